Source: an optimization exercise on an open RTL-to-GDS flow (aim: small area, a short achievable clock period and few clock cycles). Production flows keep margins and buffers that such runs may drop. In this exercise RTL edits were held to simulation tests only and were not proved equivalent to the original. The runs stand in the order in which they began. Some may have run side by side, so a run need not build on the results above it, and the first need not be the original design. Not every run is shown, and edits may drop behaviour that the tests do not exercise. Power figures rest on the tool's default switching activity, not on a simulated workload.

$ cat config.mk
export PLATFORM = sky130hd
export DESIGN_NAME = cbs_rtb
export DESIGN_NICKNAME = cbs_rtb
export VERILOG_FILES = /design/flow/design.v
export SDC_FILE = /design/flow/constraint.sdc
export NUM_CORES = 8
export LEC_CHECK = 0
export CAP_MARGIN = 20
export CORE_MARGIN = 2
export CORE_UTILIZATION = 40
export PLACE_DENSITY = 0.6
export SLEW_MARGIN = 20
export SYNTH_MEMORY_MAX_BITS = 65536
$ cat constraint.sdc
create_clock -name core_clock -period 25.0 [get_ports {clk}]
set_input_delay 5.0000 -clock core_clock [delete_from_list [all_inputs] [get_ports {clk}]]
set_output_delay 5.0000 -clock core_clock [all_outputs]
set_load 0.01 [all_outputs]
$ cat design.v
module fp_round (
    input  wire        sign,
    input  wire [7:0]  e_field,
    input  wire [22:0] m,
    input  wire        g,
    input  wire        s,
    output wire [31:0] y
);
    wire inc = g & (s | m[0]);
    wire [30:0] mag = {e_field, m} + {30'd0, inc};
    assign y = {sign, mag};
endmodule
module fp_lzc48 (
    input  wire [47:0] x,
    output reg  [5:0]  n
);
    reg [63:0] v;
    always @(*) begin
        v = {x, 1'b1, 15'd0};
        n = 6'd0;
        if (v[63:32] == 0) begin n = n + 6'd32; v = v << 32; end
        if (v[63:48] == 0) begin n = n + 6'd16; v = v << 16; end
        if (v[63:56] == 0) begin n = n + 6'd8;  v = v << 8;  end
        if (v[63:60] == 0) begin n = n + 6'd4;  v = v << 4;  end
        if (v[63:62] == 0) begin n = n + 6'd2;  v = v << 2;  end
        if (v[63] == 0)    begin n = n + 6'd1;  end
    end
endmodule
module fp_add (
    input  wire [31:0] a,
    input  wire [31:0] b,
    output reg  [31:0] y
);
    wire a_nan = (a[30:23] == 8'hFF) && (a[22:0] != 0);
    wire b_nan = (b[30:23] == 8'hFF) && (b[22:0] != 0);
    wire a_inf = (a[30:23] == 8'hFF) && (a[22:0] == 0);
    wire b_inf = (b[30:23] == 8'hFF) && (b[22:0] == 0);
    wire        swap = b[30:0] > a[30:0];
    wire [31:0] x = swap ? b : a;
    wire [31:0] z = swap ? a : b;
    wire [7:0]  ex = (x[30:23] == 0) ? 8'd1 : x[30:23];
    wire [7:0]  ez = (z[30:23] == 0) ? 8'd1 : z[30:23];
    wire [23:0] mx = {x[30:23] != 0, x[22:0]};
    wire [23:0] mz = {z[30:23] != 0, z[22:0]};
    wire [7:0]  d  = ex - ez;
    wire        sub = x[31] ^ z[31];
    reg  [26:0] mz_al;
    reg  [50:0] mz_wide;
    always @(*) begin
        mz_wide = {mz, 27'd0} >> d;
        if (d > 8'd26)
            mz_al = {26'd0, mz != 0};
        else
            mz_al = {mz_wide[50:25], mz_wide[24:0] != 0};
    end
    wire [27:0] sum = sub ? ({1'b0, mx, 3'b000} - {1'b0, mz_al})
                          : ({1'b0, mx, 3'b000} + {1'b0, mz_al});
    wire [5:0] lz;
    fp_lzc48 u_lzc (.x({sum[26:0], 21'd0}), .n(lz));
    reg [26:0] nm;       
    reg [8:0]  ne;       
    reg [5:0]  sh;
    always @(*) begin
        if (sum[27]) begin
            nm = {sum[27:2], sum[1] | sum[0]};
            ne = {1'b0, ex} + 9'd1;
            sh = 6'd0;
        end else begin
            sh = ({3'd0, lz} < {1'b0, ex} - 9'd1) ? lz : (ex - 8'd1);
            nm = sum[26:0] << sh;
            ne = {1'b0, ex} - {3'd0, sh};
        end
    end
    wire [7:0] ef = nm[26] ? ne[7:0] : 8'd0;
    wire [31:0] rnd;
    fp_round u_rnd (.sign(x[31]), .e_field(ef), .m(nm[25:3]), .g(nm[2]),
                    .s(nm[1] | nm[0]), .y(rnd));
    always @(*) begin
        if (a_nan || b_nan || (a_inf && b_inf && (a[31] != b[31])))
            y = 32'h7FC00000;
        else if (a_inf)
            y = a;
        else if (b_inf)
            y = b;
        else if (sum == 0)
            y = {a[31] & b[31], 31'd0};
        else if (ne >= 9'd255)
            y = {x[31], 8'hFF, 23'd0};
        else
            y = rnd;
    end
endmodule
module fp_mul (
    input  wire [31:0] a,
    input  wire [31:0] b,
    output reg  [31:0] y
);
    wire sign = a[31] ^ b[31];
    wire a_nan = (a[30:23] == 8'hFF) && (a[22:0] != 0);
    wire b_nan = (b[30:23] == 8'hFF) && (b[22:0] != 0);
    wire a_inf = (a[30:23] == 8'hFF) && (a[22:0] == 0);
    wire b_inf = (b[30:23] == 8'hFF) && (b[22:0] == 0);
    wire a_zero = a[30:0] == 0;
    wire b_zero = b[30:0] == 0;
    wire [7:0]  ea = (a[30:23] == 0) ? 8'd1 : a[30:23];
    wire [7:0]  eb = (b[30:23] == 0) ? 8'd1 : b[30:23];
    wire [23:0] ma = {a[30:23] != 0, a[22:0]};
    wire [23:0] mb = {b[30:23] != 0, b[22:0]};
    wire [47:0] p  = ma * mb;
    wire [5:0] lz;
    fp_lzc48 u_lzc (.x(p), .n(lz));
    wire signed [10:0] e = $signed({3'd0, ea}) + $signed({3'd0, eb})
                           - 11'sd126 - $signed({5'd0, lz});
    reg [47:0] pn;
    reg [73:0] pw;
    reg [10:0] rs;
    always @(*) begin
        pn = p << lz;
        pw = 74'd0;
        rs = 11'd0;
        if (e < 1) begin
            rs = 11'd1 - e;
            if (rs > 11'd26)
                pn = {47'd0, pn != 0};
            else begin
                pw = {pn, 26'd0} >> rs;
                pn = {pw[73:27], pw[26:0] != 0};
            end
        end
    end
    wire [7:0] ef = (e < 1) ? 8'd0 : e[7:0];
    wire [31:0] rnd;
    fp_round u_rnd (.sign(sign), .e_field(ef), .m(pn[46:24]), .g(pn[23]),
                    .s(pn[22:0] != 0), .y(rnd));
    always @(*) begin
        if (a_nan || b_nan || (a_inf && b_zero) || (b_inf && a_zero))
            y = 32'h7FC00000;
        else if (a_inf || b_inf)
            y = {sign, 8'hFF, 23'd0};
        else if (a_zero || b_zero)
            y = {sign, 31'd0};
        else if (e >= 255)
            y = {sign, 8'hFF, 23'd0};
        else
            y = rnd;
    end
endmodule
module fp_div (
    input  wire        clk,
    input  wire        rst,
    input  wire        start,
    input  wire [31:0] a,
    input  wire [31:0] b,
    output reg  [31:0] y,
    output reg         done
);
    wire sign = a[31] ^ b[31];
    wire a_nan = (a[30:23] == 8'hFF) && (a[22:0] != 0);
    wire b_nan = (b[30:23] == 8'hFF) && (b[22:0] != 0);
    wire a_inf = (a[30:23] == 8'hFF) && (a[22:0] == 0);
    wire b_inf = (b[30:23] == 8'hFF) && (b[22:0] == 0);
    wire a_zero = a[30:0] == 0;
    wire b_zero = b[30:0] == 0;
    wire [7:0]  ea = (a[30:23] == 0) ? 8'd1 : a[30:23];
    wire [7:0]  eb = (b[30:23] == 0) ? 8'd1 : b[30:23];
    wire [23:0] ma = {a[30:23] != 0, a[22:0]};
    wire [23:0] mb = {b[30:23] != 0, b[22:0]};
    wire [5:0] lza, lzb;
    fp_lzc48 u_lza (.x({ma, 24'd0}), .n(lza));
    fp_lzc48 u_lzb (.x({mb, 24'd0}), .n(lzb));
    wire [23:0] na = ma << lza;
    wire [23:0] nb = mb << lzb;
    wire        a_lt = na < nb;
    wire signed [10:0] e0 = $signed({3'd0, ea}) - $signed({5'd0, lza})
                            - $signed({3'd0, eb}) + $signed({5'd0, lzb})
                            + 11'sd127 - (a_lt ? 11'sd1 : 11'sd0);
    reg         busy;
    reg  [4:0]  cnt;
    reg  [25:0] rem;
    reg  [23:0] dvs;
    reg  [25:0] q;
    reg         sgn;
    reg  signed [10:0] e;
    reg  [31:0] special;
    reg         is_special;
    wire [25:0] diff = rem - {2'b00, dvs};
    wire        ge   = rem >= {2'b00, dvs};
    reg  [73:0] qw;
    reg  [25:0] qs;
    reg  [10:0] rs;
    always @(*) begin
        qs = q;
        qw = 74'd0;
        rs = 11'd0;
        if (e < 1) begin
            rs = 11'd1 - e;
            if (rs > 11'd27)
                qs = {25'd0, 1'b1};
            else begin
                qw = {q, 48'd0} >> rs;
                qs = {qw[73:49], qw[48:0] != 0};
            end
        end
    end
    wire        sticky = (rem != 0) | qs[0];
    wire [7:0]  ef = (e < 1) ? 8'd0 : e[7:0];
    wire [31:0] rnd;
    fp_round u_rnd (.sign(sgn), .e_field(ef), .m(qs[24:2]), .g(qs[1]),
                    .s(sticky), .y(rnd));
    always @(posedge clk) begin
        if (rst) begin
            busy <= 1'b0;
            done <= 1'b0;
        end else begin
            done <= 1'b0;
            if (start) begin
                sgn <= sign;
                e   <= e0;
                rem <= a_lt ? {1'b0, na, 1'b0} : {2'b00, na};
                dvs <= nb;
                q   <= 26'd0;
                cnt <= 5'd0;
                is_special <= 1'b1;
                if (a_nan || b_nan || (a_zero && b_zero) || (a_inf && b_inf))
                    special <= 32'h7FC00000;
                else if (a_inf || b_zero)
                    special <= {sign, 8'hFF, 23'd0};
                else if (a_zero || b_inf)
                    special <= {sign, 31'd0};
                else
                    is_special <= 1'b0;
                busy <= 1'b1;
            end else if (busy) begin
                if (is_special) begin
                    y    <= special;
                    busy <= 1'b0;
                    done <= 1'b1;
                end else if (cnt == 5'd26) begin
                    if (e >= 255)
                        y <= {sgn, 8'hFF, 23'd0};
                    else
                        y <= rnd;
                    busy <= 1'b0;
                    done <= 1'b1;
                end else begin
                    q   <= {q[24:0], ge};
                    rem <= (ge ? diff : rem) << 1;
                    cnt <= cnt + 5'd1;
                end
            end
        end
    end
endmodule
module fp_from_u32 (
    input  wire [31:0] n,
    output reg  [31:0] y
);
    wire [5:0] lz;
    fp_lzc48 u_lzc (.x({n, 16'd0}), .n(lz));
    wire [31:0] m = n << lz;
    wire [7:0]  e = 8'd158 - {2'd0, lz};
    wire [31:0] rnd;
    fp_round u_rnd (.sign(1'b0), .e_field(e), .m(m[30:8]), .g(m[7]),
                    .s(m[6:0] != 0), .y(rnd));
    always @(*) y = (n == 0) ? 32'd0 : rnd;
endmodule
module sin_table (
    input  wire [8:0]  j,
    output reg  [31:0] y
);
    always @(*) begin
        case (j)
            9'd0: y = 32'h00000000;
            9'd1: y = 32'h3BC90F88;
            9'd2: y = 32'h3C490E90;
            9'd3: y = 32'h3C96C9B6;
            9'd4: y = 32'h3CC90AB0;
            9'd5: y = 32'h3CFB49BA;
            9'd6: y = 32'h3D16C32C;
            9'd7: y = 32'h3D2FE007;
            9'd8: y = 32'h3D48FB30;
            9'd9: y = 32'h3D621469;
            9'd10: y = 32'h3D7B2B74;
            9'd11: y = 32'h3D8A200A;
            9'd12: y = 32'h3D96A905;
            9'd13: y = 32'h3DA3308C;
            9'd14: y = 32'h3DAFB680;
            9'd15: y = 32'h3DBC3AC3;
            9'd16: y = 32'h3DC8BD36;
            9'd17: y = 32'h3DD53DB9;
            9'd18: y = 32'h3DE1BC2E;
            9'd19: y = 32'h3DEE3876;
            9'd20: y = 32'h3DFAB273;
            9'd21: y = 32'h3E039502;
            9'd22: y = 32'h3E09CF86;
            9'd23: y = 32'h3E1008B7;
            9'd24: y = 32'h3E164083;
            9'd25: y = 32'h3E1C76DE;
            9'd26: y = 32'h3E22ABB6;
            9'd27: y = 32'h3E28DEFC;
            9'd28: y = 32'h3E2F10A2;
            9'd29: y = 32'h3E354098;
            9'd30: y = 32'h3E3B6ECF;
            9'd31: y = 32'h3E419B37;
            9'd32: y = 32'h3E47C5C2;
            9'd33: y = 32'h3E4DEE60;
            9'd34: y = 32'h3E541501;
            9'd35: y = 32'h3E5A3997;
            9'd36: y = 32'h3E605C13;
            9'd37: y = 32'h3E667C66;
            9'd38: y = 32'h3E6C9A7F;
            9'd39: y = 32'h3E72B651;
            9'd40: y = 32'h3E78CFCC;
            9'd41: y = 32'h3E7EE6E1;
            9'd42: y = 32'h3E827DC0;
            9'd43: y = 32'h3E8586CE;
            9'd44: y = 32'h3E888E93;
            9'd45: y = 32'h3E8B9507;
            9'd46: y = 32'h3E8E9A22;
            9'd47: y = 32'h3E919DDD;
            9'd48: y = 32'h3E94A031;
            9'd49: y = 32'h3E97A117;
            9'd50: y = 32'h3E9AA086;
            9'd51: y = 32'h3E9D9E78;
            9'd52: y = 32'h3EA09AE5;
            9'd53: y = 32'h3EA395C5;
            9'd54: y = 32'h3EA68F12;
            9'd55: y = 32'h3EA986C4;
            9'd56: y = 32'h3EAC7CD4;
            9'd57: y = 32'h3EAF713A;
            9'd58: y = 32'h3EB263EF;
            9'd59: y = 32'h3EB554EC;
            9'd60: y = 32'h3EB8442A;
            9'd61: y = 32'h3EBB31A0;
            9'd62: y = 32'h3EBE1D4A;
            9'd63: y = 32'h3EC1071E;
            9'd64: y = 32'h3EC3EF15;
            9'd65: y = 32'h3EC6D529;
            9'd66: y = 32'h3EC9B953;
            9'd67: y = 32'h3ECC9B8B;
            9'd68: y = 32'h3ECF7BCA;
            9'd69: y = 32'h3ED25A09;
            9'd70: y = 32'h3ED53641;
            9'd71: y = 32'h3ED8106B;
            9'd72: y = 32'h3EDAE880;
            9'd73: y = 32'h3EDDBE79;
            9'd74: y = 32'h3EE0924F;
            9'd75: y = 32'h3EE363FA;
            9'd76: y = 32'h3EE63375;
            9'd77: y = 32'h3EE900B7;
            9'd78: y = 32'h3EEBCBBB;
            9'd79: y = 32'h3EEE9479;
            9'd80: y = 32'h3EF15AEA;
            9'd81: y = 32'h3EF41F07;
            9'd82: y = 32'h3EF6E0CB;
            9'd83: y = 32'h3EF9A02D;
            9'd84: y = 32'h3EFC5D27;
            9'd85: y = 32'h3EFF17B2;
            9'd86: y = 32'h3F00E7E4;
            9'd87: y = 32'h3F0242B1;
            9'd88: y = 32'h3F039C3D;
            9'd89: y = 32'h3F04F484;
            9'd90: y = 32'h3F064B82;
            9'd91: y = 32'h3F07A136;
            9'd92: y = 32'h3F08F59B;
            9'd93: y = 32'h3F0A48AD;
            9'd94: y = 32'h3F0B9A6B;
            9'd95: y = 32'h3F0CEAD0;
            9'd96: y = 32'h3F0E39DA;
            9'd97: y = 32'h3F0F8784;
            9'd98: y = 32'h3F10D3CD;
            9'd99: y = 32'h3F121EB0;
            9'd100: y = 32'h3F13682A;
            9'd101: y = 32'h3F14B039;
            9'd102: y = 32'h3F15F6D9;
            9'd103: y = 32'h3F173C07;
            9'd104: y = 32'h3F187FC0;
            9'd105: y = 32'h3F19C200;
            9'd106: y = 32'h3F1B02C6;
            9'd107: y = 32'h3F1C420C;
            9'd108: y = 32'h3F1D7FD1;
            9'd109: y = 32'h3F1EBC12;
            9'd110: y = 32'h3F1FF6CB;
            9'd111: y = 32'h3F212FF9;
            9'd112: y = 32'h3F226799;
            9'd113: y = 32'h3F239DA9;
            9'd114: y = 32'h3F24D225;
            9'd115: y = 32'h3F26050A;
            9'd116: y = 32'h3F273656;
            9'd117: y = 32'h3F286605;
            9'd118: y = 32'h3F299415;
            9'd119: y = 32'h3F2AC082;
            9'd120: y = 32'h3F2BEB4A;
            9'd121: y = 32'h3F2D1469;
            9'd122: y = 32'h3F2E3BDE;
            9'd123: y = 32'h3F2F61A5;
            9'd124: y = 32'h3F3085BB;
            9'd125: y = 32'h3F31A81D;
            9'd126: y = 32'h3F32C8C9;
            9'd127: y = 32'h3F33E7BC;
            9'd128: y = 32'h3F3504F3;
            9'd129: y = 32'h3F36206C;
            9'd130: y = 32'h3F373A23;
            9'd131: y = 32'h3F385216;
            9'd132: y = 32'h3F396842;
            9'd133: y = 32'h3F3A7CA4;
            9'd134: y = 32'h3F3B8F3B;
            9'd135: y = 32'h3F3CA003;
            9'd136: y = 32'h3F3DAEF9;
            9'd137: y = 32'h3F3EBC1B;
            9'd138: y = 32'h3F3FC767;
            9'd139: y = 32'h3F40D0DA;
            9'd140: y = 32'h3F41D870;
            9'd141: y = 32'h3F42DE29;
            9'd142: y = 32'h3F43E200;
            9'd143: y = 32'h3F44E3F5;
            9'd144: y = 32'h3F45E403;
            9'd145: y = 32'h3F46E22A;
            9'd146: y = 32'h3F47DE65;
            9'd147: y = 32'h3F48D8B3;
            9'd148: y = 32'h3F49D112;
            9'd149: y = 32'h3F4AC77F;
            9'd150: y = 32'h3F4BBBF8;
            9'd151: y = 32'h3F4CAE79;
            9'd152: y = 32'h3F4D9F02;
            9'd153: y = 32'h3F4E8D90;
            9'd154: y = 32'h3F4F7A1F;
            9'd155: y = 32'h3F5064AF;
            9'd156: y = 32'h3F514D3D;
            9'd157: y = 32'h3F5233C6;
            9'd158: y = 32'h3F531849;
            9'd159: y = 32'h3F53FAC3;
            9'd160: y = 32'h3F54DB31;
            9'd161: y = 32'h3F55B993;
            9'd162: y = 32'h3F5695E5;
            9'd163: y = 32'h3F577026;
            9'd164: y = 32'h3F584853;
            9'd165: y = 32'h3F591E6A;
            9'd166: y = 32'h3F59F26A;
            9'd167: y = 32'h3F5AC450;
            9'd168: y = 32'h3F5B941A;
            9'd169: y = 32'h3F5C61C7;
            9'd170: y = 32'h3F5D2D53;
            9'd171: y = 32'h3F5DF6BE;
            9'd172: y = 32'h3F5EBE05;
            9'd173: y = 32'h3F5F8327;
            9'd174: y = 32'h3F604621;
            9'd175: y = 32'h3F6106F2;
            9'd176: y = 32'h3F61C598;
            9'd177: y = 32'h3F628210;
            9'd178: y = 32'h3F633C5A;
            9'd179: y = 32'h3F63F473;
            9'd180: y = 32'h3F64AA59;
            9'd181: y = 32'h3F655E0B;
            9'd182: y = 32'h3F660F88;
            9'd183: y = 32'h3F66BECC;
            9'd184: y = 32'h3F676BD8;
            9'd185: y = 32'h3F6816A8;
            9'd186: y = 32'h3F68BF3C;
            9'd187: y = 32'h3F696591;
            9'd188: y = 32'h3F6A09A7;
            9'd189: y = 32'h3F6AAB7B;
            9'd190: y = 32'h3F6B4B0C;
            9'd191: y = 32'h3F6BE858;
            9'd192: y = 32'h3F6C835E;
            9'd193: y = 32'h3F6D1C1D;
            9'd194: y = 32'h3F6DB293;
            9'd195: y = 32'h3F6E46BE;
            9'd196: y = 32'h3F6ED89E;
            9'd197: y = 32'h3F6F6830;
            9'd198: y = 32'h3F6FF573;
            9'd199: y = 32'h3F708066;
            9'd200: y = 32'h3F710908;
            9'd201: y = 32'h3F718F57;
            9'd202: y = 32'h3F721352;
            9'd203: y = 32'h3F7294F8;
            9'd204: y = 32'h3F731447;
            9'd205: y = 32'h3F73913F;
            9'd206: y = 32'h3F740BDD;
            9'd207: y = 32'h3F748422;
            9'd208: y = 32'h3F74FA0B;
            9'd209: y = 32'h3F756D97;
            9'd210: y = 32'h3F75DEC6;
            9'd211: y = 32'h3F764D97;
            9'd212: y = 32'h3F76BA07;
            9'd213: y = 32'h3F772417;
            9'd214: y = 32'h3F778BC5;
            9'd215: y = 32'h3F77F110;
            9'd216: y = 32'h3F7853F8;
            9'd217: y = 32'h3F78B47B;
            9'd218: y = 32'h3F791298;
            9'd219: y = 32'h3F796E4E;
            9'd220: y = 32'h3F79C79D;
            9'd221: y = 32'h3F7A1E84;
            9'd222: y = 32'h3F7A7302;
            9'd223: y = 32'h3F7AC516;
            9'd224: y = 32'h3F7B14BE;
            9'd225: y = 32'h3F7B61FC;
            9'd226: y = 32'h3F7BACCD;
            9'd227: y = 32'h3F7BF531;
            9'd228: y = 32'h3F7C3B28;
            9'd229: y = 32'h3F7C7EB0;
            9'd230: y = 32'h3F7CBFC9;
            9'd231: y = 32'h3F7CFE73;
            9'd232: y = 32'h3F7D3AAC;
            9'd233: y = 32'h3F7D7474;
            9'd234: y = 32'h3F7DABCC;
            9'd235: y = 32'h3F7DE0B1;
            9'd236: y = 32'h3F7E1324;
            9'd237: y = 32'h3F7E4323;
            9'd238: y = 32'h3F7E70B0;
            9'd239: y = 32'h3F7E9BC9;
            9'd240: y = 32'h3F7EC46D;
            9'd241: y = 32'h3F7EEA9D;
            9'd242: y = 32'h3F7F0E58;
            9'd243: y = 32'h3F7F2F9D;
            9'd244: y = 32'h3F7F4E6D;
            9'd245: y = 32'h3F7F6AC7;
            9'd246: y = 32'h3F7F84AB;
            9'd247: y = 32'h3F7F9C18;
            9'd248: y = 32'h3F7FB10F;
            9'd249: y = 32'h3F7FC38F;
            9'd250: y = 32'h3F7FD397;
            9'd251: y = 32'h3F7FE129;
            9'd252: y = 32'h3F7FEC43;
            9'd253: y = 32'h3F7FF4E6;
            9'd254: y = 32'h3F7FFB11;
            9'd255: y = 32'h3F7FFEC4;
            9'd256: y = 32'h3F800000;
            default: y = 32'h3F800000;
        endcase
    end
endmodule
module cbs_rtb #(
    parameter integer CAP             = 16,
    parameter integer W               = 8,
    parameter [31:0]  NOMINAL_PERIOD  = 32'd1000,
    parameter [31:0]  PERIOD_MIN      = 32'd900,
    parameter [31:0]  PERIOD_MAX      = 32'd1100,
    parameter [31:0]  TICK_STEP       = 32'h3C23D70A,   
    parameter [31:0]  DUTY_FRACTION   = 32'h3E800000,   
    parameter [31:0]  CENTER_FRACTION = 32'h3F000000,   
    parameter [31:0]  OFF_DUTY        = 32'd0
) (
    input  wire          clk,
    input  wire          rst,
    input  wire          h_valid,
    input  wire [31:0]   h_data,
    output wire          ready,
    output reg           r_valid,
    output reg  [31:0]   r_data,
    input  wire          p_valid,
    input  wire [W-1:0]  p_data,
    input  wire          tick,
    output wire [31:0]   period_out,
    output wire [31:0]   duty_out
);
    localparam integer CW = $clog2(CAP + 1);    
    localparam integer AW = (CAP > 1) ? $clog2(CAP) : 1;
    localparam [CW-1:0] CAPC = CAP;
    localparam [31:0] INV_2PI   = 32'h3E22F983;   
    localparam [31:0] CANON_NAN = 32'h7FC00000;
    localparam [7:0] OP_AVAIL = 8'h01, OP_FLUSH = 8'h02, OP_PEEK   = 8'h03,
                     OP_REFS  = 8'h10, OP_SETC  = 8'h11, OP_RDREG  = 8'h20;
    localparam [4:0] S_IDLE   = 5'd0,
                     S_T_ST   = 5'd1,    
                     S_T_TSS  = 5'd2,    
                     S_T_SUB  = 5'd3,    
                     S_T_FMUL = 5'd4,    
                     S_T_PADD = 5'd5,    
                     S_T_SIN  = 5'd6,    
                     S_T_DA   = 5'd7,    
                     S_T_CE   = 5'd8,    
                     S_T_O1   = 5'd9,    
                     S_T_O2   = 5'd10,   
                     S_T_D    = 5'd11,   
                     S_T_CONV = 5'd12,   
                     S_R_INT  = 5'd13,   
                     S_R_DIVS = 5'd14,   
                     S_R_DIVW = 5'd15,   
                     S_R_Q    = 5'd16,   
                     S_R_FIN  = 5'd17;   
    reg [W-1:0]  fmem [0:CAP-1];
    reg [AW-1:0] wc, rc;
    reg [CW-1:0] ic, cc;
    reg          synced, err_ill, err_corr, err_duty;
    reg [31:0]   tsc, tols, st, tss, pcorr, period, duty;
    reg [31:0]   amp, freq, phase, start;
    reg [1:0]    hp_k;         
    reg [31:0]   hp_cmd;
    reg [31:0]   hp_op0, hp_op1;
    reg [4:0]    state;
    reg [31:0]   tref;
    reg [31:0]   t_r, theta_r, x_r, da_r, ce_r, o_r, d_r, q_r;
    assign ready      = (state == S_IDLE);
    assign period_out = period;
    assign duty_out   = duty;
    reg  [31:0] add_a, add_b, mul_a, mul_b;
    wire [31:0] add_y, mul_y, div_y, pf;
    wire        div_done;
    fp_add      u_add (.a(add_a), .b(add_b), .y(add_y));
    fp_mul      u_mul (.a(mul_a), .b(mul_b), .y(mul_y));
    fp_from_u32 u_cvt (.n(period), .y(pf));
    fp_div      u_div (.clk(clk), .rst(rst), .start(state == S_R_DIVS),
                       .a(tss), .b(t_r), .y(div_y), .done(div_done));
    wire [31:0] NOM_F;
    fp_from_u32 u_nom (.n(NOMINAL_PERIOD), .y(NOM_F));
    reg  [9:0]  sin_idx;
    reg  [23:0] sin_m;
    reg  [33:0] sin_sh;
    reg  [31:0] sin_y;
    wire [31:0] sin_mag;
    wire [8:0]  sin_j = sin_idx[8] ? (9'd256 - {1'b0, sin_idx[7:0]})
                                   : {1'b0, sin_idx[7:0]};
    sin_table u_sin (.j(sin_j), .y(sin_mag));
    always @(*) begin
        sin_m = {x_r[30:23] != 0, x_r[22:0]};
        sin_sh = 34'd0;
        if (x_r[30:23] == 0)
            sin_idx = 10'd0;
        else if (x_r[30:23] >= 8'd140) begin
            sin_sh  = {10'd0, sin_m} << (x_r[30:23] - 8'd140);
            sin_idx = (x_r[30:23] - 8'd140 >= 8'd10) ? 10'd0 : sin_sh[9:0];
        end else begin
            sin_sh  = {10'd0, sin_m} >> (8'd140 - x_r[30:23]);
            sin_idx = (8'd140 - x_r[30:23] >= 8'd24) ? 10'd0 : sin_sh[9:0];
        end
        if (theta_r[30:23] == 8'hFF)
            sin_y = CANON_NAN;
        else if (theta_r[30:0] == 0)
            sin_y = theta_r;
        else
            sin_y = {x_r[31] ^ sin_idx[9], sin_mag[30:0]};
    end
    always @(*) begin
        add_a = st;
        add_b = TICK_STEP;
        mul_a = freq;
        mul_b = t_r;
        case (state)
            S_T_ST:   begin add_a = st;   add_b = TICK_STEP; end
            S_T_TSS:  begin add_a = tss;  add_b = TICK_STEP; end
            S_T_SUB:  begin add_a = st;   add_b = {~start[31], start[30:0]}; end
            S_T_PADD: begin add_a = t_r;  add_b = phase; end
            S_T_D:    begin add_a = ce_r; add_b = o_r; end
            S_R_INT:  begin add_a = tref; add_b = {~tols[31], tols[30:0]}; end
            default:  ;
        endcase
        case (state)
            S_T_FMUL: begin mul_a = freq;            mul_b = t_r; end
            S_T_SIN:  begin mul_a = theta_r;         mul_b = INV_2PI; end
            S_T_DA:   begin mul_a = DUTY_FRACTION;   mul_b = pf; end
            S_T_CE:   begin mul_a = CENTER_FRACTION; mul_b = pf; end
            S_T_O1:   begin mul_a = da_r;            mul_b = amp; end
            S_T_O2:   begin mul_a = o_r;             mul_b = sin_y; end
            S_R_Q:    begin mul_a = q_r;             mul_b = NOM_F; end
            default:  ;
        endcase
    end
    function automatic [31:0] corr_clamp(input [31:0] q);
        reg [32:0] x2;      
        reg [32:0] r;
        begin
            if (q[31] || q[30:23] == 0)             
                corr_clamp = PERIOD_MIN;
            else if (q[30:23] >= 8'd159)            
                corr_clamp = PERIOD_MAX;
            else begin
                if (q[30:23] >= 8'd149)
                    x2 = {9'd0, 1'b1, q[22:0]} << (q[30:23] - 8'd149);
                else if (8'd149 - q[30:23] >= 8'd24)
                    x2 = 33'd0;
                else
                    x2 = {9'd0, 1'b1, q[22:0]} >> (8'd149 - q[30:23]);
                r = (x2 + 33'd1) >> 1;
                if (r < {1'b0, PERIOD_MIN})
                    corr_clamp = PERIOD_MIN;
                else if (r > {1'b0, PERIOD_MAX})
                    corr_clamp = PERIOD_MAX;
                else
                    corr_clamp = r[31:0];
            end
        end
    endfunction
    function automatic [31:0] duty_convert(input [31:0] d, input [31:0] per);
        reg [31:0] n;
        begin
            if (d[31] || d[30:23] < 8'd127)         
                duty_convert = 32'd0;
            else if (d[30:23] >= 8'd159)            
                duty_convert = per;
            else begin
                if (d[30:23] >= 8'd150)
                    n = {8'd0, 1'b1, d[22:0]} << (d[30:23] - 8'd150);
                else
                    n = {8'd0, 1'b1, d[22:0]} >> (8'd150 - d[30:23]);
                duty_convert = (n > per) ? per : n;
            end
        end
    endfunction
    wire d_is_nan = (d_r[30:23] == 8'hFF) && (d_r[22:0] != 0);
    wire q_is_nan = (q_r[30:23] == 8'hFF) && (q_r[22:0] != 0);
    wire amp_pos  = !amp[31] && (amp[30:0] != 0) &&
                    !((amp[30:23] == 8'hFF) && (amp[22:0] != 0));
    wire        h_acc  = h_valid && ready;
    wire        exec   = h_acc && (hp_k == 2'd0 || hp_k == 2'd1);
    wire [31:0] cmd    = (hp_k == 2'd0) ? h_data : hp_cmd;
    wire [7:0]  opc    = cmd[31:24];
    wire [23:0] arg    = cmd[23:0];
    wire        first_multi = h_acc && hp_k == 2'd0 &&
                              (h_data[31:24] == OP_REFS || h_data[31:24] == OP_SETC);
    wire        do_cmd = exec && !first_multi;
    wire          we  = p_valid;
    wire [AW-1:0] wc1 = we ? ((wc == CAP - 1) ? {AW{1'b0}} : wc + 1'b1) : wc;
    wire [CW-1:0] ic1 = (we && ic != CAP) ? ic + 1'b1 : ic;
    wire [CW:0]   avail_s   = {1'b0, cc} + {1'b0, ic1};
    wire [CW-1:0] avail_c   = (avail_s >= CAP) ? CAPC : avail_s[CW-1:0];
    wire [AW-1:0] peek_addr = ({1'b0, arg} + rc) % CAP;
    wire [W-1:0]  peek_data = (we && peek_addr == wc) ? p_data : fmem[peek_addr];
    reg        rd_ok;
    reg [31:0] rd_val;
    always @(*) begin
        rd_ok = 1'b1;
        case (arg[7:0])
            8'h00: rd_val = {28'd0, err_duty, err_corr, err_ill, synced};
            8'h01: rd_val = CAP;
            8'h02: rd_val = {{(32-AW){1'b0}}, wc1};
            8'h03: rd_val = {{(32-AW){1'b0}}, rc};
            8'h04: rd_val = {{(32-CW){1'b0}}, ic1};
            8'h05: rd_val = {{(32-CW){1'b0}}, cc};
            8'h10: rd_val = st;
            8'h11: rd_val = tsc;
            8'h12: rd_val = tols;
            8'h13: rd_val = tss;
            8'h14: rd_val = pcorr;
            8'h15: rd_val = period;
            8'h16: rd_val = duty;
            8'h17: rd_val = amp;
            8'h18: rd_val = freq;
            8'h19: rd_val = phase;
            8'h1A: rd_val = start;
            default: begin rd_val = 32'd0; rd_ok = 1'b0; end
        endcase
    end
    always @(posedge clk) begin
        if (we && !rst)
            fmem[wc] <= p_data;
    end
    always @(posedge clk) begin
        if (rst) begin
            wc <= 0; rc <= 0; ic <= 0; cc <= 0;
            synced <= 1'b0; err_ill <= 1'b0; err_corr <= 1'b0; err_duty <= 1'b0;
            tsc <= 32'd0; tols <= 32'd0; st <= 32'd0; tss <= 32'd0;
            pcorr <= NOMINAL_PERIOD; period <= NOMINAL_PERIOD; duty <= OFF_DUTY;
            amp <= 32'd0; freq <= 32'd0; phase <= 32'd0; start <= 32'd0;
            hp_k <= 2'd0;
            state <= S_IDLE;
            r_valid <= 1'b0;
            r_data <= 32'd0;
        end else begin
            r_valid <= 1'b0;
            wc <= wc1;
            ic <= ic1;
            if (h_acc) begin
                if (hp_k == 2'd0) begin
                    hp_cmd <= h_data;
                    if (h_data[31:24] == OP_REFS)
                        hp_k <= 2'd1;
                    else if (h_data[31:24] == OP_SETC)
                        hp_k <= 2'd3;
                end else begin
                    hp_k <= hp_k - 2'd1;
                    if (hp_k == 2'd3) hp_op0 <= h_data;
                    if (hp_k == 2'd2) hp_op1 <= h_data;
                end
            end
            if (do_cmd) begin
                r_valid <= 1'b1;
                r_data  <= 32'd0;
                case (opc)
                    OP_AVAIL:
                        if (arg != 0) err_ill <= 1'b1;
                        else begin
                            if (avail_s >= CAP) rc <= wc1;
                            cc <= avail_c;
                            ic <= 0;
                            r_data <= {{(32-CW){1'b0}}, avail_c};
                        end
                    OP_FLUSH: begin
                        rc <= ({1'b0, arg} + rc) % CAP;
                        cc <= ({{(24-CW){1'b0}}, cc} >= arg) ? cc - arg[CW-1:0] : 0;
                    end
                    OP_PEEK:
                        r_data <= {{(32-W){1'b0}}, peek_data};
                    OP_RDREG:
                        if (arg[23:8] != 0 || !rd_ok) err_ill <= 1'b1;
                        else r_data <= rd_val;
                    OP_REFS:
                        if (arg != 0) err_ill <= 1'b1;
                        else if (!synced) begin
                            tsc <= h_data; tols <= h_data; st <= h_data;
                            tss <= 32'd0;
                            synced <= 1'b1;
                        end else begin
                            r_valid <= 1'b0;
                            tref <= h_data;
                            state <= S_R_INT;
                        end
                    OP_SETC:
                        if (arg != 0) err_ill <= 1'b1;
                        else begin
                            amp <= hp_op0; freq <= hp_op1; phase <= h_data;
                            start <= st;
                        end
                    default:
                        err_ill <= 1'b1;
                endcase
            end
            case (state)
                S_IDLE:
                    if (tick) state <= S_T_ST;
                S_T_ST: begin
                    if (synced) st <= add_y;
                    state <= S_T_TSS;
                end
                S_T_TSS: begin
                    if (synced) tss <= add_y;
                    period <= synced ? pcorr : NOMINAL_PERIOD;
                    if (amp_pos)
                        state <= S_T_SUB;
                    else begin
                        duty <= OFF_DUTY;
                        state <= S_IDLE;
                    end
                end
                S_T_SUB:  begin t_r <= add_y;     state <= S_T_FMUL; end
                S_T_FMUL: begin t_r <= mul_y;     state <= S_T_PADD; end
                S_T_PADD: begin theta_r <= add_y; state <= S_T_SIN;  end
                S_T_SIN:  begin x_r <= mul_y;     state <= S_T_DA;   end
                S_T_DA:   begin da_r <= mul_y;    state <= S_T_CE;   end
                S_T_CE:   begin ce_r <= mul_y;    state <= S_T_O1;   end
                S_T_O1:   begin o_r <= mul_y;     state <= S_T_O2;   end
                S_T_O2:   begin o_r <= mul_y;     state <= S_T_D;    end
                S_T_D:    begin d_r <= add_y;     state <= S_T_CONV; end
                S_T_CONV: begin
                    if (d_is_nan) begin
                        err_duty <= 1'b1;
                        duty <= OFF_DUTY;
                    end else
                        duty <= duty_convert(d_r, period);
                    state <= S_IDLE;
                end
                S_R_INT:  begin t_r <= add_y; state <= S_R_DIVS; end
                S_R_DIVS: state <= S_R_DIVW;
                S_R_DIVW:
                    if (div_done) begin
                        q_r <= div_y;
                        state <= S_R_Q;
                    end
                S_R_Q:    begin q_r <= mul_y; state <= S_R_FIN; end
                S_R_FIN: begin
                    if (q_is_nan)
                        err_corr <= 1'b1;
                    else
                        pcorr <= corr_clamp(q_r);
                    tols <= tref;
                    tss <= 32'd0;
                    r_valid <= 1'b1;
                    r_data <= 32'd0;
                    state <= S_IDLE;
                end
                default: state <= S_IDLE;
            endcase
        end
    end
endmodule
$ cat run.sh
#!/bin/bash
# synth_recipe.tcl (not shown) runs the flow's synth.tcl, then flattens the netlist and writes it again
# the make line also repeats each setting of config.mk as NAME=value (left out here)
make -C /OpenROAD-flow-scripts/flow DESIGN_CONFIG=/design/flow/config.mk WORK_HOME=/design/flow/orfs CLKGATE_MAP_FILE= SYNTH_SCRIPT=/design/flow/synth_recipe.tcl finish
==> metrics.log, run 1 <==
INFO  metric outcome = no timing/DRC/antenna violations
INFO  metric num-fill-cells = 28400
INFO  metric grt_overflow_total = 0
INFO  metric postRouteWirelength = 614000 um
INFO  metric wl_met3 = 77300 um
INFO  metric setup.reg_to_reg.worst_slack = 0.87 ns
INFO  metric cts_buffer_depth = 3
INFO  metric comb_power_share = 0.721
INFO  metric synth_area = 114000 um2
INFO  metric dieHeight = 538 um
INFO  metric cp-start-kind = register
INFO  metric cts_root_buffer = sky130_fd_sc_hd__clkbuf_16
INFO  metric post_detail_place_hpwl = 464000 um
INFO  metric sequentialPowerShare = 0.144
INFO  metric cts-htree-levels = 3
INFO  metric yosysTopAreaCellShare = 0.169
INFO  metric core = 283000 um2
INFO  metric dr_total_vias = 124000
INFO  metric cp_data_arrival_time = 24.59 ns
INFO  metric synth_comb_area_leader = compound AO/OA/AOI/OAI gates
INFO  metric cts_hold_repair.buffers = 0
INFO  metric synth.top_cells.by_area = sky130_fd_sc_hd__edfxtp_1 17%, sky130_fd_sc_hd__fa_1 8.8%, sky130_fd_sc_hd__dfxtp_1 7.3%, sky130_fd_sc_hd__nand2_1 6.6%, sky130_fd_sc_hd__ha_1 5.2%
INFO  metric max_stage_delay = 0.64 ns
INFO  metric critical_path.max_fanout = 96
INFO  metric number_of_pins_with_negative_max_slew_slack_in_the_final_report = 0
INFO  metric chipWidth = 538 um
INFO  metric detail_route.drc_violations = 0
INFO  metric synth_enable_flop_cells = 641
INFO  metric synth_async_sr_flop_share = 0
INFO  metric critical_path.most_common_cell = sky130_fd_sc_hd__fa_1
INFO  metric wl_per_cell = 34.1 um
INFO  metric finalSetupViolations = 0
INFO  metric synthXorXnorAreaFrac = 0.0214
INFO  metric critical_path.endpoint_type = register
INFO  metric via_per_inst = 6.88
INFO  metric path_class = register to register
INFO  metric cts.sink_count = 1057
INFO  metric area_growth = 10.6%
INFO  metric synth-seq-area-share = 0.242
INFO  metric power.static_leakage = 45.6 nW
INFO  metric worst_slew_pin_slew = 1.43 ns
INFO  metric cell_internal_pwr = 5.44 mW
INFO  metric detail-route-antenna-nets = 0
INFO  metric totalPowerFinal = 12.9 mW
INFO  metric grt_max_degree = 129
INFO  metric numCtsBuffers = 111
INFO  metric ir_worst_vdd = 0.000310 V
INFO  metric final.setup.tns = 0 ns
INFO  metric quantity_of_i_o_buffers_inserted_on_ports = 142
INFO  metric max_flop_register = fmem
INFO  metric wire_length_of_the_first_global_routing_pass = 865000 um
INFO  metric number_of_global_route_vias_before_repair = 114000
INFO  metric detailedRoute.firstIterationViolations = 20200
INFO  metric ys_dominant_reg_cell = sky130_fd_sc_hd__edfxtp_1
INFO  metric total_global_routing_track_utilization = 0.411
INFO  metric cellPowerDensity = 103 nW/um2
INFO  metric gp_routability_congestion = 1.12
INFO  metric critical_path.slowest_cell = sky130_fd_sc_hd__ha_2
INFO  metric floorplan.initialDensity = 0.403
INFO  metric finalCriticalPeriod = 24.13 ns
INFO  metric hold_viol_final = 0
INFO  metric synth_simple_gate_area_frac = 0.220
INFO  metric drive_above_1_share = 0.101
INFO  metric cap_viol_max_count = 0
INFO  metric period_share = 0.965
INFO  metric synth.largest_area_cell = sky130_fd_sc_hd__edfxtp_1
INFO  metric ioPinCount = 143
INFO  metric clock_tree_from_tritoncts = done
INFO  metric min_delay_path_depth = 2
INFO  metric synth_cell_type_count = 129
INFO  metric power.switching = 7.50 mW
INFO  metric worstSkewPairLatency = 0.85 ns
INFO  metric highest-signal-layer = met5
INFO  metric max_slew_headroom = 0.0490
INFO  metric clock_skew = 0.0961 ns
INFO  metric sw_frac_of_total = 0.580
INFO  metric initial_antenna_violation_count = 59
INFO  metric syn_warnings = 7
INFO  metric utilization = 0.446
INFO  metric wl_met1 = 224000 um
INFO  metric timing.hold.worst.class = register to register
INFO  metric num_rows = 195
INFO  metric clock_power_share = 0.135
INFO  metric post_synth_fa_ha_maj_area_fraction = 0.140
INFO  metric largest_register_ff_count = 128
INFO  metric ff2ff_path_depth = 80
INFO  metric route.met2.wl = 254000 um
INFO  metric top_achievable_clock_speed = 41.4 MHz
INFO  metric synth_seq_cells = 1057
INFO  metric clk_pin_slew = 0.07 ns
INFO  metric wp_data_required = 25.46 ns
INFO  metric syn-instance-count = 14300
INFO  metric syn-mean-instance-area = 7.97 um2
INFO  metric synth-compound-area-share = 0.250
INFO  metric die_ar = 289000 um2
INFO  metric synth.mux.area_fraction = 0.0654
INFO  metric detailedRoute.firstPassIterationCount = 14
INFO  metric final_net_count = 15100
critical path, delay by kind of cell (launching register included):
kind	cells	cell delay, ns
flip-flops	1	0.45
buffers and inverters	15	2.50
AND/OR/NAND/NOR	22	5.98
adder cells (fa/ha/maj)	12	5.44
AO/OA/AOI/OAI	27	7.97
multiplexers	3	1.17
XOR/XNOR	1	0.12
synthesized netlist by cell type (all sizes together), types with 90 or more instances:
master and number:
nand2 2005, nor2 1205, a21oi 1098, clkbuf 900
inv 761, o21ai 742, edfxtp 641, fa 500
ha 471, nand3 458, dfxtp 416, nor3 378
mux2i 372, a211oi 260, a22oi 238, a31oi 227
and2 206, o211ai 194, nor4 189, xnor2 184
buf 181, and3 180, nand4 180, a221oi 154
a21o 122, o22ai 121, mux4 113, mux2 105
nand2b 98, xor2 95, nor2b 92, o31ai 90
cells in the final DEF, fill, tap and decap left out, drive strengths merged, types with 95 or more instances in the layout:
cell type,instances
ha,471
and2,206
o211ai,194
buf,646
a22oi,238
and3,180
mux4,113
a31oi,227
a21o,122
nor4,189
clkdlybuf4s50,141
edfxtp,641
fa,500
o21ai,742
dfxtp,416
clkbuf,137
nor3,378
mux2,105
nand2,2005
nand2b,98
a21oi,1098
a221oi,154
nor2,1205
a211oi,260
o22ai,121
xnor2,184
nand3,458
xor2,95
mux2i,372
nand4,180
inv,763
power by group through the flow:
stage | Combinational (mW) | Clock [mW] | Sequential, mW
2_1_floorplan | 5.26 | 0 | 1.90
3_3_place_gp | 8.81 | 0 | 1.90
3_5_place_dp | 8.67 | 0 | 1.90
4_1_cts | 8.71 | 1.73 | 1.87
5_1_grt | 9.57 | 1.80 | 1.87
6_report | 9.33 | 1.74 | 1.87
logic make-up (layout without fill, tap and decap cells):
kind of cell    count (synthesis)  after routing
compound gates               4217           4217
xor+xnor                      279            279
fa+ha+maj                     971            971
buf+inv                      1849           1767
flops                        1057           1057
mux                           590            590
other cells                     0             38
simple gates                 5340           5340
area by class of cell:
| class | count | area [um2] | share of cell area |
|---|---|---|---|
| clock inverter | 75 | 782 | 0.00621 |
| antenna | 38 | 95.1 | 0.000755 |
| sequential | 1057 | 27600 | 0.219 |
| inverter | 768 | 2890 | 0.0229 |
| clock buffer | 135 | 2970 | 0.0236 |
| timing repair buffer | 789 | 6470 | 0.0513 |
| multi-input combinational | 11400 | 80600 | 0.639 |
| tap | 3743 | 4680 | 0.0372 |
worst paths after layout:
kind              from       end
max            x_r[23]  ce_r[23]
min reg2reg  hp_op1[3]   freq[3]
max reg2reg    x_r[23]  ce_r[23]
min          hp_op1[3]   freq[3]
through the flow:
stage / worst slack [ns] / hold WS, ns / cells / cell area, um2
CTS: 0.350 / 0.443 / 18000 / 126000
global route: -0.00218 / 0.474 / 18000 / 126000
floorplan: 0.520 / 0.435 / 14300 / 114000
detailed placement: 0.520 / 0.446 / 17700 / 122000
global placement: 0.563 / 0.443 / 17700 / 122000
finish: 0.873 / 0.457 / 18000 / 126000
what timing repair did:
action                                  in CTS  in global routing
resized for setup                            0                 38
setup buffers                                0                  2
endpoints found under the setup margin       0                165
layer usage:
metal | vias to the layer above | GRT usage
met4 | 44 | 0.317
met1 | 59900 | 0.506
li1 | 52500 | -
met5 | - | 0.00247
met2 | 9069 | 0.593
met3 | 2295 | 0.134
Testbench counts, summed over its fixed seeds: cycles 140,604.
--- run 2: outline of the changes from run 1 ---
design.v: 876 -> 2367 lines; modules unchanged: 4
  fpa: new, 57 lines
  fpm: new, 59 lines
  fp_sinidx: new, 27 lines
  fp_duty: new, 50 lines
  mul24: new, 1017 lines, shown in part
  cmul_inv2pi: new, 441 lines, not shown
  cbs_rtb: edited, 343 -> 315 lines
  removed: fp_add, fp_mul, fp_from_u32
==> module fpa as of run 2 <==
module fpa (
    input  wire [31:0] a,
    input  wire [31:0] b,
    output reg  [31:0] y
);
    wire a_e1 = &a[30:23], b_e1 = &b[30:23];
    wire a_nan = a_e1 & (|a[22:0]);
    wire b_nan = b_e1 & (|b[22:0]);
    wire a_inf = a_e1 & ~(|a[22:0]);
    wire b_inf = b_e1 & ~(|b[22:0]);
    wire        swap = b[30:0] > a[30:0];
    wire [31:0] x = swap ? b : a;
    wire [31:0] z = swap ? a : b;
    wire        xn = |x[30:23], zn = |z[30:23];
    wire [7:0]  ex = {x[30:24], x[23] | ~xn};
    wire [7:0]  d  = ex - {z[30:24], z[23] | ~zn};
    wire [23:0] mx = {xn, x[22:0]};
    wire [23:0] mz = {zn, z[22:0]};
    wire        sub = x[31] ^ z[31];
    reg [26:0] al;
    integer i;
    always @(*) begin
        al = {mz, 3'b000};
        if (d > 8'd26) al = {26'd0, |mz};
        else begin
            for (i = 0; i < 5; i = i + 1)
                if (d[i]) al = (al >> (1 << i)) | {26'd0, |(al & ((27'd1 << (1 << i)) - 27'd1))};
        end
    end
    wire [27:0] sum = sub ? ({1'b0, mx, 3'b000} - {1'b0, al}) : ({1'b0, mx, 3'b000} + {1'b0, al});
    reg [4:0] lz;
    always @(*) begin
        lz = 5'd27;
        for (i = 0; i <= 26; i = i + 1)
            if (sum[i]) lz = 26 - i;
    end
    wire [7:0]  lim = ex - 8'd1;
    wire [4:0]  sh  = ({3'd0, lz} < lim) ? lz : lim[4:0];
    wire [26:0] nl  = sum[26:0] << sh;
    wire [26:0] nm  = sum[27] ? {sum[27:2], sum[1] | sum[0]} : nl;
    wire [8:0]  ne  = sum[27] ? {1'b0, ex} + 9'd1 : {1'b0, ex} - {4'd0, sh};
    wire [7:0]  ef  = nm[26] ? ne[7:0] : 8'd0;
    wire        inc = nm[2] & (nm[1] | nm[0] | nm[3]);
    wire [30:0] mag = {ef, nm[25:3]} + {30'd0, inc};
    always @(*) begin
        if (a_nan | b_nan | (a_inf & b_inf & (a[31] ^ b[31])))
            y = 32'h7FC00000;
        else if (a_inf | b_inf)
            y = x;
        else if (sum == 28'd0)
            y = {a[31] & b[31], 31'd0};
        else if (ne >= 9'd255)
            y = {x[31], 8'hFF, 23'd0};
        else
            y = {x[31], mag};
    end
endmodule
==> module fpm as of run 2 <==
module fpm (
    input  wire [31:0] a,
    input  wire [31:0] b,
    output reg  [31:0] y
);
    wire sign = a[31] ^ b[31];
    wire a_e0 = ~(|a[30:23]), b_e0 = ~(|b[30:23]);
    wire a_e1 = &a[30:23],    b_e1 = &b[30:23];
    wire a_fz = ~(|a[22:0]),  b_fz = ~(|b[22:0]);
    wire a_nan = a_e1 & ~a_fz, b_nan = b_e1 & ~b_fz;
    wire a_inf = a_e1 & a_fz,  b_inf = b_e1 & b_fz;
    wire a_zero = a_e0 & a_fz, b_zero = b_e0 & b_fz;
    wire [22:0] uf = a_e0 ? a[22:0] : b[22:0];
    reg  [4:0]  lzu;
    integer i;
    always @(*) begin
        lzu = 5'd0;
        for (i = 0; i <= 22; i = i + 1)
            if (uf[i]) lzu = 22 - i;
    end
    wire [23:0] un = {uf, 1'b0} << lzu;
    wire [23:0] ma = a_e0 ? un : {1'b1, a[22:0]};
    wire [23:0] mb = (b_e0 & ~a_e0) ? un : {1'b1, b[22:0]};
    wire signed [9:0] ea = a_e0 ? -$signed({5'd0, lzu}) : $signed({2'd0, a[30:23]});
    wire signed [9:0] eb = (b_e0 & ~a_e0) ? -$signed({5'd0, lzu}) : $signed({2'd0, b[30:23]});
    wire [47:0] p;
    mul24 u_mul (.a(ma), .b(mb), .p(p));
    wire        hi = p[47];
    wire [23:0] m24 = hi ? p[47:24] : p[46:23];
    wire        g   = hi ? p[23] : p[22];
    wire        st  = hi ? (|p[22:0]) : (|p[21:0]);
    wire signed [9:0] er = ea + eb - 10'sd127 + {9'd0, hi};
    wire [9:0]  rs = 10'sd1 - er;
    reg  [25:0] v;
    always @(*) begin
        v = {m24, g, st};
        if (er < 10'sd1) begin
            if (rs > 10'd25) v = {25'd0, |{m24, g, st}};
            else
                for (i = 0; i < 5; i = i + 1)
                    if (rs[i]) v = (v >> (1 << i)) | {25'd0, |(v & ((26'd1 << (1 << i)) - 26'd1))};
        end
    end
    wire [7:0]  ef  = (er < 10'sd1) ? 8'd0 : er[7:0];
    wire        inc = v[1] & (v[0] | v[2]);
    wire [30:0] mag = {ef, v[24:2]} + {30'd0, inc};
    always @(*) begin
        if (a_nan | b_nan | (a_inf & b_zero) | (b_inf & a_zero))
            y = 32'h7FC00000;
        else if (a_inf | b_inf)
            y = {sign, 8'hFF, 23'd0};
        else if (a_zero | b_zero | (a_e0 & b_e0))
            y = {sign, 31'd0};
        else if (er > 10'sd254)
            y = {sign, 8'hFF, 23'd0};
        else
            y = {sign, mag};
    end
endmodule
==> module fp_sinidx as of run 2 <==
module fp_sinidx (
    input  wire [31:0] th,
    output wire [9:0]  k
);
    wire [7:0]  et = th[30:23];
    wire [47:0] p;
    cmul_inv2pi u_cm (.a({1'b1, th[22:0]}), .p(p));
    wire        hi  = p[47];
    wire [23:0] m24 = hi ? p[47:24] : p[46:23];
    wire        g   = hi ? p[23] : p[22];
    wire        st  = hi ? (|p[22:0]) : (|p[21:0]);
    wire        inc = g & (st | m24[0]);
    wire [24:0] m25 = {1'b0, m24} + {24'd0, inc};
    wire [23:0] m   = m25[24] ? 24'h800000 : m25[23:0];
    wire [9:0]  ef  = {2'd0, et} - 10'd3 + {9'd0, hi} + {9'd0, m25[24]};
    reg  [9:0]  kk;
    always @(*) begin
        kk = 10'd0;
        if (et != 8'd0 && ef >= 10'd117 && ef < 10'd150) begin
            if (ef >= 10'd140)
                kk = m[9:0] << (ef - 10'd140);
            else
                kk = m >> (10'd140 - ef);
        end
    end
    assign k = kk;
endmodule
==> module fp_duty as of run 2 <==
module fp_duty (
    input  wire [31:0] o,
    input  wire [10:0] per,
    output reg  [10:0] duty,
    output wire        nan
);
    wire [7:0]  eo = o[30:23];
    assign nan = (&eo) & (|o[22:0]);
    wire [23:0] mo = {|eo, o[22:0]};
    wire [7:0]  e1 = (eo == 8'd0) ? 8'd1 : eo;
    reg  [34:0] A;
    reg         stk;
    reg  [58:0] w;
    always @(*) begin
        A = 35'd0; stk = 1'b0; w = 59'd0;
        if (e1 >= 8'd126) begin
            A = {11'd0, mo} << (e1 - 8'd126);
        end else if (e1 >= 8'd101) begin
            w = {11'd0, mo, 24'd0} >> (8'd126 - e1);
            A = w[58:24];
            stk = |w[23:0];
        end else begin
            stk = |mo;
        end
    end
    wire [36:0] ofs = o[31] ? -({2'd0, A} + {36'd0, stk}) : {2'd0, A};
    wire [36:0] vf  = {3'd0, per, 23'd0} + ofs;
    wire [12:0] n   = vf[36:24];
    wire [23:0] f   = vf[23:0];
    reg         up;
    integer i;
    always @(*) begin
        up = 1'b0;
        for (i = 0; i <= 11; i = i + 1)
            if (n[i]) up = &(f | ~(24'hFFFFFF << i));
    end
    wire [12:0] nr = n + {12'd0, up};
    always @(*) begin
        if (nan)
            duty = 11'd0;
        else if (eo >= 8'd138)                  
            duty = o[31] ? 11'd0 : per;
        else if (vf[36] || n == 13'd0)          
            duty = 11'd0;
        else if (nr > {2'd0, per})
            duty = per;
        else
            duty = nr[10:0];
    end
endmodule
==> module mul24 as of run 2, first 26 of 1017 lines <==
module mul24 (input wire [23:0] a, input wire [23:0] b, output wire [47:0] p);
    wire s1 = (a[0]&b[19])^(a[1]&b[18]);
    wire c2 = (a[0]&b[19])&(a[1]&b[18]);
    wire s3 = (a[0]&b[20])^(a[1]&b[19])^(a[2]&b[18]);
    wire c4 = ((a[0]&b[20])&(a[1]&b[19]))|((a[0]&b[20])&(a[2]&b[18]))|((a[1]&b[19])&(a[2]&b[18]));
    wire s5 = (a[3]&b[17])^(a[4]&b[16]);
    wire c6 = (a[3]&b[17])&(a[4]&b[16]);
    wire s7 = (a[0]&b[21])^(a[1]&b[20])^(a[2]&b[19]);
    wire c8 = ((a[0]&b[21])&(a[1]&b[20]))|((a[0]&b[21])&(a[2]&b[19]))|((a[1]&b[20])&(a[2]&b[19]));
    wire s9 = (a[3]&b[18])^(a[4]&b[17])^(a[5]&b[16]);
    wire c10 = ((a[3]&b[18])&(a[4]&b[17]))|((a[3]&b[18])&(a[5]&b[16]))|((a[4]&b[17])&(a[5]&b[16]));
    wire s11 = (a[6]&b[15])^(a[7]&b[14]);
    wire c12 = (a[6]&b[15])&(a[7]&b[14]);
    wire s13 = (a[0]&b[22])^(a[1]&b[21])^(a[2]&b[20]);
    wire c14 = ((a[0]&b[22])&(a[1]&b[21]))|((a[0]&b[22])&(a[2]&b[20]))|((a[1]&b[21])&(a[2]&b[20]));
    wire s15 = (a[3]&b[19])^(a[4]&b[18])^(a[5]&b[17]);
    wire c16 = ((a[3]&b[19])&(a[4]&b[18]))|((a[3]&b[19])&(a[5]&b[17]))|((a[4]&b[18])&(a[5]&b[17]));
    wire s17 = (a[6]&b[16])^(a[7]&b[15])^(a[8]&b[14]);
    wire c18 = ((a[6]&b[16])&(a[7]&b[15]))|((a[6]&b[16])&(a[8]&b[14]))|((a[7]&b[15])&(a[8]&b[14]));
    wire s19 = (a[9]&b[13])^(a[10]&b[12]);
    wire c20 = (a[9]&b[13])&(a[10]&b[12]);
    wire s21 = (a[0]&b[23])^(a[1]&b[22])^(a[2]&b[21]);
    wire c22 = ((a[0]&b[23])&(a[1]&b[22]))|((a[0]&b[23])&(a[2]&b[21]))|((a[1]&b[22])&(a[2]&b[21]));
    wire s23 = (a[3]&b[20])^(a[4]&b[19])^(a[5]&b[18]);
    wire c24 = ((a[3]&b[20])&(a[4]&b[19]))|((a[3]&b[20])&(a[5]&b[18]))|((a[4]&b[19])&(a[5]&b[18]));
    wire s25 = (a[6]&b[17])^(a[7]&b[16])^(a[8]&b[15]);
==> module cbs_rtb as of run 2 <==
module cbs_rtb (
    input  wire          clk,
    input  wire          rst,
    input  wire          h_valid,
    input  wire [31:0]   h_data,
    output wire          ready,
    output reg           r_valid,
    output reg  [31:0]   r_data,
    input  wire          p_valid,
    input  wire [7:0]    p_data,
    input  wire          tick,
    output wire [31:0]   period_out,
    output wire [31:0]   duty_out
);
    localparam [31:0] TICK_STEP = 32'h3C23D70A;   
    localparam [31:0] NOM_F     = 32'h447A0000;   
    localparam [10:0] NOMINAL   = 11'd1000;
    localparam [7:0] OP_AVAIL = 8'h01, OP_FLUSH = 8'h02, OP_PEEK = 8'h03,
                     OP_REFS  = 8'h10, OP_SETC  = 8'h11, OP_RDREG = 8'h20;
    reg [7:0]  fmem [0:15];
    reg [3:0]  wc, rc;
    reg [4:0]  ic, cc;
    reg        synced, err_ill, err_corr, err_duty;
    reg [31:0] tsc, tols, st, tss;
    reg [10:0] pcorr, period, duty;
    reg [31:0] amp, freq, phase, start;
    reg [1:0]  hp_k;          
    reg        hp_setc;       
    reg        hp_ok;         
    reg [31:0] hp_op0, hp_op1;
    reg        rdy;
    reg        pend;          
    assign ready      = rdy;
    assign period_out = {21'd0, period};
    assign duty_out   = {21'd0, duty};
    localparam [2:0] R_IDLE = 3'd0, R_INT = 3'd1, R_DIVS = 3'd2, R_DIVW = 3'd3,
                     R_Q = 3'd4, R_FIN = 3'd5;
    reg [2:0]  rstate;
    reg [31:0] tref, rq;
    reg [8:1]  v;
    reg [31:0] st_s, t_r, f_r, th_r, s_r, o_r, kk;
    reg [9:0]  k_r;
    reg        k_ok;
    reg [11:0] q0, q1;        
    reg [1:0]  qn;
    wire [10:0] per_n = synced ? pcorr : NOMINAL;
    wire [31:0] da = per_n[10] ? {1'b0, 8'd135, per_n[9:0], 13'd0}
                               : {1'b0, 8'd134, per_n[8:0], 14'd0};
    wire amp_pos = !amp[31] && (amp[30:0] != 31'd0) &&
                   !((amp[30:23] == 8'hFF) && (amp[22:0] != 23'd0));
    wire        r_int  = (rstate == R_INT);
    wire        r_q    = (rstate == R_Q);
    wire        k_calc = !k_ok && (rstate == R_IDLE);
    reg  [31:0] add_a, add_b, mul_a, mul_b;
    wire [31:0] add_y, mul_y;
    always @(*) begin
        if (r_int)     begin add_a = tref; add_b = {~tols[31], tols[30:0]}; end
        else if (v[1]) begin add_a = st_s; add_b = {~start[31], start[30:0]}; end
        else           begin add_a = f_r;  add_b = phase; end
        if (r_q)         begin mul_a = rq;    mul_b = NOM_F; end
        else if (k_calc) begin mul_a = amp;   mul_b = da; end
        else if (v[2])   begin mul_a = freq;  mul_b = t_r; end
        else             begin mul_a = kk;    mul_b = s_r; end
    end
    fpa u_add (.a(add_a), .b(add_b), .y(add_y));
    fpm u_mul (.a(mul_a), .b(mul_b), .y(mul_y));
    wire [31:0] st_s1, st1, tss1;
    fpa u_inc_s (.a(st_s), .b(TICK_STEP), .y(st_s1));
    fpa u_inc_a (.a(st),   .b(TICK_STEP), .y(st1));
    fpa u_inc_t (.a(tss),  .b(TICK_STEP), .y(tss1));
    wire [9:0]  kx;
    fp_sinidx u_idx (.th(th_r), .k(kx));
    wire [8:0]  sj = k_r[8] ? (9'd256 - {1'b0, k_r[7:0]}) : {1'b0, k_r[7:0]};
    wire [31:0] smag;
    sin_table u_sin (.j(sj), .y(smag));
    reg  [31:0] sv;
    always @(*) begin
        if (&th_r[30:23])              sv = 32'h7FC00000;
        else if (th_r[30:0] == 31'd0)  sv = th_r;
        else                           sv = {th_r[31] ^ k_r[9], smag[30:0]};
    end
    wire [10:0] dd;
    wire        dn;
    fp_duty u_duty (.o(o_r), .per(per_n), .duty(dd), .nan(dn));
    wire [11:0] dres = amp_pos ? {dn, dd} : 12'd0;
    wire mul_busy_x = r_q || k_calc;            
    wire adv = !r_int && !(mul_busy_x && (v[2] || v[7])) &&
               !(v[7] && !k_ok) && !(v[8] && qn == 2'd2);
    wire issue = adv && !v[1];
    wire        h_acc = h_valid && rdy;
    wire        t_acc = tick && rdy;
    wire        last  = h_acc && (hp_k == 2'd0 || hp_k == 2'd1);
    wire [7:0]  opc   = h_data[31:24];
    wire [23:0] arg   = h_data[23:0];
    wire        first_multi = h_acc && hp_k == 2'd0 && (opc == OP_REFS || opc == OP_SETC);
    wire        do1   = h_acc && hp_k == 2'd0 && !first_multi;    
    wire        do_refs = h_acc && hp_k == 2'd1 && !hp_setc;
    wire        do_setc = h_acc && hp_k == 2'd1 && hp_setc;
    wire       we  = p_valid;
    wire [3:0] wc1 = we ? wc + 4'd1 : wc;
    wire [4:0] ic1 = (we && ic != 5'd16) ? ic + 5'd1 : ic;
    wire [5:0] avail_s   = {1'b0, cc} + {1'b0, ic1};
    wire [4:0] avail_c   = (avail_s >= 6'd16) ? 5'd16 : avail_s[4:0];
    wire [3:0] peek_addr = arg[3:0] + rc;
    wire [7:0] peek_data = (we && peek_addr == wc) ? p_data : fmem[peek_addr];
    reg        rd_ok;
    reg [31:0] rd_val;
    always @(*) begin
        rd_ok = 1'b1;
        case (arg[7:0])
            8'h00: rd_val = {28'd0, err_duty, err_corr, err_ill, synced};
            8'h01: rd_val = 32'd16;
            8'h02: rd_val = {28'd0, wc1};
            8'h03: rd_val = {28'd0, rc};
            8'h04: rd_val = {27'd0, ic1};
            8'h05: rd_val = {27'd0, cc};
            8'h10: rd_val = st;
            8'h11: rd_val = tsc;
            8'h12: rd_val = tols;
            8'h13: rd_val = tss;
            8'h14: rd_val = {21'd0, pcorr};
            8'h15: rd_val = {21'd0, period};
            8'h16: rd_val = {21'd0, duty};
            8'h17: rd_val = amp;
            8'h18: rd_val = freq;
            8'h19: rd_val = phase;
            8'h1A: rd_val = start;
            default: begin rd_val = 32'd0; rd_ok = 1'b0; end
        endcase
    end
    always @(posedge clk) begin
        if (we && !rst)
            fmem[wc] <= p_data;
    end
    wire        q_here = (qn != 2'd0) || (v[8] && adv);
    wire        commit = (t_acc || pend) && q_here;
    wire [11:0] cres   = (qn != 2'd0) ? q0 : dres;
    wire        push   = v[8] && adv && !(commit && qn == 2'd0);
    wire        pop    = commit && qn != 2'd0;
    wire [31:0] div_y;
    wire        div_done;
    fp_div u_div (.clk(clk), .rst(rst), .start(rstate == R_DIVS),
                  .a(tss), .b(t_r), .y(div_y), .done(div_done));
    function automatic [10:0] corr_clamp(input [31:0] q);
        reg [32:0] x2;
        reg [32:0] r;
        begin
            if (q[31] || q[30:23] == 0)
                corr_clamp = 11'd900;
            else if (q[30:23] >= 8'd159)
                corr_clamp = 11'd1100;
            else begin
                if (q[30:23] >= 8'd149)
                    x2 = {9'd0, 1'b1, q[22:0]} << (q[30:23] - 8'd149);
                else if (8'd149 - q[30:23] >= 8'd24)
                    x2 = 33'd0;
                else
                    x2 = {9'd0, 1'b1, q[22:0]} >> (8'd149 - q[30:23]);
                r = (x2 + 33'd1) >> 1;
                if (r < 33'd900)
                    corr_clamp = 11'd900;
                else if (r > 33'd1100)
                    corr_clamp = 11'd1100;
                else
                    corr_clamp = r[10:0];
            end
        end
    endfunction
    wire q_nan = (rq[30:23] == 8'hFF) && (rq[22:0] != 0);
    reg restart;
    always @(posedge clk) begin
        if (rst) begin
            wc <= 0; rc <= 0; ic <= 0; cc <= 0;
            synced <= 1'b0; err_ill <= 1'b0; err_corr <= 1'b0; err_duty <= 1'b0;
            tsc <= 32'd0; tols <= 32'd0; st <= 32'd0; tss <= 32'd0;
            pcorr <= NOMINAL; period <= NOMINAL; duty <= 11'd0;
            amp <= 32'd0; freq <= 32'd0; phase <= 32'd0; start <= 32'd0;
            hp_k <= 2'd0; hp_setc <= 1'b0; hp_ok <= 1'b0;
            rdy <= 1'b1; pend <= 1'b0;
            r_valid <= 1'b0; r_data <= 32'd0;
            rstate <= R_IDLE;
            v <= 8'd0; k_ok <= 1'b0; qn <= 2'd0;
            st_s <= 32'd0;
        end else begin
            r_valid <= 1'b0;
            wc <= wc1;
            ic <= ic1;
            if (adv) begin
                v <= {v[7:1], issue};
                if (issue)
                    st_s <= synced ? st_s1 : st_s;
                if (v[1]) t_r <= add_y;
                if (v[2]) f_r <= mul_y;
                if (v[4]) begin th_r <= add_y; end
                if (v[5]) k_r <= kx;
                if (v[6]) s_r <= sv;
                if (v[7]) o_r <= mul_y;
            end
            if (k_calc) begin
                kk <= mul_y;
                k_ok <= 1'b1;
            end
            case ({push, pop})
                2'b10: begin
                    if (qn == 2'd0) q0 <= dres; else q1 <= dres;
                    qn <= qn + 2'd1;
                end
                2'b01: begin q0 <= q1; qn <= qn - 2'd1; end
                2'b11: begin
                    if (qn == 2'd1) q0 <= dres; else begin q0 <= q1; q1 <= dres; end
                end
                default: ;
            endcase
            if (commit) begin
                if (synced) begin
                    st  <= st1;
                    tss <= tss1;
                end
                period <= per_n;
                duty <= cres[10:0];
                if (cres[11]) err_duty <= 1'b1;
                pend <= 1'b0;
                rdy <= 1'b1;
            end else if (t_acc) begin
                pend <= 1'b1;
                rdy <= 1'b0;
            end
            if (h_acc) begin
                if (hp_k == 2'd0) begin
                    hp_ok <= (arg == 24'd0);
                    if (opc == OP_REFS) begin hp_k <= 2'd1; hp_setc <= 1'b0; end
                    else if (opc == OP_SETC) begin hp_k <= 2'd3; hp_setc <= 1'b1; end
                end else begin
                    hp_k <= hp_k - 2'd1;
                    if (hp_k == 2'd3) hp_op0 <= h_data;
                    if (hp_k == 2'd2) hp_op1 <= h_data;
                end
            end
            if (do1) begin
                r_valid <= 1'b1;
                r_data  <= 32'd0;
                case (opc)
                    OP_AVAIL:
                        if (arg != 0) err_ill <= 1'b1;
                        else begin
                            if (avail_s >= 6'd16) rc <= wc1;
                            cc <= avail_c;
                            ic <= 5'd0;
                            r_data <= {27'd0, avail_c};
                        end
                    OP_FLUSH: begin
                        rc <= rc + arg[3:0];
                        cc <= ({19'd0, cc} >= arg) ? cc - arg[4:0] : 5'd0;
                    end
                    OP_PEEK:
                        r_data <= {24'd0, peek_data};
                    OP_RDREG:
                        if (arg[23:8] != 0 || !rd_ok) err_ill <= 1'b1;
                        else r_data <= rd_val;
                    default:
                        err_ill <= 1'b1;
                endcase
            end
            if (do_setc) begin
                r_valid <= 1'b1;
                r_data  <= 32'd0;
                if (!hp_ok) err_ill <= 1'b1;
                else begin
                    amp <= hp_op0; freq <= hp_op1; phase <= h_data;
                    start <= st;
                    v <= 8'd0; k_ok <= 1'b0; qn <= 2'd0;
                    st_s <= st;
                end
            end
            if (do_refs) begin
                if (!hp_ok) begin
                    err_ill <= 1'b1;
                    r_valid <= 1'b1;
                    r_data  <= 32'd0;
                end else if (!synced) begin
                    tsc <= h_data; tols <= h_data; st <= h_data;
                    tss <= 32'd0;
                    synced <= 1'b1;
                    r_valid <= 1'b1;
                    r_data  <= 32'd0;
                    v <= 8'd0; k_ok <= 1'b0; qn <= 2'd0;
                    st_s <= h_data;
                end else begin
                    tref <= h_data;
                    rstate <= R_INT;
                    rdy <= 1'b0;
                    v <= 8'd0; k_ok <= 1'b0; qn <= 2'd0;
                    st_s <= st;
                end
            end
            case (rstate)
                R_INT:  begin t_r <= add_y; rstate <= R_DIVS; end
                R_DIVS: rstate <= R_DIVW;
                R_DIVW: if (div_done) begin rq <= div_y; rstate <= R_Q; end
                R_Q:    begin rq <= mul_y; rstate <= R_FIN; end
                R_FIN: begin
                    if (q_nan) err_corr <= 1'b1;
                    else pcorr <= corr_clamp(rq);
                    tols <= tref;
                    tss <= 32'd0;
                    r_valid <= 1'b1;
                    r_data <= 32'd0;
                    rstate <= R_IDLE;
                    rdy <= 1'b1;
                end
                default: ;
            endcase
        end
    end
endmodule
==> run 2 against run 1 <==
Still clean. Via count rose by 20%. Synthesized cell count rose by 29%. Sequential cell count fell by 48. Worst setup slack improved by 1.2 ns. Critical path depth fell by 7. Worst hold slack got worse by 0.092 ns. Clock-buffer cell count rose by 29.
==> metrics.log, run 2 <==
INFO  metric largest_register_ff_count = 128 (unchanged)
INFO  metric worstSkewPairLatency = 0.98 ns (+0.13 ns)
INFO  metric critical_path.most_common_cell = sky130_fd_sc_hd__inv_1
INFO  metric syn-instance-count = 18400 (+29%)
INFO  metric synthMostInstantiatedCell = sky130_fd_sc_hd__nand2_1
INFO  metric final.setup.tns = 0 ns (unchanged)
INFO  metric number_of_pins_with_negative_max_slew_slack_in_the_final_report = 0 (unchanged)
INFO  metric synth.largest_area_cell = sky130_fd_sc_hd__edfxtp_1
INFO  metric post_detail_place_hpwl = 543000 um (+17%)
INFO  metric synth_cell_type_count = 144 (+12%)
INFO  metric synth_async_sr_flop_share = 0 (unchanged)
INFO  metric synth_enable_flop_cells = 611 (-4.7%)
INFO  metric detailedRoute.firstIterationViolations = 21500 (+6.2%)
INFO  metric area_growth = 7.54%
INFO  metric min-delay-start = hp_op0[19]
INFO  metric timing.hold.worst.class = register to register
INFO  metric max_slew_headroom = 0.128 (+0.0785)
INFO  metric critical_path.max_fanout = 42 (-56%)
INFO  metric path_class = register to register
INFO  metric cap_viol_max_count = 0 (unchanged)
INFO  metric final_net_count = 19300 (+27%)
INFO  metric total_global_routing_track_utilization = 0.379 (-0.0321)
INFO  metric numCtsBuffers = 117 (+5.4%)
INFO  metric gp_routability_congestion = 1.06 (-5.8%)
INFO  metric syn_warnings = 8 (+1)
INFO  metric detail-route-antenna-nets = 0 (unchanged)
INFO  metric max_flop_register = fmem
INFO  metric layout.cells.most_common_list = 2260 x sky130_fd_sc_hd__nand2_1, 1822 x sky130_fd_sc_hd__nor2_1, 1469 x sky130_fd_sc_hd__a21oi_1
INFO  metric wl_per_cell = 30.9 um (-9.4%)
INFO  metric synth.top_cells.by_area = sky130_fd_sc_hd__edfxtp_1 13%, sky130_fd_sc_hd__fa_1 9.9%, sky130_fd_sc_hd__nand2_1 6.1%, sky130_fd_sc_hd__dfxtp_1 5.7%, sky130_fd_sc_hd__ha_1 5.5%
INFO  metric cp_data_arrival_time = 23.58 ns (-1.01 ns)
INFO  metric utilization = 0.432 (-0.0139)
INFO  metric synth-seq-area-share = 0.188 (-0.0541)
INFO  metric post_cts_buffers = 0 (unchanged)
INFO  metric initial_antenna_violation_count = 89 (+51%)
INFO  metric critical_path.slowest_cell = sky130_fd_sc_hd__or4_2
INFO  metric worst_slew_pin_slew = 1.29 ns (-0.131 ns)
INFO  metric top_achievable_clock_speed = 43.7 MHz (+5.3%)
INFO  metric via_per_inst = 6.54 (-4.9%)
INFO  metric grt_max_degree = 135 (+4.7%)
INFO  metric cp-start-kind = register
INFO  metric period_share = 0.916 (-0.0490)
INFO  metric finalSetupViolations = 0 (unchanged)
INFO  metric cts-htree-levels = 3 (unchanged)
INFO  metric cp-startpoint = rstate[0]
INFO  metric clock_tree_from_tritoncts = done
INFO  metric num_rows = 217 (+11%)
INFO  metric wire_length_of_the_first_global_routing_pass = 996000 um (+15%)
INFO  metric dieHeight = 596 um (+11%)
INFO  metric grt_setup_unrepaired = no
INFO  metric cts_hold_repair.buffers = 0 (unchanged)
INFO  metric clock_skew = 0.170 ns (+0.0735 ns)
INFO  metric wp_data_required = 25.68 ns (+0.22 ns)
INFO  metric detail_route.drc_violations = 0 (unchanged)
INFO  metric quantity_of_i_o_buffers_inserted_on_ports = 100 (-30%)
INFO  metric outcome = no timing/DRC/antenna violations
INFO  metric dr_total_vias = 148000 (+20%)
INFO  metric drive_above_1_share = 0.0770 (-0.0237)
INFO  metric critical_path.endpoint_type = register
INFO  metric detailedRoute.firstPassIterationCount = 8 (-6)
INFO  metric cts_repair_resize_count = 0 (unchanged)
INFO  metric cts_buffer_depth = 4 (+1)
INFO  metric cts_root_buffer = sky130_fd_sc_hd__clkbuf_16
INFO  metric number_of_global_route_vias_before_repair = 137000 (+20%)
INFO  metric ioPinCount = 143 (unchanged)
INFO  metric critical_path.reg2reg.startpoint = rstate[0]
INFO  metric synth_top_cells_by_count = 2264 x sky130_fd_sc_hd__nand2_1, 1847 x sky130_fd_sc_hd__nor2_1, 1475 x sky130_fd_sc_hd__a21oi_1, 1402 x sky130_fd_sc_hd__inv_1, 1070 x sky130_fd_sc_hd__o21ai_0
INFO  metric postRouteWirelength = 700000 um (+14%)
INFO  metric floorplan.initialDensity = 0.401 (-0.00149)
INFO  metric cts.sink_count = 1009 (-4.5%)
INFO  metric synth_seq_cells = 1009 (-4.5%)
INFO  metric mostFrequentLayoutCell = sky130_fd_sc_hd__nand2_1
INFO  metric grt_overflow_total = 0 (unchanged)
INFO  metric ys_dominant_reg_cell = sky130_fd_sc_hd__edfxtp_1
INFO  metric yosysTopAreaCellShare = 0.131 (-0.0379)
INFO  metric clk_pin_slew = 0.06 ns (about the same)
INFO  metric dp_cells = 22400 (+26%)
INFO  metric max_stage_delay = 1.13 ns (+0.49 ns)
INFO  metric finalCriticalPeriod = 22.90 ns (-1.23 ns)
INFO  metric hold_viol_final = 0 (unchanged)
INFO  metric finish.cell_count_without_fillers = 22700 (+26%)
INFO  metric die_ar = 355000 um2 (+23%)
INFO  metric syn-mean-instance-area = 7.60 um2 (-4.6%)
INFO  metric synth_area = 140000 um2 (+23%)
INFO  metric core = 349000 um2 (+23%)
INFO  metric chipWidth = 596 um (+11%)
==> run 2: cell types whose count changed after synthesis, moves of 192 or more <==
cell,delta
sky130_fd_sc_hd__xnor2_1,+197
sky130_fd_sc_hd__nand2_1,+263
sky130_fd_sc_hd__nor2_1,+642
sky130_fd_sc_hd__inv_1,+649
sky130_fd_sc_hd__fa_1,+192
sky130_fd_sc_hd__o21ai_0,+362
sky130_fd_sc_hd__a21oi_1,+379
sky130_fd_sc_hd__mux2i_1,+241
==> run 2: final timing paths <==
path	cells after the start	endpoint	slack, ns
min reg2reg	2	amp[19]	0.37
max	73	f_r[26]	2.10
max reg2reg	73	f_r[26]	2.10
min	2	amp[19]	0.37
==> run 2: critical path: cells and delay by family (launching register included) <==
kind                     cells  cell delay [ns]
AND/OR/NAND/NOR             15             6.26
flip-flops                   1             0.46
multiplexers                 3             0.99
adder cells (fa/ha/maj)     12             5.55
XOR/XNOR                     1             0.62
AO/OA/AOI/OAI               29             6.08
buffers and inverters       13             2.68
==> run 2: metrics by stage <==
stage	instance area [um2]	hold WS, ns	worst slack (ns)
final	151000	0.365	2.10
after global routing	151000	0.443	1.01
after CTS	150000	0.381	2.61
after detailed placement	146000	0.449	2.63
after global placement	146000	0.441	2.61
after floorplan	140000	0.435	6.19
==> run 2: logic make-up (layout without fill, tap and decap cells) <==
kind of cell	after synthesis	in the layout	synth area share
other	2	87	0.0000536
flip-flops	1009	1009	0.188
buffers and inverters	2713	2286	0.0759
AND/OR/NAND/NOR	6514	6514	0.214
multiplexers	909	909	0.0787
AO/OA/AOI/OAI	5397	5397	0.253
adder cells (fa/ha/maj)	1311	1311	0.154
XOR/XNOR	572	572	0.0358
==> run 2: area by class of cell <==
| class | count | area, um2 |
|---|---|---|
| Tap cell | 4599 | 5750 |
| Inverter | 1432 | 5380 |
| Clock buffer | 164 | 3420 |
| Fill cell | 35800 | 198000 |
| Sequential cell | 1009 | 26300 |
| Antenna cell | 39 | 97.6 |
| Timing Repair Buffer | 637 | 5120 |
| Multi-Input combinational cell | 14800 | 104000 |
| Clock inverter | 53 | 543 |
==> run 2: per-layer routing <==
layer,track usage,part of all wire
met2,0.562,0.42
met1,0.503,0.40
met5,0,0.00032
met4,0.218,0.067
met3,0.0883,0.11
Testbench counts for the RTL of run 2, summed over its fixed seeds: cycles 28,326.
Power of run 2 is not shown: the default activity estimate is doubtful for this run.
==> run 3, diff against run 2 <==
--- a/design.v
+++ b/design.v
@@ -141,6 +141,28 @@
     end
     assign k = kk;
 endmodule
+module fp_incp (
+    input  wire [31:0] x,
+    output wire [31:0] y
+);
+    localparam [26:0] MC = {24'hA3D70A, 3'b000};
+    wire [7:0]  d = x[30:23] - 8'd120;
+    reg  [26:0] al;
+    integer i;
+    always @(*) begin
+        al = MC;
+        if (d > 8'd26) al = 27'd1;
+        else
+            for (i = 0; i < 5; i = i + 1)
+                if (d[i]) al = (al >> (1 << i)) | {26'd0, |(al & ((27'd1 << (1 << i)) - 27'd1))};
+    end
+    wire [27:0] sum = {2'b01, x[22:0], 3'b000} + {1'b0, al};
+    wire [26:0] nm  = sum[27] ? {sum[27:2], sum[1] | sum[0]} : sum[26:0];
+    wire [7:0]  e   = x[30:23] + {7'd0, sum[27]};
+    wire        inc = nm[2] & (nm[1] | nm[0] | nm[3]);
+    wire [30:0] mag = {e, nm[25:3]} + {30'd0, inc};
+    assign y = (x[30:23] == 8'd0) ? 32'h3C23D70A : {1'b0, mag};
+endmodule
 module fp_duty (
     input  wire [31:0] o,
     input  wire [10:0] per,
@@ -150,32 +172,31 @@
     wire [7:0]  eo = o[30:23];
     assign nan = (&eo) & (|o[22:0]);
     wire [23:0] mo = {|eo, o[22:0]};
-    wire [7:0]  e1 = (eo == 8'd0) ? 8'd1 : eo;
-    reg  [34:0] A;
+    reg  [26:0] A;
     reg         stk;
-    reg  [58:0] w;
+    reg  [50:0] w;
     always @(*) begin
-        A = 35'd0; stk = 1'b0; w = 59'd0;
-        if (e1 >= 8'd126) begin
-            A = {11'd0, mo} << (e1 - 8'd126);
-        end else if (e1 >= 8'd101) begin
-            w = {11'd0, mo, 24'd0} >> (8'd126 - e1);
-            A = w[58:24];
+        w = 51'd0; A = 27'd0; stk = 1'b0;
+        if (eo >= 8'd134)
+            A = {3'd0, mo} << (eo - 8'd134);
+        else if (eo >= 8'd110) begin
+            w = {3'd0, mo, 24'd0} >> (8'd134 - eo);
+            A = w[50:24];
             stk = |w[23:0];
-        end else begin
-            stk = |mo;
-        end
+        end else
+            stk = |o[30:0];
     end
-    wire [36:0] ofs = o[31] ? -({2'd0, A} + {36'd0, stk}) : {2'd0, A};
-    wire [36:0] vf  = {3'd0, per, 23'd0} + ofs;
-    wire [12:0] n   = vf[36:24];
-    wire [23:0] f   = vf[23:0];
+    wire [28:0] ofs = o[31] ? ~{2'b00, A} + {28'd0, ~stk} : {2'b00, A};    
+    wire [28:0] vf  = {3'd0, per, 15'd0} + ofs;
+    wire [12:0] n   = vf[28:16];
+    wire [15:0] f   = vf[15:0];
     reg         up;
-    integer i;
     always @(*) begin
         up = 1'b0;
-        for (i = 0; i <= 11; i = i + 1)
-            if (n[i]) up = &(f | ~(24'hFFFFFF << i));
+        if (n[11])      up = &f[15:3];
+        else if (n[10]) up = &f[15:2];
+        else if (n[9])  up = &f[15:1];
+        else if (n[8])  up = &f[15:0];
     end
     wire [12:0] nr = n + {12'd0, up};
     always @(*) begin
@@ -183,7 +204,7 @@
             duty = 11'd0;
         else if (eo >= 8'd138)                  
             duty = o[31] ? 11'd0 : per;
-        else if (vf[36] || n == 13'd0)          
+        else if (vf[28] || n == 13'd0)          
             duty = 11'd0;
         else if (nr > {2'd0, per})
             duty = per;
@@ -191,6 +212,81 @@
             duty = nr[10:0];
     end
 endmodule
+module fp_qdiv (
+    input  wire        clk,
+    input  wire        rst,
+    input  wire        start,
+    input  wire [31:0] a,
+    input  wire [31:0] b,
+    output reg  [1:0]  cls,
+    output wire [31:0] q,
+    output reg         done
+);
+    wire a_zero = (a[30:23] == 8'd0);
+    wire b_e0   = (b[30:23] == 8'd0);
+    wire b_e1   = (&b[30:23]);
+    wire b_zero = b_e0 && (b[22:0] == 23'd0);
+    wire b_nan  = b_e1 && (b[22:0] != 23'd0);
+    wire [8:0] de = {1'b0, a[30:23]} - {1'b0, b[30:23]};    
+    wire [23:0] ma = {1'b1, a[22:0]};
+    wire [23:0] mb = {1'b1, b[22:0]};
+    wire        a_lt = ma < mb;
+    reg [1:0]  c0;
+    always @(*) begin
+        if (b_nan || (a_zero && b_zero))   c0 = 2'd3;
+        else if (a_zero)                   c0 = 2'd1;
+        else if (b_zero)                   c0 = b[31] ? 2'd1 : 2'd2;
+        else if (b[31] || b_e1)            c0 = 2'd1;         
+        else if (b_e0)                     c0 = 2'd2;         
+        else if (!de[8] && de[7:0] >= 8'd2) c0 = 2'd2;        
+        else if (de[8] && de[7:0] <= 8'hFE) c0 = 2'd1;        
+        else                               c0 = 2'd0;
+    end
+    reg  [24:0] r;
+    reg  [23:0] dv;
+    reg  [26:0] qq;
+    reg  [3:0]  cnt;
+    reg  [7:0]  e;
+    reg         busy;
+    wire [25:0] s1 = {1'b0, r} - {2'b0, dv};
+    wire        g1 = !s1[25];
+    wire [24:0] r1 = {(g1 ? s1[23:0] : r[23:0]), 1'b0};
+    wire [25:0] s2 = {1'b0, r1} - {2'b0, dv};
+    wire        g2 = !s2[25];
+    wire [24:0] r2 = {(g2 ? s2[23:0] : r1[23:0]), 1'b0};
+    wire [25:0] s3 = {1'b0, r2} - {2'b0, dv};
+    wire        g3 = !s3[25];
+    wire [24:0] r3 = {(g3 ? s3[23:0] : r2[23:0]), 1'b0};
+    wire        stk = qq[1] | qq[0] | (r != 25'd0);
+    wire        inc = qq[2] & (stk | qq[3]);
+    wire [24:0] m   = {1'b0, qq[26:3]} + {24'd0, inc};
+    assign q = m[24] ? {1'b0, e + 8'd1, 23'd0} : {1'b0, e, m[22:0]};
+    always @(posedge clk) begin
+        if (rst) begin
+            busy <= 1'b0;
+            done <= 1'b0;
+        end else begin
+            done <= 1'b0;
+            if (start) begin
+                cls <= c0;
+                r   <= a_lt ? {ma, 1'b0} : {1'b0, ma};
+                dv  <= mb;
+                e   <= de[7:0] + (a_lt ? 8'd126 : 8'd127);
+                cnt <= 4'd0;
+                busy <= (c0 == 2'd0);
+                done <= (c0 != 2'd0);
+            end else if (busy) begin
+                qq  <= {qq[23:0], g1, g2, g3};
+                r   <= r3;
+                cnt <= cnt + 4'd1;
+                if (cnt == 4'd8) begin
+                    busy <= 1'b0;
+                    done <= 1'b1;
+                end
+            end
+        end
+    end
+endmodule
 module mul24 (input wire [23:0] a, input wire [23:0] b, output wire [47:0] p);
     wire s1 = (a[0]&b[19])^(a[1]&b[18]);
     wire c2 = (a[0]&b[19])&(a[1]&b[18]);
@@ -1649,140 +1745,6 @@
     wire [47:0] r1 = {1'b0, 1'b0, a[22], s435, s433, s431, s429, s427, s425, s423, s421, s419, s417, s415, s413, s411, s409, s407, s405, s403, s401, s399, s397, s395, s393, s391, s389, s387, s385, s383, s381, s379, s377, s375, s373, s371, s369, s367, s365, s363, a[0], a[5], a[4], a[3], a[2], a[1], a[0], 1'b0};
     assign p = r0 + r1;
 endmodule
-module fp_round (
-    input  wire        sign,
-    input  wire [7:0]  e_field,
-    input  wire [22:0] m,
-    input  wire        g,
-    input  wire        s,
-    output wire [31:0] y
-);
-    wire inc = g & (s | m[0]);
-    wire [30:0] mag = {e_field, m} + {30'd0, inc};
-    assign y = {sign, mag};
-endmodule
-module fp_lzc48 (
-    input  wire [47:0] x,
-    output reg  [5:0]  n
-);
-    reg [63:0] v;
-    always @(*) begin
-        v = {x, 1'b1, 15'd0};
-        n = 6'd0;
-        if (v[63:32] == 0) begin n = n + 6'd32; v = v << 32; end
-        if (v[63:48] == 0) begin n = n + 6'd16; v = v << 16; end
-        if (v[63:56] == 0) begin n = n + 6'd8;  v = v << 8;  end
-        if (v[63:60] == 0) begin n = n + 6'd4;  v = v << 4;  end
-        if (v[63:62] == 0) begin n = n + 6'd2;  v = v << 2;  end
-        if (v[63] == 0)    begin n = n + 6'd1;  end
-    end
-endmodule
-module fp_div (
-    input  wire        clk,
-    input  wire        rst,
-    input  wire        start,
-    input  wire [31:0] a,
-    input  wire [31:0] b,
-    output reg  [31:0] y,
-    output reg         done
-);
-    wire sign = a[31] ^ b[31];
-    wire a_nan = (a[30:23] == 8'hFF) && (a[22:0] != 0);
-    wire b_nan = (b[30:23] == 8'hFF) && (b[22:0] != 0);
-    wire a_inf = (a[30:23] == 8'hFF) && (a[22:0] == 0);
-    wire b_inf = (b[30:23] == 8'hFF) && (b[22:0] == 0);
-    wire a_zero = a[30:0] == 0;
-    wire b_zero = b[30:0] == 0;
-    wire [7:0]  ea = (a[30:23] == 0) ? 8'd1 : a[30:23];
-    wire [7:0]  eb = (b[30:23] == 0) ? 8'd1 : b[30:23];
-    wire [23:0] ma = {a[30:23] != 0, a[22:0]};
-    wire [23:0] mb = {b[30:23] != 0, b[22:0]};
-    wire [5:0] lza, lzb;
-    fp_lzc48 u_lza (.x({ma, 24'd0}), .n(lza));
-    fp_lzc48 u_lzb (.x({mb, 24'd0}), .n(lzb));
-    wire [23:0] na = ma << lza;
-    wire [23:0] nb = mb << lzb;
-    wire        a_lt = na < nb;
-    wire signed [10:0] e0 = $signed({3'd0, ea}) - $signed({5'd0, lza})
-                            - $signed({3'd0, eb}) + $signed({5'd0, lzb})
-                            + 11'sd127 - (a_lt ? 11'sd1 : 11'sd0);
-    reg         busy;
-    reg  [4:0]  cnt;
-    reg  [25:0] rem;
-    reg  [23:0] dvs;
-    reg  [25:0] q;
-    reg         sgn;
-    reg  signed [10:0] e;
-    reg  [31:0] special;
-    reg         is_special;
-    wire [25:0] diff = rem - {2'b00, dvs};
-    wire        ge   = rem >= {2'b00, dvs};
-    reg  [73:0] qw;
-    reg  [25:0] qs;
-    reg  [10:0] rs;
-    always @(*) begin
-        qs = q;
-        qw = 74'd0;
-        rs = 11'd0;
-        if (e < 1) begin
-            rs = 11'd1 - e;
-            if (rs > 11'd27)
-                qs = {25'd0, 1'b1};
-            else begin
-                qw = {q, 48'd0} >> rs;
-                qs = {qw[73:49], qw[48:0] != 0};
-            end
-        end
-    end
-    wire        sticky = (rem != 0) | qs[0];
-    wire [7:0]  ef = (e < 1) ? 8'd0 : e[7:0];
-    wire [31:0] rnd;
-    fp_round u_rnd (.sign(sgn), .e_field(ef), .m(qs[24:2]), .g(qs[1]),
-                    .s(sticky), .y(rnd));
-    always @(posedge clk) begin
-        if (rst) begin
-            busy <= 1'b0;
-            done <= 1'b0;
-        end else begin
-            done <= 1'b0;
-            if (start) begin
-                sgn <= sign;
-                e   <= e0;
-                rem <= a_lt ? {1'b0, na, 1'b0} : {2'b00, na};
-                dvs <= nb;
-                q   <= 26'd0;
-                cnt <= 5'd0;
-                is_special <= 1'b1;
-                if (a_nan || b_nan || (a_zero && b_zero) || (a_inf && b_inf))
-                    special <= 32'h7FC00000;
-                else if (a_inf || b_zero)
-                    special <= {sign, 8'hFF, 23'd0};
-                else if (a_zero || b_inf)
-                    special <= {sign, 31'd0};
-                else
-                    is_special <= 1'b0;
-                busy <= 1'b1;
-            end else if (busy) begin
-                if (is_special) begin
-                    y    <= special;
-                    busy <= 1'b0;
-                    done <= 1'b1;
-                end else if (cnt == 5'd26) begin
-                    if (e >= 255)
-                        y <= {sgn, 8'hFF, 23'd0};
-                    else
-                        y <= rnd;
-                    busy <= 1'b0;
-                    done <= 1'b1;
-                end else begin
-                    q   <= {q[24:0], ge};
-                    rem <= (ge ? diff : rem) << 1;
-                    cnt <= cnt + 5'd1;
-                end
-            end
-        end
-    end
-endmodule
 module sin_table (
     input  wire [8:0]  j,
     output reg  [31:0] y
@@ -2088,13 +2050,17 @@
     localparam [2:0] R_IDLE = 3'd0, R_INT = 3'd1, R_DIVS = 3'd2, R_DIVW = 3'd3,
                      R_Q = 3'd4, R_FIN = 3'd5;
     reg [2:0]  rstate;
-    reg [31:0] tref, rq;
     reg [8:1]  v;
     reg [31:0] st_s, t_r, f_r, th_r, s_r, o_r, kk;
     reg [9:0]  k_r;
     reg        k_ok;
     reg [11:0] q0, q1;        
     reg [1:0]  qn;
+    reg        eng_wait;      
+    reg [2:0]  st_lag;        
+    reg        setc_wait;     
+    reg        rdst_wait;     
+    wire [31:0] tref = o_r;
     wire [10:0] per_n = synced ? pcorr : NOMINAL;
     wire [31:0] da = per_n[10] ? {1'b0, 8'd135, per_n[9:0], 13'd0}
                                : {1'b0, 8'd134, per_n[8:0], 14'd0};
@@ -2103,23 +2069,24 @@
     wire        r_int  = (rstate == R_INT);
     wire        r_q    = (rstate == R_Q);
     wire        k_calc = !k_ok && (rstate == R_IDLE);
+    wire [31:0] qv;
     reg  [31:0] add_a, add_b, mul_a, mul_b;
     wire [31:0] add_y, mul_y;
     always @(*) begin
         if (r_int)     begin add_a = tref; add_b = {~tols[31], tols[30:0]}; end
         else if (v[1]) begin add_a = st_s; add_b = {~start[31], start[30:0]}; end
         else           begin add_a = f_r;  add_b = phase; end
-        if (r_q)         begin mul_a = rq;    mul_b = NOM_F; end
+        if (r_q)         begin mul_a = qv;    mul_b = NOM_F; end
         else if (k_calc) begin mul_a = amp;   mul_b = da; end
         else if (v[2])   begin mul_a = freq;  mul_b = t_r; end
         else             begin mul_a = kk;    mul_b = s_r; end
     end
     fpa u_add (.a(add_a), .b(add_b), .y(add_y));
     fpm u_mul (.a(mul_a), .b(mul_b), .y(mul_y));
-    wire [31:0] st_s1, st1, tss1;
-    fpa u_inc_s (.a(st_s), .b(TICK_STEP), .y(st_s1));
-    fpa u_inc_a (.a(st),   .b(TICK_STEP), .y(st1));
-    fpa u_inc_t (.a(tss),  .b(TICK_STEP), .y(tss1));
+    wire        inc_arch = (st_lag != 3'd0) && !issue;
+    wire [31:0] inc_y, tss1;
+    fpa u_inc (.a(inc_arch ? st : st_s), .b(TICK_STEP), .y(inc_y));
+    fp_incp u_inct (.x(tss), .y(tss1));
     wire [9:0]  kx;
     fp_sinidx u_idx (.th(th_r), .k(kx));
     wire [8:0]  sj = k_r[8] ? (9'd256 - {1'b0, k_r[7:0]}) : {1'b0, k_r[7:0]};
@@ -2138,7 +2105,7 @@
     wire mul_busy_x = r_q || k_calc;            
     wire adv = !r_int && !(mul_busy_x && (v[2] || v[7])) &&
                !(v[7] && !k_ok) && !(v[8] && qn == 2'd2);
-    wire issue = adv && !v[1];
+    wire issue = adv && !v[1] && !eng_wait;
     wire        h_acc = h_valid && rdy;
     wire        t_acc = tick && rdy;
     wire        last  = h_acc && (hp_k == 2'd0 || hp_k == 2'd1);
@@ -2189,10 +2156,10 @@
     wire [11:0] cres   = (qn != 2'd0) ? q0 : dres;
     wire        push   = v[8] && adv && !(commit && qn == 2'd0);
     wire        pop    = commit && qn != 2'd0;
-    wire [31:0] div_y;
+    wire [1:0]  div_cls;
     wire        div_done;
-    fp_div u_div (.clk(clk), .rst(rst), .start(rstate == R_DIVS),
-                  .a(tss), .b(t_r), .y(div_y), .done(div_done));
+    fp_qdiv u_div (.clk(clk), .rst(rst), .start(rstate == R_DIVS),
+                   .a(tss), .b(t_r), .cls(div_cls), .q(qv), .done(div_done));
     function automatic [10:0] corr_clamp(input [31:0] q);
         reg [32:0] x2;
         reg [32:0] r;
@@ -2218,8 +2185,7 @@
             end
         end
     endfunction
-    wire q_nan = (rq[30:23] == 8'hFF) && (rq[22:0] != 0);
-    reg restart;
+    reg [1:0] rcls;
     always @(posedge clk) begin
         if (rst) begin
             wc <= 0; rc <= 0; ic <= 0; cc <= 0;
@@ -2232,15 +2198,15 @@
             r_valid <= 1'b0; r_data <= 32'd0;
             rstate <= R_IDLE;
             v <= 8'd0; k_ok <= 1'b0; qn <= 2'd0;
-            st_s <= 32'd0;
+            eng_wait <= 1'b1; st_lag <= 3'd0; setc_wait <= 1'b0; rdst_wait <= 1'b0;
         end else begin
             r_valid <= 1'b0;
             wc <= wc1;
             ic <= ic1;
             if (adv) begin
                 v <= {v[7:1], issue};
-                if (issue)
-                    st_s <= synced ? st_s1 : st_s;
+                if (issue && synced)
+                    st_s <= inc_y;
                 if (v[1]) t_r <= add_y;
                 if (v[2]) f_r <= mul_y;
                 if (v[4]) begin th_r <= add_y; end
@@ -2263,11 +2229,28 @@
                 end
                 default: ;
             endcase
+            if (inc_arch) st <= inc_y;
+            st_lag <= st_lag - {2'd0, inc_arch} + {2'd0, commit && synced};
+            if (eng_wait && st_lag == 3'd0) begin
+                eng_wait <= 1'b0;
+                st_s <= st;
+                if (setc_wait) begin
+                    setc_wait <= 1'b0;
+                    start <= st;
+                    r_valid <= 1'b1;
+                    r_data <= 32'd0;
+                    rdy <= 1'b1;
+                end
+            end
+            if (rdst_wait && st_lag == 3'd0) begin
+                rdst_wait <= 1'b0;
+                r_valid <= 1'b1;
+                r_data <= st;
+                rdy <= 1'b1;
+            end
             if (commit) begin
-                if (synced) begin
-                    st  <= st1;
+                if (synced)
                     tss <= tss1;
-                end
                 period <= per_n;
                 duty <= cres[10:0];
                 if (cres[11]) err_duty <= 1'b1;
@@ -2308,20 +2291,25 @@
                         r_data <= {24'd0, peek_data};
                     OP_RDREG:
                         if (arg[23:8] != 0 || !rd_ok) err_ill <= 1'b1;
-                        else r_data <= rd_val;
+                        else if (arg[7:0] == 8'h10) begin
+                            r_valid <= 1'b0;         
+                            rdst_wait <= 1'b1;
+                            rdy <= 1'b0;
+                        end else r_data <= rd_val;
                     default:
                         err_ill <= 1'b1;
                 endcase
             end
             if (do_setc) begin
-                r_valid <= 1'b1;
-                r_data  <= 32'd0;
-                if (!hp_ok) err_ill <= 1'b1;
-                else begin
+                if (!hp_ok) begin
+                    err_ill <= 1'b1;
+                    r_valid <= 1'b1;
+                    r_data  <= 32'd0;
+                end else begin
                     amp <= hp_op0; freq <= hp_op1; phase <= h_data;
-                    start <= st;
-                    v <= 8'd0; k_ok <= 1'b0; qn <= 2'd0;
-                    st_s <= st;
+                    setc_wait <= 1'b1;
+                    rdy <= 1'b0;
+                    v <= 8'd0; k_ok <= 1'b0; qn <= 2'd0; eng_wait <= 1'b1;
                 end
             end
             if (do_refs) begin
@@ -2335,24 +2323,29 @@
                     synced <= 1'b1;
                     r_valid <= 1'b1;
                     r_data  <= 32'd0;
-                    v <= 8'd0; k_ok <= 1'b0; qn <= 2'd0;
-                    st_s <= h_data;
+                    v <= 8'd0; k_ok <= 1'b0; qn <= 2'd0; eng_wait <= 1'b1;
                 end else begin
-                    tref <= h_data;
+                    o_r <= h_data;               
                     rstate <= R_INT;
                     rdy <= 1'b0;
-                    v <= 8'd0; k_ok <= 1'b0; qn <= 2'd0;
-                    st_s <= st;
+                    v <= 8'd0; k_ok <= 1'b0; qn <= 2'd0; eng_wait <= 1'b1;
                 end
             end
             case (rstate)
                 R_INT:  begin t_r <= add_y; rstate <= R_DIVS; end
                 R_DIVS: rstate <= R_DIVW;
-                R_DIVW: if (div_done) begin rq <= div_y; rstate <= R_Q; end
-                R_Q:    begin rq <= mul_y; rstate <= R_FIN; end
+                R_DIVW: if (div_done) begin
+                    rcls <= div_cls;
+                    rstate <= (div_cls == 2'd0) ? R_Q : R_FIN;
+                end
+                R_Q:    begin kk <= mul_y; rstate <= R_FIN; end
                 R_FIN: begin
-                    if (q_nan) err_corr <= 1'b1;
-                    else pcorr <= corr_clamp(rq);
+                    case (rcls)
+                        2'd0: pcorr <= corr_clamp(kk);
+                        2'd1: pcorr <= 11'd900;
+                        2'd2: pcorr <= 11'd1100;
+                        default: err_corr <= 1'b1;
+                    endcase
                     tols <= tref;
                     tss <= 32'd0;
                     r_valid <= 1'b1;
--- a/config.mk
+++ b/config.mk
@@ -5,6 +5,7 @@
 export SDC_FILE = /design/flow/constraint.sdc
 export NUM_CORES = 8
 export LEC_CHECK = 0
+export ABC_AREA = 1
 export CAP_MARGIN = 20
 export CORE_MARGIN = 2
 export CORE_UTILIZATION = 40
==> run 3 against run 2 <==
Non-clock buffer count is 275 lower. Largest cell class unchanged. Register-to-register slack better by 0.40 ns. First-iteration DRC count is 30% lower. Global-route usage is 3.2 points lower. Clock skew is 0.090 ns lower. Critical endpoint is now o_r[25]. Sequential share of layout area is 1.9 points higher. Synthesized cell count is 7.7% lower. Final area is 19% lower. Clock-buffer cell count is 37 lower. Highest routed layer unchanged.
==> metrics.log, run 3 <==
INFO  metric cts_root_buffer = sky130_fd_sc_hd__clkbuf_16
INFO  metric syn-mean-instance-area = 6.72 um2 (-12%)
INFO  metric path_class = register to register
INFO  metric grt_overflow_total = 0 (unchanged)
INFO  metric top_achievable_clock_speed = 44.4 MHz (+1.8%)
INFO  metric ioPinCount = 143 (unchanged)
INFO  metric max_slew_headroom = 0.0989 (-0.0286)
INFO  metric max_stage_delay = 1.00 ns (-0.13 ns)
INFO  metric detailedRoute.firstPassIterationCount = 7 (-1)
INFO  metric yosysTopAreaCellShare = 0.142 (+0.0112)
INFO  metric syn_warnings = 8 (unchanged)
INFO  metric worst_slew_pin_slew = 1.34 ns (+0.0476 ns)
INFO  metric number_of_pins_with_negative_max_slew_slack_in_the_final_report = 0 (unchanged)
INFO  metric postRouteWirelength = 520000 um (-26%)
INFO  metric timing.hold.worst.class = register to register
INFO  metric cap_viol_max_count = 0 (unchanged)
INFO  metric floorplan.initialDensity = 0.401 (about the same)
INFO  metric cts_buffer_depth = 3 (-1)
INFO  metric synth_seq_cells = 913 (-9.5%)
INFO  metric number_of_global_route_vias_before_repair = 112000 (-18%)
INFO  metric chipWidth = 538 um (-9.6%)
INFO  metric synth_area = 114000 um2 (-18%)
INFO  metric worstSkewPairLatency = 0.78 ns (-0.20 ns)
INFO  metric critical_path.endpoint_type = register
INFO  metric die_ar = 290000 um2 (-18%)
INFO  metric grt_setup_unrepaired = no
INFO  metric mostFrequentLayoutCell = sky130_fd_sc_hd__nand2_1
INFO  metric critical_path.most_common_cell = sky130_fd_sc_hd__nand2_1
INFO  metric detail-route-antenna-nets = 0 (unchanged)
INFO  metric grt_max_degree = 106 (-21%)
INFO  metric critical_path.max_fanout = 38 (-9.5%)
INFO  metric synth_top_cells_by_count = 3759 x sky130_fd_sc_hd__nand2_1, 2621 x sky130_fd_sc_hd__inv_1, 1522 x sky130_fd_sc_hd__nor2_1, 1336 x sky130_fd_sc_hd__o21ai_0, 1122 x sky130_fd_sc_hd__nand3_1
INFO  metric wl_per_cell = 25.3 um (-18%)
INFO  metric cts-htree-levels = 3 (unchanged)
INFO  metric synth_enable_flop_cells = 541 (-11%)
INFO  metric area_growth = 6.84%
INFO  metric final_net_count = 18000 (-6.8%)
INFO  metric post_cts_buffers = 0 (unchanged)
INFO  metric synth-seq-area-share = 0.207 (+0.0195)
INFO  metric outcome = no timing/DRC/antenna violations
INFO  metric finalSetupViolations = 0 (unchanged)
INFO  metric cts.sink_count = 913 (-9.5%)
INFO  metric largest_register_ff_count = 128 (unchanged)
INFO  metric total_global_routing_track_utilization = 0.347 (-0.0324)
INFO  metric num_rows = 196 (-9.7%)
INFO  metric final.setup.tns = 0 ns (unchanged)
INFO  metric initial_antenna_violation_count = 30 (-66%)
INFO  metric core = 285000 um2 (-18%)
INFO  metric synth.largest_area_cell = sky130_fd_sc_hd__edfxtp_1
INFO  metric via_per_inst = 5.84 (-11%)
INFO  metric ys_dominant_reg_cell = sky130_fd_sc_hd__edfxtp_1
INFO  metric synth_cell_type_count = 101 (-30%)
INFO  metric clk_pin_slew = 0.06 ns (about the same)
INFO  metric synth.top_cells.by_area = sky130_fd_sc_hd__edfxtp_1 14%, sky130_fd_sc_hd__nand2_1 12%, sky130_fd_sc_hd__fa_1 12%, sky130_fd_sc_hd__inv_1 8.6%, sky130_fd_sc_hd__dfxtp_1 6.5%
INFO  metric max_flop_register = fmem
INFO  metric synthMostInstantiatedCell = sky130_fd_sc_hd__nand2_1
INFO  metric dieHeight = 538 um (-9.6%)
INFO  metric quantity_of_i_o_buffers_inserted_on_ports = 100 (unchanged)
INFO  metric numCtsBuffers = 98 (-16%)
INFO  metric cts_hold_repair.buffers = 0 (unchanged)
INFO  metric synth_async_sr_flop_share = 0 (unchanged)
INFO  metric wire_length_of_the_first_global_routing_pass = 756000 um (-24%)
INFO  metric drive_above_1_share = 0.0472 (-0.0299)
INFO  metric detail_route.drc_violations = 0 (unchanged)
INFO  metric period_share = 0.900 (-0.0159)
INFO  metric finish.cell_count_without_fillers = 20600 (-9.3%)
INFO  metric cp_data_arrival_time = 23.07 ns (-0.51 ns)
INFO  metric layout.cells.most_common_list = 3755 x sky130_fd_sc_hd__nand2_1, 2616 x sky130_fd_sc_hd__inv_1, 1506 x sky130_fd_sc_hd__nor2_1
INFO  metric dp_cells = 20400 (-9.2%)
INFO  metric post_detail_place_hpwl = 411000 um (-24%)
INFO  metric finalCriticalPeriod = 22.50 ns (-0.398 ns)
INFO  metric clock_tree_from_tritoncts = done
INFO  metric gp_routability_congestion = 1.08 (+2.3%)
INFO  metric detailedRoute.firstIterationViolations = 15200 (-30%)
INFO  metric cts_repair_resize_count = 0 (unchanged)
INFO  metric critical_path.slowest_cell = sky130_fd_sc_hd__fa_1
INFO  metric dr_total_vias = 120000 (-19%)
INFO  metric cp-start-kind = register
INFO  metric wp_data_required = 25.57 ns (-0.11 ns)
INFO  metric clock_skew = 0.0797 ns (-0.0899 ns)
INFO  metric hold_viol_final = 0 (unchanged)
INFO  metric syn-instance-count = 17000 (-7.7%)
==> run 3: worst paths after layout <==
path / cells past startpoint / endpoint / startpoint / slack [ns]
worst max-delay path: 102 / o_r[25] / u_div.qq[3] / 2.50
worst min-delay path: 0 / u_div.qq[3] / u_div.qq[0] / 0.45
worst max register to register: 102 / o_r[25] / u_div.qq[3] / 2.50
worst min register to register: 0 / u_div.qq[3] / u_div.qq[0] / 0.45
==> run 3: layer usage <==
layer / wire, um / part of all wire / global-route usage
met5: 158 / 0.00030 / 0
met4: 33400 / 0.064 / 0.184
met3: 55200 / 0.11 / 0.0786
met2: 218000 / 0.42 / 0.518
met1: 213000 / 0.41 / 0.464
==> run 3: through the flow <==
step	area (um2)	hold WS (ns)	utilization	worst slack [ns]
after floorplan	114000	0.424	-	8.58
after global placement	119000	0.437	0.417	2.70
after detailed placement	119000	0.434	0.417	2.61
after CTS	122000	0.445	0.428	2.65
after global routing	122000	0.460	0.429	0.179
final	122000	0.447	0.429	2.50
==> run 3: cell families (layout without fill, tap and decap cells) <==
| kind of cell | after synthesis | after routing | share of synthesized area |
|---|---|---|---|
| AO/OA/AOI/OAI | 3700 | 3700 | 0.190 |
| other | 2 | 59 | 0.0000657 |
| flip-flops | 913 | 913 | 0.207 |
| XOR/XNOR | 387 | 387 | 0.0303 |
| buffers and inverters | 3557 | 3300 | 0.123 |
| AND/OR/NAND/NOR | 7175 | 7175 | 0.266 |
| adder cells (fa/ha/maj) | 1239 | 1239 | 0.181 |
| multiplexers | 32 | 32 | 0.00281 |
==> run 3: layout make-up <==
| class | instances | area (um2) |
|---|---|---|
| Antenna cell | 15 | 37.5 |
| Clock buffer | 127 | 2660 |
| Clock inverter | 56 | 659 |
| Fill cell | 30400 | 163000 |
| Inverter | 2755 | 10400 |
| Multi-Input combinational cell | 12600 | 77000 |
| Sequential cell | 913 | 23700 |
| Tap cell | 3762 | 4710 |
| Timing Repair Buffer | 362 | 2990 |
==> run 3: worst max-delay path, delay by kind of cell, from the launching register on <==
kind | cells | cell delay [ns]
AND/OR/NAND/NOR | 49 | 7.00
AO/OA/AOI/OAI | 22 | 5.69
adder cells (fa/ha/maj) | 12 | 5.43
buffers and inverters | 18 | 3.03
XOR/XNOR | 1 | 0.75
flip-flops | 1 | 0.37
Testbench counts for the RTL of run 3, summed over its fixed seeds: cycles 26,845.
Power of run 3 is left out: the tool's default activity adds up to more than one toggle a clock period on the data nets, which glitch-free logic cannot reach.
==> run 4, diff against run 3 <==
--- a/design.v
+++ b/design.v
@@ -1,6 +1,8 @@
-module fpa (
+module fpa2 (
+    input  wire        clk,
     input  wire [31:0] a,
     input  wire [31:0] b,
+    output reg  [31:0] yc,      
     output reg  [31:0] y
 );
     wire a_e1 = &a[30:23], b_e1 = &b[30:23];
@@ -9,58 +11,69 @@
     wire a_inf = a_e1 & ~(|a[22:0]);
     wire b_inf = b_e1 & ~(|b[22:0]);
     wire        swap = b[30:0] > a[30:0];
-    wire [31:0] x = swap ? b : a;
-    wire [31:0] z = swap ? a : b;
-    wire        xn = |x[30:23], zn = |z[30:23];
-    wire [7:0]  ex = {x[30:24], x[23] | ~xn};
-    wire [7:0]  d  = ex - {z[30:24], z[23] | ~zn};
-    wire [23:0] mx = {xn, x[22:0]};
-    wire [23:0] mz = {zn, z[22:0]};
-    wire        sub = x[31] ^ z[31];
+    wire        an = |a[30:23], bn = |b[30:23];
+    wire [7:0]  ea = {a[30:24], a[23] | ~an};
+    wire [7:0]  eb = {b[30:24], b[23] | ~bn};
+    wire [7:0]  dab = ea - eb, dba = eb - ea;
+    wire [7:0]  d  = swap ? dba : dab;
+    wire [7:0]  ex = swap ? eb : ea;
+    wire        sx = swap ? b[31] : a[31];
+    wire [23:0] mx = swap ? {bn, b[22:0]} : {an, a[22:0]};
+    wire [23:0] mz = swap ? {an, a[22:0]} : {bn, b[22:0]};
+    wire        sub = a[31] ^ b[31];
     reg [26:0] al;
     integer i;
     always @(*) begin
         al = {mz, 3'b000};
         if (d > 8'd26) al = {26'd0, |mz};
-        else begin
+        else
             for (i = 0; i < 5; i = i + 1)
                 if (d[i]) al = (al >> (1 << i)) | {26'd0, |(al & ((27'd1 << (1 << i)) - 27'd1))};
-        end
     end
-    wire [27:0] sum = sub ? ({1'b0, mx, 3'b000} - {1'b0, al}) : ({1'b0, mx, 3'b000} + {1'b0, al});
+    wire [27:0] sum = {1'b0, mx, 3'b000} + ({1'b0, al} ^ {28{sub}}) + {27'd0, sub};
+    reg [27:0] r_sum;
+    reg [7:0]  r_ex;
+    reg        r_sx, r_zs, r_nan, r_inf;
+    always @(posedge clk) begin
+        r_sum <= sum;
+        r_ex  <= ex;
+        r_sx  <= sx;
+        r_zs  <= a[31] & b[31];
+        r_nan <= a_nan | b_nan | (a_inf & b_inf & sub);
+        r_inf <= a_inf | b_inf;
+    end
     reg [4:0] lz;
     always @(*) begin
         lz = 5'd27;
         for (i = 0; i <= 26; i = i + 1)
-            if (sum[i]) lz = 26 - i;
+            if (r_sum[i]) lz = 26 - i;
     end
-    wire [7:0]  lim = ex - 8'd1;
+    wire [7:0]  lim = r_ex - 8'd1;
     wire [4:0]  sh  = ({3'd0, lz} < lim) ? lz : lim[4:0];
-    wire [26:0] nl  = sum[26:0] << sh;
-    wire [26:0] nm  = sum[27] ? {sum[27:2], sum[1] | sum[0]} : nl;
-    wire [8:0]  ne  = sum[27] ? {1'b0, ex} + 9'd1 : {1'b0, ex} - {4'd0, sh};
+    wire [26:0] nl  = r_sum[26:0] << sh;
+    wire [26:0] nm  = r_sum[27] ? {r_sum[27:2], r_sum[1] | r_sum[0]} : nl;
+    wire [8:0]  ne  = r_sum[27] ? {1'b0, r_ex} + 9'd1 : {1'b0, r_ex} - {4'd0, sh};
     wire [7:0]  ef  = nm[26] ? ne[7:0] : 8'd0;
     wire        inc = nm[2] & (nm[1] | nm[0] | nm[3]);
     wire [30:0] mag = {ef, nm[25:3]} + {30'd0, inc};
     always @(*) begin
-        if (a_nan | b_nan | (a_inf & b_inf & (a[31] ^ b[31])))
-            y = 32'h7FC00000;
-        else if (a_inf | b_inf)
-            y = x;
-        else if (sum == 28'd0)
-            y = {a[31] & b[31], 31'd0};
-        else if (ne >= 9'd255)
-            y = {x[31], 8'hFF, 23'd0};
+        if (r_nan)
+            yc = 32'h7FC00000;
+        else if (r_inf | (ne >= 9'd255))
+            yc = {r_sx, 8'hFF, 23'd0};
+        else if (r_sum == 28'd0)
+            yc = {r_zs, 31'd0};
         else
-            y = {x[31], mag};
+            yc = {r_sx, mag};
     end
+    always @(posedge clk) y <= yc;
 endmodule
-module fpm (
+module fpm3 (
+    input  wire        clk,
     input  wire [31:0] a,
     input  wire [31:0] b,
     output reg  [31:0] y
 );
-    wire sign = a[31] ^ b[31];
     wire a_e0 = ~(|a[30:23]), b_e0 = ~(|b[30:23]);
     wire a_e1 = &a[30:23],    b_e1 = &b[30:23];
     wire a_fz = ~(|a[22:0]),  b_fz = ~(|b[22:0]);
@@ -76,101 +89,131 @@
             if (uf[i]) lzu = 22 - i;
     end
     wire [23:0] un = {uf, 1'b0} << lzu;
-    wire [23:0] ma = a_e0 ? un : {1'b1, a[22:0]};
-    wire [23:0] mb = (b_e0 & ~a_e0) ? un : {1'b1, b[22:0]};
-    wire signed [9:0] ea = a_e0 ? -$signed({5'd0, lzu}) : $signed({2'd0, a[30:23]});
-    wire signed [9:0] eb = (b_e0 & ~a_e0) ? -$signed({5'd0, lzu}) : $signed({2'd0, b[30:23]});
+    wire        bsub = b_e0 & ~a_e0;
+    wire [9:0]  ea = a_e0 ? -{5'd0, lzu} : {2'd0, a[30:23]};
+    wire [9:0]  eb = bsub ? -{5'd0, lzu} : {2'd0, b[30:23]};
+    reg [23:0] r_ma, r_mb;
+    reg [9:0]  r_e;
+    reg        r_s;
+    reg [1:0]  r_c;       
+    always @(posedge clk) begin
+        r_ma <= a_e0 ? un : {1'b1, a[22:0]};
+        r_mb <= bsub ? un : {1'b1, b[22:0]};
+        r_e  <= ea + eb - 10'd127;
+        r_s  <= a[31] ^ b[31];
+        if (a_nan | b_nan | (a_inf & b_zero) | (b_inf & a_zero)) r_c <= 2'd1;
+        else if (a_inf | b_inf)                                 r_c <= 2'd2;
+        else if (a_zero | b_zero | (a_e0 & b_e0))               r_c <= 2'd3;
+        else                                                    r_c <= 2'd0;
+    end
     wire [47:0] p;
-    mul24 u_mul (.a(ma), .b(mb), .p(p));
-    wire        hi = p[47];
-    wire [23:0] m24 = hi ? p[47:24] : p[46:23];
-    wire        g   = hi ? p[23] : p[22];
-    wire        st  = hi ? (|p[22:0]) : (|p[21:0]);
-    wire signed [9:0] er = ea + eb - 10'sd127 + {9'd0, hi};
-    wire [9:0]  rs = 10'sd1 - er;
+    mul24 u_mul (.a(r_ma), .b(r_mb), .p(p));
+    reg [47:0] q_p;
+    reg [9:0]  q_e;
+    reg        q_s;
+    reg [1:0]  q_c;
+    always @(posedge clk) begin
+        q_p <= p;
+        q_e <= r_e;
+        q_s <= r_s;
+        q_c <= r_c;
+    end
+    wire        hi  = q_p[47];
+    wire [23:0] m24 = hi ? q_p[47:24] : q_p[46:23];
+    wire        g   = hi ? q_p[23] : q_p[22];
+    wire        st  = hi ? (|q_p[22:0]) : (|q_p[21:0]);
+    wire [9:0]  er  = q_e + {9'd0, hi};
+    wire        uf_ = er[9] | (er == 10'd0);              
+    wire [9:0]  rs  = 10'd1 - er;
     reg  [25:0] v;
     always @(*) begin
         v = {m24, g, st};
-        if (er < 10'sd1) begin
+        if (uf_) begin
             if (rs > 10'd25) v = {25'd0, |{m24, g, st}};
             else
                 for (i = 0; i < 5; i = i + 1)
                     if (rs[i]) v = (v >> (1 << i)) | {25'd0, |(v & ((26'd1 << (1 << i)) - 26'd1))};
         end
     end
-    wire [7:0]  ef  = (er < 10'sd1) ? 8'd0 : er[7:0];
+    wire [7:0]  ef  = uf_ ? 8'd0 : er[7:0];
     wire        inc = v[1] & (v[0] | v[2]);
     wire [30:0] mag = {ef, v[24:2]} + {30'd0, inc};
-    always @(*) begin
-        if (a_nan | b_nan | (a_inf & b_zero) | (b_inf & a_zero))
-            y = 32'h7FC00000;
-        else if (a_inf | b_inf)
-            y = {sign, 8'hFF, 23'd0};
-        else if (a_zero | b_zero | (a_e0 & b_e0))
-            y = {sign, 31'd0};
-        else if (er > 10'sd254)
-            y = {sign, 8'hFF, 23'd0};
-        else
-            y = {sign, mag};
+    wire        ovf = !er[9] && (er > 10'd254);
+    always @(posedge clk) begin
+        case (q_c)
+            2'd1: y <= 32'h7FC00000;
+            2'd2: y <= {q_s, 8'hFF, 23'd0};
+            2'd3: y <= {q_s, 31'd0};
+            default: y <= ovf ? {q_s, 8'hFF, 23'd0} : {q_s, mag};
+        endcase
     end
 endmodule
-module fp_sinidx (
+module fp_sin3 (
+    input  wire        clk,
     input  wire [31:0] th,
-    output wire [9:0]  k
+    input  wire        ld,
+    output reg  [31:0] s
 );
     wire [7:0]  et = th[30:23];
     wire [47:0] p;
     cmul_inv2pi u_cm (.a({1'b1, th[22:0]}), .p(p));
-    wire        hi  = p[47];
-    wire [23:0] m24 = hi ? p[47:24] : p[46:23];
-    wire        g   = hi ? p[23] : p[22];
-    wire        st  = hi ? (|p[22:0]) : (|p[21:0]);
+    reg  [25:0] r_p;         
+    reg         r_st;        
+    reg  [7:0]  r_et;
+    reg         r_s, r_z;
+    always @(posedge clk) begin
+        r_p  <= p[47:22];
+        r_st <= |p[21:0];
+        r_et <= et;
+        r_s  <= th[31];
+        r_z  <= (th[30:0] == 31'd0);
+    end
+    wire        hi  = r_p[25];
+    wire [23:0] m24 = hi ? r_p[25:2] : r_p[24:1];
+    wire        g   = hi ? r_p[1] : r_p[0];
+    wire        st  = hi ? (r_p[0] | r_st) : r_st;
     wire        inc = g & (st | m24[0]);
     wire [24:0] m25 = {1'b0, m24} + {24'd0, inc};
-    wire [23:0] m   = m25[24] ? 24'h800000 : m25[23:0];
-    wire [9:0]  ef  = {2'd0, et} - 10'd3 + {9'd0, hi} + {9'd0, m25[24]};
-    reg  [9:0]  kk;
+    wire [8:0]  e0  = {1'b0, r_et} - 9'd3 + {8'd0, hi};
+    wire [8:0]  rsh = 9'd140 - e0;            
+    wire [8:0]  lsh = e0 - 9'd140;            
+    reg  [9:0]  k;
     always @(*) begin
-        kk = 10'd0;
-        if (et != 8'd0 && ef >= 10'd117 && ef < 10'd150) begin
-            if (ef >= 10'd140)
-                kk = m[9:0] << (ef - 10'd140);
+        k = 10'd0;
+        if (r_et > 8'd3 && e0 >= 9'd116 && e0 < 9'd150) begin
+            if (e0 >= 9'd140)
+                k = m25[9:0] << lsh[3:0];
             else
-                kk = m >> (10'd140 - ef);
+                k = m25 >> rsh[4:0];
         end
     end
-    assign k = kk;
-endmodule
-module fp_incp (
-    input  wire [31:0] x,
-    output wire [31:0] y
-);
-    localparam [26:0] MC = {24'hA3D70A, 3'b000};
-    wire [7:0]  d = x[30:23] - 8'd120;
-    reg  [26:0] al;
-    integer i;
-    always @(*) begin
-        al = MC;
-        if (d > 8'd26) al = 27'd1;
-        else
-            for (i = 0; i < 5; i = i + 1)
-                if (d[i]) al = (al >> (1 << i)) | {26'd0, |(al & ((27'd1 << (1 << i)) - 27'd1))};
+    reg  [9:0]  q_k;
+    reg         q_s, q_n, q_z;
+    always @(posedge clk) begin
+        q_k <= k;
+        q_s <= r_s;
+        q_n <= &r_et;
+        q_z <= r_z;
+    end
+    wire [8:0]  j = q_k[8] ? (9'd256 - {1'b0, q_k[7:0]}) : {1'b0, q_k[7:0]};
+    wire [31:0] mag;
+    sin_table u_tab (.j(j), .y(mag));
+    always @(posedge clk) begin
+        if (ld) begin
+            if (q_n)      s <= 32'h7FC00000;
+            else if (q_z) s <= {q_s, 31'd0};
+            else          s <= {q_s ^ q_k[9], mag[30:0]};
+        end
     end
-    wire [27:0] sum = {2'b01, x[22:0], 3'b000} + {1'b0, al};
-    wire [26:0] nm  = sum[27] ? {sum[27:2], sum[1] | sum[0]} : sum[26:0];
-    wire [7:0]  e   = x[30:23] + {7'd0, sum[27]};
-    wire        inc = nm[2] & (nm[1] | nm[0] | nm[3]);
-    wire [30:0] mag = {e, nm[25:3]} + {30'd0, inc};
-    assign y = (x[30:23] == 8'd0) ? 32'h3C23D70A : {1'b0, mag};
 endmodule
-module fp_duty (
+module fp_duty2 (
+    input  wire        clk,
     input  wire [31:0] o,
     input  wire [10:0] per,
     output reg  [10:0] duty,
-    output wire        nan
+    output reg         nan
 );
     wire [7:0]  eo = o[30:23];
-    assign nan = (&eo) & (|o[22:0]);
     wire [23:0] mo = {|eo, o[22:0]};
     reg  [26:0] A;
     reg         stk;
@@ -186,10 +229,19 @@
         end else
             stk = |o[30:0];
     end
-    wire [28:0] ofs = o[31] ? ~{2'b00, A} + {28'd0, ~stk} : {2'b00, A};    
-    wire [28:0] vf  = {3'd0, per, 15'd0} + ofs;
-    wire [12:0] n   = vf[28:16];
-    wire [15:0] f   = vf[15:0];
+    wire [28:0] ofs = o[31] ? ~{2'b00, A} + {28'd0, ~stk} : {2'b00, A};
+    reg  [28:0] r_v;
+    reg         r_nan, r_big, r_neg;
+    reg  [10:0] r_per;
+    always @(posedge clk) begin
+        r_v   <= {3'd0, per, 15'd0} + ofs;
+        r_nan <= (&eo) & (|o[22:0]);
+        r_big <= (eo >= 8'd138);
+        r_neg <= o[31];
+        r_per <= per;
+    end
+    wire [12:0] n = r_v[28:16];
+    wire [15:0] f = r_v[15:0];
     reg         up;
     always @(*) begin
         up = 1'b0;
@@ -200,93 +252,118 @@
     end
     wire [12:0] nr = n + {12'd0, up};
     always @(*) begin
-        if (nan)
+        nan = r_nan;
+        if (r_nan)
             duty = 11'd0;
-        else if (eo >= 8'd138)                  
-            duty = o[31] ? 11'd0 : per;
-        else if (vf[28] || n == 13'd0)          
+        else if (r_big)
+            duty = r_neg ? 11'd0 : r_per;
+        else if (r_v[28] || n == 13'd0)
             duty = 11'd0;
-        else if (nr > {2'd0, per})
-            duty = per;
+        else if (nr > {2'd0, r_per})
+            duty = r_per;
         else
             duty = nr[10:0];
     end
 endmodule
 module fp_qdiv (
     input  wire        clk,
-    input  wire        rst,
     input  wire        start,
     input  wire [31:0] a,
     input  wire [31:0] b,
     output reg  [1:0]  cls,
-    output wire [31:0] q,
-    output reg         done
+    output wire [31:0] q
 );
     wire a_zero = (a[30:23] == 8'd0);
     wire b_e0   = (b[30:23] == 8'd0);
     wire b_e1   = (&b[30:23]);
     wire b_zero = b_e0 && (b[22:0] == 23'd0);
     wire b_nan  = b_e1 && (b[22:0] != 23'd0);
-    wire [8:0] de = {1'b0, a[30:23]} - {1'b0, b[30:23]};    
+    wire [8:0]  de = {1'b0, a[30:23]} - {1'b0, b[30:23]};
     wire [23:0] ma = {1'b1, a[22:0]};
     wire [23:0] mb = {1'b1, b[22:0]};
     wire        a_lt = ma < mb;
     reg [1:0]  c0;
     always @(*) begin
-        if (b_nan || (a_zero && b_zero))   c0 = 2'd3;
-        else if (a_zero)                   c0 = 2'd1;
-        else if (b_zero)                   c0 = b[31] ? 2'd1 : 2'd2;
-        else if (b[31] || b_e1)            c0 = 2'd1;         
-        else if (b_e0)                     c0 = 2'd2;         
-        else if (!de[8] && de[7:0] >= 8'd2) c0 = 2'd2;        
-        else if (de[8] && de[7:0] <= 8'hFE) c0 = 2'd1;        
-        else                               c0 = 2'd0;
+        if (b_nan || (a_zero && b_zero))    c0 = 2'd3;
+        else if (a_zero)                    c0 = 2'd1;
+        else if (b_zero)                    c0 = b[31] ? 2'd1 : 2'd2;
+        else if (b[31] || b_e1)             c0 = 2'd1;
+        else if (b_e0)                      c0 = 2'd2;
+        else if (!de[8] && de[7:0] >= 8'd2) c0 = 2'd2;
+        else if (de[8] && de[7:0] <= 8'hFE) c0 = 2'd1;
+        else                                c0 = 2'd0;
     end
     reg  [24:0] r;
     reg  [23:0] dv;
-    reg  [26:0] qq;
-    reg  [3:0]  cnt;
+    reg  [25:0] qq;
     reg  [7:0]  e;
-    reg         busy;
     wire [25:0] s1 = {1'b0, r} - {2'b0, dv};
     wire        g1 = !s1[25];
     wire [24:0] r1 = {(g1 ? s1[23:0] : r[23:0]), 1'b0};
     wire [25:0] s2 = {1'b0, r1} - {2'b0, dv};
     wire        g2 = !s2[25];
     wire [24:0] r2 = {(g2 ? s2[23:0] : r1[23:0]), 1'b0};
-    wire [25:0] s3 = {1'b0, r2} - {2'b0, dv};
-    wire        g3 = !s3[25];
-    wire [24:0] r3 = {(g3 ? s3[23:0] : r2[23:0]), 1'b0};
-    wire        stk = qq[1] | qq[0] | (r != 25'd0);
-    wire        inc = qq[2] & (stk | qq[3]);
-    wire [24:0] m   = {1'b0, qq[26:3]} + {24'd0, inc};
+    wire        stk = qq[0] | (r != 25'd0);
+    wire        inc = qq[1] & (stk | qq[2]);
+    wire [24:0] m   = {1'b0, qq[25:2]} + {24'd0, inc};
     assign q = m[24] ? {1'b0, e + 8'd1, 23'd0} : {1'b0, e, m[22:0]};
     always @(posedge clk) begin
-        if (rst) begin
-            busy <= 1'b0;
-            done <= 1'b0;
+        if (start) begin
+            cls <= c0;
+            r   <= a_lt ? {ma, 1'b0} : {1'b0, ma};
+            dv  <= mb;
+            e   <= de[7:0] + (a_lt ? 8'd126 : 8'd127);
         end else begin
-            done <= 1'b0;
-            if (start) begin
-                cls <= c0;
-                r   <= a_lt ? {ma, 1'b0} : {1'b0, ma};
-                dv  <= mb;
-                e   <= de[7:0] + (a_lt ? 8'd126 : 8'd127);
-                cnt <= 4'd0;
-                busy <= (c0 == 2'd0);
-                done <= (c0 != 2'd0);
-            end else if (busy) begin
-                qq  <= {qq[23:0], g1, g2, g3};
-                r   <= r3;
-                cnt <= cnt + 4'd1;
-                if (cnt == 4'd8) begin
-                    busy <= 1'b0;
-                    done <= 1'b1;
-                end
-            end
+            qq  <= {qq[23:0], g1, g2};
+            r   <= r2;
         end
     end
 endmodule
+module fp_x1000 (
+    input  wire [31:0] q,
+    output wire [31:0] y
+);
+    wire [23:0] m = {1'b1, q[22:0]};
+    wire [30:0] p = {m, 7'd0} - {6'd0, m, 1'b0} - {7'd0, m};    
+    wire        hi  = p[30];
+    wire [23:0] m24 = hi ? p[30:7] : p[29:6];
+    wire        g   = hi ? p[6] : p[5];
+    wire        st  = hi ? (|p[5:0]) : (|p[4:0]);
+    wire        inc = g & (st | m24[0]);
+    wire [24:0] m25 = {1'b0, m24} + {24'd0, inc};
+    wire [7:0]  e = q[30:23] + 8'd9 + {7'd0, hi} + {7'd0, m25[24]};
+    assign y = {1'b0, e, m25[24] ? 23'd0 : m25[22:0]};
+endmodule
+module fp_incp2 (
+    input  wire        clk,
+    input  wire [31:0] x,
+    output wire [31:0] y
+);
+    localparam [26:0] MC = {24'hA3D70A, 3'b000};
+    wire [7:0]  d = x[30:23] - 8'd120;
+    reg  [26:0] al;
+    integer i;
+    always @(*) begin
+        al = MC;
+        if (d > 8'd26) al = 27'd1;
+        else
+            for (i = 0; i < 5; i = i + 1)
+                if (d[i]) al = (al >> (1 << i)) | {26'd0, |(al & ((27'd1 << (1 << i)) - 27'd1))};
+    end
+    reg [27:0] r_sum;
+    reg [7:0]  r_e;
+    reg        r_z;
+    always @(posedge clk) begin
+        r_sum <= {2'b01, x[22:0], 3'b000} + {1'b0, al};
+        r_e   <= x[30:23];
+        r_z   <= (x[30:23] == 8'd0);
+    end
+    wire [26:0] nm  = r_sum[27] ? {r_sum[27:2], r_sum[1] | r_sum[0]} : r_sum[26:0];
+    wire [7:0]  e   = r_e + {7'd0, r_sum[27]};
+    wire        inc = nm[2] & (nm[1] | nm[0] | nm[3]);
+    wire [30:0] mag = {e, nm[25:3]} + {30'd0, inc};
+    assign y = r_z ? 32'h3C23D70A : {1'b0, mag};
+endmodule
 module mul24 (input wire [23:0] a, input wire [23:0] b, output wire [47:0] p);
     wire s1 = (a[0]&b[19])^(a[1]&b[18]);
     wire c2 = (a[0]&b[19])&(a[1]&b[18]);
@@ -2027,7 +2104,6 @@
     output wire [31:0]   duty_out
 );
     localparam [31:0] TICK_STEP = 32'h3C23D70A;   
-    localparam [31:0] NOM_F     = 32'h447A0000;   
     localparam [10:0] NOMINAL   = 11'd1000;
     localparam [7:0] OP_AVAIL = 8'h01, OP_FLUSH = 8'h02, OP_PEEK = 8'h03,
                      OP_REFS  = 8'h10, OP_SETC  = 8'h11, OP_RDREG = 8'h20;
@@ -2047,72 +2123,92 @@
     assign ready      = rdy;
     assign period_out = {21'd0, period};
     assign duty_out   = {21'd0, duty};
-    localparam [2:0] R_IDLE = 3'd0, R_INT = 3'd1, R_DIVS = 3'd2, R_DIVW = 3'd3,
-                     R_Q = 3'd4, R_FIN = 3'd5;
-    reg [2:0]  rstate;
-    reg [8:1]  v;
-    reg [31:0] st_s, t_r, f_r, th_r, s_r, o_r, kk;
-    reg [9:0]  k_r;
-    reg        k_ok;
-    reg [11:0] q0, q1;        
-    reg [1:0]  qn;
+    reg [17:1] v;             
+    reg        ph;            
     reg        eng_wait;      
-    reg [2:0]  st_lag;        
+    reg [31:0] st_s;          
+    reg [31:0] kk;            
+    reg        k_ok;
+    reg [3:1]  kv;            
+    reg [3:0]  ocnt;          
+    reg [3:0]  acnt;          
+    reg [3:0]  wp, rp;
+    reg [11:0] qm [0:9];      
+    reg [3:0]  lag;           
+    reg        cu;            
     reg        setc_wait;     
-    reg        rdst_wait;     
-    wire [31:0] tref = o_r;
+    reg        rd_wait;       
+    reg        rd_tss;
+    reg        rs_on;
+    reg [4:0]  rs_n;
     wire [10:0] per_n = synced ? pcorr : NOMINAL;
     wire [31:0] da = per_n[10] ? {1'b0, 8'd135, per_n[9:0], 13'd0}
                                : {1'b0, 8'd134, per_n[8:0], 14'd0};
     wire amp_pos = !amp[31] && (amp[30:0] != 31'd0) &&
                    !((amp[30:23] == 8'hFF) && (amp[22:0] != 23'd0));
-    wire        r_int  = (rstate == R_INT);
-    wire        r_q    = (rstate == R_Q);
-    wire        k_calc = !k_ok && (rstate == R_IDLE);
-    wire [31:0] qv;
-    reg  [31:0] add_a, add_b, mul_a, mul_b;
-    wire [31:0] add_y, mul_y;
+    wire eng_en = !rs_on || (rs_n >= 5'd11);
+    wire issue  = eng_en && !eng_wait && !ph && (ocnt != 4'd10);
+    wire cu_go  = (lag != 4'd0) && !cu && !issue;      
+    wire [31:0] inc_y, tss_y, add_y, mul_y, sin_y, add_c;
+    fpa2 u_inc (.clk(clk), .a(cu_go ? st : st_s), .b(TICK_STEP), .yc(inc_y), .y());
+    fp_incp2 u_inct (.clk(clk), .x(tss), .y(tss_y));
+    wire        rs_delta = rs_on && (rs_n == 5'd1);
+    reg  [31:0] add_a, add_b;
     always @(*) begin
-        if (r_int)     begin add_a = tref; add_b = {~tols[31], tols[30:0]}; end
-        else if (v[1]) begin add_a = st_s; add_b = {~start[31], start[30:0]}; end
-        else           begin add_a = f_r;  add_b = phase; end
-        if (r_q)         begin mul_a = qv;    mul_b = NOM_F; end
-        else if (k_calc) begin mul_a = amp;   mul_b = da; end
-        else if (v[2])   begin mul_a = freq;  mul_b = t_r; end
-        else             begin mul_a = kk;    mul_b = s_r; end
-    end
-    fpa u_add (.a(add_a), .b(add_b), .y(add_y));
-    fpm u_mul (.a(mul_a), .b(mul_b), .y(mul_y));
-    wire        inc_arch = (st_lag != 3'd0) && !issue;
-    wire [31:0] inc_y, tss1;
-    fpa u_inc (.a(inc_arch ? st : st_s), .b(TICK_STEP), .y(inc_y));
-    fp_incp u_inct (.x(tss), .y(tss1));
-    wire [9:0]  kx;
-    fp_sinidx u_idx (.th(th_r), .k(kx));
-    wire [8:0]  sj = k_r[8] ? (9'd256 - {1'b0, k_r[7:0]}) : {1'b0, k_r[7:0]};
-    wire [31:0] smag;
-    sin_table u_sin (.j(sj), .y(smag));
-    reg  [31:0] sv;
+        if (v[2])      begin add_a = st_s;  add_b = {~start[31], start[30:0]}; end
+        else if (v[7]) begin add_a = mul_y; add_b = phase; end
+        else           begin add_a = tols;  add_b = {~kk[31], kk[30:0]}; end   
+    end
+    fpa2 u_add (.clk(clk), .a(add_a), .b(add_b), .yc(add_c), .y(add_y));
+    wire        k_go = !k_ok && (kv == 3'd0) && !rs_on && !v[4] && !v[13];
+    reg  [31:0] mul_a, mul_b;
     always @(*) begin
-        if (&th_r[30:23])              sv = 32'h7FC00000;
-        else if (th_r[30:0] == 31'd0)  sv = th_r;
-        else                           sv = {th_r[31] ^ k_r[9], smag[30:0]};
+        if (v[4])       begin mul_a = freq; mul_b = add_y; end
+        else if (v[13]) begin mul_a = kk;   mul_b = sin_y; end
+        else            begin mul_a = amp;  mul_b = da; end
     end
+    fpm3 u_mul (.clk(clk), .a(mul_a), .b(mul_b), .y(mul_y));
+    fp_sin3 u_sin (.clk(clk), .th(add_y), .ld(v[11]), .s(sin_y));
     wire [10:0] dd;
     wire        dn;
-    fp_duty u_duty (.o(o_r), .per(per_n), .duty(dd), .nan(dn));
+    fp_duty2 u_duty (.clk(clk), .o(mul_y), .per(per_n), .duty(dd), .nan(dn));
     wire [11:0] dres = amp_pos ? {dn, dd} : 12'd0;
-    wire mul_busy_x = r_q || k_calc;            
-    wire adv = !r_int && !(mul_busy_x && (v[2] || v[7])) &&
-               !(v[7] && !k_ok) && !(v[8] && qn == 2'd2);
-    wire issue = adv && !v[1] && !eng_wait;
+    wire [1:0]  div_cls;
+    wire [31:0] div_q, q1000;
+    fp_qdiv u_div (.clk(clk), .start(rs_on && rs_n == 5'd3), .a(tss), .b(add_y),
+                   .cls(div_cls), .q(div_q));
+    fp_x1000 u_x1000 (.q(kk), .y(q1000));
+    function automatic [10:0] corr_clamp(input [31:0] q);
+        reg [32:0] x2;
+        reg [32:0] r;
+        begin
+            if (q[31] || q[30:23] == 0)
+                corr_clamp = 11'd900;
+            else if (q[30:23] >= 8'd159)
+                corr_clamp = 11'd1100;
+            else begin
+                if (q[30:23] >= 8'd149)
+                    x2 = {9'd0, 1'b1, q[22:0]} << (q[30:23] - 8'd149);
+                else if (8'd149 - q[30:23] >= 8'd24)
+                    x2 = 33'd0;
+                else
+                    x2 = {9'd0, 1'b1, q[22:0]} >> (8'd149 - q[30:23]);
+                r = (x2 + 33'd1) >> 1;
+                if (r < 33'd900)
+                    corr_clamp = 11'd900;
+                else if (r > 33'd1100)
+                    corr_clamp = 11'd1100;
+                else
+                    corr_clamp = r[10:0];
+            end
+        end
+    endfunction
     wire        h_acc = h_valid && rdy;
     wire        t_acc = tick && rdy;
-    wire        last  = h_acc && (hp_k == 2'd0 || hp_k == 2'd1);
     wire [7:0]  opc   = h_data[31:24];
     wire [23:0] arg   = h_data[23:0];
     wire        first_multi = h_acc && hp_k == 2'd0 && (opc == OP_REFS || opc == OP_SETC);
-    wire        do1   = h_acc && hp_k == 2'd0 && !first_multi;    
+    wire        do1     = h_acc && hp_k == 2'd0 && !first_multi;    
     wire        do_refs = h_acc && hp_k == 2'd1 && !hp_setc;
     wire        do_setc = h_acc && hp_k == 2'd1 && hp_setc;
     wire       we  = p_valid;
@@ -2133,10 +2229,8 @@
             8'h03: rd_val = {28'd0, rc};
             8'h04: rd_val = {27'd0, ic1};
             8'h05: rd_val = {27'd0, cc};
-            8'h10: rd_val = st;
             8'h11: rd_val = tsc;
             8'h12: rd_val = tols;
-            8'h13: rd_val = tss;
             8'h14: rd_val = {21'd0, pcorr};
             8'h15: rd_val = {21'd0, period};
             8'h16: rd_val = {21'd0, duty};
@@ -2144,6 +2238,7 @@
             8'h18: rd_val = freq;
             8'h19: rd_val = phase;
             8'h1A: rd_val = start;
+            8'h10, 8'h13: rd_val = 32'd0;       
             default: begin rd_val = 32'd0; rd_ok = 1'b0; end
         endcase
     end
@@ -2151,41 +2246,14 @@
         if (we && !rst)
             fmem[wc] <= p_data;
     end
-    wire        q_here = (qn != 2'd0) || (v[8] && adv);
+    wire        q_here = (acnt != 4'd0) || v[17];
     wire        commit = (t_acc || pend) && q_here;
-    wire [11:0] cres   = (qn != 2'd0) ? q0 : dres;
-    wire        push   = v[8] && adv && !(commit && qn == 2'd0);
-    wire        pop    = commit && qn != 2'd0;
-    wire [1:0]  div_cls;
-    wire        div_done;
-    fp_qdiv u_div (.clk(clk), .rst(rst), .start(rstate == R_DIVS),
-                   .a(tss), .b(t_r), .cls(div_cls), .q(qv), .done(div_done));
-    function automatic [10:0] corr_clamp(input [31:0] q);
-        reg [32:0] x2;
-        reg [32:0] r;
-        begin
-            if (q[31] || q[30:23] == 0)
-                corr_clamp = 11'd900;
-            else if (q[30:23] >= 8'd159)
-                corr_clamp = 11'd1100;
-            else begin
-                if (q[30:23] >= 8'd149)
-                    x2 = {9'd0, 1'b1, q[22:0]} << (q[30:23] - 8'd149);
-                else if (8'd149 - q[30:23] >= 8'd24)
-                    x2 = 33'd0;
-                else
-                    x2 = {9'd0, 1'b1, q[22:0]} >> (8'd149 - q[30:23]);
-                r = (x2 + 33'd1) >> 1;
-                if (r < 33'd900)
-                    corr_clamp = 11'd900;
-                else if (r > 33'd1100)
-                    corr_clamp = 11'd1100;
-                else
-                    corr_clamp = r[10:0];
-            end
-        end
-    endfunction
-    reg [1:0] rcls;
+    wire [11:0] cres   = (acnt != 4'd0) ? qm[rp] : dres;
+    wire        qpush  = v[17] && !(commit && acnt == 4'd0);
+    wire        qpop   = commit && acnt != 4'd0;
+    always @(posedge clk) begin
+        if (qpush) qm[wp] <= dres;
+    end
     always @(posedge clk) begin
         if (rst) begin
             wc <= 0; rc <= 0; ic <= 0; cc <= 0;
@@ -2196,42 +2264,26 @@
             hp_k <= 2'd0; hp_setc <= 1'b0; hp_ok <= 1'b0;
             rdy <= 1'b1; pend <= 1'b0;
             r_valid <= 1'b0; r_data <= 32'd0;
-            rstate <= R_IDLE;
-            v <= 8'd0; k_ok <= 1'b0; qn <= 2'd0;
-            eng_wait <= 1'b1; st_lag <= 3'd0; setc_wait <= 1'b0; rdst_wait <= 1'b0;
+            v <= 17'd0; ph <= 1'b0; eng_wait <= 1'b1; k_ok <= 1'b0; kv <= 3'd0;
+            ocnt <= 4'd0; acnt <= 4'd0; wp <= 4'd0; rp <= 4'd0;
+            lag <= 4'd0; cu <= 1'b0; setc_wait <= 1'b0; rd_wait <= 1'b0;
+            rs_on <= 1'b0; rs_n <= 5'd0;
         end else begin
             r_valid <= 1'b0;
             wc <= wc1;
             ic <= ic1;
-            if (adv) begin
-                v <= {v[7:1], issue};
-                if (issue && synced)
-                    st_s <= inc_y;
-                if (v[1]) t_r <= add_y;
-                if (v[2]) f_r <= mul_y;
-                if (v[4]) begin th_r <= add_y; end
-                if (v[5]) k_r <= kx;
-                if (v[6]) s_r <= sv;
-                if (v[7]) o_r <= mul_y;
+            v  <= {v[16:1], issue};
+            ph <= ~ph;
+            if (v[1] && synced) st_s <= inc_y;
+            kv <= {kv[2:1], k_go};
+            if (kv[3]) begin kk <= mul_y; k_ok <= 1'b1; end
+            cu <= cu_go;
+            if (cu) begin
+                st  <= inc_y;
+                tss <= tss_y;
             end
-            if (k_calc) begin
-                kk <= mul_y;
-                k_ok <= 1'b1;
-            end
-            case ({push, pop})
-                2'b10: begin
-                    if (qn == 2'd0) q0 <= dres; else q1 <= dres;
-                    qn <= qn + 2'd1;
-                end
-                2'b01: begin q0 <= q1; qn <= qn - 2'd1; end
-                2'b11: begin
-                    if (qn == 2'd1) q0 <= dres; else begin q0 <= q1; q1 <= dres; end
-                end
-                default: ;
-            endcase
-            if (inc_arch) st <= inc_y;
-            st_lag <= st_lag - {2'd0, inc_arch} + {2'd0, commit && synced};
-            if (eng_wait && st_lag == 3'd0) begin
+            lag <= lag - {3'd0, cu} + {3'd0, commit && synced};
+            if (eng_wait && lag == 4'd0 && (!rs_on || rs_n >= 5'd10)) begin
                 eng_wait <= 1'b0;
                 st_s <= st;
                 if (setc_wait) begin
@@ -2242,15 +2294,17 @@
                     rdy <= 1'b1;
                 end
             end
-            if (rdst_wait && st_lag == 3'd0) begin
-                rdst_wait <= 1'b0;
+            if (rd_wait && lag == 4'd0) begin
+                rd_wait <= 1'b0;
                 r_valid <= 1'b1;
-                r_data <= st;
+                r_data <= rd_tss ? tss : st;
                 rdy <= 1'b1;
             end
+            if (qpush) wp <= (wp == 4'd9) ? 4'd0 : wp + 4'd1;
+            if (qpop)  rp <= (rp == 4'd9) ? 4'd0 : rp + 4'd1;
+            acnt <= acnt + {3'd0, qpush} - {3'd0, qpop};
+            ocnt <= ocnt + {3'd0, issue} - {3'd0, commit};
             if (commit) begin
-                if (synced)
-                    tss <= tss1;
                 period <= per_n;
                 duty <= cres[10:0];
                 if (cres[11]) err_duty <= 1'b1;
@@ -2260,6 +2314,10 @@
                 pend <= 1'b1;
                 rdy <= 1'b0;
             end
+            if (v[13] && !k_ok) begin
+                v <= 17'd0; ocnt <= 4'd0; acnt <= 4'd0; wp <= 4'd0; rp <= 4'd0;
+                eng_wait <= 1'b1;
+            end
             if (h_acc) begin
                 if (hp_k == 2'd0) begin
                     hp_ok <= (arg == 24'd0);
@@ -2291,9 +2349,10 @@
                         r_data <= {24'd0, peek_data};
                     OP_RDREG:
                         if (arg[23:8] != 0 || !rd_ok) err_ill <= 1'b1;
-                        else if (arg[7:0] == 8'h10) begin
-                            r_valid <= 1'b0;         
-                            rdst_wait <= 1'b1;
+                        else if (arg[7:0] == 8'h10 || arg[7:0] == 8'h13) begin
+                            r_valid <= 1'b0;
+                            rd_wait <= 1'b1;
+                            rd_tss <= arg[1];
                             rdy <= 1'b0;
                         end else r_data <= rd_val;
                     default:
@@ -2309,7 +2368,8 @@
                     amp <= hp_op0; freq <= hp_op1; phase <= h_data;
                     setc_wait <= 1'b1;
                     rdy <= 1'b0;
-                    v <= 8'd0; k_ok <= 1'b0; qn <= 2'd0; eng_wait <= 1'b1;
+                    v <= 17'd0; ocnt <= 4'd0; acnt <= 4'd0; wp <= 4'd0; rp <= 4'd0;
+                    eng_wait <= 1'b1; k_ok <= 1'b0; kv <= 3'd0;
                 end
             end
             if (do_refs) begin
@@ -2323,38 +2383,37 @@
                     synced <= 1'b1;
                     r_valid <= 1'b1;
                     r_data  <= 32'd0;
-                    v <= 8'd0; k_ok <= 1'b0; qn <= 2'd0; eng_wait <= 1'b1;
+                    v <= 17'd0; ocnt <= 4'd0; acnt <= 4'd0; wp <= 4'd0; rp <= 4'd0;
+                    eng_wait <= 1'b1; k_ok <= 1'b0; kv <= 3'd0;
                 end else begin
-                    o_r <= h_data;               
-                    rstate <= R_INT;
+                    kk <= tols;
+                    tols <= h_data;
+                    rs_on <= 1'b1;
+                    rs_n <= 5'd0;
                     rdy <= 1'b0;
-                    v <= 8'd0; k_ok <= 1'b0; qn <= 2'd0; eng_wait <= 1'b1;
+                    v <= 17'd0; ocnt <= 4'd0; acnt <= 4'd0; wp <= 4'd0; rp <= 4'd0;
+                    eng_wait <= 1'b1; k_ok <= 1'b0; kv <= 3'd0;
                 end
             end
-            case (rstate)
-                R_INT:  begin t_r <= add_y; rstate <= R_DIVS; end
-                R_DIVS: rstate <= R_DIVW;
-                R_DIVW: if (div_done) begin
-                    rcls <= div_cls;
-                    rstate <= (div_cls == 2'd0) ? R_Q : R_FIN;
-                end
-                R_Q:    begin kk <= mul_y; rstate <= R_FIN; end
-                R_FIN: begin
-                    case (rcls)
+            if (rs_on) begin
+                if (rs_n != 5'd0 || lag == 4'd0)
+                    rs_n <= rs_n + 5'd1;
+                if (rs_n == 5'd17) kk <= div_q;
+                if (rs_n == 5'd18) kk <= q1000;
+                if (rs_n == 5'd19) begin
+                    case (div_cls)
                         2'd0: pcorr <= corr_clamp(kk);
                         2'd1: pcorr <= 11'd900;
                         2'd2: pcorr <= 11'd1100;
                         default: err_corr <= 1'b1;
                     endcase
-                    tols <= tref;
                     tss <= 32'd0;
                     r_valid <= 1'b1;
                     r_data <= 32'd0;
-                    rstate <= R_IDLE;
                     rdy <= 1'b1;
+                    rs_on <= 1'b0;
                 end
-                default: ;
-            endcase
+            end
         end
     end
 endmodule
==> run 4 against run 3 <==
Critical path type unchanged. Clock-buffer cell count is 69 higher. Worst setup slack better by 13 ns. Still clean. Highest routed layer unchanged. Core utilization is 0.85 points higher. First-iteration DRC count is 4.9% lower.
==> metrics.log, run 4 <==
INFO  metric outcome = no timing/DRC/antenna violations
INFO  metric die_ar = 310000 um2 (+6.8%)
INFO  metric wl_per_cell = 24.6 um (-2.6%)
INFO  metric cap_viol_max_count = 0 (unchanged)
INFO  metric core = 303000 um2 (+6.5%)
INFO  metric timing.rr.end = u_add.r_sum[27]
INFO  metric total_global_routing_track_utilization = 0.332 (-0.0145)
INFO  metric synth_area = 122000 um2 (+6.9%)
INFO  metric synth_enable_flop_cells = 466 (-14%)
INFO  metric critical_path.slowest_cell = sky130_fd_sc_hd__nor2_1
INFO  metric period_share = 0.369 (-0.531)
INFO  metric clk_pin_slew = 0.06 ns (about the same)
INFO  metric detailedRoute.firstPassIterationCount = 7 (unchanged)
INFO  metric ff2ff_path_depth = 39 (-62%)
INFO  metric largest_register_ff_count = 128 (unchanged)
INFO  metric number_of_pins_with_negative_max_slew_slack_in_the_final_report = 0 (unchanged)
INFO  metric grt_max_degree = 103 (-2.8%)
INFO  metric mostFrequentLayoutCell = sky130_fd_sc_hd__nand2_1
INFO  metric max_flop_register = fmem
INFO  metric cts_root_buffer = sky130_fd_sc_hd__clkbuf_16
INFO  metric num-fill-cells = 31800 (+4.6%)
INFO  metric critical_path.endpoint_type = register
INFO  metric ioPinCount = 143 (unchanged)
INFO  metric timing.hold.worst.class = register to register
INFO  metric critical_path.reg2reg.startpoint = v[7]
INFO  metric synth_async_sr_flop_share = 0 (unchanged)
INFO  metric synth_seq_cells = 1288 (+41%)
INFO  metric detail-route-antenna-nets = 0 (unchanged)
INFO  metric synthMostInstantiatedCell = sky130_fd_sc_hd__nand2_1
INFO  metric max_slew_headroom = 0.155 (+0.0565)
INFO  metric numCtsBuffers = 156 (+59%)
INFO  metric path_class = register to register
INFO  metric top_achievable_clock_speed = 108 MHz (+140%)
INFO  metric grt_setup_unrepaired = no
INFO  metric detailedRoute.firstIterationViolations = 14400 (-4.9%)
INFO  metric clock_tree_from_tritoncts = done
INFO  metric area_growth = 8.58%
INFO  metric worstSkewPairLatency = 0.89 ns (+0.11 ns)
INFO  metric num_rows = 202 (+3.1%)
INFO  metric syn-instance-count = 17600 (+3.4%)
INFO  metric ys_dominant_reg_cell = sky130_fd_sc_hd__dfxtp_1
INFO  metric finalSetupViolations = 0 (unchanged)
INFO  metric clock_skew = 0.0823 ns (+0.00259 ns)
INFO  metric quantity_of_i_o_buffers_inserted_on_ports = 100 (unchanged)
INFO  metric dieHeight = 557 um (+3.4%)
INFO  metric critical_path.max_fanout = 72 (+89%)
INFO  metric cts_repair_resize_count = 0 (unchanged)
INFO  metric final.setup.tns = 0 ns (unchanged)
INFO  metric setup.reg_to_reg.worst_slack = 15.78 ns (+13.28 ns)
INFO  metric chipWidth = 557 um (+3.4%)
INFO  metric synth.largest_area_cell = sky130_fd_sc_hd__dfxtp_1
INFO  metric worst_slew_pin_slew = 1.25 ns (-0.0889 ns)
INFO  metric cts-htree-levels = 4 (+1)
INFO  metric number_of_global_route_vias_before_repair = 114000 (+2.3%)
INFO  metric cts_buffer_depth = 4 (+1)
INFO  metric max_stage_delay = 0.69 ns (-0.31 ns)
INFO  metric dr_total_vias = 122000 (+1.3%)
INFO  metric final_net_count = 18700 (+3.7%)
INFO  metric finalCriticalPeriod = 9.22 ns (-13.28 ns)
INFO  metric drive_above_1_share = 0.0515 (+0.00437)
INFO  metric grt_overflow_total = 0 (unchanged)
INFO  metric initial_antenna_violation_count = 59 (+97%)
INFO  metric wp_data_required = 25.72 ns (+0.15 ns)
INFO  metric cp-startpoint = v[7]
INFO  metric post_detail_place_hpwl = 412000 um (+0.24%)
INFO  metric layout.cells.most_common_list = 3659 x sky130_fd_sc_hd__nand2_1, 3023 x sky130_fd_sc_hd__inv_1, 1734 x sky130_fd_sc_hd__o21ai_0
INFO  metric yosysTopAreaCellShare = 0.135 (-0.00743)
INFO  metric post_cts_buffers = 0 (unchanged)
INFO  metric cts_hold_repair.buffers = 0 (unchanged)
INFO  metric floorplan.initialDensity = 0.403 (+0.00136)
INFO  metric largest_registers_ranked_by_flip_flop_count = fmem (128), qm (120), u_mul.q_p (48)
INFO  metric wire_length_of_the_first_global_routing_pass = 768000 um (+1.6%)
INFO  metric cp-start-kind = register
INFO  metric critical_path.most_common_cell = sky130_fd_sc_hd__nand2_1
INFO  metric syn_warnings = 8 (unchanged)
INFO  metric synth_cell_type_count = 106 (+5.0%)
INFO  metric detail_route.drc_violations = 0 (unchanged)
INFO  metric synth_top_cells_by_count = 3666 x sky130_fd_sc_hd__nand2_1, 3029 x sky130_fd_sc_hd__inv_1, 1740 x sky130_fd_sc_hd__o21ai_0, 1402 x sky130_fd_sc_hd__nor2_1, 1066 x sky130_fd_sc_hd__a21oi_1
INFO  metric cts.sink_count = 1288 (+41%)
INFO  metric cp_data_arrival_time = 9.94 ns (-13.13 ns)
INFO  metric worst_setup_path_endpoint = u_add.r_sum[27]
INFO  metric syn-mean-instance-area = 6.95 um2 (+3.4%)
INFO  metric hold_viol_final = 0 (unchanged)
INFO  metric synth.top_cells.by_area = sky130_fd_sc_hd__dfxtp_1 13%, sky130_fd_sc_hd__fa_1 11%, sky130_fd_sc_hd__edfxtp_1 11%, sky130_fd_sc_hd__nand2_1 11%, sky130_fd_sc_hd__inv_1 9.3%
INFO  metric gp_routability_congestion = 1.05 (-3.0%)
INFO  metric postRouteWirelength = 529000 um (+1.7%)
INFO  metric synth-seq-area-share = 0.249 (+0.0420)
INFO  metric via_per_inst = 5.66 (-3.1%)
[run 4: cell types whose count changed after synthesis, sizes merged, moves of 51 or more]
cell,delta
a221oi,+51
a31oi,+56
clkbuf,+54
dfxtp,+450
edfxtp,-75
inv,+389
nand2,-120
nand3,-345
nand4,-51
nor2,-135
o211ai,-93
o21ai,+369
xor2,+119
[run 4: worst max-delay path, delay by kind of cell (launching register included)]
| kind | cells | cell delay (ns) |
|---|---|---|
| buffers and inverters | 9 | 2.25 |
| and+or+nand+nor | 14 | 2.43 |
| adders and majority gates | 2 | 0.83 |
| DFF | 1 | 0.62 |
| xor gates and xnor gates | 2 | 0.31 |
| AOI/OAI and AO/OA | 12 | 2.55 |
[run 4: metal layers]
metal | GRT usage | up-vias | part of all wire
li1 | - | 56800 | -
met1 | 0.446 | 57800 | 0.42
met2 | 0.506 | 5845 | 0.43
met3 | 0.0620 | 1147 | 0.095
met4 | 0.172 | 38 | 0.061
met5 | 0 | - | 0.00094
[run 4: cell type report]
type                    count  area, um2  area share
multi-input cells       12400      76800       0.579
clock buffers             196       4280      0.0323
repair buffers            398       3230      0.0244
diodes                     25       62.6    0.000472
flip-flops and latches   1288      30500       0.230
clock inverters            88       1060     0.00803
well taps                3978       4980      0.0375
inverters                3116      11700      0.0884
[run 4: stage by stage]
step | hold WS (ns) | std cells | setup WS, ns | cell area (um2) | util
3_5_place_dp | 0.313 | 21200 | 15.68 | 127000 | 0.419
2_1_floorplan | 0.310 | 17600 | 16.46 | 122000 | -
3_3_place_gp | 0.311 | 21200 | 15.76 | 127000 | 0.419
6_report | 0.325 | 21500 | 15.78 | 133000 | 0.437
4_1_cts | 0.327 | 21500 | 15.97 | 133000 | 0.437
5_1_grt | 0.330 | 21500 | 15.00 | 133000 | 0.437
[run 4: worst min path at each step]
stage / slack (ns) / to / cells after the start / start
2_1_floorplan: 0.31 / u_mul.q_c[0] / 0 / u_mul.r_c[0]
3_3_place_gp: 0.31 / u_sin.q_z / 0 / u_sin.r_z
3_5_place_dp: 0.31 / u_sin.q_z / 0 / u_sin.r_z
4_1_cts: 0.33 / u_mul.q_e[6] / 0 / u_mul.r_e[6]
5_1_grt: 0.33 / u_mul.q_e[3] / 0 / u_mul.r_e[3]
6_report: 0.33 / u_mul.q_e[6] / 0 / u_mul.r_e[6]
[run 4: cell families (layout without fill, tap and decap cells)]
kind of cell,Yosys count,in the layout,synth area share
DFF,1288,1288,0.249
AOI/OAI and AO/OA,3975,3975,0.186
buffers and inverters,3938,3798,0.125
other,2,68,0.0000615
muxes,69,69,0.00575
xor gates and xnor gates,494,494,0.0357
and+or+nand+nor,6551,6551,0.225
adders and majority gates,1264,1264,0.173
Testbench counts for the RTL of run 4, summed over its fixed seeds: cycles 28,539.
Power of run 4 is not shown: the default activity estimate is doubtful for this run.
==> run 5, diff against run 4 <==
--- a/config.mk
+++ b/config.mk
@@ -8,7 +8,7 @@
 export ABC_AREA = 1
 export CAP_MARGIN = 20
 export CORE_MARGIN = 2
-export CORE_UTILIZATION = 40
-export PLACE_DENSITY = 0.6
+export CORE_UTILIZATION = 60
+export PLACE_DENSITY = 0.7
 export SLEW_MARGIN = 20
 export SYNTH_MEMORY_MAX_BITS = 65536
==> run 5 against run 4 <==
Wire length shrank 7.6%. Critical endpoint is now u_add.r_sum[24]. Non-clock buffer count shrank 33. Global-route usage grew 13 points.
==> metrics.log, run 5 <==
INFO  metric outcome = no timing/DRC/antenna violations
INFO  metric top_achievable_clock_speed = 106 MHz (-2.4%)
INFO  metric grt_overflow_total = 0 (unchanged)
INFO  metric cap_viol_max_count = 0 (unchanged)
INFO  metric ioPinCount = 143 (unchanged)
INFO  metric wp_data_required = 25.72 ns (about the same)
INFO  metric largest_registers_ranked_by_flip_flop_count = fmem (128), qm (120), u_mul.q_p (48)
INFO  metric path_class = register to register
INFO  metric dr_total_vias = 125000 (+2.4%)
INFO  metric number_of_pins_with_negative_max_slew_slack_in_the_final_report = 0 (unchanged)
INFO  metric number_of_global_route_vias_before_repair = 115000 (+1.2%)
INFO  metric floorplan.initialDensity = 0.604 (+0.201)
INFO  metric detailedRoute.firstPassIterationCount = 13 (+6)
INFO  metric synth_area = 122000 um2 (unchanged)
INFO  metric critical_path.slowest_cell = sky130_fd_sc_hd__buf_4
INFO  metric critical_path.endpoint_type = register
INFO  metric total_global_routing_track_utilization = 0.460 (+0.128)
INFO  metric cts_hold_repair.buffers = 0 (unchanged)
INFO  metric grt_setup_unrepaired = no
INFO  metric detail_route.drc_violations = 0 (unchanged)
INFO  metric max_slew_headroom = 0.162 (+0.00630)
INFO  metric largest_register_ff_count = 128 (unchanged)
INFO  metric detailedPlace.worstSlack = 15.53 ns (-0.145 ns)
INFO  metric critical_path.most_common_cell = sky130_fd_sc_hd__nand2_1
INFO  metric postRouteWirelength = 489000 um (-7.6%)
INFO  metric detail-route-antenna-nets = 0 (unchanged)
INFO  metric quantity_of_i_o_buffers_inserted_on_ports = 100 (unchanged)
INFO  metric final_net_count = 18600 (-0.23%)
INFO  metric period_share = 0.378 (+0.00908)
INFO  metric route.met2.wl = 203000 um (-10%)
INFO  metric synth.largest_area_cell = sky130_fd_sc_hd__dfxtp_1
INFO  metric worst_slew_pin_slew = 1.25 ns (-0.00685 ns)
INFO  metric utilization = 0.645 (+0.207)
INFO  metric synth_cell_type_count = 106 (unchanged)
INFO  metric core = 202000 um2 (-33%)
INFO  metric numCtsBuffers = 146 (-6.4%)
INFO  metric synth_seq_cells = 1288 (unchanged)
INFO  metric finalCriticalPeriod = 9.45 ns (+0.227 ns)
INFO  metric cts_buffer_depth = 3 (-1)
INFO  metric dieHeight = 455 um (-18%)
INFO  metric drive_above_1_share = 0.0483 (-0.00319)
INFO  metric synth_enable_flop_cells = 466 (unchanged)
INFO  metric cts_repair_resize_count = 0 (unchanged)
INFO  metric wl_met1 = 183000 um (-17%)
INFO  metric final.setup.tns = 0 ns (unchanged)
INFO  metric clock_tree_from_tritoncts = done
INFO  metric cp_data_arrival_time = 10.17 ns (+0.23 ns)
INFO  metric cts-htree-levels = 4 (unchanged)
INFO  metric synthMostInstantiatedCell = sky130_fd_sc_hd__nand2_1
INFO  metric timing.hold.worst.class = register to register
INFO  metric cts_root_buffer = sky130_fd_sc_hd__clkbuf_16
INFO  metric die_ar = 207000 um2 (-33%)
INFO  metric clk_pin_slew = 0.07 ns (about the same)
INFO  metric worstSkewPairLatency = 0.85 ns (-0.04 ns)
INFO  metric ys_dominant_reg_cell = sky130_fd_sc_hd__dfxtp_1
INFO  metric finalWorstSetupSlack = 15.55 ns (-0.227 ns)
INFO  metric max_flop_register = fmem
INFO  metric post_cts_buffers = 0 (unchanged)
INFO  metric wire_length_of_the_first_global_routing_pass = 718000 um (-6.5%)
INFO  metric cp-start-kind = register
INFO  metric gp_routability_congestion = 1.09 (+3.6%)
INFO  metric finalSetupViolations = 0 (unchanged)
INFO  metric post_detail_place_hpwl = 370000 um (-10%)
INFO  metric clock_skew = 0.0523 ns (-0.0300 ns)
INFO  metric mostFrequentLayoutCell = sky130_fd_sc_hd__nand2_1
INFO  metric syn-mean-instance-area = 6.95 um2 (unchanged)
INFO  metric initial_antenna_violation_count = 31 (-47%)
INFO  metric num-fill-cells = 18300 (-42%)
INFO  metric via_per_inst = 6.19 (+9.3%)
INFO  metric syn-instance-count = 17600 (unchanged)
INFO  metric synth_top_cells_by_count = 3666 x sky130_fd_sc_hd__nand2_1, 3029 x sky130_fd_sc_hd__inv_1, 1740 x sky130_fd_sc_hd__o21ai_0, 1402 x sky130_fd_sc_hd__nor2_1, 1066 x sky130_fd_sc_hd__a21oi_1
INFO  metric area_growth = 6.79%
INFO  metric critical_path.max_fanout = 71 (-1.4%)
INFO  metric chipWidth = 455 um (-18%)
INFO  metric hold_viol_final = 0 (unchanged)
INFO  metric syn_warnings = 8 (unchanged)
INFO  metric highest-signal-layer = met5
INFO  metric yosysTopAreaCellShare = 0.135 (unchanged)
INFO  metric wl_met3 = 63300 um (+27%)
INFO  metric layout.cells.most_common_list = 3659 x sky130_fd_sc_hd__nand2_1, 3023 x sky130_fd_sc_hd__inv_1, 1735 x sky130_fd_sc_hd__o21ai_0
INFO  metric grt_max_degree = 172 (+67%)
INFO  metric wl_per_cell = 24.3 um (-1.4%)
INFO  metric max_stage_delay = 0.69 ns (about the same)
INFO  metric synth-seq-area-share = 0.249 (unchanged)
INFO  metric synth.top_cells.by_area = sky130_fd_sc_hd__dfxtp_1 13%, sky130_fd_sc_hd__fa_1 11%, sky130_fd_sc_hd__edfxtp_1 11%, sky130_fd_sc_hd__nand2_1 11%, sky130_fd_sc_hd__inv_1 9.3%
INFO  metric detailedRoute.firstIterationViolations = 17100 (+18%)
INFO  metric num_rows = 165 (-18%)
INFO  metric synth_async_sr_flop_share = 0 (unchanged)
INFO  metric cts.sink_count = 1288 (unchanged)
run 5: final timing paths:
check	startpoint	endpoint	slack, ns	depth (start not counted)
max	v[2]	u_add.r_sum[24]	15.55	40
min	u_mul.r_e[5]	u_mul.q_e[5]	0.32	0
max reg2reg	v[2]	u_add.r_sum[24]	15.55	40
min reg2reg	u_mul.r_e[5]	u_mul.q_e[5]	0.32	0
run 5: cell type report:
class | instances | area, um2 | area share
Multi-Input combinational cell | 12400 | 76800 | 0.589
Timing Repair Buffer | 365 | 3010 | 0.0231
Antenna cell | 21 | 52.6 | 0.000403
Clock buffer | 191 | 4000 | 0.0306
Clock inverter | 81 | 1090 | 0.00834
Inverter | 3116 | 11700 | 0.0899
Sequential cell | 1288 | 30500 | 0.234
Tap cell | 2672 | 3340 | 0.0256
run 5: logic make-up after synthesis:
family / share of synthesized area
flip-flops: 0.249
XOR/XNOR: 0.0357
AO/OA/AOI/OAI: 0.186
AND/OR/NAND/NOR: 0.225
buffers and inverters: 0.125
adder cells (fa/ha/maj): 0.173
multiplexers: 0.00575
other: 0.0000615
run 5: worst max-delay path: cells and delay by family, from the launching register on:
family          cells  cell delay (ns)
buf+inv             7             2.35
fa+ha+maj           3             0.92
flops               1             0.30
simple gates       13             1.56
compound gates     17             4.16
run 5: routing by layer:
layer  global-route usage  up-vias
met5              0.00276        -
met4                0.302       26
met3                0.127     1820
met2                0.680     8354
met1                0.589    57700
li1                     -    56700
run 5: through the flow:
stage / hold slack, ns / instances / instance area (um2)
after detailed placement: 0.312 / 19800 / 125000
after global placement: 0.311 / 19800 / 125000
after global routing: 0.332 / 20100 / 130000
after floorplan: 0.310 / 17600 / 122000
after CTS: 0.326 / 20100 / 130000
final: 0.319 / 20100 / 130000
Power of run 5 is not shown: the default activity estimate is doubtful for this run.
==> run 6, diff against run 5 <==
--- a/design.v
+++ b/design.v
@@ -232,13 +232,11 @@
     wire [28:0] ofs = o[31] ? ~{2'b00, A} + {28'd0, ~stk} : {2'b00, A};
     reg  [28:0] r_v;
     reg         r_nan, r_big, r_neg;
-    reg  [10:0] r_per;
     always @(posedge clk) begin
         r_v   <= {3'd0, per, 15'd0} + ofs;
         r_nan <= (&eo) & (|o[22:0]);
         r_big <= (eo >= 8'd138);
         r_neg <= o[31];
-        r_per <= per;
     end
     wire [12:0] n = r_v[28:16];
     wire [15:0] f = r_v[15:0];
@@ -256,11 +254,11 @@
         if (r_nan)
             duty = 11'd0;
         else if (r_big)
-            duty = r_neg ? 11'd0 : r_per;
+            duty = r_neg ? 11'd0 : per;
         else if (r_v[28] || n == 13'd0)
             duty = 11'd0;
-        else if (nr > {2'd0, r_per})
-            duty = r_per;
+        else if (nr > {2'd0, per})
+            duty = per;
         else
             duty = nr[10:0];
     end
@@ -319,21 +317,6 @@
         end
     end
 endmodule
-module fp_x1000 (
-    input  wire [31:0] q,
-    output wire [31:0] y
-);
-    wire [23:0] m = {1'b1, q[22:0]};
-    wire [30:0] p = {m, 7'd0} - {6'd0, m, 1'b0} - {7'd0, m};    
-    wire        hi  = p[30];
-    wire [23:0] m24 = hi ? p[30:7] : p[29:6];
-    wire        g   = hi ? p[6] : p[5];
-    wire        st  = hi ? (|p[5:0]) : (|p[4:0]);
-    wire        inc = g & (st | m24[0]);
-    wire [24:0] m25 = {1'b0, m24} + {24'd0, inc};
-    wire [7:0]  e = q[30:23] + 8'd9 + {7'd0, hi} + {7'd0, m25[24]};
-    assign y = {1'b0, e, m25[24] ? 23'd0 : m25[22:0]};
-endmodule
 module fp_incp2 (
     input  wire        clk,
     input  wire [31:0] x,
@@ -2105,6 +2088,7 @@
 );
     localparam [31:0] TICK_STEP = 32'h3C23D70A;   
     localparam [10:0] NOMINAL   = 11'd1000;
+    localparam [31:0] NOM_F     = 32'h447A0000;   
     localparam [7:0] OP_AVAIL = 8'h01, OP_FLUSH = 8'h02, OP_PEEK = 8'h03,
                      OP_REFS  = 8'h10, OP_SETC  = 8'h11, OP_RDREG = 8'h20;
     reg [7:0]  fmem [0:15];
@@ -2146,7 +2130,7 @@
                                : {1'b0, 8'd134, per_n[8:0], 14'd0};
     wire amp_pos = !amp[31] && (amp[30:0] != 31'd0) &&
                    !((amp[30:23] == 8'hFF) && (amp[22:0] != 23'd0));
-    wire eng_en = !rs_on || (rs_n >= 5'd11);
+    wire eng_en = !rs_on || (rs_n >= 5'd12);
     wire issue  = eng_en && !eng_wait && !ph && (ocnt != 4'd10);
     wire cu_go  = (lag != 4'd0) && !cu && !issue;      
     wire [31:0] inc_y, tss_y, add_y, mul_y, sin_y, add_c;
@@ -2163,9 +2147,10 @@
     wire        k_go = !k_ok && (kv == 3'd0) && !rs_on && !v[4] && !v[13];
     reg  [31:0] mul_a, mul_b;
     always @(*) begin
-        if (v[4])       begin mul_a = freq; mul_b = add_y; end
-        else if (v[13]) begin mul_a = kk;   mul_b = sin_y; end
-        else            begin mul_a = amp;  mul_b = da; end
+        if (v[4])       begin mul_a = freq;  mul_b = add_y; end
+        else if (v[13]) begin mul_a = kk;    mul_b = sin_y; end
+        else if (rs_on) begin mul_a = div_q; mul_b = NOM_F; end
+        else            begin mul_a = amp;   mul_b = da; end
     end
     fpm3 u_mul (.clk(clk), .a(mul_a), .b(mul_b), .y(mul_y));
     fp_sin3 u_sin (.clk(clk), .th(add_y), .ld(v[11]), .s(sin_y));
@@ -2174,10 +2159,9 @@
     fp_duty2 u_duty (.clk(clk), .o(mul_y), .per(per_n), .duty(dd), .nan(dn));
     wire [11:0] dres = amp_pos ? {dn, dd} : 12'd0;
     wire [1:0]  div_cls;
-    wire [31:0] div_q, q1000;
+    wire [31:0] div_q;
     fp_qdiv u_div (.clk(clk), .start(rs_on && rs_n == 5'd3), .a(tss), .b(add_y),
                    .cls(div_cls), .q(div_q));
-    fp_x1000 u_x1000 (.q(kk), .y(q1000));
     function automatic [10:0] corr_clamp(input [31:0] q);
         reg [32:0] x2;
         reg [32:0] r;
@@ -2273,7 +2257,7 @@
             wc <= wc1;
             ic <= ic1;
             v  <= {v[16:1], issue};
-            ph <= ~ph;
+            ph <= (rs_on && rs_n == 5'd0) ? 1'b1 : ~ph;    
             if (v[1] && synced) st_s <= inc_y;
             kv <= {kv[2:1], k_go};
             if (kv[3]) begin kk <= mul_y; k_ok <= 1'b1; end
@@ -2283,7 +2267,7 @@
                 tss <= tss_y;
             end
             lag <= lag - {3'd0, cu} + {3'd0, commit && synced};
-            if (eng_wait && lag == 4'd0 && (!rs_on || rs_n >= 5'd10)) begin
+            if (eng_wait && lag == 4'd0 && (!rs_on || rs_n >= 5'd11)) begin
                 eng_wait <= 1'b0;
                 st_s <= st;
                 if (setc_wait) begin
@@ -2398,11 +2382,9 @@
             if (rs_on) begin
                 if (rs_n != 5'd0 || lag == 4'd0)
                     rs_n <= rs_n + 5'd1;
-                if (rs_n == 5'd17) kk <= div_q;
-                if (rs_n == 5'd18) kk <= q1000;
-                if (rs_n == 5'd19) begin
+                if (rs_n == 5'd20) begin
                     case (div_cls)
-                        2'd0: pcorr <= corr_clamp(kk);
+                        2'd0: pcorr <= corr_clamp(mul_y);
                         2'd1: pcorr <= 11'd900;
                         2'd2: pcorr <= 11'd1100;
                         default: err_corr <= 1'b1;
--- a/config.mk
+++ b/config.mk
@@ -8,7 +8,7 @@
 export ABC_AREA = 1
 export CAP_MARGIN = 20
 export CORE_MARGIN = 2
-export CORE_UTILIZATION = 60
-export PLACE_DENSITY = 0.7
+export CORE_UTILIZATION = 40
+export PLACE_DENSITY = 0.6
 export SLEW_MARGIN = 20
 export SYNTH_MEMORY_MAX_BITS = 65536
==> run 6 against run 5 <==
Register-to-register slack gained 0.10 ns. Worst setup slack gained 0.10 ns. Die area grew 44%.
==> metrics.log, run 6 <==
INFO  metric critical_path.endpoint_type = register
INFO  metric detailedRoute.firstPassIterationCount = 9 (-4)
INFO  metric synthXorXnorAreaFrac = 0.0337 (-0.00196)
INFO  metric outcome = no timing/DRC/antenna violations
INFO  metric initial_antenna_violation_count = 33 (+6.5%)
INFO  metric synth_comb_area_leader = simple AND/OR/NAND/NOR gates
INFO  metric synth_simple_gate_area_frac = 0.225 (-0.000541)
INFO  metric cts-htree-levels = 4 (unchanged)
INFO  metric number_of_pins_with_negative_max_slew_slack_in_the_final_report = 0 (unchanged)
INFO  metric layout.cells.most_common_list = 3644 x sky130_fd_sc_hd__nand2_1, 2829 x sky130_fd_sc_hd__inv_1, 1531 x sky130_fd_sc_hd__o21ai_0
INFO  metric synth_async_sr_flop_share = 0 (unchanged)
INFO  metric cp-start-kind = register
INFO  metric synth.largest_area_cell = sky130_fd_sc_hd__dfxtp_1
INFO  metric synthMostInstantiatedCell = sky130_fd_sc_hd__nand2_1
INFO  metric cp-startpoint = v[2]
INFO  metric clk_pin_slew = 0.06 ns (about the same)
INFO  metric largest_register_ff_count = 128 (unchanged)
INFO  metric cts_root_buffer = sky130_fd_sc_hd__clkbuf_16
INFO  metric grt_overflow_total = 0 (unchanged)
INFO  metric chipWidth = 545 um (+20%)
INFO  metric path_class = register to register
INFO  metric mostFrequentLayoutCell = sky130_fd_sc_hd__nand2_1
INFO  metric delay_heaviest_family_cp = buffers and inverters
INFO  metric critical_path.max_fanout = 81 (+14%)
INFO  metric post_detail_place_hpwl = 380000 um (+2.5%)
INFO  metric grt.busiest_layer = met2
INFO  metric critical_path.slowest_cell = sky130_fd_sc_hd__nor2_1
INFO  metric die_ar = 298000 um2 (+44%)
INFO  metric finalCriticalPeriod = 9.35 ns (-0.101 ns)
INFO  metric clock_skew = 0.122 ns (+0.0694 ns)
INFO  metric timing.critical_path.buf_inv = 9 (+2)
INFO  metric ioPinCount = 143 (unchanged)
INFO  metric timing.hold.worst.class = register to register
INFO  metric dieHeight = 545 um (+20%)
INFO  metric quantity_of_i_o_buffers_inserted_on_ports = 100 (unchanged)
INFO  metric synth-seq-area-share = 0.258 (+0.00843)
INFO  metric synth_top_cells_by_count = 3649 x sky130_fd_sc_hd__nand2_1, 2834 x sky130_fd_sc_hd__inv_1, 1534 x sky130_fd_sc_hd__o21ai_0, 1272 x sky130_fd_sc_hd__nor2_1, 999 x sky130_fd_sc_hd__a21oi_1
INFO  metric min-delay-start = u_mul.r_c[1]
INFO  metric synth.mux.area_fraction = 0.00642 (+0.000675)
INFO  metric max_slew_headroom = 0.134 (-0.0276)
INFO  metric final_net_count = 17800 (-4.4%)
INFO  metric hold_viol_final = 0 (unchanged)
INFO  metric area_growth = 8.67%
INFO  metric cap_viol_max_count = 0 (unchanged)
INFO  metric num-fill-cells = 30600 (+67%)
INFO  metric number_of_global_route_vias_before_repair = 108000 (-6.6%)
INFO  metric finalWorstSetupSlack = 15.65 ns (+0.101 ns)
INFO  metric synth_cell_type_count = 89 (-16%)
INFO  metric grt_setup_unrepaired = no
INFO  metric via_per_inst = 5.66 (-8.5%)
INFO  metric wl_per_cell = 23.9 um (-1.3%)
INFO  metric syn-instance-count = 16800 (-4.6%)
INFO  metric detailedPlace.worstSlack = 15.28 ns (-0.251 ns)
INFO  metric num_rows = 198 (+20%)
INFO  metric core = 291000 um2 (+44%)
INFO  metric max_flop_register = fmem
INFO  metric top_achievable_clock_speed = 107 MHz (+1.1%)
INFO  metric cts_repair_resize_count = 0 (unchanged)
INFO  metric met1_usage = 0.440 (-0.149)
INFO  metric detailedRoute.firstIterationViolations = 14900 (-13%)
INFO  metric groute.layer.met3.usage = 0.0602 (-0.0668)
INFO  metric grt_util_met2 = 0.475 (-0.205)
INFO  metric wp_data_required = 25.78 ns (+0.06 ns)
INFO  metric total_global_routing_track_utilization = 0.320 (-0.140)
INFO  metric floorplan.initialDensity = 0.403 (-0.201)
INFO  metric syn-mean-instance-area = 6.99 um2 (+0.67%)
INFO  metric synth_enable_flop_cells = 466 (unchanged)
INFO  metric max_stage_delay = 0.87 ns (+0.18 ns)
INFO  metric dr_total_vias = 117000 (-6.3%)
INFO  metric clock_tree_from_tritoncts = done
INFO  metric cts_hold_repair.buffers = 0 (unchanged)
INFO  metric detail_route.drc_violations = 0 (unchanged)
INFO  metric detail-route-antenna-nets = 0 (unchanged)
INFO  metric synth_seq_cells = 1277 (-0.85%)
INFO  metric finalSetupViolations = 0 (unchanged)
INFO  metric critical_path.reg2reg.startpoint = v[2]
INFO  metric cts.sink_count = 1277 (-0.85%)
INFO  metric post_synth_fa_ha_maj_area_fraction = 0.172 (-0.000995)
INFO  metric worstSkewPairLatency = 0.90 ns (+0.05 ns)
INFO  metric final.setup.tns = 0 ns (unchanged)
INFO  metric critical_path.most_common_cell = sky130_fd_sc_hd__nand2_1
INFO  metric largest_registers_ranked_by_flip_flop_count = fmem (128), qm (120), u_mul.q_p (48)
INFO  metric numCtsBuffers = 154 (+5.5%)
INFO  metric worst_slew_pin_slew = 1.29 ns (+0.0385 ns)
INFO  metric yosysTopAreaCellShare = 0.138 (+0.00369)
INFO  metric grt_max_degree = 93 (-46%)
INFO  metric postRouteWirelength = 493000 um (+1.0%)
INFO  metric synth-compound-area-share = 0.184 (-0.00205)
INFO  metric post_cts_buffers = 0 (unchanged)
INFO  metric synth.top_cells.by_area = sky130_fd_sc_hd__dfxtp_1 14%, sky130_fd_sc_hd__edfxtp_1 12%, sky130_fd_sc_hd__nand2_1 12%, sky130_fd_sc_hd__fa_1 12%, sky130_fd_sc_hd__inv_1 9.1%
INFO  metric ys_dominant_reg_cell = sky130_fd_sc_hd__dfxtp_1
INFO  metric cp_data_arrival_time = 10.13 ns (-0.04 ns)
INFO  metric period_share = 0.374 (-0.00405)
INFO  metric cts_buffer_depth = 4 (+1)
INFO  metric gp_routability_congestion = 1.06 (-2.4%)
INFO  metric drive_above_1_share = 0.0473 (-0.00100)
INFO  metric syn_warnings = 8 (unchanged)
INFO  metric wire_length_of_the_first_global_routing_pass = 719000 um (+0.13%)
INFO  metric synth_area = 117000 um2 (-4.0%)
## run 6: metrics by stage
| step | hold slack (ns) | std cells | util | cell area, um2 |
|---|---|---|---|---|
| CTS | 0.327 | 20600 | 0.437 | 127000 |
| detailed placement | 0.312 | 20300 | 0.420 | 122000 |
| floorplan | 0.310 | 16800 | - | 117000 |
| global route | 0.330 | 20600 | 0.437 | 127000 |
| finish | 0.328 | 20600 | 0.437 | 127000 |
| global placement | 0.310 | 20300 | 0.420 | 122000 |
## run 6: final timing paths
check,end,slack [ns],depth (start not counted)
worst max register to register,u_add.r_sum[18],15.65,39
worst min-delay path,u_mul.q_c[1],0.33,0
worst max-delay path,u_add.r_sum[18],15.65,39
worst min register to register,u_mul.q_c[1],0.33,0
## run 6: cells by family (layout without fill, tap and decap cells)
| group | after synthesis | in the layout |
|---|---|---|
| adder cells (fa/ha/maj) | 1198 | 1198 |
| multiplexers | 75 | 75 |
| AND/OR/NAND/NOR | 6341 | 6341 |
| flip-flops | 1277 | 1277 |
| XOR/XNOR | 448 | 448 |
| other | 2 | 64 |
| buffers and inverters | 3703 | 3578 |
| AO/OA/AOI/OAI | 3726 | 3726 |
## run 6: cell type report
cell class	count	area, um2	area share
multi-input cells	11800	73200	0.574
clock buffers	209	4290	0.0337
diodes	21	52.6	0.000412
inverters	2911	10900	0.0858
well taps	3900	4880	0.0383
clock inverters	74	727	0.00570
flip-flops and latches	1277	30200	0.237
repair buffers	384	3150	0.0247
## run 6: layer usage
layer  up-vias  share of wire
li1      54300              -
met1     55300           0.42
met2      5939           0.42
met3      1123           0.10
met4        20          0.062
met5         -        0.00026
Testbench counts for the RTL of run 6, summed over its fixed seeds: cycles 28,605.
Power of run 6 is not shown: the default activity estimate is doubtful for this run.
==> run 7, diff against run 6 <==
--- a/design.v
+++ b/design.v
@@ -10,16 +10,21 @@
     wire b_nan = b_e1 & (|b[22:0]);
     wire a_inf = a_e1 & ~(|a[22:0]);
     wire b_inf = b_e1 & ~(|b[22:0]);
-    wire        swap = b[30:0] > a[30:0];
     wire        an = |a[30:23], bn = |b[30:23];
     wire [7:0]  ea = {a[30:24], a[23] | ~an};
     wire [7:0]  eb = {b[30:24], b[23] | ~bn};
-    wire [7:0]  dab = ea - eb, dba = eb - ea;
-    wire [7:0]  d  = swap ? dba : dab;
-    wire [7:0]  ex = swap ? eb : ea;
+    wire [23:0] ma = {an, a[22:0]};
+    wire [23:0] mb = {bn, b[22:0]};
+    wire [8:0]  dab = {1'b0, ea} - {1'b0, eb};
+    wire [7:0]  dba = eb - ea;
+    wire        eswap = dab[8];                  
+    wire        deq = (ea == eb);
+    wire [7:0]  d  = eswap ? dba : dab[7:0];
+    wire [7:0]  ex = eswap ? eb : ea;
+    wire [23:0] mx = eswap ? mb : ma;
+    wire [23:0] mz = eswap ? ma : mb;
+    wire        swap = b[30:0] > a[30:0];
     wire        sx = swap ? b[31] : a[31];
-    wire [23:0] mx = swap ? {bn, b[22:0]} : {an, a[22:0]};
-    wire [23:0] mz = swap ? {an, a[22:0]} : {bn, b[22:0]};
     wire        sub = a[31] ^ b[31];
     reg [26:0] al;
     integer i;
@@ -30,7 +35,10 @@
             for (i = 0; i < 5; i = i + 1)
                 if (d[i]) al = (al >> (1 << i)) | {26'd0, |(al & ((27'd1 << (1 << i)) - 27'd1))};
     end
-    wire [27:0] sum = {1'b0, mx, 3'b000} + ({1'b0, al} ^ {28{sub}}) + {27'd0, sub};
+    wire        ms = deq & swap;
+    wire [26:0] op = ms ? {mb, 3'b000} : {mx, 3'b000};
+    wire [26:0] oq = ms ? {ma, 3'b000} : al;
+    wire [27:0] sum = {1'b0, op} + ({1'b0, oq} ^ {28{sub}}) + {27'd0, sub};
     reg [27:0] r_sum;
     reg [7:0]  r_ex;
     reg        r_sx, r_zs, r_nan, r_inf;
@@ -229,17 +237,19 @@
         end else
             stk = |o[30:0];
     end
-    wire [28:0] ofs = o[31] ? ~{2'b00, A} + {28'd0, ~stk} : {2'b00, A};
-    reg  [28:0] r_v;
-    reg         r_nan, r_big, r_neg;
+    reg  [26:0] r_a;
+    reg         r_stk, r_nan, r_big, r_neg;
     always @(posedge clk) begin
-        r_v   <= {3'd0, per, 15'd0} + ofs;
+        r_a   <= A;
+        r_stk <= stk;
         r_nan <= (&eo) & (|o[22:0]);
         r_big <= (eo >= 8'd138);
         r_neg <= o[31];
     end
-    wire [12:0] n = r_v[28:16];
-    wire [15:0] f = r_v[15:0];
+    wire [28:0] vf = {3'd0, per, 15'd0} + ({2'b00, r_a} ^ {29{r_neg}})
+                     + {28'd0, r_neg & ~r_stk};
+    wire [12:0] n = vf[28:16];
+    wire [15:0] f = vf[15:0];
     reg         up;
     always @(*) begin
         up = 1'b0;
@@ -248,19 +258,19 @@
         else if (n[9])  up = &f[15:1];
         else if (n[8])  up = &f[15:0];
     end
-    wire [12:0] nr = n + {12'd0, up};
+    wire        n_ge = (n >= {2'd0, per});
     always @(*) begin
         nan = r_nan;
         if (r_nan)
             duty = 11'd0;
         else if (r_big)
             duty = r_neg ? 11'd0 : per;
-        else if (r_v[28] || n == 13'd0)
+        else if (vf[28] || n == 13'd0)
             duty = 11'd0;
-        else if (nr > {2'd0, per})
+        else if (n_ge)
             duty = per;
         else
-            duty = nr[10:0];
+            duty = n[10:0] + {10'd0, up};
     end
 endmodule
 module fp_qdiv (
@@ -2122,7 +2132,6 @@
     reg        cu;            
     reg        setc_wait;     
     reg        rd_wait;       
-    reg        rd_tss;
     reg        rs_on;
     reg [4:0]  rs_n;
     wire [10:0] per_n = synced ? pcorr : NOMINAL;
@@ -2130,28 +2139,19 @@
                                : {1'b0, 8'd134, per_n[8:0], 14'd0};
     wire amp_pos = !amp[31] && (amp[30:0] != 31'd0) &&
                    !((amp[30:23] == 8'hFF) && (amp[22:0] != 23'd0));
-    wire eng_en = !rs_on || (rs_n >= 5'd12);
+    wire eng_en = !rs_on || (rs_n >= 5'd13);
     wire issue  = eng_en && !eng_wait && !ph && (ocnt != 4'd10);
-    wire cu_go  = (lag != 4'd0) && !cu && !issue;      
+    wire cu_go  = (lag != 4'd0) && ph;                  
     wire [31:0] inc_y, tss_y, add_y, mul_y, sin_y, add_c;
-    fpa2 u_inc (.clk(clk), .a(cu_go ? st : st_s), .b(TICK_STEP), .yc(inc_y), .y());
+    fpa2 u_inc (.clk(clk), .a(ph ? st : st_s), .b(TICK_STEP), .yc(inc_y), .y());
     fp_incp2 u_inct (.clk(clk), .x(tss), .y(tss_y));
-    wire        rs_delta = rs_on && (rs_n == 5'd1);
-    reg  [31:0] add_a, add_b;
-    always @(*) begin
-        if (v[2])      begin add_a = st_s;  add_b = {~start[31], start[30:0]}; end
-        else if (v[7]) begin add_a = mul_y; add_b = phase; end
-        else           begin add_a = tols;  add_b = {~kk[31], kk[30:0]}; end   
-    end
+    wire [31:0] add_a = v[7] ? mul_y : st_s;
+    wire [31:0] add_b = v[7] ? phase : {~start[31], start[30:0]};
     fpa2 u_add (.clk(clk), .a(add_a), .b(add_b), .yc(add_c), .y(add_y));
     wire        k_go = !k_ok && (kv == 3'd0) && !rs_on && !v[4] && !v[13];
-    reg  [31:0] mul_a, mul_b;
-    always @(*) begin
-        if (v[4])       begin mul_a = freq;  mul_b = add_y; end
-        else if (v[13]) begin mul_a = kk;    mul_b = sin_y; end
-        else if (rs_on) begin mul_a = div_q; mul_b = NOM_F; end
-        else            begin mul_a = amp;   mul_b = da; end
-    end
+    wire [31:0] mul_c = rs_on ? NOM_F : da;
+    wire [31:0] mul_a = v[4] ? freq : kk;
+    wire [31:0] mul_b = v[4] ? add_y : (v[13] ? sin_y : mul_c);
     fpm3 u_mul (.clk(clk), .a(mul_a), .b(mul_b), .y(mul_y));
     fp_sin3 u_sin (.clk(clk), .th(add_y), .ld(v[11]), .s(sin_y));
     wire [10:0] dd;
@@ -2195,35 +2195,49 @@
     wire        do1     = h_acc && hp_k == 2'd0 && !first_multi;    
     wire        do_refs = h_acc && hp_k == 2'd1 && !hp_setc;
     wire        do_setc = h_acc && hp_k == 2'd1 && hp_setc;
-    wire       we  = p_valid;
-    wire [3:0] wc1 = we ? wc + 4'd1 : wc;
-    wire [4:0] ic1 = (we && ic != 5'd16) ? ic + 5'd1 : ic;
-    wire [5:0] avail_s   = {1'b0, cc} + {1'b0, ic1};
-    wire [4:0] avail_c   = (avail_s >= 6'd16) ? 5'd16 : avail_s[4:0];
+    wire       we   = p_valid;
+    wire [3:0] wc_i = wc + 4'd1;
+    wire [4:0] ic_i = (ic == 5'd16) ? ic : ic + 5'd1;
+    wire [3:0] wc1  = we ? wc_i : wc;
+    wire [4:0] ic1  = we ? ic_i : ic;
+    wire [5:0] as0  = {1'b0, cc} + {1'b0, ic};
+    wire [5:0] as1  = {1'b0, cc} + {1'b0, ic_i};
+    wire       ag0  = (as0 >= 6'd16), ag1 = (as1 >= 6'd16);
+    wire [4:0] av0  = ag0 ? 5'd16 : as0[4:0];
+    wire [4:0] av1  = ag1 ? 5'd16 : as1[4:0];
+    wire       avail_ge = we ? ag1 : ag0;
+    wire [4:0] avail_c  = we ? av1 : av0;
     wire [3:0] peek_addr = arg[3:0] + rc;
     wire [7:0] peek_data = (we && peek_addr == wc) ? p_data : fmem[peek_addr];
-    reg        rd_ok;
-    reg [31:0] rd_val;
+    wire       rd_lo = (arg[7:3] == 5'd0) && (arg[2:0] <= 3'd5);
+    wire       rd_hi = (arg[7:4] == 4'd1) && (arg[3:0] <= 4'hA);
+    wire       rd_ok = (arg[23:8] == 16'd0) && (rd_lo || rd_hi);
+    reg  [4:0] rd_v0;
     always @(*) begin
-        rd_ok = 1'b1;
-        case (arg[7:0])
-            8'h00: rd_val = {28'd0, err_duty, err_corr, err_ill, synced};
-            8'h01: rd_val = 32'd16;
-            8'h02: rd_val = {28'd0, wc1};
-            8'h03: rd_val = {28'd0, rc};
-            8'h04: rd_val = {27'd0, ic1};
-            8'h05: rd_val = {27'd0, cc};
-            8'h11: rd_val = tsc;
-            8'h12: rd_val = tols;
-            8'h14: rd_val = {21'd0, pcorr};
-            8'h15: rd_val = {21'd0, period};
-            8'h16: rd_val = {21'd0, duty};
-            8'h17: rd_val = amp;
-            8'h18: rd_val = freq;
-            8'h19: rd_val = phase;
-            8'h1A: rd_val = start;
-            8'h10, 8'h13: rd_val = 32'd0;       
-            default: begin rd_val = 32'd0; rd_ok = 1'b0; end
+        case (arg[2:0])
+            3'd0: rd_v0 = {1'b0, err_duty, err_corr, err_ill, synced};
+            3'd1: rd_v0 = 5'd16;
+            3'd2: rd_v0 = {1'b0, wc1};
+            3'd3: rd_v0 = {1'b0, rc};
+            3'd4: rd_v0 = ic1;
+            default: rd_v0 = cc;
+        endcase
+    end
+    reg  [3:0]  rd_idx;
+    reg  [31:0] rd_v1;
+    always @(*) begin
+        case (rd_idx)
+            4'h0: rd_v1 = st;
+            4'h1: rd_v1 = tsc;
+            4'h2: rd_v1 = tols;
+            4'h3: rd_v1 = tss;
+            4'h4: rd_v1 = {21'd0, pcorr};
+            4'h5: rd_v1 = {21'd0, period};
+            4'h6: rd_v1 = {21'd0, duty};
+            4'h7: rd_v1 = amp;
+            4'h8: rd_v1 = freq;
+            4'h9: rd_v1 = phase;
+            default: rd_v1 = start;
         endcase
     end
     always @(posedge clk) begin
@@ -2237,6 +2251,7 @@
     wire        qpop   = commit && acnt != 4'd0;
     always @(posedge clk) begin
         if (qpush) qm[wp] <= dres;
+        if (do1) rd_idx <= arg[3:0];
     end
     always @(posedge clk) begin
         if (rst) begin
@@ -2257,7 +2272,7 @@
             wc <= wc1;
             ic <= ic1;
             v  <= {v[16:1], issue};
-            ph <= (rs_on && rs_n == 5'd0) ? 1'b1 : ~ph;    
+            ph <= (rs_on && rs_n == 5'd0 && lag == 4'd0) ? 1'b0 : ~ph;    
             if (v[1] && synced) st_s <= inc_y;
             kv <= {kv[2:1], k_go};
             if (kv[3]) begin kk <= mul_y; k_ok <= 1'b1; end
@@ -2267,7 +2282,7 @@
                 tss <= tss_y;
             end
             lag <= lag - {3'd0, cu} + {3'd0, commit && synced};
-            if (eng_wait && lag == 4'd0 && (!rs_on || rs_n >= 5'd11)) begin
+            if (eng_wait && lag == 4'd0 && (!rs_on || rs_n >= 5'd12)) begin
                 eng_wait <= 1'b0;
                 st_s <= st;
                 if (setc_wait) begin
@@ -2278,11 +2293,10 @@
                     rdy <= 1'b1;
                 end
             end
-            if (rd_wait && lag == 4'd0) begin
+            if (rd_wait && (lag == 4'd0 || (rd_idx != 4'h0 && rd_idx != 4'h3))) begin
                 rd_wait <= 1'b0;
                 r_valid <= 1'b1;
-                r_data <= rd_tss ? tss : st;
-                rdy <= 1'b1;
+                r_data <= rd_v1;
             end
             if (qpush) wp <= (wp == 4'd9) ? 4'd0 : wp + 4'd1;
             if (qpop)  rp <= (rp == 4'd9) ? 4'd0 : rp + 4'd1;
@@ -2300,7 +2314,7 @@
             end
             if (v[13] && !k_ok) begin
                 v <= 17'd0; ocnt <= 4'd0; acnt <= 4'd0; wp <= 4'd0; rp <= 4'd0;
-                eng_wait <= 1'b1;
+                eng_wait <= 1'b1; kv <= 3'd0; kk <= amp;
             end
             if (h_acc) begin
                 if (hp_k == 2'd0) begin
@@ -2320,25 +2334,23 @@
                     OP_AVAIL:
                         if (arg != 0) err_ill <= 1'b1;
                         else begin
-                            if (avail_s >= 6'd16) rc <= wc1;
+                            if (avail_ge) rc <= wc1;
                             cc <= avail_c;
                             ic <= 5'd0;
                             r_data <= {27'd0, avail_c};
                         end
                     OP_FLUSH: begin
                         rc <= rc + arg[3:0];
-                        cc <= ({19'd0, cc} >= arg) ? cc - arg[4:0] : 5'd0;
+                        cc <= (arg[23:5] == 19'd0 && cc >= arg[4:0]) ? cc - arg[4:0] : 5'd0;
                     end
                     OP_PEEK:
                         r_data <= {24'd0, peek_data};
                     OP_RDREG:
-                        if (arg[23:8] != 0 || !rd_ok) err_ill <= 1'b1;
-                        else if (arg[7:0] == 8'h10 || arg[7:0] == 8'h13) begin
+                        if (!rd_ok) err_ill <= 1'b1;
+                        else if (rd_hi) begin
                             r_valid <= 1'b0;
                             rd_wait <= 1'b1;
-                            rd_tss <= arg[1];
-                            rdy <= 1'b0;
-                        end else r_data <= rd_val;
+                        end else r_data <= {27'd0, rd_v0};
                     default:
                         err_ill <= 1'b1;
                 endcase
@@ -2350,6 +2362,7 @@
                     r_data  <= 32'd0;
                 end else begin
                     amp <= hp_op0; freq <= hp_op1; phase <= h_data;
+                    kk <= hp_op0;
                     setc_wait <= 1'b1;
                     rdy <= 1'b0;
                     v <= 17'd0; ocnt <= 4'd0; acnt <= 4'd0; wp <= 4'd0; rp <= 4'd0;
@@ -2365,12 +2378,15 @@
                     tsc <= h_data; tols <= h_data; st <= h_data;
                     tss <= 32'd0;
                     synced <= 1'b1;
+                    kk <= amp;
                     r_valid <= 1'b1;
                     r_data  <= 32'd0;
                     v <= 17'd0; ocnt <= 4'd0; acnt <= 4'd0; wp <= 4'd0; rp <= 4'd0;
                     eng_wait <= 1'b1; k_ok <= 1'b0; kv <= 3'd0;
                 end else begin
-                    kk <= tols;
+                    kk <= start;
+                    start <= tols;
+                    st_s <= h_data;
                     tols <= h_data;
                     rs_on <= 1'b1;
                     rs_n <= 5'd0;
@@ -2382,7 +2398,10 @@
             if (rs_on) begin
                 if (rs_n != 5'd0 || lag == 4'd0)
                     rs_n <= rs_n + 5'd1;
-                if (rs_n == 5'd20) begin
+                if (rs_n == 5'd2) start <= kk;
+                if (rs_n == 5'd17) kk <= div_q;
+                if (rs_n == 5'd21) begin
+                    kk <= amp;
                     case (div_cls)
                         2'd0: pcorr <= corr_clamp(mul_y);
                         2'd1: pcorr <= 11'd900;
==> run 7 against run 6 <==
Core utilization up 0.11 points. Still clean on timing, DRC and antenna. Critical path type unchanged. Final cell count increased by 1.3%. Largest cell class unchanged. Sequential share of layout area down 0.24 points. Worst setup slack worse by 0.18 ns. Critical endpoint is now u_add.r_sum[27].
==> metrics.log, run 7 <==
INFO  metric outcome = no timing/DRC/antenna violations
INFO  metric max_flop_register = fmem
INFO  metric detailedRoute.firstPassIterationCount = 7 (-2)
INFO  metric via_per_inst = 5.70 (+0.60%)
INFO  metric timing.critical_path.buf_inv = 7 (-2)
INFO  metric mostFrequentLayoutCell = sky130_fd_sc_hd__nand2_1
INFO  metric wire_length_of_the_first_global_routing_pass = 742000 um (+3.2%)
INFO  metric largest_register_ff_count = 128 (unchanged)
INFO  metric critical_path.most_common_cell = sky130_fd_sc_hd__nand2_1
INFO  metric cts-htree-levels = 4 (unchanged)
INFO  metric critical_path.max_fanout = 93 (+15%)
INFO  metric initial_antenna_violation_count = 32 (-3.0%)
INFO  metric delay_heaviest_family_cp = buffers and inverters
INFO  metric floorplan.initialDensity = 0.402 (about the same)
INFO  metric synth_seq_cells = 1279 (+0.16%)
INFO  metric number_of_global_route_vias_before_repair = 111000 (+2.9%)
INFO  metric ioPinCount = 143 (unchanged)
INFO  metric clk_pin_slew = 0.06 ns (about the same)
INFO  metric core = 294000 um2 (+1.0%)
INFO  metric timing.hold.worst.class = register to register
INFO  metric synth_enable_flop_cells = 469 (+0.64%)
INFO  metric hold_viol_final = 0 (unchanged)
INFO  metric synthMostInstantiatedCell = sky130_fd_sc_hd__nand2_1
INFO  metric clock_tree_from_tritoncts = done
INFO  metric top_achievable_clock_speed = 105 MHz (-1.9%)
INFO  metric die_ar = 300000 um2 (+0.96%)
INFO  metric detail-route-antenna-nets = 0 (unchanged)
INFO  metric critical_path.slowest_cell = sky130_fd_sc_hd__buf_4
INFO  metric post_cts_buffers = 0 (unchanged)
INFO  metric worstSkewPairLatency = 0.91 ns (about the same)
INFO  metric final_net_count = 18100 (+1.6%)
INFO  metric finalCriticalPeriod = 9.53 ns (+0.183 ns)
INFO  metric dieHeight = 548 um (+0.48%)
INFO  metric cts_root_buffer = sky130_fd_sc_hd__clkbuf_16
INFO  metric number_of_pins_with_negative_max_slew_slack_in_the_final_report = 0 (unchanged)
INFO  metric cp_data_arrival_time = 10.20 ns (+0.07 ns)
INFO  metric period_share = 0.381 (+0.00732)
INFO  metric cap_viol_max_count = 0 (unchanged)
INFO  metric detail_route.drc_violations = 0 (unchanged)
INFO  metric setup.reg_to_reg.worst_slack = 15.47 ns (-0.18 ns)
INFO  metric ys_dominant_reg_cell = sky130_fd_sc_hd__dfxtp_1
INFO  metric synth_cell_type_count = 93 (+4.5%)
INFO  metric total_global_routing_track_utilization = 0.329 (+0.00865)
INFO  metric drive_above_1_share = 0.0499 (+0.00251)
INFO  metric clock_skew = 0.123 ns (+0.000858 ns)
INFO  metric worst_slew_pin_slew = 1.25 ns (-0.0382 ns)
INFO  metric finalSetupViolations = 0 (unchanged)
INFO  metric detailedRoute.firstIterationViolations = 14500 (-2.5%)
INFO  metric synth_area = 118000 um2 (+0.96%)
INFO  metric cp-start-kind = register
INFO  metric post_dp_cell_area = 124000 um2 (+1.2%)
INFO  metric num-fill-cells = 30800 (+0.73%)
INFO  metric largest_registers_ranked_by_flip_flop_count = fmem (128), qm (120), u_mul.q_p (48)
INFO  metric area_growth = 8.99%
INFO  metric multi_input_area = 74100 um2 (+1.2%)
INFO  metric quantity_of_i_o_buffers_inserted_on_ports = 100 (unchanged)
INFO  metric numCtsBuffers = 157 (+1.9%)
INFO  metric syn-mean-instance-area = 6.96 um2 (-0.47%)
INFO  metric synth_top_cells_by_count = 3788 x sky130_fd_sc_hd__nand2_1, 2869 x sky130_fd_sc_hd__inv_1, 1555 x sky130_fd_sc_hd__o21ai_0, 1320 x sky130_fd_sc_hd__nor2_1, 1092 x sky130_fd_sc_hd__a21oi_1
INFO  metric cts.sink_count = 1279 (+0.16%)
INFO  metric sequential_cell_area = 30300 um2 (+0.24%)
INFO  metric synth.largest_area_cell = sky130_fd_sc_hd__dfxtp_1
INFO  metric grt_overflow_total = 0 (unchanged)
INFO  metric post_detail_place_hpwl = 389000 um (+2.4%)
INFO  metric synth-seq-area-share = 0.256 (-0.00186)
INFO  metric syn_warnings = 8 (unchanged)
INFO  metric max_slew_headroom = 0.160 (+0.0257)
INFO  metric final.setup.tns = 0 ns (unchanged)
INFO  metric num_rows = 199 (+0.51%)
INFO  metric wl_per_cell = 24.4 um (+1.8%)
INFO  metric postRouteWirelength = 509000 um (+3.1%)
INFO  metric synth_async_sr_flop_share = 0 (unchanged)
INFO  metric wp_data_required = 25.67 ns (-0.11 ns)
INFO  metric chipWidth = 548 um (+0.48%)
INFO  metric syn-instance-count = 17000 (+1.4%)
INFO  metric gp_routability_congestion = 1.07 (+1.5%)
INFO  metric path_class = register to register
INFO  metric synth.top_cells.by_area = sky130_fd_sc_hd__dfxtp_1 14%, sky130_fd_sc_hd__nand2_1 12%, sky130_fd_sc_hd__edfxtp_1 12%, sky130_fd_sc_hd__fa_1 12%, sky130_fd_sc_hd__inv_1 9.1%
INFO  metric critical_path.endpoint_type = register
INFO  metric max_stage_delay = 0.68 ns (-0.19 ns)
INFO  metric utilization = 0.439 (+0.00106)
INFO  metric grt_setup_unrepaired = no
INFO  metric cts_repair_resize_count = 0 (unchanged)
INFO  metric cts_buffer_depth = 4 (unchanged)
INFO  metric final_cell_area = 129000 um2 (+1.3%)
INFO  metric yosysTopAreaCellShare = 0.137 (-0.00149)
INFO  metric cts_hold_repair.buffers = 0 (unchanged)
INFO  metric grt_max_degree = 94 (+1.1%)
INFO  metric dr_total_vias = 119000 (+1.9%)
INFO  metric layout.cells.most_common_list = 3782 x sky130_fd_sc_hd__nand2_1, 2864 x sky130_fd_sc_hd__inv_1, 1524 x sky130_fd_sc_hd__o21ai_0
-- run 7: changes by cell type after synthesis, sizes merged, moves of 35 or more --
cell / before / now
nand2: 3666 / 3804
a21oi: 1005 / 1093
nand3: 794 / 720
nor2: 1296 / 1349
o221ai: 76 / 122
a221oi: 91 / 48
inv: 2879 / 2917
a22oi: 54 / 89
-- run 7: area by class of cell --
| type | instances | share of cell area |
|---|---|---|
| flip-flops and latches | 1279 | 0.235 |
| multi-input cells | 12000 | 0.574 |
| diodes | 13 | 0.000252 |
| well taps | 3919 | 0.0380 |
| inverters | 2948 | 0.0858 |
| clock buffers | 210 | 0.0348 |
| repair buffers | 431 | 0.0271 |
| clock inverters | 65 | 0.00527 |
-- run 7: path summary, 6_finish.rpt --
path | start | endpoint | cells past startpoint
min reg2reg | u_sin.r_s | u_sin.q_s | 0
min | u_sin.r_s | u_sin.q_s | 0
max | v[7] | u_add.r_sum[27] | 37
max reg2reg | v[7] | u_add.r_sum[27] | 37
-- run 7: routing by layer --
metal	GRT usage	up-vias	part of all wire
li1	-	55100	-
met1	0.441	56300	0.41
met2	0.490	6237	0.42
met3	0.0713	1330	0.10
met4	0.183	18	0.066
met5	0	-	0.00024
-- run 7: worst register-to-register path: cells and delay by family, from the launching register on --
kind | cells | cell delay, ns
multiplexers | 1 | 0.30
adder cells (fa/ha/maj) | 3 | 1.01
AO/OA/AOI/OAI | 10 | 2.16
buffers and inverters | 7 | 2.23
AND/OR/NAND/NOR | 13 | 2.05
flip-flops | 1 | 0.60
XOR/XNOR | 3 | 0.98
-- run 7: logic make-up after synthesis --
| logic type | count (synthesis) | share of synthesized area |
|---|---|---|
| DFF | 1279 | 0.256 |
| adders and majority gates | 1208 | 0.171 |
| buffers and inverters | 3758 | 0.122 |
| xor gates and xnor gates | 449 | 0.0335 |
| muxes | 72 | 0.00611 |
| other | 2 | 0.0000634 |
| and+or+nand+nor | 6400 | 0.222 |
| AOI/OAI and AO/OA | 3844 | 0.189 |
-- run 7: metrics by stage --
stage / worst slack [ns] / hold WS, ns / instances
after floorplan: 16.66 / 0.310 / 17100
after global routing: 14.54 / 0.328 / 20900
final: 15.47 / 0.324 / 20900
after global placement: 15.45 / 0.311 / 20600
after detailed placement: 15.32 / 0.312 / 20600
after CTS: 15.29 / 0.325 / 20900
Testbench counts for the RTL of run 7, summed over its fixed seeds: cycles 28,818.
Power of run 7 is not shown: the default activity estimate is doubtful for this run.
## Run 8: large edit since run 7, in outline
design.v: 2420 -> 2291 lines; modules unchanged: 7
  fp_sin3: edited, 58 -> 58 lines
  mul24: edited, 1017 -> 980 lines, shown in part
  cmul_inv2pi: edited, 441 -> 349 lines
==> module fp_sin3, changes in run 8 <==
@@ -13,7 +13,7 @@
     reg         r_s, r_z;
     always @(posedge clk) begin
         r_p  <= p[47:22];
-        r_st <= |p[21:0];
+        r_st <= |th[21:0];       
         r_et <= et;
         r_s  <= th[31];
         r_z  <= (th[30:0] == 31'd0);
==> module mul24 as of run 8, first 38 of 980 lines <==
module mul24 (input wire [23:0] a, input wire [23:0] b, output wire [47:0] p);
    wire neg1 = b[1];
    wire one2 = b[0]^1'b0;
    wire two3 = (b[1]&~b[0]&~1'b0)|(~b[1]&b[0]&1'b0);
    wire pp4 = ((one2&a[0])|(two3&1'b0))^neg1;
    wire pp5 = ((one2&a[1])|(two3&a[0]))^neg1;
    wire pp6 = ((one2&a[2])|(two3&a[1]))^neg1;
    wire pp7 = ((one2&a[3])|(two3&a[2]))^neg1;
    wire pp8 = ((one2&a[4])|(two3&a[3]))^neg1;
    wire pp9 = ((one2&a[5])|(two3&a[4]))^neg1;
    wire pp10 = ((one2&a[6])|(two3&a[5]))^neg1;
    wire pp11 = ((one2&a[7])|(two3&a[6]))^neg1;
    wire pp12 = ((one2&a[8])|(two3&a[7]))^neg1;
    wire pp13 = ((one2&a[9])|(two3&a[8]))^neg1;
    wire pp14 = ((one2&a[10])|(two3&a[9]))^neg1;
    wire pp15 = ((one2&a[11])|(two3&a[10]))^neg1;
    wire pp16 = ((one2&a[12])|(two3&a[11]))^neg1;
    wire pp17 = ((one2&a[13])|(two3&a[12]))^neg1;
    wire pp18 = ((one2&a[14])|(two3&a[13]))^neg1;
    wire pp19 = ((one2&a[15])|(two3&a[14]))^neg1;
    wire pp20 = ((one2&a[16])|(two3&a[15]))^neg1;
    wire pp21 = ((one2&a[17])|(two3&a[16]))^neg1;
    wire pp22 = ((one2&a[18])|(two3&a[17]))^neg1;
    wire pp23 = ((one2&a[19])|(two3&a[18]))^neg1;
    wire pp24 = ((one2&a[20])|(two3&a[19]))^neg1;
    wire pp25 = ((one2&a[21])|(two3&a[20]))^neg1;
    wire pp26 = ((one2&a[22])|(two3&a[21]))^neg1;
    wire pp27 = ((one2&a[23])|(two3&a[22]))^neg1;
    wire pp28 = ((one2&1'b0)|(two3&a[23]))^neg1;
    wire ns29 = ~neg1;
    wire neg30 = b[3];
    wire one31 = b[2]^b[1];
    wire two32 = (b[3]&~b[2]&~b[1])|(~b[3]&b[2]&b[1]);
    wire pp33 = ((one31&a[0])|(two32&1'b0))^neg30;
    wire pp34 = ((one31&a[1])|(two32&a[0]))^neg30;
    wire pp35 = ((one31&a[2])|(two32&a[1]))^neg30;
    wire pp36 = ((one31&a[3])|(two32&a[2]))^neg30;
    wire pp37 = ((one31&a[4])|(two32&a[3]))^neg30;
==> module cmul_inv2pi as of run 8 <==
module cmul_inv2pi (input wire [23:0] a, output wire [47:0] p);
    wire s1 = ~a[16]^a[14];
    wire c2 = ~a[16]&a[14];
    wire s3 = ~a[17]^a[15];
    wire c4 = ~a[17]&a[15];
    wire s5 = ~a[18]^a[16]^~a[11];
    wire c6 = (~a[18]&a[16])|(~a[18]&~a[11])|(a[16]&~a[11]);
    wire s7 = ~a[19]^a[17]^~a[12];
    wire c8 = (~a[19]&a[17])|(~a[19]&~a[12])|(a[17]&~a[12]);
    wire s9 = ~a[20]^a[18]^~a[13];
    wire c10 = (~a[20]&a[18])|(~a[20]&~a[13])|(a[18]&~a[13]);
    wire s11 = ~a[21]^a[19]^~a[14];
    wire c12 = (~a[21]&a[19])|(~a[21]&~a[14])|(a[19]&~a[14]);
    wire s13 = a[12]^~a[10];
    wire c14 = a[12]&~a[10];
    wire s15 = ~a[22]^a[20]^~a[15];
    wire c16 = (~a[22]&a[20])|(~a[22]&~a[15])|(a[20]&~a[15]);
    wire s17 = a[13]^~a[11]^~a[6];
    wire c18 = (a[13]&~a[11])|(a[13]&~a[6])|(~a[11]&~a[6]);
    wire s19 = ~a[23]^a[21]^~a[16];
    wire c20 = (~a[23]&a[21])|(~a[23]&~a[16])|(a[21]&~a[16]);
    wire s21 = a[14]^~a[12]^~a[7];
    wire c22 = (a[14]&~a[12])|(a[14]&~a[7])|(~a[12]&~a[7]);
    wire s23 = a[5]^a[2];
    wire c24 = a[5]&a[2];
    wire s25 = a[22]^~a[17]^a[15];
    wire c26 = (a[22]&~a[17])|(a[22]&a[15])|(~a[17]&a[15]);
    wire s27 = ~a[13]^~a[8]^a[6];
    wire c28 = (~a[13]&~a[8])|(~a[13]&a[6])|(~a[8]&a[6]);
    wire s29 = a[3]^a[1]^1'b1;
    wire c30 = (a[3]&a[1])|(a[3]&1'b1)|(a[1]&1'b1);
    wire s31 = a[23]^~a[18]^a[16];
    wire c32 = (a[23]&~a[18])|(a[23]&a[16])|(~a[18]&a[16]);
    wire s33 = ~a[14]^~a[9]^a[7];
    wire c34 = (~a[14]&~a[9])|(~a[14]&a[7])|(~a[9]&a[7]);
    wire s35 = a[4]^a[2]^1'b1;
    wire c36 = (a[4]&a[2])|(a[4]&1'b1)|(a[2]&1'b1);
    wire s37 = ~a[19]^a[17]^~a[15];
    wire c38 = (~a[19]&a[17])|(~a[19]&~a[15])|(a[17]&~a[15]);
    wire s39 = ~a[10]^a[8]^a[5];
    wire c40 = (~a[10]&a[8])|(~a[10]&a[5])|(a[8]&a[5]);
    wire s41 = a[3]^1'b1;
    wire c42 = a[3]&1'b1;
    wire s43 = ~a[20]^a[18]^~a[16];
    wire c44 = (~a[20]&a[18])|(~a[20]&~a[16])|(a[18]&~a[16]);
    wire s45 = ~a[11]^a[9]^a[6];
    wire c46 = (~a[11]&a[9])|(~a[11]&a[6])|(a[9]&a[6]);
    wire s47 = a[4]^1'b1;
    wire c48 = a[4]&1'b1;
    wire s49 = ~a[21]^a[19]^~a[17];
    wire c50 = (~a[21]&a[19])|(~a[21]&~a[17])|(a[19]&~a[17]);
    wire s51 = ~a[12]^a[10]^a[7];
    wire c52 = (~a[12]&a[10])|(~a[12]&a[7])|(a[10]&a[7]);
    wire s53 = a[5]^1'b1;
    wire c54 = a[5]&1'b1;
    wire s55 = ~a[22]^a[20]^~a[18];
    wire c56 = (~a[22]&a[20])|(~a[22]&~a[18])|(a[20]&~a[18]);
    wire s57 = ~a[13]^a[11]^a[8];
    wire c58 = (~a[13]&a[11])|(~a[13]&a[8])|(a[11]&a[8]);
    wire s59 = a[6]^1'b1;
    wire c60 = a[6]&1'b1;
    wire s61 = ~a[23]^a[21]^~a[19];
    wire c62 = (~a[23]&a[21])|(~a[23]&~a[19])|(a[21]&~a[19]);
    wire s63 = ~a[14]^a[12]^a[9];
    wire c64 = (~a[14]&a[12])|(~a[14]&a[9])|(a[12]&a[9]);
    wire s65 = a[7]^1'b1;
    wire c66 = a[7]&1'b1;
    wire s67 = a[22]^~a[20]^~a[15];
    wire c68 = (a[22]&~a[20])|(a[22]&~a[15])|(~a[20]&~a[15]);
    wire s69 = a[13]^a[10];
    wire c70 = a[13]&a[10];
    wire s71 = a[23]^~a[21]^~a[16];
    wire c72 = (a[23]&~a[21])|(a[23]&~a[16])|(~a[21]&~a[16]);
    wire s73 = a[14]^a[11];
    wire c74 = a[14]&a[11];
    wire s75 = ~a[22]^~a[17]^a[15];
    wire c76 = (~a[22]&~a[17])|(~a[22]&a[15])|(~a[17]&a[15]);
    wire s77 = ~a[23]^~a[18];
    wire c78 = ~a[23]&~a[18];
    wire s79 = ~a[11]^a[9]^~a[4];
    wire c80 = (~a[11]&a[9])|(~a[11]&~a[4])|(a[9]&~a[4]);
    wire s81 = ~a[12]^a[10]^~a[5];
    wire c82 = (~a[12]&a[10])|(~a[12]&~a[5])|(a[10]&~a[5]);
    wire s83 = ~a[13]^a[11]^~a[6];
    wire c84 = (~a[13]&a[11])|(~a[13]&~a[6])|(a[11]&~a[6]);
    wire s85 = ~a[14]^a[12]^~a[7];
    wire c86 = (~a[14]&a[12])|(~a[14]&~a[7])|(a[12]&~a[7]);
    wire s87 = ~a[15]^a[13]^~a[8];
    wire c88 = (~a[15]&a[13])|(~a[15]&~a[8])|(a[13]&~a[8]);
    wire s89 = s1^~a[9]^a[7];
    wire c90 = (s1&~a[9])|(s1&a[7])|(~a[9]&a[7]);
    wire s91 = ~a[5]^~a[0];
    wire c92 = ~a[5]&~a[0];
    wire s93 = c2^s3^~a[10];
    wire c94 = (c2&s3)|(c2&~a[10])|(s3&~a[10]);
    wire s95 = a[8]^~a[6]^~a[1];
    wire c96 = (a[8]&~a[6])|(a[8]&~a[1])|(~a[6]&~a[1]);
    wire s97 = c4^s5^a[9];
    wire c98 = (c4&s5)|(c4&a[9])|(s5&a[9]);
    wire s99 = ~a[7]^~a[2]^a[0];
    wire c100 = (~a[7]&~a[2])|(~a[7]&a[0])|(~a[2]&a[0]);
    wire s101 = c6^s7^a[10];
    wire c102 = (c6&s7)|(c6&a[10])|(s7&a[10]);
    wire s103 = ~a[8]^~a[3]^a[1];
    wire c104 = (~a[8]&~a[3])|(~a[8]&a[1])|(~a[3]&a[1]);
    wire s105 = c8^s9^a[11];
    wire c106 = (c8&s9)|(c8&a[11])|(s9&a[11]);
    wire s107 = ~a[9]^~a[4]^a[2];
    wire c108 = (~a[9]&~a[4])|(~a[9]&a[2])|(~a[4]&a[2]);
    wire s109 = c10^s11^s13;
    wire c110 = (c10&s11)|(c10&s13)|(s11&s13);
    wire s111 = ~a[5]^a[3]^a[0];
    wire c112 = (~a[5]&a[3])|(~a[5]&a[0])|(a[3]&a[0]);
    wire s113 = c12^c14^s15;
    wire c114 = (c12&c14)|(c12&s15)|(c14&s15);
    wire s115 = s17^a[4]^a[1];
    wire c116 = (s17&a[4])|(s17&a[1])|(a[4]&a[1]);
    wire s117 = c16^c18^s19;
    wire c118 = (c16&c18)|(c16&s19)|(c18&s19);
    wire s119 = s21^s23^a[0];
    wire c120 = (s21&s23)|(s21&a[0])|(s23&a[0]);
    wire s121 = c20^c22^c24;
    wire c122 = (c20&c22)|(c20&c24)|(c22&c24);
    wire s123 = s25^s27^s29;
    wire c124 = (s25&s27)|(s25&s29)|(s27&s29);
    wire s125 = c26^c28^c30;
    wire c126 = (c26&c28)|(c26&c30)|(c28&c30);
    wire s127 = s31^s33^s35;
    wire c128 = (s31&s33)|(s31&s35)|(s33&s35);
    wire s129 = c32^c34^c36;
    wire c130 = (c32&c34)|(c32&c36)|(c34&c36);
    wire s131 = s37^s39^s41;
    wire c132 = (s37&s39)|(s37&s41)|(s39&s41);
    wire s133 = c38^c40^c42;
    wire c134 = (c38&c40)|(c38&c42)|(c40&c42);
    wire s135 = s43^s45^s47;
    wire c136 = (s43&s45)|(s43&s47)|(s45&s47);
    wire s137 = c44^c46^c48;
    wire c138 = (c44&c46)|(c44&c48)|(c46&c48);
    wire s139 = s49^s51^s53;
    wire c140 = (s49&s51)|(s49&s53)|(s51&s53);
    wire s141 = c50^c52^c54;
    wire c142 = (c50&c52)|(c50&c54)|(c52&c54);
    wire s143 = s55^s57^s59;
    wire c144 = (s55&s57)|(s55&s59)|(s57&s59);
    wire s145 = c56^c58^c60;
    wire c146 = (c56&c58)|(c56&c60)|(c58&c60);
    wire s147 = s61^s63^s65;
    wire c148 = (s61&s63)|(s61&s65)|(s63&s65);
    wire s149 = c62^c64^c66;
    wire c150 = (c62&c64)|(c62&c66)|(c64&c66);
    wire s151 = s67^s69^a[8];
    wire c152 = (s67&s69)|(s67&a[8])|(s69&a[8]);
    wire s153 = c68^c70^s71;
    wire c154 = (c68&c70)|(c68&s71)|(c70&s71);
    wire s155 = s73^a[9]^1'b1;
    wire c156 = (s73&a[9])|(s73&1'b1)|(a[9]&1'b1);
    wire s157 = c72^c74^s75;
    wire c158 = (c72&c74)|(c72&s75)|(c74&s75);
    wire s159 = a[12]^a[10]^1'b1;
    wire c160 = (a[12]&a[10])|(a[12]&1'b1)|(a[10]&1'b1);
    wire s161 = c76^s77^a[16];
    wire c162 = (c76&s77)|(c76&a[16])|(s77&a[16]);
    wire s163 = a[13]^a[11]^1'b1;
    wire c164 = (a[13]&a[11])|(a[13]&1'b1)|(a[11]&1'b1);
    wire s165 = c78^~a[19]^a[17];
    wire c166 = (c78&~a[19])|(c78&a[17])|(~a[19]&a[17]);
    wire s167 = a[14]^a[12];
    wire c168 = a[14]&a[12];
    wire s169 = ~a[20]^a[18]^a[15];
    wire c170 = (~a[20]&a[18])|(~a[20]&a[15])|(a[18]&a[15]);
    wire s171 = a[13]^1'b1;
    wire c172 = a[13]&1'b1;
    wire s173 = ~a[21]^a[19]^a[16];
    wire c174 = (~a[21]&a[19])|(~a[21]&a[16])|(a[19]&a[16]);
    wire s175 = a[14]^1'b1;
    wire c176 = a[14]&1'b1;
    wire s177 = ~a[22]^a[20]^a[17];
    wire c178 = (~a[22]&a[20])|(~a[22]&a[17])|(a[20]&a[17]);
    wire s179 = a[15]^1'b1;
    wire c180 = a[15]&1'b1;
    wire s181 = ~a[23]^a[21]^a[18];
    wire c182 = (~a[23]&a[21])|(~a[23]&a[18])|(a[21]&a[18]);
    wire s183 = a[16]^1'b1;
    wire c184 = a[16]&1'b1;
    wire s185 = a[22]^a[19];
    wire c186 = a[22]&a[19];
    wire s187 = a[23]^a[20];
    wire c188 = a[23]&a[20];
    wire s189 = ~a[7]^a[5];
    wire c190 = ~a[7]&a[5];
    wire s191 = ~a[8]^a[6];
    wire c192 = ~a[8]&a[6];
    wire s193 = ~a[9]^a[7]^~a[2];
    wire c194 = (~a[9]&a[7])|(~a[9]&~a[2])|(a[7]&~a[2]);
    wire s195 = ~a[10]^a[8]^~a[3];
    wire c196 = (~a[10]&a[8])|(~a[10]&~a[3])|(a[8]&~a[3]);
    wire s197 = s79^a[2]^~a[0];
    wire c198 = (s79&a[2])|(s79&~a[0])|(a[2]&~a[0]);
    wire s199 = c80^s81^a[3];
    wire c200 = (c80&s81)|(c80&a[3])|(s81&a[3]);
    wire s201 = c82^s83^a[4];
    wire c202 = (c82&s83)|(c82&a[4])|(s83&a[4]);
    wire s203 = c84^s85^a[5];
    wire c204 = (c84&s85)|(c84&a[5])|(s85&a[5]);
    wire s205 = c86^s87^a[6];
    wire c206 = (c86&s87)|(c86&a[6])|(s87&a[6]);
    wire s207 = c88^s89^s91;
    wire c208 = (c88&s89)|(c88&s91)|(s89&s91);
    wire s209 = c90^c92^s93;
    wire c210 = (c90&c92)|(c90&s93)|(c92&s93);
    wire s211 = c94^c96^s97;
    wire c212 = (c94&c96)|(c94&s97)|(c96&s97);
    wire s213 = c98^c100^s101;
    wire c214 = (c98&c100)|(c98&s101)|(c100&s101);
    wire s215 = c102^c104^s105;
    wire c216 = (c102&c104)|(c102&s105)|(c104&s105);
    wire s217 = c106^c108^s109;
    wire c218 = (c106&c108)|(c106&s109)|(c108&s109);
    wire s219 = c110^c112^s113;
    wire c220 = (c110&c112)|(c110&s113)|(c112&s113);
    wire s221 = c114^c116^s117;
    wire c222 = (c114&c116)|(c114&s117)|(c116&s117);
    wire s223 = c118^c120^s121;
    wire c224 = (c118&c120)|(c118&s121)|(c120&s121);
    wire s225 = c122^c124^s125;
    wire c226 = (c122&c124)|(c122&s125)|(c124&s125);
    wire s227 = c126^c128^s129;
    wire c228 = (c126&c128)|(c126&s129)|(c128&s129);
    wire s229 = c130^c132^s133;
    wire c230 = (c130&c132)|(c130&s133)|(c132&s133);
    wire s231 = c134^c136^s137;
    wire c232 = (c134&c136)|(c134&s137)|(c136&s137);
    wire s233 = c138^c140^s141;
    wire c234 = (c138&c140)|(c138&s141)|(c140&s141);
    wire s235 = c142^c144^s145;
    wire c236 = (c142&c144)|(c142&s145)|(c144&s145);
    wire s237 = c146^c148^s149;
    wire c238 = (c146&c148)|(c146&s149)|(c148&s149);
    wire s239 = c150^c152^s153;
    wire c240 = (c150&c152)|(c150&s153)|(c152&s153);
    wire s241 = c154^c156^s157;
    wire c242 = (c154&c156)|(c154&s157)|(c156&s157);
    wire s243 = c158^c160^s161;
    wire c244 = (c158&c160)|(c158&s161)|(c160&s161);
    wire s245 = c162^c164^s165;
    wire c246 = (c162&c164)|(c162&s165)|(c164&s165);
    wire s247 = c166^c168^s169;
    wire c248 = (c166&c168)|(c166&s169)|(c168&s169);
    wire s249 = c170^c172^s173;
    wire c250 = (c170&c172)|(c170&s173)|(c172&s173);
    wire s251 = c174^c176^s177;
    wire c252 = (c174&c176)|(c174&s177)|(c176&s177);
    wire s253 = c178^c180^s181;
    wire c254 = (c178&c180)|(c178&s181)|(c180&s181);
    wire s255 = c182^c184^s185;
    wire c256 = (c182&c184)|(c182&s185)|(c184&s185);
    wire s257 = c186^s187^a[18];
    wire c258 = (c186&s187)|(c186&a[18])|(s187&a[18]);
    wire s259 = c188^a[21]^a[19];
    wire c260 = (c188&a[21])|(c188&a[19])|(a[21]&a[19]);
    wire s261 = a[22]^a[20];
    wire c262 = a[22]&a[20];
    wire s263 = a[23]^a[21];
    wire c264 = a[23]&a[21];
    wire s265 = s189^~a[0];
    wire c266 = s189&~a[0];
    wire s267 = c190^s191^~a[1];
    wire c268 = (c190&s191)|(c190&~a[1])|(s191&~a[1]);
    wire s269 = c192^s193^a[0];
    wire c270 = (c192&s193)|(c192&a[0])|(s193&a[0]);
    wire s271 = c194^s195^a[1];
    wire c272 = (c194&s195)|(c194&a[1])|(s195&a[1]);
    wire s273 = c196^s197^1'b1;
    wire c274 = (c196&s197)|(c196&1'b1)|(s197&1'b1);
    wire s275 = c198^s199^~a[1];
    wire c276 = (c198&s199)|(c198&~a[1])|(s199&~a[1]);
    wire s277 = c200^s201^~a[2];
    wire c278 = (c200&s201)|(c200&~a[2])|(s201&~a[2]);
    wire s279 = c202^s203^~a[3];
    wire c280 = (c202&s203)|(c202&~a[3])|(s203&~a[3]);
    wire s281 = c204^s205^~a[4];
    wire c282 = (c204&s205)|(c204&~a[4])|(s205&~a[4]);
    wire s283 = c206^s207^1'b1;
    wire c284 = (c206&s207)|(c206&1'b1)|(s207&1'b1);
    wire s285 = c208^s209^s95;
    wire c286 = (c208&s209)|(c208&s95)|(s209&s95);
    wire s287 = c210^s211^s99;
    wire c288 = (c210&s211)|(c210&s99)|(s211&s99);
    wire s289 = c212^s213^s103;
    wire c290 = (c212&s213)|(c212&s103)|(s213&s103);
    wire s291 = c214^s215^s107;
    wire c292 = (c214&s215)|(c214&s107)|(s215&s107);
    wire s293 = c216^s217^s111;
    wire c294 = (c216&s217)|(c216&s111)|(s217&s111);
    wire s295 = c218^s219^s115;
    wire c296 = (c218&s219)|(c218&s115)|(s219&s115);
    wire s297 = c220^s221^s119;
    wire c298 = (c220&s221)|(c220&s119)|(s221&s119);
    wire s299 = c222^s223^s123;
    wire c300 = (c222&s223)|(c222&s123)|(s223&s123);
    wire s301 = c224^s225^s127;
    wire c302 = (c224&s225)|(c224&s127)|(s225&s127);
    wire s303 = c226^s227^s131;
    wire c304 = (c226&s227)|(c226&s131)|(s227&s131);
    wire s305 = c228^s229^s135;
    wire c306 = (c228&s229)|(c228&s135)|(s229&s135);
    wire s307 = c230^s231^s139;
    wire c308 = (c230&s231)|(c230&s139)|(s231&s139);
    wire s309 = c232^s233^s143;
    wire c310 = (c232&s233)|(c232&s143)|(s233&s143);
    wire s311 = c234^s235^s147;
    wire c312 = (c234&s235)|(c234&s147)|(s235&s147);
    wire s313 = c236^s237^s151;
    wire c314 = (c236&s237)|(c236&s151)|(s237&s151);
    wire s315 = c238^s239^s155;
    wire c316 = (c238&s239)|(c238&s155)|(s239&s155);
    wire s317 = c240^s241^s159;
    wire c318 = (c240&s241)|(c240&s159)|(s241&s159);
    wire s319 = c242^s243^s163;
    wire c320 = (c242&s243)|(c242&s163)|(s243&s163);
    wire s321 = c244^s245^s167;
    wire c322 = (c244&s245)|(c244&s167)|(s245&s167);
    wire s323 = c246^s247^s171;
    wire c324 = (c246&s247)|(c246&s171)|(s247&s171);
    wire s325 = c248^s249^s175;
    wire c326 = (c248&s249)|(c248&s175)|(s249&s175);
    wire s327 = c250^s251^s179;
    wire c328 = (c250&s251)|(c250&s179)|(s251&s179);
    wire s329 = c252^s253^s183;
    wire c330 = (c252&s253)|(c252&s183)|(s253&s183);
    wire s331 = c254^s255^a[17];
    wire c332 = (c254&s255)|(c254&a[17])|(s255&a[17]);
    wire s333 = c256^s257^1'b1;
    wire c334 = (c256&s257)|(c256&1'b1)|(s257&1'b1);
    wire s335 = c258^s259^1'b1;
    wire c336 = (c258&s259)|(c258&1'b1)|(s259&1'b1);
    wire s337 = c260^s261^1'b1;
    wire c338 = (c260&s261)|(c260&1'b1)|(s261&1'b1);
    wire s339 = c262^s263^1'b1;
    wire c340 = (c262&s263)|(c262&1'b1)|(s263&1'b1);
    wire s341 = c264^a[22]^1'b1;
    wire c342 = (c264&a[22])|(c264&1'b1)|(a[22]&1'b1);
    wire s343 = a[23]^1'b1;
    wire c344 = a[23]&1'b1;
    wire [47:0] r0 = {c344, c342, c340, c338, c336, c334, c332, c330, c328, c326, c324, c322, c320, c318, c316, c314, c312, c310, c308, c306, c304, c302, c300, c298, c296, c294, c292, c290, c288, c286, c284, c282, c280, c278, c276, c274, c272, c270, c268, c266, s265, ~a[6], ~a[5], ~a[4], ~a[3], ~a[2], ~a[1], ~a[0]};
    wire [47:0] r1 = {1'b1, s343, s341, s339, s337, s335, s333, s331, s329, s327, s325, s323, s321, s319, s317, s315, s313, s311, s309, s307, s305, s303, s301, s299, s297, s295, s293, s291, s289, s287, s285, s283, s281, s279, s277, s275, s273, s271, s269, s267, 1'b1, a[4], a[3], a[2], a[1], a[0], 1'b0, 1'b1};
    assign p = r0 + r1;
endmodule
==> run 8 against run 7 <==
Wire length fell by 1.9%. Global-route usage up 0.74 points. Maximum frequency rose by 3.5%. Synthesized cell count decreased by 5.3%. Register-to-register slack better by 0.32 ns. Final cell count fell by 5.3%. Core utilization down 0.094 points. Largest cell class unchanged.
==> metrics.log, run 8 <==
INFO  metric outcome = no timing/DRC/antenna violations
INFO  metric core = 282000 um2 (-4.2%)
INFO  metric delay_heaviest_family_cp = compound AO/OA/AOI/OAI gates
INFO  metric gp_routability_congestion = 1.07 (-0.55%)
INFO  metric number_of_pins_with_negative_max_slew_slack_in_the_final_report = 0 (unchanged)
INFO  metric detailedRoute.firstPassIterationCount = 10 (+3)
INFO  metric cap_viol_max_count = 0 (unchanged)
INFO  metric grt_setup_unrepaired = no
INFO  metric grt_overflow_total = 0 (unchanged)
INFO  metric cts_buffer_depth = 4 (unchanged)
INFO  metric setup.reg_to_reg.worst_slack = 15.79 ns (+0.32 ns)
INFO  metric via_per_inst = 5.87 (+3.0%)
INFO  metric ys_dominant_reg_cell = sky130_fd_sc_hd__dfxtp_1
INFO  metric ff2ff_path_depth = 39 (+5.4%)
INFO  metric period_share = 0.368 (-0.0128)
INFO  metric drive_above_1_share = 0.0565 (+0.00667)
INFO  metric die_ar = 287000 um2 (-4.4%)
INFO  metric max_slew_headroom = 0.104 (-0.0560)
INFO  metric layout.cells.most_common_list = 3113 x sky130_fd_sc_hd__nand2_1, 2116 x sky130_fd_sc_hd__inv_1, 1490 x sky130_fd_sc_hd__o21ai_0
INFO  metric top_achievable_clock_speed = 109 MHz (+3.5%)
INFO  metric critical_path.max_fanout = 72 (-23%)
INFO  metric sequential_cell_area = 30300 um2 (about the same)
INFO  metric critical_path.slowest_cell = sky130_fd_sc_hd__dfxtp_4
INFO  metric synth_cell_type_count = 108 (+16%)
INFO  metric cts_hold_repair.buffers = 0 (unchanged)
INFO  metric detail-route-antenna-nets = 0 (unchanged)
INFO  metric critical_path.reg2reg.startpoint = v[7]
INFO  metric wire_length_of_the_first_global_routing_pass = 725000 um (-2.4%)
INFO  metric critical_path.endpoint_type = register
INFO  metric worst_setup_path_endpoint = u_add.r_sum[27]
INFO  metric synthMostInstantiatedCell = sky130_fd_sc_hd__nand2_1
INFO  metric synth.top_cells.by_area = sky130_fd_sc_hd__dfxtp_1 14%, sky130_fd_sc_hd__edfxtp_1 12%, sky130_fd_sc_hd__nand2_1 10%, sky130_fd_sc_hd__inv_1 7.0%, sky130_fd_sc_hd__fa_1 6.8%
INFO  metric timing.hold.worst.class = register to register
INFO  metric synth_seq_cells = 1279 (unchanged)
INFO  metric synth_top_cells_by_count = 3119 x sky130_fd_sc_hd__nand2_1, 2120 x sky130_fd_sc_hd__inv_1, 1513 x sky130_fd_sc_hd__o21ai_0, 1332 x sky130_fd_sc_hd__nor2_1, 1104 x sky130_fd_sc_hd__a21oi_1
INFO  metric cts.sink_count = 1279 (unchanged)
INFO  metric post_detail_place_hpwl = 385000 um (-0.98%)
INFO  metric num-fill-cells = 29500 (-4.3%)
INFO  metric finalCriticalPeriod = 9.21 ns (-0.319 ns)
INFO  metric synth_comb_area_leader = simple AND/OR/NAND/NOR gates
INFO  metric numCtsBuffers = 156 (-0.64%)
INFO  metric initial_antenna_violation_count = 27 (-16%)
INFO  metric largest_registers_ranked_by_flip_flop_count = fmem (128), qm (120), u_mul.q_p (48)
INFO  metric syn-mean-instance-area = 7.02 um2 (+0.84%)
INFO  metric worst_slew_pin_slew = 1.32 ns (+0.0763 ns)
INFO  metric detailedRoute.firstIterationViolations = 15300 (+5.6%)
INFO  metric synth_async_sr_flop_share = 0 (unchanged)
INFO  metric ioPinCount = 143 (unchanged)
INFO  metric critical_path.most_common_cell = sky130_fd_sc_hd__buf_4
INFO  metric postRouteWirelength = 499000 um (-1.9%)
INFO  metric timing.critical_path.buf_inv = 10 (+3)
INFO  metric synth.mux.area_fraction = 0.00738 (+0.00127)
INFO  metric synth-seq-area-share = 0.268 (+0.0119)
INFO  metric chipWidth = 536 um (-2.2%)
INFO  metric synth_enable_flop_cells = 469 (unchanged)
INFO  metric detail_route.drc_violations = 0 (unchanged)
INFO  metric grt_max_degree = 80 (-15%)
INFO  metric synth_area = 113000 um2 (-4.5%)
INFO  metric syn_warnings = 8 (unchanged)
INFO  metric syn-instance-count = 16100 (-5.3%)
INFO  metric cts-htree-levels = 4 (unchanged)
INFO  metric cp_data_arrival_time = 9.98 ns (-0.22 ns)
INFO  metric post_cts_buffers = 0 (unchanged)
INFO  metric number_of_global_route_vias_before_repair = 106000 (-4.6%)
INFO  metric clock_tree_from_tritoncts = done
INFO  metric synth.largest_area_cell = sky130_fd_sc_hd__dfxtp_1
INFO  metric floorplan.initialDensity = 0.401 (-0.000872)
INFO  metric dieHeight = 536 um (-2.2%)
INFO  metric quantity_of_i_o_buffers_inserted_on_ports = 100 (unchanged)
INFO  metric wp_data_required = 25.77 ns (+0.10 ns)
INFO  metric cts_root_buffer = sky130_fd_sc_hd__clkbuf_16
INFO  metric hold_viol_final = 0 (unchanged)
INFO  metric timing.rr.end = u_add.r_sum[27]
INFO  metric wl_per_cell = 25.3 um (+3.6%)
INFO  metric final_net_count = 16900 (-6.7%)
INFO  metric final.setup.tns = 0 ns (unchanged)
INFO  metric area_growth = 9.00% (about the same)
INFO  metric synth-compound-area-share = 0.214 (+0.0256)
INFO  metric largest_register_ff_count = 128 (unchanged)
INFO  metric max_stage_delay = 0.89 ns (+0.21 ns)
INFO  metric path_class = register to register
INFO  metric total_global_routing_track_utilization = 0.336 (+0.00741)
INFO  metric synthXorXnorAreaFrac = 0.0573 (+0.0238)
INFO  metric worst-path-stages = 39 (+5.4%)
INFO  metric dr_total_vias = 116000 (-2.5%)
INFO  metric cp-start-kind = register
INFO  metric clk_pin_slew = 0.06 ns (about the same)
INFO  metric worstSkewPairLatency = 0.93 ns (+0.02 ns)
INFO  metric finalSetupViolations = 0 (unchanged)
INFO  metric clock_skew = 0.124 ns (+0.00130 ns)
INFO  metric max_flop_register = fmem
INFO  metric num_rows = 195 (-2.0%)
INFO  metric multi_input_area = 71100 um2 (-4.0%)
INFO  metric synth_simple_gate_area_frac = 0.217 (-0.00492)
INFO  metric mostFrequentLayoutCell = sky130_fd_sc_hd__nand2_1
INFO  metric cp-startpoint = v[7]
INFO  metric yosysTopAreaCellShare = 0.143 (+0.00639)
INFO  metric post_synth_fa_ha_maj_area_fraction = 0.129 (-0.0423)
INFO  metric cts_repair_resize_count = 0 (unchanged)
-- run 8: changes by cell type after synthesis, moves of 38 or more --
cell                      change
sky130_fd_sc_hd__buf_1       +56
sky130_fd_sc_hd__fa_1       -298
sky130_fd_sc_hd__inv_1      -749
sky130_fd_sc_hd__nand2_1    -669
sky130_fd_sc_hd__nor3_1      +38
sky130_fd_sc_hd__o21ai_0     -42
sky130_fd_sc_hd__o21ai_1     +66
sky130_fd_sc_hd__o22ai_1    +260
sky130_fd_sc_hd__xor2_1     +294
-- run 8: layout make-up --
class                   instances  area share
multi-input cells           11800       0.577
flip-flops and latches       1279       0.246
inverters                    2232      0.0681
well taps                    3743      0.0380
clock buffers                 206      0.0352
repair buffers                440      0.0289
clock inverters                71     0.00717
diodes                         12    0.000244
-- run 8: metrics by stage --
stage          hold WS [ns]  worst slack (ns)  utilization  cell area (um2)  instances
3_3_place_gp          0.311             15.41        0.419           118000      19500
6_report              0.324             15.79        0.438           123000      19800
4_1_cts               0.322             15.94        0.437           123000      19800
5_1_grt               0.329             15.01        0.437           123000      19800
3_5_place_dp          0.312             15.33        0.419           118000      19500
2_1_floorplan         0.310             16.70            -           113000      16200
-- run 8: worst min path at each step --
stage	cells after the start	slack, ns	end	from
4_1_cts	0	0.32	u_sin.q_z	u_sin.r_z
3_3_place_gp	0	0.31	u_mul.q_e[7]	u_mul.r_e[7]
5_1_grt	0	0.33	u_mul.q_e[5]	u_mul.r_e[5]
6_report	0	0.32	u_mul.q_e[1]	u_mul.r_e[1]
3_5_place_dp	0	0.31	u_mul.q_e[5]	u_mul.r_e[5]
2_1_floorplan	0	0.31	u_mul.q_c[0]	u_mul.r_c[0]
-- run 8: kinds of logic after synthesis --
family,after synthesis
other,2
multiplexers,83
AND/OR/NAND/NOR,5849
AO/OA/AOI/OAI,4138
flip-flops,1279
XOR/XNOR,736
adder cells (fa/ha/maj),933
buffers and inverters,3098
-- run 8: layer usage --
layer  global-route usage  share of wire
met1                0.457           0.42
met2                0.483           0.40
met3               0.0987           0.12
met4                0.161          0.057
met5             0.000999        0.00040
Testbench counts for the RTL of run 8, summed over its fixed seeds: cycles 28,818.
Power of run 8 is not shown: the default activity estimate is doubtful for this run.
==> run 9, diff against run 8 <==
--- a/design.v
+++ b/design.v
@@ -80,6 +80,7 @@
     input  wire        clk,
     input  wire [31:0] a,
     input  wire [31:0] b,
+    output reg  [31:0] yc,
     output reg  [31:0] y
 );
     wire a_e0 = ~(|a[30:23]), b_e0 = ~(|b[30:23]);
@@ -147,14 +148,15 @@
     wire        inc = v[1] & (v[0] | v[2]);
     wire [30:0] mag = {ef, v[24:2]} + {30'd0, inc};
     wire        ovf = !er[9] && (er > 10'd254);
-    always @(posedge clk) begin
+    always @(*) begin
         case (q_c)
-            2'd1: y <= 32'h7FC00000;
-            2'd2: y <= {q_s, 8'hFF, 23'd0};
-            2'd3: y <= {q_s, 31'd0};
-            default: y <= ovf ? {q_s, 8'hFF, 23'd0} : {q_s, mag};
+            2'd1: yc = 32'h7FC00000;
+            2'd2: yc = {q_s, 8'hFF, 23'd0};
+            2'd3: yc = {q_s, 31'd0};
+            default: yc = ovf ? {q_s, 8'hFF, 23'd0} : {q_s, mag};
         endcase
     end
+    always @(posedge clk) y <= yc;
 endmodule
 module fp_sin3 (
     input  wire        clk,
@@ -301,16 +303,18 @@
         else if (de[8] && de[7:0] <= 8'hFE) c0 = 2'd1;
         else                                c0 = 2'd0;
     end
-    reg  [24:0] r;
+    reg  [24:0] r;            
     reg  [23:0] dv;
+    reg  [25:0] dv3;          
     reg  [25:0] qq;
     reg  [7:0]  e;
-    wire [25:0] s1 = {1'b0, r} - {2'b0, dv};
-    wire        g1 = !s1[25];
-    wire [24:0] r1 = {(g1 ? s1[23:0] : r[23:0]), 1'b0};
-    wire [25:0] s2 = {1'b0, r1} - {2'b0, dv};
-    wire        g2 = !s2[25];
-    wire [24:0] r2 = {(g2 ? s2[23:0] : r1[23:0]), 1'b0};
+    wire [26:0] s1 = {1'b0, r, 1'b0} - {3'b0, dv};
+    wire [26:0] s2 = {1'b0, r, 1'b0} - {2'b0, dv, 1'b0};
+    wire [26:0] s3 = {1'b0, r, 1'b0} - {1'b0, dv3};
+    wire        g1 = !s2[26];                   
+    wire        g2 = g1 ? !s3[26] : !s1[26];    
+    wire [23:0] rr = g1 ? (g2 ? s3[23:0] : s2[23:0]) : (g2 ? s1[23:0] : {r[22:0], 1'b0});
+    wire [24:0] r2 = {rr, 1'b0};
     wire        stk = qq[0] | (r != 25'd0);
     wire        inc = qq[1] & (stk | qq[2]);
     wire [24:0] m   = {1'b0, qq[25:2]} + {24'd0, inc};
@@ -320,6 +324,7 @@
             cls <= c0;
             r   <= a_lt ? {ma, 1'b0} : {1'b0, ma};
             dv  <= mb;
+            dv3 <= {2'b00, mb} + {1'b0, mb, 1'b0};
             e   <= de[7:0] + (a_lt ? 8'd126 : 8'd127);
         end else begin
             qq  <= {qq[23:0], g1, g2};
@@ -2013,17 +2018,14 @@
     wire eng_en = !rs_on || (rs_n >= 5'd13);
     wire issue  = eng_en && !eng_wait && !ph && (ocnt != 4'd10);
     wire cu_go  = (lag != 4'd0) && ph;                  
-    wire [31:0] inc_y, tss_y, add_y, mul_y, sin_y, add_c;
+    wire [31:0] inc_y, tss_y, add_y, mul_y, sin_y, add_c, mul_c;
     fpa2 u_inc (.clk(clk), .a(ph ? st : st_s), .b(TICK_STEP), .yc(inc_y), .y());
     fp_incp2 u_inct (.clk(clk), .x(tss), .y(tss_y));
-    wire [31:0] add_a = v[7] ? mul_y : st_s;
-    wire [31:0] add_b = v[7] ? phase : {~start[31], start[30:0]};
-    fpa2 u_add (.clk(clk), .a(add_a), .b(add_b), .yc(add_c), .y(add_y));
-    wire        k_go = !k_ok && (kv == 3'd0) && !rs_on && !v[4] && !v[13];
-    wire [31:0] mul_c = rs_on ? NOM_F : da;
-    wire [31:0] mul_a = v[4] ? freq : kk;
-    wire [31:0] mul_b = v[4] ? add_y : (v[13] ? sin_y : mul_c);
-    fpm3 u_mul (.clk(clk), .a(mul_a), .b(mul_b), .y(mul_y));
+    reg  [31:0] xa, xb, ya, yb;
+    reg         ld_amp;       
+    fpa2 u_add (.clk(clk), .a(xa), .b(xb), .yc(add_c), .y(add_y));
+    fpm3 u_mul (.clk(clk), .a(ya), .b(yb), .yc(mul_c), .y(mul_y));
+    wire        k_go = !k_ok && (kv == 3'd0) && !rs_on && ld_amp && !v[4] && !v[13];
     fp_sin3 u_sin (.clk(clk), .th(add_y), .ld(v[11]), .s(sin_y));
     wire [10:0] dd;
     wire        dn;
@@ -2058,6 +2060,18 @@
             end
         end
     endfunction
+    reg  [10:0] pc_new;
+    always @(*) begin
+        case (div_cls)
+            2'd0: pc_new = corr_clamp(mul_y);
+            2'd1: pc_new = 11'd900;
+            2'd2: pc_new = 11'd1100;
+            default: pc_new = pcorr;
+        endcase
+    end
+    wire [31:0] da_new = pc_new[10] ? {1'b0, 8'd135, pc_new[9:0], 13'd0}
+                                    : {1'b0, 8'd134, pc_new[8:0], 14'd0};
+    wire        rs_last = rs_on && (rs_n == 5'd21);
     wire        h_acc = h_valid && rdy;
     wire        t_acc = tick && rdy;
     wire [7:0]  opc   = h_data[31:24];
@@ -2115,11 +2129,22 @@
         if (we && !rst)
             fmem[wc] <= p_data;
     end
-    wire        q_here = (acnt != 4'd0) || v[17];
-    wire        commit = (t_acc || pend) && q_here;
-    wire [11:0] cres   = (acnt != 4'd0) ? qm[rp] : dres;
-    wire        qpush  = v[17] && !(commit && acnt == 4'd0);
-    wire        qpop   = commit && acnt != 4'd0;
+    wire        q_any  = (acnt != 4'd0);
+    wire        q_here = q_any || v[17];
+    wire        commit = (pend && q_here) || (tick && rdy && q_here);
+    wire [11:0] cres   = q_any ? qm[rp] : dres;
+    wire        qpush  = v[17] && !(commit && !q_any);
+    wire [3:0]  acnt_n0 = acnt + {3'd0, v[17]};
+    wire [3:0]  acnt_n1 = q_any ? acnt + {3'd0, v[17]} - 4'd1 : acnt;
+    wire [3:0]  ocnt_n0 = ocnt + {3'd0, issue};
+    wire [3:0]  ocnt_n1 = ocnt + {3'd0, issue} - 4'd1;
+    wire [3:0]  lag_n0  = lag - {3'd0, cu};
+    wire [3:0]  lag_n1  = lag - {3'd0, cu} + {3'd0, synced};
+    wire [3:0]  wp_i    = (wp == 4'd9) ? 4'd0 : wp + 4'd1;
+    wire [3:0]  rp_i    = (rp == 4'd9) ? 4'd0 : rp + 4'd1;
+    wire [3:0]  wp_n0   = v[17] ? wp_i : wp;
+    wire [3:0]  wp_n1   = (v[17] && q_any) ? wp_i : wp;
+    wire [3:0]  rp_n1   = q_any ? rp_i : rp;
     always @(posedge clk) begin
         if (qpush) qm[wp] <= dres;
         if (do1) rd_idx <= arg[3:0];
@@ -2146,13 +2171,32 @@
             ph <= (rs_on && rs_n == 5'd0 && lag == 4'd0) ? 1'b0 : ~ph;    
             if (v[1] && synced) st_s <= inc_y;
             kv <= {kv[2:1], k_go};
+            if (v[1]) begin
+                xa <= synced ? inc_y : st_s;
+                xb <= {~start[31], start[30:0]};
+            end else if (v[6]) begin
+                xa <= mul_c;
+                xb <= phase;
+            end
+            ld_amp <= 1'b0;
+            if (v[3]) begin
+                ya <= freq; yb <= add_c;
+            end else if (v[12]) begin
+                ya <= kv[3] ? mul_y : kk;    
+                yb <= sin_y;
+            end else if (rs_on && !rs_last) begin
+                ya <= div_q; yb <= NOM_F;
+            end else begin
+                ya <= amp; yb <= rs_on ? da_new : da;
+                ld_amp <= 1'b1;
+            end
             if (kv[3]) begin kk <= mul_y; k_ok <= 1'b1; end
             cu <= cu_go;
             if (cu) begin
                 st  <= inc_y;
                 tss <= tss_y;
             end
-            lag <= lag - {3'd0, cu} + {3'd0, commit && synced};
+            lag <= commit ? lag_n1 : lag_n0;
             if (eng_wait && lag == 4'd0 && (!rs_on || rs_n >= 5'd12)) begin
                 eng_wait <= 1'b0;
                 st_s <= st;
@@ -2169,10 +2213,10 @@
                 r_valid <= 1'b1;
                 r_data <= rd_v1;
             end
-            if (qpush) wp <= (wp == 4'd9) ? 4'd0 : wp + 4'd1;
-            if (qpop)  rp <= (rp == 4'd9) ? 4'd0 : rp + 4'd1;
-            acnt <= acnt + {3'd0, qpush} - {3'd0, qpop};
-            ocnt <= ocnt + {3'd0, issue} - {3'd0, commit};
+            wp   <= commit ? wp_n1 : wp_n0;
+            rp   <= commit ? rp_n1 : rp;
+            acnt <= commit ? acnt_n1 : acnt_n0;
+            ocnt <= commit ? ocnt_n1 : ocnt_n0;
             if (commit) begin
                 period <= per_n;
                 duty <= cres[10:0];
@@ -2183,9 +2227,9 @@
                 pend <= 1'b1;
                 rdy <= 1'b0;
             end
-            if (v[13] && !k_ok) begin
+            if (v[12] && !k_ok && !kv[3]) begin
                 v <= 17'd0; ocnt <= 4'd0; acnt <= 4'd0; wp <= 4'd0; rp <= 4'd0;
-                eng_wait <= 1'b1; kv <= 3'd0; kk <= amp;
+                eng_wait <= 1'b1; kv <= 3'd0; ld_amp <= 1'b0;
             end
             if (h_acc) begin
                 if (hp_k == 2'd0) begin
@@ -2233,7 +2277,7 @@
                     r_data  <= 32'd0;
                 end else begin
                     amp <= hp_op0; freq <= hp_op1; phase <= h_data;
-                    kk <= hp_op0;
+                    ld_amp <= 1'b0;
                     setc_wait <= 1'b1;
                     rdy <= 1'b0;
                     v <= 17'd0; ocnt <= 4'd0; acnt <= 4'd0; wp <= 4'd0; rp <= 4'd0;
@@ -2249,15 +2293,14 @@
                     tsc <= h_data; tols <= h_data; st <= h_data;
                     tss <= 32'd0;
                     synced <= 1'b1;
-                    kk <= amp;
+                    ld_amp <= 1'b0;
                     r_valid <= 1'b1;
                     r_data  <= 32'd0;
                     v <= 17'd0; ocnt <= 4'd0; acnt <= 4'd0; wp <= 4'd0; rp <= 4'd0;
                     eng_wait <= 1'b1; k_ok <= 1'b0; kv <= 3'd0;
                 end else begin
-                    kk <= start;
-                    start <= tols;
-                    st_s <= h_data;
+                    xa <= h_data;
+                    xb <= {~tols[31], tols[30:0]};
                     tols <= h_data;
                     rs_on <= 1'b1;
                     rs_n <= 5'd0;
@@ -2269,16 +2312,9 @@
             if (rs_on) begin
                 if (rs_n != 5'd0 || lag == 4'd0)
                     rs_n <= rs_n + 5'd1;
-                if (rs_n == 5'd2) start <= kk;
-                if (rs_n == 5'd17) kk <= div_q;
-                if (rs_n == 5'd21) begin
-                    kk <= amp;
-                    case (div_cls)
-                        2'd0: pcorr <= corr_clamp(mul_y);
-                        2'd1: pcorr <= 11'd900;
-                        2'd2: pcorr <= 11'd1100;
-                        default: err_corr <= 1'b1;
-                    endcase
+                if (rs_last) begin
+                    pcorr <= pc_new;
+                    if (div_cls == 2'd3) err_corr <= 1'b1;
                     tss <= 32'd0;
                     r_valid <= 1'b1;
                     r_data <= 32'd0;
==> run 9 against run 8 <==
Critical path depth down 23. Highest routed layer unchanged. Wire length is 4.3% higher. Final cell count is 4.1% higher. Die area up 6.2%. Worst hold slack about the same. Clock skew fell by 0.036 ns. Synthesized cell count up 3.9%. Worst setup slack better by 0.95 ns. Via count up 3.7%. First-iteration DRC count down 4.4%. Critical path type is now input port to register.
==> metrics.log, run 9 <==
INFO  metric outcome = no timing/DRC/antenna violations
INFO  metric period_share = 0.330 (-0.0380)
INFO  metric clock_skew = 0.0879 ns (-0.0360 ns)
INFO  metric max_slew_headroom = 0.149 (+0.0450)
INFO  metric post_cts_buffers = 0 (unchanged)
INFO  metric largest_register_ff_count = 128 (unchanged)
INFO  metric wp_data_required = 25.83 ns (+0.06 ns)
INFO  metric number_of_pins_with_negative_max_slew_slack_in_the_final_report = 0 (unchanged)
INFO  metric synth.largest_area_cell = sky130_fd_sc_hd__edfxtp_1
INFO  metric cts-htree-levels = 4 (unchanged)
INFO  metric ioPinCount = 143 (unchanged)
INFO  metric final_net_count = 17500 (+3.7%)
INFO  metric wire_length_of_the_first_global_routing_pass = 754000 um (+4.0%)
INFO  metric floorplan.initialDensity = 0.401 (about the same)
INFO  metric critical_path.max_fanout = 8 (-89%)
INFO  metric path_class = input port to register
INFO  metric cap_viol_max_count = 0 (unchanged)
INFO  metric hold_viol_final = 0 (unchanged)
INFO  metric drive_above_1_share = 0.0534 (-0.00316)
INFO  metric synth_top_cells_by_count = 3092 x sky130_fd_sc_hd__nand2_1, 2220 x sky130_fd_sc_hd__inv_1, 1617 x sky130_fd_sc_hd__o21ai_0, 1432 x sky130_fd_sc_hd__nor2_1, 1164 x sky130_fd_sc_hd__a21oi_1
INFO  metric max_flop_register = fmem
INFO  metric grt_max_degree = 211 (+160%)
INFO  metric synth_async_sr_flop_share = 0 (unchanged)
INFO  metric syn_warnings = 8 (unchanged)
INFO  metric numCtsBuffers = 173 (+11%)
INFO  metric chipWidth = 552 um (+3.1%)
INFO  metric worstSkewPairLatency = 0.91 ns (-0.02 ns)
INFO  metric dr_total_vias = 120000 (+3.7%)
INFO  metric ys_dominant_reg_cell = sky130_fd_sc_hd__dfxtp_1
INFO  metric quantity_of_i_o_buffers_inserted_on_ports = 100 (unchanged)
INFO  metric cts_root_buffer = sky130_fd_sc_hd__clkbuf_16
INFO  metric postRouteWirelength = 521000 um (+4.3%)
INFO  metric mostFrequentLayoutCell = sky130_fd_sc_hd__nand2_1
INFO  metric gp_routability_congestion = 1.07 (+0.25%)
INFO  metric syn-instance-count = 16800 (+3.9%)
INFO  metric clk_pin_slew = 0.06 ns (about the same)
INFO  metric finalCriticalPeriod = 8.26 ns (-0.949 ns)
INFO  metric synth_seq_cells = 1433 (+12%)
INFO  metric synth_area = 120000 um2 (+6.3%)
INFO  metric cts.sink_count = 1433 (+12%)
INFO  metric detail-route-antenna-nets = 0 (unchanged)
INFO  metric detail_route.drc_violations = 0 (unchanged)
INFO  metric die_ar = 305000 um2 (+6.2%)
INFO  metric path_cells = clkdlybuf4s50_1, nor4_1, nand3_1, nor4_1, nand4_1, nor3_1, nand3_1, nor2_1, inv_1, nor2_1, inv_1, a21oi_1, inv_1, a21oi_1, o21ai_0, a21oi_1
INFO  metric num_rows = 201 (+3.1%)
INFO  metric detailedRoute.firstIterationViolations = 14600 (-4.4%)
INFO  metric max_stage_delay = 0.69 ns (-0.20 ns)
INFO  metric syn-mean-instance-area = 7.18 um2 (+2.2%)
INFO  metric grt_overflow_total = 0 (unchanged)
INFO  metric cts_hold_repair.buffers = 0 (unchanged)
INFO  metric post_detail_place_hpwl = 401000 um (+4.1%)
INFO  metric initial_antenna_violation_count = 32 (+19%)
INFO  metric synthMostInstantiatedCell = sky130_fd_sc_hd__nand2_1
INFO  metric dieHeight = 552 um (+3.1%)
INFO  metric worst_slew_pin_slew = 1.26 ns (-0.0599 ns)
INFO  metric finalSetupViolations = 0 (unchanged)
INFO  metric top_achievable_clock_speed = 121 MHz (+11%)
INFO  metric timing.hold.worst.class = register to register
INFO  metric total_global_routing_track_utilization = 0.328 (-0.00769)
INFO  metric number_of_global_route_vias_before_repair = 111000 (+4.5%)
INFO  metric clock_tree_from_tritoncts = done
INFO  metric layout.cells.most_common_list = 3087 x sky130_fd_sc_hd__nand2_1, 2213 x sky130_fd_sc_hd__inv_1, 1611 x sky130_fd_sc_hd__o21ai_0
INFO  metric grt_setup_unrepaired = no
INFO  metric synth_cell_type_count = 95 (-12%)
INFO  metric largest_registers_ranked_by_flip_flop_count = fmem (128), qm (120), u_mul.q_p (48)
INFO  metric cp-start-kind = input port
INFO  metric synth.top_cells.by_area = sky130_fd_sc_hd__edfxtp_1 16%, sky130_fd_sc_hd__dfxtp_1 13%, sky130_fd_sc_hd__nand2_1 9.7%, sky130_fd_sc_hd__inv_1 6.9%, sky130_fd_sc_hd__o21ai_0 6.7%
INFO  metric critical_path.endpoint_type = register
INFO  metric num-fill-cells = 31100 (+5.3%)
INFO  metric critical_path.slowest_cell = sky130_fd_sc_hd__nand4_1
INFO  metric synth_enable_flop_cells = 623 (+33%)
INFO  metric via_per_inst = 5.85 (-0.36%)
INFO  metric area_growth = 8.81%
INFO  metric wl_per_cell = 25.3 um (+0.17%)
INFO  metric yosysTopAreaCellShare = 0.156 (+0.0123)
INFO  metric cp_data_arrival_time = 9.10 ns (-0.88 ns)
INFO  metric core = 300000 um2 (+6.3%)
INFO  metric synth-seq-area-share = 0.290 (+0.0226)
INFO  metric final.setup.tns = 0 ns (unchanged)
INFO  metric cts_repair_resize_count = 0 (unchanged)
INFO  metric detailedRoute.firstPassIterationCount = 10 (unchanged)
INFO  metric cts_buffer_depth = 4 (unchanged)
-- run 9: changes by cell type after synthesis, moves of 58 or more --
cell,delta
sky130_fd_sc_hd__inv_1,+100
sky130_fd_sc_hd__a21oi_1,+60
sky130_fd_sc_hd__o21ai_0,+104
sky130_fd_sc_hd__o211ai_1,+72
sky130_fd_sc_hd__o221ai_1,-58
sky130_fd_sc_hd__edfxtp_1,+154
sky130_fd_sc_hd__nor2_1,+100
-- run 9: final timing paths --
check	from	endpoint	slack, ns	depth (start not counted)
setup / recovery	h_data[8]	cc[1]	16.74	16
setup reg to reg	u_inc.r_sum[8]	xa[3]	16.76	40
hold / removal	u_mul.r_e[5]	u_mul.q_e[5]	0.32	0
hold reg to reg	u_mul.r_e[5]	u_mul.q_e[5]	0.32	0
-- run 9: through the flow --
step | cells | worst slack (ns) | hold WS (ns) | utilization | area (um2)
after floorplan | 16800 | 14.26 | 0.310 | - | 120000
after global placement | 20200 | 15.90 | 0.311 | 0.417 | 125000
after detailed placement | 20200 | 15.89 | 0.314 | 0.417 | 125000
after CTS | 20600 | 16.73 | 0.329 | 0.436 | 131000
after global routing | 20600 | 15.95 | 0.327 | 0.437 | 131000
final | 20600 | 16.74 | 0.324 | 0.437 | 131000
-- run 9: cells by family (layout without fill, tap and decap cells) --
family          after synthesis  count (layout)  share of synthesized area
fa+ha+maj                   986             986                      0.127
other cells                   2              60                  0.0000625
flops                      1433            1433                      0.290
mux                          44              44                    0.00367
simple gates               6004            6004                      0.210
compound gates             4310            4310                      0.208
xor+xnor                    793             793                     0.0580
buf+inv                    3182            2988                      0.103
-- run 9: metal layers --
layer	part of all wire	GRT usage	up-vias
li1	-	-	55900
met1	0.41	0.433	57000
met2	0.43	0.499	6159
met3	0.095	0.0617	1221
met4	0.069	0.195	12
met5	0.00015	0	-
-- run 9: layout make-up --
class	instances	area, um2	area share
multi-input cells	12200	73400	0.561
flip-flops and latches	1433	34900	0.267
inverters	2313	8700	0.0665
well taps	3958	4950	0.0379
clock buffers	225	4840	0.0370
repair buffers	359	2980	0.0228
clock inverters	91	940	0.00718
diodes	17	42.5	0.000325
-- run 9: critical path: cells and delay by family --
family	cells	cell delay, ns
AND/OR/NAND/NOR	8	2.43
AO/OA/AOI/OAI	4	0.59
buffers and inverters	4	1.07
Testbench counts for the RTL of run 9, summed over its fixed seeds: cycles 28,818.
Power of run 9 is not shown: the default activity estimate is doubtful for this run.
==> run 10, diff against run 9 <==
--- a/design.v
+++ b/design.v
@@ -225,19 +225,22 @@
 );
     wire [7:0]  eo = o[30:23];
     wire [23:0] mo = {|eo, o[22:0]};
+    wire [7:0]  sh = 8'd137 - eo;             
     reg  [26:0] A;
     reg         stk;
-    reg  [50:0] w;
+    integer i;
     always @(*) begin
-        w = 51'd0; A = 27'd0; stk = 1'b0;
-        if (eo >= 8'd134)
-            A = {3'd0, mo} << (eo - 8'd134);
-        else if (eo >= 8'd110) begin
-            w = {3'd0, mo, 24'd0} >> (8'd134 - eo);
-            A = w[50:24];
-            stk = |w[23:0];
-        end else
+        A = {mo, 3'b000};
+        stk = 1'b0;
+        if (eo < 8'd110) begin
+            A = 27'd0;
             stk = |o[30:0];
+        end else
+            for (i = 0; i < 5; i = i + 1)
+                if (sh[i]) begin
+                    stk = stk | (|(A & ((27'd1 << (1 << i)) - 27'd1)));
+                    A = A >> (1 << i);
+                end
     end
     reg  [26:0] r_a;
     reg         r_stk, r_nan, r_big, r_neg;
@@ -1695,267 +1698,280 @@
     input  wire [8:0]  j,
     output reg  [31:0] y
 );
+    reg [22:0] m;
+    reg [7:0] e;
     always @(*) begin
         case (j)
-            9'd0: y = 32'h00000000;
-            9'd1: y = 32'h3BC90F88;
-            9'd2: y = 32'h3C490E90;
-            9'd3: y = 32'h3C96C9B6;
-            9'd4: y = 32'h3CC90AB0;
-            9'd5: y = 32'h3CFB49BA;
-            9'd6: y = 32'h3D16C32C;
-            9'd7: y = 32'h3D2FE007;
-            9'd8: y = 32'h3D48FB30;
-            9'd9: y = 32'h3D621469;
-            9'd10: y = 32'h3D7B2B74;
-            9'd11: y = 32'h3D8A200A;
-            9'd12: y = 32'h3D96A905;
-            9'd13: y = 32'h3DA3308C;
-            9'd14: y = 32'h3DAFB680;
-            9'd15: y = 32'h3DBC3AC3;
-            9'd16: y = 32'h3DC8BD36;
-            9'd17: y = 32'h3DD53DB9;
-            9'd18: y = 32'h3DE1BC2E;
-            9'd19: y = 32'h3DEE3876;
-            9'd20: y = 32'h3DFAB273;
-            9'd21: y = 32'h3E039502;
-            9'd22: y = 32'h3E09CF86;
-            9'd23: y = 32'h3E1008B7;
-            9'd24: y = 32'h3E164083;
-            9'd25: y = 32'h3E1C76DE;
-            9'd26: y = 32'h3E22ABB6;
-            9'd27: y = 32'h3E28DEFC;
-            9'd28: y = 32'h3E2F10A2;
-            9'd29: y = 32'h3E354098;
-            9'd30: y = 32'h3E3B6ECF;
-            9'd31: y = 32'h3E419B37;
-            9'd32: y = 32'h3E47C5C2;
-            9'd33: y = 32'h3E4DEE60;
-            9'd34: y = 32'h3E541501;
-            9'd35: y = 32'h3E5A3997;
-            9'd36: y = 32'h3E605C13;
-            9'd37: y = 32'h3E667C66;
-            9'd38: y = 32'h3E6C9A7F;
-            9'd39: y = 32'h3E72B651;
-            9'd40: y = 32'h3E78CFCC;
-            9'd41: y = 32'h3E7EE6E1;
-            9'd42: y = 32'h3E827DC0;
-            9'd43: y = 32'h3E8586CE;
-            9'd44: y = 32'h3E888E93;
-            9'd45: y = 32'h3E8B9507;
-            9'd46: y = 32'h3E8E9A22;
-            9'd47: y = 32'h3E919DDD;
-            9'd48: y = 32'h3E94A031;
-            9'd49: y = 32'h3E97A117;
-            9'd50: y = 32'h3E9AA086;
-            9'd51: y = 32'h3E9D9E78;
-            9'd52: y = 32'h3EA09AE5;
-            9'd53: y = 32'h3EA395C5;
-            9'd54: y = 32'h3EA68F12;
-            9'd55: y = 32'h3EA986C4;
-            9'd56: y = 32'h3EAC7CD4;
-            9'd57: y = 32'h3EAF713A;
-            9'd58: y = 32'h3EB263EF;
-            9'd59: y = 32'h3EB554EC;
-            9'd60: y = 32'h3EB8442A;
-            9'd61: y = 32'h3EBB31A0;
-            9'd62: y = 32'h3EBE1D4A;
-            9'd63: y = 32'h3EC1071E;
-            9'd64: y = 32'h3EC3EF15;
-            9'd65: y = 32'h3EC6D529;
-            9'd66: y = 32'h3EC9B953;
-            9'd67: y = 32'h3ECC9B8B;
-            9'd68: y = 32'h3ECF7BCA;
-            9'd69: y = 32'h3ED25A09;
-            9'd70: y = 32'h3ED53641;
-            9'd71: y = 32'h3ED8106B;
-            9'd72: y = 32'h3EDAE880;
-            9'd73: y = 32'h3EDDBE79;
-            9'd74: y = 32'h3EE0924F;
-            9'd75: y = 32'h3EE363FA;
-            9'd76: y = 32'h3EE63375;
-            9'd77: y = 32'h3EE900B7;
-            9'd78: y = 32'h3EEBCBBB;
-            9'd79: y = 32'h3EEE9479;
-            9'd80: y = 32'h3EF15AEA;
-            9'd81: y = 32'h3EF41F07;
-            9'd82: y = 32'h3EF6E0CB;
-            9'd83: y = 32'h3EF9A02D;
-            9'd84: y = 32'h3EFC5D27;
-            9'd85: y = 32'h3EFF17B2;
-            9'd86: y = 32'h3F00E7E4;
-            9'd87: y = 32'h3F0242B1;
-            9'd88: y = 32'h3F039C3D;
-            9'd89: y = 32'h3F04F484;
-            9'd90: y = 32'h3F064B82;
-            9'd91: y = 32'h3F07A136;
-            9'd92: y = 32'h3F08F59B;
-            9'd93: y = 32'h3F0A48AD;
-            9'd94: y = 32'h3F0B9A6B;
-            9'd95: y = 32'h3F0CEAD0;
-            9'd96: y = 32'h3F0E39DA;
-            9'd97: y = 32'h3F0F8784;
-            9'd98: y = 32'h3F10D3CD;
-            9'd99: y = 32'h3F121EB0;
-            9'd100: y = 32'h3F13682A;
-            9'd101: y = 32'h3F14B039;
-            9'd102: y = 32'h3F15F6D9;
-            9'd103: y = 32'h3F173C07;
-            9'd104: y = 32'h3F187FC0;
-            9'd105: y = 32'h3F19C200;
-            9'd106: y = 32'h3F1B02C6;
-            9'd107: y = 32'h3F1C420C;
-            9'd108: y = 32'h3F1D7FD1;
-            9'd109: y = 32'h3F1EBC12;
-            9'd110: y = 32'h3F1FF6CB;
-            9'd111: y = 32'h3F212FF9;
-            9'd112: y = 32'h3F226799;
-            9'd113: y = 32'h3F239DA9;
-            9'd114: y = 32'h3F24D225;
-            9'd115: y = 32'h3F26050A;
-            9'd116: y = 32'h3F273656;
-            9'd117: y = 32'h3F286605;
-            9'd118: y = 32'h3F299415;
-            9'd119: y = 32'h3F2AC082;
-            9'd120: y = 32'h3F2BEB4A;
-            9'd121: y = 32'h3F2D1469;
-            9'd122: y = 32'h3F2E3BDE;
-            9'd123: y = 32'h3F2F61A5;
-            9'd124: y = 32'h3F3085BB;
-            9'd125: y = 32'h3F31A81D;
-            9'd126: y = 32'h3F32C8C9;
-            9'd127: y = 32'h3F33E7BC;
-            9'd128: y = 32'h3F3504F3;
-            9'd129: y = 32'h3F36206C;
-            9'd130: y = 32'h3F373A23;
-            9'd131: y = 32'h3F385216;
-            9'd132: y = 32'h3F396842;
-            9'd133: y = 32'h3F3A7CA4;
-            9'd134: y = 32'h3F3B8F3B;
-            9'd135: y = 32'h3F3CA003;
-            9'd136: y = 32'h3F3DAEF9;
-            9'd137: y = 32'h3F3EBC1B;
-            9'd138: y = 32'h3F3FC767;
-            9'd139: y = 32'h3F40D0DA;
-            9'd140: y = 32'h3F41D870;
-            9'd141: y = 32'h3F42DE29;
-            9'd142: y = 32'h3F43E200;
-            9'd143: y = 32'h3F44E3F5;
-            9'd144: y = 32'h3F45E403;
-            9'd145: y = 32'h3F46E22A;
-            9'd146: y = 32'h3F47DE65;
-            9'd147: y = 32'h3F48D8B3;
-            9'd148: y = 32'h3F49D112;
-            9'd149: y = 32'h3F4AC77F;
-            9'd150: y = 32'h3F4BBBF8;
-            9'd151: y = 32'h3F4CAE79;
-            9'd152: y = 32'h3F4D9F02;
-            9'd153: y = 32'h3F4E8D90;
-            9'd154: y = 32'h3F4F7A1F;
-            9'd155: y = 32'h3F5064AF;
-            9'd156: y = 32'h3F514D3D;
-            9'd157: y = 32'h3F5233C6;
-            9'd158: y = 32'h3F531849;
-            9'd159: y = 32'h3F53FAC3;
-            9'd160: y = 32'h3F54DB31;
-            9'd161: y = 32'h3F55B993;
-            9'd162: y = 32'h3F5695E5;
-            9'd163: y = 32'h3F577026;
-            9'd164: y = 32'h3F584853;
-            9'd165: y = 32'h3F591E6A;
-            9'd166: y = 32'h3F59F26A;
-            9'd167: y = 32'h3F5AC450;
-            9'd168: y = 32'h3F5B941A;
-            9'd169: y = 32'h3F5C61C7;
-            9'd170: y = 32'h3F5D2D53;
-            9'd171: y = 32'h3F5DF6BE;
-            9'd172: y = 32'h3F5EBE05;
-            9'd173: y = 32'h3F5F8327;
-            9'd174: y = 32'h3F604621;
-            9'd175: y = 32'h3F6106F2;
-            9'd176: y = 32'h3F61C598;
-            9'd177: y = 32'h3F628210;
-            9'd178: y = 32'h3F633C5A;
-            9'd179: y = 32'h3F63F473;
-            9'd180: y = 32'h3F64AA59;
-            9'd181: y = 32'h3F655E0B;
-            9'd182: y = 32'h3F660F88;
-            9'd183: y = 32'h3F66BECC;
-            9'd184: y = 32'h3F676BD8;
-            9'd185: y = 32'h3F6816A8;
-            9'd186: y = 32'h3F68BF3C;
-            9'd187: y = 32'h3F696591;
-            9'd188: y = 32'h3F6A09A7;
-            9'd189: y = 32'h3F6AAB7B;
-            9'd190: y = 32'h3F6B4B0C;
-            9'd191: y = 32'h3F6BE858;
-            9'd192: y = 32'h3F6C835E;
-            9'd193: y = 32'h3F6D1C1D;
-            9'd194: y = 32'h3F6DB293;
-            9'd195: y = 32'h3F6E46BE;
-            9'd196: y = 32'h3F6ED89E;
-            9'd197: y = 32'h3F6F6830;
-            9'd198: y = 32'h3F6FF573;
-            9'd199: y = 32'h3F708066;
-            9'd200: y = 32'h3F710908;
-            9'd201: y = 32'h3F718F57;
-            9'd202: y = 32'h3F721352;
-            9'd203: y = 32'h3F7294F8;
-            9'd204: y = 32'h3F731447;
-            9'd205: y = 32'h3F73913F;
-            9'd206: y = 32'h3F740BDD;
-            9'd207: y = 32'h3F748422;
-            9'd208: y = 32'h3F74FA0B;
-            9'd209: y = 32'h3F756D97;
-            9'd210: y = 32'h3F75DEC6;
-            9'd211: y = 32'h3F764D97;
-            9'd212: y = 32'h3F76BA07;
-            9'd213: y = 32'h3F772417;
-            9'd214: y = 32'h3F778BC5;
-            9'd215: y = 32'h3F77F110;
-            9'd216: y = 32'h3F7853F8;
-            9'd217: y = 32'h3F78B47B;
-            9'd218: y = 32'h3F791298;
-            9'd219: y = 32'h3F796E4E;
-            9'd220: y = 32'h3F79C79D;
-            9'd221: y = 32'h3F7A1E84;
-            9'd222: y = 32'h3F7A7302;
-            9'd223: y = 32'h3F7AC516;
-            9'd224: y = 32'h3F7B14BE;
-            9'd225: y = 32'h3F7B61FC;
-            9'd226: y = 32'h3F7BACCD;
-            9'd227: y = 32'h3F7BF531;
-            9'd228: y = 32'h3F7C3B28;
-            9'd229: y = 32'h3F7C7EB0;
-            9'd230: y = 32'h3F7CBFC9;
-            9'd231: y = 32'h3F7CFE73;
-            9'd232: y = 32'h3F7D3AAC;
-            9'd233: y = 32'h3F7D7474;
-            9'd234: y = 32'h3F7DABCC;
-            9'd235: y = 32'h3F7DE0B1;
-            9'd236: y = 32'h3F7E1324;
-            9'd237: y = 32'h3F7E4323;
-            9'd238: y = 32'h3F7E70B0;
-            9'd239: y = 32'h3F7E9BC9;
-            9'd240: y = 32'h3F7EC46D;
-            9'd241: y = 32'h3F7EEA9D;
-            9'd242: y = 32'h3F7F0E58;
-            9'd243: y = 32'h3F7F2F9D;
-            9'd244: y = 32'h3F7F4E6D;
-            9'd245: y = 32'h3F7F6AC7;
-            9'd246: y = 32'h3F7F84AB;
-            9'd247: y = 32'h3F7F9C18;
-            9'd248: y = 32'h3F7FB10F;
-            9'd249: y = 32'h3F7FC38F;
-            9'd250: y = 32'h3F7FD397;
-            9'd251: y = 32'h3F7FE129;
-            9'd252: y = 32'h3F7FEC43;
-            9'd253: y = 32'h3F7FF4E6;
-            9'd254: y = 32'h3F7FFB11;
-            9'd255: y = 32'h3F7FFEC4;
-            9'd256: y = 32'h3F800000;
-            default: y = 32'h3F800000;
+            9'd0: m = 23'h000000;
+            9'd1: m = 23'h490F88;
+            9'd2: m = 23'h490E90;
+            9'd3: m = 23'h16C9B6;
+            9'd4: m = 23'h490AB0;
+            9'd5: m = 23'h7B49BA;
+            9'd6: m = 23'h16C32C;
+            9'd7: m = 23'h2FE007;
+            9'd8: m = 23'h48FB30;
+            9'd9: m = 23'h621469;
+            9'd10: m = 23'h7B2B74;
+            9'd11: m = 23'h0A200A;
+            9'd12: m = 23'h16A905;
+            9'd13: m = 23'h23308C;
+            9'd14: m = 23'h2FB680;
+            9'd15: m = 23'h3C3AC3;
+            9'd16: m = 23'h48BD36;
+            9'd17: m = 23'h553DB9;
+            9'd18: m = 23'h61BC2E;
+            9'd19: m = 23'h6E3876;
+            9'd20: m = 23'h7AB273;
+            9'd21: m = 23'h039502;
+            9'd22: m = 23'h09CF86;
+            9'd23: m = 23'h1008B7;
+            9'd24: m = 23'h164083;
+            9'd25: m = 23'h1C76DE;
+            9'd26: m = 23'h22ABB6;
+            9'd27: m = 23'h28DEFC;
+            9'd28: m = 23'h2F10A2;
+            9'd29: m = 23'h354098;
+            9'd30: m = 23'h3B6ECF;
+            9'd31: m = 23'h419B37;
+            9'd32: m = 23'h47C5C2;
+            9'd33: m = 23'h4DEE60;
+            9'd34: m = 23'h541501;
+            9'd35: m = 23'h5A3997;
+            9'd36: m = 23'h605C13;
+            9'd37: m = 23'h667C66;
+            9'd38: m = 23'h6C9A7F;
+            9'd39: m = 23'h72B651;
+            9'd40: m = 23'h78CFCC;
+            9'd41: m = 23'h7EE6E1;
+            9'd42: m = 23'h027DC0;
+            9'd43: m = 23'h0586CE;
+            9'd44: m = 23'h088E93;
+            9'd45: m = 23'h0B9507;
+            9'd46: m = 23'h0E9A22;
+            9'd47: m = 23'h119DDD;
+            9'd48: m = 23'h14A031;
+            9'd49: m = 23'h17A117;
+            9'd50: m = 23'h1AA086;
+            9'd51: m = 23'h1D9E78;
+            9'd52: m = 23'h209AE5;
+            9'd53: m = 23'h2395C5;
+            9'd54: m = 23'h268F12;
+            9'd55: m = 23'h2986C4;
+            9'd56: m = 23'h2C7CD4;
+            9'd57: m = 23'h2F713A;
+            9'd58: m = 23'h3263EF;
+            9'd59: m = 23'h3554EC;
+            9'd60: m = 23'h38442A;
+            9'd61: m = 23'h3B31A0;
+            9'd62: m = 23'h3E1D4A;
+            9'd63: m = 23'h41071E;
+            9'd64: m = 23'h43EF15;
+            9'd65: m = 23'h46D529;
+            9'd66: m = 23'h49B953;
+            9'd67: m = 23'h4C9B8B;
+            9'd68: m = 23'h4F7BCA;
+            9'd69: m = 23'h525A09;
+            9'd70: m = 23'h553641;
+            9'd71: m = 23'h58106B;
+            9'd72: m = 23'h5AE880;
+            9'd73: m = 23'h5DBE79;
+            9'd74: m = 23'h60924F;
+            9'd75: m = 23'h6363FA;
+            9'd76: m = 23'h663375;
+            9'd77: m = 23'h6900B7;
+            9'd78: m = 23'h6BCBBB;
+            9'd79: m = 23'h6E9479;
+            9'd80: m = 23'h715AEA;
+            9'd81: m = 23'h741F07;
+            9'd82: m = 23'h76E0CB;
+            9'd83: m = 23'h79A02D;
+            9'd84: m = 23'h7C5D27;
+            9'd85: m = 23'h7F17B2;
+            9'd86: m = 23'h00E7E4;
+            9'd87: m = 23'h0242B1;
+            9'd88: m = 23'h039C3D;
+            9'd89: m = 23'h04F484;
+            9'd90: m = 23'h064B82;
+            9'd91: m = 23'h07A136;
+            9'd92: m = 23'h08F59B;
+            9'd93: m = 23'h0A48AD;
+            9'd94: m = 23'h0B9A6B;
+            9'd95: m = 23'h0CEAD0;
+            9'd96: m = 23'h0E39DA;
+            9'd97: m = 23'h0F8784;
+            9'd98: m = 23'h10D3CD;
+            9'd99: m = 23'h121EB0;
+            9'd100: m = 23'h13682A;
+            9'd101: m = 23'h14B039;
+            9'd102: m = 23'h15F6D9;
+            9'd103: m = 23'h173C07;
+            9'd104: m = 23'h187FC0;
+            9'd105: m = 23'h19C200;
+            9'd106: m = 23'h1B02C6;
+            9'd107: m = 23'h1C420C;
+            9'd108: m = 23'h1D7FD1;
+            9'd109: m = 23'h1EBC12;
+            9'd110: m = 23'h1FF6CB;
+            9'd111: m = 23'h212FF9;
+            9'd112: m = 23'h226799;
+            9'd113: m = 23'h239DA9;
+            9'd114: m = 23'h24D225;
+            9'd115: m = 23'h26050A;
+            9'd116: m = 23'h273656;
+            9'd117: m = 23'h286605;
+            9'd118: m = 23'h299415;
+            9'd119: m = 23'h2AC082;
+            9'd120: m = 23'h2BEB4A;
+            9'd121: m = 23'h2D1469;
+            9'd122: m = 23'h2E3BDE;
+            9'd123: m = 23'h2F61A5;
+            9'd124: m = 23'h3085BB;
+            9'd125: m = 23'h31A81D;
+            9'd126: m = 23'h32C8C9;
+            9'd127: m = 23'h33E7BC;
+            9'd128: m = 23'h3504F3;
+            9'd129: m = 23'h36206C;
+            9'd130: m = 23'h373A23;
+            9'd131: m = 23'h385216;
+            9'd132: m = 23'h396842;
+            9'd133: m = 23'h3A7CA4;
+            9'd134: m = 23'h3B8F3B;
+            9'd135: m = 23'h3CA003;
+            9'd136: m = 23'h3DAEF9;
+            9'd137: m = 23'h3EBC1B;
+            9'd138: m = 23'h3FC767;
+            9'd139: m = 23'h40D0DA;
+            9'd140: m = 23'h41D870;
+            9'd141: m = 23'h42DE29;
+            9'd142: m = 23'h43E200;
+            9'd143: m = 23'h44E3F5;
+            9'd144: m = 23'h45E403;
+            9'd145: m = 23'h46E22A;
+            9'd146: m = 23'h47DE65;
+            9'd147: m = 23'h48D8B3;
+            9'd148: m = 23'h49D112;
+            9'd149: m = 23'h4AC77F;
+            9'd150: m = 23'h4BBBF8;
+            9'd151: m = 23'h4CAE79;
+            9'd152: m = 23'h4D9F02;
+            9'd153: m = 23'h4E8D90;
+            9'd154: m = 23'h4F7A1F;
+            9'd155: m = 23'h5064AF;
+            9'd156: m = 23'h514D3D;
+            9'd157: m = 23'h5233C6;
+            9'd158: m = 23'h531849;
+            9'd159: m = 23'h53FAC3;
+            9'd160: m = 23'h54DB31;
+            9'd161: m = 23'h55B993;
+            9'd162: m = 23'h5695E5;
+            9'd163: m = 23'h577026;
+            9'd164: m = 23'h584853;
+            9'd165: m = 23'h591E6A;
+            9'd166: m = 23'h59F26A;
+            9'd167: m = 23'h5AC450;
+            9'd168: m = 23'h5B941A;
+            9'd169: m = 23'h5C61C7;
+            9'd170: m = 23'h5D2D53;
+            9'd171: m = 23'h5DF6BE;
+            9'd172: m = 23'h5EBE05;
+            9'd173: m = 23'h5F8327;
+            9'd174: m = 23'h604621;
+            9'd175: m = 23'h6106F2;
+            9'd176: m = 23'h61C598;
+            9'd177: m = 23'h628210;
+            9'd178: m = 23'h633C5A;
+            9'd179: m = 23'h63F473;
+            9'd180: m = 23'h64AA59;
+            9'd181: m = 23'h655E0B;
+            9'd182: m = 23'h660F88;
+            9'd183: m = 23'h66BECC;
+            9'd184: m = 23'h676BD8;
+            9'd185: m = 23'h6816A8;
+            9'd186: m = 23'h68BF3C;
+            9'd187: m = 23'h696591;
+            9'd188: m = 23'h6A09A7;
+            9'd189: m = 23'h6AAB7B;
+            9'd190: m = 23'h6B4B0C;
+            9'd191: m = 23'h6BE858;
+            9'd192: m = 23'h6C835E;
+            9'd193: m = 23'h6D1C1D;
+            9'd194: m = 23'h6DB293;
+            9'd195: m = 23'h6E46BE;
+            9'd196: m = 23'h6ED89E;
+            9'd197: m = 23'h6F6830;
+            9'd198: m = 23'h6FF573;
+            9'd199: m = 23'h708066;
+            9'd200: m = 23'h710908;
+            9'd201: m = 23'h718F57;
+            9'd202: m = 23'h721352;
+            9'd203: m = 23'h7294F8;
+            9'd204: m = 23'h731447;
+            9'd205: m = 23'h73913F;
+            9'd206: m = 23'h740BDD;
+            9'd207: m = 23'h748422;
+            9'd208: m = 23'h74FA0B;
+            9'd209: m = 23'h756D97;
+            9'd210: m = 23'h75DEC6;
+            9'd211: m = 23'h764D97;
+            9'd212: m = 23'h76BA07;
+            9'd213: m = 23'h772417;
+            9'd214: m = 23'h778BC5;
+            9'd215: m = 23'h77F110;
+            9'd216: m = 23'h7853F8;
+            9'd217: m = 23'h78B47B;
+            9'd218: m = 23'h791298;
+            9'd219: m = 23'h796E4E;
+            9'd220: m = 23'h79C79D;
+            9'd221: m = 23'h7A1E84;
+            9'd222: m = 23'h7A7302;
+            9'd223: m = 23'h7AC516;
+            9'd224: m = 23'h7B14BE;
+            9'd225: m = 23'h7B61FC;
+            9'd226: m = 23'h7BACCD;
+            9'd227: m = 23'h7BF531;
+            9'd228: m = 23'h7C3B28;
+            9'd229: m = 23'h7C7EB0;
+            9'd230: m = 23'h7CBFC9;
+            9'd231: m = 23'h7CFE73;
+            9'd232: m = 23'h7D3AAC;
+            9'd233: m = 23'h7D7474;
+            9'd234: m = 23'h7DABCC;
+            9'd235: m = 23'h7DE0B1;
+            9'd236: m = 23'h7E1324;
+            9'd237: m = 23'h7E4323;
+            9'd238: m = 23'h7E70B0;
+            9'd239: m = 23'h7E9BC9;
+            9'd240: m = 23'h7EC46D;
+            9'd241: m = 23'h7EEA9D;
+            9'd242: m = 23'h7F0E58;
+            9'd243: m = 23'h7F2F9D;
+            9'd244: m = 23'h7F4E6D;
+            9'd245: m = 23'h7F6AC7;
+            9'd246: m = 23'h7F84AB;
+            9'd247: m = 23'h7F9C18;
+            9'd248: m = 23'h7FB10F;
+            9'd249: m = 23'h7FC38F;
+            9'd250: m = 23'h7FD397;
+            9'd251: m = 23'h7FE129;
+            9'd252: m = 23'h7FEC43;
+            9'd253: m = 23'h7FF4E6;
+            9'd254: m = 23'h7FFB11;
+            9'd255: m = 23'h7FFEC4;
+            9'd256: m = 23'h000000;
+            default: m = 23'd0;
         endcase
+        if (j < 9'd1) e = 8'h00;
+        else if (j < 9'd2) e = 8'h77;
+        else if (j < 9'd3) e = 8'h78;
+        else if (j < 9'd6) e = 8'h79;
+        else if (j < 9'd11) e = 8'h7A;
+        else if (j < 9'd21) e = 8'h7B;
+        else if (j < 9'd42) e = 8'h7C;
+        else if (j < 9'd86) e = 8'h7D;
+        else if (j < 9'd256) e = 8'h7E;
+        else e = 8'h7F;
+        y = {1'b0, e, m};
     end
 endmodule
 module cbs_rtb (
@@ -1987,7 +2003,7 @@
     reg [1:0]  hp_k;          
     reg        hp_setc;       
     reg        hp_ok;         
-    reg [31:0] hp_op0, hp_op1;
+    reg [31:0] hp_op1;        
     reg        rdy;
     reg        pend;          
     assign ready      = rdy;
@@ -2092,6 +2108,7 @@
     wire [4:0] av1  = ag1 ? 5'd16 : as1[4:0];
     wire       avail_ge = we ? ag1 : ag0;
     wire [4:0] avail_c  = we ? av1 : av0;
+    wire [4:0] cc_fl     = (cc >= arg[4:0]) ? cc - arg[4:0] : 5'd0;
     wire [3:0] peek_addr = arg[3:0] + rc;
     wire [7:0] peek_data = (we && peek_addr == wc) ? p_data : fmem[peek_addr];
     wire       rd_lo = (arg[7:3] == 5'd0) && (arg[2:0] <= 3'd5);
@@ -2238,7 +2255,7 @@
                     else if (opc == OP_SETC) begin hp_k <= 2'd3; hp_setc <= 1'b1; end
                 end else begin
                     hp_k <= hp_k - 2'd1;
-                    if (hp_k == 2'd3) hp_op0 <= h_data;
+                    if (hp_k == 2'd3) r_data <= h_data;    
                     if (hp_k == 2'd2) hp_op1 <= h_data;
                 end
             end
@@ -2256,7 +2273,7 @@
                         end
                     OP_FLUSH: begin
                         rc <= rc + arg[3:0];
-                        cc <= (arg[23:5] == 19'd0 && cc >= arg[4:0]) ? cc - arg[4:0] : 5'd0;
+                        cc <= (arg[23:5] == 19'd0) ? cc_fl : 5'd0;
                     end
                     OP_PEEK:
                         r_data <= {24'd0, peek_data};
@@ -2276,7 +2293,7 @@
                     r_valid <= 1'b1;
                     r_data  <= 32'd0;
                 end else begin
-                    amp <= hp_op0; freq <= hp_op1; phase <= h_data;
+                    amp <= r_data; freq <= hp_op1; phase <= h_data;
                     ld_amp <= 1'b0;
                     setc_wait <= 1'b1;
                     rdy <= 1'b0;
==> run 10 against run 9 <==
Still clean. Final cell count down 1.6%. Sequential share of layout area fell by 0.25 points. Global-route usage up 0.40 points. Register-to-register slack improved by 0.14 ns. Maximum frequency rose by 0.70%.
==> metrics.log, run 10 <==
INFO  metric drive_above_1_share = 0.0548 (+0.00145)
INFO  metric cp-start-kind = input port
INFO  metric dieHeight = 547 um (-1.0%)
INFO  metric num-fill-cells = 30500 (-1.8%)
INFO  metric cts_root_buffer = sky130_fd_sc_hd__clkbuf_16
INFO  metric yosysTopAreaCellShare = 0.151 (-0.00494)
INFO  metric largest_register_ff_count = 128 (unchanged)
INFO  metric path_class = input port to register
INFO  metric cts_buffer_depth = 4 (unchanged)
INFO  metric synth_seq_cells = 1401 (-2.2%)
INFO  metric post_cts_buffers = 0 (unchanged)
INFO  metric synthXorXnorAreaFrac = 0.0596 (+0.00161)
INFO  metric detail-route-antenna-nets = 0 (unchanged)
INFO  metric syn-instance-count = 16400 (-2.1%)
INFO  metric wire_length_of_the_first_global_routing_pass = 745000 um (-1.3%)
INFO  metric postRouteWirelength = 517000 um (-0.72%)
INFO  metric synth.mux.area_fraction = 0.00332 (-0.000349)
INFO  metric max_flop_register = fmem
INFO  metric floorplan.initialDensity = 0.401 (about the same)
INFO  metric finalSetupViolations = 0 (unchanged)
INFO  metric wl_per_cell = 25.5 um (+0.87%)
INFO  metric grt_setup_unrepaired = no
INFO  metric synth_async_sr_flop_share = 0 (unchanged)
INFO  metric clock_tree_from_tritoncts = done
INFO  metric initial_antenna_violation_count = 63 (+97%)
INFO  metric top_achievable_clock_speed = 122 MHz (+0.70%)
INFO  metric syn-mean-instance-area = 7.18 um2 (about the same)
INFO  metric gp_routability_congestion = 1.10 (+2.8%)
INFO  metric worst_slew_pin_slew = 1.34 ns (+0.0782 ns)
INFO  metric critical_path.most_common_cell = sky130_fd_sc_hd__inv_1
INFO  metric dr_total_vias = 118000 (-1.5%)
INFO  metric chipWidth = 547 um (-1.0%)
INFO  metric critical_path.endpoint_type = register
INFO  metric period_share = 0.328 (-0.00229)
INFO  metric post_synth_fa_ha_maj_area_fraction = 0.130 (+0.00325)
INFO  metric num_rows = 199 (-1.0%)
INFO  metric synth_enable_flop_cells = 591 (-5.1%)
INFO  metric wp_data_required = 25.66 ns (-0.17 ns)
INFO  metric detail_route.drc_violations = 0 (unchanged)
INFO  metric critical_path.slowest_cell = sky130_fd_sc_hd__buf_4
INFO  metric detailedRoute.firstIterationViolations = 15900 (+8.7%)
INFO  metric area_growth = 9.04%
INFO  metric synth.largest_area_cell = sky130_fd_sc_hd__edfxtp_1
INFO  metric max_slew_headroom = 0.106 (-0.0432)
INFO  metric cts_repair_resize_count = 0 (unchanged)
INFO  metric synth_area = 118000 um2 (-2.0%)
INFO  metric mostFrequentLayoutCell = sky130_fd_sc_hd__nand2_1
INFO  metric clock_skew = 0.0706 ns (-0.0173 ns)
INFO  metric final.setup.tns = 0 ns (unchanged)
INFO  metric worst_hold_slack = 0.324 ns (+0.000266 ns)
INFO  metric layout.cells.most_common_list = 3182 x sky130_fd_sc_hd__nand2_1, 2173 x sky130_fd_sc_hd__inv_1, 1484 x sky130_fd_sc_hd__o21ai_0
INFO  metric detailedPlace.worstSlack = 16.05 ns (+0.163 ns)
INFO  metric cap_viol_max_count = 0 (unchanged)
INFO  metric cts.sink_count = 1401 (-2.2%)
INFO  metric path_cells = clkdlybuf4s50_1, nand2_1, nor3_1, inv_1, nor2_1, inv_1, nor2_1, inv_2, buf_4, nor2_2, inv_2, buf_4, nand2_1, o22ai_1, inv_1
INFO  metric final_net_count = 17200 (-1.6%)
INFO  metric cp_data_arrival_time = 8.87 ns (-0.23 ns)
INFO  metric utilization = 0.438 (+0.000765)
INFO  metric synth_top_cells_by_count = 3187 x sky130_fd_sc_hd__nand2_1, 2182 x sky130_fd_sc_hd__inv_1, 1487 x sky130_fd_sc_hd__o21ai_0, 1299 x sky130_fd_sc_hd__nor2_1, 1076 x sky130_fd_sc_hd__a21oi_1
INFO  metric delay_heaviest_family_cp = buffers and inverters
INFO  metric clk_pin_slew = 0.06 ns (about the same)
INFO  metric synth-compound-area-share = 0.202 (-0.00599)
INFO  metric max_stage_delay = 0.67 ns (-0.02 ns)
INFO  metric via_per_inst = 5.85 (about the same)
INFO  metric largest_registers_ranked_by_flip_flop_count = fmem (128), qm (120), u_mul.q_p (48)
INFO  metric numCtsBuffers = 166 (-4.0%)
INFO  metric post_detail_place_hpwl = 401000 um (+0.12%)
INFO  metric cts-htree-levels = 4 (unchanged)
INFO  metric ys_dominant_reg_cell = sky130_fd_sc_hd__dfxtp_1
INFO  metric finalWorstSetupSlack = 16.80 ns (+0.0572 ns)
INFO  metric total_global_routing_track_utilization = 0.332 (+0.00398)
INFO  metric outcome = no timing/DRC/antenna violations
INFO  metric detailedRoute.firstPassIterationCount = 9 (-1)
INFO  metric quantity_of_i_o_buffers_inserted_on_ports = 100 (unchanged)
INFO  metric timing.critical_path.buf_inv = 8 (+4)
INFO  metric critical_path.max_fanout = 60 (+52)
INFO  metric grt_overflow_total = 0 (unchanged)
INFO  metric grt_max_degree = 88 (-58%)
INFO  metric core = 294000 um2 (-2.0%)
INFO  metric cts_hold_repair.buffers = 0 (unchanged)
INFO  metric synthMostInstantiatedCell = sky130_fd_sc_hd__nand2_1
INFO  metric hold_viol_final = 0 (unchanged)
INFO  metric timing.hold.worst.class = register to register
INFO  metric synth.top_cells.by_area = sky130_fd_sc_hd__edfxtp_1 15%, sky130_fd_sc_hd__dfxtp_1 14%, sky130_fd_sc_hd__nand2_1 10%, sky130_fd_sc_hd__inv_1 7.0%, sky130_fd_sc_hd__fa_1 6.5%
INFO  metric synth_cell_type_count = 95 (unchanged)
INFO  metric syn_warnings = 8 (unchanged)
INFO  metric synth_simple_gate_area_frac = 0.214 (+0.00375)
INFO  metric synth_comb_area_leader = simple AND/OR/NAND/NOR gates
INFO  metric synth-seq-area-share = 0.288 (-0.00216)
INFO  metric number_of_pins_with_negative_max_slew_slack_in_the_final_report = 0 (unchanged)
INFO  metric die_ar = 299000 um2 (-2.0%)
INFO  metric number_of_global_route_vias_before_repair = 109000 (-1.8%)
INFO  metric worstSkewPairLatency = 0.92 ns (about the same)
INFO  metric finalCriticalPeriod = 8.20 ns (-0.0572 ns)
INFO  metric ioPinCount = 143 (unchanged)
-- run 10: area by class of cell --
type                            instances  area [um2]  area share
Antenna cell                           25        62.6    0.000487
Inverter                             2288        8600      0.0670
Timing Repair Buffer                  386        3160      0.0246
Tap cell                             3919        4900      0.0382
Clock buffer                          225        4710      0.0367
Multi-Input combinational cell      11900       72100       0.561
Clock inverter                         80         935     0.00728
Sequential cell                      1401       34000       0.264
-- run 10: final timing paths --
kind	from	end	slack, ns	depth (start not counted)
worst max-delay path	h_valid	xa[1]	16.80	15
worst min-delay path	u_mul.r_e[3]	u_mul.q_e[3]	0.32	0
worst max register to register	u_add.r_sum[1]	yb[3]	16.90	53
worst min register to register	u_mul.r_e[3]	u_mul.q_e[3]	0.32	0
-- run 10: kinds of logic after synthesis --
group                      count (synthesis)
buffers and inverters                   3120
muxes                                     39
DFF                                     1401
adders and majority gates                992
xor gates and xnor gates                 796
AOI/OAI and AO/OA                       4084
other                                      2
and+or+nand+nor                         5973
-- run 10: layer usage --
layer | global-route usage | part of all wire | wire, um
met1 | 0.427 | 0.39 | 204000
met2 | 0.501 | 0.43 | 221000
met3 | 0.0768 | 0.10 | 53000
met4 | 0.213 | 0.075 | 38700
met5 | 0 | 0.00053 | 274
-- run 10: through the flow --
stage	cell area [um2]	instances
after floorplan	118000	16400
final	128000	20300
after detailed placement	123000	19900
after global placement	123000	19900
after CTS	128000	20200
after global routing	128000	20200
Testbench counts for the RTL of run 10, summed over its fixed seeds: cycles 28,818.
Power of run 10 is not shown: the default activity estimate is doubtful for this run.
==> run 11, diff against run 10 <==
--- a/design.v
+++ b/design.v
@@ -161,7 +161,6 @@
 module fp_sin3 (
     input  wire        clk,
     input  wire [31:0] th,
-    input  wire        ld,
     output reg  [31:0] s
 );
     wire [7:0]  et = th[30:23];
@@ -209,11 +208,9 @@
     wire [31:0] mag;
     sin_table u_tab (.j(j), .y(mag));
     always @(posedge clk) begin
-        if (ld) begin
-            if (q_n)      s <= 32'h7FC00000;
-            else if (q_z) s <= {q_s, 31'd0};
-            else          s <= {q_s ^ q_k[9], mag[30:0]};
-        end
+        if (q_n)      s <= 32'h7FC00000;
+        else if (q_z) s <= {q_s, 31'd0};
+        else          s <= {q_s ^ q_k[9], mag[30:0]};
     end
 endmodule
 module fp_duty2 (
@@ -353,17 +350,27 @@
     end
     reg [27:0] r_sum;
     reg [7:0]  r_e;
-    reg        r_z;
+    reg        r_z, r_s, r_f;
     always @(posedge clk) begin
         r_sum <= {2'b01, x[22:0], 3'b000} + {1'b0, al};
         r_e   <= x[30:23];
         r_z   <= (x[30:23] == 8'd0);
+        r_s   <= x[31];
+        r_f   <= (x[22:0] != 23'd0);
     end
     wire [26:0] nm  = r_sum[27] ? {r_sum[27:2], r_sum[1] | r_sum[0]} : r_sum[26:0];
     wire [7:0]  e   = r_e + {7'd0, r_sum[27]};
     wire        inc = nm[2] & (nm[1] | nm[0] | nm[3]);
     wire [30:0] mag = {e, nm[25:3]} + {30'd0, inc};
-    assign y = r_z ? 32'h3C23D70A : {1'b0, mag};
+    assign y = r_z ? 32'h3C23D70A :
+               (&r_e) ? (r_f ? 32'h7FC00000 : {r_s, 8'hFF, 23'd0}) :
+               {1'b0, mag};
+endmodule
+module fp_inc_hard (
+    input  wire [31:0] x,
+    output wire        hard
+);
+    assign hard = (x[30:23] != 8'd0) && !(&x[30:23]) && (x[31] || x[30:23] < 8'd120);
 endmodule
 module mul24 (input wire [23:0] a, input wire [23:0] b, output wire [47:0] p);
     wire neg1 = b[1];
@@ -2031,18 +2038,31 @@
                                : {1'b0, 8'd134, per_n[8:0], 14'd0};
     wire amp_pos = !amp[31] && (amp[30:0] != 31'd0) &&
                    !((amp[30:23] == 8'hFF) && (amp[22:0] != 23'd0));
+    wire hard_s, hard_a;
+    fp_inc_hard u_hs (.x(st_s), .hard(hard_s));
+    fp_inc_hard u_ha (.x(st),   .hard(hard_a));
+    reg        pinc;          
+    reg        pv1;           
+    reg [1:0]  so_st;         
+    reg        so_arch;       
+    wire so_need_s = synced && hard_s && !pinc && !eng_wait;
+    wire so_need_a = (lag != 4'd0) && hard_a;
+    wire so_req    = so_need_s || so_need_a;
+    wire so_go     = so_req && (so_st == 2'd0) && (v[7:1] == 7'd0) &&
+                     (!rs_on || (rs_n == 5'd0 && lag != 4'd0));
     wire eng_en = !rs_on || (rs_n >= 5'd13);
-    wire issue  = eng_en && !eng_wait && !ph && (ocnt != 4'd10);
-    wire cu_go  = (lag != 4'd0) && ph;                  
+    wire issue  = eng_en && !eng_wait && !ph && (ocnt != 4'd10) && !so_req &&
+                  (so_st == 2'd0);
+    wire cu_go  = (lag != 4'd0) && ph && !hard_a;       
     wire [31:0] inc_y, tss_y, add_y, mul_y, sin_y, add_c, mul_c;
-    fpa2 u_inc (.clk(clk), .a(ph ? st : st_s), .b(TICK_STEP), .yc(inc_y), .y());
+    fp_incp2 u_inc (.clk(clk), .x(ph ? st : st_s), .y(inc_y));
     fp_incp2 u_inct (.clk(clk), .x(tss), .y(tss_y));
     reg  [31:0] xa, xb, ya, yb;
     reg         ld_amp;       
     fpa2 u_add (.clk(clk), .a(xa), .b(xb), .yc(add_c), .y(add_y));
     fpm3 u_mul (.clk(clk), .a(ya), .b(yb), .yc(mul_c), .y(mul_y));
     wire        k_go = !k_ok && (kv == 3'd0) && !rs_on && ld_amp && !v[4] && !v[13];
-    fp_sin3 u_sin (.clk(clk), .th(add_y), .ld(v[11]), .s(sin_y));
+    fp_sin3 u_sin (.clk(clk), .th(add_y), .s(sin_y));
     wire [10:0] dd;
     wire        dn;
     fp_duty2 u_duty (.clk(clk), .o(mul_y), .per(per_n), .duty(dd), .nan(dn));
@@ -2088,6 +2108,13 @@
     wire [31:0] da_new = pc_new[10] ? {1'b0, 8'd135, pc_new[9:0], 13'd0}
                                     : {1'b0, 8'd134, pc_new[8:0], 14'd0};
     wire        rs_last = rs_on && (rs_n == 5'd21);
+    wire        rs_load = rs_on && (rs_n == 5'd0) && (lag == 4'd0) && (so_st == 2'd0);
+    wire [31:0] xa_n = rs_load ? tols :
+                       so_go   ? (so_need_a ? st : st_s) :
+                       v[1]    ? ((synced && !pv1) ? inc_y : st_s) : mul_c;
+    wire [31:0] xb_n = rs_load ? {~kk[31], kk[30:0]} :
+                       so_go   ? TICK_STEP :
+                       v[1]    ? {~start[31], start[30:0]} : phase;
     wire        h_acc = h_valid && rdy;
     wire        t_acc = tick && rdy;
     wire [7:0]  opc   = h_data[31:24];
@@ -2155,8 +2182,9 @@
     wire [3:0]  acnt_n1 = q_any ? acnt + {3'd0, v[17]} - 4'd1 : acnt;
     wire [3:0]  ocnt_n0 = ocnt + {3'd0, issue};
     wire [3:0]  ocnt_n1 = ocnt + {3'd0, issue} - 4'd1;
-    wire [3:0]  lag_n0  = lag - {3'd0, cu};
-    wire [3:0]  lag_n1  = lag - {3'd0, cu} + {3'd0, synced};
+    wire        so_dec  = (so_st == 2'd2) && so_arch;
+    wire [3:0]  lag_n0  = lag - {3'd0, cu} - {3'd0, so_dec};
+    wire [3:0]  lag_n1  = lag - {3'd0, cu} - {3'd0, so_dec} + {3'd0, synced};
     wire [3:0]  wp_i    = (wp == 4'd9) ? 4'd0 : wp + 4'd1;
     wire [3:0]  rp_i    = (rp == 4'd9) ? 4'd0 : rp + 4'd1;
     wire [3:0]  wp_n0   = v[17] ? wp_i : wp;
@@ -2179,22 +2207,32 @@
             v <= 17'd0; ph <= 1'b0; eng_wait <= 1'b1; k_ok <= 1'b0; kv <= 3'd0;
             ocnt <= 4'd0; acnt <= 4'd0; wp <= 4'd0; rp <= 4'd0;
             lag <= 4'd0; cu <= 1'b0; setc_wait <= 1'b0; rd_wait <= 1'b0;
+            pinc <= 1'b0; pv1 <= 1'b0; so_st <= 2'd0;
             rs_on <= 1'b0; rs_n <= 5'd0;
         end else begin
             r_valid <= 1'b0;
             wc <= wc1;
             ic <= ic1;
             v  <= {v[16:1], issue};
-            ph <= (rs_on && rs_n == 5'd0 && lag == 4'd0) ? 1'b0 : ~ph;    
-            if (v[1] && synced) st_s <= inc_y;
+            ph <= rs_load ? 1'b0 : ~ph;    
+            if (v[1] && synced && !pv1) st_s <= inc_y;
+            pv1 <= issue && pinc;
+            if (issue) pinc <= 1'b0;
+            case (so_st)
+                2'd0: if (so_go) begin
+                    so_arch <= so_need_a;
+                    so_st <= 2'd1;
+                end
+                2'd1: so_st <= 2'd2;
+                default: begin
+                    if (so_arch) begin st <= add_c; tss <= tss_y; end
+                    else begin st_s <= add_c; pinc <= 1'b1; end
+                    so_st <= 2'd0;
+                end
+            endcase
             kv <= {kv[2:1], k_go};
-            if (v[1]) begin
-                xa <= synced ? inc_y : st_s;
-                xb <= {~start[31], start[30:0]};
-            end else if (v[6]) begin
-                xa <= mul_c;
-                xb <= phase;
-            end
+            xa <= xa_n;
+            xb <= xb_n;
             ld_amp <= 1'b0;
             if (v[3]) begin
                 ya <= freq; yb <= add_c;
@@ -2214,7 +2252,7 @@
                 tss <= tss_y;
             end
             lag <= commit ? lag_n1 : lag_n0;
-            if (eng_wait && lag == 4'd0 && (!rs_on || rs_n >= 5'd12)) begin
+            if (eng_wait && lag == 4'd0 && so_st == 2'd0 && (!rs_on || rs_n >= 5'd12)) begin
                 eng_wait <= 1'b0;
                 st_s <= st;
                 if (setc_wait) begin
@@ -2247,6 +2285,7 @@
             if (v[12] && !k_ok && !kv[3]) begin
                 v <= 17'd0; ocnt <= 4'd0; acnt <= 4'd0; wp <= 4'd0; rp <= 4'd0;
                 eng_wait <= 1'b1; kv <= 3'd0; ld_amp <= 1'b0;
+                pinc <= 1'b0; if (!so_arch) so_st <= 2'd0;
             end
             if (h_acc) begin
                 if (hp_k == 2'd0) begin
@@ -2299,6 +2338,7 @@
                     rdy <= 1'b0;
                     v <= 17'd0; ocnt <= 4'd0; acnt <= 4'd0; wp <= 4'd0; rp <= 4'd0;
                     eng_wait <= 1'b1; k_ok <= 1'b0; kv <= 3'd0;
+                    pinc <= 1'b0; if (!so_arch) so_st <= 2'd0;
                 end
             end
             if (do_refs) begin
@@ -2315,20 +2355,23 @@
                     r_data  <= 32'd0;
                     v <= 17'd0; ocnt <= 4'd0; acnt <= 4'd0; wp <= 4'd0; rp <= 4'd0;
                     eng_wait <= 1'b1; k_ok <= 1'b0; kv <= 3'd0;
+                    pinc <= 1'b0; if (!so_arch) so_st <= 2'd0;
                 end else begin
-                    xa <= h_data;
-                    xb <= {~tols[31], tols[30:0]};
+                    kk <= tols;
                     tols <= h_data;
                     rs_on <= 1'b1;
                     rs_n <= 5'd0;
                     rdy <= 1'b0;
                     v <= 17'd0; ocnt <= 4'd0; acnt <= 4'd0; wp <= 4'd0; rp <= 4'd0;
                     eng_wait <= 1'b1; k_ok <= 1'b0; kv <= 3'd0;
+                    pinc <= 1'b0; if (!so_arch) so_st <= 2'd0;
                 end
             end
             if (rs_on) begin
-                if (rs_n != 5'd0 || lag == 4'd0)
+                if (rs_n != 5'd0)
                     rs_n <= rs_n + 5'd1;
+                else if (rs_load)
+                    rs_n <= 5'd1;
                 if (rs_last) begin
                     pcorr <= pc_new;
                     if (div_cls == 2'd3) err_corr <= 1'b1;
==> run 11 against run 10 <==
Critical path type unchanged. Global-route usage increased by 0.38 points. Non-clock buffer count fell by 34. Final area is 3.9% lower. Register-to-register slack worse by 0.31 ns. Largest cell class unchanged. Synthesized area shrank 4.0%. Still clean.
==> metrics.log, run 11 <==
INFO  metric largest_register_ff_count = 128 (unchanged)
INFO  metric final.setup.tns = 0 ns (unchanged)
INFO  metric cp-start-kind = input port
INFO  metric postRouteWirelength = 499000 um (-3.5%)
INFO  metric final_cell_area = 123000 um2 (-3.9%)
INFO  metric detailedRoute.firstPassIterationCount = 9 (unchanged)
INFO  metric clock_tree_from_tritoncts = done
INFO  metric critical_path.endpoint_type = register
INFO  metric cts_buffer_depth = 4 (unchanged)
INFO  metric grt_max_degree = 113 (+28%)
INFO  metric synth.top_cells.by_area = sky130_fd_sc_hd__dfxtp_1 15%, sky130_fd_sc_hd__edfxtp_1 15%, sky130_fd_sc_hd__nand2_1 8.9%, sky130_fd_sc_hd__inv_1 6.8%, sky130_fd_sc_hd__fa_1 6.8%
INFO  metric mostFrequentLayoutCell = sky130_fd_sc_hd__nand2_1
INFO  metric synth_comb_area_leader = compound AO/OA/AOI/OAI gates
INFO  metric cts_repair_resize_count = 0 (unchanged)
INFO  metric max_flop_register = fmem
INFO  metric grt_overflow_total = 0 (unchanged)
INFO  metric synth_simple_gate_area_frac = 0.196 (-0.0178)
INFO  metric grt_setup_unrepaired = no
INFO  metric quantity_of_i_o_buffers_inserted_on_ports = 100 (unchanged)
INFO  metric detail-route-antenna-nets = 0 (unchanged)
INFO  metric number_of_global_route_vias_before_repair = 103000 (-5.5%)
INFO  metric syn-instance-count = 15400 (-6.1%)
INFO  metric finish.cell_count_without_fillers = 19100 (-5.8%)
INFO  metric synth_cell_type_count = 95 (unchanged)
INFO  metric final_net_count = 16200 (-5.9%)
INFO  metric finalCriticalPeriod = 8.64 ns (+0.435 ns)
INFO  metric floorplan.initialDensity = 0.401 (about the same)
INFO  metric ys_dominant_reg_cell = sky130_fd_sc_hd__dfxtp_1
INFO  metric via_per_inst = 5.87 (+0.34%)
INFO  metric cap_viol_max_count = 0 (unchanged)
INFO  metric cts-htree-levels = 4 (unchanged)
INFO  metric cp_data_arrival_time = 9.32 ns (+0.45 ns)
INFO  metric numCtsBuffers = 167 (+0.60%)
INFO  metric post_cts_buffers = 0 (unchanged)
INFO  metric max_slew_headroom = 0.118 (+0.0123)
INFO  metric cts_hold_repair.buffers = 0 (unchanged)
INFO  metric synth-seq-area-share = 0.299 (+0.0108)
INFO  metric outcome = no timing/DRC/antenna violations
INFO  metric cts.sink_count = 1408 (+0.50%)
INFO  metric num_rows = 195 (-2.0%)
INFO  metric top_achievable_clock_speed = 116 MHz (-5.0%)
INFO  metric syn_warnings = 8 (unchanged)
INFO  metric dieHeight = 536 um (-2.0%)
INFO  metric synth_seq_cells = 1408 (+0.50%)
INFO  metric synth-compound-area-share = 0.208 (+0.00591)
INFO  metric period_share = 0.346 (+0.0174)
INFO  metric core = 282000 um2 (-4.1%)
INFO  metric critical_path.max_fanout = 67 (+12%)
INFO  metric dp_cells = 18800 (-5.9%)
INFO  metric layout.cells.most_common_list = 2678 x sky130_fd_sc_hd__nand2_1, 2054 x sky130_fd_sc_hd__inv_1, 1483 x sky130_fd_sc_hd__o21ai_0
INFO  metric path_class = input port to register
INFO  metric post_detail_place_hpwl = 382000 um (-4.8%)
INFO  metric critical_path.most_common_cell = sky130_fd_sc_hd__buf_4
INFO  metric gp_routability_congestion = 1.08 (-2.3%)
INFO  metric drive_above_1_share = 0.0525 (-0.00234)
INFO  metric detail_route.drc_violations = 0 (unchanged)
INFO  metric wp_data_required = 25.68 ns (+0.02 ns)
INFO  metric wl_per_cell = 26.2 um (+2.5%)
INFO  metric detailedRoute.firstIterationViolations = 14400 (-9.4%)
INFO  metric synthXorXnorAreaFrac = 0.0594 (-0.000206)
INFO  metric initial_antenna_violation_count = 40 (-37%)
INFO  metric synth_top_cells_by_count = 2687 x sky130_fd_sc_hd__nand2_1, 2061 x sky130_fd_sc_hd__inv_1, 1487 x sky130_fd_sc_hd__o21ai_0, 1278 x sky130_fd_sc_hd__nor2_1, 1078 x sky130_fd_sc_hd__a21oi_1
INFO  metric number_of_pins_with_negative_max_slew_slack_in_the_final_report = 0 (unchanged)
INFO  metric synth_area = 113000 um2 (-4.0%)
INFO  metric largest_registers_ranked_by_flip_flop_count = fmem (128), qm (120), u_mul.q_p (48)
INFO  metric wire_length_of_the_first_global_routing_pass = 714000 um (-4.2%)
INFO  metric total_global_routing_track_utilization = 0.336 (+0.00377)
INFO  metric min_delay_path_depth = 0 (unchanged)
INFO  metric critical_path.slowest_cell = sky130_fd_sc_hd__o21ai_0
INFO  metric yosysTopAreaCellShare = 0.150 (-0.000815)
INFO  metric post_synth_fa_ha_maj_area_fraction = 0.133 (+0.00333)
INFO  metric ff2ff_path_depth = 29 (-45%)
INFO  metric timing.hold.worst.class = register to register
INFO  metric hold_viol_final = 0 (unchanged)
INFO  metric synth_async_sr_flop_share = 0 (unchanged)
INFO  metric finalSetupViolations = 0 (unchanged)
INFO  metric chipWidth = 536 um (-2.0%)
INFO  metric clock_skew = 0.0993 ns (+0.0287 ns)
INFO  metric path_cells = clkdlybuf4s50_1, nand2_1, nor3_1, nand2_1, nor2_1, inv_2, buf_4, nor2_2, buf_4, inv_2, buf_4, o21ai_0, a41oi_1
INFO  metric max_stage_delay = 0.81 ns (+0.14 ns)
INFO  metric cts_root_buffer = sky130_fd_sc_hd__clkbuf_16
INFO  metric clk_pin_slew = 0.06 ns (about the same)
INFO  metric syn-mean-instance-area = 7.34 um2 (+2.2%)
INFO  metric area_growth = 9.17%
INFO  metric die_ar = 287000 um2 (-4.0%)
INFO  metric ioPinCount = 143 (unchanged)
INFO  metric dr_total_vias = 112000 (-5.5%)
INFO  metric synth.largest_area_cell = sky130_fd_sc_hd__dfxtp_1
INFO  metric synth.mux.area_fraction = 0.00382 (+0.000495)
INFO  metric worst_slew_pin_slew = 1.31 ns (-0.0285 ns)
INFO  metric synthMostInstantiatedCell = sky130_fd_sc_hd__nand2_1
INFO  metric worstSkewPairLatency = 0.90 ns (-0.02 ns)
INFO  metric synth_enable_flop_cells = 562 (-4.9%)
INFO  metric post_dp_cell_area = 118000 um2 (-4.0%)
## run 11: changes by cell type in the layout (fill, tap and decap cells not counted), sizes merged, moves of 29 or more
cell	delta
nand2	-513
inv	-138
nand3	-127
o21ai	-83
o211ai	-66
a211oi	+48
nand4	-40
dfxtp	+36
buf	-34
nor2	-34
edfxtp	-29
## run 11: through the flow
step	utilization	hold WS (ns)	setup slack (ns)
CTS	0.438	0.320	16.47
detailed placement	0.418	0.312	15.54
global placement	0.418	0.311	15.56
global route	0.438	0.328	15.94
finish	0.438	0.326	16.36
floorplan	-	0.310	13.08
## run 11: routing by layer
metal / track usage / up-vias / wire [um]
met5: 0 / - / 202
met4: 0.209 / 32 / 37600
met3: 0.0731 / 1396 / 52300
met2: 0.504 / 6216 / 210000
met1: 0.439 / 52700 / 199000
li1: - / 51600 / -
## run 11: cell families after synthesis
group,after synthesis
AO/OA/AOI/OAI,4022
XOR/XNOR,763
adder cells (fa/ha/maj),972
buffers and inverters,2935
flip-flops,1408
multiplexers,43
other,1
AND/OR/NAND/NOR,5266
## run 11: layout make-up
type                            count  area (um2)
Tap cell                         3743        4680
Sequential cell                  1408       33800
Clock inverter                     83         786
Inverter                         2143        8060
Multi-Input combinational cell  11100       68300
Antenna cell                       19        47.5
Fill cell                       29200      158000
Clock buffer                      224        4760
Timing Repair Buffer              352        2910
## run 11: path summary, 6_finish.rpt
| path | endpoint | slack (ns) | from |
|---|---|---|---|
| hold reg to reg | u_sin.q_s | 0.33 | u_sin.r_s |
| setup reg to reg | u_mul.q_p[47] | 16.59 | u_mul.r_mb[1] |
| hold / removal | u_sin.q_s | 0.33 | u_sin.r_s |
| setup / recovery | st[0] | 16.36 | h_valid |
## run 11: critical path: cells and delay by family
kind / cells / cell delay (ns)
AND/OR/NAND/NOR: 5 / 1.15
AO/OA/AOI/OAI: 2 / 0.90
buffers and inverters: 6 / 2.17
Testbench counts for the RTL of run 11, summed over its fixed seeds: cycles 28,818.
Power of run 11 is not shown: the default activity estimate is doubtful for this run.
==> run 12, diff against run 11 <==
--- a/config.mk
+++ b/config.mk
@@ -6,7 +6,7 @@
 export NUM_CORES = 8
 export LEC_CHECK = 0
 export ABC_AREA = 1
-export CAP_MARGIN = 20
+export CAP_MARGIN = 35
 export CORE_MARGIN = 2
 export CORE_UTILIZATION = 40
 export PLACE_DENSITY = 0.6
==> run 12 against run 11 <==
Still clean. Maximum frequency is 1.1% higher. Register-to-register slack improved by 0.06 ns. Highest routed layer unchanged. Sequential cell count unchanged. Worst setup slack improved by 0.092 ns. Non-clock buffer count rose by 71.
==> metrics.log, run 12 <==
INFO  metric gp_routability_congestion = 1.08 (unchanged)
INFO  metric worst_hold_slack = 0.325 ns (-0.00115 ns)
INFO  metric post_detail_place_hpwl = 383000 um (+0.39%)
INFO  metric syn-mean-instance-area = 7.34 um2 (unchanged)
INFO  metric detail_route.drc_violations = 0 (unchanged)
INFO  metric final_net_count = 16300 (+0.44%)
INFO  metric top_achievable_clock_speed = 117 MHz (+1.1%)
INFO  metric critical_path.endpoint_type = register
INFO  metric postRouteWirelength = 499000 um (about the same)
INFO  metric synth_async_sr_flop_share = 0 (unchanged)
INFO  metric cp-start-kind = input port
INFO  metric synth-compound-area-share = 0.208 (unchanged)
INFO  metric wire_length_of_the_first_global_routing_pass = 715000 um (+0.20%)
INFO  metric outcome = no timing/DRC/antenna violations
INFO  metric clk_pin_slew = 0.06 ns (about the same)
INFO  metric synth_seq_cells = 1408 (unchanged)
INFO  metric detailedRoute.firstPassIterationCount = 7 (-2)
INFO  metric cts-htree-levels = 4 (unchanged)
INFO  metric worst_slew_pin_slew = 1.09 ns (-0.218 ns)
INFO  metric synth.largest_area_cell = sky130_fd_sc_hd__dfxtp_1
INFO  metric floorplan.initialDensity = 0.401 (unchanged)
INFO  metric synth_top_cells_by_count = 2687 x sky130_fd_sc_hd__nand2_1, 2061 x sky130_fd_sc_hd__inv_1, 1487 x sky130_fd_sc_hd__o21ai_0, 1278 x sky130_fd_sc_hd__nor2_1, 1078 x sky130_fd_sc_hd__a21oi_1
INFO  metric synth.mux.area_fraction = 0.00382 (unchanged)
INFO  metric cp_data_arrival_time = 9.21 ns (-0.11 ns)
INFO  metric cts_repair_resize_count = 0 (unchanged)
INFO  metric chipWidth = 536 um (unchanged)
INFO  metric dr_total_vias = 112000 (+0.24%)
INFO  metric core = 282000 um2 (unchanged)
INFO  metric grt_max_degree = 113 (unchanged)
INFO  metric timing.hold.worst.class = register to register
INFO  metric hold_viol_final = 0 (unchanged)
INFO  metric numCtsBuffers = 167 (unchanged)
INFO  metric layout.cells.most_common_list = 2678 x sky130_fd_sc_hd__nand2_1, 2054 x sky130_fd_sc_hd__inv_1, 1487 x sky130_fd_sc_hd__o21ai_0
INFO  metric die_ar = 287000 um2 (unchanged)
INFO  metric number_of_pins_with_negative_max_slew_slack_in_the_final_report = 0 (unchanged)
INFO  metric ioPinCount = 143 (unchanged)
INFO  metric num_rows = 195 (unchanged)
INFO  metric grt_overflow_total = 0 (unchanged)
INFO  metric period_share = 0.342 (-0.00368)
INFO  metric cts.sink_count = 1408 (unchanged)
INFO  metric synthMostInstantiatedCell = sky130_fd_sc_hd__nand2_1
INFO  metric cts_hold_repair.buffers = 0 (unchanged)
INFO  metric grt_setup_unrepaired = no
INFO  metric final.setup.tns = 0 ns (unchanged)
INFO  metric wp_data_required = 25.66 ns (-0.02 ns)
INFO  metric initial_antenna_violation_count = 37 (-7.5%)
INFO  metric post_cts_buffers = 0 (unchanged)
INFO  metric synth_comb_area_leader = compound AO/OA/AOI/OAI gates
INFO  metric path_class = input port to register
INFO  metric cap_viol_max_count = 0 (unchanged)
INFO  metric synth_cell_type_count = 95 (unchanged)
INFO  metric synth.top_cells.by_area = sky130_fd_sc_hd__dfxtp_1 15%, sky130_fd_sc_hd__edfxtp_1 15%, sky130_fd_sc_hd__nand2_1 8.9%, sky130_fd_sc_hd__inv_1 6.8%, sky130_fd_sc_hd__fa_1 6.8%
INFO  metric post_synth_fa_ha_maj_area_fraction = 0.133 (unchanged)
INFO  metric clock_skew = 0.0978 ns (-0.00152 ns)
INFO  metric worstSkewPairLatency = 0.88 ns (-0.02 ns)
INFO  metric number_of_global_route_vias_before_repair = 103000 (+0.48%)
INFO  metric max_flop_register = fmem
INFO  metric clock_tree_from_tritoncts = done
INFO  metric cts_buffer_depth = 4 (unchanged)
INFO  metric mostFrequentLayoutCell = sky130_fd_sc_hd__nand2_1
INFO  metric max_slew_headroom = 0.268 (+0.151)
INFO  metric syn_warnings = 8 (unchanged)
INFO  metric syn-instance-count = 15400 (unchanged)
INFO  metric drive_above_1_share = 0.0563 (+0.00379)
INFO  metric area_growth = 9.79%
INFO  metric ys_dominant_reg_cell = sky130_fd_sc_hd__dfxtp_1
INFO  metric finalCriticalPeriod = 8.55 ns (-0.0920 ns)
INFO  metric largest_register_ff_count = 128 (unchanged)
INFO  metric synth-seq-area-share = 0.299 (unchanged)
INFO  metric wl_per_cell = 26.1 um (-0.32%)
INFO  metric cts_root_buffer = sky130_fd_sc_hd__clkbuf_16
INFO  metric quantity_of_i_o_buffers_inserted_on_ports = 100 (unchanged)
INFO  metric detailedRoute.firstIterationViolations = 15200 (+5.7%)
INFO  metric via_per_inst = 5.86 (-0.15%)
INFO  metric critical_path.max_fanout = 67 (unchanged)
INFO  metric largest_registers_ranked_by_flip_flop_count = fmem (128), qm (120), u_mul.q_p (48)
INFO  metric synth_enable_flop_cells = 562 (unchanged)
INFO  metric total_global_routing_track_utilization = 0.336 (about the same)
INFO  metric synth_area = 113000 um2 (unchanged)
INFO  metric dieHeight = 536 um (unchanged)
INFO  metric finalSetupViolations = 0 (unchanged)
INFO  metric detail-route-antenna-nets = 0 (unchanged)
INFO  metric yosysTopAreaCellShare = 0.150 (unchanged)
INFO  metric synth_simple_gate_area_frac = 0.196 (unchanged)
INFO  metric synthXorXnorAreaFrac = 0.0594 (unchanged)
run 12: cell counts after synthesis:
Identical to the previous run, type by type.
run 12: final timing paths:
| path | from | depth (start not counted) | slack (ns) | to |
|---|---|---|---|---|
| worst max-delay path | h_valid | 13 | 16.45 | st[0] |
| worst min-delay path | u_mul.r_e[8] | 0 | 0.33 | u_mul.q_e[8] |
| worst max register to register | u_mul.r_mb[1] | 28 | 16.65 | u_mul.q_p[47] |
| worst min register to register | u_mul.r_e[8] | 0 | 0.33 | u_mul.q_e[8] |
run 12: kinds of logic after synthesis:
family / after synthesis
other cells: 1
fa+ha+maj: 972
compound gates: 4022
simple gates: 5266
flops: 1408
xor+xnor: 763
mux: 43
buf+inv: 2935
run 12: per-stage QoR:
step / area [um2] / setup slack (ns) / utilization / instances
floorplan: 113000 / 13.08 / - / 15500
global placement: 118000 / 15.56 / 0.418 / 18800
detailed placement: 118000 / 15.77 / 0.420 / 18800
CTS: 124000 / 16.64 / 0.440 / 19100
global route: 124000 / 16.14 / 0.441 / 19100
finish: 124000 / 16.45 / 0.441 / 19200
run 12: worst max-delay path, stage by stage:
cell and delay [ns]:
sky130_fd_sc_hd__clkdlybuf4s50_1 0.59, sky130_fd_sc_hd__nand2_1 0.23, sky130_fd_sc_hd__nor3_1 0.31, sky130_fd_sc_hd__nand2_1 0.22, sky130_fd_sc_hd__nor2_1 0.16, sky130_fd_sc_hd__inv_2 0.05
sky130_fd_sc_hd__buf_4 0.34, sky130_fd_sc_hd__nor2_2 0.20, sky130_fd_sc_hd__buf_4 0.40, sky130_fd_sc_hd__inv_2 0.38, sky130_fd_sc_hd__buf_4 0.38, sky130_fd_sc_hd__o21ai_0 0.79
sky130_fd_sc_hd__a41oi_1 0.07
run 12: per-layer routing:
| metal | global-route usage | part of all wire | wire length [um] | vias up |
|---|---|---|---|---|
| li1 | - | - | - | 51800 |
| met1 | 0.437 | 0.40 | 200000 | 53000 |
| met2 | 0.506 | 0.42 | 211000 | 6041 |
| met3 | 0.0773 | 0.10 | 51700 | 1352 |
| met4 | 0.205 | 0.072 | 36000 | 30 |
| met5 | 0 | 0.00038 | 191 | - |
run 12: cell type report:
class,instances,area (um2)
Multi-Input combinational cell,11100,68300
Fill cell,29100,157000
Clock inverter,82,788
Inverter,2143,8060
Antenna cell,22,55.1
Timing Repair Buffer,423,3640
Tap cell,3743,4680
Clock buffer,224,4730
Sequential cell,1408,33800
Power of run 12 is not shown: the default activity estimate is doubtful for this run.
==> run 13, diff against run 12 <==
--- a/design.v
+++ b/design.v
@@ -2182,7 +2182,7 @@
     wire [3:0]  acnt_n1 = q_any ? acnt + {3'd0, v[17]} - 4'd1 : acnt;
     wire [3:0]  ocnt_n0 = ocnt + {3'd0, issue};
     wire [3:0]  ocnt_n1 = ocnt + {3'd0, issue} - 4'd1;
-    wire        so_dec  = (so_st == 2'd2) && so_arch;
+    wire        so_dec  = (so_st == 2'd3) && so_arch;
     wire [3:0]  lag_n0  = lag - {3'd0, cu} - {3'd0, so_dec};
     wire [3:0]  lag_n1  = lag - {3'd0, cu} - {3'd0, so_dec} + {3'd0, synced};
     wire [3:0]  wp_i    = (wp == 4'd9) ? 4'd0 : wp + 4'd1;
@@ -2224,9 +2224,10 @@
                     so_st <= 2'd1;
                 end
                 2'd1: so_st <= 2'd2;
+                2'd2: so_st <= 2'd3;
                 default: begin
-                    if (so_arch) begin st <= add_c; tss <= tss_y; end
-                    else begin st_s <= add_c; pinc <= 1'b1; end
+                    if (so_arch) begin st <= add_y; tss <= tss_y; end
+                    else if (!eng_wait) begin st_s <= add_y; pinc <= 1'b1; end
                     so_st <= 2'd0;
                 end
             endcase
@@ -2285,7 +2286,7 @@
             if (v[12] && !k_ok && !kv[3]) begin
                 v <= 17'd0; ocnt <= 4'd0; acnt <= 4'd0; wp <= 4'd0; rp <= 4'd0;
                 eng_wait <= 1'b1; kv <= 3'd0; ld_amp <= 1'b0;
-                pinc <= 1'b0; if (!so_arch) so_st <= 2'd0;
+                pinc <= 1'b0;
             end
             if (h_acc) begin
                 if (hp_k == 2'd0) begin
@@ -2338,7 +2339,7 @@
                     rdy <= 1'b0;
                     v <= 17'd0; ocnt <= 4'd0; acnt <= 4'd0; wp <= 4'd0; rp <= 4'd0;
                     eng_wait <= 1'b1; k_ok <= 1'b0; kv <= 3'd0;
-                    pinc <= 1'b0; if (!so_arch) so_st <= 2'd0;
+                    pinc <= 1'b0;
                 end
             end
             if (do_refs) begin
@@ -2355,7 +2356,7 @@
                     r_data  <= 32'd0;
                     v <= 17'd0; ocnt <= 4'd0; acnt <= 4'd0; wp <= 4'd0; rp <= 4'd0;
                     eng_wait <= 1'b1; k_ok <= 1'b0; kv <= 3'd0;
-                    pinc <= 1'b0; if (!so_arch) so_st <= 2'd0;
+                    pinc <= 1'b0;
                 end else begin
                     kk <= tols;
                     tols <= h_data;
@@ -2364,7 +2365,7 @@
                     rdy <= 1'b0;
                     v <= 17'd0; ocnt <= 4'd0; acnt <= 4'd0; wp <= 4'd0; rp <= 4'd0;
                     eng_wait <= 1'b1; k_ok <= 1'b0; kv <= 3'd0;
-                    pinc <= 1'b0; if (!so_arch) so_st <= 2'd0;
+                    pinc <= 1'b0;
                 end
             end
             if (rs_on) begin
--- a/config.mk
+++ b/config.mk
@@ -6,7 +6,7 @@
 export NUM_CORES = 8
 export LEC_CHECK = 0
 export ABC_AREA = 1
-export CAP_MARGIN = 35
+export CAP_MARGIN = 20
 export CORE_MARGIN = 2
 export CORE_UTILIZATION = 40
 export PLACE_DENSITY = 0.6
==> run 13 against run 12 <==
Non-clock buffer count shrank 51. Largest cell class unchanged. Final cell count grew 0.19%. Global-route usage shrank 0.27 points.
==> metrics.log, run 13 <==
INFO  metric critical_path.reg2reg.startpoint = u_mul.q_p[47]
INFO  metric path_class = input port to register
INFO  metric initial_antenna_violation_count = 54 (+46%)
INFO  metric total_global_routing_track_utilization = 0.334 (-0.00272)
INFO  metric largest_register_ff_count = 128 (unchanged)
INFO  metric mostFrequentLayoutCell = sky130_fd_sc_hd__nand2_1
INFO  metric synth-seq-area-share = 0.298 (-0.00112)
INFO  metric cap_viol_max_count = 0 (unchanged)
INFO  metric post_detail_place_hpwl = 378000 um (-1.5%)
INFO  metric finish.cell_count_without_fillers = 19200 (+0.19%)
INFO  metric yosysTopAreaCellShare = 0.149 (-0.000562)
INFO  metric timing.rr.end = xa[30]
INFO  metric worstSkewPairLatency = 0.92 ns (+0.04 ns)
INFO  metric number_of_pins_with_negative_max_slew_slack_in_the_final_report = 0 (unchanged)
INFO  metric grt_max_degree = 158 (+40%)
INFO  metric wl_per_cell = 25.9 um (-0.62%)
INFO  metric cts_root_buffer = sky130_fd_sc_hd__clkbuf_16
INFO  metric numCtsBuffers = 165 (-1.2%)
INFO  metric ioPinCount = 143 (unchanged)
INFO  metric final_net_count = 16300 (+0.29%)
INFO  metric ff2ff_path_depth = 37 (+32%)
INFO  metric finalCriticalPeriod = 8.62 ns (+0.0688 ns)
INFO  metric core = 282000 um2 (+0.26%)
INFO  metric max_flop_register = fmem
INFO  metric critical_path.endpoint_type = register
INFO  metric detailedRoute.firstIterationViolations = 15600 (+2.3%)
INFO  metric drive_above_1_share = 0.0504 (-0.00585)
INFO  metric area_growth = 9.22%
INFO  metric num_rows = 195 (unchanged)
INFO  metric syn-instance-count = 15500 (+0.70%)
INFO  metric wp_data_required = 25.77 ns (+0.11 ns)
INFO  metric synth_async_sr_flop_share = 0 (unchanged)
INFO  metric cts-htree-levels = 4 (unchanged)
INFO  metric synth.largest_area_cell = sky130_fd_sc_hd__dfxtp_1
INFO  metric critical_path.max_fanout = 21 (-69%)
INFO  metric number_of_global_route_vias_before_repair = 102000 (-0.63%)
INFO  metric period_share = 0.345 (+0.00275)
INFO  metric utilization = 0.439 (-0.00177)
INFO  metric chipWidth = 537 um (+0.19%)
INFO  metric synthMostInstantiatedCell = sky130_fd_sc_hd__nand2_1
INFO  metric clock_skew = 0.140 ns (+0.0421 ns)
INFO  metric top_achievable_clock_speed = 116 MHz (-0.80%)
INFO  metric min_delay_path_depth = 0 (unchanged)
INFO  metric syn-mean-instance-area = 7.31 um2 (-0.32%)
INFO  metric wire_length_of_the_first_global_routing_pass = 713000 um (-0.36%)
INFO  metric dieHeight = 537 um (+0.19%)
INFO  metric grt_overflow_total = 0 (unchanged)
INFO  metric timing.hold.worst.class = register to register
INFO  metric clk_pin_slew = 0.06 ns (about the same)
INFO  metric floorplan.initialDensity = 0.402 (+0.000466)
INFO  metric outcome = no timing/DRC/antenna violations
INFO  metric synth_cell_type_count = 95 (unchanged)
INFO  metric min-delay-start = u_mul.r_s
INFO  metric detail-route-antenna-nets = 0 (unchanged)
INFO  metric grt_setup_unrepaired = no
INFO  metric synth_top_cells_by_count = 2772 x sky130_fd_sc_hd__nand2_1, 2091 x sky130_fd_sc_hd__inv_1, 1539 x sky130_fd_sc_hd__o21ai_0, 1191 x sky130_fd_sc_hd__nor2_1, 1085 x sky130_fd_sc_hd__a21oi_1
INFO  metric finalSetupViolations = 0 (unchanged)
INFO  metric cts_repair_resize_count = 0 (unchanged)
INFO  metric synth_seq_cells = 1408 (unchanged)
INFO  metric worst_slew_pin_slew = 1.34 ns (+0.247 ns)
INFO  metric max_slew_headroom = 0.0999 (-0.169)
INFO  metric hold_end = u_mul.q_s
INFO  metric cts_hold_repair.buffers = 0 (unchanged)
INFO  metric post_cts_buffers = 0 (unchanged)
INFO  metric quantity_of_i_o_buffers_inserted_on_ports = 100 (unchanged)
INFO  metric detail_route.drc_violations = 0 (unchanged)
INFO  metric cp-start-kind = input port
INFO  metric syn_warnings = 8 (unchanged)
INFO  metric gp_routability_congestion = 1.07 (-1.0%)
INFO  metric cp_data_arrival_time = 9.38 ns (+0.17 ns)
INFO  metric die_ar = 288000 um2 (+0.37%)
INFO  metric layout.cells.most_common_list = 2764 x sky130_fd_sc_hd__nand2_1, 2083 x sky130_fd_sc_hd__inv_1, 1535 x sky130_fd_sc_hd__o21ai_0
INFO  metric synth_area = 113000 um2 (+0.38%)
INFO  metric setup.reg_to_reg.worst_slack = 16.53 ns (-0.12 ns)
INFO  metric cts_buffer_depth = 4 (unchanged)
INFO  metric cts.sink_count = 1408 (unchanged)
INFO  metric final.setup.tns = 0 ns (unchanged)
INFO  metric largest_registers_ranked_by_flip_flop_count = fmem (128), qm (120), u_mul.q_p (48)
INFO  metric postRouteWirelength = 497000 um (-0.43%)
INFO  metric dp_cells = 18900 (+0.33%)
INFO  metric worst_hold_slack = 0.300 ns (-0.0248 ns)
INFO  metric ys_dominant_reg_cell = sky130_fd_sc_hd__dfxtp_1
INFO  metric detailedRoute.firstPassIterationCount = 10 (+3)
INFO  metric via_per_inst = 5.87 (+0.22%)
INFO  metric hold_viol_final = 0 (unchanged)
INFO  metric clock_tree_from_tritoncts = done
INFO  metric synth.top_cells.by_area = sky130_fd_sc_hd__dfxtp_1 15%, sky130_fd_sc_hd__edfxtp_1 15%, sky130_fd_sc_hd__nand2_1 9.2%, sky130_fd_sc_hd__inv_1 6.9%, sky130_fd_sc_hd__fa_1 6.8%
INFO  metric synth_enable_flop_cells = 562 (unchanged)
INFO  metric dr_total_vias = 113000 (+0.41%)
[run 13: final cells by class]
type | count | area (um2)
antenna | 18 | 45.0
clock buffer | 211 | 4590
clock inverter | 89 | 980
fill | 29100 | 158000
inverter | 2161 | 8130
multi-input combinational | 11200 | 68600
sequential | 1408 | 33800
tap | 3743 | 4680
timing repair buffer | 372 | 3070
[run 13: through the flow]
stage | area (um2) | worst slack, ns
floorplan | 114000 | 13.08
global placement | 118000 | 15.18
detailed placement | 118000 | 15.00
CTS | 124000 | 15.84
global route | 124000 | 15.72
finish | 124000 | 16.38
[run 13: worst max path at each step]
stage	startpoint	end	slack, ns	depth (start not counted)
floorplan	rst	hp_k[1]	13.08	5
CTS	h_valid	r_data[20]	15.84	13
global route	u_mul.q_p[47]	xa[30]	15.72	37
global placement	h_valid	r_data[29]	15.18	13
detailed placement	h_valid	r_data[29]	15.00	13
finish	h_data[0]	r_data[4]	16.38	9
[run 13: layer usage]
layer | GRT usage | wire length, um | vias to the layer above
li1 | - | - | 52100
met1 | 0.466 | 210000 | 53200
met2 | 0.480 | 203000 | 6325
met3 | 0.0883 | 58900 | 1059
met4 | 0.146 | 25700 | 12
met5 | 0 | 103 | -
[run 13: cells by family (layout without fill, tap and decap cells)]
family                   Yosys count  count (layout)  share of synthesized area
multiplexers                      41              41                    0.00364
adder cells (fa/ha/maj)          975             975                      0.133
XOR/XNOR                         759             759                     0.0589
flip-flops                      1408            1408                      0.298
AND/OR/NAND/NOR                 5269            5269                      0.195
AO/OA/AOI/OAI                   4101            4101                      0.210
other                              1              60                  0.0000331
buffers and inverters           2964            2833                      0.101
[run 13: worst max-delay path: stages]
cell and delay, ns:
sky130_fd_sc_hd__clkdlybuf4s50_1 0.90, sky130_fd_sc_hd__ha_2 0.47, sky130_fd_sc_hd__fa_1 1.08, sky130_fd_sc_hd__o22ai_1 0.19, sky130_fd_sc_hd__a2111oi_0 0.47, sky130_fd_sc_hd__o21ai_1 0.43, sky130_fd_sc_hd__o211a_1 0.35, sky130_fd_sc_hd__a2111oi_0 0.41
sky130_fd_sc_hd__a211oi_1 0.08
Testbench counts for the RTL of run 13, summed over its fixed seeds: cycles 28,818.
Power of run 13 is not shown: the default activity estimate is doubtful for this run.
==> run 14, diff against run 13 <==
--- a/design.v
+++ b/design.v
@@ -281,7 +281,10 @@
     input  wire [31:0] a,
     input  wire [31:0] b,
     output reg  [1:0]  cls,
-    output wire [31:0] q
+    output wire [31:0] q,
+    input  wire        keep,
+    input  wire [31:0] hd,
+    output wire [31:0] ho
 );
     wire a_zero = (a[30:23] == 8'd0);
     wire b_e0   = (b[30:23] == 8'd0);
@@ -319,7 +322,12 @@
     wire        inc = qq[1] & (stk | qq[2]);
     wire [24:0] m   = {1'b0, qq[25:2]} + {24'd0, inc};
     assign q = m[24] ? {1'b0, e + 8'd1, 23'd0} : {1'b0, e, m[22:0]};
+    assign ho = {e, dv};
     always @(posedge clk) begin
+        if (keep) begin
+            e   <= hd[31:24];
+            dv  <= hd[23:0];
+        end
         if (start) begin
             cls <= c0;
             r   <= a_lt ? {ma, 1'b0} : {1'b0, ma};
@@ -2010,7 +2018,7 @@
     reg [1:0]  hp_k;          
     reg        hp_setc;       
     reg        hp_ok;         
-    reg [31:0] hp_op1;        
+    wire [31:0] hp_op1;
     reg        rdy;
     reg        pend;          
     assign ready      = rdy;
@@ -2038,6 +2046,7 @@
                                : {1'b0, 8'd134, per_n[8:0], 14'd0};
     wire amp_pos = !amp[31] && (amp[30:0] != 31'd0) &&
                    !((amp[30:23] == 8'hFF) && (amp[22:0] != 23'd0));
+    wire        h_acc = h_valid && rdy;
     wire hard_s, hard_a;
     fp_inc_hard u_hs (.x(st_s), .hard(hard_s));
     fp_inc_hard u_ha (.x(st),   .hard(hard_a));
@@ -2070,30 +2079,26 @@
     wire [1:0]  div_cls;
     wire [31:0] div_q;
     fp_qdiv u_div (.clk(clk), .start(rs_on && rs_n == 5'd3), .a(tss), .b(add_y),
-                   .cls(div_cls), .q(div_q));
+                   .cls(div_cls), .q(div_q),
+                   .keep(h_acc && hp_k == 2'd2), .hd(h_data), .ho(hp_op1));
     function automatic [10:0] corr_clamp(input [31:0] q);
-        reg [32:0] x2;
-        reg [32:0] r;
+        reg [12:0] x2;      
+        reg [11:0] r;       
         begin
-            if (q[31] || q[30:23] == 0)
+            case (q[25:23])
+                3'd6:    x2 = {4'd0, 1'b1, q[22:15]};       
+                3'd7:    x2 = {3'd0, 1'b1, q[22:14]};       
+                3'd0:    x2 = {2'd0, 1'b1, q[22:13]};       
+                3'd1:    x2 = {1'd0, 1'b1, q[22:12]};       
+                default: x2 = {1'b1, q[22:11]};             
+            endcase
+            r = (x2 + 13'd1) >> 1;
+            if (r < 12'd900)
                 corr_clamp = 11'd900;
-            else if (q[30:23] >= 8'd159)
+            else if (r > 12'd1100)
                 corr_clamp = 11'd1100;
-            else begin
-                if (q[30:23] >= 8'd149)
-                    x2 = {9'd0, 1'b1, q[22:0]} << (q[30:23] - 8'd149);
-                else if (8'd149 - q[30:23] >= 8'd24)
-                    x2 = 33'd0;
-                else
-                    x2 = {9'd0, 1'b1, q[22:0]} >> (8'd149 - q[30:23]);
-                r = (x2 + 33'd1) >> 1;
-                if (r < 33'd900)
-                    corr_clamp = 11'd900;
-                else if (r > 33'd1100)
-                    corr_clamp = 11'd1100;
-                else
-                    corr_clamp = r[10:0];
-            end
+            else
+                corr_clamp = r[10:0];
         end
     endfunction
     reg  [10:0] pc_new;
@@ -2115,7 +2120,6 @@
     wire [31:0] xb_n = rs_load ? {~kk[31], kk[30:0]} :
                        so_go   ? TICK_STEP :
                        v[1]    ? {~start[31], start[30:0]} : phase;
-    wire        h_acc = h_valid && rdy;
     wire        t_acc = tick && rdy;
     wire [7:0]  opc   = h_data[31:24];
     wire [23:0] arg   = h_data[23:0];
@@ -2296,7 +2300,6 @@
                 end else begin
                     hp_k <= hp_k - 2'd1;
                     if (hp_k == 2'd3) r_data <= h_data;    
-                    if (hp_k == 2'd2) hp_op1 <= h_data;
                 end
             end
             if (do1) begin
--- a/config.mk
+++ b/config.mk
@@ -6,7 +6,7 @@
 export NUM_CORES = 8
 export LEC_CHECK = 0
 export ABC_AREA = 1
-export CAP_MARGIN = 20
+export CAP_MARGIN = 30
 export CORE_MARGIN = 2
 export CORE_UTILIZATION = 40
 export PLACE_DENSITY = 0.6
==> run 14 against run 13 <==
Still clean. Sequential share of layout area is 0.081 points lower. Via count is 2.2% lower. Worst hold slack better by 0.024 ns. Synthesized area is 2.9% lower. First-iteration DRC count is 3.4% lower. Worst setup slack better by 0.30 ns. Final cell count is 3.1% lower.
==> metrics.log, run 14 <==
INFO  metric detailedRoute.firstIterationViolations = 15100 (-3.4%)
INFO  metric finalSetupViolations = 0 (unchanged)
INFO  metric synth_area = 110000 um2 (-2.9%)
INFO  metric top_achievable_clock_speed = 120 MHz (+3.6%)
INFO  metric outcome = no timing/DRC/antenna violations
INFO  metric total_global_routing_track_utilization = 0.345 (+0.0111)
INFO  metric synth_enable_flop_cells = 531 (-5.5%)
INFO  metric gp_routability_congestion = 1.08 (+1.6%)
INFO  metric cts.sink_count = 1378 (-2.1%)
INFO  metric synthXorXnorAreaFrac = 0.0582 (-0.000671)
INFO  metric utilization = 0.442 (+0.00261)
INFO  metric grt_max_degree = 101 (-36%)
INFO  metric wp_data_required = 25.75 ns (-0.02 ns)
INFO  metric synth_seq_cells = 1378 (-2.1%)
INFO  metric cts_repair_resize_count = 0 (unchanged)
INFO  metric synth.mux.area_fraction = 0.00337 (-0.000266)
INFO  metric grt_overflow_total = 0 (unchanged)
INFO  metric number_of_pins_with_negative_max_slew_slack_in_the_final_report = 0 (unchanged)
INFO  metric timing.hold.worst.class = register to register
INFO  metric via_per_inst = 5.93 (+0.91%)
INFO  metric core = 274000 um2 (-3.0%)
INFO  metric setup.reg_to_reg.worst_slack = 16.68 ns (+0.15 ns)
INFO  metric timing.rr.end = u_mul.q_p[47]
INFO  metric yosysTopAreaCellShare = 0.154 (+0.00464)
INFO  metric cts_root_buffer = sky130_fd_sc_hd__clkbuf_16
INFO  metric path_class = register to register
INFO  metric syn-instance-count = 15000 (-3.3%)
INFO  metric period_share = 0.333 (-0.0120)
INFO  metric max_slew_headroom = 0.223 (+0.123)
INFO  metric worst_slew_pin_slew = 1.16 ns (-0.184 ns)
INFO  metric numCtsBuffers = 168 (+1.8%)
INFO  metric detail_route.drc_violations = 0 (unchanged)
INFO  metric synth_cell_type_count = 91 (-4.2%)
INFO  metric ff2ff_path_depth = 24 (-35%)
INFO  metric synth.top_cells.by_area = sky130_fd_sc_hd__dfxtp_1 15%, sky130_fd_sc_hd__edfxtp_1 14%, sky130_fd_sc_hd__nand2_1 8.9%, sky130_fd_sc_hd__o21ai_0 7.1%, sky130_fd_sc_hd__fa_1 7.0%
INFO  metric grt_setup_unrepaired = no
INFO  metric cp-start-kind = register
INFO  metric cts-htree-levels = 4 (unchanged)
INFO  metric dieHeight = 529 um (-1.4%)
INFO  metric dr_total_vias = 110000 (-2.2%)
INFO  metric synth-compound-area-share = 0.212 (+0.00194)
INFO  metric mostFrequentLayoutCell = sky130_fd_sc_hd__nand2_1
INFO  metric clock_tree_from_tritoncts = done
INFO  metric ioPinCount = 143 (unchanged)
INFO  metric post_cts_buffers = 0 (unchanged)
INFO  metric cp-startpoint = u_mul.r_mb[9]
INFO  metric quantity_of_i_o_buffers_inserted_on_ports = 100 (unchanged)
INFO  metric number_of_global_route_vias_before_repair = 100000 (-2.1%)
INFO  metric syn_warnings = 8 (unchanged)
INFO  metric syn-mean-instance-area = 7.34 um2 (+0.43%)
INFO  metric largest_register_ff_count = 128 (unchanged)
INFO  metric cp_data_arrival_time = 9.06 ns (-0.32 ns)
INFO  metric detailedPlace.worstSlack = 16.11 ns (+1.11 ns)
INFO  metric synth_async_sr_flop_share = 0 (unchanged)
INFO  metric cap_viol_max_count = 0 (unchanged)
INFO  metric final.setup.tns = 0 ns (unchanged)
INFO  metric finalCriticalPeriod = 8.32 ns (-0.300 ns)
INFO  metric critical_path.reg2reg.startpoint = u_mul.r_mb[9]
INFO  metric synthMostInstantiatedCell = sky130_fd_sc_hd__nand2_1
INFO  metric die_ar = 280000 um2 (-2.9%)
INFO  metric clk_pin_slew = 0.06 ns (about the same)
INFO  metric clock_skew = 0.143 ns (+0.00318 ns)
INFO  metric critical_path.max_fanout = 23 (+9.5%)
INFO  metric post_synth_fa_ha_maj_area_fraction = 0.136 (+0.00341)
INFO  metric num_rows = 192 (-1.5%)
INFO  metric critical_path.endpoint_type = register
INFO  metric hold_viol_final = 0 (unchanged)
INFO  metric synth.largest_area_cell = sky130_fd_sc_hd__dfxtp_1
INFO  metric ys_dominant_reg_cell = sky130_fd_sc_hd__dfxtp_1
INFO  metric floorplan.initialDensity = 0.402 (about the same)
INFO  metric synth_top_cells_by_count = 2611 x sky130_fd_sc_hd__nand2_1, 2049 x sky130_fd_sc_hd__inv_1, 1561 x sky130_fd_sc_hd__o21ai_0, 1190 x sky130_fd_sc_hd__nor2_1, 978 x sky130_fd_sc_hd__a21oi_1
INFO  metric postRouteWirelength = 498000 um (+0.25%)
INFO  metric initial_antenna_violation_count = 48 (-11%)
INFO  metric area_growth = 9.78%
INFO  metric synth_comb_area_leader = compound AO/OA/AOI/OAI gates
INFO  metric largest_registers_ranked_by_flip_flop_count = fmem (128), qm (120), u_mul.q_p (48)
INFO  metric chipWidth = 529 um (-1.4%)
INFO  metric synth_simple_gate_area_frac = 0.190 (-0.00570)
INFO  metric detail-route-antenna-nets = 0 (unchanged)
INFO  metric drive_above_1_share = 0.0529 (+0.00247)
INFO  metric worstSkewPairLatency = 0.96 ns (+0.04 ns)
INFO  metric worst_setup_path_endpoint = u_mul.q_p[47]
INFO  metric cts_buffer_depth = 4 (unchanged)
INFO  metric synth-seq-area-share = 0.299 (+0.000637)
INFO  metric cts_hold_repair.buffers = 0 (unchanged)
INFO  metric final_net_count = 15800 (-2.9%)
INFO  metric wl_per_cell = 26.8 um (+3.5%)
INFO  metric finalWorstSetupSlack = 16.68 ns (+0.300 ns)
INFO  metric worst_hold_slack = 0.324 ns (+0.0237 ns)
INFO  metric wire_length_of_the_first_global_routing_pass = 709000 um (-0.52%)
INFO  metric detailedRoute.firstPassIterationCount = 10 (unchanged)
INFO  metric post_detail_place_hpwl = 383000 um (+1.3%)
INFO  metric max_flop_register = fmem
INFO  metric layout.cells.most_common_list = 2606 x sky130_fd_sc_hd__nand2_1, 2043 x sky130_fd_sc_hd__inv_1, 1558 x sky130_fd_sc_hd__o21ai_0
## run 14: cells by family after synthesis
logic type / Yosys count
AND/OR/NAND/NOR: 4983
AO/OA/AOI/OAI: 4007
flip-flops: 1378
buffers and inverters: 2899
multiplexers: 37
other: 1
XOR/XNOR: 728
adder cells (fa/ha/maj): 970
## run 14: worst min-delay path by stage
stage / from / to / cells after the start
after floorplan: u_mul.r_c[0] / u_mul.q_c[0] / 0
after global placement: u_sin.r_s / u_sin.q_s / 0
after detailed placement: u_mul.r_e[5] / u_mul.q_e[5] / 0
after global routing: u_mul.r_e[7] / u_mul.q_e[7] / 0
after CTS: u_mul.r_e[5] / u_mul.q_e[5] / 0
final: u_mul.r_e[5] / u_mul.q_e[5] / 0
## run 14: final cells by class
cell class | instances | area [um2]
Fill cell | 28300 | 153000
Multi-Input combinational cell | 10800 | 66500
Sequential cell | 1378 | 32900
Inverter | 2122 | 7980
Clock buffer | 229 | 4770
Tap cell | 3589 | 4490
Timing Repair Buffer | 395 | 3230
Clock inverter | 82 | 997
Antenna cell | 30 | 75.1
## run 14: metrics by stage
step	area, um2	std cells
2_1_floorplan	110000	15000
3_3_place_gp	115000	18200
3_5_place_dp	115000	18200
4_1_cts	121000	18500
5_1_grt	121000	18600
6_report	121000	18600
## run 14: routing by layer
metal | track usage | share of wire | up-vias
met3 | 0.0825 | 0.11 | 1271
met5 | 0 | 0.00027 | -
met2 | 0.500 | 0.41 | 6271
met4 | 0.204 | 0.071 | 20
met1 | 0.463 | 0.41 | 52100
li1 | - | - | 50500
## run 14: worst max-delay path, cell delays in order (launching register included)
cell	delay (ns)
sky130_fd_sc_hd__dfxtp_1	0.95
sky130_fd_sc_hd__nor2_1	0.15
sky130_fd_sc_hd__nand2_1	0.10
sky130_fd_sc_hd__o21ai_0	0.10
sky130_fd_sc_hd__inv_1	0.72
sky130_fd_sc_hd__o22ai_1	0.18
sky130_fd_sc_hd__xor2_1	0.21
sky130_fd_sc_hd__fa_1	0.52
sky130_fd_sc_hd__fa_1	0.43
sky130_fd_sc_hd__fa_1	0.51
sky130_fd_sc_hd__fa_1	0.55
sky130_fd_sc_hd__inv_1	0.05
sky130_fd_sc_hd__fa_1	0.45
sky130_fd_sc_hd__ha_1	0.49
sky130_fd_sc_hd__a21oi_1	0.19
sky130_fd_sc_hd__o21ai_0	0.10
sky130_fd_sc_hd__nor2_1	0.56
sky130_fd_sc_hd__o21ai_1	0.30
sky130_fd_sc_hd__a21oi_1	0.36
sky130_fd_sc_hd__o21ai_1	0.15
sky130_fd_sc_hd__a21oi_1	0.25
sky130_fd_sc_hd__o21ai_1	0.19
sky130_fd_sc_hd__a31oi_1	0.32
sky130_fd_sc_hd__o21ai_0	0.16
sky130_fd_sc_hd__xor2_1	0.15
Testbench counts for the RTL of run 14, summed over its fixed seeds: cycles 28,818.
Power of run 14 is not shown: the default activity estimate is doubtful for this run.
==> run 15, diff against run 14 <==
==> flow/run.sh (new file) <==
#!/bin/bash
# The standard layout (standard.sh: standard synthesis, then ORFS to
# finish), with the port buffers that placement inserts taken as buf_2 cells
# rather than the resizer's default pick.
set -euo pipefail
export BUFFER_PORTS_ARGS="-buffer_cell sky130_fd_sc_hd__buf_2"
bash standard.sh > standard.log 2>&1
==> standard.sh (new file) <==
#!/bin/bash
# synth_recipe.tcl (not shown) runs the flow's synth.tcl, then flattens the netlist and writes it again
# the make line also repeats each setting of config.mk as NAME=value (left out here)
make -C /OpenROAD-flow-scripts/flow DESIGN_CONFIG=/design/flow/config.mk WORK_HOME=/design/flow/orfs CLKGATE_MAP_FILE= SYNTH_SCRIPT=/design/flow/synth_recipe.tcl "${@:-finish}"
removed: run.sh
==> run 15 against run 14 <==
Still clean on timing, DRC and antenna. Sequential cell count is the same. Via count is essentially flat. Clock-buffer cell count shrank 15. Global-route usage is essentially flat. First-iteration DRC count shrank 0.55%. Final cell count is essentially flat. Die area is the same. Sequential share of layout area grew 0.13 points. Final area shrank 0.46%. Worst hold slack lost 0.0047 ns. Non-clock buffer count grew 6. Maximum frequency grew 4.4%.
==> metrics.log, run 15 <==
INFO  metric outcome = no timing/DRC/antenna violations
INFO  metric layout.cells.most_common_list = 2606 x sky130_fd_sc_hd__nand2_1, 2045 x sky130_fd_sc_hd__inv_1, 1556 x sky130_fd_sc_hd__o21ai_0
INFO  metric finish.cell_count_without_fillers = 18600 (-0.027%)
INFO  metric syn_warnings = 8 (unchanged)
INFO  metric die_ar = 280000 um2 (unchanged)
INFO  metric hold_end = u_mul.q_e[8]
INFO  metric finalCriticalPeriod = 7.97 ns (-0.350 ns)
INFO  metric cts_hold_repair.buffers = 0 (unchanged)
INFO  metric grt_max_degree = 96 (-5.0%)
INFO  metric quantity_of_i_o_buffers_inserted_on_ports = 100 (unchanged)
INFO  metric finalSetupViolations = 0 (unchanged)
INFO  metric dr_total_vias = 110000 (+0.0064%)
INFO  metric chipWidth = 529 um (unchanged)
INFO  metric critical_path.endpoint_type = register
INFO  metric num-fill-cells = 28500 (+0.75%)
INFO  metric worst_slew_pin_slew = 1.18 ns (+0.0254 ns)
INFO  metric number_of_global_route_vias_before_repair = 100000 (-0.15%)
INFO  metric cp-start-kind = input port
INFO  metric path_cells = buf_2, ha_2, fa_1, buf_4, inv_1, buf_4, o221ai_1, nor4_1, nand2_1, o21ai_0, o211ai_1, a32o_1
INFO  metric synth_seq_cells = 1378 (unchanged)
INFO  metric numCtsBuffers = 164 (-2.4%)
INFO  metric number_of_pins_with_negative_max_slew_slack_in_the_final_report = 0 (unchanged)
INFO  metric cts_buffer_depth = 4 (unchanged)
INFO  metric utilization = 0.440 (-0.00202)
INFO  metric synth-seq-area-share = 0.299 (unchanged)
INFO  metric ff2ff_path_depth = 35 (+46%)
INFO  metric min_delay_path_depth = 0 (unchanged)
INFO  metric postRouteWirelength = 497000 um (-0.24%)
INFO  metric synth_async_sr_flop_share = 0 (unchanged)
INFO  metric ys_dominant_reg_cell = sky130_fd_sc_hd__dfxtp_1
INFO  metric cts-htree-levels = 4 (unchanged)
INFO  metric core = 274000 um2 (unchanged)
INFO  metric cts_root_buffer = sky130_fd_sc_hd__clkbuf_16
INFO  metric grt_overflow_total = 0 (unchanged)
INFO  metric syn-instance-count = 15000 (unchanged)
INFO  metric cts.sink_count = 1378 (unchanged)
INFO  metric worstSkewPairLatency = 0.94 ns (-0.02 ns)
INFO  metric detail_route.drc_violations = 0 (unchanged)
INFO  metric detail-route-antenna-nets = 0 (unchanged)
INFO  metric critical_path.most_common_cell = sky130_fd_sc_hd__buf_4
INFO  metric max_flop_register = fmem
INFO  metric setup.reg_to_reg.worst_slack = 17.21 ns (+0.53 ns)
INFO  metric top_achievable_clock_speed = 126 MHz (+4.4%)
INFO  metric initial_antenna_violation_count = 51 (+6.3%)
INFO  metric clk_pin_slew = 0.06 ns (about the same)
INFO  metric gp_routability_congestion = 1.09 (+0.55%)
INFO  metric wire_length_of_the_first_global_routing_pass = 709000 um (about the same)
INFO  metric cp_data_arrival_time = 8.74 ns (-0.32 ns)
INFO  metric largest_registers_ranked_by_flip_flop_count = fmem (128), qm (120), u_mul.q_p (48)
INFO  metric critical_path.slowest_cell = sky130_fd_sc_hd__inv_1
INFO  metric synth_top_cells_by_count = 2611 x sky130_fd_sc_hd__nand2_1, 2049 x sky130_fd_sc_hd__inv_1, 1561 x sky130_fd_sc_hd__o21ai_0, 1190 x sky130_fd_sc_hd__nor2_1, 978 x sky130_fd_sc_hd__a21oi_1
INFO  metric max_stage_delay = 0.56 ns (-0.39 ns)
INFO  metric period_share = 0.319 (-0.0140)
INFO  metric synth_cell_type_count = 91 (unchanged)
INFO  metric min-delay-start = u_mul.r_e[8]
INFO  metric synth.largest_area_cell = sky130_fd_sc_hd__dfxtp_1
INFO  metric clock_skew = 0.124 ns (-0.0191 ns)
INFO  metric drive_above_1_share = 0.0600 (+0.00710)
INFO  metric max_slew_headroom = 0.203 (-0.0206)
INFO  metric post_detail_place_hpwl = 381000 um (-0.40%)
INFO  metric timing.rr.end = u_add.r_sum[22]
INFO  metric clock_tree_from_tritoncts = done
INFO  metric mostFrequentLayoutCell = sky130_fd_sc_hd__nand2_1
INFO  metric num_rows = 192 (unchanged)
INFO  metric via_per_inst = 5.93 (about the same)
INFO  metric synth_area = 110000 um2 (unchanged)
INFO  metric yosysTopAreaCellShare = 0.154 (unchanged)
INFO  metric dp_cells = 18200 (+0.060%)
INFO  metric wl_per_cell = 26.8 um (-0.21%)
INFO  metric total_global_routing_track_utilization = 0.344 (-0.000386)
INFO  metric dieHeight = 529 um (unchanged)
INFO  metric critical_path.reg2reg.startpoint = xb[27]
INFO  metric synth_enable_flop_cells = 531 (unchanged)
INFO  metric floorplan.initialDensity = 0.402 (unchanged)
INFO  metric syn-mean-instance-area = 7.34 um2 (unchanged)
INFO  metric detailedRoute.firstPassIterationCount = 7 (-3)
INFO  metric final_net_count = 15800 (+0.013%)
INFO  metric cap_viol_max_count = 0 (unchanged)
INFO  metric critical_path.max_fanout = 25 (+8.7%)
INFO  metric timing.hold.worst.class = register to register
INFO  metric wp_data_required = 25.78 ns (+0.03 ns)
INFO  metric hold_viol_final = 0 (unchanged)
INFO  metric detailedRoute.firstIterationViolations = 15000 (-0.55%)
INFO  metric area_growth = 9.28%
INFO  metric largest_register_ff_count = 128 (unchanged)
INFO  metric ioPinCount = 143 (unchanged)
INFO  metric synth.top_cells.by_area = sky130_fd_sc_hd__dfxtp_1 15%, sky130_fd_sc_hd__edfxtp_1 14%, sky130_fd_sc_hd__nand2_1 8.9%, sky130_fd_sc_hd__o21ai_0 7.1%, sky130_fd_sc_hd__fa_1 7.0%
INFO  metric cts_repair_resize_count = 0 (unchanged)
INFO  metric grt_setup_unrepaired = no
INFO  metric path_class = input port to register
INFO  metric final.setup.tns = 0 ns (unchanged)
INFO  metric post_cts_buffers = 0 (unchanged)
INFO  metric synthMostInstantiatedCell = sky130_fd_sc_hd__nand2_1
## run 15: cell counts after synthesis
No cell type changed its count.
## run 15: how the worst max path moves through the flow
stage | endpoint | cells past startpoint | from | slack (ns)
6_report | r_data[2] | 12 | h_data[0] | 17.03
5_1_grt | u_add.r_sum[22] | 35 | xb[29] | 16.22
2_1_floorplan | amp[17] | 5 | rst | 13.41
3_3_place_gp | fmem[0][2] | 5 | p_valid | 16.20
4_1_cts | r_data[2] | 12 | h_data[0] | 17.13
3_5_place_dp | r_data[2] | 12 | h_data[0] | 16.20
## run 15: logic make-up after synthesis
group | Yosys count | synth area share
simple gates | 4983 | 0.190
compound gates | 4007 | 0.212
buf+inv | 2899 | 0.101
flops | 1378 | 0.299
fa+ha+maj | 970 | 0.136
xor+xnor | 728 | 0.0582
mux | 37 | 0.00337
other cells | 1 | 0.0000340
## run 15: layer usage
layer / up-vias / track usage / wire length [um]
met5: - / 0 / 101
met4: 16 / 0.215 / 37400
met3: 1265 / 0.0793 / 54000
met2: 6417 / 0.502 / 206000
met1: 52000 / 0.458 / 199000
li1: 50500 / - / -
## run 15: area by class of cell
type | instances | area (um2) | area share
multi-input cells | 10800 | 66500 | 0.552
flip-flops and latches | 1378 | 32900 | 0.273
inverters | 2122 | 7980 | 0.0662
clock buffers | 214 | 4620 | 0.0384
well taps | 3589 | 4490 | 0.0373
repair buffers | 401 | 2790 | 0.0232
clock inverters | 85 | 1030 | 0.00855
diodes | 31 | 77.6 | 0.000644
## run 15: critical path, delay by kind of cell
family                     cells  cell delay [ns]
adders and majority gates      2             0.69
and+or+nand+nor                2             0.52
AOI/OAI and AO/OA              4             0.90
buffers and inverters          4             1.60
## run 15: through the flow
stage	instance area [um2]	setup WS [ns]	hold WS, ns
after global routing	120000	16.22	0.328
after global placement	114000	16.20	0.311
final	120000	17.03	0.319
after detailed placement	115000	16.20	0.312
after floorplan	110000	13.41	0.310
after CTS	120000	17.13	0.327
Power of run 15 is not shown: the default activity estimate is doubtful for this run.
==> run 16, diff against run 15 <==
--- a/config.mk
+++ b/config.mk
@@ -8,7 +8,7 @@
 export ABC_AREA = 1
 export CAP_MARGIN = 30
 export CORE_MARGIN = 2
-export CORE_UTILIZATION = 40
-export PLACE_DENSITY = 0.6
+export CORE_UTILIZATION = 50
+export PLACE_DENSITY = 0.7
 export SLEW_MARGIN = 20
 export SYNTH_MEMORY_MAX_BITS = 65536
==> run 16 against run 15 <==
Die area fell by 20%. Still clean. Register-to-register slack got worse by 0.16 ns. Critical endpoint is now u_mul.q_p[47]. Synthesized area did not move.
==> metrics.log, run 16 <==
INFO  metric cap_viol_max_count = 0 (unchanged)
INFO  metric max_stage_delay = 0.60 ns (+0.04 ns)
INFO  metric timing.hold.worst.class = register to register
INFO  metric critical_path.max_fanout = 23 (-8.0%)
INFO  metric largest_registers_ranked_by_flip_flop_count = fmem (128), qm (120), u_mul.q_p (48)
INFO  metric yosysTopAreaCellShare = 0.154 (unchanged)
INFO  metric syn_warnings = 8 (unchanged)
INFO  metric wire_length_of_the_first_global_routing_pass = 700000 um (-1.3%)
INFO  metric hold_viol_final = 0 (unchanged)
INFO  metric critical_path.slowest_cell = sky130_fd_sc_hd__dfxtp_1
INFO  metric ioPinCount = 143 (unchanged)
INFO  metric core = 219000 um2 (-20%)
INFO  metric largest_register_ff_count = 128 (unchanged)
INFO  metric num-fill-cells = 21500 (-25%)
INFO  metric dp_cells = 17500 (-4.0%)
INFO  metric finish.cell_count_without_fillers = 17800 (-4.0%)
INFO  metric post_cts_buffers = 0 (unchanged)
INFO  metric finalSetupViolations = 0 (unchanged)
INFO  metric synth.largest_area_cell = sky130_fd_sc_hd__dfxtp_1
INFO  metric cts_root_buffer = sky130_fd_sc_hd__clkbuf_16
INFO  metric detailedRoute.firstPassIterationCount = 9 (+2)
INFO  metric detail_route.drc_violations = 0 (unchanged)
INFO  metric synth-seq-area-share = 0.299 (unchanged)
INFO  metric area_growth = 8.26%
INFO  metric floorplan.initialDensity = 0.502 (+0.100)
INFO  metric grt_max_degree = 167 (+74%)
INFO  metric clock_skew = 0.0671 ns (-0.0568 ns)
INFO  metric dr_total_vias = 111000 (+0.41%)
INFO  metric finalCriticalPeriod = 7.95 ns (-0.0116 ns)
INFO  metric total_global_routing_track_utilization = 0.427 (+0.0825)
INFO  metric synthMostInstantiatedCell = sky130_fd_sc_hd__nand2_1
INFO  metric final_net_count = 15800 (-0.095%)
INFO  metric wl_per_cell = 27.7 um (+3.6%)
INFO  metric max_flop_register = fmem
INFO  metric max_slew_headroom = 0.190 (-0.0123)
INFO  metric number_of_pins_with_negative_max_slew_slack_in_the_final_report = 0 (unchanged)
INFO  metric final.setup.tns = 0 ns (unchanged)
INFO  metric mostFrequentLayoutCell = sky130_fd_sc_hd__nand2_1
INFO  metric drive_above_1_share = 0.0590 (-0.000955)
INFO  metric num_rows = 172 (-10%)
INFO  metric clk_pin_slew = 0.06 ns (about the same)
INFO  metric clock_tree_from_tritoncts = done
INFO  metric post_dp_cell_area = 114000 um2 (-0.82%)
INFO  metric cp_data_arrival_time = 8.70 ns (-0.04 ns)
INFO  metric syn-instance-count = 15000 (unchanged)
INFO  metric synth.top_cells.by_area = sky130_fd_sc_hd__dfxtp_1 15%, sky130_fd_sc_hd__edfxtp_1 14%, sky130_fd_sc_hd__nand2_1 8.9%, sky130_fd_sc_hd__o21ai_0 7.1%, sky130_fd_sc_hd__fa_1 7.0%
INFO  metric postRouteWirelength = 495000 um (-0.53%)
INFO  metric synth_seq_cells = 1378 (unchanged)
INFO  metric critical_path.endpoint_type = register
INFO  metric cts_repair_resize_count = 0 (unchanged)
INFO  metric wp_data_required = 25.74 ns (-0.04 ns)
INFO  metric worstSkewPairLatency = 0.88 ns (-0.06 ns)
INFO  metric cts.sink_count = 1378 (unchanged)
INFO  metric worst_slew_pin_slew = 1.20 ns (+0.0183 ns)
INFO  metric final_cell_area = 119000 um2 (-0.93%)
INFO  metric synth_area = 110000 um2 (unchanged)
INFO  metric cts_hold_repair.buffers = 0 (unchanged)
INFO  metric quantity_of_i_o_buffers_inserted_on_ports = 100 (unchanged)
INFO  metric synth_cell_type_count = 91 (unchanged)
INFO  metric detailedRoute.firstIterationViolations = 15400 (+2.5%)
INFO  metric detail-route-antenna-nets = 0 (unchanged)
INFO  metric period_share = 0.318 (-0.000464)
INFO  metric post_detail_place_hpwl = 381000 um (about the same)
INFO  metric initial_antenna_violation_count = 40 (-22%)
INFO  metric cp-start-kind = register
INFO  metric cts_buffer_depth = 3 (-1)
INFO  metric numCtsBuffers = 160 (-2.4%)
INFO  metric number_of_global_route_vias_before_repair = 99800 (-0.31%)
INFO  metric die_ar = 224000 um2 (-20%)
INFO  metric synth_async_sr_flop_share = 0 (unchanged)
INFO  metric top_achievable_clock_speed = 126 MHz (+0.14%)
INFO  metric syn-mean-instance-area = 7.34 um2 (unchanged)
INFO  metric gp_routability_congestion = 1.09 (about the same)
INFO  metric grt_overflow_total = 0 (unchanged)
INFO  metric via_per_inst = 6.20 (+4.6%)
INFO  metric grt_setup_unrepaired = no
INFO  metric cts-htree-levels = 4 (unchanged)
INFO  metric chipWidth = 473 um (-10%)
INFO  metric dieHeight = 473 um (-10%)
INFO  metric synth_top_cells_by_count = 2611 x sky130_fd_sc_hd__nand2_1, 2049 x sky130_fd_sc_hd__inv_1, 1561 x sky130_fd_sc_hd__o21ai_0, 1190 x sky130_fd_sc_hd__nor2_1, 978 x sky130_fd_sc_hd__a21oi_1
INFO  metric outcome = no timing/DRC/antenna violations
INFO  metric synth_enable_flop_cells = 531 (unchanged)
INFO  metric path_class = register to register
INFO  metric worst_hold_slack = 0.280 ns (-0.0396 ns)
INFO  metric layout.cells.most_common_list = 2606 x sky130_fd_sc_hd__nand2_1, 2044 x sky130_fd_sc_hd__inv_1, 1550 x sky130_fd_sc_hd__o21ai_0
INFO  metric ys_dominant_reg_cell = sky130_fd_sc_hd__dfxtp_1
run 16: cell counts after synthesis:
No cell type changed its count.
run 16: layout make-up:
| cell class | count | area, um2 | area share |
|---|---|---|---|
| multi-input combinational | 10800 | 66500 | 0.558 |
| sequential | 1378 | 32900 | 0.276 |
| inverter | 2122 | 7980 | 0.0669 |
| clock buffer | 223 | 4530 | 0.0380 |
| tap | 2871 | 3590 | 0.0301 |
| timing repair buffer | 390 | 2780 | 0.0233 |
| clock inverter | 75 | 897 | 0.00752 |
| antenna | 23 | 57.6 | 0.000483 |
run 16: through the flow:
step | setup slack (ns) | util
after floorplan | 13.41 | -
after global placement | 16.28 | 0.517
after detailed placement | 16.34 | 0.518
after CTS | 16.78 | 0.543
after global routing | 16.33 | 0.544
final | 17.05 | 0.544
run 16: worst paths after layout:
kind                       from       endpoint  slack (ns)  depth (start not counted)
setup / recovery  u_mul.r_mb[3]  u_mul.q_p[47]       17.05                         29
setup reg to reg  u_mul.r_mb[3]  u_mul.q_p[47]       17.05                         29
hold reg to reg    u_mul.r_e[1]   u_mul.q_e[1]        0.28                          0
hold / removal     u_mul.r_e[1]   u_mul.q_e[1]        0.28                          0
run 16: cell families after synthesis:
| family | after synthesis | synth area share |
|---|---|---|
| DFF | 1378 | 0.299 |
| adders and majority gates | 970 | 0.136 |
| muxes | 37 | 0.00337 |
| xor gates and xnor gates | 728 | 0.0582 |
| and+or+nand+nor | 4983 | 0.190 |
| AOI/OAI and AO/OA | 4007 | 0.212 |
| buffers and inverters | 2899 | 0.101 |
| other | 1 | 0.0000340 |
run 16: routing by layer:
| metal | GRT usage | wire length (um) | vias to the layer above |
|---|---|---|---|
| met5 | 0 | 170 | - |
| met4 | 0.277 | 38100 | 24 |
| met3 | 0.118 | 57800 | 1440 |
| met2 | 0.608 | 202000 | 6661 |
| met1 | 0.565 | 196000 | 52100 |
| li1 | - | - | 50400 |
run 16: worst max-delay path, delay by kind of cell (launching register included):
family,cells,cell delay [ns]
compound gates,14,3.05
xor+xnor,2,0.36
fa+ha+maj,5,2.41
buf+inv,5,1.02
flops,1,0.60
simple gates,3,0.42
Power of run 16 is not shown: the default activity estimate is doubtful for this run.
==> run 17, diff against run 16 <==
==> config.mk (replaced) <==
export PLATFORM = sky130hd
export DESIGN_NAME = cbs_rtb
export DESIGN_NICKNAME = cbs_rtb
export VERILOG_FILES = /design/flow/design.v
export SDC_FILE = /design/flow/constraint.sdc
export NUM_CORES = 8
export LEC_CHECK = 0
export ABC_AREA = 0
export ABC_CLOCK_PERIOD_IN_PS = 8000
export CAP_MARGIN = 30
export CORE_MARGIN = 2
export CORE_UTILIZATION = 40
export PLACE_DENSITY = 0.6
export SLEW_MARGIN = 20
export SYNTH_MEMORY_MAX_BITS = 65536
==> run 17 against run 16 <==
Still clean on timing, DRC and antenna. Final area rose by 8.5%. Worst hold slack improved by 0.028 ns. Sequential cell count did not move. Critical endpoint is now yb[6].
==> metrics.log, run 17 <==
INFO  metric outcome = no timing/DRC/antenna violations
INFO  metric dieHeight = 550 um (+16%)
INFO  metric final_net_count = 15400 (-2.7%)
INFO  metric finalSetupViolations = 0 (unchanged)
INFO  metric path_class = register to register
INFO  metric worst_slew_pin_slew = 1.21 ns (+0.00784 ns)
INFO  metric via_per_inst = 6.27 (+1.2%)
INFO  metric detailedRoute.firstIterationViolations = 16100 (+4.7%)
INFO  metric detailedRoute.firstPassIterationCount = 10 (+1)
INFO  metric critical_path.endpoint_type = register
INFO  metric postRouteWirelength = 509000 um (+2.8%)
INFO  metric cts-htree-levels = 4 (unchanged)
INFO  metric sequential_cell_area = 33000 um2 (+0.22%)
INFO  metric chipWidth = 550 um (+16%)
INFO  metric dp_cells = 18100 (+3.6%)
INFO  metric cts_repair_resize_count = 0 (unchanged)
INFO  metric max_flop_register = fmem
INFO  metric ff2ff_path_depth = 30 (+3.4%)
INFO  metric num-fill-cells = 29800 (+39%)
INFO  metric multi_input_area = 79500 um2 (+19%)
INFO  metric clock_skew = 0.115 ns (+0.0483 ns)
INFO  metric num_rows = 200 (+16%)
INFO  metric synth_top_cells_by_count = 1811 x sky130_fd_sc_hd__nand2_1, 1475 x sky130_fd_sc_hd__a21oi_1, 1347 x sky130_fd_sc_hd__nor2_1, 978 x sky130_fd_sc_hd__o21ai_0, 936 x sky130_fd_sc_hd__clkbuf_1
INFO  metric ioPinCount = 143 (unchanged)
INFO  metric synth_seq_cells = 1378 (unchanged)
INFO  metric ys_dominant_reg_cell = sky130_fd_sc_hd__dfxtp_1
INFO  metric clock_tree_from_tritoncts = done
INFO  metric number_of_pins_with_negative_max_slew_slack_in_the_final_report = 0 (unchanged)
INFO  metric largest_register_ff_count = 128 (unchanged)
INFO  metric min_delay_path_depth = 0 (unchanged)
INFO  metric wire_length_of_the_first_global_routing_pass = 737000 um (+5.2%)
INFO  metric detail_route.drc_violations = 0 (unchanged)
INFO  metric numCtsBuffers = 166 (+3.8%)
INFO  metric layout.cells.most_common_list = 1808 x sky130_fd_sc_hd__nand2_1, 1474 x sky130_fd_sc_hd__a21oi_1, 1326 x sky130_fd_sc_hd__nor2_1
INFO  metric mostFrequentLayoutCell = sky130_fd_sc_hd__nand2_1
INFO  metric largest_registers_ranked_by_flip_flop_count = fmem (128), qm (120), u_mul.q_p (48)
INFO  metric synth_enable_flop_cells = 531 (unchanged)
INFO  metric critical_path.max_fanout = 26 (+13%)
INFO  metric top_achievable_clock_speed = 104 MHz (-17%)
INFO  metric cts.sink_count = 1378 (unchanged)
INFO  metric cts_root_buffer = sky130_fd_sc_hd__clkbuf_16
INFO  metric syn-instance-count = 14900 (-0.67%)
INFO  metric max_stage_delay = 0.70 ns (+0.10 ns)
INFO  metric cts_hold_repair.buffers = 0 (unchanged)
INFO  metric core = 297000 um2 (+35%)
INFO  metric wl_per_cell = 27.5 um (-0.79%)
INFO  metric cap_viol_max_count = 0 (unchanged)
INFO  metric quantity_of_i_o_buffers_inserted_on_ports = 100 (unchanged)
INFO  metric period_share = 0.383 (+0.0646)
INFO  metric synth.top_cells.by_area = sky130_fd_sc_hd__dfxtp_1 14%, sky130_fd_sc_hd__edfxtp_1 13%, sky130_fd_sc_hd__fa_1 6.5%, sky130_fd_sc_hd__a21oi_1 6.2%, sky130_fd_sc_hd__ha_1 6.1%
INFO  metric synth_async_sr_flop_share = 0 (unchanged)
INFO  metric critical_path.slowest_cell = sky130_fd_sc_hd__nand2_1
INFO  metric initial_antenna_violation_count = 44 (+10%)
INFO  metric floorplan.initialDensity = 0.402 (-0.100)
INFO  metric grt_overflow_total = 0 (unchanged)
INFO  metric synth_area = 119000 um2 (+8.4%)
INFO  metric post_cts_buffers = 0 (unchanged)
INFO  metric dr_total_vias = 116000 (+4.8%)
INFO  metric drive_above_1_share = 0.0820 (+0.0229)
INFO  metric number_of_global_route_vias_before_repair = 106000 (+5.9%)
INFO  metric cp-start-kind = register
INFO  metric yosysTopAreaCellShare = 0.142 (-0.0119)
INFO  metric finalWorstSetupSlack = 15.43 ns (-1.62 ns)
INFO  metric detail-route-antenna-nets = 0 (unchanged)
INFO  metric synthMostInstantiatedCell = sky130_fd_sc_hd__nand2_1
INFO  metric utilization = 0.436 (-0.108)
INFO  metric grt_max_degree = 161 (-3.6%)
INFO  metric timing.hold.worst.class = register to register
INFO  metric detailedPlace.worstSlack = 15.60 ns (-0.736 ns)
INFO  metric cp_data_arrival_time = 10.27 ns (+1.57 ns)
INFO  metric die_ar = 303000 um2 (+35%)
INFO  metric synth.largest_area_cell = sky130_fd_sc_hd__dfxtp_1
INFO  metric syn_warnings = 8 (unchanged)
INFO  metric synth-seq-area-share = 0.276 (-0.0231)
INFO  metric hold_viol_final = 0 (unchanged)
INFO  metric post_detail_place_hpwl = 374000 um (-1.8%)
INFO  metric area_growth = 8.39%
INFO  metric finalCriticalPeriod = 9.57 ns (+1.62 ns)
INFO  metric final.setup.tns = 0 ns (unchanged)
INFO  metric wp_data_required = 25.70 ns (-0.04 ns)
INFO  metric finish.cell_count_without_fillers = 18500 (+3.6%)
INFO  metric clk_pin_slew = 0.07 ns (about the same)
INFO  metric syn-mean-instance-area = 8.01 um2 (+9.1%)
INFO  metric grt_setup_unrepaired = no
INFO  metric max_slew_headroom = 0.194 (+0.00324)
INFO  metric cts_buffer_depth = 4 (+1)
INFO  metric gp_routability_congestion = 1.06 (-2.6%)
INFO  metric synth_cell_type_count = 100 (+9.9%)
INFO  metric worstSkewPairLatency = 0.93 ns (+0.05 ns)
INFO  metric total_global_routing_track_utilization = 0.324 (-0.103)
run 17: changes by cell type after synthesis, sizes merged, moves of 171 or more:
cell	before	now
nand3	592	280
mux2i	36	397
nand2	2626	1812
mux2	1	172
nor2b	0	191
inv	2098	772
xnor2	127	385
o22ai	455	239
a22oi	90	262
o21ai	1638	988
clkbuf	591	937
a21oi	980	1476
xor2	601	205
run 17: worst paths after layout:
path	slack, ns	start	end
hold / removal	0.31	u_mul.r_e[8]	u_mul.q_e[8]
setup / recovery	15.43	u_add.r_sum[2]	yb[6]
setup reg to reg	15.43	u_add.r_sum[2]	yb[6]
hold reg to reg	0.31	u_mul.r_e[8]	u_mul.q_e[8]
run 17: cell type report:
cell class | instances | area share
Tap cell | 3939 | 0.0381
Clock inverter | 87 | 0.00768
Antenna cell | 28 | 0.000541
Timing Repair Buffer | 456 | 0.0258
Multi-Input combinational cell | 11600 | 0.614
Clock buffer | 218 | 0.0360
Inverter | 785 | 0.0228
Sequential cell | 1378 | 0.255
run 17: critical path: cells and delay by family (launching register included):
| kind | cells | cell delay, ns |
|---|---|---|
| DFF | 1 | 0.43 |
| xor gates and xnor gates | 1 | 0.10 |
| buffers and inverters | 3 | 0.50 |
| AOI/OAI and AO/OA | 13 | 3.57 |
| adders and majority gates | 4 | 1.04 |
| and+or+nand+nor | 9 | 3.77 |
run 17: cells by family after synthesis:
kind of cell               synth area share
other                             0.0000314
muxes                                0.0690
buffers and inverters                0.0634
AOI/OAI and AO/OA                     0.240
xor gates and xnor gates             0.0433
adders and majority gates             0.134
DFF                                   0.276
and+or+nand+nor                       0.175
run 17: routing by layer:
metal  vias to the layer above  GRT usage  share of wire
li1                      52700          -              -
met1                     55500      0.423           0.40
met2                      6442      0.485           0.43
met3                      1340     0.0734           0.11
met4                        28      0.198          0.072
met5                         -    0.00328        0.00061
run 17: stage by stage:
step / hold WS (ns) / instance area, um2
2_1_floorplan: 0.310 / 120000
3_3_place_gp: 0.310 / 123000
3_5_place_dp: 0.314 / 123000
4_1_cts: 0.299 / 129000
5_1_grt: 0.307 / 129000
6_report: 0.308 / 129000
Power of run 17 is not shown: the default activity estimate is doubtful for this run.
==> run 18, diff against run 17 <==
--- a/config.mk
+++ b/config.mk
@@ -5,9 +5,8 @@
 export SDC_FILE = /design/flow/constraint.sdc
 export NUM_CORES = 8
 export LEC_CHECK = 0
-export ABC_AREA = 0
-export ABC_CLOCK_PERIOD_IN_PS = 8000
-export CAP_MARGIN = 30
+export ABC_AREA = 1
+export CAP_MARGIN = 20
 export CORE_MARGIN = 2
 export CORE_UTILIZATION = 40
 export PLACE_DENSITY = 0.6
==> run 18 against run 17 <==
Via count shrank 5.4%. Sequential cell count unchanged. Register-to-register slack gained 1.6 ns. Critical endpoint is now r_data[4]. Highest routed layer unchanged.
==> metrics.log, run 18 <==
INFO  metric outcome = no timing/DRC/antenna violations
INFO  metric worstSkewPairLatency = 0.92 ns (about the same)
INFO  metric final_net_count = 15800 (+2.7%)
INFO  metric multi_input_area = 66500 um2 (-16%)
INFO  metric mostFrequentLayoutCell = sky130_fd_sc_hd__nand2_1
INFO  metric quantity_of_i_o_buffers_inserted_on_ports = 100 (unchanged)
INFO  metric yosysTopAreaCellShare = 0.154 (+0.0119)
INFO  metric min_delay_path_depth = 0 (unchanged)
INFO  metric drive_above_1_share = 0.0582 (-0.0238)
INFO  metric max_flop_register = fmem
INFO  metric layout.cells.most_common_list = 2606 x sky130_fd_sc_hd__nand2_1, 2045 x sky130_fd_sc_hd__inv_1, 1549 x sky130_fd_sc_hd__o21ai_0
INFO  metric grt_setup_unrepaired = no
INFO  metric path_cells = buf_2, ha_2, fa_1, buf_4, inv_1, buf_4, o221ai_1, nor4_1, nand2_1, o21ai_0, a21oi_1, a311oi_1, a21boi_0
INFO  metric path_class = input port to register
INFO  metric cp_data_arrival_time = 8.77 ns (-1.50 ns)
INFO  metric cap_viol_max_count = 0 (unchanged)
INFO  metric synth_top_cells_by_count = 2611 x sky130_fd_sc_hd__nand2_1, 2049 x sky130_fd_sc_hd__inv_1, 1561 x sky130_fd_sc_hd__o21ai_0, 1190 x sky130_fd_sc_hd__nor2_1, 978 x sky130_fd_sc_hd__a21oi_1
INFO  metric clock_tree_from_tritoncts = done
INFO  metric detailedRoute.firstIterationViolations = 14600 (-9.1%)
INFO  metric num_rows = 192 (-4.0%)
INFO  metric wl_per_cell = 26.7 um (-2.8%)
INFO  metric final.setup.tns = 0 ns (unchanged)
INFO  metric critical_path.max_fanout = 25 (-3.8%)
INFO  metric cts.sink_count = 1378 (unchanged)
INFO  metric syn-instance-count = 15000 (+0.67%)
INFO  metric hold_viol_final = 0 (unchanged)
INFO  metric clock_skew = 0.109 ns (-0.00675 ns)
INFO  metric critical_path.reg2reg.startpoint = xb[29]
INFO  metric synth.top_cells.by_area = sky130_fd_sc_hd__dfxtp_1 15%, sky130_fd_sc_hd__edfxtp_1 14%, sky130_fd_sc_hd__nand2_1 8.9%, sky130_fd_sc_hd__o21ai_0 7.1%, sky130_fd_sc_hd__fa_1 7.0%
INFO  metric chipWidth = 529 um (-3.9%)
INFO  metric numCtsBuffers = 167 (+0.60%)
INFO  metric worst_slew_pin_slew = 1.39 ns (+0.177 ns)
INFO  metric post_cts_buffers = 0 (unchanged)
INFO  metric synth_enable_flop_cells = 531 (unchanged)
INFO  metric critical_path.slowest_cell = sky130_fd_sc_hd__inv_1
INFO  metric synth.largest_area_cell = sky130_fd_sc_hd__dfxtp_1
INFO  metric wire_length_of_the_first_global_routing_pass = 706000 um (-4.1%)
INFO  metric dr_total_vias = 110000 (-5.4%)
INFO  metric syn-mean-instance-area = 7.34 um2 (-8.3%)
INFO  metric utilization = 0.439 (+0.00305)
INFO  metric number_of_global_route_vias_before_repair = 99700 (-5.8%)
INFO  metric synth-seq-area-share = 0.299 (+0.0231)
INFO  metric via_per_inst = 5.91 (-5.7%)
INFO  metric initial_antenna_violation_count = 52 (+18%)
INFO  metric post_detail_place_hpwl = 381000 um (+1.8%)
INFO  metric finalSetupViolations = 0 (unchanged)
INFO  metric cts_hold_repair.buffers = 0 (unchanged)
INFO  metric dp_cells = 18200 (+0.44%)
INFO  metric cp-startpoint = h_data[0]
INFO  metric num-fill-cells = 28300 (-5.3%)
INFO  metric min-delay-start = u_mul.r_e[3]
INFO  metric area_growth = 9.06%
INFO  metric cts-htree-levels = 4 (unchanged)
INFO  metric max_stage_delay = 0.57 ns (-0.13 ns)
INFO  metric top_achievable_clock_speed = 125 MHz (+20%)
INFO  metric floorplan.initialDensity = 0.402 (about the same)
INFO  metric ff2ff_path_depth = 35 (+17%)
INFO  metric dieHeight = 529 um (-3.9%)
INFO  metric detailedRoute.firstPassIterationCount = 10 (unchanged)
INFO  metric detail_route.drc_violations = 0 (unchanged)
INFO  metric critical_path.most_common_cell = sky130_fd_sc_hd__buf_4
INFO  metric finish.cell_count_without_fillers = 18600 (+0.38%)
INFO  metric largest_registers_ranked_by_flip_flop_count = fmem (128), qm (120), u_mul.q_p (48)
INFO  metric synth_area = 110000 um2 (-7.7%)
INFO  metric synthMostInstantiatedCell = sky130_fd_sc_hd__nand2_1
INFO  metric total_global_routing_track_utilization = 0.343 (+0.0194)
INFO  metric finalCriticalPeriod = 8.00 ns (-1.57 ns)
INFO  metric syn_warnings = 8 (unchanged)
INFO  metric clk_pin_slew = 0.06 ns (about the same)
INFO  metric ioPinCount = 143 (unchanged)
INFO  metric postRouteWirelength = 496000 um (-2.5%)
INFO  metric grt_max_degree = 96 (-40%)
INFO  metric critical_path.endpoint_type = register
INFO  metric die_ar = 280000 um2 (-7.7%)
INFO  metric core = 274000 um2 (-7.8%)
INFO  metric synth_seq_cells = 1378 (unchanged)
INFO  metric synth_async_sr_flop_share = 0 (unchanged)
INFO  metric cts_buffer_depth = 4 (unchanged)
INFO  metric setup.reg_to_reg.worst_slack = 17.06 ns (+1.63 ns)
INFO  metric max_slew_headroom = 0.0704 (-0.123)
INFO  metric cts_root_buffer = sky130_fd_sc_hd__clkbuf_16
INFO  metric synth_cell_type_count = 91 (-9.0%)
INFO  metric cts_repair_resize_count = 0 (unchanged)
INFO  metric largest_register_ff_count = 128 (unchanged)
INFO  metric gp_routability_congestion = 1.09 (+2.8%)
INFO  metric sequential_cell_area = 32900 um2 (-0.22%)
INFO  metric detail-route-antenna-nets = 0 (unchanged)
INFO  metric wp_data_required = 25.77 ns (+0.07 ns)
INFO  metric timing.hold.worst.class = register to register
INFO  metric period_share = 0.320 (-0.0627)
INFO  metric ys_dominant_reg_cell = sky130_fd_sc_hd__dfxtp_1
INFO  metric cp-start-kind = input port
INFO  metric grt_overflow_total = 0 (unchanged)
INFO  metric number_of_pins_with_negative_max_slew_slack_in_the_final_report = 0 (unchanged)
[run 18: cell count changes in the layout (fill, tap and decap cells not counted), moves of 189 or more]
| cell | delta |
|---|---|
| sky130_fd_sc_hd__a21oi_1 | -500 |
| sky130_fd_sc_hd__inv_1 | +1282 |
| sky130_fd_sc_hd__mux2i_1 | -358 |
| sky130_fd_sc_hd__nand2_1 | +798 |
| sky130_fd_sc_hd__nand3_1 | +305 |
| sky130_fd_sc_hd__nor2b_1 | -189 |
| sky130_fd_sc_hd__o21ai_0 | +574 |
| sky130_fd_sc_hd__o22ai_1 | +216 |
| sky130_fd_sc_hd__xnor2_1 | -252 |
| sky130_fd_sc_hd__xor2_1 | +394 |
[run 18: worst max-delay path: cells and delay by family]
| kind | cells | cell delay (ns) |
|---|---|---|
| buf+inv | 4 | 1.60 |
| compound gates | 5 | 0.89 |
| fa+ha+maj | 2 | 0.69 |
| simple gates | 2 | 0.55 |
[run 18: metrics by stage]
stage / setup WS, ns / hold slack (ns) / area [um2]
2_1_floorplan: 13.41 / 0.310 / 110000
3_3_place_gp: 16.20 / 0.311 / 114000
3_5_place_dp: 16.20 / 0.312 / 114000
4_1_cts: 17.13 / 0.325 / 120000
5_1_grt: 16.31 / 0.329 / 120000
6_report: 17.00 / 0.325 / 120000
[run 18: final timing paths]
path	to
setup / recovery	r_data[4]
hold / removal	u_mul.q_e[3]
setup reg to reg	u_add.r_sum[22]
hold reg to reg	u_mul.q_e[3]
[run 18: cells by family (layout without fill, tap and decap cells)]
family          count (synthesis)  count (layout)  share of synthesized area
compound gates               4007            4007                      0.212
xor+xnor                      728             728                     0.0582
fa+ha+maj                     970             970                      0.136
buf+inv                      2899            2798                      0.101
flops                        1378            1378                      0.299
mux                            37              37                    0.00337
other cells                     1              78                  0.0000340
simple gates                 4983            4983                      0.190
[run 18: routing by layer]
metal / routed length [um] / vias to the layer above / global-route usage
li1: - / 50400 / -
met3: 52700 / 1351 / 0.0820
met1: 200000 / 51800 / 0.455
met2: 205000 / 6176 / 0.498
met4: 38400 / 16 / 0.219
met5: 112 / - / 0
[run 18: layout make-up]
type,count,area share
antenna,36,0.000750
timing repair buffer,373,0.0214
sequential,1378,0.274
clock buffer,215,0.0386
clock inverter,88,0.00814
inverter,2122,0.0664
tap,3589,0.0374
multi-input combinational,10800,0.553
Power of run 18 is not shown: the default activity estimate is doubtful for this run.
==> run 19, diff against run 18 <==
--- a/design.v
+++ b/design.v
@@ -2338,11 +2338,21 @@
                 end else begin
                     amp <= r_data; freq <= hp_op1; phase <= h_data;
                     ld_amp <= 1'b0;
-                    setc_wait <= 1'b1;
-                    rdy <= 1'b0;
                     v <= 17'd0; ocnt <= 4'd0; acnt <= 4'd0; wp <= 4'd0; rp <= 4'd0;
-                    eng_wait <= 1'b1; k_ok <= 1'b0; kv <= 3'd0;
+                    k_ok <= 1'b0; kv <= 3'd0;
                     pinc <= 1'b0;
+                    if (lag == 4'd0 && so_st == 2'd0 && !so_go) begin
+                        start <= st;
+                        st_s <= st;
+                        eng_wait <= 1'b0;
+                        ph <= 1'b0;              
+                        r_valid <= 1'b1;
+                        r_data <= 32'd0;
+                    end else begin
+                        setc_wait <= 1'b1;
+                        rdy <= 1'b0;
+                        eng_wait <= 1'b1;
+                    end
                 end
             end
             if (do_refs) begin
--- a/config.mk
+++ b/config.mk
@@ -6,7 +6,7 @@
 export NUM_CORES = 8
 export LEC_CHECK = 0
 export ABC_AREA = 1
-export CAP_MARGIN = 20
+export CAP_MARGIN = 30
 export CORE_MARGIN = 2
 export CORE_UTILIZATION = 40
 export PLACE_DENSITY = 0.6
==> run 19 against run 18 <==
Worst setup slack worse by 0.44 ns. Clock-buffer cell count decreased by 1. Worst hold slack improved by 0.0018 ns. Wire length decreased by 3.2%. Clock skew down 0.040 ns. Core utilization up 0.10 points. Sequential cell count unchanged. Sequential share of layout area down 0.11 points. First-iteration DRC count decreased by 1.7%.
==> metrics.log, run 19 <==
INFO  metric synthMostInstantiatedCell = sky130_fd_sc_hd__nand2_1
INFO  metric path_class = register to register
INFO  metric synth_top_cells_by_count = 2645 x sky130_fd_sc_hd__nand2_1, 2080 x sky130_fd_sc_hd__inv_1, 1527 x sky130_fd_sc_hd__o21ai_0, 1167 x sky130_fd_sc_hd__nor2_1, 953 x sky130_fd_sc_hd__a21oi_1
INFO  metric clk_pin_slew = 0.06 ns (about the same)
INFO  metric chipWidth = 530 um (+0.16%)
INFO  metric synth_area = 111000 um2 (+0.33%)
INFO  metric die_ar = 281000 um2 (+0.32%)
INFO  metric quantity_of_i_o_buffers_inserted_on_ports = 100 (unchanged)
INFO  metric synth.top_cells.by_area = sky130_fd_sc_hd__dfxtp_1 15%, sky130_fd_sc_hd__edfxtp_1 14%, sky130_fd_sc_hd__nand2_1 9.0%, sky130_fd_sc_hd__inv_1 7.1%, sky130_fd_sc_hd__fa_1 7.0%
INFO  metric number_of_pins_with_negative_max_slew_slack_in_the_final_report = 0 (unchanged)
INFO  metric cp-start-kind = register
INFO  metric cts_buffer_depth = 4 (unchanged)
INFO  metric min_delay_path_depth = 0 (unchanged)
INFO  metric cts_hold_repair.buffers = 0 (unchanged)
INFO  metric dp_cells = 18300 (+0.66%)
INFO  metric max_stage_delay = 0.78 ns (+0.21 ns)
INFO  metric critical_path.endpoint_type = register
INFO  metric synth_cell_type_count = 90 (-1.1%)
INFO  metric critical_path.most_common_cell = sky130_fd_sc_hd__nand2_1
INFO  metric detailedRoute.firstPassIterationCount = 8 (-2)
INFO  metric synth-seq-area-share = 0.298 (-0.000974)
INFO  metric ys_dominant_reg_cell = sky130_fd_sc_hd__dfxtp_1
INFO  metric cap_viol_max_count = 0 (unchanged)
INFO  metric num-fill-cells = 28600 (+1.1%)
INFO  metric synth_async_sr_flop_share = 0 (unchanged)
INFO  metric postRouteWirelength = 480000 um (-3.2%)
INFO  metric cts_repair_resize_count = 0 (unchanged)
INFO  metric ioPinCount = 143 (unchanged)
INFO  metric via_per_inst = 5.86 (-0.93%)
INFO  metric cts_root_buffer = sky130_fd_sc_hd__clkbuf_16
INFO  metric wp_data_required = 25.71 ns (-0.06 ns)
INFO  metric wire_length_of_the_first_global_routing_pass = 692000 um (-2.0%)
INFO  metric cts-htree-levels = 4 (unchanged)
INFO  metric clock_tree_from_tritoncts = done
INFO  metric clock_skew = 0.0687 ns (-0.0400 ns)
INFO  metric largest_registers_ranked_by_flip_flop_count = fmem (128), qm (120), u_mul.q_p (48)
INFO  metric number_of_global_route_vias_before_repair = 101000 (+1.0%)
INFO  metric syn-instance-count = 15000 (+0.19%)
INFO  metric post_cts_buffers = 0 (unchanged)
INFO  metric max_flop_register = fmem
INFO  metric syn-mean-instance-area = 7.35 um2 (+0.14%)
INFO  metric total_global_routing_track_utilization = 0.331 (-0.0118)
INFO  metric dr_total_vias = 109000 (-0.32%)
INFO  metric yosysTopAreaCellShare = 0.153 (-0.000502)
INFO  metric wl_per_cell = 25.7 um (-3.8%)
INFO  metric drive_above_1_share = 0.0574 (-0.000710)
INFO  metric max_slew_headroom = 0.161 (+0.0906)
INFO  metric finalSetupViolations = 0 (unchanged)
INFO  metric synth_seq_cells = 1378 (unchanged)
INFO  metric top_achievable_clock_speed = 118 MHz (-5.2%)
INFO  metric detail-route-antenna-nets = 0 (unchanged)
INFO  metric gp_routability_congestion = 1.07 (-1.9%)
INFO  metric finalCriticalPeriod = 8.44 ns (+0.439 ns)
INFO  metric core = 274000 um2 (+0.18%)
INFO  metric mostFrequentLayoutCell = sky130_fd_sc_hd__nand2_1
INFO  metric critical_path.slowest_cell = sky130_fd_sc_hd__nor2_1
INFO  metric grt_setup_unrepaired = no
INFO  metric utilization = 0.440 (+0.00102)
INFO  metric hold_viol_final = 0 (unchanged)
INFO  metric floorplan.initialDensity = 0.403 (+0.000609)
INFO  metric post_detail_place_hpwl = 369000 um (-3.2%)
INFO  metric outcome = no timing/DRC/antenna violations
INFO  metric area_growth = 9.15% (about the same)
INFO  metric worstSkewPairLatency = 0.89 ns (-0.03 ns)
INFO  metric numCtsBuffers = 163 (-2.4%)
INFO  metric worst_hold_slack = 0.327 ns (+0.00184 ns)
INFO  metric final.setup.tns = 0 ns (unchanged)
INFO  metric timing.hold.worst.class = register to register
INFO  metric initial_antenna_violation_count = 50 (-3.8%)
INFO  metric cts.sink_count = 1378 (unchanged)
INFO  metric synth_enable_flop_cells = 531 (unchanged)
INFO  metric worst_slew_pin_slew = 1.26 ns (-0.128 ns)
INFO  metric synth.largest_area_cell = sky130_fd_sc_hd__dfxtp_1
INFO  metric grt_overflow_total = 0 (unchanged)
INFO  metric largest_register_ff_count = 128 (unchanged)
INFO  metric dieHeight = 530 um (+0.16%)
INFO  metric ff2ff_path_depth = 55 (+57%)
INFO  metric layout.cells.most_common_list = 2637 x sky130_fd_sc_hd__nand2_1, 2074 x sky130_fd_sc_hd__inv_1, 1526 x sky130_fd_sc_hd__o21ai_0
INFO  metric detailedRoute.firstIterationViolations = 14400 (-1.7%)
INFO  metric period_share = 0.338 (+0.0176)
INFO  metric detail_route.drc_violations = 0 (unchanged)
INFO  metric critical_path.max_fanout = 21 (-16%)
INFO  metric grt_max_degree = 170 (+77%)
INFO  metric num_rows = 192 (unchanged)
INFO  metric syn_warnings = 8 (unchanged)
INFO  metric final_net_count = 15900 (+0.18%)
INFO  metric finish.cell_count_without_fillers = 18700 (+0.61%)
INFO  metric cp_data_arrival_time = 9.15 ns (+0.38 ns)
[run 19: metrics by stage]
stage	setup slack, ns	instance area (um2)
2_1_floorplan	13.03	111000
3_3_place_gp	15.72	115000
3_5_place_dp	16.14	115000
4_1_cts	16.44	120000
5_1_grt	15.76	121000
6_report	16.56	121000
[run 19: path summary, 6_finish.rpt]
kind | slack [ns] | startpoint | endpoint
worst max-delay path | 16.56 | u_add.r_sum[0] | yb[2]
worst min-delay path | 0.33 | u_sin.r_z | u_sin.q_z
worst max register to register | 16.56 | u_add.r_sum[0] | yb[2]
worst min register to register | 0.33 | u_sin.r_z | u_sin.q_z
[run 19: per-layer routing]
layer	global-route usage	share of wire	up-vias
li1	-	-	50500
met1	0.437	0.40	51600
met2	0.496	0.42	5909
met3	0.0706	0.10	1293
met4	0.200	0.072	46
met5	0	0.00060	-
[run 19: worst max-delay path, delay by kind of cell (launching register included)]
family	cells	cell delay, ns
buffers and inverters	2	0.62
DFF	1	0.54
and+or+nand+nor	46	5.36
AOI/OAI and AO/OA	5	0.80
adders and majority gates	2	1.03
[run 19: final cells by class]
class | count | area, um2 | share of cell area
clock inverters | 84 | 893 | 0.00741
diodes | 25 | 62.6 | 0.000519
repair buffers | 381 | 2700 | 0.0224
inverters | 2146 | 8060 | 0.0668
multi-input cells | 10800 | 66800 | 0.554
clock buffers | 214 | 4620 | 0.0383
flip-flops and latches | 1378 | 32900 | 0.273
well taps | 3686 | 4610 | 0.0382
[run 19: kinds of logic (layout without fill, tap and decap cells)]
group | count (synthesis) | after routing | synth area share
compound gates | 3978 | 3978 | 0.212
xor+xnor | 735 | 735 | 0.0585
fa+ha+maj | 970 | 970 | 0.136
buf+inv | 2926 | 2825 | 0.102
flops | 1378 | 1378 | 0.298
mux | 41 | 41 | 0.00372
other cells | 1 | 67 | 0.0000339
simple gates | 5002 | 5002 | 0.190
Testbench counts for the RTL of run 19, summed over its fixed seeds: cycles 28,725.
Power of run 19 is not shown: the default activity estimate is doubtful for this run.
==> run 20, diff against run 19 <==
==> flow/run.sh (replaced) <==
#!/bin/bash
# The standard layout (standard.sh: standard synthesis, then ORFS to
# finish), with the port buffers that placement inserts taken as buf_2 cells
# rather than the resizer's default pick, and timing repair asked to leave
# 17.5 ns of setup slack at the design's 25 ns clock (repair_timing
# -setup_margin), so that it also shortens paths that already meet it.
set -euo pipefail
export BUFFER_PORTS_ARGS="-buffer_cell sky130_fd_sc_hd__buf_2"
export SETUP_SLACK_MARGIN=17.5
bash standard.sh > standard.log 2>&1
==> run 20 against run 19 <==
Worst hold slack got worse by 0.010 ns. Global-route usage grew 0.17 points. Critical path depth is 50 lower. Synthesized cell count is the same. Via count increased by 0.81%. Sequential cell count did not move. Critical path type is now input port to register. Still clean. Largest cell class unchanged. Worst setup slack improved by 1.1 ns. Synthesized area did not move. Die area unchanged. First-iteration DRC count hardly changed. Register-to-register slack improved by 1.4 ns. Final area increased by 0.42%.
==> metrics.log, run 20 <==
INFO  metric cp-start-kind = input port
INFO  metric via_per_inst = 5.89 (+0.59%)
INFO  metric synthMostInstantiatedCell = sky130_fd_sc_hd__nand2_1
INFO  metric chipWidth = 530 um (unchanged)
INFO  metric grt_util_met2 = 0.502 (+0.00600)
INFO  metric grt_setup_unrepaired = no
INFO  metric final_net_count = 15900 (+0.25%)
INFO  metric path_class = input port to register
INFO  metric area_growth = 9.60%
INFO  metric timing.critical_path.buf_inv = 5 (+3)
INFO  metric grt.busiest_layer = met2
INFO  metric wl_per_cell = 25.8 um (+0.48%)
INFO  metric critical_path.endpoint_type = register
INFO  metric synth-seq-area-share = 0.298 (unchanged)
INFO  metric detail_route.drc_violations = 0 (unchanged)
INFO  metric worstSkewPairLatency = 0.88 ns (about the same)
INFO  metric path_cells = buf_4, inv_8, buf_4, buf_12, buf_6
INFO  metric grt_max_degree = 152 (-11%)
INFO  metric timing.hold.worst.class = register to register
INFO  metric number_of_pins_with_negative_max_slew_slack_in_the_final_report = 0 (unchanged)
INFO  metric synth.top_cells.by_area = sky130_fd_sc_hd__dfxtp_1 15%, sky130_fd_sc_hd__edfxtp_1 14%, sky130_fd_sc_hd__nand2_1 9.0%, sky130_fd_sc_hd__inv_1 7.1%, sky130_fd_sc_hd__fa_1 7.0%
INFO  metric clock_tree_from_tritoncts = done
INFO  metric dieHeight = 530 um (unchanged)
INFO  metric floorplan.initialDensity = 0.403 (unchanged)
INFO  metric gp_routability_congestion = 1.08 (+0.76%)
INFO  metric cts_root_buffer = sky130_fd_sc_hd__clkbuf_16
INFO  metric outcome = no timing/DRC/antenna violations
INFO  metric yosysTopAreaCellShare = 0.153 (unchanged)
INFO  metric period_share = 0.294 (-0.0434)
INFO  metric synth_top_cells_by_count = 2645 x sky130_fd_sc_hd__nand2_1, 2080 x sky130_fd_sc_hd__inv_1, 1527 x sky130_fd_sc_hd__o21ai_0, 1167 x sky130_fd_sc_hd__nor2_1, 953 x sky130_fd_sc_hd__a21oi_1
INFO  metric max_flop_register = fmem
INFO  metric detailedRoute.firstPassIterationCount = 9 (+1)
INFO  metric postRouteWirelength = 483000 um (+0.70%)
INFO  metric wp_data_required = 25.50 ns (-0.21 ns)
INFO  metric synth.largest_area_cell = sky130_fd_sc_hd__dfxtp_1
INFO  metric grt_overflow_total = 0 (unchanged)
INFO  metric clk_pin_slew = 0.06 ns (about the same)
INFO  metric detail-route-antenna-nets = 0 (unchanged)
INFO  metric cts_buffer_depth = 4 (unchanged)
INFO  metric cp_data_arrival_time = 7.85 ns (-1.30 ns)
INFO  metric final.setup.tns = 0 ns (unchanged)
INFO  metric finalSetupViolations = 0 (unchanged)
INFO  metric cts-htree-levels = 4 (unchanged)
INFO  metric detailedRoute.firstIterationViolations = 14400 (-0.063%)
INFO  metric synth_cell_type_count = 90 (unchanged)
INFO  metric core = 274000 um2 (unchanged)
INFO  metric syn-mean-instance-area = 7.35 um2 (unchanged)
INFO  metric syn-instance-count = 15000 (unchanged)
INFO  metric layout.cells.most_common_list = 2632 x sky130_fd_sc_hd__nand2_1, 2070 x sky130_fd_sc_hd__inv_1, 1517 x sky130_fd_sc_hd__o21ai_0
INFO  metric largest_registers_ranked_by_flip_flop_count = fmem (128), qm (120), u_mul.q_p (48)
INFO  metric top_achievable_clock_speed = 136 MHz (+15%)
INFO  metric cts.sink_count = 1378 (unchanged)
INFO  metric number_of_global_route_vias_before_repair = 102000 (+0.85%)
INFO  metric dr_total_vias = 110000 (+0.81%)
INFO  metric total_global_routing_track_utilization = 0.333 (+0.00166)
INFO  metric largest_register_ff_count = 128 (unchanged)
INFO  metric clock_skew = 0.0672 ns (-0.00147 ns)
INFO  metric post_detail_place_hpwl = 367000 um (-0.45%)
INFO  metric cap_viol_max_count = 0 (unchanged)
INFO  metric synth_seq_cells = 1378 (unchanged)
INFO  metric critical_path.most_common_cell = sky130_fd_sc_hd__buf_4
INFO  metric finalCriticalPeriod = 7.36 ns (-1.09 ns)
INFO  metric syn_warnings = 8 (unchanged)
INFO  metric critical_path.slowest_cell = sky130_fd_sc_hd__buf_4
INFO  metric wire_length_of_the_first_global_routing_pass = 694000 um (+0.28%)
INFO  metric synth_area = 111000 um2 (unchanged)
INFO  metric drive_above_1_share = 0.0641 (+0.00666)
INFO  metric synth_enable_flop_cells = 531 (unchanged)
INFO  metric critical_path.max_fanout = 151 (+620%)
INFO  metric worst_slew_pin_slew = 1.23 ns (-0.0271 ns)
INFO  metric mostFrequentLayoutCell = sky130_fd_sc_hd__nand2_1
INFO  metric numCtsBuffers = 163 (unchanged)
INFO  metric ys_dominant_reg_cell = sky130_fd_sc_hd__dfxtp_1
INFO  metric quantity_of_i_o_buffers_inserted_on_ports = 100 (unchanged)
INFO  metric met1_usage = 0.429 (-0.00834)
INFO  metric groute.layer.met3.usage = 0.0755 (+0.00493)
INFO  metric initial_antenna_violation_count = 58 (+16%)
INFO  metric max_slew_headroom = 0.179 (+0.0181)
INFO  metric delay_heaviest_family_cp = buffers and inverters
INFO  metric num_rows = 192 (unchanged)
INFO  metric ioPinCount = 143 (unchanged)
INFO  metric hold_viol_final = 0 (unchanged)
INFO  metric max_stage_delay = 0.75 ns (-0.03 ns)
INFO  metric synth_async_sr_flop_share = 0 (unchanged)
INFO  metric die_ar = 281000 um2 (unchanged)
-- run 20: logic make-up after synthesis --
group | after synthesis | synth area share
buffers and inverters | 2926 | 0.102
AND/OR/NAND/NOR | 5002 | 0.190
flip-flops | 1378 | 0.298
AO/OA/AOI/OAI | 3978 | 0.212
other | 1 | 0.0000339
multiplexers | 41 | 0.00372
adder cells (fa/ha/maj) | 970 | 0.136
XOR/XNOR | 735 | 0.0585
-- run 20: repair_timing --
item                       CTS  global route
pin swaps                    0             3
gates resized for setup     29            61
hold buffers                 0             0
cloned                       3             6
setup endpoints to repair  126           244
setup buffers                3            11
-- run 20: metrics by stage --
step	util	setup WS, ns	instances	hold slack [ns]	cell area [um2]
2_1_floorplan	-	17.66	15100	0.310	111000
3_3_place_gp	0.419	16.35	18300	0.310	115000
3_5_place_dp	0.419	16.55	18400	0.312	115000
4_1_cts	0.439	17.51	18700	0.317	121000
5_1_grt	0.441	17.49	18700	0.330	121000
6_report	0.442	17.64	18700	0.316	121000
-- run 20: final cells by class --
| class | count | area [um2] |
|---|---|---|
| diodes | 29 | 72.6 |
| clock buffers | 215 | 4660 |
| clock inverters | 80 | 749 |
| fillers | 28300 | 153000 |
| inverters | 2146 | 8110 |
| multi-input cells | 10800 | 67000 |
| flip-flops and latches | 1378 | 32900 |
| well taps | 3686 | 4610 |
| repair buffers | 411 | 2940 |
| repair inverters | 8 | 45.0 |
-- run 20: worst paths after layout --
kind,from,to,slack [ns],cells after the start
setup / recovery,rst,xb[9],17.64,5
hold / removal,u_mul.r_e[2],u_mul.q_e[2],0.32,0
setup reg to reg,xb[25],u_add.r_sum[15],17.94,35
hold reg to reg,u_mul.r_e[2],u_mul.q_e[2],0.32,0
-- run 20: routing by layer --
layer / vias up / share of wire
met2: 6199 / 0.42
li1: 50600 / -
met4: 32 / 0.075
met1: 52100 / 0.40
met3: 1356 / 0.11
met5: - / 0.00045
Power of run 20 is not shown: the default activity estimate is doubtful for this run.
==> run 21, diff against run 20 <==
==> flow/run.sh (replaced) <==
#!/bin/bash
# The standard layout (standard.sh: standard synthesis, then ORFS to
# finish), with the port buffers that placement inserts taken as buf_2 cells
# rather than the resizer's default pick, and timing repair asked to leave
# 19 ns of setup slack at the design's 25 ns clock (repair_timing
# -setup_margin), so that it also shortens paths that already meet it.
set -euo pipefail
export BUFFER_PORTS_ARGS="-buffer_cell sky130_fd_sc_hd__buf_2"
export SETUP_SLACK_MARGIN=19
bash standard.sh > standard.log 2>&1
==> run 21 against run 20 <==
Clock skew increased by 0.016 ns. Final area is 9.3% higher. Global-route usage rose by 2.2 points. Worst hold slack gained 0.0061 ns. Via count is 3.6% higher. Still clean. First-iteration DRC count decreased by 0.10%. Critical endpoint is now r_data[4].
==> metrics.log, run 21 <==
INFO  metric outcome = no timing/DRC/antenna violations
INFO  metric num-fill-cells = 27300 (-3.6%)
INFO  metric synth_seq_cells = 1378 (unchanged)
INFO  metric worstSkewPairLatency = 0.90 ns (+0.02 ns)
INFO  metric worst_slew_pin_slew = 1.38 ns (+0.153 ns)
INFO  metric syn-mean-instance-area = 7.35 um2 (unchanged)
INFO  metric timing.rr.end = u_mul.q_p[46]
INFO  metric synthMostInstantiatedCell = sky130_fd_sc_hd__nand2_1
INFO  metric setup.reg_to_reg.worst_slack = 18.67 ns (+0.73 ns)
INFO  metric synth.largest_area_cell = sky130_fd_sc_hd__dfxtp_1
INFO  metric synth_async_sr_flop_share = 0 (unchanged)
INFO  metric clock_skew = 0.0836 ns (+0.0164 ns)
INFO  metric detail_route.drc_violations = 0 (unchanged)
INFO  metric grt_overflow_total = 0 (unchanged)
INFO  metric largest_registers_ranked_by_flip_flop_count = fmem (128), qm (120), u_mul.q_p (48)
INFO  metric cts-htree-levels = 4 (unchanged)
INFO  metric hold_viol_final = 0 (unchanged)
INFO  metric wl_per_cell = 27.1 um (+5.0%)
INFO  metric floorplan.initialDensity = 0.403 (unchanged)
INFO  metric ff2ff_path_depth = 37 (+5.7%)
INFO  metric cp-startpoint = h_data[0]
INFO  metric clk_pin_slew = 0.06 ns (about the same)
INFO  metric critical_path.reg2reg.startpoint = u_mul.r_mb[1]
INFO  metric finalWorstSetupSlack = 18.45 ns (+0.807 ns)
INFO  metric total_global_routing_track_utilization = 0.355 (+0.0223)
INFO  metric grt_max_degree = 89 (-41%)
INFO  metric max_stage_delay = 0.49 ns (-0.26 ns)
INFO  metric number_of_pins_with_negative_max_slew_slack_in_the_final_report = 0 (unchanged)
INFO  metric detail-route-antenna-nets = 0 (unchanged)
INFO  metric numCtsBuffers = 167 (+2.5%)
INFO  metric core = 274000 um2 (unchanged)
INFO  metric worst-path-stages = 14 (+9)
INFO  metric detailedPlace.worstSlack = 16.72 ns (+0.175 ns)
INFO  metric wl_met3 = 54600 um (+7.5%)
INFO  metric final_net_count = 16400 (+3.4%)
INFO  metric gp_routability_congestion = 1.05 (-2.7%)
INFO  metric syn_warnings = 8 (unchanged)
INFO  metric num_rows = 192 (unchanged)
INFO  metric syn-instance-count = 15000 (unchanged)
INFO  metric mostFrequentLayoutCell = sky130_fd_sc_hd__nand2_1
INFO  metric dieHeight = 530 um (unchanged)
INFO  metric synth_enable_flop_cells = 531 (unchanged)
INFO  metric synth_area = 111000 um2 (unchanged)
INFO  metric grt_setup_unrepaired = yes
INFO  metric quantity_of_i_o_buffers_inserted_on_ports = 100 (unchanged)
INFO  metric ioPinCount = 143 (unchanged)
INFO  metric cts_root_buffer = sky130_fd_sc_hd__clkbuf_16
INFO  metric postRouteWirelength = 522000 um (+8.1%)
INFO  metric synth-seq-area-share = 0.298 (unchanged)
INFO  metric finalSetupViolations = 0 (unchanged)
INFO  metric chipWidth = 530 um (unchanged)
INFO  metric delay_heaviest_family_cp = compound AO/OA/AOI/OAI gates
INFO  metric cap_viol_max_count = 0 (unchanged)
INFO  metric dr_total_vias = 114000 (+3.6%)
INFO  metric cts_hold_repair.buffers = 0 (unchanged)
INFO  metric synth_cell_type_count = 90 (unchanged)
INFO  metric timing.critical_path.buf_inv = 3 (-2)
INFO  metric critical_path.max_fanout = 7 (-95%)
INFO  metric initial_antenna_violation_count = 42 (-28%)
INFO  metric post_detail_place_hpwl = 383000 um (+4.5%)
INFO  metric worst_setup_path_endpoint = r_data[4]
INFO  metric cp-start-kind = input port
INFO  metric path_cells = buf_12, ha_4, fa_2, buf_12, a21oi_4, o221ai_2, a21oi_2, nand4_1, buf_4, o21ai_2, a21oi_2, a221o_1, a22oi_2, nor2_1
INFO  metric period_share = 0.262 (-0.0323)
INFO  metric cts_buffer_depth = 4 (unchanged)
INFO  metric wl_met1 = 210000 um (+10%)
INFO  metric detailedRoute.firstIterationViolations = 14300 (-0.10%)
INFO  metric layout.cells.most_common_list = 2539 x sky130_fd_sc_hd__nand2_1, 1990 x sky130_fd_sc_hd__inv_1, 1209 x sky130_fd_sc_hd__o21ai_0
INFO  metric wp_data_required = 25.74 ns (+0.24 ns)
INFO  metric number_of_global_route_vias_before_repair = 105000 (+3.2%)
INFO  metric via_per_inst = 5.93 (+0.63%)
INFO  metric final.setup.tns = 0 ns (unchanged)
INFO  metric cts.sink_count = 1378 (unchanged)
INFO  metric die_ar = 281000 um2 (unchanged)
INFO  metric ys_dominant_reg_cell = sky130_fd_sc_hd__dfxtp_1
INFO  metric utilization = 0.483 (+0.0412)
INFO  metric cp_data_arrival_time = 7.29 ns (-0.56 ns)
INFO  metric wire_length_of_the_first_global_routing_pass = 736000 um (+6.1%)
INFO  metric max_slew_headroom = 0.0748 (-0.104)
INFO  metric area_growth = 19.8%
INFO  metric path_class = input port to register
INFO  metric synth.top_cells.by_area = sky130_fd_sc_hd__dfxtp_1 15%, sky130_fd_sc_hd__edfxtp_1 14%, sky130_fd_sc_hd__nand2_1 9.0%, sky130_fd_sc_hd__inv_1 7.1%, sky130_fd_sc_hd__fa_1 7.0%
INFO  metric route.met2.wl = 219000 um (+6.8%)
INFO  metric max_flop_register = fmem
INFO  metric finalCriticalPeriod = 6.55 ns (-0.807 ns)
INFO  metric top_achievable_clock_speed = 153 MHz (+12%)
INFO  metric highest-signal-layer = met5
INFO  metric worst_hold_slack = 0.323 ns (+0.00609 ns)
INFO  metric yosysTopAreaCellShare = 0.153 (unchanged)
INFO  metric critical_path.endpoint_type = register
INFO  metric clock_tree_from_tritoncts = done
INFO  metric synth_top_cells_by_count = 2645 x sky130_fd_sc_hd__nand2_1, 2080 x sky130_fd_sc_hd__inv_1, 1527 x sky130_fd_sc_hd__o21ai_0, 1167 x sky130_fd_sc_hd__nor2_1, 953 x sky130_fd_sc_hd__a21oi_1
INFO  metric timing.hold.worst.class = register to register
INFO  metric largest_register_ff_count = 128 (unchanged)
INFO  metric drive_above_1_share = 0.148 (+0.0834)
INFO  metric detailedRoute.firstPassIterationCount = 8 (-1)
INFO  metric critical_path.slowest_cell = sky130_fd_sc_hd__fa_2
-- run 21: cell counts after synthesis --
No cell type changed its count.
-- run 21: per-layer routing --
metal,GRT usage,vias up
met3,0.0776,1464
met4,0.210,26
met1,0.473,54300
met5,0,-
met2,0.526,6650
li1,-,51800
-- run 21: cells by family (layout without fill, tap and decap cells) --
group / Yosys count / after routing / share of synthesized area
and+or+nand+nor: 5002 / 5017 / 0.190
muxes: 41 / 41 / 0.00372
other: 1 / 63 / 0.0000339
buffers and inverters: 2926 / 3397 / 0.102
AOI/OAI and AO/OA: 3978 / 3979 / 0.212
adders and majority gates: 970 / 970 / 0.136
DFF: 1378 / 1378 / 0.298
xor gates and xnor gates: 735 / 735 / 0.0585
-- run 21: final cells by class --
| cell class | instances | area, um2 | share of cell area |
|---|---|---|---|
| Timing Repair Buffer | 914 | 8800 | 0.0664 |
| Tap cell | 3686 | 4610 | 0.0348 |
| Antenna cell | 21 | 52.6 | 0.000397 |
| Timing Repair inverter | 32 | 308 | 0.00232 |
| Clock inverter | 91 | 1160 | 0.00879 |
| Multi-Input combinational cell | 10800 | 71300 | 0.538 |
| Sequential cell | 1378 | 33100 | 0.250 |
| Inverter | 2146 | 8440 | 0.0637 |
| Clock buffer | 214 | 4670 | 0.0353 |
-- run 21: worst min path at each step --
| stage | from | endpoint | slack [ns] | depth (start not counted) |
|---|---|---|---|---|
| 3_3_place_gp | u_mul.r_c[0] | u_mul.q_c[0] | 0.31 | 0 |
| 4_1_cts | u_mul.r_e[3] | u_mul.q_e[3] | 0.32 | 0 |
| 3_5_place_dp | u_mul.r_e[3] | u_mul.q_e[3] | 0.31 | 0 |
| 6_report | u_mul.r_e[7] | u_mul.q_e[7] | 0.32 | 0 |
| 2_1_floorplan | u_mul.r_c[0] | u_mul.q_c[0] | 0.31 | 0 |
| 5_1_grt | u_mul.r_e[3] | u_mul.q_e[3] | 0.33 | 0 |
-- run 21: per-stage QoR --
stage | instance area, um2 | std cells
detailed placement | 116000 | 18300
global placement | 116000 | 18300
CTS | 128000 | 19000
global route | 132000 | 19200
finish | 132000 | 19300
floorplan | 113000 | 15100
-- run 21: repair_timing --
action | CTS | global route
setup buffers | 301 | 213
pin swaps | 176 | 236
cloned | 50 | 25
gates resized for setup | 740 | 587
setup endpoints to repair | 1010 | 598
-- run 21: worst reg2reg max path, delay by kind of cell, from the launching register on --
family	cells	cell delay (ns)
adder cells (fa/ha/maj)	6	2.67
AND/OR/NAND/NOR	18	1.33
AO/OA/AOI/OAI	5	0.82
buffers and inverters	6	0.69
flip-flops	1	0.37
XOR/XNOR	2	0.31
Power of run 21 is not shown: the default activity estimate is doubtful for this run.
==> run 22, diff against run 21 <==
==> flow/run.sh (replaced) <==
#!/bin/bash
# The standard layout (standard.sh: standard synthesis, then ORFS to
# finish), with the port buffers that placement inserts taken as buf_2 cells
# rather than the resizer's default pick, and timing repair asked to leave
# 19.8 ns of setup slack at the design's 25 ns clock (repair_timing
# -setup_margin), so that it also shortens paths that already meet it.
set -euo pipefail
export BUFFER_PORTS_ARGS="-buffer_cell sky130_fd_sc_hd__buf_2"
export SETUP_SLACK_MARGIN=19.8
bash standard.sh > standard.log 2>&1
==> run 22 against run 21 <==
Sequential cell count did not move. Sequential share of layout area shrank 2.1 points. Critical path depth down 13. Worst hold slack improved by 0.0025 ns. Maximum frequency up 0.87%. Final cell count is 2.9% higher. Critical path type is now register to primary output. Highest routed layer unchanged.
==> metrics.log, run 22 <==
INFO  metric outcome = no timing/DRC/antenna violations
INFO  metric dieHeight = 530 um (unchanged)
INFO  metric critical_path.endpoint_type = primary output
INFO  metric die_ar = 281000 um2 (unchanged)
INFO  metric dr_total_vias = 120000 (+4.8%)
INFO  metric largest_register_ff_count = 128 (unchanged)
INFO  metric synthMostInstantiatedCell = sky130_fd_sc_hd__nand2_1
INFO  metric numCtsBuffers = 168 (+0.60%)
INFO  metric critical_path.slowest_cell = sky130_fd_sc_hd__dfxtp_4
INFO  metric cts_hold_repair.buffers = 0 (unchanged)
INFO  metric clk_pin_slew = 0.06 ns (about the same)
INFO  metric synth_cell_type_count = 90 (unchanged)
INFO  metric wl_per_cell = 28.1 um (+3.7%)
INFO  metric finalSetupViolations = 0 (unchanged)
INFO  metric cp-start-kind = register
INFO  metric number_of_pins_with_negative_max_slew_slack_in_the_final_report = 0 (unchanged)
INFO  metric detailedRoute.firstIterationViolations = 16300 (+13%)
INFO  metric largest_registers_ranked_by_flip_flop_count = fmem (128), qm (120), u_mul.q_p (48)
INFO  metric timing.rr.end = u_mul.q_p[46]
INFO  metric synth_async_sr_flop_share = 0 (unchanged)
INFO  metric cts_root_buffer = sky130_fd_sc_hd__clkbuf_16
INFO  metric num_rows = 192 (unchanged)
INFO  metric detail-route-antenna-nets = 0 (unchanged)
INFO  metric synth_seq_cells = 1378 (unchanged)
INFO  metric postRouteWirelength = 558000 um (+6.7%)
INFO  metric chipWidth = 530 um (unchanged)
INFO  metric path_class = register to primary output
INFO  metric cap_viol_max_count = 0 (unchanged)
INFO  metric final.setup.tns = 0 ns (unchanged)
INFO  metric number_of_global_route_vias_before_repair = 109000 (+4.3%)
INFO  metric detailedRoute.firstPassIterationCount = 9 (+1)
INFO  metric area_growth = 31.1%
INFO  metric delay_heaviest_family_cp = flip-flops
INFO  metric max_slew_headroom = 0.0820 (+0.00721)
INFO  metric critical_path.max_fanout = 3 (-4)
INFO  metric ys_dominant_reg_cell = sky130_fd_sc_hd__dfxtp_1
INFO  metric detail_route.drc_violations = 0 (unchanged)
INFO  metric total_global_routing_track_utilization = 0.377 (+0.0217)
INFO  metric synth_top_cells_by_count = 2645 x sky130_fd_sc_hd__nand2_1, 2080 x sky130_fd_sc_hd__inv_1, 1527 x sky130_fd_sc_hd__o21ai_0, 1167 x sky130_fd_sc_hd__nor2_1, 953 x sky130_fd_sc_hd__a21oi_1
INFO  metric synth_enable_flop_cells = 531 (unchanged)
INFO  metric grt_overflow_total = 0 (unchanged)
INFO  metric core = 274000 um2 (unchanged)
INFO  metric via_per_inst = 6.04 (+1.9%)
INFO  metric gp_routability_congestion = 1.05 (+0.75%)
INFO  metric cp-startpoint = r_data[23]
INFO  metric mostFrequentLayoutCell = sky130_fd_sc_hd__nand2_1
INFO  metric cts.sink_count = 1378 (unchanged)
INFO  metric clock_skew = 0.0710 ns (-0.0125 ns)
INFO  metric wire_length_of_the_first_global_routing_pass = 777000 um (+5.5%)
INFO  metric grt_max_degree = 69 (-22%)
INFO  metric hold_viol_final = 0 (unchanged)
INFO  metric timing.hold.worst.class = register to register
INFO  metric grt_setup_unrepaired = yes
INFO  metric floorplan.initialDensity = 0.403 (unchanged)
INFO  metric drive_above_1_share = 0.222 (+0.0742)
INFO  metric synth-seq-area-share = 0.298 (unchanged)
INFO  metric ff2ff_path_depth = 37 (unchanged)
INFO  metric ioPinCount = 143 (unchanged)
INFO  metric final_net_count = 17000 (+3.2%)
INFO  metric period_share = 0.260 (-0.00225)
INFO  metric quantity_of_i_o_buffers_inserted_on_ports = 100 (unchanged)
INFO  metric worst_setup_path_endpoint = r_data[23]
INFO  metric clock_tree_from_tritoncts = done
INFO  metric timing.critical_path.buf_inv = 1 (-2)
INFO  metric initial_antenna_violation_count = 62 (+48%)
INFO  metric top_achievable_clock_speed = 154 MHz (+0.87%)
INFO  metric synth.largest_area_cell = sky130_fd_sc_hd__dfxtp_1
INFO  metric worstSkewPairLatency = 0.90 ns (about the same)
INFO  metric yosysTopAreaCellShare = 0.153 (unchanged)
INFO  metric max_flop_register = fmem
INFO  metric layout.cells.most_common_list = 2433 x sky130_fd_sc_hd__nand2_1, 1913 x sky130_fd_sc_hd__inv_1, 1068 x sky130_fd_sc_hd__o21ai_0
INFO  metric worst_slew_pin_slew = 1.38 ns (-0.00746 ns)
INFO  metric setup.reg_to_reg.worst_slack = 18.62 ns (-0.05 ns)
INFO  metric synth.top_cells.by_area = sky130_fd_sc_hd__dfxtp_1 15%, sky130_fd_sc_hd__edfxtp_1 14%, sky130_fd_sc_hd__nand2_1 9.0%, sky130_fd_sc_hd__inv_1 7.1%, sky130_fd_sc_hd__fa_1 7.0%
INFO  metric synth_area = 111000 um2 (unchanged)
INFO  metric syn-instance-count = 15000 (unchanged)
INFO  metric worst-path-stages = 1 (-13)
INFO  metric syn-mean-instance-area = 7.35 um2 (unchanged)
INFO  metric path_cells = buf_6
INFO  metric max_stage_delay = 0.46 ns (-0.03 ns)
INFO  metric wp_data_required = 20.00 ns (-5.74 ns)
INFO  metric post_detail_place_hpwl = 382000 um (-0.49%)
INFO  metric syn_warnings = 8 (unchanged)
INFO  metric critical_path.reg2reg.startpoint = u_mul.r_mb[1]
INFO  metric finalCriticalPeriod = 6.49 ns (-0.0563 ns)
INFO  metric cts_buffer_depth = 4 (unchanged)
INFO  metric cp_data_arrival_time = 1.49 ns (-5.80 ns)
INFO  metric cts-htree-levels = 4 (unchanged)
[run 22: area by class of cell]
| type | instances | area (um2) |
|---|---|---|
| antenna | 38 | 95.1 |
| clock buffer | 226 | 4740 |
| clock inverter | 82 | 850 |
| fill | 25800 | 129000 |
| inverter | 2146 | 8960 |
| multi-input combinational | 10800 | 75900 |
| sequential | 1378 | 33200 |
| tap | 3686 | 4610 |
| timing repair buffer | 1412 | 15900 |
| timing repair inverter | 52 | 702 |
[run 22: worst min path at each step]
| stage | to | slack [ns] | cells past startpoint | from |
|---|---|---|---|---|
| after floorplan | u_mul.q_c[0] | 0.31 | 0 | u_mul.r_c[0] |
| after global placement | u_sin.q_z | 0.31 | 0 | u_sin.r_z |
| after detailed placement | u_mul.q_c[1] | 0.31 | 0 | u_mul.r_c[1] |
| after CTS | u_mul.q_c[1] | 0.33 | 0 | u_mul.r_c[1] |
| after global routing | u_mul.q_e[6] | 0.33 | 0 | u_mul.r_e[6] |
| final | u_mul.q_c[1] | 0.33 | 0 | u_mul.r_c[1] |
[run 22: kinds of logic (layout without fill, tap and decap cells)]
logic type,after synthesis,after routing,synth area share
AO/OA/AOI/OAI,3978,3979,0.212
XOR/XNOR,735,737,0.0585
adder cells (fa/ha/maj),970,970,0.136
buffers and inverters,2926,3918,0.102
flip-flops,1378,1378,0.298
multiplexers,41,41,0.00372
other,1,80,0.0000339
AND/OR/NAND/NOR,5002,5029,0.190
[run 22: metal layers]
metal | wire, um | vias up | global-route usage
met3 | 68100 | 2121 | 0.116
met1 | 211000 | 56700 | 0.477
met5 | 406 | - | 0
met4 | 48700 | 48 | 0.260
li1 | - | 53000 | -
met2 | 229000 | 7800 | 0.546
[run 22: timing repair]
action	4_1_cts	5_1_grt
pin swaps	413	468
setup buffers	626	338
gates resized for setup	1608	1042
cloned	133	29
setup endpoints to repair	1340	1238
hold endpoints to repair	0	0
[run 22: stage by stage]
step / setup slack [ns] / util / std cells / hold WS [ns] / cell area [um2]
finish: 18.51 / 0.528 / 19800 / 0.325 / 145000
detailed placement: 16.31 / 0.428 / 18300 / 0.313 / 117000
global route: 18.36 / 0.528 / 19800 / 0.330 / 145000
global placement: 16.31 / 0.427 / 18300 / 0.311 / 117000
CTS: 18.50 / 0.500 / 19400 / 0.327 / 137000
floorplan: 17.95 / - / 15100 / 0.310 / 115000
Power of run 22 is not shown: the default activity estimate is doubtful for this run.
==> run 23, diff against run 22 <==
==> flow/run.sh (replaced) <==
#!/bin/bash
# The standard layout (standard.sh: standard synthesis, then ORFS to
# finish), with the port buffers that placement inserts taken as buf_2 cells
# rather than the resizer's default pick, and timing repair asked to leave
# 18.6 ns of setup slack at the design's 25 ns clock (repair_timing
# -setup_margin), so that it also shortens paths that already meet it.
set -euo pipefail
export BUFFER_PORTS_ARGS="-buffer_cell sky130_fd_sc_hd__buf_2"
export SETUP_SLACK_MARGIN=18.6
bash standard.sh > standard.log 2>&1
==> run 23 against run 22 <==
Critical endpoint is now r_data[1]. Critical path depth is 13 higher. Largest cell class unchanged. Worst hold slack about the same. Global-route usage shrank 4.2 points. First-iteration DRC count shrank 7.6%. Final cell count fell by 3.9%. Synthesized area is the same. Still clean.
==> metrics.log, run 23 <==
INFO  metric finalCriticalPeriod = 6.55 ns (+0.0569 ns)
INFO  metric grt_max_degree = 173 (+150%)
INFO  metric critical_path.max_fanout = 6 (+3)
INFO  metric clock_tree_from_tritoncts = done
INFO  metric detailedRoute.firstIterationViolations = 15000 (-7.6%)
INFO  metric synth_top_cells_by_count = 2645 x sky130_fd_sc_hd__nand2_1, 2080 x sky130_fd_sc_hd__inv_1, 1527 x sky130_fd_sc_hd__o21ai_0, 1167 x sky130_fd_sc_hd__nor2_1, 953 x sky130_fd_sc_hd__a21oi_1
INFO  metric final_net_count = 16200 (-4.4%)
INFO  metric cts.sink_count = 1378 (unchanged)
INFO  metric max_flop_register = fmem
INFO  metric path_class = input port to register
INFO  metric num-fill-cells = 27700 (+7.7%)
INFO  metric period_share = 0.262 (+0.00228)
INFO  metric chipWidth = 530 um (unchanged)
INFO  metric path_cells = buf_12, ha_4, fa_2, buf_6, a21oi_2, o221ai_2, a21oi_1, nand4_1, buf_6, o21ai_1, a21oi_1, a221o_1, a21oi_2, nor2_1
INFO  metric outcome = no timing/DRC/antenna violations
INFO  metric gp_routability_congestion = 1.09 (+3.1%)
INFO  metric timing.hold.worst.class = register to register
INFO  metric grt_setup_unrepaired = yes
INFO  metric final_cell_area = 128000 um2 (-12%)
INFO  metric quantity_of_i_o_buffers_inserted_on_ports = 100 (unchanged)
INFO  metric syn-mean-instance-area = 7.35 um2 (unchanged)
INFO  metric cts-htree-levels = 4 (unchanged)
INFO  metric cp_data_arrival_time = 7.27 ns (+5.78 ns)
INFO  metric cap_viol_max_count = 0 (unchanged)
INFO  metric synth_area = 111000 um2 (unchanged)
INFO  metric cts_root_buffer = sky130_fd_sc_hd__clkbuf_16
INFO  metric area_growth = 15.4%
INFO  metric detail_route.drc_violations = 0 (unchanged)
INFO  metric sequential_cell_area = 33100 um2 (-0.18%)
INFO  metric dr_total_vias = 113000 (-6.0%)
INFO  metric critical_path.slowest_cell = sky130_fd_sc_hd__fa_2
INFO  metric mostFrequentLayoutCell = sky130_fd_sc_hd__nand2_1
INFO  metric worstSkewPairLatency = 0.88 ns (-0.02 ns)
INFO  metric via_per_inst = 5.91 (-2.2%)
INFO  metric clock_skew = 0.0892 ns (+0.0182 ns)
INFO  metric ys_dominant_reg_cell = sky130_fd_sc_hd__dfxtp_1
INFO  metric numCtsBuffers = 167 (-0.60%)
INFO  metric post_detail_place_hpwl = 367000 um (-3.8%)
INFO  metric syn-instance-count = 15000 (unchanged)
INFO  metric max_slew_headroom = 0.143 (+0.0614)
INFO  metric layout.cells.most_common_list = 2577 x sky130_fd_sc_hd__nand2_1, 2023 x sky130_fd_sc_hd__inv_1, 1359 x sky130_fd_sc_hd__o21ai_0
INFO  metric synth.largest_area_cell = sky130_fd_sc_hd__dfxtp_1
INFO  metric cp-startpoint = h_data[0]
INFO  metric clk_pin_slew = 0.07 ns (about the same)
INFO  metric post_dp_cell_area = 116000 um2 (-1.5%)
INFO  metric number_of_pins_with_negative_max_slew_slack_in_the_final_report = 0 (unchanged)
INFO  metric detailedRoute.firstPassIterationCount = 9 (unchanged)
INFO  metric yosysTopAreaCellShare = 0.153 (unchanged)
INFO  metric detail-route-antenna-nets = 0 (unchanged)
INFO  metric largest_register_ff_count = 128 (unchanged)
INFO  metric ioPinCount = 143 (unchanged)
INFO  metric syn_warnings = 8 (unchanged)
INFO  metric wl_per_cell = 25.9 um (-8.0%)
INFO  metric synth.top_cells.by_area = sky130_fd_sc_hd__dfxtp_1 15%, sky130_fd_sc_hd__edfxtp_1 14%, sky130_fd_sc_hd__nand2_1 9.0%, sky130_fd_sc_hd__inv_1 7.1%, sky130_fd_sc_hd__fa_1 7.0%
INFO  metric total_global_routing_track_utilization = 0.335 (-0.0423)
INFO  metric initial_antenna_violation_count = 47 (-24%)
INFO  metric synth-seq-area-share = 0.298 (unchanged)
INFO  metric wire_length_of_the_first_global_routing_pass = 699000 um (-10%)
INFO  metric synth_cell_type_count = 90 (unchanged)
INFO  metric floorplan.initialDensity = 0.403 (unchanged)
INFO  metric synth_enable_flop_cells = 531 (unchanged)
INFO  metric core = 274000 um2 (unchanged)
INFO  metric cts_hold_repair.buffers = 0 (unchanged)
INFO  metric min-delay-start = u_mul.r_e[4]
INFO  metric critical_path.reg2reg.startpoint = u_sin.q_k[0]
INFO  metric utilization = 0.465 (-0.0633)
INFO  metric postRouteWirelength = 493000 um (-12%)
INFO  metric synth_async_sr_flop_share = 0 (unchanged)
INFO  metric drive_above_1_share = 0.114 (-0.108)
INFO  metric synth_seq_cells = 1378 (unchanged)
INFO  metric largest_registers_ranked_by_flip_flop_count = fmem (128), qm (120), u_mul.q_p (48)
INFO  metric num_rows = 192 (unchanged)
INFO  metric detailedPlace.worstSlack = 16.30 ns (-0.0123 ns)
INFO  metric synthMostInstantiatedCell = sky130_fd_sc_hd__nand2_1
INFO  metric cts_buffer_depth = 4 (unchanged)
INFO  metric multi_input_area = 69600 um2 (-8.2%)
INFO  metric top_achievable_clock_speed = 153 MHz (-0.87%)
INFO  metric finalWorstSetupSlack = 18.45 ns (-0.0569 ns)
INFO  metric dieHeight = 530 um (unchanged)
INFO  metric grt_overflow_total = 0 (unchanged)
INFO  metric wp_data_required = 25.72 ns (+5.72 ns)
INFO  metric die_ar = 281000 um2 (unchanged)
INFO  metric cp-start-kind = input port
INFO  metric critical_path.endpoint_type = register
INFO  metric hold_viol_final = 0 (unchanged)
INFO  metric worst_slew_pin_slew = 1.28 ns (-0.102 ns)
INFO  metric number_of_global_route_vias_before_repair = 101000 (-7.2%)
INFO  metric final.setup.tns = 0 ns (unchanged)
INFO  metric max_stage_delay = 0.46 ns (about the same)
INFO  metric finalSetupViolations = 0 (unchanged)
==> run 23: logic make-up after synthesis <==
group / Yosys count / synth area share
buf+inv: 2926 / 0.102
flops: 1378 / 0.298
xor+xnor: 735 / 0.0585
compound gates: 3978 / 0.212
mux: 41 / 0.00372
simple gates: 5002 / 0.190
other cells: 1 / 0.0000339
fa+ha+maj: 970 / 0.136
==> run 23: area by class of cell <==
| cell class | instances | share of cell area |
|---|---|---|
| Antenna cell | 29 | 0.000569 |
| Clock buffer | 218 | 0.0355 |
| Clock inverter | 79 | 0.00725 |
| Inverter | 2146 | 0.0653 |
| Multi-Input combinational cell | 10800 | 0.546 |
| Sequential cell | 1378 | 0.260 |
| Tap cell | 3686 | 0.0362 |
| Timing Repair Buffer | 717 | 0.0485 |
| Timing Repair inverter | 15 | 0.000893 |
==> run 23: critical path: cells and delay by family <==
kind            cells  cell delay (ns)
buf+inv             3             0.46
fa+ha+maj           2             0.61
simple gates        2             0.25
compound gates      7             0.96
==> run 23: what timing repair did <==
item | 4_1_cts | 5_1_grt
cloned | 24 | 19
setup buffers | 152 | 180
pin swaps | 70 | 179
resized for setup | 411 | 433
endpoints found under the setup margin | 884 | 480
==> run 23: stage by stage <==
step,cells,hold slack (ns)
final,19000,0.325
after global routing,19000,0.331
after CTS,18800,0.326
after detailed placement,18300,0.312
after global placement,18300,0.312
after floorplan,15100,0.310
==> run 23: worst paths after layout <==
| path | endpoint | slack, ns | depth (start not counted) |
|---|---|---|---|
| max reg2reg | u_sin.s[3] | 18.71 | 22 |
| max | r_data[1] | 18.45 | 14 |
| min reg2reg | u_mul.q_e[4] | 0.33 | 0 |
| min | u_mul.q_e[4] | 0.33 | 0 |
==> run 23: metal layers <==
metal / vias to the layer above / share of wire / wire, um / GRT usage
li1: 51300 / - / - / -
met3: 1418 / 0.11 / 54100 / 0.0763
met1: 53200 / 0.40 / 195000 / 0.441
met5: - / 0.00042 / 207 / 0
met4: 32 / 0.072 / 35300 / 0.200
met2: 6556 / 0.42 / 208000 / 0.498
Power of run 23 is not shown: the default activity estimate is doubtful for this run.
==> run 24, diff against run 23 <==
==> flow/run.sh (replaced) <==
#!/bin/bash
# The standard layout (standard.sh: standard synthesis, then ORFS to
# finish), with the port buffers that placement inserts taken as buf_2 cells
# rather than the resizer's default pick, and timing repair asked to leave
# 18.0 ns of setup slack at the design's 25 ns clock (repair_timing
# -setup_margin), so that it also shortens paths that already meet it.
set -euo pipefail
export BUFFER_PORTS_ARGS="-buffer_cell sky130_fd_sc_hd__buf_2"
export SETUP_SLACK_MARGIN=18.0
bash standard.sh > standard.log 2>&1
==> run 24 against run 23 <==
Critical path type is now register to primary output. Critical endpoint is now r_data[8]. Highest routed layer unchanged. Die area stayed put. Clock skew is 0.0093 ns lower. Via count decreased by 1.7%. Global-route usage grew 0.20 points. First-iteration DRC count fell by 4.0%. Final cell count fell by 1.2%. Synthesized cell count unchanged.
==> metrics.log, run 24 <==
INFO  metric wp_data_required = 20.00 ns (-5.72 ns)
INFO  metric ys_dominant_reg_cell = sky130_fd_sc_hd__dfxtp_1
INFO  metric drive_above_1_share = 0.0755 (-0.0386)
INFO  metric cts_root_buffer = sky130_fd_sc_hd__clkbuf_16
INFO  metric cts-htree-levels = 4 (unchanged)
INFO  metric path_class = register to primary output
INFO  metric period_share = 0.279 (+0.0171)
INFO  metric post_detail_place_hpwl = 374000 um (+1.9%)
INFO  metric area_growth = 11.5%
INFO  metric synth-seq-area-share = 0.298 (unchanged)
INFO  metric min_delay_path_depth = 0 (unchanged)
INFO  metric syn_warnings = 8 (unchanged)
INFO  metric clock_skew = 0.0799 ns (-0.00930 ns)
INFO  metric mostFrequentLayoutCell = sky130_fd_sc_hd__nand2_1
INFO  metric critical_path.max_fanout = 3 (-3)
INFO  metric finalCriticalPeriod = 6.98 ns (+0.428 ns)
INFO  metric core = 274000 um2 (unchanged)
INFO  metric worstSkewPairLatency = 0.90 ns (+0.02 ns)
INFO  metric grt_max_degree = 100 (-42%)
INFO  metric max_slew_headroom = 0.183 (+0.0399)
INFO  metric wl_per_cell = 26.1 um (+0.79%)
INFO  metric critical_path.endpoint_type = primary output
INFO  metric layout.cells.most_common_list = 2617 x sky130_fd_sc_hd__nand2_1, 2060 x sky130_fd_sc_hd__inv_1, 1438 x sky130_fd_sc_hd__o21ai_0
INFO  metric critical_path.slowest_cell = sky130_fd_sc_hd__dfxtp_1
INFO  metric cap_viol_max_count = 0 (unchanged)
INFO  metric synthMostInstantiatedCell = sky130_fd_sc_hd__nand2_1
INFO  metric grt_overflow_total = 0 (unchanged)
INFO  metric via_per_inst = 5.88 (-0.54%)
INFO  metric timing.hold.worst.class = register to register
INFO  metric clock_tree_from_tritoncts = done
INFO  metric path_cells = buf_2
INFO  metric synth.largest_area_cell = sky130_fd_sc_hd__dfxtp_1
INFO  metric postRouteWirelength = 491000 um (-0.39%)
INFO  metric max_flop_register = fmem
INFO  metric numCtsBuffers = 169 (+1.2%)
INFO  metric syn-mean-instance-area = 7.35 um2 (unchanged)
INFO  metric quantity_of_i_o_buffers_inserted_on_ports = 100 (unchanged)
INFO  metric detailedRoute.firstPassIterationCount = 7 (-2)
INFO  metric clk_pin_slew = 0.06 ns (about the same)
INFO  metric dieHeight = 530 um (unchanged)
INFO  metric ioPinCount = 143 (unchanged)
INFO  metric number_of_pins_with_negative_max_slew_slack_in_the_final_report = 0 (unchanged)
INFO  metric finalSetupViolations = 0 (unchanged)
INFO  metric chipWidth = 530 um (unchanged)
INFO  metric ff2ff_path_depth = 26 (+18%)
INFO  metric wire_length_of_the_first_global_routing_pass = 701000 um (+0.29%)
INFO  metric synth_top_cells_by_count = 2645 x sky130_fd_sc_hd__nand2_1, 2080 x sky130_fd_sc_hd__inv_1, 1527 x sky130_fd_sc_hd__o21ai_0, 1167 x sky130_fd_sc_hd__nor2_1, 953 x sky130_fd_sc_hd__a21oi_1
INFO  metric cp_data_arrival_time = 1.98 ns (-5.29 ns)
INFO  metric synth.top_cells.by_area = sky130_fd_sc_hd__dfxtp_1 15%, sky130_fd_sc_hd__edfxtp_1 14%, sky130_fd_sc_hd__nand2_1 9.0%, sky130_fd_sc_hd__inv_1 7.1%, sky130_fd_sc_hd__fa_1 7.0%
INFO  metric die_ar = 281000 um2 (unchanged)
INFO  metric largest_register_ff_count = 128 (unchanged)
INFO  metric largest_registers_ranked_by_flip_flop_count = fmem (128), qm (120), u_mul.q_p (48)
INFO  metric final_net_count = 16000 (-1.4%)
INFO  metric detail_route.drc_violations = 0 (unchanged)
INFO  metric top_achievable_clock_speed = 143 MHz (-6.1%)
INFO  metric grt_setup_unrepaired = yes
INFO  metric timing.critical_path.buf_inv = 1 (-2)
INFO  metric synth_async_sr_flop_share = 0 (unchanged)
INFO  metric final.setup.tns = 0 ns (unchanged)
INFO  metric yosysTopAreaCellShare = 0.153 (unchanged)
INFO  metric delay_heaviest_family_cp = flip-flops
INFO  metric syn-instance-count = 15000 (unchanged)
INFO  metric cts.sink_count = 1378 (unchanged)
INFO  metric worst-path-stages = 1 (-13)
INFO  metric synth_seq_cells = 1378 (unchanged)
INFO  metric floorplan.initialDensity = 0.403 (unchanged)
INFO  metric outcome = no timing/DRC/antenna violations
INFO  metric synth_enable_flop_cells = 531 (unchanged)
INFO  metric number_of_global_route_vias_before_repair = 101000 (-0.57%)
INFO  metric cts_buffer_depth = 4 (unchanged)
INFO  metric detailedRoute.firstIterationViolations = 14400 (-4.0%)
INFO  metric cp-start-kind = register
INFO  metric synth_area = 111000 um2 (unchanged)
INFO  metric hold_viol_final = 0 (unchanged)
INFO  metric cts_hold_repair.buffers = 0 (unchanged)
INFO  metric detail-route-antenna-nets = 0 (unchanged)
INFO  metric synth_cell_type_count = 90 (unchanged)
INFO  metric num_rows = 192 (unchanged)
INFO  metric worst_slew_pin_slew = 1.22 ns (-0.0501 ns)
INFO  metric dr_total_vias = 111000 (-1.7%)
INFO  metric initial_antenna_violation_count = 51 (+8.5%)
INFO  metric total_global_routing_track_utilization = 0.337 (+0.00196)
INFO  metric gp_routability_congestion = 1.05 (-3.1%)
INFO  metric max_stage_delay = 0.83 ns (+0.37 ns)
[run 24: cell type report]
class | count | area [um2]
fill | 28400 | 151000
multi-input combinational | 10800 | 67700
sequential | 1378 | 32900
inverter | 2146 | 8160
clock buffer | 222 | 4680
tap | 3686 | 4610
timing repair buffer | 497 | 3930
clock inverter | 89 | 1100
antenna | 27 | 67.6
timing repair inverter | 7 | 50.0
[run 24: path summary, 6_finish.rpt]
check,from,endpoint,slack [ns]
max,r_data[8],r_data[8],18.02
min reg2reg,u_mul.r_e[7],u_mul.q_e[7],0.32
min,u_mul.r_e[7],u_mul.q_e[7],0.32
max reg2reg,u_add.y[19],u_sin.r_p[24],18.26
[run 24: cells by family (layout without fill, tap and decap cells)]
| kind of cell | count (synthesis) | in the layout | synth area share |
|---|---|---|---|
| flip-flops | 1378 | 1378 | 0.298 |
| buffers and inverters | 2926 | 2961 | 0.102 |
| other | 1 | 69 | 0.0000339 |
| multiplexers | 41 | 41 | 0.00372 |
| AND/OR/NAND/NOR | 5002 | 5004 | 0.190 |
| AO/OA/AOI/OAI | 3978 | 3978 | 0.212 |
| XOR/XNOR | 735 | 735 | 0.0585 |
| adder cells (fa/ha/maj) | 970 | 970 | 0.136 |
[run 24: per-layer routing]
layer / up-vias / part of all wire / track usage / wire length, um
met1: 52300 / 0.41 / 0.445 / 199000
met5: - / 0.00052 / 0 / 253
met2: 6068 / 0.42 / 0.502 / 207000
met4: 38 / 0.073 / 0.208 / 35900
met3: 1346 / 0.099 / 0.0684 / 48800
li1: 50900 / - / - / -
[run 24: timing repair]
action,in CTS,in global routing
pin swaps,5,45
setup buffers,19,62
gates resized for setup,90,250
setup endpoints to repair,349,377
cloned,6,14
[run 24: metrics by stage]
step / setup WS (ns) / std cells / cell area (um2) / util / hold WS, ns
2_1_floorplan: 17.96 / 15100 / 111000 / - / 0.310
3_3_place_gp: 15.94 / 18300 / 115000 / 0.419 / 0.313
3_5_place_dp: 16.21 / 18400 / 115000 / 0.420 / 0.312
4_1_cts: 17.98 / 18700 / 121000 / 0.443 / 0.314
5_1_grt: 17.93 / 18800 / 123000 / 0.449 / 0.332
6_report: 18.02 / 18800 / 123000 / 0.449 / 0.325
Power of run 24 is not shown: the default activity estimate is doubtful for this run.
==> run 25, diff against run 24 <==
==> flow/run.sh (replaced) <==
#!/bin/bash
# The standard layout (standard.sh: standard synthesis, then ORFS to
# finish), with the port buffers that placement inserts taken as buf_2 cells
# rather than the resizer's default pick, and timing repair asked to leave
# 18.3 ns of setup slack at the design's 25 ns clock (repair_timing
# -setup_margin), so that it also shortens paths that already meet it.
set -euo pipefail
export BUFFER_PORTS_ARGS="-buffer_cell sky130_fd_sc_hd__buf_2"
export SETUP_SLACK_MARGIN=18.3
bash standard.sh > standard.log 2>&1
==> run 25 against run 24 <==
Still clean on timing, DRC and antenna. Synthesized area stayed put. Wire length is 0.63% higher. Global-route usage is 0.16 points higher. Core utilization is 0.35 points higher. Sequential share of layout area is 0.20 points lower. Register-to-register slack better by 0.23 ns. Via count is 0.51% higher. Worst hold slack worse by 0.00059 ns.
==> metrics.log, run 25 <==
INFO  metric yosysTopAreaCellShare = 0.153 (unchanged)
INFO  metric ys_dominant_reg_cell = sky130_fd_sc_hd__dfxtp_1
INFO  metric timing.hold.worst.class = register to register
INFO  metric synth.largest_area_cell = sky130_fd_sc_hd__dfxtp_1
INFO  metric max_slew_headroom = 0.184 (+0.000570)
INFO  metric clock_skew = 0.0783 ns (-0.00166 ns)
INFO  metric setup.reg_to_reg.worst_slack = 18.49 ns (+0.23 ns)
INFO  metric post_detail_place_hpwl = 374000 um (about the same)
INFO  metric synth_area = 111000 um2 (unchanged)
INFO  metric path_class = input port to register
INFO  metric synth_async_sr_flop_share = 0 (unchanged)
INFO  metric max_stage_delay = 0.69 ns (-0.14 ns)
INFO  metric synth_top_cells_by_count = 2645 x sky130_fd_sc_hd__nand2_1, 2080 x sky130_fd_sc_hd__inv_1, 1527 x sky130_fd_sc_hd__o21ai_0, 1167 x sky130_fd_sc_hd__nor2_1, 953 x sky130_fd_sc_hd__a21oi_1
INFO  metric number_of_pins_with_negative_max_slew_slack_in_the_final_report = 0 (unchanged)
INFO  metric detail-route-antenna-nets = 0 (unchanged)
INFO  metric cts_hold_repair.buffers = 0 (unchanged)
INFO  metric finalSetupViolations = 0 (unchanged)
INFO  metric ff2ff_path_depth = 42 (+62%)
INFO  metric worst_slew_pin_slew = 1.21 ns (-0.0137 ns)
INFO  metric grt_setup_unrepaired = yes
INFO  metric ioPinCount = 143 (unchanged)
INFO  metric synth_enable_flop_cells = 531 (unchanged)
INFO  metric initial_antenna_violation_count = 48 (-5.9%)
INFO  metric cts_root_buffer = sky130_fd_sc_hd__clkbuf_16
INFO  metric critical_path.max_fanout = 11 (+8)
INFO  metric synth_seq_cells = 1378 (unchanged)
INFO  metric detail_route.drc_violations = 0 (unchanged)
INFO  metric detailedRoute.firstIterationViolations = 15300 (+5.8%)
INFO  metric max_flop_register = fmem
INFO  metric area_growth = 12.3%
INFO  metric dieHeight = 530 um (unchanged)
INFO  metric cap_viol_max_count = 0 (unchanged)
INFO  metric syn_warnings = 8 (unchanged)
INFO  metric mostFrequentLayoutCell = sky130_fd_sc_hd__nand2_1
INFO  metric gp_routability_congestion = 1.06 (+0.31%)
INFO  metric synth.top_cells.by_area = sky130_fd_sc_hd__dfxtp_1 15%, sky130_fd_sc_hd__edfxtp_1 14%, sky130_fd_sc_hd__nand2_1 9.0%, sky130_fd_sc_hd__inv_1 7.1%, sky130_fd_sc_hd__fa_1 7.0%
INFO  metric largest_registers_ranked_by_flip_flop_count = fmem (128), qm (120), u_mul.q_p (48)
INFO  metric layout.cells.most_common_list = 2611 x sky130_fd_sc_hd__nand2_1, 2046 x sky130_fd_sc_hd__inv_1, 1447 x sky130_fd_sc_hd__o21ai_0
INFO  metric number_of_global_route_vias_before_repair = 102000 (+0.95%)
INFO  metric clk_pin_slew = 0.06 ns (about the same)
INFO  metric numCtsBuffers = 166 (-1.8%)
INFO  metric top_achievable_clock_speed = 149 MHz (+4.3%)
INFO  metric timing.critical_path.buf_inv = 3 (+2)
INFO  metric cp-start-kind = input port
INFO  metric timing.rr.end = u_add.r_sum[24]
INFO  metric clock_tree_from_tritoncts = done
INFO  metric dr_total_vias = 111000 (+0.51%)
INFO  metric wl_per_cell = 26.2 um (+0.30%)
INFO  metric worst-path-stages = 14 (+13)
INFO  metric postRouteWirelength = 494000 um (+0.63%)
INFO  metric via_per_inst = 5.89 (+0.18%)
INFO  metric hold_viol_final = 0 (unchanged)
INFO  metric critical_path.reg2reg.startpoint = xb[26]
INFO  metric total_global_routing_track_utilization = 0.338 (+0.00158)
INFO  metric cp-startpoint = h_data[0]
INFO  metric die_ar = 281000 um2 (unchanged)
INFO  metric syn-mean-instance-area = 7.35 um2 (unchanged)
INFO  metric outcome = no timing/DRC/antenna violations
INFO  metric worst_setup_path_endpoint = r_data[0]
INFO  metric largest_register_ff_count = 128 (unchanged)
INFO  metric chipWidth = 530 um (unchanged)
INFO  metric quantity_of_i_o_buffers_inserted_on_ports = 100 (unchanged)
INFO  metric synthMostInstantiatedCell = sky130_fd_sc_hd__nand2_1
INFO  metric cp_data_arrival_time = 7.48 ns (+5.50 ns)
INFO  metric grt_max_degree = 156 (+56%)
INFO  metric grt_overflow_total = 0 (unchanged)
INFO  metric period_share = 0.268 (-0.0114)
INFO  metric synth-seq-area-share = 0.298 (unchanged)
INFO  metric cts-htree-levels = 4 (unchanged)
INFO  metric detailedRoute.firstPassIterationCount = 9 (+2)
INFO  metric critical_path.slowest_cell = sky130_fd_sc_hd__fa_2
INFO  metric final.setup.tns = 0 ns (unchanged)
INFO  metric wp_data_required = 25.78 ns (+5.78 ns)
INFO  metric finalCriticalPeriod = 6.69 ns (-0.285 ns)
INFO  metric synth_cell_type_count = 90 (unchanged)
INFO  metric wire_length_of_the_first_global_routing_pass = 704000 um (+0.43%)
INFO  metric cts.sink_count = 1378 (unchanged)
INFO  metric finish.cell_count_without_fillers = 18900 (+0.33%)
INFO  metric num-fill-cells = 27900 (-1.4%)
INFO  metric floorplan.initialDensity = 0.403 (unchanged)
INFO  metric syn-instance-count = 15000 (unchanged)
INFO  metric path_cells = buf_6, ha_4, fa_2, buf_6, buf_6, a21oi_1, a22oi_1, o21ai_0, nand2_1, nand2_1, a21oi_1, a221o_1, a21oi_1, nor2_1
INFO  metric worstSkewPairLatency = 0.89 ns (about the same)
INFO  metric dp_cells = 18400 (-0.082%)
INFO  metric final_net_count = 16000 (+0.39%)
INFO  metric worst_hold_slack = 0.324 ns (-0.000587 ns)
INFO  metric num_rows = 192 (unchanged)
INFO  metric delay_heaviest_family_cp = adder cells
INFO  metric drive_above_1_share = 0.0848 (+0.00933)
INFO  metric core = 274000 um2 (unchanged)
INFO  metric critical_path.endpoint_type = register
INFO  metric cts_buffer_depth = 4 (unchanged)
[run 25: cell count changes in the layout (fill, tap and decap cells not counted), moves of 9 or more]
cell and change:
sky130_fd_sc_hd__inv_1 -14, sky130_fd_sc_hd__o22ai_1 -11, sky130_fd_sc_hd__o22ai_2 +11, sky130_fd_sc_hd__o21ai_1 -15, sky130_fd_sc_hd__clkinvlp_4 +17, sky130_fd_sc_hd__clkbuf_1 -17
sky130_fd_sc_hd__nor2_2 +11, sky130_fd_sc_hd__buf_4 +55, sky130_fd_sc_hd__buf_2 -10, sky130_fd_sc_hd__clkbuf_8 +13, sky130_fd_sc_hd__clkinv_8 +9, sky130_fd_sc_hd__o21ai_0 +9
sky130_fd_sc_hd__buf_12 +10, sky130_fd_sc_hd__nor2_1 -11
[run 25: worst register-to-register path: cells and delay by family (launching register included)]
family | cells | cell delay, ns
xor+xnor | 2 | 0.34
fa+ha+maj | 4 | 0.98
compound gates | 9 | 1.49
simple gates | 19 | 2.25
buf+inv | 8 | 1.00
flops | 1 | 0.41
[run 25: through the flow]
step / setup slack [ns] / cell area [um2] / util
global route: 18.16 / 124000 / 0.452
floorplan: 17.95 / 111000 / -
finish: 18.31 / 124000 / 0.453
detailed placement: 16.35 / 115000 / 0.419
global placement: 16.37 / 115000 / 0.419
CTS: 18.30 / 122000 / 0.444
[run 25: timing repair]
item | in CTS | in global routing
setup endpoints to repair | 394 | 376
setup buffers | 35 | 118
pin swaps | 17 | 74
gates resized for setup | 125 | 286
cloned | 13 | 18
[run 25: logic make-up after synthesis]
family	share of synthesized area
AND/OR/NAND/NOR	0.190
XOR/XNOR	0.0585
other	0.0000339
adder cells (fa/ha/maj)	0.136
buffers and inverters	0.102
flip-flops	0.298
multiplexers	0.00372
AO/OA/AOI/OAI	0.212
[run 25: worst min path at each step]
stage                     slack (ns)      endpoint          from  cells past startpoint
after detailed placement        0.31  u_mul.q_e[0]  u_mul.r_e[0]                      0
after global routing            0.33  u_mul.q_c[0]  u_mul.r_c[0]                      0
final                           0.32  u_mul.q_e[0]  u_mul.r_e[0]                      0
after global placement          0.31  u_mul.q_c[0]  u_mul.r_c[0]                      0
after floorplan                 0.31  u_mul.q_c[0]  u_mul.r_c[0]                      0
after CTS                       0.32  u_mul.q_e[0]  u_mul.r_e[0]                      0
[run 25: cell type report]
cell class | count | area (um2) | area share
clock inverter | 92 | 1090 | 0.00875
sequential | 1378 | 32900 | 0.265
clock buffer | 213 | 4670 | 0.0376
inverter | 2146 | 8200 | 0.0661
timing repair inverter | 16 | 114 | 0.000917
timing repair buffer | 553 | 4500 | 0.0362
tap | 3686 | 4610 | 0.0371
antenna | 29 | 72.6 | 0.000584
multi-input combinational | 10800 | 68000 | 0.547
[run 25: routing by layer]
layer	share of wire	vias to the layer above	track usage
met2	0.42	6275	0.500
met3	0.11	1432	0.0800
met5	0.00046	-	0
li1	-	51000	-
met1	0.40	52500	0.444
met4	0.076	34	0.209
Power of run 25 is not shown: the default activity estimate is doubtful for this run.
==> run 26, diff against run 25 <==
--- a/config.mk
+++ b/config.mk
@@ -6,7 +6,7 @@
 export NUM_CORES = 8
 export LEC_CHECK = 0
 export ABC_AREA = 1
-export CAP_MARGIN = 30
+export CAP_MARGIN = 20
 export CORE_MARGIN = 2
 export CORE_UTILIZATION = 40
 export PLACE_DENSITY = 0.6
==> run 26 against run 25 <==
Register-to-register slack worse by 0.07 ns. Synthesized cell count unchanged. Worst hold slack worse by 0.0020 ns. Final area down 0.44%. Critical path depth down 13. Final cell count down 0.37%. Clock-buffer cell count up 6. Via count down 0.37%. Critical endpoint is now r_data[6]. Highest routed layer unchanged.
==> metrics.log, run 26 <==
INFO  metric outcome = no timing/DRC/antenna violations
INFO  metric drive_above_1_share = 0.0816 (-0.00327)
INFO  metric dp_cells = 18300 (-0.082%)
INFO  metric finalCriticalPeriod = 6.75 ns (+0.0543 ns)
INFO  metric cp_data_arrival_time = 1.75 ns (-5.73 ns)
INFO  metric core = 274000 um2 (unchanged)
INFO  metric timing.critical_path.buf_inv = 1 (-2)
INFO  metric mostFrequentLayoutCell = sky130_fd_sc_hd__nand2_1
INFO  metric ys_dominant_reg_cell = sky130_fd_sc_hd__dfxtp_1
INFO  metric largest_registers_ranked_by_flip_flop_count = fmem (128), qm (120), u_mul.q_p (48)
INFO  metric number_of_pins_with_negative_max_slew_slack_in_the_final_report = 0 (unchanged)
INFO  metric syn-instance-count = 15000 (unchanged)
INFO  metric synthMostInstantiatedCell = sky130_fd_sc_hd__nand2_1
INFO  metric initial_antenna_violation_count = 51 (+6.3%)
INFO  metric wire_length_of_the_first_global_routing_pass = 701000 um (-0.43%)
INFO  metric synth_async_sr_flop_share = 0 (unchanged)
INFO  metric grt_overflow_total = 0 (unchanged)
INFO  metric yosysTopAreaCellShare = 0.153 (unchanged)
INFO  metric max_slew_headroom = 0.130 (-0.0541)
INFO  metric delay_heaviest_family_cp = flip-flops
INFO  metric cts.sink_count = 1378 (unchanged)
INFO  metric max_flop_register = fmem
INFO  metric final_cell_area = 124000 um2 (-0.44%)
INFO  metric path_cells = buf_2
INFO  metric numCtsBuffers = 162 (-2.4%)
INFO  metric synth-seq-area-share = 0.298 (unchanged)
INFO  metric num_rows = 192 (unchanged)
INFO  metric cts-htree-levels = 4 (unchanged)
INFO  metric timing.hold.worst.class = register to register
INFO  metric detail_route.drc_violations = 0 (unchanged)
INFO  metric worstSkewPairLatency = 0.87 ns (-0.02 ns)
INFO  metric final_net_count = 16000 (-0.32%)
INFO  metric clk_pin_slew = 0.06 ns (about the same)
INFO  metric critical_path.slowest_cell = sky130_fd_sc_hd__dfxtp_1
INFO  metric chipWidth = 530 um (unchanged)
INFO  metric critical_path.max_fanout = 3 (-8)
INFO  metric wl_per_cell = 26.3 um (+0.38%)
INFO  metric synth.top_cells.by_area = sky130_fd_sc_hd__dfxtp_1 15%, sky130_fd_sc_hd__edfxtp_1 14%, sky130_fd_sc_hd__nand2_1 9.0%, sky130_fd_sc_hd__inv_1 7.1%, sky130_fd_sc_hd__fa_1 7.0%
INFO  metric via_per_inst = 5.89 (about the same)
INFO  metric worst_slew_pin_slew = 1.30 ns (+0.0862 ns)
INFO  metric worst_hold_slack = 0.322 ns (-0.00197 ns)
INFO  metric number_of_global_route_vias_before_repair = 101000 (-0.53%)
INFO  metric wp_data_required = 20.00 ns (-5.78 ns)
INFO  metric max_stage_delay = 0.53 ns (-0.16 ns)
INFO  metric critical_path.endpoint_type = primary output
INFO  metric cp-start-kind = register
INFO  metric layout.cells.most_common_list = 2603 x sky130_fd_sc_hd__nand2_1, 2049 x sky130_fd_sc_hd__inv_1, 1441 x sky130_fd_sc_hd__o21ai_0
INFO  metric synth_cell_type_count = 90 (unchanged)
INFO  metric top_achievable_clock_speed = 148 MHz (-0.80%)
INFO  metric largest_register_ff_count = 128 (unchanged)
INFO  metric final.setup.tns = 0 ns (unchanged)
INFO  metric ioPinCount = 143 (unchanged)
INFO  metric total_global_routing_track_utilization = 0.337 (-0.00111)
INFO  metric postRouteWirelength = 494000 um (about the same)
INFO  metric finish.cell_count_without_fillers = 18800 (-0.37%)
INFO  metric dieHeight = 530 um (unchanged)
INFO  metric quantity_of_i_o_buffers_inserted_on_ports = 100 (unchanged)
INFO  metric detail-route-antenna-nets = 0 (unchanged)
INFO  metric period_share = 0.270 (+0.00217)
INFO  metric clock_skew = 0.0637 ns (-0.0146 ns)
INFO  metric cts_root_buffer = sky130_fd_sc_hd__clkbuf_16
INFO  metric detailedRoute.firstIterationViolations = 14800 (-2.8%)
INFO  metric clock_tree_from_tritoncts = done
INFO  metric area_growth = 11.8%
INFO  metric grt_setup_unrepaired = yes
INFO  metric synth_enable_flop_cells = 531 (unchanged)
INFO  metric cts_buffer_depth = 4 (unchanged)
INFO  metric synth.largest_area_cell = sky130_fd_sc_hd__dfxtp_1
INFO  metric cap_viol_max_count = 0 (unchanged)
INFO  metric synth_seq_cells = 1378 (unchanged)
INFO  metric path_class = register to primary output
INFO  metric detailedRoute.firstPassIterationCount = 9 (unchanged)
INFO  metric dr_total_vias = 111000 (-0.37%)
INFO  metric hold_viol_final = 0 (unchanged)
INFO  metric synth_area = 111000 um2 (unchanged)
INFO  metric post_dp_cell_area = 115000 um2 (-0.10%)
INFO  metric die_ar = 281000 um2 (unchanged)
INFO  metric floorplan.initialDensity = 0.403 (unchanged)
INFO  metric post_detail_place_hpwl = 374000 um (about the same)
INFO  metric syn-mean-instance-area = 7.35 um2 (unchanged)
INFO  metric gp_routability_congestion = 1.06 (unchanged)
INFO  metric grt_max_degree = 156 (unchanged)
INFO  metric synth_top_cells_by_count = 2645 x sky130_fd_sc_hd__nand2_1, 2080 x sky130_fd_sc_hd__inv_1, 1527 x sky130_fd_sc_hd__o21ai_0, 1167 x sky130_fd_sc_hd__nor2_1, 953 x sky130_fd_sc_hd__a21oi_1
INFO  metric finalSetupViolations = 0 (unchanged)
INFO  metric syn_warnings = 8 (unchanged)
run 26: cell counts after synthesis:
No cell type changed its count.
run 26: cell families after synthesis:
family,after synthesis,share of synthesized area
xor+xnor,735,0.0585
compound gates,3978,0.212
buf+inv,2926,0.102
other cells,1,0.0000339
simple gates,5002,0.190
flops,1378,0.298
mux,41,0.00372
fa+ha+maj,970,0.136
run 26: path summary, 6_finish.rpt:
path / end / slack (ns) / cells past startpoint / from
setup / recovery: r_data[6] / 18.25 / 1 / r_data[6]
hold / removal: u_mul.q_e[5] / 0.32 / 0 / u_mul.r_e[5]
setup reg to reg: u_sin.s[5] / 18.42 / 20 / u_sin.q_k[0]
hold reg to reg: u_mul.q_e[5] / 0.32 / 0 / u_mul.r_e[5]
run 26: per-layer routing:
| metal | vias to the layer above | wire, um | global-route usage |
|---|---|---|---|
| met5 | - | 259 | 0 |
| met4 | 38 | 37000 | 0.208 |
| met3 | 1362 | 52900 | 0.0765 |
| met2 | 6291 | 207000 | 0.501 |
| met1 | 52200 | 197000 | 0.443 |
| li1 | 50800 | - | - |
run 26: what timing repair did:
| item | 4_1_cts | 5_1_grt |
|---|---|---|
| gates cloned | 10 | 17 |
| pin swaps | 13 | 94 |
| setup buffers | 35 | 102 |
| endpoints found under the hold margin | 0 | 0 |
| setup endpoints to repair | 398 | 413 |
| resized for setup | 148 | 298 |
| hold buffers | 0 | 0 |
run 26: cell type report:
| class | count | area, um2 |
|---|---|---|
| Timing Repair Buffer | 506 | 4030 |
| Timing Repair inverter | 12 | 83.8 |
| Fill cell | 28100 | 151000 |
| Sequential cell | 1378 | 32900 |
| Clock inverter | 79 | 975 |
| Clock buffer | 219 | 4580 |
| Multi-Input combinational cell | 10800 | 68200 |
| Inverter | 2146 | 8180 |
| Antenna cell | 14 | 35.0 |
| Tap cell | 3686 | 4610 |
run 26: metrics by stage:
step	util	worst slack [ns]
after floorplan	-	17.95
after global placement	0.419	16.37
after detailed placement	0.419	16.38
after CTS	0.442	18.30
after global routing	0.450	18.13
final	0.451	18.25
Power of run 26 is not shown: the default activity estimate is doubtful for this run.
==> run 27, diff against run 26 <==
--- a/config.mk
+++ b/config.mk
@@ -10,5 +10,5 @@
 export CORE_MARGIN = 2
 export CORE_UTILIZATION = 40
 export PLACE_DENSITY = 0.6
-export SLEW_MARGIN = 20
+export SLEW_MARGIN = 10
 export SYNTH_MEMORY_MAX_BITS = 65536
==> run 27 against run 26 <==
Final area about the same. Non-clock buffer count grew 4. Maximum frequency grew 0.66%. Final cell count about the same. Worst hold slack lost 0.00076 ns. Core utilization about the same. Largest cell class unchanged. Critical endpoint is now r_data[0]. Sequential share of layout area hardly changed. Sequential cell count is the same. Via count grew 0.40%. Wire length rose by 0.10%.
==> metrics.log, run 27 <==
INFO  metric wl_per_cell = 26.3 um (about the same)
INFO  metric detail_route.drc_violations = 0 (unchanged)
INFO  metric finalSetupViolations = 0 (unchanged)
INFO  metric floorplan.initialDensity = 0.403 (unchanged)
INFO  metric grt_setup_unrepaired = yes
INFO  metric clock_tree_from_tritoncts = done
INFO  metric synth_seq_cells = 1378 (unchanged)
INFO  metric core = 274000 um2 (unchanged)
INFO  metric dieHeight = 530 um (unchanged)
INFO  metric post_detail_place_hpwl = 374000 um (about the same)
INFO  metric cp-start-kind = input port
INFO  metric finalCriticalPeriod = 6.70 ns (-0.0440 ns)
INFO  metric syn_warnings = 8 (unchanged)
INFO  metric finalWorstSetupSlack = 18.30 ns (+0.0440 ns)
INFO  metric syn-instance-count = 15000 (unchanged)
INFO  metric max_flop_register = fmem
INFO  metric worst_slew_pin_slew = 1.38 ns (+0.0786 ns)
INFO  metric critical_path.max_fanout = 5 (+2)
INFO  metric synth-compound-area-share = 0.212 (unchanged)
INFO  metric detailedRoute.firstIterationViolations = 14600 (-1.4%)
INFO  metric clk_pin_slew = 0.06 ns (about the same)
INFO  metric post_dp_cell_area = 115000 um2 (about the same)
INFO  metric die_ar = 281000 um2 (unchanged)
INFO  metric grt_overflow_total = 0 (unchanged)
INFO  metric wire_length_of_the_first_global_routing_pass = 702000 um (+0.16%)
INFO  metric outcome = no timing/DRC/antenna violations
INFO  metric dr_total_vias = 111000 (+0.40%)
INFO  metric via_per_inst = 5.91 (+0.34%)
INFO  metric synth.top_cells.by_area = sky130_fd_sc_hd__dfxtp_1 15%, sky130_fd_sc_hd__edfxtp_1 14%, sky130_fd_sc_hd__nand2_1 9.0%, sky130_fd_sc_hd__inv_1 7.1%, sky130_fd_sc_hd__fa_1 7.0%
INFO  metric synth.mux.area_fraction = 0.00372 (unchanged)
INFO  metric gp_routability_congestion = 1.06 (unchanged)
INFO  metric timing.hold.worst.class = register to register
INFO  metric syn-mean-instance-area = 7.35 um2 (unchanged)
INFO  metric cts.sink_count = 1378 (unchanged)
INFO  metric cts-htree-levels = 4 (unchanged)
INFO  metric synthXorXnorAreaFrac = 0.0585 (unchanged)
INFO  metric final.setup.tns = 0 ns (unchanged)
INFO  metric cts_root_buffer = sky130_fd_sc_hd__clkbuf_16
INFO  metric hold_viol_final = 0 (unchanged)
INFO  metric cp_data_arrival_time = 7.42 ns (+5.67 ns)
INFO  metric final_cell_area = 124000 um2 (about the same)
INFO  metric path_class = input port to register
INFO  metric number_of_global_route_vias_before_repair = 101000 (-0.072%)
INFO  metric synth_area = 111000 um2 (unchanged)
INFO  metric detailedRoute.firstPassIterationCount = 7 (-2)
INFO  metric synth_cell_type_count = 90 (unchanged)
INFO  metric critical_path.endpoint_type = register
INFO  metric max_slew_headroom = 0.0771 (-0.0527)
INFO  metric quantity_of_i_o_buffers_inserted_on_ports = 100 (unchanged)
INFO  metric num_rows = 192 (unchanged)
INFO  metric drive_above_1_share = 0.0817 (+0.000111)
INFO  metric period_share = 0.268 (-0.00176)
INFO  metric post_synth_fa_ha_maj_area_fraction = 0.136 (unchanged)
INFO  metric largest_register_ff_count = 128 (unchanged)
INFO  metric synth_top_cells_by_count = 2645 x sky130_fd_sc_hd__nand2_1, 2080 x sky130_fd_sc_hd__inv_1, 1527 x sky130_fd_sc_hd__o21ai_0, 1167 x sky130_fd_sc_hd__nor2_1, 953 x sky130_fd_sc_hd__a21oi_1
INFO  metric largest_registers_ranked_by_flip_flop_count = fmem (128), qm (120), u_mul.q_p (48)
INFO  metric synthMostInstantiatedCell = sky130_fd_sc_hd__nand2_1
INFO  metric synth_simple_gate_area_frac = 0.190 (unchanged)
INFO  metric synth_comb_area_leader = compound AO/OA/AOI/OAI gates
INFO  metric synth.largest_area_cell = sky130_fd_sc_hd__dfxtp_1
INFO  metric chipWidth = 530 um (unchanged)
INFO  metric total_global_routing_track_utilization = 0.338 (+0.000846)
INFO  metric layout.cells.most_common_list = 2612 x sky130_fd_sc_hd__nand2_1, 2048 x sky130_fd_sc_hd__inv_1, 1433 x sky130_fd_sc_hd__o21ai_0
INFO  metric synth_enable_flop_cells = 531 (unchanged)
INFO  metric synth-seq-area-share = 0.298 (unchanged)
INFO  metric area_growth = 11.8% (about the same)
INFO  metric grt_max_degree = 156 (unchanged)
INFO  metric final_net_count = 16000 (+0.019%)
INFO  metric cap_viol_max_count = 0 (unchanged)
INFO  metric numCtsBuffers = 165 (+1.9%)
INFO  metric clock_skew = 0.0679 ns (+0.00424 ns)
INFO  metric wp_data_required = 25.72 ns (+5.72 ns)
INFO  metric cts_hold_repair.buffers = 0 (unchanged)
INFO  metric detailedPlace.worstSlack = 16.35 ns (-0.0369 ns)
INFO  metric cts_buffer_depth = 4 (unchanged)
INFO  metric top_achievable_clock_speed = 149 MHz (+0.66%)
INFO  metric ys_dominant_reg_cell = sky130_fd_sc_hd__dfxtp_1
INFO  metric yosysTopAreaCellShare = 0.153 (unchanged)
INFO  metric mostFrequentLayoutCell = sky130_fd_sc_hd__nand2_1
INFO  metric worstSkewPairLatency = 0.89 ns (+0.02 ns)
INFO  metric number_of_pins_with_negative_max_slew_slack_in_the_final_report = 0 (unchanged)
INFO  metric initial_antenna_violation_count = 57 (+12%)
INFO  metric ioPinCount = 143 (unchanged)
INFO  metric postRouteWirelength = 495000 um (+0.10%)
INFO  metric worst_hold_slack = 0.322 ns (-0.000765 ns)
INFO  metric detail-route-antenna-nets = 0 (unchanged)
INFO  metric synth_async_sr_flop_share = 0 (unchanged)
[run 27: cell count changes in the layout (fill, tap and decap cells not counted), sizes merged]
cell	previous run	this run
buf	496	503
bufinv	17	16
clkbuf	229	221
clkinv	65	77
clkinvlp	39	41
diode	14	21
inv	2116	2110
nand2	2668	2666
[run 27: through the flow]
stage	cells	utilization
2_1_floorplan	15100	-
3_3_place_gp	18300	0.419
3_5_place_dp	18300	0.419
4_1_cts	18700	0.442
5_1_grt	18800	0.450
6_report	18800	0.450
[run 27: per-layer routing]
metal,part of all wire,global-route usage,up-vias,wire length (um)
met3,0.11,0.0756,1431,53100
met1,0.40,0.444,52500,196000
li1,-,-,50900,-
met5,0.00072,0,-,354
met2,0.42,0.500,6326,207000
met4,0.077,0.215,48,38300
[run 27: path summary, 6_finish.rpt]
check / startpoint / to / slack [ns] / depth (start not counted)
worst max-delay path: h_data[0] / r_data[0] / 18.30 / 14
worst min-delay path: u_sin.r_s / u_sin.q_s / 0.32 / 0
worst min register to register: u_sin.r_s / u_sin.q_s / 0.32 / 0
worst max register to register: xb[28] / u_add.r_sum[24] / 18.57 / 36
[run 27: what timing repair did]
item,in CTS,in global routing
pin swaps,20,81
gates cloned,8,17
setup buffers,32,106
setup endpoints to repair,400,403
gates resized for setup,138,300
[run 27: cell type report]
type                            count  area, um2
Clock buffer                      214       4580
Tap cell                         3686       4610
Fill cell                       28000     151000
Multi-Input combinational cell  10800      68100
Timing Repair Buffer              510       4040
Clock inverter                     88       1020
Antenna cell                       21       52.6
Sequential cell                  1378      32900
Inverter                         2146       8200
Timing Repair inverter             10       71.3
[run 27: critical path: stages]
cell and delay (ns):
sky130_fd_sc_hd__buf_12 0.10, sky130_fd_sc_hd__ha_4 0.16, sky130_fd_sc_hd__fa_2 0.51, sky130_fd_sc_hd__buf_6 0.16, sky130_fd_sc_hd__a21oi_2 0.12, sky130_fd_sc_hd__o221ai_1 0.11
sky130_fd_sc_hd__a21oi_1 0.16, sky130_fd_sc_hd__nand4_1 0.23, sky130_fd_sc_hd__buf_6 0.21, sky130_fd_sc_hd__o21ai_1 0.13, sky130_fd_sc_hd__a21oi_1 0.08, sky130_fd_sc_hd__a221o_1 0.27
sky130_fd_sc_hd__a21oi_1 0.13, sky130_fd_sc_hd__nor2_1 0.06
[run 27: cells by family after synthesis]
kind of cell	Yosys count
compound gates	3978
xor+xnor	735
fa+ha+maj	970
buf+inv	2926
flops	1378
mux	41
other cells	1
simple gates	5002
Power of run 27 is not shown: the default activity estimate is doubtful for this run.
==> run 28, diff against run 27 <==
--- a/config.mk
+++ b/config.mk
@@ -6,9 +6,9 @@
 export NUM_CORES = 8
 export LEC_CHECK = 0
 export ABC_AREA = 1
-export CAP_MARGIN = 20
+export CAP_MARGIN = 10
 export CORE_MARGIN = 2
 export CORE_UTILIZATION = 40
 export PLACE_DENSITY = 0.6
-export SLEW_MARGIN = 10
+export SLEW_MARGIN = 0
 export SYNTH_MEMORY_MAX_BITS = 65536
==> run 28 against run 27 <==
Wire length up 0.20%. Sequential cell count unchanged. Worst hold slack improved by 0.0024 ns. Critical path depth shrank 13. Final cell count about the same. Global-route usage hardly changed. Register-to-register slack worse by 0.07 ns. Non-clock buffer count up 2. Clock skew is 0.021 ns higher. Core utilization is 0.070 points higher. Via count barely moved. Synthesized area is the same. Critical path type is now register to primary output.
==> metrics.log, run 28 <==
INFO  metric worst_hold_slack = 0.324 ns (+0.00244 ns)
INFO  metric number_of_pins_with_negative_max_slew_slack_in_the_final_report = 0 (unchanged)
INFO  metric worst_slew_pin_slew = 1.43 ns (+0.0517 ns)
INFO  metric synth.largest_area_cell = sky130_fd_sc_hd__dfxtp_1
INFO  metric dieHeight = 530 um (unchanged)
INFO  metric cp-start-kind = register
INFO  metric total_global_routing_track_utilization = 0.338 (-0.000410)
INFO  metric synth_enable_flop_cells = 531 (unchanged)
INFO  metric number_of_global_route_vias_before_repair = 101000 (+0.13%)
INFO  metric synth_async_sr_flop_share = 0 (unchanged)
INFO  metric largest_registers_ranked_by_flip_flop_count = fmem (128), qm (120), u_mul.q_p (48)
INFO  metric cts_hold_repair.buffers = 0 (unchanged)
INFO  metric floorplan.initialDensity = 0.403 (unchanged)
INFO  metric path_class = register to primary output
INFO  metric cts_root_buffer = sky130_fd_sc_hd__clkbuf_16
INFO  metric max_slew_headroom = 0.0481 (-0.0289)
INFO  metric chipWidth = 530 um (unchanged)
INFO  metric detail_route.drc_violations = 0 (unchanged)
INFO  metric initial_antenna_violation_count = 58 (+1.8%)
INFO  metric ioPinCount = 143 (unchanged)
INFO  metric synth-compound-area-share = 0.212 (unchanged)
INFO  metric yosysTopAreaCellShare = 0.153 (unchanged)
INFO  metric finalWorstSetupSlack = 18.31 ns (+0.0179 ns)
INFO  metric cts.sink_count = 1378 (unchanged)
INFO  metric synthXorXnorAreaFrac = 0.0585 (unchanged)
INFO  metric cts_buffer_depth = 4 (unchanged)
INFO  metric grt_setup_unrepaired = yes
INFO  metric finalSetupViolations = 0 (unchanged)
INFO  metric core = 274000 um2 (unchanged)
INFO  metric timing.hold.worst.class = register to register
INFO  metric grt_max_degree = 156 (unchanged)
INFO  metric synth_seq_cells = 1378 (unchanged)
INFO  metric ff2ff_path_depth = 20 (-44%)
INFO  metric layout.cells.most_common_list = 2608 x sky130_fd_sc_hd__nand2_1, 2048 x sky130_fd_sc_hd__inv_1, 1450 x sky130_fd_sc_hd__o21ai_0
INFO  metric synthMostInstantiatedCell = sky130_fd_sc_hd__nand2_1
INFO  metric synth_simple_gate_area_frac = 0.190 (unchanged)
INFO  metric post_synth_fa_ha_maj_area_fraction = 0.136 (unchanged)
INFO  metric numCtsBuffers = 165 (unchanged)
INFO  metric postRouteWirelength = 496000 um (+0.20%)
INFO  metric dr_total_vias = 111000 (-0.067%)
INFO  metric clock_skew = 0.0889 ns (+0.0209 ns)
INFO  metric cp_data_arrival_time = 1.69 ns (-5.73 ns)
INFO  metric final_net_count = 16000 (+0.044%)
INFO  metric min_delay_path_depth = 0 (unchanged)
INFO  metric worst-path-stages = 1 (-13)
INFO  metric gp_routability_congestion = 1.06 (unchanged)
INFO  metric outcome = no timing/DRC/antenna violations
INFO  metric wp_data_required = 20.00 ns (-5.72 ns)
INFO  metric synth_comb_area_leader = compound AO/OA/AOI/OAI gates
INFO  metric critical_path.endpoint_type = primary output
INFO  metric synth_cell_type_count = 90 (unchanged)
INFO  metric path_cells = buf_2
INFO  metric cts-htree-levels = 4 (unchanged)
INFO  metric critical_path.max_fanout = 3 (-2)
INFO  metric detailedPlace.worstSlack = 16.39 ns (+0.0388 ns)
INFO  metric syn-mean-instance-area = 7.35 um2 (unchanged)
INFO  metric delay_heaviest_family_cp = flip-flops
INFO  metric finalCriticalPeriod = 6.69 ns (-0.0179 ns)
INFO  metric area_growth = 12.0%
INFO  metric syn_warnings = 8 (unchanged)
INFO  metric synth.mux.area_fraction = 0.00372 (unchanged)
INFO  metric hold_viol_final = 0 (unchanged)
INFO  metric synth-seq-area-share = 0.298 (unchanged)
INFO  metric max_stage_delay = 0.61 ns (+0.10 ns)
INFO  metric quantity_of_i_o_buffers_inserted_on_ports = 100 (unchanged)
INFO  metric ys_dominant_reg_cell = sky130_fd_sc_hd__dfxtp_1
INFO  metric drive_above_1_share = 0.0838 (+0.00216)
INFO  metric period_share = 0.267 (-0.000716)
INFO  metric detail-route-antenna-nets = 0 (unchanged)
INFO  metric cap_viol_max_count = 0 (unchanged)
INFO  metric timing.critical_path.buf_inv = 1 (-2)
INFO  metric mostFrequentLayoutCell = sky130_fd_sc_hd__nand2_1
INFO  metric largest_register_ff_count = 128 (unchanged)
INFO  metric detailedRoute.firstIterationViolations = 14200 (-2.9%)
INFO  metric critical_path.slowest_cell = sky130_fd_sc_hd__dfxtp_1
INFO  metric post_detail_place_hpwl = 374000 um (about the same)
INFO  metric via_per_inst = 5.90 (-0.10%)
INFO  metric num_rows = 192 (unchanged)
INFO  metric grt_overflow_total = 0 (unchanged)
INFO  metric clk_pin_slew = 0.06 ns (about the same)
INFO  metric die_ar = 281000 um2 (unchanged)
INFO  metric syn-instance-count = 15000 (unchanged)
INFO  metric max_flop_register = fmem
INFO  metric worstSkewPairLatency = 0.90 ns (about the same)
INFO  metric wl_per_cell = 26.3 um (+0.16%)
INFO  metric synth_area = 111000 um2 (unchanged)
INFO  metric wire_length_of_the_first_global_routing_pass = 702000 um (about the same)
INFO  metric detailedRoute.firstPassIterationCount = 7 (unchanged)
INFO  metric clock_tree_from_tritoncts = done
INFO  metric top_achievable_clock_speed = 150 MHz (+0.27%)
INFO  metric synth_top_cells_by_count = 2645 x sky130_fd_sc_hd__nand2_1, 2080 x sky130_fd_sc_hd__inv_1, 1527 x sky130_fd_sc_hd__o21ai_0, 1167 x sky130_fd_sc_hd__nor2_1, 953 x sky130_fd_sc_hd__a21oi_1
INFO  metric final.setup.tns = 0 ns (unchanged)
INFO  metric utilization = 0.451 (+0.000702)
INFO  metric synth.top_cells.by_area = sky130_fd_sc_hd__dfxtp_1 15%, sky130_fd_sc_hd__edfxtp_1 14%, sky130_fd_sc_hd__nand2_1 9.0%, sky130_fd_sc_hd__inv_1 7.1%, sky130_fd_sc_hd__fa_1 7.0%
==> run 28: metal layers <==
layer,global-route usage,share of wire
met1,0.441,0.40
met4,0.208,0.074
met5,0,0.00042
met3,0.0807,0.11
met2,0.502,0.42
==> run 28: layout make-up <==
cell class              instances  area, um2
clock inverters                87        913
repair buffers                512       4100
repair inverters               13       93.8
well taps                    3686       4610
multi-input cells           10800      68200
inverters                    2146       8210
clock buffers                 212       4610
fillers                     28200     151000
flip-flops and latches       1378      32900
diodes                         24       60.1
==> run 28: metrics by stage <==
| stage | cells | instance area [um2] |
|---|---|---|
| 2_1_floorplan | 15100 | 111000 |
| 3_3_place_gp | 18300 | 115000 |
| 3_5_place_dp | 18300 | 115000 |
| 4_1_cts | 18700 | 121000 |
| 5_1_grt | 18800 | 124000 |
| 6_report | 18800 | 124000 |
==> run 28: path summary, 6_finish.rpt <==
path           startpoint           end  slack [ns]
max             r_data[1]     r_data[1]       18.31
min          u_mul.r_e[7]  u_mul.q_e[7]        0.32
max reg2reg  u_sin.q_k[0]    u_sin.s[5]       18.50
min reg2reg  u_mul.r_e[7]  u_mul.q_e[7]        0.32
==> run 28: repair_timing <==
item / CTS / global route
setup endpoints to repair: 414 / 387
gates cloned: 9 / 22
setup buffers: 34 / 110
resized for setup: 132 / 320
pin swaps: 20 / 87
==> run 28: cell families (layout without fill, tap and decap cells) <==
group	after synthesis	after routing
simple gates	5002	5009
xor+xnor	735	735
buf+inv	2926	2970
other cells	1	66
mux	41	41
flops	1378	1378
compound gates	3978	3978
fa+ha+maj	970	970
Power of run 28 is not shown: the default activity estimate is doubtful for this run.
==> run 29, diff against run 28 <==
==> flow/run.sh (replaced) <==
#!/bin/bash
# The standard layout (standard.sh: standard synthesis, then ORFS to
# finish), with the port buffers that placement inserts taken as buf_2 cells
# rather than the resizer's default pick, and timing repair asked to leave
# 18.45 ns of setup slack at the design's 25 ns clock (repair_timing
# -setup_margin), so that it also shortens paths that already meet it.
set -euo pipefail
export BUFFER_PORTS_ARGS="-buffer_cell sky130_fd_sc_hd__buf_2"
export SETUP_SLACK_MARGIN=18.45
bash standard.sh > standard.log 2>&1
--- a/config.mk
+++ b/config.mk
@@ -6,9 +6,9 @@
 export NUM_CORES = 8
 export LEC_CHECK = 0
 export ABC_AREA = 1
-export CAP_MARGIN = 10
+export CAP_MARGIN = 20
 export CORE_MARGIN = 2
 export CORE_UTILIZATION = 40
 export PLACE_DENSITY = 0.6
-export SLEW_MARGIN = 0
+export SLEW_MARGIN = 10
 export SYNTH_MEMORY_MAX_BITS = 65536
==> run 29 against run 28 <==
Still clean. Wire length increased by 1.9%. Clock skew fell by 0.028 ns. Critical path depth is the same. Register-to-register slack better by 0.07 ns. Synthesized area unchanged. Non-clock buffer count up 123. Sequential cell count is the same. Clock-buffer cell count is 3 higher. Die area is the same. Sequential share of layout area is 0.35 points lower.
==> metrics.log, run 29 <==
INFO  metric setup.reg_to_reg.worst_slack = 18.57 ns (+0.07 ns)
INFO  metric ff2ff_path_depth = 16 (-20%)
INFO  metric cts.sink_count = 1378 (unchanged)
INFO  metric detail-route-antenna-nets = 0 (unchanged)
INFO  metric timing.critical_path.buf_inv = 1 (unchanged)
INFO  metric met1_usage = 0.453 (+0.0120)
INFO  metric wl_per_cell = 26.7 um (+1.3%)
INFO  metric final.setup.tns = 0 ns (unchanged)
INFO  metric worst_hold_slack = 0.325 ns (+0.00117 ns)
INFO  metric finalCriticalPeriod = 6.55 ns (-0.137 ns)
INFO  metric synth_async_sr_flop_share = 0 (unchanged)
INFO  metric synth_seq_cells = 1378 (unchanged)
INFO  metric critical_path.reg2reg.startpoint = u_sin.q_k[0]
INFO  metric area_growth = 13.7%
INFO  metric finalSetupViolations = 0 (unchanged)
INFO  metric worst-path-stages = 1 (unchanged)
INFO  metric detailedRoute.firstPassIterationCount = 9 (+2)
INFO  metric dr_total_vias = 112000 (+0.82%)
INFO  metric numCtsBuffers = 166 (+0.61%)
INFO  metric drive_above_1_share = 0.101 (+0.0174)
INFO  metric wp_data_required = 20.00 ns (about the same)
INFO  metric largest_registers_ranked_by_flip_flop_count = fmem (128), qm (120), u_mul.q_p (48)
INFO  metric timing.hold.worst.class = register to register
INFO  metric cp_data_arrival_time = 1.55 ns (-0.14 ns)
INFO  metric cts_hold_repair.buffers = 0 (unchanged)
INFO  metric critical_path.endpoint_type = primary output
INFO  metric synth_enable_flop_cells = 531 (unchanged)
INFO  metric worst_slew_pin_slew = 1.47 ns (+0.0398 ns)
INFO  metric synth_top_cells_by_count = 2645 x sky130_fd_sc_hd__nand2_1, 2080 x sky130_fd_sc_hd__inv_1, 1527 x sky130_fd_sc_hd__o21ai_0, 1167 x sky130_fd_sc_hd__nor2_1, 953 x sky130_fd_sc_hd__a21oi_1
INFO  metric max_stage_delay = 0.44 ns (-0.17 ns)
INFO  metric path_class = register to primary output
INFO  metric gp_routability_congestion = 1.09 (+3.2%)
INFO  metric number_of_global_route_vias_before_repair = 102000 (+0.88%)
INFO  metric cp-startpoint = r_data[6]
INFO  metric grt_max_degree = 99 (-37%)
INFO  metric layout.cells.most_common_list = 2581 x sky130_fd_sc_hd__nand2_1, 2029 x sky130_fd_sc_hd__inv_1, 1382 x sky130_fd_sc_hd__o21ai_0
INFO  metric synth-seq-area-share = 0.298 (unchanged)
INFO  metric critical_path.max_fanout = 3 (unchanged)
INFO  metric worstSkewPairLatency = 0.89 ns (about the same)
INFO  metric groute.layer.met3.usage = 0.0709 (-0.00984)
INFO  metric post_dp_cell_area = 115000 um2 (about the same)
INFO  metric max_slew_headroom = 0.0216 (-0.0265)
INFO  metric final_cell_area = 126000 um2 (+1.6%)
INFO  metric post_detail_place_hpwl = 381000 um (+2.0%)
INFO  metric worst_setup_path_endpoint = r_data[6]
INFO  metric syn-instance-count = 15000 (unchanged)
INFO  metric clock_skew = 0.0613 ns (-0.0276 ns)
INFO  metric mostFrequentLayoutCell = sky130_fd_sc_hd__nand2_1
INFO  metric wire_length_of_the_first_global_routing_pass = 714000 um (+1.7%)
INFO  metric quantity_of_i_o_buffers_inserted_on_ports = 100 (unchanged)
INFO  metric dieHeight = 530 um (unchanged)
INFO  metric grt_setup_unrepaired = yes
INFO  metric dp_cells = 18300 (unchanged)
INFO  metric detail_route.drc_violations = 0 (unchanged)
INFO  metric cap_viol_max_count = 0 (unchanged)
INFO  metric max_flop_register = fmem
INFO  metric synth.top_cells.by_area = sky130_fd_sc_hd__dfxtp_1 15%, sky130_fd_sc_hd__edfxtp_1 14%, sky130_fd_sc_hd__nand2_1 9.0%, sky130_fd_sc_hd__inv_1 7.1%, sky130_fd_sc_hd__fa_1 7.0%
INFO  metric ioPinCount = 143 (unchanged)
INFO  metric yosysTopAreaCellShare = 0.153 (unchanged)
INFO  metric hold_viol_final = 0 (unchanged)
INFO  metric ys_dominant_reg_cell = sky130_fd_sc_hd__dfxtp_1
INFO  metric top_achievable_clock_speed = 153 MHz (+2.1%)
INFO  metric cp-start-kind = register
INFO  metric clock_tree_from_tritoncts = done
INFO  metric number_of_pins_with_negative_max_slew_slack_in_the_final_report = 0 (unchanged)
INFO  metric floorplan.initialDensity = 0.403 (unchanged)
INFO  metric delay_heaviest_family_cp = flip-flops
INFO  metric syn-mean-instance-area = 7.35 um2 (unchanged)
INFO  metric chipWidth = 530 um (unchanged)
INFO  metric cts_buffer_depth = 4 (unchanged)
INFO  metric largest_register_ff_count = 128 (unchanged)
INFO  metric critical_path.slowest_cell = sky130_fd_sc_hd__dfxtp_2
INFO  metric path_cells = buf_4
INFO  metric synth_cell_type_count = 90 (unchanged)
INFO  metric detailedRoute.firstIterationViolations = 14200 (+0.085%)
INFO  metric die_ar = 281000 um2 (unchanged)
INFO  metric grt.busiest_layer = met2
INFO  metric synth_area = 111000 um2 (unchanged)
INFO  metric cts-htree-levels = 4 (unchanged)
INFO  metric total_global_routing_track_utilization = 0.344 (+0.00647)
INFO  metric clk_pin_slew = 0.06 ns (about the same)
INFO  metric grt_util_met2 = 0.517 (+0.0151)
INFO  metric synth.largest_area_cell = sky130_fd_sc_hd__dfxtp_1
INFO  metric cts_root_buffer = sky130_fd_sc_hd__clkbuf_16
INFO  metric outcome = no timing/DRC/antenna violations
INFO  metric syn_warnings = 8 (unchanged)
INFO  metric grt_overflow_total = 0 (unchanged)
INFO  metric core = 274000 um2 (unchanged)
INFO  metric postRouteWirelength = 505000 um (+1.9%)
INFO  metric finish.cell_count_without_fillers = 19000 (+0.67%)
INFO  metric initial_antenna_violation_count = 44 (-24%)
INFO  metric synthMostInstantiatedCell = sky130_fd_sc_hd__nand2_1
INFO  metric final_net_count = 16100 (+0.79%)
INFO  metric num_rows = 192 (unchanged)
INFO  metric timing.rr.end = u_sin.s[7]
INFO  metric period_share = 0.262 (-0.00549)
INFO  metric via_per_inst = 5.91 (+0.15%)
## run 29: cell counts after synthesis
No cell type changed its count.
## run 29: cell families after synthesis
kind of cell	synth area share
other	0.0000339
AO/OA/AOI/OAI	0.212
XOR/XNOR	0.0585
buffers and inverters	0.102
multiplexers	0.00372
AND/OR/NAND/NOR	0.190
adder cells (fa/ha/maj)	0.136
flip-flops	0.298
## run 29: final cells by class
class	instances	area, um2
fillers	28000	149000
multi-input cells	10800	68800
flip-flops and latches	1378	33000
repair buffers	635	5200
well taps	3686	4610
repair inverters	14	96.3
inverters	2146	8260
clock buffers	215	4630
diodes	18	45.0
clock inverters	91	1030
## run 29: worst min-delay path by stage
| stage | from | to | slack (ns) | depth (start not counted) |
|---|---|---|---|---|
| after CTS | u_mul.r_e[3] | u_mul.q_e[3] | 0.33 | 0 |
| after detailed placement | u_mul.r_e[3] | u_mul.q_e[3] | 0.31 | 0 |
| after global routing | u_mul.r_e[9] | u_mul.q_e[9] | 0.33 | 0 |
| final | u_mul.r_c[1] | u_mul.q_c[1] | 0.33 | 0 |
| after floorplan | u_mul.r_c[0] | u_mul.q_c[0] | 0.31 | 0 |
| after global placement | u_mul.r_e[3] | u_mul.q_e[3] | 0.31 | 0 |
## run 29: repair_timing
action                                  in CTS  in global routing
cloned                                      15                 23
endpoints found under the setup margin     651                524
setup buffers                               86                175
pin swaps                                   49                170
gates resized for setup                    273                427
## run 29: through the flow
| stage | setup WS (ns) | util |
|---|---|---|
| CTS | 18.45 | 0.446 |
| finish | 18.45 | 0.458 |
| global placement | 16.26 | 0.419 |
| global route | 18.33 | 0.458 |
| detailed placement | 16.30 | 0.419 |
| floorplan | 17.95 | - |
## run 29: metal layers
metal | share of wire | up-vias | wire length [um]
met5 | 0.00032 | - | 164
met4 | 0.075 | 28 | 37800
met3 | 0.10 | 1390 | 51400
met2 | 0.42 | 6262 | 214000
met1 | 0.40 | 53200 | 202000
li1 | - | 51100 | -
## run 29: worst register-to-register path: cells and delay by family, from the launching register on
kind | cells | cell delay, ns
simple gates | 7 | 2.82
buf+inv | 5 | 1.60
compound gates | 3 | 1.06
fa+ha+maj | 1 | 0.44
flops | 1 | 0.30
Power of run 29 is not shown: the default activity estimate is doubtful for this run.

afterwards: timing with drivers on the ports:
In the flow no input, the clock included, has a driving cell. The finished layouts below were timed again as built, in two steps.
Step 1 (the two cells are an assumption about what drives the block):
set clk [get_ports {clk}]
set_driving_cell -lib_cell sky130_fd_sc_hd__clkbuf_16 $clk
set_driving_cell -lib_cell sky130_fd_sc_hd__buf_2 [delete_from_list [all_inputs] $clk]
Step 2 adds t to the input delays and takes it off the output delays; t is the mean of the earliest and latest rising clock arrival at the registers after step 1. Input paths then give back, and output paths get back, about the clock's delay inside the block.
Three values: ideal ports, drivers, drivers and shift; two values: the first two.
run | t (ns) | slack for setup (ns) | hold slack, ns
run 1 | 0.867 | 0.873 / 0.873 / 0.873 | 0.457 / 0.457 / 0.457
run 2 | 0.987 | 2.098 / 2.098 / 2.098 | 0.365 / 0.365 / 0.365
run 3 | 0.830 | 2.497 / 2.497 / 2.497 | 0.447 / 0.447 / 0.447
run 4 | 0.947 | 15.779 / 15.779 / 15.537 | 0.325 / 0.325 / 0.325
run 5 | 0.916 | 15.552 / 15.552 / 15.343 | 0.319 / 0.319 / 0.319
run 6 | 0.939 | 15.653 / 15.653 / 15.189 | 0.328 / 0.328 / 0.328
run 7 | 0.940 | 15.470 / 15.470 / 15.149 | 0.324 / 0.324 / 0.324
run 8 | 0.953 | 15.789 / 15.789 / 15.191 | 0.324 / 0.324 / 0.324
run 9 | 0.978 | 16.739 / 16.756 / 15.849 | 0.324 / 0.324 / 0.324
run 10 | 1.002 | 16.796 / 16.820 / 15.818 | 0.324 / 0.324 / 0.324
run 11 | 0.958 | 16.360 / 16.440 / 15.482 | 0.326 / 0.326 / 0.326
run 12 | 0.954 | 16.452 / 16.538 / 15.584 | 0.325 / 0.325 / 0.325
run 13 | 0.968 | 16.384 / 16.480 / 15.512 | 0.300 / 0.300 / 0.300
run 14 | 0.988 | 16.684 / 16.684 / 16.033 | 0.324 / 0.324 / 0.324
run 15 | 0.999 | 17.034 / 17.109 / 16.110 | 0.319 / 0.319 / 0.319
run 16 | 0.936 | 17.045 / 17.045 / 16.203 | 0.280 / 0.280 / 0.280
run 17 | 0.989 | 15.429 / 15.429 / 15.429 | 0.308 / 0.308 / 0.308
run 18 | 0.974 | 16.996 / 17.059 / 16.085 | 0.325 / 0.325 / 0.325
run 19 | 0.960 | 16.557 / 16.557 / 15.982 | 0.327 / 0.327 / 0.327
run 20 | 0.950 | 17.643 / 17.655 / 16.706 | 0.316 / 0.316 / 0.316
run 21 | 0.959 | 18.450 / 18.424 / 17.517 | 0.323 / 0.323 / 0.323
run 22 | 0.965 | 18.506 / 18.404 / 17.556 | 0.325 / 0.325 / 0.325
run 23 | 0.939 | 18.450 / 18.366 / 17.538 | 0.325 / 0.325 / 0.325
run 24 | 0.963 | 18.022 / 17.920 / 17.186 | 0.325 / 0.325 / 0.325
run 25 | 0.954 | 18.307 / 18.217 / 17.394 | 0.324 / 0.324 / 0.324
run 26 | 0.936 | 18.253 / 18.155 / 17.446 | 0.322 / 0.322 / 0.322
run 27 | 0.957 | 18.297 / 18.218 / 17.367 | 0.322 / 0.322 / 0.322
run 28 | 0.956 | 18.315 / 18.216 / 17.408 | 0.324 / 0.324 / 0.324
run 29 | 0.959 | 18.452 / 18.350 / 17.480 | 0.325 / 0.325 / 0.325
After both steps setup and hold are still met in every run listed. The setup slack of run 10, which loses most, moves by +0.024 ns with the drivers and by -0.978 ns with both steps.
